This is an optimization exercise on Yosys and OpenROAD, whose aim is small area, a short achievable clock period and few clock cycles, not a production implementation. At most, simulation tests tie the RTL to the original design; equivalence was not proved. Order is by start time. A run may have started before the one above it ended, and the first run may already hold edits. Not every run is shown, and edits may drop behaviour that the tests do not exercise. Function not checked in runs 5 to 9, 13, 14, 16, 18, 26 and 27: the RTL went through the layout flow alone. No activity file was given, so power comes from the tool's default toggle rates.

**run.sh**
```bash
#!/bin/bash
# synth_recipe.tcl (not shown) runs the flow's synth.tcl, then flattens the netlist and writes it again
# the make line also repeats each setting of config.mk as NAME=value (left out here)
make -C /OpenROAD-flow-scripts/flow DESIGN_CONFIG=/design/flow/config.mk WORK_HOME=/design/flow/orfs CLKGATE_MAP_FILE= SYNTH_SCRIPT=/design/flow/synth_recipe.tcl finish
```
**config.mk**
```make
export PLATFORM = sky130hd
export DESIGN_NAME = fcs_framer
export DESIGN_NICKNAME = fcs_framer
export VERILOG_FILES = /design/flow/design.v
export SDC_FILE = /design/flow/constraint.sdc
export NUM_CORES = 4
export LEC_CHECK = 0
export CAP_MARGIN = 20
export CORE_MARGIN = 2
export CORE_UTILIZATION = 40
export PLACE_DENSITY = 0.6
export SLEW_MARGIN = 20
```
**constraint.sdc**
```tcl
create_clock -name core_clock -period 6.5 [get_ports {clk}]
set_input_delay 1.3000 -clock core_clock [delete_from_list [all_inputs] [get_ports {clk}]]
set_output_delay 1.3000 -clock core_clock [all_outputs]
set_load 0.01 [all_outputs]
```
**design.v**
```verilog
module fcs_framer #(
    parameter N_CH     = 8,
    parameter MAX_DLEN = 65545
) (
    input  wire        clk,
    input  wire        rst,
    input  wire        cmd_valid,
    output wire        cmd_ready,
    input  wire [31:0] cmd_word,
    input  wire [16:0] cmd_dlen,
    input  wire        in_valid,
    output wire        in_ready,
    input  wire [7:0]  in_data,
    output reg         out_valid,
    input  wire        out_ready,
    output reg  [7:0]  out_data,
    output reg         out_last,
    output wire        rsp_valid,
    input  wire        rsp_ready,
    output reg  [7:0]  rsp_status,
    output reg  [15:0] rsp_res16,
    output reg         rsp_match,
    output reg  [7:0]  rsp_outcome,
    output reg  [7:0]  rsp_dstatus,
    output reg  [31:0] rsp_dropped,
    output reg  [15:0] rsp_diag_rx,
    output reg  [15:0] rsp_diag_calc,
    output reg         rsp_frame,
    output reg  [15:0] rsp_pid,
    output reg  [15:0] rsp_info_len,
    output reg  [7:0]  rsp_info_cmd,
    output reg  [15:0] rsp_fcs
);
    localparam [7:0] OP_REFLECT  = 8'h01, OP_CRC    = 8'h02, OP_VERIFY  = 8'h03,
                     OP_DECODE   = 8'h10, OP_RELAY  = 8'h11, OP_CMDFRAME = 8'h12,
                     OP_REWRAP   = 8'h13, OP_PUSH   = 8'h20, OP_RESET   = 8'h21;
    localparam [7:0] ST_OK = 8'h00, ST_HDR = 8'h01, ST_CKSUM = 8'h02, ST_TRUNC = 8'h03,
                     ST_ARGS = 8'h04, ST_ILLEGAL = 8'h05;
    localparam [7:0] OC_NONE = 8'h00, OC_NOOP = 8'h01, OC_RETAINED = 8'h02, OC_GARBAGE = 8'h03,
                     OC_INCOMPLETE = 8'h04, OC_FRAME = 8'h05, OC_FRAME_ERROR = 8'h06;
    localparam [2:0] S_IDLE = 3'd0,   
                     S_HOLD = 3'd1,   
                     S_HDR  = 3'd2,   
                     S_DATA = 3'd3,   
                     S_TRL  = 3'd4,   
                     S_FLSH = 3'd5,   
                     S_FIN  = 3'd6,   
                     S_RSP  = 3'd7;   
    function [7:0] rev8(input [7:0] b);
        integer k;
        begin
            for (k = 0; k < 8; k = k + 1)
                rev8[k] = b[7-k];
        end
    endfunction
    function [15:0] crc_step(input [15:0] c, input [7:0] b);
        integer k;
        reg [15:0] r;
        begin
            r = c ^ {rev8(b), 8'h00};
            for (k = 0; k < 8; k = k + 1)
                r = r[15] ? ((r << 1) ^ 16'h1021) : (r << 1);
            crc_step = r;
        end
    endfunction
    function [15:0] crc_final(input [15:0] c);
        begin
            crc_final = {rev8(~c[15:8]), rev8(~c[7:0])};
        end
    endfunction
    reg [2:0]  state;
    reg [7:0]  opc;
    reg [7:0]  arg8;
    reg [15:0] arg16;
    reg [16:0] dlen;
    reg [7:0]  err;         
    reg [16:0] len_b;       
    reg [1:0]  held;        
    reg [1:0]  buf_len [0:N_CH-1];
    reg [7:0]  buf_b0  [0:N_CH-1];
    reg [7:0]  buf_b1  [0:N_CH-1];
    wire [2:0] ch = arg8[2:0];
    reg [16:0] cnt;         
    reg [16:0] idx;         
    reg [7:0]  b0, b1, b2, last_b, end_b, cmd_b;
    reg [15:0] pid, ilen, rx;
    reg [15:0] crc;
    reg [16:0] pos;
    reg [1:0]  tpos;
    wire is_enc = (opc == OP_RELAY) || (opc == OP_CMDFRAME) || (opc == OP_REWRAP);
    wire [3:0]  hdr_len = (opc == OP_CMDFRAME) ? 4'd10 : 4'd8;
    wire [16:0] enc_l   = (opc == OP_CMDFRAME) ? dlen + 17'd3 : dlen + 17'd1;
    reg [7:0] hdr_byte;
    always @(*) begin
        case (pos[3:0])
            4'd0: hdr_byte = 8'h7E;
            4'd1: hdr_byte = 8'hFF;
            4'd2: hdr_byte = 8'h03;
            4'd3: hdr_byte = (opc == OP_REWRAP) ? arg16[7:0] : 8'h00;
            4'd4: hdr_byte = (opc == OP_REWRAP) ? arg16[15:8] :
                             (opc == OP_CMDFRAME) ? 8'h22 : 8'h21;
            4'd5: hdr_byte = enc_l[15:8];
            4'd6: hdr_byte = enc_l[7:0];
            4'd7: hdr_byte = (opc == OP_RELAY) ? 8'hBF : arg8;
            4'd8: hdr_byte = arg16[7:0];
            default: hdr_byte = arg16[15:8];
        endcase
    end
    wire out_free = !out_valid || out_ready;
    wire       in_fire   = in_valid && in_ready;
    wire       feed      = (state == S_HOLD) || (in_fire && err == 8'h00 && !is_enc);
    wire [7:0] feed_byte = (state == S_HOLD) ? (idx[0] ? buf_b1[ch] : buf_b0[ch]) : in_data;
    wire       last_in   = (cnt == dlen - 17'd1);
    wire [16:0] l_end = {1'b0, ilen} + 17'd7;      
    reg in_span;
    always @(*) begin
        if (opc == OP_CRC || opc == OP_VERIFY)
            in_span = (idx >= 17'd3) && (idx + 17'd4 <= len_b);
        else
            in_span = (idx >= 17'd3) && (idx <= 17'd6 || idx < l_end);
    end
    assign cmd_ready = (state == S_IDLE);
    assign in_ready  = (state == S_DATA) && (!is_enc || err != 8'h00 || out_free);
    assign rsp_valid = (state == S_RSP);
    reg [7:0] chk;
    always @(*) begin
        chk = ST_OK;
        case (cmd_word[7:0])
            OP_REFLECT:  if (cmd_dlen > MAX_DLEN || cmd_word[31:16] != 16'h0 || cmd_dlen != 17'd0) chk = ST_ARGS;
            OP_CRC:      if (cmd_dlen > MAX_DLEN || cmd_word[31:8] != 24'h0) chk = ST_ARGS;
            OP_VERIFY:   if (cmd_dlen > MAX_DLEN || cmd_word[15:8] != 8'h0) chk = ST_ARGS;
            OP_DECODE:   if (cmd_dlen > MAX_DLEN || cmd_word[31:8] != 24'h0) chk = ST_ARGS;
            OP_RELAY:    if (cmd_dlen > MAX_DLEN || cmd_word[31:8] != 24'h0 || cmd_dlen > 17'd65534) chk = ST_ARGS;
            OP_CMDFRAME: if (cmd_dlen > MAX_DLEN || (cmd_word[15:8] != 8'hC0 && cmd_word[15:8] != 8'hC1) ||
                             (cmd_word[15:8] == 8'hC0 && cmd_dlen != 17'd0) || cmd_dlen > 17'd65532) chk = ST_ARGS;
            OP_REWRAP:   if (cmd_dlen > MAX_DLEN || cmd_dlen > 17'd65534) chk = ST_ARGS;
            OP_PUSH:     if (cmd_dlen > MAX_DLEN || cmd_word[31:16] != 16'h0 || cmd_word[15:8] >= N_CH) chk = ST_ARGS;
            OP_RESET:    if (cmd_dlen > MAX_DLEN || cmd_word[31:16] != 16'h0 || cmd_dlen != 17'd0 ||
                             cmd_word[15:8] >= N_CH) chk = ST_ARGS;
            default:     chk = ST_ILLEGAL;
        endcase
    end
    wire [16:0] frame_n = {1'b0, ilen} + 17'd10;
    wire [15:0] calc    = crc_final(crc);
    wire        hdr_ok  = (b0 == 8'h7E) && (b1 == 8'hFF) && (b2 == 8'h03);
    integer i;
    always @(posedge clk) begin
        if (rst) begin
            state     <= S_IDLE;
            out_valid <= 1'b0;
            out_last  <= 1'b0;
            for (i = 0; i < N_CH; i = i + 1)
                buf_len[i] <= 2'd0;
        end else begin
            if (out_valid && out_ready)
                out_valid <= 1'b0;
            if (feed) begin
                idx <= idx + 17'd1;
                last_b <= feed_byte;
                case (idx)
                    17'd0: b0 <= feed_byte;
                    17'd1: b1 <= feed_byte;
                    17'd2: b2 <= feed_byte;
                    17'd3: pid[7:0] <= feed_byte;
                    17'd4: pid[15:8] <= feed_byte;
                    17'd5: ilen[15:8] <= feed_byte;
                    17'd6: ilen[7:0] <= feed_byte;
                    17'd7: cmd_b <= feed_byte;
                    default: ;
                endcase
                if (idx >= 17'd7) begin
                    if (idx == l_end)          rx[7:0]  <= feed_byte;
                    if (idx == l_end + 17'd1)  rx[15:8] <= feed_byte;
                    if (idx == l_end + 17'd2)  end_b    <= feed_byte;
                end
                if (in_span)
                    crc <= crc_step(crc, feed_byte);
            end
            case (state)
                S_IDLE: if (cmd_valid) begin
                    opc   <= cmd_word[7:0];
                    arg8  <= cmd_word[15:8];
                    arg16 <= cmd_word[31:16];
                    dlen  <= cmd_dlen;
                    err   <= chk;
                    cnt   <= 17'd0;
                    idx   <= 17'd0;
                    pos   <= 17'd0;
                    tpos  <= 2'd0;
                    crc   <= 16'hFFFF;
                    held  <= 2'd0;
                    len_b <= cmd_dlen;
                    if (chk == ST_OK && cmd_word[7:0] == OP_PUSH && cmd_dlen != 17'd0 &&
                        buf_len[cmd_word[10:8]] != 2'd0) begin
                        held  <= buf_len[cmd_word[10:8]];
                        len_b <= cmd_dlen + {15'd0, buf_len[cmd_word[10:8]]};
                        state <= S_HOLD;
                    end else if (chk == ST_OK && (cmd_word[7:0] == OP_RELAY || cmd_word[7:0] == OP_CMDFRAME ||
                                                  cmd_word[7:0] == OP_REWRAP))
                        state <= S_HDR;
                    else if (cmd_dlen != 17'd0)
                        state <= S_DATA;
                    else
                        state <= S_FIN;
                end
                S_HOLD: if (idx[1:0] == held - 2'd1) state <= S_DATA;
                S_HDR: if (out_free) begin
                    out_valid <= 1'b1;
                    out_data  <= hdr_byte;
                    out_last  <= 1'b0;
                    pos       <= pos + 17'd1;
                    if (pos >= 17'd3)
                        crc <= crc_step(crc, hdr_byte);
                    if (pos[3:0] == hdr_len - 4'd1)
                        state <= (dlen != 17'd0) ? S_DATA : S_TRL;
                end
                S_DATA: if (in_fire) begin
                    cnt <= cnt + 17'd1;
                    if (is_enc && err == 8'h00) begin
                        out_valid <= 1'b1;
                        out_data  <= in_data;
                        out_last  <= 1'b0;
                        crc       <= crc_step(crc, in_data);
                    end
                    if (last_in)
                        state <= (is_enc && err == 8'h00) ? S_TRL : S_FIN;
                end
                S_TRL: if (out_free) begin
                    out_valid <= 1'b1;
                    tpos      <= tpos + 2'd1;
                    case (tpos)
                        2'd0: begin out_data <= calc[7:0];  out_last <= 1'b0; end
                        2'd1: begin out_data <= calc[15:8]; out_last <= 1'b0; end
                        default: begin out_data <= 8'h7E; out_last <= 1'b1; state <= S_FLSH; end
                    endcase
                end
                S_FLSH: if (out_valid && out_ready) state <= S_FIN;
                S_FIN: begin
                    rsp_status    <= err;
                    rsp_res16     <= 16'h0;
                    rsp_match     <= 1'b0;
                    rsp_outcome   <= OC_NONE;
                    rsp_dstatus   <= 8'h0;
                    rsp_dropped   <= 32'h0;
                    rsp_diag_rx   <= 16'h0;
                    rsp_diag_calc <= 16'h0;
                    rsp_frame     <= 1'b0;
                    rsp_pid       <= 16'h0;
                    rsp_info_len  <= 16'h0;
                    rsp_info_cmd  <= 8'h0;
                    rsp_fcs       <= 16'h0;
                    if (err == 8'h00) begin
                        case (opc)
                            OP_REFLECT: rsp_res16 <= {8'h00, rev8(arg8)};
                            OP_CRC:     rsp_res16 <= calc;
                            OP_VERIFY: begin
                                rsp_res16     <= calc;
                                rsp_match     <= (arg16 == calc);
                                rsp_diag_rx   <= arg16;
                                rsp_diag_calc <= calc;
                            end
                            OP_DECODE: begin
                                if (len_b < 17'd3 || !hdr_ok)
                                    rsp_status <= ST_HDR;
                                else if (len_b < 17'd7 || ilen == 16'h0 || len_b < frame_n)
                                    rsp_status <= ST_TRUNC;
                                else if (rx != calc) begin
                                    rsp_status    <= ST_CKSUM;
                                    rsp_diag_rx   <= rx;
                                    rsp_diag_calc <= calc;
                                end else if (end_b != 8'h7E)
                                    rsp_status <= ST_TRUNC;
                                else begin
                                    rsp_frame    <= 1'b1;
                                    rsp_pid      <= pid;
                                    rsp_info_len <= ilen;
                                    rsp_info_cmd <= cmd_b;
                                    rsp_fcs      <= rx;
                                end
                            end
                            OP_PUSH: begin
                                if (dlen == 17'd0)
                                    rsp_outcome <= OC_NOOP;
                                else if (len_b < 17'd3) begin
                                    rsp_outcome <= OC_RETAINED;
                                    buf_len[ch] <= len_b[1:0];
                                    buf_b0[ch]  <= b0;
                                    buf_b1[ch]  <= b1;
                                end else begin
                                    buf_len[ch] <= 2'd0;
                                    rsp_dropped <= {15'd0, len_b};
                                    if (!hdr_ok || last_b != 8'h7E)
                                        rsp_outcome <= OC_GARBAGE;
                                    else if (len_b < 17'd7 || frame_n > len_b)
                                        rsp_outcome <= OC_INCOMPLETE;
                                    else if (ilen == 16'h0) begin
                                        rsp_outcome <= OC_FRAME_ERROR;
                                        rsp_dstatus <= ST_TRUNC;
                                    end else if (rx != calc) begin
                                        rsp_outcome   <= OC_FRAME_ERROR;
                                        rsp_dstatus   <= ST_CKSUM;
                                        rsp_diag_rx   <= rx;
                                        rsp_diag_calc <= calc;
                                    end else if (end_b != 8'h7E) begin
                                        rsp_outcome <= OC_FRAME_ERROR;
                                        rsp_dstatus <= ST_TRUNC;
                                    end else begin
                                        rsp_outcome  <= OC_FRAME;
                                        rsp_dropped  <= {15'd0, len_b - frame_n};
                                        rsp_frame    <= 1'b1;
                                        rsp_pid      <= pid;
                                        rsp_info_len <= ilen;
                                        rsp_info_cmd <= cmd_b;
                                        rsp_fcs      <= rx;
                                    end
                                end
                            end
                            OP_RESET: begin
                                rsp_dropped <= {30'd0, buf_len[ch]};
                                buf_len[ch] <= 2'd0;
                            end
                            default: ;
                        endcase
                    end
                    state <= S_RSP;
                end
                S_RSP: if (rsp_ready) state <= S_IDLE;
                default: state <= S_IDLE;
            endcase
        end
    end
endmodule
```
==> qor_table.md, run 1 <==
| Metric | This run | Unit |
|:---|:---|:---|
| Synth Register Bits | 526 | - |
| FP Rows | 97 | - |
| Worst Setup SP | ilen[2]$_DFFE_PP_ | - |
| Worst-case headroom to the max-slew limit | 0.3040 | - |
| Dominant cell type by area after synthesis | sky130_fd_sc_hd__edfxtp_1 | - |
| Reg-to-reg endpoint | crc[9]$_DFFE_PN_ | - |
| Actual slew at the worst max-slew pin | 1.018 | ns |
| Worst IR Drop VDD | 274.5 | uV |
| Most instantiated library cell after synthesis | sky130_fd_sc_hd__edfxtp_1 | - |
| Weighted congestion reported at the end of routability-driven placement | 0.9396 | - |
| Total inserted antenna cells | 0 | - |
| Overall routing resource usage | 0.2411 | - |
| Root Driver | sky130_fd_sc_hd__clkbuf_16 | - |
| Count of different cell masters after synthesis | 104 | - |
| Sequential-to-total area share from yosys stat | 0.5513 | - |
| Power density of the placed cells | 339.5 | nW/um^2 |
| Area overhead of the layout relative to synthesis | 17.39 | % |
| Max_cap viols | 0 | - |
| Effective utilization at floorplan | 0.4056 | - |
| Number of antenna violations at the first check in global routing | 2 | - |
| Post-CTS repair timing setup buffer count | 0 | - |
| Wire length per cell after detailed routing | 25.16 | um |
| Maximum fanout along the worst path | 13 | - |
| Largest net degree at the start of global routing | 133 | - |
| Number of pins exceeding their max-slew limit in the final report | 0 | - |
| F_max | 0.1896 | GHz |
| Number of synthesized flops with an enable pin | 518 | - |
| Final hold violations | 0 | - |
| Clock tree from TritonCTS | built | - |
| Core area | 70,270 | sq um |
| Setup repair after global routing missed its margin | false | - |
| Worst Reg2Reg Path Length in Cells | 15 | - |
| Final worst setup slack | 1.227 | ns |
| Die Y-Extent | 270.9 | um |
| CTS Hold Bufs | 0 | - |
| H-tree levels | 2 | - |
| Share of flip-flops with an asynchronous set or reset | 0 | - |
| CTS sink cnt | 526 | - |
| Iter 0 DRT Violations | 2,111 | - |
| Mean cell area of the mapped netlist | 11.82 | sq um |
| Area share of the leading cell type in the synthesized netlist | 0.5457 | - |
| Cell chain of the critical path | inv_1 > ha_1 > a21boi_2 > nor4_1 > xnor2_1 > ha_1 > nand2_1 > nor4_1 > o31ai_1 > a211oi_1 > a211o_1 > nor2_1 > a2111oi_0 > a211oi_1 > a211o_1 | - |
| Yosys warning total | 1 | - |
| Launch point of the worst reg-to-reg path | ilen[2]$_DFFE_PP_ | - |
| Maximum buffer depth of the clock tree | 3 | - |
| Total wire length | 90,040 | um |
| Ports placed on the boundary | 238 | - |
| Total number of vias | 20,417 | - |
| Number of port buffers | 206 | - |
| Final setup violation count | 0 | - |
| Type of the worst min-delay path | register to register | - |
| Post-placement worst setup slack | 1.317 | ns |
| Critical Path End | crc[9]$_DFFE_PN_ | - |
| Data arrival time of the worst path | 5.67 | ns |
| DRC errors left | 0 | - |
| Net count reported at finish | 2,729 | - |
| Kind of critical path | register to register | - |
| First-pass GRT wire length | 133,200 | um |
| Total leakage power | 11.09 | nW |
| Clock slew at reported path FFs | 0.07 | ns |
| Synth top area cells | sky130_fd_sc_hd__edfxtp_1 55%, sky130_fd_sc_hd__xnor2_1 4.9%, sky130_fd_sc_hd__ha_1 3.2% | - |
| Post-layout minimum cycle time | 5.273 | ns |
| Slowest cell on the critical path | sky130_fd_sc_hd__a211oi_1 | - |
| Final core utilization | 0.4762 | - |
| Commonest cells in the synthesized netlist | 518 x sky130_fd_sc_hd__edfxtp_1, 234 x sky130_fd_sc_hd__nor2_1, 160 x sky130_fd_sc_hd__xnor2_1 | - |
| Synthesized cell area | 28,500 | sq um |
| Slowest cell delay on critical path | 0.74 | ns |
| Die Footprint | 73,410 | sq um |
| Post-detail-place hpwl | 66,700 | um |
| Congestion Overflow GR | 0 | - |
| Outcome | finished clean | - |
| Worst setup SP type | register | - |
| Antenna Nets Post-Route | 0 | - |
| Period utilisation layout | 0.8113 | - |
| Horiz. Die Dim | 270.9 | um |
| Fraction of final layout cells with drive strength greater than 1 | 0.09022 | - |
| Cell count after synthesis | 2,412 | - |
| Drt via density | 5.706 | - |
| Number of global-route vias before repair | 20,029 | - |
| Insertion delay to the later sink of the worst-skew pair | 0.65 | ns |
| Predominant post-synthesis flop cell | sky130_fd_sc_hd__edfxtp_1 | - |
| Pre-Repair DR Iteration Count | 5 | - |
| R2R setup slack | 1.23 | ns |
| Number of buffers created by CTS | 58 | - |
| Required time of the critical path | 6.90 | ns |
| Type of destination of the critical path | register | - |
| Worst clock skew | 0.04694 | ns |
| Resized Gates After CTS | 0 | - |
-- how the worst min path moves through the flow --
| stage | slack [ns] | endpoint | start | cells past startpoint |
|---|---|---|---|---|
| after floorplan | 0.48 | out_last$_SDFFE_PP0P_ | out_last$_SDFFE_PP0P_ | 2 |
| after global routing | 0.52 | out_last$_SDFFE_PP0P_ | out_last$_SDFFE_PP0P_ | 2 |
| final | 0.47 | out_last$_SDFFE_PP0P_ | out_last$_SDFFE_PP0P_ | 2 |
| after CTS | 0.48 | out_last$_SDFFE_PP0P_ | out_last$_SDFFE_PP0P_ | 2 |
| after detailed placement | 0.47 | out_last$_SDFFE_PP0P_ | out_last$_SDFFE_PP0P_ | 2 |
| after global placement | 0.46 | out_last$_SDFFE_PP0P_ | out_last$_SDFFE_PP0P_ | 2 |
-- report_power, final --
part	internal (mW)	total, mW	switching [mW]
combinational	1.34	3.27	1.92
clock	1.89	3.32	1.42
sequential	4.16	4.77	0.612
-- kinds of logic (layout without fill, tap and decap cells) --
kind of cell,count (synthesis),in the layout,share of synthesized area
AOI/OAI and AO/OA,376,376,0.09069
and+or+nand+nor,836,836,0.1528
adders and majority gates,77,77,0.03459
DFF,526,526,0.5513
other,1,31,0.0001316
buffers and inverters,240,436,0.03793
muxes,88,88,0.04719
xor gates and xnor gates,268,268,0.08529
-- per-layer routing --
layer / global-route usage / wire [um] / vias to the layer above
li1: - / - / 9273
met2: 0.3972 / 42610 / 807
met4: 0.06121 / 2387 / 2
met1: 0.3338 / 39440 / 10197
met3: 0.03577 / 5587 / 138
met5: 0 / 13 / -
-- sequential cells by signal, indices dropped and copies added, names as in the netlist, 16 cells and up, named ones only --
register	count
rsp_diag_rx	16
rx	16
buf_b0	64
pos	17
len_b	17
idx	17
rsp_dropped	17
arg16	16
rsp_fcs	16
pid	16
rsp_pid	16
rsp_info_len	16
cnt	17
rsp_diag_calc	16
dlen	17
buf_len	16
crc	16
rsp_res16	16
buf_b1	64
ilen	16
-- worst max-delay path: cells and delay by family, from the launching register on --
kind,cells,cell delay [ns]
compound gates,7,2.66
simple gates,4,0.69
xor+xnor,1,0.62
flops,1,0.54
fa+ha+maj,2,0.43
buf+inv,1,0.11
-- cells in the final DEF, fill, tap and decap left out, types with 18 or more instances in the layout --
cell / synthesis / routed
sky130_fd_sc_hd__nand3_1: 64 / 64
sky130_fd_sc_hd__nor2b_1: 23 / 23
sky130_fd_sc_hd__clkbuf_16: 0 / 58
sky130_fd_sc_hd__o21ai_0: 77 / 75
sky130_fd_sc_hd__nand4_1: 40 / 40
sky130_fd_sc_hd__nand2b_1: 23 / 23
sky130_fd_sc_hd__edfxtp_1: 518 / 518
sky130_fd_sc_hd__inv_1: 78 / 78
sky130_fd_sc_hd__buf_4: 38 / 40
sky130_fd_sc_hd__o211ai_1: 20 / 20
sky130_fd_sc_hd__mux4_2: 36 / 36
sky130_fd_sc_hd__mux2i_1: 41 / 41
sky130_fd_sc_hd__nand2_1: 157 / 157
sky130_fd_sc_hd__a211oi_1: 19 / 19
sky130_fd_sc_hd__clkdlybuf4s50_1: 0 / 206
sky130_fd_sc_hd__and2_1: 69 / 68
sky130_fd_sc_hd__and3_1: 21 / 21
sky130_fd_sc_hd__a22oi_1: 27 / 27
sky130_fd_sc_hd__xor2_1: 101 / 101
sky130_fd_sc_hd__xnor2_1: 160 / 160
sky130_fd_sc_hd__or3_1: 18 / 18
sky130_fd_sc_hd__nor4_1: 53 / 49
sky130_fd_sc_hd__conb_1: 1 / 31
sky130_fd_sc_hd__a21oi_1: 88 / 88
sky130_fd_sc_hd__nor3_1: 47 / 44
sky130_fd_sc_hd__ha_1: 74 / 74
sky130_fd_sc_hd__nor2_1: 234 / 233
-- area by class of cell --
type                       count  area (sq um)
fill                        6253         36810
sequential                   526         15720
multi-input combinational   1676         11950
timing repair buffer         247          2382
clock buffer                  65          1478
tap                          940          1176
clock inverter                44         459.2
inverter                      80         300.3
-- stage by stage --
step | cell area, sq um | setup TNS, ns | power, mW | hold slack, ns | instances
after CTS | 33450 | 0 | 11.37 | 0.4768 | 3578
after detailed placement | 31510 | 0 | 8.041 | 0.4669 | 3469
after floorplan | 28640 | -14.27 | 6.816 | 0.4761 | 2442
after global placement | 31500 | 0 | 8.008 | 0.4629 | 3469
after global routing | 33460 | 0 | 11.83 | 0.5166 | 3578
final | 33460 | 0 | 11.36 | 0.4700 | 3578
Testbench counts, summed over its fixed seeds: cycles 140,471.
==> run 2, diff against run 1 <==
==> design.v (replaced) <==
module fcs_framer #(
    parameter N_CH     = 8,
    parameter MAX_DLEN = 65545
) (
    input  wire        clk,
    input  wire        rst,
    input  wire        cmd_valid,
    output reg         cmd_ready,
    input  wire [31:0] cmd_word,
    input  wire [16:0] cmd_dlen,
    input  wire        in_valid,
    output reg         in_ready,
    input  wire [7:0]  in_data,
    output reg         out_valid,
    input  wire        out_ready,
    output reg  [7:0]  out_data,
    output reg         out_last,
    output reg         rsp_valid,
    input  wire        rsp_ready,
    output reg  [7:0]  rsp_status,
    output reg  [15:0] rsp_res16,
    output reg         rsp_match,
    output reg  [7:0]  rsp_outcome,
    output reg  [7:0]  rsp_dstatus,
    output reg  [31:0] rsp_dropped,
    output reg  [15:0] rsp_diag_rx,
    output reg  [15:0] rsp_diag_calc,
    output reg         rsp_frame,
    output reg  [15:0] rsp_pid,
    output reg  [15:0] rsp_info_len,
    output reg  [7:0]  rsp_info_cmd,
    output reg  [15:0] rsp_fcs
);
    localparam [7:0] OP_REFLECT  = 8'h01, OP_CRC    = 8'h02, OP_VERIFY  = 8'h03,
                     OP_DECODE   = 8'h10, OP_RELAY  = 8'h11, OP_CMDFRAME = 8'h12,
                     OP_REWRAP   = 8'h13, OP_PUSH   = 8'h20, OP_RESET   = 8'h21;
    localparam [2:0] ST_OK = 3'd0, ST_HDR = 3'd1, ST_CKSUM = 3'd2, ST_TRUNC = 3'd3,
                     ST_ARGS = 3'd4, ST_ILLEGAL = 3'd5;
    localparam [2:0] OC_NONE = 3'd0, OC_NOOP = 3'd1, OC_RETAINED = 3'd2, OC_GARBAGE = 3'd3,
                     OC_INCOMPLETE = 3'd4, OC_FRAME = 3'd5, OC_FRAME_ERROR = 3'd6;
    localparam [2:0] E_IDLE = 3'd0, E_DATA = 3'd1, E_HDR = 3'd2, E_PAY = 3'd3, E_TRL = 3'd4;
    function [7:0] rev8(input [7:0] b);
        integer k;
        begin
            for (k = 0; k < 8; k = k + 1)
                rev8[k] = b[7-k];
        end
    endfunction
    function [15:0] crc_step(input [15:0] c, input [7:0] b);
        integer k;
        reg [15:0] r;
        begin
            r = c ^ {rev8(b), 8'h00};
            for (k = 0; k < 8; k = k + 1)
                r = r[15] ? ((r << 1) ^ 16'h1021) : (r << 1);
            crc_step = r;
        end
    endfunction
    reg  [7:0] bm, bs;           
    reg        bmv, bsv;
    wire       push = in_valid && in_ready;
    wire       pop;
    always @(posedge clk) begin
        if (rst) begin
            bmv      <= 1'b0;
            bsv      <= 1'b0;
            in_ready <= 1'b1;
        end else begin
            if (pop || !bmv) begin
                if (bsv) begin
                    bm  <= bs;
                    bmv <= 1'b1;
                    bsv <= push;
                    bs  <= in_data;
                end else begin
                    bm  <= in_data;
                    bmv <= push;
                end
            end else if (push) begin
                bs  <= in_data;
                bsv <= 1'b1;
            end
            in_ready <= !(bmv && (bsv || push) && !pop) && !(bsv && push);
        end
    end
    reg  [31:0] cq_word;
    reg  [16:0] cq_dlen;
    reg         cqv;
    wire        take;
    always @(posedge clk) begin
        if (rst) begin
            cqv       <= 1'b0;
            cmd_ready <= 1'b1;
        end else begin
            if (cmd_valid && cmd_ready) begin
                cq_word <= cmd_word;
                cq_dlen <= cmd_dlen;
            end
            cqv       <= (cqv && !take) || (cmd_valid && cmd_ready);
            cmd_ready <= !((cqv && !take) || (cmd_valid && cmd_ready));
        end
    end
    wire [7:0]  q_opc = cq_word[7:0];
    wire [7:0]  q_a8  = cq_word[15:8];
    wire [15:0] q_a16 = cq_word[31:16];
    wire        q_big = (cq_dlen > MAX_DLEN);
    reg  [2:0]  q_err;
    always @(*) begin
        q_err = ST_OK;
        case (q_opc)
            OP_REFLECT:  if (q_big || q_a16 != 16'h0 || cq_dlen != 17'd0) q_err = ST_ARGS;
            OP_CRC:      if (q_big || cq_word[31:8] != 24'h0) q_err = ST_ARGS;
            OP_VERIFY:   if (q_big || q_a8 != 8'h0) q_err = ST_ARGS;
            OP_DECODE:   if (q_big || cq_word[31:8] != 24'h0) q_err = ST_ARGS;
            OP_RELAY:    if (q_big || cq_word[31:8] != 24'h0 || cq_dlen > 17'd65534) q_err = ST_ARGS;
            OP_CMDFRAME: if (q_big || (q_a8 != 8'hC0 && q_a8 != 8'hC1) ||
                             (q_a8 == 8'hC0 && cq_dlen != 17'd0) || cq_dlen > 17'd65532) q_err = ST_ARGS;
            OP_REWRAP:   if (q_big || cq_dlen > 17'd65534) q_err = ST_ARGS;
            OP_PUSH:     if (q_big || q_a16 != 16'h0 || q_a8 >= N_CH) q_err = ST_ARGS;
            OP_RESET:    if (q_big || q_a16 != 16'h0 || cq_dlen != 17'd0 || q_a8 >= N_CH) q_err = ST_ARGS;
            default:     q_err = ST_ILLEGAL;
        endcase
    end
    reg [1:0] ch_len [0:N_CH-1];
    reg       ch_ok  [0:N_CH-1];      
    wire [1:0] q_h    = (q_opc == OP_PUSH || q_opc == OP_RESET) ? ch_len[q_a8[2:0]] : 2'd0;
    wire       q_hok  = ch_ok[q_a8[2:0]];
    reg  [2:0]  est;
    reg  [2:0]  c_err;
    reg         c_reflect, c_crc, c_verify, c_decode, c_push, c_reset;
    reg         c_relay, c_cmdframe, c_rewrap;
    reg         c_ana;        
    reg  [7:0]  c_a8;
    reg  [15:0] c_a16;
    reg  [16:0] c_lenb;       
    reg  [16:0] rem;          
    reg  [1:0]  c_h;
    reg  [3:0]  hpos;         
    reg  [3:0]  pos;          
    reg         h_ok;
    reg  [1:0]  sp;           
    reg  [16:0] cnt;          
    reg         started;      
    reg  [15:0] crc;
    reg  [15:0] pid, ilen, rx;
    reg  [7:0]  icmd;
    reg         eq_lo, eq_hi, end_ok, lnz;
    reg         rsp_full, shlock;
    reg  [2:0]  r_status, r_outcome;
    reg  [1:0]  r_dstatus;
    reg  [16:0] r_dropped;
    reg         r_match, r_frame, s_rx, s_calc, s_diag;
    wire [15:0] calc = {rev8(~crc[15:8]), rev8(~crc[7:0])};
    wire rem_nz  = (rem != 17'd0);
    wire rem_one = (rem == 17'd1);
    wire out_free = !out_valid || out_ready;
    wire pos_ge3 = (pos >= 4'd3);
    wire pos_ge7 = (pos >= 4'd7);
    wire d_pop  = (est == E_DATA) && bmv && rem_nz &&
                  !(shlock && c_ana && pos_ge3) && !(rem_one && rsp_full);
    wire d_fin0 = (est == E_DATA) && !rem_nz && !rsp_full;
    wire e_hdr  = (est == E_HDR) && out_free && !(shlock && hpos >= 4'd3);
    wire e_pay  = (est == E_PAY) && bmv && out_free && !shlock;
    wire e_trl  = (est == E_TRL) && out_free && !(hpos[1] && rsp_full);
    wire e_fin  = e_trl && hpos[1];
    assign pop = d_pop || e_pay;
    wire d_fin = (d_pop && rem_one) || d_fin0;
    wire fin   = d_fin || e_fin;
    wire q_chop   = (q_opc == OP_PUSH || q_opc == OP_RESET);
    wire c_chop   = (c_push || c_reset);
    wire hazard   = q_chop && c_chop && (q_a8[2:0] == c_a8[2:0]);
    assign take   = cqv && ((est == E_IDLE) || (fin && !hazard));
    wire [7:0] b = bm;
    reg [7:0] hdr_byte;
    always @(*) begin
        case (hpos)
            4'd0: hdr_byte = 8'h7E;
            4'd1: hdr_byte = 8'hFF;
            4'd2: hdr_byte = 8'h03;
            4'd3: hdr_byte = c_rewrap ? c_a16[7:0] : 8'h00;
            4'd4: hdr_byte = c_rewrap ? c_a16[15:8] : (c_cmdframe ? 8'h22 : 8'h21);
            4'd5: hdr_byte = c_lenb[15:8];
            4'd6: hdr_byte = c_lenb[7:0];
            4'd7: hdr_byte = c_relay ? 8'hBF : c_a8;
            4'd8: hdr_byte = c_a16[7:0];
            default: hdr_byte = c_a16[15:8];
        endcase
    end
    wire       hdr_last = c_cmdframe ? (hpos == 4'd9) : (hpos == 4'd7);
    wire in_span = c_crc ? (pos_ge3 && (rem[16:2] != 15'd0))
                         : ((pos_ge3 && !pos_ge7) || (pos_ge7 && sp == 2'd0 && cnt != 17'd0));
    wire crc_upd = (d_pop && c_ana && in_span) || (e_hdr && hpos >= 4'd3) || e_pay;
    wire [7:0]  crc_in  = (est == E_HDR) ? hdr_byte : b;
    wire [15:0] crc_new = crc_step(crc | {16{!started}}, crc_in);
    wire hasb     = d_pop;
    wire b7e      = (b == 8'h7E);
    wire pos_ge3n = pos_ge3 || (hasb && pos == 4'd2);
    wire pos_ge7n = pos_ge7 || (hasb && pos == 4'd6);
    wire hbad     = (pos == 4'd0 && b != 8'h7E) || (pos == 4'd1 && b != 8'hFF) ||
                    (pos == 4'd2 && b != 8'h03);
    wire h_okn    = h_ok && !(hasb && hbad);
    wire end_now  = hasb && pos_ge7 && sp == 2'd2;
    wire complete = (sp == 2'd3) || end_now;
    wire endokn   = (sp == 2'd3) ? end_ok : b7e;
    wire eq       = eq_lo && eq_hi;
    wire [16:0] trail = (sp == 2'd3) ? cnt : 17'd0;
    wire [15:0] calc_eff = started ? calc : 16'h0000;
    wire lenb_lt3 = (c_lenb < 17'd3);
    integer i;
    always @(posedge clk) begin
        if (rst) begin
            est       <= E_IDLE;
            out_valid <= 1'b0;
            rsp_full  <= 1'b0;
            rsp_valid <= 1'b0;
            shlock    <= 1'b0;
            for (i = 0; i < N_CH; i = i + 1)
                ch_len[i] <= 2'd0;
        end else begin
            if (out_valid && out_ready)
                out_valid <= 1'b0;
            if (e_hdr) begin
                out_valid <= 1'b1;
                out_data  <= hdr_byte;
                out_last  <= 1'b0;
            end
            if (e_pay) begin
                out_valid <= 1'b1;
                out_data  <= b;
                out_last  <= 1'b0;
            end
            if (e_trl) begin
                out_valid <= 1'b1;
                out_data  <= hpos[1] ? 8'h7E : (hpos[0] ? calc[15:8] : calc[7:0]);
                out_last  <= hpos[1];
            end
            if (crc_upd) begin
                crc     <= crc_new;
                started <= 1'b1;
            end
            if (pop)
                rem <= rem - 17'd1;
            if (e_hdr) begin
                hpos <= hpos + 4'd1;
                if (hdr_last) begin
                    hpos <= 4'd0;
                    est  <= rem_nz ? E_PAY : E_TRL;
                end
            end
            if (e_pay && rem_one)
                est <= E_TRL;
            if (e_trl)
                hpos <= hpos + 4'd1;
            if (d_pop && c_ana) begin
                if (!pos[3])
                    pos <= pos + 4'd1;
                if (hbad)
                    h_ok <= 1'b0;
                case (pos)
                    4'd3: pid[7:0]   <= b;
                    4'd4: pid[15:8]  <= b;
                    4'd5: ilen[15:8] <= b;
                    4'd6: begin
                        ilen[7:0] <= b;
                        cnt       <= {1'b0, ilen[15:8], b};
                        lnz       <= (ilen[15:8] != 8'h00) || (b != 8'h00);
                    end
                    4'd7: icmd <= b;
                    default: ;
                endcase
                if (pos_ge7) begin
                    case (sp)
                        2'd0: if (cnt != 17'd0)
                                  cnt <= cnt - 17'd1;
                              else begin
                                  rx[7:0] <= b;
                                  eq_lo   <= (b == calc[7:0]);
                                  sp      <= 2'd1;
                              end
                        2'd1: begin
                            rx[15:8] <= b;
                            eq_hi    <= (b == calc[15:8]);
                            sp       <= 2'd2;
                        end
                        2'd2: begin
                            end_ok <= b7e;
                            cnt    <= rem - 17'd1;
                            sp     <= 2'd3;
                        end
                        default: ;
                    endcase
                end
            end
            if (rsp_valid && rsp_ready) begin
                rsp_full <= 1'b0;
                shlock   <= 1'b0;
            end
            if (fin) begin
                rsp_full  <= 1'b1;
                r_status  <= c_err;
                r_outcome <= OC_NONE;
                r_dstatus <= 2'd0;
                r_dropped <= 17'd0;
                r_match   <= 1'b0;
                r_frame   <= 1'b0;
                s_rx      <= 1'b0;
                s_calc    <= 1'b0;
                s_diag    <= 1'b0;
                shlock    <= 1'b0;
                if (!started && !crc_upd)
                    crc <= 16'hFFFF;
                if (c_err == ST_OK) begin
                    if (c_reflect) begin
                        rx     <= {8'h00, rev8(c_a8)};
                        s_rx   <= 1'b1;
                        shlock <= 1'b1;
                    end
                    if (c_crc) begin
                        s_calc <= 1'b1;
                        shlock <= 1'b1;
                    end
                    if (c_verify) begin
                        rx      <= c_a16;
                        r_match <= (c_a16 == calc_eff);
                        s_diag  <= 1'b1;
                    end
                    if (c_decode) begin
                        if (!pos_ge3n || !h_okn)
                            r_status <= ST_HDR;
                        else if (!pos_ge7n || !lnz || !complete)
                            r_status <= ST_TRUNC;
                        else if (!eq) begin
                            r_status <= ST_CKSUM;
                            s_diag   <= 1'b1;
                            shlock   <= 1'b1;
                        end else if (!endokn)
                            r_status <= ST_TRUNC;
                        else begin
                            r_frame <= 1'b1;
                            shlock  <= 1'b1;
                        end
                    end
                    if (c_push) begin
                        if (!hasb)
                            r_outcome <= OC_NOOP;
                        else if (lenb_lt3) begin
                            r_outcome       <= OC_RETAINED;
                            ch_len[c_a8[2:0]] <= c_lenb[1:0];
                            ch_ok[c_a8[2:0]]  <= h_okn;
                        end else begin
                            ch_len[c_a8[2:0]] <= 2'd0;
                            r_dropped <= c_lenb;
                            if (!h_okn || !b7e)
                                r_outcome <= OC_GARBAGE;
                            else if (!pos_ge7n || !complete)
                                r_outcome <= OC_INCOMPLETE;
                            else if (!lnz) begin
                                r_outcome <= OC_FRAME_ERROR;
                                r_dstatus <= 2'd3;
                            end else if (!eq) begin
                                r_outcome <= OC_FRAME_ERROR;
                                r_dstatus <= 2'd2;
                                s_diag    <= 1'b1;
                                shlock    <= 1'b1;
                            end else if (!endokn) begin
                                r_outcome <= OC_FRAME_ERROR;
                                r_dstatus <= 2'd3;
                            end else begin
                                r_outcome <= OC_FRAME;
                                r_dropped <= trail;
                                r_frame   <= 1'b1;
                                shlock    <= 1'b1;
                            end
                        end
                    end
                    if (c_reset) begin
                        r_dropped         <= {15'd0, c_h};
                        ch_len[c_a8[2:0]] <= 2'd0;
                    end
                end
                if (c_verify && c_err == ST_OK) begin
                    s_calc <= 1'b1;
                    shlock <= 1'b1;
                end
                if (fin && !take)
                    est <= E_IDLE;
            end
            if (take) begin
                c_err      <= q_err;
                c_reflect  <= (q_opc == OP_REFLECT);
                c_crc      <= (q_opc == OP_CRC) || (q_opc == OP_VERIFY);
                c_verify   <= (q_opc == OP_VERIFY);
                c_decode   <= (q_opc == OP_DECODE);
                c_push     <= (q_opc == OP_PUSH);
                c_reset    <= (q_opc == OP_RESET);
                c_relay    <= (q_opc == OP_RELAY);
                c_cmdframe <= (q_opc == OP_CMDFRAME);
                c_rewrap   <= (q_opc == OP_REWRAP);
                c_ana      <= (q_err == ST_OK) && (q_opc == OP_CRC || q_opc == OP_VERIFY ||
                                                   q_opc == OP_DECODE || q_opc == OP_PUSH);
                c_a8       <= q_a8;
                c_a16      <= q_a16;
                c_h        <= q_h;
                c_lenb     <= cq_dlen + ((q_opc == OP_CMDFRAME) ? 17'd3 :
                                         (q_opc == OP_RELAY || q_opc == OP_REWRAP) ? 17'd1 :
                                         {15'd0, q_h});
                rem        <= cq_dlen;
                hpos       <= 4'd0;
                pos        <= {2'b00, q_h};
                h_ok       <= (q_h == 2'd0) || q_hok;
                sp         <= 2'd0;
                started    <= 1'b0;
                if (q_err == ST_OK && (q_opc == OP_RELAY || q_opc == OP_CMDFRAME || q_opc == OP_REWRAP))
                    est <= E_HDR;
                else
                    est <= E_DATA;
            end
            rsp_valid <= (fin || (rsp_full && !(rsp_valid && rsp_ready))) &&
                         !(e_fin || (out_valid && out_last && !out_ready));
        end
    end
    always @(*) begin
        rsp_status    = {5'd0, r_status};
        rsp_match     = r_match;
        rsp_outcome   = {5'd0, r_outcome};
        rsp_dstatus   = {6'd0, r_dstatus};
        rsp_dropped   = {15'd0, r_dropped};
        rsp_frame     = r_frame;
        rsp_res16     = (s_rx ? rx : 16'h0) | (s_calc ? calc : 16'h0);
        rsp_diag_rx   = s_diag ? rx : 16'h0;
        rsp_diag_calc = s_diag ? calc : 16'h0;
        rsp_fcs       = r_frame ? rx : 16'h0;
        rsp_pid       = r_frame ? pid : 16'h0;
        rsp_info_len  = r_frame ? ilen : 16'h0;
        rsp_info_cmd  = r_frame ? icmd : 8'h0;
    end
endmodule
==> run 2 against run 1 <==
Clock-buffer cell count is 23 lower. Area after synthesis is 40% lower. Core utilization is 1.6 points higher. Sequential share of layout area is 1.3 points lower. Total power decreased by 57%. Non-clock buffer count decreased by 21. Flip-flop and latch count shrank 206. Worst hold slack lost 0.019 ns. Setup slack gained 0.79 ns. Via count shrank 36%. Highest routed layer is now met4.
==> qor_table.md, run 2 <==
| Metric | This run | Unit | Change |
|:---|:---|:---|:---|
| Fraction of final layout cells with drive strength greater than 1 | 0.07532 | - | -0.01490 |
| Horiz. Die Dim | 210.4 | um | -22% |
| Area share of the leading cell type in the synthesized netlist | 0.5374 | - | -0.008312 |
| Clock slew at reported path FFs | 0.06 | ns | about the same |
| Worst hold-check slack | 0.4515 | ns | -0.01852 ns |
| Effective utilization at floorplan | 0.4054 | - | about the same |
| Placed Instance Area | 19,460 | sq um | -38% |
| Cell count after synthesis | 1,529 | - | -37% |
| Power density of the placed cells | 237.1 | nW/um^2 | -30% |
| Post-detail-place hpwl | 38,790 | um | -42% |
| DRC errors left | 0 | - | unchanged |
| Worst clock skew | 0.01633 | ns | -0.03061 ns |
| Flip-flop count of the largest register after layout | 32 | - |  |
| Net count reported at finish | 1,781 | - | -35% |
| Synth top area cells | sky130_fd_sc_hd__edfxtp_1 54%, sky130_fd_sc_hd__and2_1 3.0%, sky130_fd_sc_hd__xnor2_1 2.9% | - |  |
| Post-CTS repair timing setup buffer count | 0 | - | unchanged |
| Number of buffers created by CTS | 37 | - | -36% |
| Total negative setup slack | 0 | ns | unchanged |
| GR peak layer | met2 | - |  |
| Met2 Use GR | 0.3591 | - | -0.03806 |
| Arithmetic-cell share of the synthesized area counting full adders, half adders and majority gates | 0.01512 | - | -0.01947 |
| Ports placed on the boundary | 238 | - | unchanged |
| Worst setup SP type | register | - |  |
| Max_cap viols | 0 | - | unchanged |
| Pre-Repair DR Iteration Count | 6 | - | +1 |
| H-tree levels | 2 | - | unchanged |
| Drt via density | 5.741 | - | +0.62% |
| Insertion delay to the later sink of the worst-skew pair | 0.54 | ns | -0.11 ns |
| Area overhead of the layout relative to synthesis | 21.47 | % |  |
| Wire length per cell after detailed routing | 23.05 | um | -8.4% |
| Mean cell area of the mapped netlist | 11.15 | sq um | -5.7% |
| Met1 usage in global routing | 0.3397 | - | +0.005890 |
| Kind of critical path | register to register | - |  |
| Data arrival time of the worst path | 4.64 | ns | -1.03 ns |
| Weighted congestion reported at the end of routability-driven placement | 0.9255 | - | -1.5% |
| Commonest cells after routing, fill and taps aside | 305 x sky130_fd_sc_hd__edfxtp_1, 206 x sky130_fd_sc_hd__clkdlybuf4s50_1, 116 x sky130_fd_sc_hd__nand2_1 | - |  |
| Die Y-Extent | 210.4 | um | -22% |
| Post-layout minimum cycle time | 4.479 | ns | -0.7943 ns |
| CTS sink cnt | 320 | - | -39% |
| Number of placed instances, taps included | 2,197 | - | -37% |
| Commonest cells in the synthesized netlist | 305 x sky130_fd_sc_hd__edfxtp_1, 116 x sky130_fd_sc_hd__nand2_1, 116 x sky130_fd_sc_hd__nor2_1 | - |  |
| Resized Gates After CTS | 0 | - | unchanged |
| Final setup violation count | 0 | - | unchanged |
| Most common library cell in the layout ignoring fill and taps | sky130_fd_sc_hd__edfxtp_1 | - |  |
| Share of flip-flops with an asynchronous set or reset | 0 | - | unchanged |
| R2R setup slack | 2.02 | ns | +0.79 ns |
| Layout Cells excl Fill | 2,266 | - | -37% |
| Final total power | 4.909 | mW | -57% |
| XOR/XNOR Fraction of Synth Area | 0.04882 | - | -0.03647 |
| Largest net degree at the start of global routing | 58 | - | -56% |
| FP Rows | 75 | - | -23% |
| Overall routing resource usage | 0.2322 | - | -0.008956 |
| Required time of the critical path | 6.66 | ns | -0.24 ns |
| Number of port buffers | 206 | - | unchanged |
| Type of destination of the critical path | register | - |  |
| Count of different cell masters after synthesis | 80 | - | -23% |
| Maximum fanout along the worst path | 56 | - | +43 |
| Clock tree from TritonCTS | built | - |  |
| Fraction of synthesized area in multiplexers | 0.04912 | - | +0.001927 |
| Worst-case headroom to the max-slew limit | 0.3531 | - | +0.04912 |
| Die Footprint | 44,270 | sq um | -40% |
| CTS Hold Bufs | 0 | - | unchanged |
| Worst IR Drop VDD | 141.6 | uV | -48% |
| Outcome | finished clean | - |  |
| Iter 0 DRT Violations | 1,362 | - | -35% |
| Root Driver | sky130_fd_sc_hd__clkbuf_16 | - |  |
| F_max | 0.2233 | GHz | +18% |
| Total wire length | 52,220 | um | -42% |
| Fin area | 20,700 | sq um | -38% |
| Number of global-route vias before repair | 12,288 | - | -39% |
| Maximum buffer depth of the clock tree | 3 | - | unchanged |
| Total number of vias | 13,010 | - | -36% |
| Antenna Nets Post-Route | 0 | - | unchanged |
| Predominant post-synthesis flop cell | sky130_fd_sc_hd__edfxtp_1 | - |  |
| Yosys warning total | 1 | - | unchanged |
| Number of synthesized flops with an enable pin | 305 | - | -41% |
| Dominant cell type by area after synthesis | sky130_fd_sc_hd__edfxtp_1 | - |  |
| First-pass GRT wire length | 78,000 | um | -41% |
| Top register by number of flip-flops | cq_word | - |  |
| Number of pins exceeding their max-slew limit in the final report | 0 | - | unchanged |
| Final hold violations | 0 | - | unchanged |
| Setup repair after global routing missed its margin | false | - |  |
| Synth Register Bits | 320 | - | -39% |
| Combinational family with the most area after synthesis | simple AND/OR/NAND/NOR gates | - |  |
| Synthesized cell area | 17,040 | sq um | -40% |
| Number of antenna violations at the first check in global routing | 0 | - | -2 |
| Global routing usage on met3 | 0.03278 | - | -0.002991 |
| Synthesized-area fraction occupied by and/or/nand/nor cells | 0.1737 | - | +0.02086 |
| Most instantiated library cell after synthesis | sky130_fd_sc_hd__edfxtp_1 | - |  |
| Sequential-to-total area share from yosys stat | 0.5550 | - | +0.003689 |
| Type of the worst min-delay path | register to register | - |  |
| Actual slew at the worst max-slew pin | 0.9681 | ns | -0.04966 ns |
| Congestion Overflow GR | 0 | - | unchanged |
| Period utilisation layout | 0.6891 | - | -0.1222 |
| Total leakage power | 7.088 | nW | -36% |
| Core area | 42,040 | sq um | -40% |
| Compound-gate portion of the synthesized area | 0.1151 | - | +0.02443 |
-- run 2: changes by cell type after synthesis, sizes merged, moves of 38 or more --
cell,previous run,this run
a21oi,88,50
edfxtp,518,305
ha,74,19
inv,80,35
nand2,157,116
nor2,235,116
xnor2,163,56
xor2,102,39
-- run 2: layout make-up --
type	count	area, sq um
clock inverter	25	214.0
inverter	37	138.9
multi-input combinational	1076	6997
tap	539	674.4
sequential	320	9459
timing repair buffer	226	2220
antenna	1	2.502
fill	3781	21340
clock buffer	42	996.0
-- run 2: worst paths after layout --
check	startpoint	to	depth (start not counted)
setup / recovery	rem[11]$_DFFE_PP_	c_a16[12]$_DFFE_PP_	8
hold / removal	cq_word[26]$_DFFE_PP_	c_a16[10]$_DFFE_PP_	0
setup reg to reg	rem[11]$_DFFE_PP_	c_a16[12]$_DFFE_PP_	8
hold reg to reg	cq_word[26]$_DFFE_PP_	c_a16[10]$_DFFE_PP_	0
-- run 2: through the flow --
stage                     worst slack (ns)    util
final                                2.021  0.4924
after global routing                 1.727  0.4924
after CTS                            2.049  0.4918
after detailed placement             1.980  0.4630
after global placement               2.032  0.4630
after floorplan                      1.205       -
-- run 2: cells by family after synthesis --
logic type | count (synthesis)
multiplexers | 73
buffers and inverters | 163
AND/OR/NAND/NOR | 568
adder cells (fa/ha/maj) | 20
XOR/XNOR | 95
other | 1
flip-flops | 320
AO/OA/AOI/OAI | 289
-- run 2: power by group --
group	internal, mW	switching [mW]
Combinational	0.187	0.224
Sequential	2.34	0.102
Clock	1.19	0.866
-- run 2: per-layer routing --
metal  wire length (um)  vias to the layer above  share of wire
met3               3905                       83          0.075
met1              23300                     6388           0.45
li1                   -                     5960              -
met5                  0                        -              0
met4               1408                        0          0.027
met2              23610                      579           0.45
-- run 2: worst max-delay path, stage by stage (launching register included) --
cell and delay (ns):
sky130_fd_sc_hd__edfxtp_1 0.44, sky130_fd_sc_hd__nor4_1 0.66, sky130_fd_sc_hd__nand4_1 0.48, sky130_fd_sc_hd__o41ai_2 0.65, sky130_fd_sc_hd__inv_1 0.27, sky130_fd_sc_hd__o32a_1 0.23
sky130_fd_sc_hd__nand2b_1 0.54, sky130_fd_sc_hd__nor2_4 0.21, sky130_fd_sc_hd__buf_4 0.58
Testbench counts for the RTL of run 2, summed over its fixed seeds: cycles 127,733.
==> run 3, diff against run 2 <==
--- a/config.mk
+++ b/config.mk
@@ -5,8 +5,10 @@
 export SDC_FILE = /design/flow/constraint.sdc
 export NUM_CORES = 4
 export LEC_CHECK = 0
+export ABC_CLOCK_PERIOD_IN_PS = 2500
 export CAP_MARGIN = 20
 export CORE_MARGIN = 2
-export CORE_UTILIZATION = 40
-export PLACE_DENSITY = 0.6
+export CORE_UTILIZATION = 55
+export PLACE_DENSITY = 0.65
+export SETUP_SLACK_MARGIN = 4.0
 export SLEW_MARGIN = 20
==> run 3 against run 2 <==
Setup slack improved by 1.4 ns. Combinational power increased by 71%. Critical path depth increased by 2. Register-to-register slack improved by 1.4 ns. Sequential power about the same. Clock power decreased by 2%. Worst hold slack improved by 0.0013 ns. Routed wire length increased by 29%. First-iteration DRC count increased by 69%. Via count increased by 24%. Sequential share of layout area decreased by 9.6 points. Synthesized cell count unchanged.
==> qor_table.md, run 3 <==
| Metric | This run | Unit | Change |
|:---|:---|:---|:---|
| Outcome | finished clean | - |  |
| Compound-gate portion of the synthesized area | 0.1151 | - | unchanged |
| Die Footprint | 32,410 | sq um | -27% |
| Part of the total power dissipated in sequential elements | 0.474 | - | -0.023 |
| Multi-input combinational cell area | 9661 | sq um | +38% |
| Horiz. Die Dim | 180.0 | um | -14% |
| Yosys warning total | 1 | - | unchanged |
| Largest net degree at the start of global routing | 58 | - | unchanged |
| Clock power share | 0.390 | - | -0.030 |
| Worst setup SP type | register | - |  |
| Fraction of final layout cells with drive strength greater than 1 | 0.4491 | - | +0.3737 |
| Wire length per cell after detailed routing | 27.91 | um | +21% |
| Type of the worst min-delay path | register to register | - |  |
| Arithmetic-cell share of the synthesized area counting full adders, half adders and majority gates | 0.01512 | - | unchanged |
| Number of synthesized flops with an enable pin | 305 | - | unchanged |
| Synth top area cells | sky130_fd_sc_hd__edfxtp_1 54%, sky130_fd_sc_hd__and2_1 3.0%, sky130_fd_sc_hd__xnor2_1 2.9% | - |  |
| Final core utilization | 0.8564 | - | +0.3640 |
| Iter 0 DRT Violations | 2,303 | - | +69% |
| Data arrival time of the worst path | 3.40 | ns | -1.24 ns |
| Clock tree from TritonCTS | built | - |  |
| Comb power frac | 0.137 | - | +0.053 |
| Commonest cells in the synthesized netlist | 305 x sky130_fd_sc_hd__edfxtp_1, 116 x sky130_fd_sc_hd__nand2_1, 116 x sky130_fd_sc_hd__nor2_1 | - |  |
| Effective utilization at floorplan | 0.5571 | - | +0.1518 |
| Number of port buffers | 206 | - | unchanged |
| Fillcell total | 1,424 | - | -62% |
| Core area | 30,590 | sq um | -27% |
| Number of global-route vias before repair | 14,220 | - | +16% |
| Power density of the placed cells | 196.4 | nW/um^2 | -17% |
| Final hold violations | 0 | - | unchanged |
| Congestion Overflow GR | 0 | - | unchanged |
| Synthesized-area fraction occupied by and/or/nand/nor cells | 0.1737 | - | unchanged |
| Type of destination of the critical path | register | - |  |
| Fraction of synthesized area in multiplexers | 0.04912 | - | unchanged |
| Insertion delay to the later sink of the worst-skew pair | 0.53 | ns | about the same |
| Drt via density | 6.658 | - | +16% |
| Total number of vias | 16,099 | - | +24% |
| Overall routing resource usage | 0.3515 | - | +0.1193 |
| Period utilisation layout | 0.4803 | - | -0.2087 |
| CTS Hold Bufs | 0 | - | unchanged |
| Pre-Repair DR Iteration Count | 7 | - | +1 |
| Worst IR Drop VDD | 190.8 | uV | +35% |
| Number of pins exceeding their max-slew limit in the final report | 0 | - | unchanged |
| Synth Register Bits | 320 | - | unchanged |
| Worst clock skew | 0.01526 | ns | -0.001068 ns |
| Switching share of power | 0.2571 | - | +0.01428 |
| Area overhead of the layout relative to synthesis | 53.71 | % |  |
| Top register by number of flip-flops | cq_word | - |  |
| Maximum fanout along the worst path | 8 | - | -86% |
| CTS sink cnt | 320 | - | unchanged |
| DRC errors left | 0 | - | unchanged |
| Number of buffers created by CTS | 35 | - | -5.4% |
| Internal power summed over all cells | 3.822 | mW | +2.8% |
| Actual slew at the worst max-slew pin | 0.9839 | ns | +0.01583 ns |
| Total inserted antenna cells | 0 | - | -1 |
| Commonest cells after routing, fill and taps aside | 305 x sky130_fd_sc_hd__edfxtp_1, 168 x sky130_fd_sc_hd__buf_6, 167 x sky130_fd_sc_hd__buf_4 | - |  |
| Dominant cell type by area after synthesis | sky130_fd_sc_hd__edfxtp_1 | - |  |
| Psw | 1.323 | mW | +11% |
| Final worst setup slack | 3.378 | ns | +1.357 ns |
| FP Rows | 64 | - | -15% |
| Flip-flop count of the largest register after layout | 32 | - | unchanged |
| Launch point of the worst reg-to-reg path | cnt[1]$_DFFE_PP_ | - |  |
| Count of different cell masters after synthesis | 80 | - | unchanged |
| Synthesized cell area | 17,040 | sq um | unchanged |
| Setup repair after global routing missed its margin | true | - |  |
| Final total power | 5.145 | mW | +4.8% |
| Final setup violation count | 0 | - | unchanged |
| Post-layout minimum cycle time | 3.122 | ns | -1.357 ns |
| Critical hold path startpoint | cq_word[28]$_DFFE_PP_ | - |  |
| Weighted congestion reported at the end of routability-driven placement | 0.9320 | - | +0.70% |
| First-pass GRT wire length | 87,300 | um | +12% |
| Ports placed on the boundary | 238 | - | unchanged |
| Antenna Nets Post-Route | 0 | - | unchanged |
| Net count reported at finish | 2,082 | - | +17% |
| Cell count after synthesis | 1,529 | - | unchanged |
| Number of antenna violations at the first check in global routing | 0 | - | unchanged |
| Placed Instance Area | 19,760 | sq um | +1.5% |
| Total wire length | 67,490 | um | +29% |
| Area share of the leading cell type in the synthesized netlist | 0.5374 | - | unchanged |
| Root Driver | sky130_fd_sc_hd__clkbuf_16 | - |  |
| Max_cap viols | 0 | - | unchanged |
| F_max | 0.3203 | GHz | +43% |
| Die Y-Extent | 180.0 | um | -14% |
| H-tree levels | 2 | - | unchanged |
| Total negative setup slack | 0 | ns | unchanged |
| Worst Setup SP | cnt[1]$_DFFE_PP_ | - |  |
| Predominant post-synthesis flop cell | sky130_fd_sc_hd__edfxtp_1 | - |  |
| XOR/XNOR Fraction of Synth Area | 0.04882 | - | unchanged |
| Total leakage power | 9.823 | nW | +39% |
| Fin area | 26,200 | sq um | +27% |
| Worst-case headroom to the max-slew limit | 0.3425 | - | -0.01061 |
| Most instantiated library cell after synthesis | sky130_fd_sc_hd__edfxtp_1 | - |  |
| Combinational family with the most area after synthesis | simple AND/OR/NAND/NOR gates | - |  |
| Clock slew at reported path FFs | 0.07 | ns | about the same |
| Required time of the critical path | 6.77 | ns | +0.11 ns |
| Maximum buffer depth of the clock tree | 3 | - | unchanged |
| Mean cell area of the mapped netlist | 11.15 | sq um | unchanged |
| Post-detail-place hpwl | 35,070 | um | -9.6% |
| Share of flip-flops with an asynchronous set or reset | 0 | - | unchanged |
| Most common library cell in the layout ignoring fill and taps | sky130_fd_sc_hd__edfxtp_1 | - |  |
| Post-placement worst setup slack | 1.796 | ns | -0.1837 ns |
| Sequential-to-total area share from yosys stat | 0.5550 | - | unchanged |
| Area taken by flip-flops and latches | 9468 | sq um | about the same |
| Kind of critical path | register to register | - |  |
-- run 3: repair_timing --
item	CTS	global route
endpoints found under the setup margin	595	482
setup buffers	165	106
gates resized for setup	515	591
gates cloned	25	12
pin swaps	118	80
-- run 3: critical path, stage by stage (launching register included) --
cell and delay, ns:
sky130_fd_sc_hd__edfxtp_1 0.45, sky130_fd_sc_hd__inv_1 0.12, sky130_fd_sc_hd__ha_1 0.24, sky130_fd_sc_hd__nand3b_1 0.15
sky130_fd_sc_hd__or4_4 0.52, sky130_fd_sc_hd__buf_6 0.14, sky130_fd_sc_hd__nor3_4 0.28, sky130_fd_sc_hd__a21oi_4 0.14
sky130_fd_sc_hd__a311o_2 0.51, sky130_fd_sc_hd__mux2i_1 0.24, sky130_fd_sc_hd__nand2_1 0.07
-- run 3: worst paths after layout --
| check | endpoint | slack (ns) | cells after the start |
|---|---|---|---|
| setup / recovery | crc[11]$_DFFE_PN_ | 3.38 | 10 |
| hold / removal | c_a16[12]$_DFFE_PP_ | 0.45 | 0 |
| setup reg to reg | crc[11]$_DFFE_PN_ | 3.38 | 10 |
| hold reg to reg | c_a16[12]$_DFFE_PP_ | 0.45 | 0 |
-- run 3: power by group through the flow --
stage	Combinational [mW]	Sequential [mW]	Clock (mW)
after floorplan	0.316	2.41	0
after global placement	0.414	2.47	0
after detailed placement	0.421	2.47	0
after CTS	0.582	2.42	1.99
after global routing	0.727	2.44	2.09
final	0.704	2.44	2.01
-- run 3: metrics by stage --
step	hold WS, ns	std cells
2_1_floorplan	0.4268	1559
3_3_place_gp	0.4363	2050
3_5_place_dp	0.4406	2050
4_1_cts	0.4585	2300
5_1_grt	0.4687	2418
6_report	0.4528	2418
-- run 3: cell type report --
type                            instances  share of cell area
Clock buffer                           42             0.03444
Timing Repair Buffer                  514              0.2019
Tap cell                              396             0.01891
Sequential cell                       320              0.3614
Inverter                               37            0.005970
Multi-Input combinational cell       1089              0.3688
Clock inverter                         18            0.007976
Timing Repair inverter                  2           0.0005731
-- run 3: logic make-up after synthesis --
| logic type | after synthesis |
|---|---|
| and+or+nand+nor | 568 |
| DFF | 320 |
| AOI/OAI and AO/OA | 289 |
| buffers and inverters | 163 |
| xor gates and xnor gates | 95 |
| muxes | 73 |
| adders and majority gates | 20 |
| other | 1 |
-- run 3: metal layers --
| metal | GRT usage | vias up | routed length [um] |
|---|---|---|---|
| li1 | - | 6598 | - |
| met1 | 0.4735 | 7646 | 23760 |
| met2 | 0.5519 | 1449 | 30520 |
| met3 | 0.08711 | 406 | 8545 |
| met4 | 0.1394 | 0 | 4657 |
| met5 | 0 | - | 0 |
==> run 4, diff against run 3 <==
==> config.mk (replaced) <==
export PLATFORM = sky130hd
export DESIGN_NAME = fcs_framer
export DESIGN_NICKNAME = fcs_framer
export VERILOG_FILES = /design/flow/design.v
export SDC_FILE = /design/flow/constraint.sdc
export NUM_CORES = 4
export LEC_CHECK = 0
export CAP_MARGIN = 20
export CORE_MARGIN = 2
export CORE_UTILIZATION = 40
export PLACE_DENSITY = 0.6
export SETUP_SLACK_MARGIN = 3.0
export SLEW_MARGIN = 20
==> run 4 against run 3 <==
Global-route usage is 12 points lower. Total power is 2.4% lower. Non-clock buffer count fell by 261. Clock power rose by 7%. Combinational power decreased by 39%. Fmax down 7.7%. Clock-buffer cell count rose by 6. Final area down 19%. Critical path depth fell by 1. Critical endpoint is now c_lenb[8]$_DFFE_PP_. Largest power group unchanged. Highest routed layer unchanged.
==> qor_table.md, run 4 <==
| Metric | This run | Unit | Change |
|:---|:---|:---|:---|
| Outcome | finished clean | - |  |
| Mean cell area of the mapped netlist | 11.15 | sq um | unchanged |
| Total inserted antenna cells | 0 | - | unchanged |
| Core area | 42,040 | sq um | +37% |
| Setup repair after global routing missed its margin | false | - |  |
| Overall routing resource usage | 0.2359 | - | -0.1156 |
| Clock slew at reported path FFs | 0.07 | ns | about the same |
| Clock tree from TritonCTS | built | - |  |
| Drt via density | 5.749 | - | -14% |
| Type of the worst min-delay path | register to register | - |  |
| Maximum fanout along the worst path | 30 | - | +22 |
| Number of pins exceeding their max-slew limit in the final report | 0 | - | unchanged |
| Synthesized cell area | 17,040 | sq um | unchanged |
| Cell count after synthesis | 1,529 | - | unchanged |
| Worst IR Drop VDD | 140.2 | uV | -27% |
| Number of antenna violations at the first check in global routing | 0 | - | unchanged |
| Largest net degree at the start of global routing | 58 | - | unchanged |
| Final total power | 5.021 | mW | -2.4% |
| H-tree levels | 2 | - | unchanged |
| Wire length per cell after detailed routing | 23.42 | um | -16% |
| CTS sink cnt | 320 | - | unchanged |
| Number of global-route vias before repair | 12,311 | - | -13% |
| Effective utilization at floorplan | 0.4054 | - | -0.1518 |
| Total leakage power | 7.295 | nW | -26% |
| Required time of the critical path | 6.72 | ns | -0.05 ns |
| Area overhead of the layout relative to synthesis | 24.65 | % |  |
| Number of synthesized flops with an enable pin | 305 | - | unchanged |
| Horiz. Die Dim | 210.4 | um | +17% |
| Antenna Nets Post-Route | 0 | - | unchanged |
| Iter 0 DRT Violations | 1,533 | - | -33% |
| Top register by number of flip-flops | cq_word | - |  |
| Post-layout minimum cycle time | 3.382 | ns | +0.2594 ns |
| Share of flip-flops with an asynchronous set or reset | 0 | - | unchanged |
| Max_cap viols | 0 | - | unchanged |
| Kind of critical path | register to register | - |  |
| Number of port buffers | 206 | - | unchanged |
| Dominant cell type by area after synthesis | sky130_fd_sc_hd__edfxtp_1 | - |  |
| Worst hold-check slack | 0.4501 | ns | -0.002709 ns |
| Die Y-Extent | 210.4 | um | +17% |
| Number of buffers created by CTS | 37 | - | +5.7% |
| Commonest cells in the synthesized netlist | 305 x sky130_fd_sc_hd__edfxtp_1, 116 x sky130_fd_sc_hd__nand2_1, 116 x sky130_fd_sc_hd__nor2_1 | - |  |
| Multi-input combinational cell area | 7237 | sq um | -25% |
| Net count reported at finish | 1,813 | - | -13% |
| Worst clock skew | 0.01817 | ns | +0.002913 ns |
| Period utilisation layout | 0.5203 | - | +0.03991 |
| Predominant post-synthesis flop cell | sky130_fd_sc_hd__edfxtp_1 | - |  |
| Fillcell total | 3,766 | - | +160% |
| Count of different cell masters after synthesis | 80 | - | unchanged |
| Most common library cell in the layout ignoring fill and taps | sky130_fd_sc_hd__edfxtp_1 | - |  |
| Congestion Overflow GR | 0 | - | unchanged |
| Final worst setup slack | 3.118 | ns | -0.2594 ns |
| Insertion delay to the later sink of the worst-skew pair | 0.54 | ns | about the same |
| Die Footprint | 44,270 | sq um | +37% |
| Post-detail-place hpwl | 38,210 | um | +8.9% |
| Pre-Repair DR Iteration Count | 5 | - | -2 |
| Synth Register Bits | 320 | - | unchanged |
| Power density of the placed cells | 236.4 | nW/um^2 | +20% |
| Maximum buffer depth of the clock tree | 3 | - | unchanged |
| Total negative setup slack | 0 | ns | unchanged |
| Actual slew at the worst max-slew pin | 1.015 | ns | +0.03134 ns |
| Fraction of final layout cells with drive strength greater than 1 | 0.1121 | - | -0.3370 |
| FP Rows | 75 | - | +17% |
| Weighted congestion reported at the end of routability-driven placement | 0.9179 | - | -1.5% |
| Ports placed on the boundary | 238 | - | unchanged |
| Area share of the leading cell type in the synthesized netlist | 0.5374 | - | unchanged |
| Commonest cells after routing, fill and taps aside | 305 x sky130_fd_sc_hd__edfxtp_1, 205 x sky130_fd_sc_hd__clkdlybuf4s50_1, 111 x sky130_fd_sc_hd__nand2_1 | - |  |
| Final hold violations | 0 | - | unchanged |
| Sequential-to-total area share from yosys stat | 0.5550 | - | unchanged |
| Type of destination of the critical path | register | - |  |
| Post-placement worst setup slack | 1.865 | ns | +0.06894 ns |
| DRC errors left | 0 | - | unchanged |
| Worst setup SP type | register | - |  |
| Data arrival time of the worst path | 3.60 | ns | +0.20 ns |
| Final core utilization | 0.5053 | - | -0.3511 |
| Total number of vias | 13,205 | - | -18% |
| Flip-flop count of the largest register after layout | 32 | - | unchanged |
| Final setup violation count | 0 | - | unchanged |
| CTS Hold Bufs | 0 | - | unchanged |
| Worst-case headroom to the max-slew limit | 0.3232 | - | -0.01930 |
| Root Driver | sky130_fd_sc_hd__clkbuf_16 | - |  |
| Total wire length | 53,800 | um | -20% |
| Area taken by flip-flops and latches | 9459 | sq um | about the same |
| Synth top area cells | sky130_fd_sc_hd__edfxtp_1 54%, sky130_fd_sc_hd__and2_1 3.0%, sky130_fd_sc_hd__xnor2_1 2.9% | - |  |
| First-pass GRT wire length | 78,770 | um | -9.8% |
| F_max | 0.2957 | GHz | -7.7% |
| Yosys warning total | 1 | - | unchanged |
| Most instantiated library cell after synthesis | sky130_fd_sc_hd__edfxtp_1 | - |  |
-- run 4: kinds of logic after synthesis --
kind of cell,Yosys count,share of synthesized area
AND/OR/NAND/NOR,568,0.1737
XOR/XNOR,95,0.04882
other,1,0.0002200
buffers and inverters,163,0.04287
AO/OA/AOI/OAI,289,0.1151
flip-flops,320,0.5550
adder cells (fa/ha/maj),20,0.01512
multiplexers,73,0.04912
-- run 4: worst paths after layout --
path,start,end,slack (ns),cells past startpoint
worst max-delay path,pos[0]$_DFFE_PP_,c_lenb[8]$_DFFE_PP_,3.12,9
worst min-delay path,cq_word[26]$_DFFE_PP_,c_a16[10]$_DFFE_PP_,0.45,0
worst max register to register,pos[0]$_DFFE_PP_,c_lenb[8]$_DFFE_PP_,3.12,9
worst min register to register,cq_word[26]$_DFFE_PP_,c_a16[10]$_DFFE_PP_,0.45,0
-- run 4: routing by layer --
layer,track usage,up-vias,share of wire
li1,-,6018,-
met1,0.3421,6531,0.45
met2,0.3675,568,0.45
met3,0.03695,88,0.068
met4,0.06629,0,0.028
met5,0,-,0
-- run 4: what timing repair did --
item / in CTS / in global routing
resized for setup: 29 / 26
setup buffers: 18 / 13
gates cloned: 5 / 0
pin swaps: 7 / 3
endpoints found under the setup margin: 257 / 247
-- run 4: layout make-up --
| class | instances | area share |
|---|---|---|
| clock buffer | 48 | 0.04700 |
| clock inverter | 19 | 0.01154 |
| inverter | 37 | 0.006891 |
| multi-input combinational | 1080 | 0.3407 |
| sequential | 320 | 0.4453 |
| tap | 539 | 0.03175 |
| timing repair buffer | 253 | 0.1167 |
| timing repair inverter | 1 | 0.0002356 |
-- run 4: metrics by stage --
stage	instance area (sq um)	cells
detailed placement	19470	2194
finish	21240	2297
global route	21240	2297
floorplan	17210	1559
CTS	21040	2284
global placement	19470	2194
-- run 4: power by group --
| group | switching, mW | internal (mW) | leakage (nW) |
|---|---|---|---|
| clock | 0.864 | 1.29 | 0.603 |
| sequential | 0.102 | 2.34 | 2.92 |
| combinational | 0.235 | 0.194 | 3.77 |
| total | 1.20 | 3.82 | 7.29 |
-- run 4: worst max-delay path, cell delays in order, from the launching register on --
cell	delay, ns
sky130_fd_sc_hd__edfxtp_1	0.46
sky130_fd_sc_hd__ha_1	0.35
sky130_fd_sc_hd__o311ai_2	0.35
sky130_fd_sc_hd__a31oi_1	0.18
sky130_fd_sc_hd__o41ai_4	0.44
sky130_fd_sc_hd__inv_2	0.20
sky130_fd_sc_hd__o32a_1	0.28
sky130_fd_sc_hd__nand2b_4	0.33
sky130_fd_sc_hd__nor2_4	0.19
sky130_fd_sc_hd__buf_8	0.25
==> run 5, diff against run 4 <==
==> design.v (replaced) <==
module fcs_framer #(
    parameter N_CH     = 8,
    parameter MAX_DLEN = 65545
) (
    input  wire        clk,
    input  wire        rst,
    input  wire        cmd_valid,
    output reg         cmd_ready,
    input  wire [31:0] cmd_word,
    input  wire [16:0] cmd_dlen,
    input  wire        in_valid,
    output reg         in_ready,
    input  wire [7:0]  in_data,
    output reg         out_valid,
    input  wire        out_ready,
    output reg  [7:0]  out_data,
    output reg         out_last,
    output reg         rsp_valid,
    input  wire        rsp_ready,
    output reg  [7:0]  rsp_status,
    output reg  [15:0] rsp_res16,
    output reg         rsp_match,
    output reg  [7:0]  rsp_outcome,
    output reg  [7:0]  rsp_dstatus,
    output reg  [31:0] rsp_dropped,
    output reg  [15:0] rsp_diag_rx,
    output reg  [15:0] rsp_diag_calc,
    output reg         rsp_frame,
    output reg  [15:0] rsp_pid,
    output reg  [15:0] rsp_info_len,
    output reg  [7:0]  rsp_info_cmd,
    output reg  [15:0] rsp_fcs
);
    localparam [7:0] OP_REFLECT  = 8'h01, OP_CRC    = 8'h02, OP_VERIFY  = 8'h03,
                     OP_DECODE   = 8'h10, OP_RELAY  = 8'h11, OP_CMDFRAME = 8'h12,
                     OP_REWRAP   = 8'h13, OP_PUSH   = 8'h20, OP_RESET   = 8'h21;
    localparam [2:0] ST_OK = 3'd0, ST_HDR = 3'd1, ST_CKSUM = 3'd2, ST_TRUNC = 3'd3,
                     ST_ARGS = 3'd4, ST_ILLEGAL = 3'd5;
    localparam [2:0] OC_NONE = 3'd0, OC_NOOP = 3'd1, OC_RETAINED = 3'd2, OC_GARBAGE = 3'd3,
                     OC_INCOMPLETE = 3'd4, OC_FRAME = 3'd5, OC_FRAME_ERROR = 3'd6;
    localparam [2:0] E_IDLE = 3'd0, E_DATA = 3'd1, E_HDR = 3'd2, E_PAY = 3'd3, E_TRL = 3'd4,
                     E_FIN = 3'd5;
    function [7:0] rev8(input [7:0] b);
        integer k;
        begin
            for (k = 0; k < 8; k = k + 1)
                rev8[k] = b[7-k];
        end
    endfunction
    function [15:0] crc_step(input [15:0] c, input [7:0] b);
        integer k;
        reg [15:0] r;
        begin
            r = c ^ {rev8(b), 8'h00};
            for (k = 0; k < 8; k = k + 1)
                r = r[15] ? ((r << 1) ^ 16'h1021) : (r << 1);
            crc_step = r;
        end
    endfunction
    reg  [7:0] bm, bs;           
    reg        bmv, bsv;
    wire       push = in_valid && in_ready;
    wire       pop;
    always @(posedge clk) begin
        if (rst) begin
            bmv      <= 1'b0;
            bsv      <= 1'b0;
            in_ready <= 1'b1;
        end else begin
            if (pop || !bmv) begin
                if (bsv) begin
                    bm  <= bs;
                    bmv <= 1'b1;
                    bsv <= 1'b0;
                end else begin
                    bm  <= in_data;
                    bmv <= push;
                end
            end else if (push) begin
                bs  <= in_data;
                bsv <= 1'b1;
            end
            in_ready <= !(bmv && (bsv || push) && !pop);
        end
    end
    wire [7:0]  i_opc = cmd_word[7:0];
    wire [7:0]  i_a8  = cmd_word[15:8];
    wire [15:0] i_a16 = cmd_word[31:16];
    wire        i_big = (cmd_dlen > MAX_DLEN);
    wire        i_nz  = (cmd_dlen != 17'd0);
    reg  [2:0]  i_err;
    always @(*) begin
        i_err = ST_OK;
        case (i_opc)
            OP_REFLECT:  if (i_big || i_a16 != 16'h0 || i_nz) i_err = ST_ARGS;
            OP_CRC:      if (i_big || cmd_word[31:8] != 24'h0) i_err = ST_ARGS;
            OP_VERIFY:   if (i_big || i_a8 != 8'h0) i_err = ST_ARGS;
            OP_DECODE:   if (i_big || cmd_word[31:8] != 24'h0) i_err = ST_ARGS;
            OP_RELAY:    if (i_big || cmd_word[31:8] != 24'h0 || cmd_dlen > 17'd65534) i_err = ST_ARGS;
            OP_CMDFRAME: if (i_big || (i_a8 != 8'hC0 && i_a8 != 8'hC1) ||
                             (i_a8 == 8'hC0 && i_nz) || cmd_dlen > 17'd65532) i_err = ST_ARGS;
            OP_REWRAP:   if (i_big || cmd_dlen > 17'd65534) i_err = ST_ARGS;
            OP_PUSH:     if (i_big || i_a16 != 16'h0 || i_a8 >= N_CH) i_err = ST_ARGS;
            OP_RESET:    if (i_big || i_a16 != 16'h0 || i_nz || i_a8 >= N_CH) i_err = ST_ARGS;
            default:     i_err = ST_ILLEGAL;
        endcase
    end
    wire i_enc = (i_opc == OP_RELAY) || (i_opc == OP_CMDFRAME) || (i_opc == OP_REWRAP);
    reg  [2:0]  est;
    reg  [2:0]  c_err;
    reg         c_reflect, c_crc, c_verify, c_decode, c_push, c_reset;
    reg         c_cmdframe, c_rewrap, c_ana, c_nz;
    reg  [7:0]  c_a8;
    reg  [15:0] c_a16;
    reg  [16:0] rem;          
    reg  [3:0]  hpos;         
    reg  [1:0]  ch_len [0:N_CH-1];
    reg         ch_ok  [0:N_CH-1];      
    reg  [3:0]  pos;          
    reg         h_ok;
    reg  [1:0]  sp;           
    reg  [16:0] cnt;          
    reg         started;      
    reg  [15:0] crc;
    reg  [15:0] pid, ilen, rx;
    reg  [7:0]  icmd;
    reg         eq_lo, eq_hi, end_ok, lnz, last7e;
    reg         rsp_full;
    reg  [2:0]  r_status, r_outcome;
    reg  [1:0]  r_dstatus;
    reg  [16:0] r_dropped;    
    reg         r_match, r_frame, s_rx, s_calc, s_diag;
    wire [15:0] calc = {rev8(~crc[15:8]), rev8(~crc[7:0])};
    wire [15:0] calc_eff = started ? calc : 16'h0000;
    wire rem_one  = (rem == 17'd1);
    wire out_free = !out_valid || out_ready;
    wire pos_ge3  = (pos >= 4'd3);
    wire pos_ge7  = (pos >= 4'd7);
    wire d_pop    = (est == E_DATA) && bmv && !(rsp_full && c_ana && pos_ge3);
    wire hdr_ok   = (c_err == ST_OK);
    wire e_hdr    = (est == E_HDR) && hdr_ok && out_free && !(rsp_full && hpos >= 4'd3);
    wire e_pay    = (est == E_PAY) && bmv && out_free && !rsp_full;
    wire e_trl    = (est == E_TRL) && out_free;
    wire e_end    = e_trl && hpos[1];
    wire fin_done = (est == E_FIN) && !rsp_full;
    assign pop    = d_pop || e_pay;
    wire acc      = cmd_valid && cmd_ready;
    reg [7:0] hdr_byte;
    always @(*) begin
        case (hpos)
            4'd0: hdr_byte = 8'h7E;
            4'd1: hdr_byte = 8'hFF;
            4'd2: hdr_byte = 8'h03;
            4'd3: hdr_byte = c_rewrap ? c_a16[7:0] : 8'h00;
            4'd4: hdr_byte = c_rewrap ? c_a16[15:8] : (c_cmdframe ? 8'h22 : 8'h21);
            4'd5: hdr_byte = cnt[15:8];
            4'd6: hdr_byte = cnt[7:0];
            4'd7: hdr_byte = (c_cmdframe || c_rewrap) ? c_a8 : 8'hBF;
            4'd8: hdr_byte = c_a16[7:0];
            default: hdr_byte = c_a16[15:8];
        endcase
    end
    wire hdr_last = c_cmdframe ? (hpos == 4'd9) : (hpos == 4'd7);
    wire [7:0] b = bm;
    wire in_span = c_crc ? (pos_ge3 && (rem[16:2] != 15'd0))
                         : ((pos_ge3 && !pos_ge7) || (pos_ge7 && sp == 2'd0 && cnt != 17'd0));
    wire crc_upd = (d_pop && c_ana && in_span) || (e_hdr && hpos >= 4'd3) || e_pay;
    wire [7:0]  crc_in  = (est == E_HDR) ? hdr_byte : b;
    wire [15:0] crc_new = crc_step(crc | {16{!started}}, crc_in);
    wire hbad = (pos == 4'd0 && b != 8'h7E) || (pos == 4'd1 && b != 8'hFF) ||
                (pos == 4'd2 && b != 8'h03);
    reg [2:0] est_n;
    always @(*) begin
        est_n = est;
        case (est)
            E_DATA: if (d_pop && rem_one) est_n = E_FIN;
            E_HDR:  if (!hdr_ok) est_n = (rem != 17'd0) ? E_DATA : E_FIN;
                    else if (e_hdr && hdr_last) est_n = (rem != 17'd0) ? E_PAY : E_TRL;
            E_PAY:  if (e_pay && rem_one) est_n = E_TRL;
            E_TRL:  if (e_end) est_n = E_FIN;
            E_FIN:  if (fin_done) est_n = E_IDLE;
            default: ;
        endcase
        if (acc)
            est_n = i_enc ? E_HDR : (i_nz ? E_DATA : E_FIN);
    end
    wire rsp_full_n = fin_done || (rsp_full && !(rsp_valid && rsp_ready));
    wire       fwd0 = fin_done && c_reset && hdr_ok && (c_a8[2:0] == i_a8[2:0]);
    wire [1:0] i_h  = (i_opc == OP_PUSH || i_opc == OP_RESET) && !fwd0 ? ch_len[i_a8[2:0]] : 2'd0;
    wire [3:0] pos_n = pos + 4'd1;
    integer i;
    always @(posedge clk) begin
        if (rst) begin
            est       <= E_IDLE;
            cmd_ready <= 1'b1;
            out_valid <= 1'b0;
            rsp_full  <= 1'b0;
            rsp_valid <= 1'b0;
            for (i = 0; i < N_CH; i = i + 1)
                ch_len[i] <= 2'd0;
        end else begin
            est       <= est_n;
            rsp_full  <= rsp_full_n;
            cmd_ready <= (est_n == E_IDLE) || (est_n == E_FIN && !rsp_full_n);
            rsp_valid <= rsp_full_n &&
                         !(e_end || (out_valid && out_last && !out_ready));
            if (out_valid && out_ready)
                out_valid <= 1'b0;
            if (e_hdr) begin
                out_valid <= 1'b1;
                out_data  <= hdr_byte;
                out_last  <= 1'b0;
            end
            if (e_pay) begin
                out_valid <= 1'b1;
                out_data  <= b;
                out_last  <= 1'b0;
            end
            if (e_trl) begin
                out_valid <= 1'b1;
                out_data  <= hpos[1] ? 8'h7E : (hpos[0] ? calc[15:8] : calc[7:0]);
                out_last  <= hpos[1];
            end
            if (crc_upd) begin
                crc     <= crc_new;
                started <= 1'b1;
            end
            if (pop)
                rem <= rem - 17'd1;
            if (e_hdr) begin
                hpos <= hpos + 4'd1;
                if (hpos == 4'd0)
                    cnt <= rem + (c_cmdframe ? 17'd3 : 17'd1);
                if (hdr_last)
                    hpos <= 4'd0;
            end
            if (e_trl)
                hpos <= hpos + 4'd1;
            if (d_pop && c_ana) begin
                if (!pos[3])
                    pos <= pos_n;
                if (hbad)
                    h_ok <= 1'b0;
                last7e <= (b == 8'h7E);
                if (c_push) begin
                    ch_len[c_a8[2:0]] <= (pos <= 4'd1) ? pos_n[1:0] : 2'd0;
                    ch_ok[c_a8[2:0]]  <= h_ok && !hbad;
                end
                case (pos)
                    4'd3: begin pid[7:0] <= b; r_dropped <= 17'd4; end
                    4'd4: pid[15:8]  <= b;
                    4'd5: ilen[15:8] <= b;
                    4'd6: begin
                        ilen[7:0] <= b;
                        cnt       <= {1'b0, ilen[15:8], b};
                        lnz       <= (ilen[15:8] != 8'h00) || (b != 8'h00);
                    end
                    4'd7: icmd <= b;
                    default: ;
                endcase
                if (pos >= 4'd4)
                    r_dropped <= r_dropped + 17'd1;
                if (pos_ge7) begin
                    case (sp)
                        2'd0: if (cnt != 17'd0)
                                  cnt <= cnt - 17'd1;
                              else begin
                                  rx[7:0] <= b;
                                  eq_lo   <= (b == calc[7:0]);
                                  sp      <= 2'd1;
                              end
                        2'd1: begin
                            rx[15:8] <= b;
                            eq_hi    <= (b == calc[15:8]);
                            sp       <= 2'd2;
                        end
                        2'd2: begin
                            end_ok <= (b == 8'h7E);
                            cnt    <= rem - 17'd1;
                            sp     <= 2'd3;
                        end
                        default: ;
                    endcase
                end
            end
            if (fin_done) begin
                r_status  <= c_err;
                r_outcome <= OC_NONE;
                r_dstatus <= 2'd0;
                r_dropped <= 17'd0;
                r_match   <= 1'b0;
                r_frame   <= 1'b0;
                s_rx      <= 1'b0;
                s_calc    <= 1'b0;
                s_diag    <= 1'b0;
                if (!started)
                    crc <= 16'hFFFF;
                if (c_err == ST_OK) begin
                    if (c_reflect) begin
                        rx   <= {8'h00, rev8(c_a8)};
                        s_rx <= 1'b1;
                    end
                    if (c_crc)
                        s_calc <= 1'b1;
                    if (c_verify) begin
                        rx      <= c_a16;
                        r_match <= (c_a16 == calc_eff);
                        s_diag  <= 1'b1;
                    end
                    if (c_decode) begin
                        if (!pos_ge3 || !h_ok)
                            r_status <= ST_HDR;
                        else if (!pos_ge7 || !lnz || sp != 2'd3)
                            r_status <= ST_TRUNC;
                        else if (!(eq_lo && eq_hi)) begin
                            r_status <= ST_CKSUM;
                            s_diag   <= 1'b1;
                        end else if (!end_ok)
                            r_status <= ST_TRUNC;
                        else
                            r_frame <= 1'b1;
                    end
                    if (c_push) begin
                        if (!c_nz)
                            r_outcome <= OC_NOOP;
                        else if (!pos_ge3)
                            r_outcome <= OC_RETAINED;
                        else begin
                            r_dropped <= (pos == 4'd3) ? 17'd3 : r_dropped;
                            if (!h_ok || !last7e)
                                r_outcome <= OC_GARBAGE;
                            else if (!pos_ge7 || sp != 2'd3)
                                r_outcome <= OC_INCOMPLETE;
                            else if (!lnz) begin
                                r_outcome <= OC_FRAME_ERROR;
                                r_dstatus <= 2'd3;
                            end else if (!(eq_lo && eq_hi)) begin
                                r_outcome <= OC_FRAME_ERROR;
                                r_dstatus <= 2'd2;
                                s_diag    <= 1'b1;
                            end else if (!end_ok) begin
                                r_outcome <= OC_FRAME_ERROR;
                                r_dstatus <= 2'd3;
                            end else begin
                                r_outcome <= OC_FRAME;
                                r_dropped <= cnt;
                                r_frame   <= 1'b1;
                            end
                        end
                    end
                    if (c_reset) begin
                        r_dropped         <= {13'd0, pos};
                        ch_len[c_a8[2:0]] <= 2'd0;
                    end
                end
            end
            if (acc) begin
                c_err      <= i_err;
                c_reflect  <= (i_opc == OP_REFLECT);
                c_crc      <= (i_opc == OP_CRC) || (i_opc == OP_VERIFY);
                c_verify   <= (i_opc == OP_VERIFY);
                c_decode   <= (i_opc == OP_DECODE);
                c_push     <= (i_opc == OP_PUSH);
                c_reset    <= (i_opc == OP_RESET);
                c_cmdframe <= (i_opc == OP_CMDFRAME);
                c_rewrap   <= (i_opc == OP_REWRAP);
                c_ana      <= (i_err == ST_OK) && (i_opc == OP_CRC || i_opc == OP_VERIFY ||
                                                   i_opc == OP_DECODE || i_opc == OP_PUSH);
                c_nz       <= i_nz;
                c_a8       <= i_a8;
                c_a16      <= i_a16;
                rem        <= cmd_dlen;
                hpos       <= 4'd0;
                pos        <= {2'b00, i_h};
                h_ok       <= (i_h == 2'd0) || ch_ok[i_a8[2:0]];
                sp         <= 2'd0;
                started    <= 1'b0;
            end
        end
    end
    always @(*) begin
        rsp_status    = {5'd0, r_status};
        rsp_match     = r_match;
        rsp_outcome   = {5'd0, r_outcome};
        rsp_dstatus   = {6'd0, r_dstatus};
        rsp_dropped   = {15'd0, r_dropped};
        rsp_frame     = r_frame;
        rsp_res16     = (s_rx ? rx : 16'h0) | (s_calc ? calc : 16'h0);
        rsp_diag_rx   = s_diag ? rx : 16'h0;
        rsp_diag_calc = s_diag ? calc : 16'h0;
        rsp_fcs       = r_frame ? rx : 16'h0;
        rsp_pid       = r_frame ? pid : 16'h0;
        rsp_info_len  = r_frame ? ilen : 16'h0;
        rsp_info_cmd  = r_frame ? icmd : 8'h0;
    end
endmodule
==> run 5 against run 4 <==
Still clean on timing, DRC and antenna. First-iteration DRC count fell by 8.7%. Fmax fell by 3.0%. Clock skew rose by 0.00062 ns. Routed wire length fell by 0.10%. Core utilization fell by 0.87 points. Clock-buffer cell count fell by 14. Flip-flop and latch count fell by 72. Combinational power rose by 48%. Critical endpoint is now crc[13]$_DFFE_PN_. Highest routed layer unchanged.
==> qor_table.md, run 5 <==
| Metric | This run | Unit | Change |
|:---|:---|:---|:---|
| GR peak layer | met2 | - |  |
| Cell family contributing the most delay on the critical path | simple AND/OR/NAND/NOR gates | - |  |
| Synth top area cells | sky130_fd_sc_hd__edfxtp_1 46%, sky130_fd_sc_hd__nor2_1 4.1%, sky130_fd_sc_hd__and2_1 3.7% | - |  |
| Slowest cell delay on critical path | 0.56 | ns | +0.10 ns |
| Maximum fanout along the worst path | 7 | - | -77% |
| Predominant post-synthesis flop cell | sky130_fd_sc_hd__edfxtp_1 | - |  |
| Ports placed on the boundary | 238 | - | unchanged |
| Most common library cell in the layout ignoring fill and taps | sky130_fd_sc_hd__edfxtp_1 | - |  |
| Post-detail-place hpwl | 39,120 | um | +2.4% |
| Share of flip-flops with an asynchronous set or reset | 0 | - | unchanged |
| DRC errors left | 0 | - | unchanged |
| Effective utilization at floorplan | 0.4043 | - | -0.001087 |
| Worst IR Drop VDD | 182.9 | uV | +30% |
| Slowest cell on the critical path | sky130_fd_sc_hd__edfxtp_1 | - |  |
| Total wire length | 53,740 | um | -0.10% |
| Weighted congestion reported at the end of routability-driven placement | 0.9732 | - | +6.0% |
| Total leakage power | 6.714 | nW | -8.0% |
| Max_cap viols | 0 | - | unchanged |
| Mean cell area of the mapped netlist | 9.675 | sq um | -13% |
| Wire length per cell after detailed routing | 23.18 | um | -1.0% |
| Area taken by flip-flops and latches | 7347 | sq um | -22% |
| Number of placed instances, taps included | 2,248 | - | +2.5% |
| Iter 0 DRT Violations | 1,399 | - | -8.7% |
| Clock slew at reported path FFs | 0.06 | ns | about the same |
| Area share of the leading cell type in the synthesized netlist | 0.4574 | - | -0.08001 |
| Net count reported at finish | 1,865 | - | +2.9% |
| Yosys warning total | 1 | - | unchanged |
| Number of port buffers | 206 | - | unchanged |
| Met1 usage in global routing | 0.3560 | - | +0.01384 |
| Synthesized cell area | 15,620 | sq um | -8.3% |
| Root Driver | sky130_fd_sc_hd__clkbuf_16 | - |  |
| Core area | 38,650 | sq um | -8.1% |
| Cell count after synthesis | 1,615 | - | +5.6% |
| Number of antenna violations at the first check in global routing | 0 | - | unchanged |
| Count of different cell masters after synthesis | 87 | - | +8.8% |
| Die Footprint | 40,660 | sq um | -8.2% |
| Overall routing resource usage | 0.2573 | - | +0.02144 |
| Type of the worst min-delay path | register to register | - |  |
| Commonest cells after routing, fill and taps aside | 238 x sky130_fd_sc_hd__edfxtp_1, 206 x sky130_fd_sc_hd__clkdlybuf4s50_1, 166 x sky130_fd_sc_hd__nor2_1 | - |  |
| Largest net degree at the start of global routing | 59 | - | +1.7% |
| Synth Register Bits | 248 | - | -23% |
| Sequential-to-total area share from yosys stat | 0.4702 | - | -0.08481 |
| Fin area | 19,190 | sq um | -9.7% |
| Insertion delay to the later sink of the worst-skew pair | 0.56 | ns | +0.02 ns |
| CTS sink cnt | 248 | - | -23% |
| Pre-Repair DR Iteration Count | 8 | - | +3 |
| Setup repair after global routing missed its margin | true | - |  |
| Worst setup SP type | register | - |  |
| Total number of vias | 13,531 | - | +2.5% |
| Multi-input combinational cell area | 7729 | sq um | +6.8% |
| Commonest cells in the synthesized netlist | 238 x sky130_fd_sc_hd__edfxtp_1, 169 x sky130_fd_sc_hd__nor2_1, 128 x sky130_fd_sc_hd__nand2_1 | - |  |
| Clock tree from TritonCTS | built | - |  |
| Worst-case headroom to the max-slew limit | 0.3631 | - | +0.03997 |
| Fraction of final layout cells with drive strength greater than 1 | 0.08500 | - | -0.02706 |
| H-tree levels | 1 | - | -1 |
| Worst Path Buf+Inv | 2 | - | unchanged |
| Maximum buffer depth of the clock tree | 3 | - | unchanged |
| Area overhead of the layout relative to synthesis | 22.84 | % |  |
| Antenna Nets Post-Route | 0 | - | unchanged |
| Fillcell total | 3,616 | - | -4.0% |
| FP Rows | 72 | - | -4.0% |
| Top flop regs | cnt: 17 flops, r_dropped: 17 flops, rem: 17 flops | - |  |
| Horiz. Die Dim | 201.6 | um | -4.2% |
| Met2 Use GR | 0.4032 | - | +0.03565 |
| Placed Instance Area | 17,960 | sq um | -7.8% |
| Critical path depth | 11 | - | +2 |
| Worst Reg2Reg Path Length in Cells | 11 | - | +2 |
| Number of pins exceeding their max-slew limit in the final report | 0 | - | unchanged |
| Die Y-Extent | 201.6 | um | -4.2% |
| Worst clock skew | 0.01880 | ns | +0.0006237 ns |
| Most instantiated library cell after synthesis | sky130_fd_sc_hd__edfxtp_1 | - |  |
| Dominant cell type by area after synthesis | sky130_fd_sc_hd__edfxtp_1 | - |  |
| Congestion Overflow GR | 0 | - | unchanged |
| Layout Cells excl Fill | 2,318 | - | +0.91% |
| Drt via density | 5.837 | - | +1.5% |
| Actual slew at the worst max-slew pin | 0.9312 | ns | -0.08404 ns |
| Number of instances on the worst hold path | 1 | - | +1 |
| Number of buffers created by CTS | 28 | - | -24% |
| Post-layout minimum cycle time | 3.487 | ns | +0.1056 ns |
| Period utilisation layout | 0.5365 | - | +0.01625 |
| Type of destination of the critical path | register | - |  |
| Kind of critical path | register to register | - |  |
| Final hold violations | 0 | - | unchanged |
| Worst hold-check slack | 0.5434 | ns | +0.09338 ns |
| Power density of the placed cells | 218.2 | nW/um^2 | -7.7% |
| Global routing usage on met3 | 0.04584 | - | +0.008889 |
| Total inserted antenna cells | 0 | - | unchanged |
| Total negative setup slack | 0 | ns | unchanged |
| First-pass GRT wire length | 80,280 | um | +1.9% |
| Cell chain of the critical path | inv_1 > ha_1 > nor2b_1 > nand4b_4 > o31a_1 > or3_4 > a31oi_4 > buf_12 > and3b_1 > mux2i_1 > nand3_1 | - |  |
| Number of synthesized flops with an enable pin | 238 | - | -22% |
| Outcome | finished clean | - |  |
| Final setup violation count | 0 | - | unchanged |
| F_max | 0.2868 | GHz | -3.0% |
| Number of global-route vias before repair | 12,722 | - | +3.3% |
| Data arrival time of the worst path | 3.79 | ns | +0.19 ns |
| Required time of the critical path | 6.80 | ns | +0.08 ns |
run 5: cell count changes in the layout (fill, tap and decap cells not counted), moves of 16 or more:
cell / before / now
sky130_fd_sc_hd__a21oi_1: 47 / 109
sky130_fd_sc_hd__o22ai_1: 15 / 36
sky130_fd_sc_hd__edfxtp_1: 305 / 238
sky130_fd_sc_hd__and3_1: 5 / 29
sky130_fd_sc_hd__nor2_1: 108 / 166
sky130_fd_sc_hd__nand2_1: 111 / 127
sky130_fd_sc_hd__nor3_1: 47 / 26
run 5: timing repair:
item	in CTS	in global routing
pin swaps	2	1
gates resized for setup	12	16
gates cloned	3	0
hold buffers	0	0
setup buffers	8	10
setup endpoints to repair	104	99
run 5: final timing paths:
kind	from	to	slack (ns)
min	bs[4]$_DFFE_PP_	bm[4]$_DFFE_PP_	0.54
max	cnt[0]$_DFFE_PN_	crc[13]$_DFFE_PN_	3.01
max reg2reg	cnt[0]$_DFFE_PN_	crc[13]$_DFFE_PN_	3.01
min reg2reg	bs[4]$_DFFE_PP_	bm[4]$_DFFE_PP_	0.54
run 5: metal layers:
layer / part of all wire / routed length, um / vias to the layer above
met5: 0 / 0 / -
met4: 0.042 / 2243 / 0
met3: 0.088 / 4737 / 111
met2: 0.44 / 23850 / 691
met1: 0.43 / 22910 / 6556
li1: - / - / 6173
run 5: cells by family after synthesis:
family,share of synthesized area
mux,0.04228
compound gates,0.1450
simple gates,0.2125
buf+inv,0.05445
other cells,0.0002400
xor+xnor,0.05798
fa+ha+maj,0.01730
flops,0.4702
run 5: area by class of cell:
type / count / share of cell area
clock buffer: 34 / 0.03879
clock inverter: 15 / 0.007758
inverter: 41 / 0.008018
multi-input combinational: 1213 / 0.4027
sequential: 248 / 0.3828
tap: 518 / 0.03377
timing repair buffer: 249 / 0.1262
run 5: stage by stage:
step / total power [mW] / setup slack, ns / utilization
2_1_floorplan: 2.353 / 3.006 / -
3_3_place_gp: 2.591 / 2.382 / 0.4645
3_5_place_dp: 2.602 / 2.277 / 0.4646
4_1_cts: 4.179 / 2.925 / 0.4911
5_1_grt: 4.327 / 2.994 / 0.4966
6_report: 4.187 / 3.013 / 0.4966
run 5: where the power goes:
group / total [mW] / switching (mW) / internal (mW)
logic: 0.637 / 0.357 / 0.280
registers: 1.98 / 0.142 / 1.84
clock network: 1.57 / 0.646 / 0.925
==> run 6, diff against run 5 <==
==> design.v (replaced) <==
module fcs_framer #(
    parameter N_CH     = 8,
    parameter MAX_DLEN = 65545
) (
    input  wire        clk,
    input  wire        rst,
    input  wire        cmd_valid,
    output reg         cmd_ready,
    input  wire [31:0] cmd_word,
    input  wire [16:0] cmd_dlen,
    input  wire        in_valid,
    output reg         in_ready,
    input  wire [7:0]  in_data,
    output reg         out_valid,
    input  wire        out_ready,
    output reg  [7:0]  out_data,
    output reg         out_last,
    output reg         rsp_valid,
    input  wire        rsp_ready,
    output reg  [7:0]  rsp_status,
    output reg  [15:0] rsp_res16,
    output reg         rsp_match,
    output reg  [7:0]  rsp_outcome,
    output reg  [7:0]  rsp_dstatus,
    output reg  [31:0] rsp_dropped,
    output reg  [15:0] rsp_diag_rx,
    output reg  [15:0] rsp_diag_calc,
    output reg         rsp_frame,
    output reg  [15:0] rsp_pid,
    output reg  [15:0] rsp_info_len,
    output reg  [7:0]  rsp_info_cmd,
    output reg  [15:0] rsp_fcs
);
    localparam [7:0] OP_REFLECT  = 8'h01, OP_CRC    = 8'h02, OP_VERIFY  = 8'h03,
                     OP_DECODE   = 8'h10, OP_RELAY  = 8'h11, OP_CMDFRAME = 8'h12,
                     OP_REWRAP   = 8'h13, OP_PUSH   = 8'h20, OP_RESET   = 8'h21;
    localparam [2:0] ST_OK = 3'd0, ST_HDR = 3'd1, ST_CKSUM = 3'd2, ST_TRUNC = 3'd3,
                     ST_ARGS = 3'd4, ST_ILLEGAL = 3'd5;
    localparam [2:0] OC_NONE = 3'd0, OC_NOOP = 3'd1, OC_RETAINED = 3'd2, OC_GARBAGE = 3'd3,
                     OC_INCOMPLETE = 3'd4, OC_FRAME = 3'd5, OC_FRAME_ERROR = 3'd6;
    localparam [2:0] E_IDLE = 3'd0, E_DATA = 3'd1, E_HDR = 3'd2, E_PAY = 3'd3, E_FIN = 3'd4;
    function [7:0] rev8(input [7:0] b);
        integer k;
        begin
            for (k = 0; k < 8; k = k + 1)
                rev8[k] = b[7-k];
        end
    endfunction
    function [15:0] crc_step(input [15:0] c, input [7:0] b);
        integer k;
        reg [15:0] r;
        begin
            r = c ^ {rev8(b), 8'h00};
            for (k = 0; k < 8; k = k + 1)
                r = r[15] ? ((r << 1) ^ 16'h1021) : (r << 1);
            crc_step = r;
        end
    endfunction
    reg  [7:0] bm, bs;           
    reg        bmv, bsv;
    wire       push = in_valid && in_ready;
    wire       pop;
    always @(posedge clk) begin
        if (rst) begin
            bmv      <= 1'b0;
            bsv      <= 1'b0;
            in_ready <= 1'b1;
        end else begin
            if (pop || !bmv) begin
                if (bsv) begin
                    bm  <= bs;
                    bmv <= 1'b1;
                    bsv <= 1'b0;
                end else begin
                    bm  <= in_data;
                    bmv <= push;
                end
            end else if (push) begin
                bs  <= in_data;
                bsv <= 1'b1;
            end
            in_ready <= !(bmv && (bsv || push) && !pop);
        end
    end
    wire [7:0]  i_opc = cmd_word[7:0];
    wire [7:0]  i_a8  = cmd_word[15:8];
    wire [15:0] i_a16 = cmd_word[31:16];
    wire        i_big = (cmd_dlen > MAX_DLEN);
    wire        i_nz  = (cmd_dlen != 17'd0);
    reg  [2:0]  i_err;
    always @(*) begin
        i_err = ST_OK;
        case (i_opc)
            OP_REFLECT:  if (i_big || i_a16 != 16'h0 || i_nz) i_err = ST_ARGS;
            OP_CRC:      if (i_big || cmd_word[31:8] != 24'h0) i_err = ST_ARGS;
            OP_VERIFY:   if (i_big || i_a8 != 8'h0) i_err = ST_ARGS;
            OP_DECODE:   if (i_big || cmd_word[31:8] != 24'h0) i_err = ST_ARGS;
            OP_RELAY:    if (i_big || cmd_word[31:8] != 24'h0 || cmd_dlen > 17'd65534) i_err = ST_ARGS;
            OP_CMDFRAME: if (i_big || (i_a8 != 8'hC0 && i_a8 != 8'hC1) ||
                             (i_a8 == 8'hC0 && i_nz) || cmd_dlen > 17'd65532) i_err = ST_ARGS;
            OP_REWRAP:   if (i_big || cmd_dlen > 17'd65534) i_err = ST_ARGS;
            OP_PUSH:     if (i_big || i_a16 != 16'h0 || i_a8 >= N_CH) i_err = ST_ARGS;
            OP_RESET:    if (i_big || i_a16 != 16'h0 || i_nz || i_a8 >= N_CH) i_err = ST_ARGS;
            default:     i_err = ST_ILLEGAL;
        endcase
    end
    wire i_enc = (i_opc == OP_RELAY) || (i_opc == OP_CMDFRAME) || (i_opc == OP_REWRAP);
    reg  [2:0]  est;
    reg  [2:0]  c_err;
    reg         c_reflect, c_crc, c_verify, c_decode, c_push, c_reset;
    reg         c_cmdframe, c_rewrap, c_ana, c_nz;
    reg  [7:0]  c_a8;
    reg  [15:0] c_a16;
    reg  [16:0] rem;          
    reg  [3:0]  hpos;         
    reg         trl;          
    reg  [1:0]  tpos;
    reg  [1:0]  ch_len [0:N_CH-1];
    reg         ch_ok  [0:N_CH-1];      
    reg  [3:0]  pos;          
    reg         h_ok;
    reg  [1:0]  sp;           
    reg  [16:0] cnt;          
    reg         started;      
    reg  [15:0] crc;
    reg  [15:0] pid, ilen, rx;
    reg  [7:0]  icmd;
    reg         eq_lo, eq_hi, end_ok, lnz;
    reg         rsp_full;
    reg         shlock;       
    reg  [2:0]  r_status, r_outcome;
    reg  [1:0]  r_dstatus;
    reg  [16:0] r_dropped;    
    reg         r_match, r_frame, s_drop, s_rx, s_calc, s_drx, s_dcalc;
    wire [15:0] calc = {rev8(~crc[15:8]), rev8(~crc[7:0])};
    wire [15:0] calc_eff = started ? calc : 16'h0000;
    reg  rem_z, rem_one, rem_two, rem_ge4, info;
    wire out_free = !out_valid || out_ready;
    wire pos_ge3  = (pos >= 4'd3);
    wire pos_ge7  = (pos >= 4'd7);
    wire trlc     = trl && (tpos != 2'd2);    
    wire lock     = shlock || trlc;
    wire hdr_last = c_cmdframe ? (hpos == 4'd9) : (hpos == 4'd7);
    wire hdr_go   = (c_err == ST_OK);
    wire d_pop  = (est == E_DATA) && bmv && !(lock && c_ana && pos_ge3) && !(rem_one && rsp_full);
    wire fin_d  = d_pop && rem_one;
    wire fin_0  = (est == E_FIN) && !rsp_full;
    wire e_hdr  = (est == E_HDR) && hdr_go && out_free && !trl && !(shlock && hpos >= 4'd3) &&
                  !(hdr_last && rem_z && rsp_full);
    wire e_pay  = (est == E_PAY) && bmv && out_free && !shlock && !(rem_one && rsp_full);
    wire fin_e  = (e_pay && rem_one) || (e_hdr && hdr_last && rem_z);
    wire e_trl  = trl && out_free;
    wire e_end  = e_trl && tpos == 2'd2;
    wire fin    = fin_d || fin_0 || fin_e;
    assign pop  = d_pop || e_pay;
    wire acc    = cmd_valid && cmd_ready;
    reg [7:0] hdr_byte;
    always @(*) begin
        case (hpos)
            4'd0: hdr_byte = 8'h7E;
            4'd1: hdr_byte = 8'hFF;
            4'd2: hdr_byte = 8'h03;
            4'd3: hdr_byte = c_rewrap ? c_a16[7:0] : 8'h00;
            4'd4: hdr_byte = c_rewrap ? c_a16[15:8] : (c_cmdframe ? 8'h22 : 8'h21);
            4'd5: hdr_byte = cnt[15:8];
            4'd6: hdr_byte = cnt[7:0];
            4'd7: hdr_byte = (c_cmdframe || c_rewrap) ? c_a8 : 8'hBF;
            4'd8: hdr_byte = c_a16[7:0];
            default: hdr_byte = c_a16[15:8];
        endcase
    end
    wire [7:0] b = bm;
    wire in_span = c_crc ? (pos_ge3 && rem_ge4)
                         : ((pos_ge3 && !pos_ge7) || (pos_ge7 && sp == 2'd0 && info));
    wire crc_upd = (d_pop && c_ana && in_span) || (e_hdr && hpos >= 4'd3) || e_pay;
    wire [7:0]  crc_in  = (est == E_HDR) ? hdr_byte : b;
    wire [15:0] crc_new = crc_step(crc | {16{!started}}, crc_in);
    wire hbad = (pos == 4'd0 && b != 8'h7E) || (pos == 4'd1 && b != 8'hFF) ||
                (pos == 4'd2 && b != 8'h03);
    wire [3:0]  pos_n    = pos + 4'd1;
    wire [16:0] drop_inc = r_dropped + 17'd1;
    wire hasb     = d_pop;
    wire b7e      = (b == 8'h7E);
    wire pos_ge3n = pos_ge3 || (hasb && pos == 4'd2);
    wire pos_ge7n = pos_ge7 || (hasb && pos == 4'd6);
    wire h_okn    = h_ok && !(hasb && hbad);
    wire complete = (sp == 2'd3) || (hasb && pos_ge7 && sp == 2'd2);
    wire endokn   = (sp == 2'd3) ? end_ok : b7e;
    wire eq       = eq_lo && eq_hi;
    wire [16:0] trail = (sp == 2'd3) ? cnt : 17'd0;
    wire [16:0] cb_n  = (pos == 4'd2) ? 17'd3 : (pos == 4'd3) ? 17'd4 : drop_inc;
    reg  [2:0]  n_status, n_outcome;
    reg  [1:0]  n_dstatus;
    reg  [16:0] n_dropped;
    reg         n_match, n_frame, n_drop, n_rx, n_calc, n_drx, n_dcalc, n_sh, n_wrx;
    reg  [15:0] n_rxv;
    always @(*) begin
        n_status  = c_err;
        n_outcome = OC_NONE;
        n_dstatus = 2'd0;
        n_dropped = cb_n;
        n_match   = 1'b0;
        n_frame   = 1'b0;
        n_drop    = 1'b0;
        n_rx      = 1'b0;
        n_calc    = 1'b0;
        n_drx     = 1'b0;
        n_dcalc   = 1'b0;
        n_sh      = 1'b0;
        n_wrx     = 1'b0;
        n_rxv     = c_a16;
        if (c_err == ST_OK) begin
            if (c_reflect) begin
                n_wrx = 1'b1;
                n_rxv = {8'h00, rev8(c_a8)};
                n_rx  = 1'b1;
                n_sh  = 1'b1;
            end
            if (c_crc) begin
                n_calc  = started;
                n_sh    = 1'b1;
            end
            if (c_verify) begin
                n_wrx   = 1'b1;
                n_match = (c_a16 == calc_eff);
                n_drx   = 1'b1;
                n_dcalc = started;
            end
            if (c_decode) begin
                n_sh = 1'b1;
                if (!pos_ge3n || !h_okn)
                    n_status = ST_HDR;
                else if (!pos_ge7n || !lnz || !complete)
                    n_status = ST_TRUNC;
                else if (!eq) begin
                    n_status = ST_CKSUM;
                    n_drx    = 1'b1;
                    n_dcalc  = 1'b1;
                end else if (!endokn)
                    n_status = ST_TRUNC;
                else
                    n_frame = 1'b1;
            end
            if (c_push) begin
                n_sh = 1'b1;
                if (!c_nz)
                    n_outcome = OC_NOOP;
                else if (!pos_ge3n)
                    n_outcome = OC_RETAINED;
                else begin
                    n_drop = 1'b1;
                    if (!h_okn || !b7e)
                        n_outcome = OC_GARBAGE;
                    else if (!pos_ge7n || !complete)
                        n_outcome = OC_INCOMPLETE;
                    else if (!lnz) begin
                        n_outcome = OC_FRAME_ERROR;
                        n_dstatus = 2'd3;
                    end else if (!eq) begin
                        n_outcome = OC_FRAME_ERROR;
                        n_dstatus = 2'd2;
                        n_drx     = 1'b1;
                        n_dcalc   = 1'b1;
                    end else if (!endokn) begin
                        n_outcome = OC_FRAME_ERROR;
                        n_dstatus = 2'd3;
                    end else begin
                        n_outcome = OC_FRAME;
                        n_dropped = trail;
                        n_frame   = 1'b1;
                    end
                end
            end
            if (c_reset) begin
                n_sh      = 1'b1;
                n_drop    = 1'b1;
                n_dropped = {13'd0, pos};
            end
        end
    end
    reg [2:0] est_n;
    always @(*) begin
        est_n = est;
        case (est)
            E_DATA: if (fin_d) est_n = E_IDLE;
            E_HDR:  if (!hdr_go) est_n = rem_z ? E_FIN : E_DATA;
                    else if (e_hdr && hdr_last) est_n = rem_z ? E_IDLE : E_PAY;
            E_PAY:  if (fin_e) est_n = E_IDLE;
            E_FIN:  if (fin_0) est_n = E_IDLE;
            default: ;
        endcase
        if (acc)
            est_n = i_enc ? E_HDR : (i_nz ? E_DATA : E_FIN);
    end
    wire rsp_full_n = fin || (rsp_full && !(rsp_valid && rsp_ready));
    wire trl_n      = fin_e || (trl && !e_end);
    wire [1:0] tpos_n = fin_e ? 2'd0 : (e_trl ? tpos + 2'd1 : tpos);
    wire bmv_n      = (pop || !bmv) ? (bsv || push) : 1'b1;
    wire rem_one_n  = pop ? rem_two : rem_one;
    wire pos_ge3_n  = pos_ge3 || (d_pop && c_ana && pos == 4'd2);
    wire last_n     = !acc && est_n == E_DATA && bmv_n && rem_one_n && !rsp_full_n &&
                      !(trl_n && tpos_n != 2'd2 && c_ana && pos_ge3_n);
    wire       fwd0  = fin_0 && c_reset && hdr_go && (c_a8[2:0] == i_a8[2:0]);
    wire       fwd1  = d_pop && c_ana && c_push && (c_a8[2:0] == i_a8[2:0]);
    wire [1:0] ch_hn = fwd1 ? ((pos <= 4'd1) ? pos_n[1:0] : 2'd0) : fwd0 ? 2'd0 : ch_len[i_a8[2:0]];
    wire [1:0] i_h   = (i_opc == OP_PUSH || i_opc == OP_RESET) ? ch_hn : 2'd0;
    wire       i_hok = fwd1 ? (h_ok && !hbad) : ch_ok[i_a8[2:0]];
    integer i;
    always @(posedge clk) begin
        if (rst) begin
            est       <= E_IDLE;
            cmd_ready <= 1'b1;
            out_valid <= 1'b0;
            rsp_full  <= 1'b0;
            rsp_valid <= 1'b0;
            shlock    <= 1'b0;
            trl       <= 1'b0;
            for (i = 0; i < N_CH; i = i + 1)
                ch_len[i] <= 2'd0;
        end else begin
            est       <= est_n;
            rsp_full  <= rsp_full_n;
            trl       <= trl_n;
            tpos      <= tpos_n;
            cmd_ready <= (est_n == E_IDLE && !acc) || (est_n == E_FIN && !rsp_full_n) || last_n;
            rsp_valid <= rsp_full_n && !(trl_n || e_end || (out_valid && out_last && !out_ready));
            if (rsp_valid && rsp_ready)
                shlock <= 1'b0;
            if (out_valid && out_ready)
                out_valid <= 1'b0;
            if (e_hdr) begin
                out_valid <= 1'b1;
                out_data  <= hdr_byte;
                out_last  <= 1'b0;
            end
            if (e_pay) begin
                out_valid <= 1'b1;
                out_data  <= b;
                out_last  <= 1'b0;
            end
            if (e_trl) begin
                out_valid <= 1'b1;
                out_data  <= tpos[1] ? 8'h7E : (tpos[0] ? calc[15:8] : calc[7:0]);
                out_last  <= tpos[1];
            end
            if (crc_upd) begin
                crc     <= crc_new;
                started <= 1'b1;
            end
            if (pop) begin
                rem     <= rem - 17'd1;
                rem_z   <= rem_one;
                rem_one <= rem_two;
                rem_two <= (rem == 17'd3);
                rem_ge4 <= (rem[16:3] != 14'd0) || (rem[2] && rem[1:0] != 2'd0);
            end
            if (e_hdr) begin
                hpos <= hpos + 4'd1;
                if (hpos == 4'd0)
                    cnt <= rem + (c_cmdframe ? 17'd3 : 17'd1);
            end
            if (d_pop && c_ana) begin
                if (!pos[3])
                    pos <= pos_n;
                if (hbad)
                    h_ok <= 1'b0;
                if (c_push) begin
                    ch_len[c_a8[2:0]] <= (pos <= 4'd1) ? pos_n[1:0] : 2'd0;
                    ch_ok[c_a8[2:0]]  <= h_ok && !hbad;
                end
                case (pos)
                    4'd3: begin pid[7:0] <= b; r_dropped <= 17'd4; end
                    4'd4: pid[15:8]  <= b;
                    4'd5: ilen[15:8] <= b;
                    4'd6: begin
                        ilen[7:0] <= b;
                        cnt       <= {1'b0, ilen[15:8], b};
                        info      <= (ilen[15:8] != 8'h00) || (b != 8'h00);
                        lnz       <= (ilen[15:8] != 8'h00) || (b != 8'h00);
                    end
                    4'd7: icmd <= b;
                    default: ;
                endcase
                if (pos >= 4'd4)
                    r_dropped <= drop_inc;
                if (pos_ge7) begin
                    case (sp)
                        2'd0: if (info) begin
                                  cnt  <= cnt - 17'd1;
                                  info <= (cnt != 17'd1);
                              end else begin
                                  rx[7:0] <= b;
                                  eq_lo   <= (b == calc[7:0]);
                                  sp      <= 2'd1;
                              end
                        2'd1: begin
                            rx[15:8] <= b;
                            eq_hi    <= (b == calc[15:8]);
                            sp       <= 2'd2;
                        end
                        2'd2: begin
                            end_ok <= b7e;
                            cnt    <= rem - 17'd1;
                            sp     <= 2'd3;
                        end
                        default: ;
                    endcase
                end
            end
            if (fin) begin
                r_status  <= n_status;
                r_outcome <= n_outcome;
                r_dstatus <= n_dstatus;
                r_dropped <= n_dropped;
                r_match   <= n_match;
                r_frame   <= n_frame;
                s_drop    <= n_drop;
                s_rx      <= n_rx;
                s_calc    <= n_calc;
                s_drx     <= n_drx;
                s_dcalc   <= n_dcalc;
                shlock    <= n_sh;
                if (n_wrx)
                    rx <= n_rxv;
                if (fin_0 && c_reset && hdr_go)
                    ch_len[c_a8[2:0]] <= 2'd0;
            end
            if (cmd_ready) begin
                c_err      <= i_err;
                c_reflect  <= (i_opc == OP_REFLECT);
                c_crc      <= (i_opc == OP_CRC) || (i_opc == OP_VERIFY);
                c_verify   <= (i_opc == OP_VERIFY);
                c_decode   <= (i_opc == OP_DECODE);
                c_push     <= (i_opc == OP_PUSH);
                c_reset    <= (i_opc == OP_RESET);
                c_cmdframe <= (i_opc == OP_CMDFRAME);
                c_rewrap   <= (i_opc == OP_REWRAP);
                c_ana      <= (i_err == ST_OK) && (i_opc == OP_CRC || i_opc == OP_VERIFY ||
                                                   i_opc == OP_DECODE || i_opc == OP_PUSH);
                c_nz       <= i_nz;
                c_a8       <= i_a8;
                c_a16      <= i_a16;
                rem        <= cmd_dlen;
                rem_z      <= (cmd_dlen == 17'd0);
                rem_one    <= (cmd_dlen == 17'd1);
                rem_two    <= (cmd_dlen == 17'd2);
                rem_ge4    <= (cmd_dlen[16:2] != 15'd0);
                hpos       <= 4'd0;
                pos        <= {2'b00, i_h};
                h_ok       <= (i_h == 2'd0) || i_hok;
                sp         <= 2'd0;
                started    <= 1'b0;
            end
        end
    end
    always @(*) begin
        rsp_status    = {5'd0, r_status};
        rsp_match     = r_match;
        rsp_outcome   = {5'd0, r_outcome};
        rsp_dstatus   = {6'd0, r_dstatus};
        rsp_dropped   = {15'd0, s_drop ? r_dropped : 17'd0};
        rsp_frame     = r_frame;
        rsp_res16     = (s_rx ? rx : 16'h0) | (s_calc ? calc : 16'h0);
        rsp_diag_rx   = s_drx ? rx : 16'h0;
        rsp_diag_calc = s_dcalc ? calc : 16'h0;
        rsp_fcs       = r_frame ? rx : 16'h0;
        rsp_pid       = r_frame ? pid : 16'h0;
        rsp_info_len  = r_frame ? ilen : 16'h0;
        rsp_info_cmd  = r_frame ? icmd : 8'h0;
    end
endmodule
==> run 6 against run 5 <==
Clock skew is 0.0060 ns higher. Synthesized cell count rose by 0.25%. Die area rose by 3.1%. Global-route usage decreased by 0.83 points. Critical path type unchanged. Largest cell class unchanged.
==> qor_table.md, run 6 <==
| Metric | This run | Unit | Change |
|:---|:---|:---|:---|
| R2R setup slack | 3.11 | ns | +0.10 ns |
| Synth top area cells | sky130_fd_sc_hd__edfxtp_1 46%, sky130_fd_sc_hd__and2_1 3.7%, sky130_fd_sc_hd__nand2_1 3.7% | - |  |
| Actual slew at the worst max-slew pin | 0.9278 | ns | -0.003377 ns |
| Reg-to-reg endpoint | cnt[14]$_DFFE_PN_ | - |  |
| Outcome | finished clean | - |  |
| Number of pins exceeding their max-slew limit in the final report | 0 | - | unchanged |
| Mean cell area of the mapped netlist | 9.956 | sq um | +2.9% |
| Critical hold path startpoint | bs[5]$_DFFE_PP_ | - |  |
| Insertion delay to the later sink of the worst-skew pair | 0.58 | ns | +0.02 ns |
| Post-detail-place hpwl | 39,420 | um | +0.77% |
| F_max | 0.2951 | GHz | +2.9% |
| Worst IR Drop VDD | 231.9 | uV | +27% |
| Worst Reg2Reg Path Length in Cells | 9 | - | -2 |
| Synthesized cell area | 16,120 | sq um | +3.2% |
| Total wire length | 53,190 | um | -1.0% |
| Worst-case headroom to the max-slew limit | 0.3727 | - | +0.009589 |
| Count of different cell masters after synthesis | 95 | - | +9.2% |
| Antenna Nets Post-Route | 0 | - | unchanged |
| Die Footprint | 41,920 | sq um | +3.1% |
| Effective utilization at floorplan | 0.4057 | - | +0.001400 |
| Final setup violation count | 0 | - | unchanged |
| Final worst setup slack | 3.111 | ns | +0.09860 ns |
| CTS sink cnt | 258 | - | +4.0% |
| Yosys warning total | 1 | - | unchanged |
| Sequential-to-total area share from yosys stat | 0.4732 | - | +0.002970 |
| Final hold violations | 0 | - | unchanged |
| Fraction of final layout cells with drive strength greater than 1 | 0.09384 | - | +0.008837 |
| Dominant cell type by area after synthesis | sky130_fd_sc_hd__edfxtp_1 | - |  |
| Final total power | 4.869 | mW | +16% |
| Weighted congestion reported at the end of routability-driven placement | 0.9296 | - | -4.5% |
| Overall routing resource usage | 0.2490 | - | -0.008336 |
| Total leakage power | 6.777 | nW | +0.94% |
| Slowest cell delay on critical path | 0.59 | ns | +0.03 ns |
| Maximum buffer depth of the clock tree | 3 | - | unchanged |
| Area overhead of the layout relative to synthesis | 21.81 | % |  |
| Drt via density | 5.856 | - | +0.33% |
| Total inserted antenna cells | 0 | - | unchanged |
| Type of the worst min-delay path | register to register | - |  |
| Number of port buffers | 206 | - | unchanged |
| Commonest cells after routing, fill and taps aside | 246 x sky130_fd_sc_hd__edfxtp_1, 205 x sky130_fd_sc_hd__clkdlybuf4s50_1, 159 x sky130_fd_sc_hd__nand2_1 | - |  |
| Iter 0 DRT Violations | 1,643 | - | +17% |
| FP Rows | 73 | - | +1.4% |
| Max_cap viols | 0 | - | unchanged |
| Total negative setup slack | 0 | ns | unchanged |
| Fillcell total | 3,673 | - | +1.6% |
| First-pass GRT wire length | 79,500 | um | -0.97% |
| Core area | 39,730 | sq um | +2.8% |
| Worst clock skew | 0.02477 | ns | +0.005970 ns |
| Die Y-Extent | 204.7 | um | +1.5% |
| Commonest cells in the synthesized netlist | 246 x sky130_fd_sc_hd__edfxtp_1, 159 x sky130_fd_sc_hd__nand2_1, 135 x sky130_fd_sc_hd__nor2_1 | - |  |
| Number of antenna violations at the first check in global routing | 0 | - | unchanged |
| Share of flip-flops with an asynchronous set or reset | 0 | - | unchanged |
| Most common library cell in the layout ignoring fill and taps | sky130_fd_sc_hd__edfxtp_1 | - |  |
| Clock tree from TritonCTS | built | - |  |
| Worst setup SP type | register | - |  |
| Number of synthesized flops with an enable pin | 246 | - | +3.4% |
| Cell chain of the critical path | ha_2 > a21o_1 > and2_2 > a21oi_1 > and2_1 > a221oi_1 > o21ai_0 > a21oi_1 > nor2_1 | - |  |
| Horiz. Die Dim | 204.7 | um | +1.5% |
| Most used cell along the critical path | sky130_fd_sc_hd__a21oi_1 | - |  |
| Period utilisation layout | 0.5213 | - | -0.01517 |
| Root Driver | sky130_fd_sc_hd__clkbuf_16 | - |  |
| Final core utilization | 0.4942 | - | -0.002443 |
| Required time of the critical path | 6.94 | ns | +0.14 ns |
| Wire length per cell after detailed routing | 22.87 | um | -1.4% |
| Cell count after synthesis | 1,619 | - | +0.25% |
| Number of buffers created by CTS | 30 | - | +7.1% |
| Post-placement worst setup slack | 2.011 | ns | -0.2667 ns |
| Predominant post-synthesis flop cell | sky130_fd_sc_hd__edfxtp_1 | - |  |
| Power density of the placed cells | 248.0 | nW/um^2 | +14% |
| Synth Register Bits | 258 | - | +4.0% |
| H-tree levels | 1 | - | unchanged |
| Number of instances on the worst hold path | 1 | - | unchanged |
| Type of destination of the critical path | register | - |  |
| Setup repair after global routing missed its margin | true | - |  |
| Net count reported at finish | 1,865 | - | unchanged |
| Pre-Repair DR Iteration Count | 6 | - | -2 |
| Post-layout minimum cycle time | 3.389 | ns | -0.09860 ns |
| DRC errors left | 0 | - | unchanged |
| Maximum fanout along the worst path | 15 | - | +8 |
| Worst Setup SP | pos[0]$_DFFE_PP_ | - |  |
| Most instantiated library cell after synthesis | sky130_fd_sc_hd__edfxtp_1 | - |  |
| Slowest cell on the critical path | sky130_fd_sc_hd__and2_1 | - |  |
| Kind of critical path | register to register | - |  |
| Critical Path End | cnt[14]$_DFFE_PN_ | - |  |
| Launch point of the worst reg-to-reg path | pos[0]$_DFFE_PP_ | - |  |
| Congestion Overflow GR | 0 | - | unchanged |
| Total number of vias | 13,622 | - | +0.67% |
| Number of global-route vias before repair | 12,736 | - | +0.11% |
| Data arrival time of the worst path | 3.82 | ns | +0.03 ns |
| Clock slew at reported path FFs | 0.07 | ns | about the same |
| Ports placed on the boundary | 238 | - | unchanged |
| Area share of the leading cell type in the synthesized netlist | 0.4583 | - | +0.0008792 |
| Top flop regs | cnt: 17 flops, r_dropped: 17 flops, rem: 17 flops | - |  |
| Largest net degree at the start of global routing | 58 | - | -1.7% |
[run 6: changes by cell type after synthesis, moves of 8 or more]
| cell | change |
|---|---|
| sky130_fd_sc_hd__a21oi_1 | -44 |
| sky130_fd_sc_hd__a31oi_1 | +11 |
| sky130_fd_sc_hd__and3_1 | -11 |
| sky130_fd_sc_hd__buf_2 | +11 |
| sky130_fd_sc_hd__clkbuf_1 | -19 |
| sky130_fd_sc_hd__edfxtp_1 | +8 |
| sky130_fd_sc_hd__mux2_2 | +16 |
| sky130_fd_sc_hd__nand2_1 | +31 |
| sky130_fd_sc_hd__nand3_1 | +9 |
| sky130_fd_sc_hd__nor2_1 | -34 |
| sky130_fd_sc_hd__nor3_1 | +8 |
| sky130_fd_sc_hd__o21ai_0 | +22 |
| sky130_fd_sc_hd__o22ai_1 | -23 |
| sky130_fd_sc_hd__xor2_1 | +9 |
[run 6: per-layer routing]
| layer | global-route usage | vias to the layer above | routed length, um |
|---|---|---|---|
| met5 | 0 | - | 0 |
| li1 | - | 6185 | - |
| met2 | 0.3757 | 763 | 23420 |
| met4 | 0.06910 | 0 | 1346 |
| met3 | 0.03961 | 87 | 4971 |
| met1 | 0.3684 | 6587 | 23450 |
[run 6: logic make-up (layout without fill, tap and decap cells)]
family,count (synthesis),count (layout),synth area share
AO/OA/AOI/OAI,337,338,0.1366
XOR/XNOR,111,111,0.06349
adder cells (fa/ha/maj),23,23,0.01832
buffers and inverters,176,327,0.05123
flip-flops,258,258,0.4732
multiplexers,69,69,0.04968
other,1,31,0.0002326
AND/OR/NAND/NOR,644,644,0.2072
[run 6: through the flow]
| stage | instance area, sq um | instances | hold slack (ns) |
|---|---|---|---|
| final | 19640 | 2326 | 0.5441 |
| after global routing | 19640 | 2326 | 0.5624 |
| after CTS | 19570 | 2324 | 0.5526 |
| after detailed placement | 18450 | 2265 | 0.5389 |
| after global placement | 18450 | 2265 | 0.5311 |
| after floorplan | 16240 | 1649 | 0.4790 |
[run 6: timing repair]
action	CTS	global route
gates resized for setup	16	10
gates cloned	1	0
pin swaps	1	2
setup endpoints to repair	119	61
setup buffers	4	2
hold buffers	0	0
[run 6: worst min-delay path by stage]
| stage | end | slack, ns |
|---|---|---|
| after floorplan | rsp_valid$_SDFF_PP0_ | 0.48 |
| after global routing | bmv$_SDFFE_PP0N_ | 0.56 |
| after detailed placement | bm[5]$_DFFE_PP_ | 0.54 |
| after global placement | bm[4]$_DFFE_PP_ | 0.53 |
| final | bm[5]$_DFFE_PP_ | 0.54 |
| after CTS | bm[5]$_DFFE_PP_ | 0.55 |
[run 6: power by group]
part           total [mW]  switching, mW  internal, mW
Combinational       0.963          0.561         0.402
Sequential           2.17          0.188          1.98
Clock                1.74          0.714          1.03
[run 6: critical path, delay by kind of cell, from the launching register on]
kind	cells	cell delay, ns
flops	1	0.54
compound gates	5	1.31
fa+ha+maj	1	0.34
simple gates	3	1.05
[run 6: cell type report]
| type | instances | area (sq um) | share of cell area |
|---|---|---|---|
| Clock buffer | 34 | 787.0 | 0.04008 |
| Tap cell | 525 | 656.9 | 0.03345 |
| Inverter | 40 | 150.1 | 0.007647 |
| Multi-Input combinational cell | 1216 | 7929 | 0.4038 |
| Sequential cell | 258 | 7627 | 0.3885 |
| Timing Repair Buffer | 233 | 2271 | 0.1157 |
| Clock inverter | 20 | 214.0 | 0.01090 |
==> run 7, diff against run 6 <==
--- a/config.mk
+++ b/config.mk
@@ -9,5 +9,5 @@
 export CORE_MARGIN = 2
 export CORE_UTILIZATION = 40
 export PLACE_DENSITY = 0.6
-export SETUP_SLACK_MARGIN = 3.0
+export SETUP_SLACK_MARGIN = 3.6
 export SLEW_MARGIN = 20
==> run 7 against run 6 <==
Clock power about the same. Critical path depth down 3. Core utilization up 4.9 points. Fmax up 11%. Largest power group unchanged. Setup slack better by 0.34 ns. Final area up 9.9%. Sequential share of layout area down 3.5 points. Register-to-register slack better by 0.44 ns. Clock skew down 0.0099 ns. Largest cell class unchanged.
==> qor_table.md, run 7 <==
| Metric | This run | Unit | Change |
|:---|:---|:---|:---|
| Cell count after synthesis | 1,619 | - | unchanged |
| Fillcell total | 3,496 | - | -4.8% |
| Worst clock skew | 0.01489 | ns | -0.009879 ns |
| Largest net degree at the start of global routing | 50 | - | -14% |
| Max_cap viols | 0 | - | unchanged |
| Overall routing resource usage | 0.2624 | - | +0.01342 |
| Maximum buffer depth of the clock tree | 3 | - | unchanged |
| Final setup violation count | 0 | - | unchanged |
| Psw | 1.564 | mW | +6.9% |
| Total wire length | 58,050 | um | +9.1% |
| Most common library cell in the layout ignoring fill and taps | sky130_fd_sc_hd__edfxtp_1 | - |  |
| Required time of the critical path | 5.20 | ns | -1.74 ns |
| Number of antenna violations at the first check in global routing | 0 | - | unchanged |
| Yosys warning total | 1 | - | unchanged |
| Number of placed instances, taps included | 2,261 | - | -0.18% |
| Area overhead of the layout relative to synthesis | 33.81 | % |  |
| Placed Instance Area | 18,590 | sq um | +0.72% |
| Commonest cells in the synthesized netlist | 246 x sky130_fd_sc_hd__edfxtp_1, 159 x sky130_fd_sc_hd__nand2_1, 135 x sky130_fd_sc_hd__nor2_1 | - |  |
| Clock power share | 0.345 | - | -0.012 |
| CTS sink cnt | 258 | - | unchanged |
| Final worst setup slack | 3.452 | ns | +0.3408 ns |
| Worst IR Drop VDD | 191.1 | uV | -18% |
| Total leakage power | 8.148 | nW | +20% |
| Sequential-to-total area share from yosys stat | 0.4732 | - | unchanged |
| Number of port buffers | 206 | - | unchanged |
| Area share of the leading cell type in the synthesized netlist | 0.4583 | - | unchanged |
| Total negative setup slack | 0 | ns | unchanged |
| Net count reported at finish | 2,006 | - | +7.6% |
| Layout Cells excl Fill | 2,471 | - | +6.2% |
| Dominant cell type by area after synthesis | sky130_fd_sc_hd__edfxtp_1 | - |  |
| Reg-to-reg endpoint | r_dropped[4]$_DFFE_PP_ | - |  |
| Weighted congestion reported at the end of routability-driven placement | 0.9473 | - | +1.9% |
| Mean cell area of the mapped netlist | 9.956 | sq um | unchanged |
| Worst-case headroom to the max-slew limit | 0.4148 | - | +0.04211 |
| Die Y-Extent | 204.7 | um | unchanged |
| Iter 0 DRT Violations | 1,831 | - | +11% |
| Area taken by flip-flops and latches | 7631 | sq um | about the same |
| Data arrival time of the worst path | 1.75 | ns | -2.07 ns |
| Number of buffers created by CTS | 30 | - | unchanged |
| Outcome | finished clean | - |  |
| Setup repair after global routing missed its margin | true | - |  |
| Synth top area cells | sky130_fd_sc_hd__edfxtp_1 46%, sky130_fd_sc_hd__and2_1 3.7%, sky130_fd_sc_hd__nand2_1 3.7% | - |  |
| Power density of the placed cells | 233.6 | nW/um^2 | -5.8% |
| Final hold violations | 0 | - | unchanged |
| Insertion delay to the later sink of the worst-skew pair | 0.58 | ns | about the same |
| Critical hold path startpoint | bs[0]$_DFFE_PP_ | - |  |
| Number of synthesized flops with an enable pin | 246 | - | unchanged |
| Kind of critical path | register to output port | - |  |
| Type of destination of the critical path | output port | - |  |
| Commonest cells after routing, fill and taps aside | 246 x sky130_fd_sc_hd__edfxtp_1, 155 x sky130_fd_sc_hd__nand2_1, 121 x sky130_fd_sc_hd__nor2_1 | - |  |
| Root Driver | sky130_fd_sc_hd__clkbuf_16 | - |  |
| Internal power summed over all cells | 3.476 | mW | +2.1% |
| H-tree levels | 1 | - | unchanged |
| Period utilisation layout | 0.4689 | - | -0.05244 |
| Ports placed on the boundary | 238 | - | unchanged |
| Congestion Overflow GR | 0 | - | unchanged |
| Pre-Repair DR Iteration Count | 11 | - | +5 |
| Clock tree from TritonCTS | built | - |  |
| Core area | 39,730 | sq um | unchanged |
| F_max | 0.3281 | GHz | +11% |
| Number of global-route vias before repair | 13,195 | - | +3.6% |
| Antenna Nets Post-Route | 0 | - | unchanged |
| Clock slew at reported path FFs | 0.06 | ns | about the same |
| Fraction of final layout cells with drive strength greater than 1 | 0.2757 | - | +0.1819 |
| Total number of vias | 14,455 | - | +6.1% |
| Horiz. Die Dim | 204.7 | um | unchanged |
| Fin area | 21,570 | sq um | +9.9% |
| Worst setup SP type | register | - |  |
| Drt via density | 5.850 | - | -0.11% |
| Switching share of power | 0.3103 | - | +0.009761 |
| DRC errors left | 0 | - | unchanged |
| Predominant post-synthesis flop cell | sky130_fd_sc_hd__edfxtp_1 | - |  |
| Number of pins exceeding their max-slew limit in the final report | 0 | - | unchanged |
| Worst Reg2Reg Path Length in Cells | 11 | - | +2 |
| Post-detail-place hpwl | 39,310 | um | -0.28% |
| Part of the total power dissipated in sequential elements | 0.427 | - | -0.018 |
| Comb power frac | 0.228 | - | +0.030 |
| Actual slew at the worst max-slew pin | 0.8756 | ns | -0.05221 ns |
| Die Footprint | 41,920 | sq um | unchanged |
| Wire length per cell after detailed routing | 23.49 | um | +2.7% |
| Share of flip-flops with an asynchronous set or reset | 0 | - | unchanged |
| Number of instances on the worst hold path | 1 | - | unchanged |
| Effective utilization at floorplan | 0.4057 | - | unchanged |
| Most instantiated library cell after synthesis | sky130_fd_sc_hd__edfxtp_1 | - |  |
| R2R setup slack | 3.55 | ns | +0.44 ns |
| Type of the worst min-delay path | register to register | - |  |
| Launch point of the worst reg-to-reg path | pos[1]$_DFFE_PP_ | - |  |
| Post-placement worst setup slack | 2.264 | ns | +0.2534 ns |
| First-pass GRT wire length | 82,590 | um | +3.9% |
| Top flop regs | cnt: 17 flops, r_dropped: 17 flops, rem: 17 flops | - |  |
| FP Rows | 73 | - | unchanged |
| Post-layout minimum cycle time | 3.048 | ns | -0.3408 ns |
| Synth Register Bits | 258 | - | unchanged |
| Worst hold-check slack | 0.5516 | ns | +0.007490 ns |
| Count of different cell masters after synthesis | 95 | - | unchanged |
| Multi-input combinational cell area | 8718 | sq um | +10% |
| Synthesized cell area | 16,120 | sq um | unchanged |
| Maximum fanout along the worst path | 6 | - | -9 |
| Hold-critical path endpoint | bm[0]$_DFFE_PP_ | - |  |
## run 7: power by group through the flow
stage	registers, mW	clock network, mW	logic [mW]
after floorplan	2.08	0	0.709
after global placement	2.20	0	0.917
after detailed placement	2.20	0	0.930
after CTS	2.15	1.76	1.02
after global routing	2.16	1.82	1.22
final	2.15	1.74	1.15
## run 7: final cells by class
class | instances | area share
timing repair buffer | 368 | 0.1567
multi-input combinational | 1221 | 0.4042
clock buffer | 33 | 0.03678
inverter | 40 | 0.007135
tap | 525 | 0.03045
clock inverter | 23 | 0.01033
sequential | 258 | 0.3538
timing repair inverter | 1 | 0.0003480
antenna | 2 | 0.0002320
## run 7: cell families after synthesis
kind of cell             share of synthesized area
buffers and inverters                      0.05123
multiplexers                               0.04968
AO/OA/AOI/OAI                               0.1366
flip-flops                                  0.4732
other                                    0.0002326
XOR/XNOR                                   0.06349
AND/OR/NAND/NOR                             0.2072
adder cells (fa/ha/maj)                    0.01832
## run 7: what timing repair did
action / CTS / global route
resized for setup: 442 / 256
setup buffers: 89 / 45
pin swaps: 25 / 54
cloned: 11 / 7
hold buffers: 0 / 0
setup endpoints to repair: 402 / 270
## run 7: worst max path at each step
stage | start | end | slack, ns
2_1_floorplan | out_ready | r_dropped[12]$_DFFE_PP_ | 3.39
3_3_place_gp | out_ready | rem_ge4$_DFFE_PP_ | 2.21
3_5_place_dp | out_ready | rx[14]$_DFFE_PN_ | 2.26
4_1_cts | r_frame$_SDFFCE_PP0P_ | rsp_pid[5] | 3.40
5_1_grt | r_frame$_SDFFCE_PP0P_ | rsp_pid[5] | 3.41
6_report | r_frame$_SDFFCE_PP0P_ | rsp_info_len[6] | 3.45
## run 7: stage by stage
stage | total power [mW] | util
after floorplan | 2.786 | -
after global placement | 3.119 | 0.4677
after detailed placement | 3.134 | 0.4678
after CTS | 4.925 | 0.5198
after global routing | 5.201 | 0.5427
final | 5.040 | 0.5429
## run 7: routing by layer
metal,share of wire,global-route usage,vias to the layer above
met5,0,0,-
met4,0.029,0.08100,0
met3,0.11,0.04900,111
met2,0.45,0.4008,871
met1,0.42,0.3764,6984
li1,-,-,6489
## run 7: worst max-delay path, stage by stage, from the launching register on
cell and delay, ns:
sky130_fd_sc_hd__edfxtp_1 0.42, sky130_fd_sc_hd__buf_6 0.15, sky130_fd_sc_hd__buf_8 0.13, sky130_fd_sc_hd__buf_16 0.13, sky130_fd_sc_hd__buf_6 0.11, sky130_fd_sc_hd__and2_4 0.13, sky130_fd_sc_hd__buf_6 0.11
==> run 8, diff against run 7 <==
==> flow/run.sh (new file) <==
#!/bin/bash
# Layout flow: the standard flow, with plain buffers (buf_2) as the port buffers
# instead of the delay cells that buffer_ports picks by default.
set -o pipefail
cd "$(dirname "$0")/.."
export BUFFER_PORTS_ARGS="-buffer_cell sky130_fd_sc_hd__buf_2"
ls -la > flow_ls.log 2>&1
cat standard.sh > flow_standard_sh.log 2>&1
bash standard.sh > flow_standard.log 2>&1
==> standard.sh (new file) <==
#!/bin/bash
# synth_recipe.tcl (not shown) runs the flow's synth.tcl, then flattens the netlist and writes it again
# the make line also repeats each setting of config.mk as NAME=value (left out here)
make -C /OpenROAD-flow-scripts/flow DESIGN_CONFIG=/design/flow/config.mk WORK_HOME=/design/flow/orfs CLKGATE_MAP_FILE= SYNTH_SCRIPT=/design/flow/synth_recipe.tcl "${@:-finish}"
removed: run.sh
==> run 8 against run 7 <==
First-iteration DRC count shrank 0.66%. Register-to-register slack is essentially flat. Die area is the same. Still clean on timing, DRC and antenna. Final area shrank 7.0%. Combinational power shrank 4%. Flip-flop and latch count is the same. Largest power group unchanged.
==> qor_table.md, run 8 <==
| Metric | This run | Unit | Change |
|:---|:---|:---|:---|
| Combinational family with the most area after synthesis | simple AND/OR/NAND/NOR gates | - |  |
| Synthesized-area fraction occupied by and/or/nand/nor cells | 0.2072 | - | unchanged |
| Congestion Overflow GR | 0 | - | unchanged |
| Number of antenna violations at the first check in global routing | 1 | - | +1 |
| H-tree levels | 1 | - | unchanged |
| Final setup violation count | 0 | - | unchanged |
| Number of synthesized flops with an enable pin | 246 | - | unchanged |
| Weighted congestion reported at the end of routability-driven placement | 0.9336 | - | -1.4% |
| Period utilisation layout | 0.4556 | - | -0.01329 |
| Total number of vias | 14,136 | - | -2.2% |
| Die Footprint | 41,920 | sq um | unchanged |
| Number of instances on the worst hold path | 2 | - | +1 |
| Synth top area cells | sky130_fd_sc_hd__edfxtp_1 46%, sky130_fd_sc_hd__and2_1 3.7%, sky130_fd_sc_hd__nand2_1 3.7% | - |  |
| Clock tree from TritonCTS | built | - |  |
| Actual slew at the worst max-slew pin | 0.9104 | ns | +0.03476 ns |
| Area share of the leading cell type in the synthesized netlist | 0.4583 | - | unchanged |
| Synth Register Bits | 258 | - | unchanged |
| Launch point of the worst reg-to-reg path | hpos[1]$_SDFFCE_PP0P_ | - |  |
| Final hold violations | 0 | - | unchanged |
| Root Driver | sky130_fd_sc_hd__clkbuf_16 | - |  |
| Count of different cell masters after synthesis | 95 | - | unchanged |
| Fillcell total | 3,604 | - | +3.1% |
| Synthesized cell area | 16,120 | sq um | unchanged |
| Sequential-to-total area share from yosys stat | 0.4732 | - | unchanged |
| Type of destination of the critical path | output port | - |  |
| Iter 0 DRT Violations | 1,819 | - | -0.66% |
| Core area | 39,730 | sq um | unchanged |
| Fraction of final layout cells with drive strength greater than 1 | 0.2865 | - | +0.01075 |
| F_max | 0.3377 | GHz | +2.9% |
| Worst setup SP type | register | - |  |
| DRC errors left | 0 | - | unchanged |
| Final total power | 5.075 | mW | +0.71% |
| Total leakage power | 7.507 | nW | -7.9% |
| Critical hold path startpoint | bmv$_SDFFE_PP0N_ | - |  |
| Number of global-route vias before repair | 12,670 | - | -4.0% |
| CTS Hold Bufs | 0 | - | unchanged |
| Die Y-Extent | 204.7 | um | unchanged |
| Total wire length | 54,850 | um | -5.5% |
| CTS sink cnt | 258 | - | unchanged |
| Predominant post-synthesis flop cell | sky130_fd_sc_hd__edfxtp_1 | - |  |
| Ports placed on the boundary | 238 | - | unchanged |
| First-pass GRT wire length | 79,180 | um | -4.1% |
| FP Rows | 73 | - | unchanged |
| Top flop regs | cnt: 17 flops, r_dropped: 17 flops, rem: 17 flops | - |  |
| Clock slew at reported path FFs | 0.06 | ns | about the same |
| Power density of the placed cells | 252.9 | nW/um^2 | +8.2% |
| Dominant cell type by area after synthesis | sky130_fd_sc_hd__edfxtp_1 | - |  |
| Share of flip-flops with an asynchronous set or reset | 0 | - | unchanged |
| Post-layout minimum cycle time | 2.961 | ns | -0.08639 ns |
| Drt via density | 5.849 | - | about the same |
| Most instantiated library cell after synthesis | sky130_fd_sc_hd__edfxtp_1 | - |  |
| Post-detail-place hpwl | 38,950 | um | -0.93% |
| Worst Setup SP | r_frame$_SDFFCE_PP0P_ | - |  |
| Number of buffers created by CTS | 30 | - | unchanged |
| Area overhead of the layout relative to synthesis | 24.50 | % |  |
| XOR/XNOR Fraction of Synth Area | 0.06349 | - | unchanged |
| Most common library cell in the layout ignoring fill and taps | sky130_fd_sc_hd__edfxtp_1 | - |  |
| Number of port buffers | 206 | - | unchanged |
| Number of pins exceeding their max-slew limit in the final report | 0 | - | unchanged |
| Fraction of synthesized area in multiplexers | 0.04968 | - | unchanged |
| Commonest cells after routing, fill and taps aside | 246 x sky130_fd_sc_hd__edfxtp_1, 199 x sky130_fd_sc_hd__buf_2, 156 x sky130_fd_sc_hd__nand2_1 | - |  |
| Type of the worst min-delay path | register to register | - |  |
| Total inserted antenna cells | 0 | - | -2 |
| Mean cell area of the mapped netlist | 9.956 | sq um | unchanged |
| Net count reported at finish | 1,954 | - | -2.6% |
| Worst clock skew | 0.03846 | ns | +0.02358 ns |
| Worst Reg2Reg Path Length in Cells | 10 | - | -1 |
| Kind of critical path | register to output port | - |  |
| Data arrival time of the worst path | 1.66 | ns | -0.09 ns |
| Overall routing resource usage | 0.2494 | - | -0.01299 |
| Max_cap viols | 0 | - | unchanged |
| Outcome | finished clean | - |  |
| Commonest cells in the synthesized netlist | 246 x sky130_fd_sc_hd__edfxtp_1, 159 x sky130_fd_sc_hd__nand2_1, 135 x sky130_fd_sc_hd__nor2_1 | - |  |
| Insertion delay to the later sink of the worst-skew pair | 0.59 | ns | about the same |
| Worst-case headroom to the max-slew limit | 0.3924 | - | -0.02243 |
| Horiz. Die Dim | 204.7 | um | unchanged |
| Worst IR Drop VDD | 174.5 | uV | -8.7% |
| Total negative setup slack | 0 | ns | unchanged |
| Cell count after synthesis | 1,619 | - | unchanged |
| Arithmetic-cell share of the synthesized area counting full adders, half adders and majority gates | 0.01832 | - | unchanged |
| Pre-Repair DR Iteration Count | 8 | - | -3 |
| Largest net degree at the start of global routing | 50 | - | unchanged |
| Yosys warning total | 1 | - | unchanged |
| Maximum buffer depth of the clock tree | 3 | - | unchanged |
| Wire length per cell after detailed routing | 22.69 | um | -3.4% |
| Maximum fanout along the worst path | 7 | - | +1 |
| Effective utilization at floorplan | 0.4057 | - | unchanged |
| Compound-gate portion of the synthesized area | 0.1366 | - | unchanged |
| Setup repair after global routing missed its margin | true | - |  |
| Antenna Nets Post-Route | 0 | - | unchanged |
| Required time of the critical path | 5.20 | ns | about the same |
## run 8: cell counts after synthesis
Identical to the previous run, type by type.
## run 8: report_power, final
part	total, mW	switching, mW	leakage, nW	internal [mW]
registers	2.16	0.180	2.39	1.98
clock network	1.82	0.722	0.512	1.09
logic	1.10	0.633	4.60	0.467
## run 8: worst max-delay path: stages (launching register included)
cell                       delay, ns
sky130_fd_sc_hd__edfxtp_1       0.40
sky130_fd_sc_hd__buf_6          0.17
sky130_fd_sc_hd__buf_12         0.13
sky130_fd_sc_hd__buf_16         0.13
sky130_fd_sc_hd__and2_4         0.16
sky130_fd_sc_hd__buf_6          0.11
## run 8: final timing paths
kind | slack, ns | end
setup / recovery | 3.54 | rsp_info_len[13]
hold / removal | 0.55 | bmv$_SDFFE_PP0N_
setup reg to reg | 3.55 | crc[6]$_DFFE_PP_
hold reg to reg | 0.55 | bmv$_SDFFE_PP0N_
## run 8: logic make-up after synthesis
| kind of cell | after synthesis |
|---|---|
| flip-flops | 258 |
| multiplexers | 69 |
| buffers and inverters | 176 |
| XOR/XNOR | 111 |
| AO/OA/AOI/OAI | 337 |
| other | 1 |
| adder cells (fa/ha/maj) | 23 |
| AND/OR/NAND/NOR | 644 |
## run 8: timing repair
item                       CTS  global route
cloned                       6             3
setup endpoints to repair  295           265
pin swaps                   15            32
resized for setup           58            86
setup buffers               33            58
## run 8: stage by stage
step	worst slack, ns	area, sq um	utilization	std cells	hold slack, ns
2_1_floorplan	3.386	16490	-	1649	0.4790
3_3_place_gp	2.721	17550	0.4417	2261	0.5314
3_5_place_dp	2.634	17550	0.4417	2261	0.5399
4_1_cts	3.519	19230	0.4841	2356	0.5489
5_1_grt	3.492	20070	0.5051	2417	0.5700
6_report	3.539	20070	0.5051	2417	0.5502
## run 8: cell type report
| class | instances | area (sq um) | area share |
|---|---|---|---|
| Tap cell | 525 | 656.9 | 0.03273 |
| Multi-Input combinational cell | 1219 | 8453 | 0.4212 |
| Clock buffer | 35 | 769.5 | 0.03834 |
| Sequential cell | 258 | 7629 | 0.3801 |
| Clock inverter | 21 | 296.5 | 0.01478 |
| Timing Repair inverter | 1 | 7.507 | 0.0003741 |
| Timing Repair Buffer | 318 | 2102 | 0.1047 |
| Inverter | 40 | 153.9 | 0.007669 |
## run 8: metal layers
| layer | global-route usage | up-vias | wire, um |
|---|---|---|---|
| met3 | 0.03261 | 121 | 5141 |
| met1 | 0.3696 | 6802 | 23780 |
| met4 | 0.08618 | 2 | 1697 |
| li1 | - | 6377 | - |
| met5 | 0 | - | 13 |
| met2 | 0.3732 | 834 | 24220 |
==> run 9, diff against run 8 <==
--- a/config.mk
+++ b/config.mk
@@ -9,5 +9,5 @@
 export CORE_MARGIN = 2
 export CORE_UTILIZATION = 40
 export PLACE_DENSITY = 0.6
-export SETUP_SLACK_MARGIN = 3.6
+export SETUP_SLACK_MARGIN = 3.0
 export SLEW_MARGIN = 20
==> run 9 against run 8 <==
Largest power group unchanged. Flip-flop and latch count is the same. Final area is 7.5% lower. Fmax decreased by 14%.
==> qor_table.md, run 9 <==
| Metric | This run | Unit | Change |
|:---|:---|:---|:---|
| Outcome | finished clean | - |  |
| Die Y-Extent | 204.7 | um | unchanged |
| Largest net degree at the start of global routing | 41 | - | -18% |
| F_max | 0.2916 | GHz | -14% |
| Drt via density | 5.762 | - | -1.5% |
| Area overhead of the layout relative to synthesis | 15.11 | % |  |
| Iter 0 DRT Violations | 1,742 | - | -4.2% |
| Total negative setup slack | 0 | ns | unchanged |
| Commonest cells in the synthesized netlist | 246 x sky130_fd_sc_hd__edfxtp_1, 159 x sky130_fd_sc_hd__nand2_1, 135 x sky130_fd_sc_hd__nor2_1 | - |  |
| Yosys warning total | 1 | - | unchanged |
| Data arrival time of the worst path | 3.69 | ns | +2.03 ns |
| Die Footprint | 41,920 | sq um | unchanged |
| Root Driver | sky130_fd_sc_hd__clkbuf_16 | - |  |
| Number of global-route vias before repair | 12,645 | - | -0.20% |
| Fraction of final layout cells with drive strength greater than 1 | 0.2037 | - | -0.08280 |
| Type of destination of the critical path | register | - |  |
| Synth Register Bits | 258 | - | unchanged |
| Net count reported at finish | 1,860 | - | -4.8% |
| Number of buffers created by CTS | 29 | - | -3.3% |
| Congestion Overflow GR | 0 | - | unchanged |
| Total inserted antenna cells | 0 | - | unchanged |
| Number of synthesized flops with an enable pin | 246 | - | unchanged |
| Count of different cell masters after synthesis | 95 | - | unchanged |
| Actual slew at the worst max-slew pin | 1.031 | ns | +0.1210 ns |
| Insertion delay to the later sink of the worst-skew pair | 0.57 | ns | -0.02 ns |
| Pre-Repair DR Iteration Count | 7 | - | -1 |
| Number of port buffers | 206 | - | unchanged |
| Worst-case headroom to the max-slew limit | 0.3124 | - | -0.07999 |
| Effective utilization at floorplan | 0.4057 | - | unchanged |
| Total wire length | 52,120 | um | -5.0% |
| Number of pins exceeding their max-slew limit in the final report | 0 | - | unchanged |
| Type of the worst min-delay path | register to register | - |  |
| Mean cell area of the mapped netlist | 9.956 | sq um | unchanged |
| Setup repair after global routing missed its margin | false | - |  |
| Top flop regs | cnt: 17 flops, r_dropped: 17 flops, rem: 17 flops | - |  |
| Worst IR Drop VDD | 173.7 | uV | -0.44% |
| Kind of critical path | register to register | - |  |
| Wire length per cell after detailed routing | 22.45 | um | -1.1% |
| Fraction of synthesized area in multiplexers | 0.04968 | - | unchanged |
| Antenna Nets Post-Route | 0 | - | unchanged |
| Compound-gate portion of the synthesized area | 0.1366 | - | unchanged |
| Final setup violation count | 0 | - | unchanged |
| Final hold violations | 0 | - | unchanged |
| Cell count after synthesis | 1,619 | - | unchanged |
| DRC errors left | 0 | - | unchanged |
| Final worst setup slack | 3.070 | ns | -0.4682 ns |
| Maximum fanout along the worst path | 10 | - | +3 |
| FP Rows | 73 | - | unchanged |
| Max_cap viols | 0 | - | unchanged |
| Core area | 39,730 | sq um | unchanged |
| XOR/XNOR Fraction of Synth Area | 0.06349 | - | unchanged |
| Most common library cell in the layout ignoring fill and taps | sky130_fd_sc_hd__edfxtp_1 | - |  |
| Maximum buffer depth of the clock tree | 3 | - | unchanged |
| Synthesized-area fraction occupied by and/or/nand/nor cells | 0.2072 | - | unchanged |
| Power density of the placed cells | 262.0 | nW/um^2 | +3.6% |
| Worst setup SP type | register | - |  |
| Clock tree from TritonCTS | built | - |  |
| Weighted congestion reported at the end of routability-driven placement | 0.9772 | - | +4.7% |
| Arithmetic-cell share of the synthesized area counting full adders, half adders and majority gates | 0.01832 | - | unchanged |
| Commonest cells after routing, fill and taps aside | 246 x sky130_fd_sc_hd__edfxtp_1, 206 x sky130_fd_sc_hd__buf_2, 159 x sky130_fd_sc_hd__nand2_1 | - |  |
| Combinational family with the most area after synthesis | simple AND/OR/NAND/NOR gates | - |  |
| Clock slew at reported path FFs | 0.06 | ns | about the same |
| Total number of vias | 13,379 | - | -5.4% |
| Overall routing resource usage | 0.2444 | - | -0.005031 |
| Share of flip-flops with an asynchronous set or reset | 0 | - | unchanged |
| Horiz. Die Dim | 204.7 | um | unchanged |
| Most instantiated library cell after synthesis | sky130_fd_sc_hd__edfxtp_1 | - |  |
| Total leakage power | 6.893 | nW | -8.2% |
| Predominant post-synthesis flop cell | sky130_fd_sc_hd__edfxtp_1 | - |  |
| Synthesized cell area | 16,120 | sq um | unchanged |
| First-pass GRT wire length | 77,540 | um | -2.1% |
| Area share of the leading cell type in the synthesized netlist | 0.4583 | - | unchanged |
| Ports placed on the boundary | 238 | - | unchanged |
| H-tree levels | 1 | - | unchanged |
| Period utilisation layout | 0.5276 | - | +0.07204 |
| Post-layout minimum cycle time | 3.430 | ns | +0.4682 ns |
| Sequential-to-total area share from yosys stat | 0.4732 | - | unchanged |
| Required time of the critical path | 6.76 | ns | +1.56 ns |
| Final core utilization | 0.4670 | - | -0.03807 |
| Worst clock skew | 0.009232 | ns | -0.02923 ns |
| Post-detail-place hpwl | 39,180 | um | +0.60% |
| Number of antenna violations at the first check in global routing | 0 | - | -1 |
| Post-placement worst setup slack | 2.412 | ns | -0.2222 ns |
| Dominant cell type by area after synthesis | sky130_fd_sc_hd__edfxtp_1 | - |  |
| CTS sink cnt | 258 | - | unchanged |
| Synth top area cells | sky130_fd_sc_hd__edfxtp_1 46%, sky130_fd_sc_hd__and2_1 3.7%, sky130_fd_sc_hd__nand2_1 3.7% | - |  |
## run 9: cell count changes in the layout (fill, tap and decap cells not counted), sizes merged, moves of 2 or more
cell      delta
clkinvlp     -2
clkbuf       -3
buf         -87
clkinv       -3
a21oi        -3
inv          +4
## run 9: cell families after synthesis
| group | Yosys count |
|---|---|
| xor+xnor | 111 |
| mux | 69 |
| compound gates | 337 |
| fa+ha+maj | 23 |
| simple gates | 644 |
| flops | 258 |
| other cells | 1 |
| buf+inv | 176 |
## run 9: power breakdown
part           switching (mW)  leakage, nW  internal, mW
sequential              0.190         2.40          1.98
clock                   0.700        0.501          1.08
combinational           0.551         4.00         0.359
total                    1.44         6.89          3.42
## run 9: per-stage QoR
| stage | hold WS, ns | power, mW | std cells | instance area, sq um |
|---|---|---|---|---|
| finish | 0.5451 | 4.862 | 2322 | 18560 |
| detailed placement | 0.5340 | 3.079 | 2265 | 17430 |
| global placement | 0.5282 | 3.062 | 2265 | 17420 |
| floorplan | 0.4790 | 2.770 | 1649 | 16240 |
| global route | 0.5665 | 5.048 | 2322 | 18560 |
| CTS | 0.5432 | 4.870 | 2321 | 18510 |
## run 9: final timing paths
check	startpoint	endpoint	slack, ns	depth (start not counted)
hold reg to reg	bmv$_SDFFE_PP0N_	bmv$_SDFFE_PP0N_	0.55	2
hold / removal	bmv$_SDFFE_PP0N_	bmv$_SDFFE_PP0N_	0.55	2
setup / recovery	pos[0]$_DFFE_PP_	icmd[0]$_DFFE_PP_	3.07	8
setup reg to reg	pos[0]$_DFFE_PP_	icmd[0]$_DFFE_PP_	3.07	8
## run 9: worst max-delay path, cell delays in order, from the launching register on
cell and delay, ns:
sky130_fd_sc_hd__edfxtp_1 0.55, sky130_fd_sc_hd__ha_2 0.35, sky130_fd_sc_hd__or3_4 0.39, sky130_fd_sc_hd__o211a_2 0.20, sky130_fd_sc_hd__nor3b_4 0.40, sky130_fd_sc_hd__buf_4 0.27, sky130_fd_sc_hd__nand2_1 0.25, sky130_fd_sc_hd__nor3b_1 0.37
sky130_fd_sc_hd__and2_2 0.33
## run 9: cell type report
| type | instances | area (sq um) |
|---|---|---|
| clock buffers | 33 | 760.7 |
| clock inverters | 21 | 279.0 |
| fillers | 3753 | 21180 |
| inverters | 40 | 150.1 |
| multi-input cells | 1215 | 7870 |
| flip-flops and latches | 258 | 7627 |
| well taps | 525 | 656.9 |
| repair buffers | 230 | 1211 |
## run 9: timing repair
item / 4_1_cts / 5_1_grt
pin swaps: 1 / 0
gates resized for setup: 8 / 7
hold buffers: 0 / 0
setup buffers: 2 / 1
setup endpoints to repair: 79 / 92
## run 9: metal layers
metal	routed length (um)	global-route usage	share of wire
met1	22850	0.3542	0.44
met2	22710	0.3676	0.44
met3	4759	0.03882	0.091
met4	1794	0.08929	0.034
met5	0	0	0
==> run 10, diff against run 9 <==
--- a/design.v
+++ b/design.v
@@ -61,11 +61,7 @@
     wire       push = in_valid && in_ready;
     wire       pop;
     always @(posedge clk) begin
-        if (rst) begin
-            bmv      <= 1'b0;
-            bsv      <= 1'b0;
-            in_ready <= 1'b1;
-        end else begin
+        begin
             if (pop || !bmv) begin
                 if (bsv) begin
                     bm  <= bs;
@@ -81,6 +77,11 @@
             end
             in_ready <= !(bmv && (bsv || push) && !pop);
         end
+        if (rst) begin
+            bmv      <= 1'b0;
+            bsv      <= 1'b0;
+            in_ready <= 1'b1;
+        end
     end
     wire [7:0]  i_opc = cmd_word[7:0];
     wire [7:0]  i_a8  = cmd_word[15:8];
@@ -126,8 +127,8 @@
     reg  [15:0] pid, ilen, rx;
     reg  [7:0]  icmd;
     reg         eq_lo, eq_hi, end_ok, lnz;
+    reg         fgood;        
     reg         rsp_full;
-    reg         shlock;       
     reg  [2:0]  r_status, r_outcome;
     reg  [1:0]  r_dstatus;
     reg  [16:0] r_dropped;    
@@ -139,34 +140,36 @@
     wire pos_ge3  = (pos >= 4'd3);
     wire pos_ge7  = (pos >= 4'd7);
     wire trlc     = trl && (tpos != 2'd2);    
-    wire lock     = shlock || trlc;
+    wire lock     = rsp_full || trlc;    
     wire hdr_last = c_cmdframe ? (hpos == 4'd9) : (hpos == 4'd7);
     wire hdr_go   = (c_err == ST_OK);
     wire d_pop  = (est == E_DATA) && bmv && !(lock && c_ana && pos_ge3) && !(rem_one && rsp_full);
     wire fin_d  = d_pop && rem_one;
     wire fin_0  = (est == E_FIN) && !rsp_full;
-    wire e_hdr  = (est == E_HDR) && hdr_go && out_free && !trl && !(shlock && hpos >= 4'd3) &&
+    wire e_hdr  = (est == E_HDR) && hdr_go && out_free && !trl && !(rsp_full && hpos >= 4'd3) &&
                   !(hdr_last && rem_z && rsp_full);
-    wire e_pay  = (est == E_PAY) && bmv && out_free && !shlock && !(rem_one && rsp_full);
+    wire e_pay  = (est == E_PAY) && bmv && out_free && !rsp_full;
     wire fin_e  = (e_pay && rem_one) || (e_hdr && hdr_last && rem_z);
     wire e_trl  = trl && out_free;
     wire e_end  = e_trl && tpos == 2'd2;
     wire fin    = fin_d || fin_0 || fin_e;
     assign pop  = d_pop || e_pay;
     wire acc    = cmd_valid && cmd_ready;
-    reg [7:0] hdr_byte;
+    reg [7:0] hb;
+    wire [7:0] hdr_byte = hb;
+    reg [7:0] hdr_nx;
     always @(*) begin
-        case (hpos)
-            4'd0: hdr_byte = 8'h7E;
-            4'd1: hdr_byte = 8'hFF;
-            4'd2: hdr_byte = 8'h03;
-            4'd3: hdr_byte = c_rewrap ? c_a16[7:0] : 8'h00;
-            4'd4: hdr_byte = c_rewrap ? c_a16[15:8] : (c_cmdframe ? 8'h22 : 8'h21);
-            4'd5: hdr_byte = cnt[15:8];
-            4'd6: hdr_byte = cnt[7:0];
-            4'd7: hdr_byte = (c_cmdframe || c_rewrap) ? c_a8 : 8'hBF;
-            4'd8: hdr_byte = c_a16[7:0];
-            default: hdr_byte = c_a16[15:8];
+        case (hpos + 4'd1)
+            4'd0: hdr_nx = 8'h7E;
+            4'd1: hdr_nx = 8'hFF;
+            4'd2: hdr_nx = 8'h03;
+            4'd3: hdr_nx = c_rewrap ? c_a16[7:0] : 8'h00;
+            4'd4: hdr_nx = c_rewrap ? c_a16[15:8] : (c_cmdframe ? 8'h22 : 8'h21);
+            4'd5: hdr_nx = cnt[15:8];
+            4'd6: hdr_nx = cnt[7:0];
+            4'd7: hdr_nx = (c_cmdframe || c_rewrap) ? c_a8 : 8'hBF;
+            4'd8: hdr_nx = c_a16[7:0];
+            default: hdr_nx = c_a16[15:8];
         endcase
     end
     wire [7:0] b = bm;
@@ -189,10 +192,12 @@
     wire eq       = eq_lo && eq_hi;
     wire [16:0] trail = (sp == 2'd3) ? cnt : 17'd0;
     wire [16:0] cb_n  = (pos == 4'd2) ? 17'd3 : (pos == 4'd3) ? 17'd4 : drop_inc;
+    wire frm      = (sp == 2'd3) ? fgood
+                                 : (hasb && pos_ge7 && sp == 2'd2 && h_ok && lnz && eq_lo && eq_hi && b7e);
     reg  [2:0]  n_status, n_outcome;
     reg  [1:0]  n_dstatus;
     reg  [16:0] n_dropped;
-    reg         n_match, n_frame, n_drop, n_rx, n_calc, n_drx, n_dcalc, n_sh, n_wrx;
+    reg         n_match, n_frame, n_drop, n_rx, n_calc, n_drx, n_dcalc, n_wrx;
     reg  [15:0] n_rxv;
     always @(*) begin
         n_status  = c_err;
@@ -206,7 +211,6 @@
         n_calc    = 1'b0;
         n_drx     = 1'b0;
         n_dcalc   = 1'b0;
-        n_sh      = 1'b0;
         n_wrx     = 1'b0;
         n_rxv     = c_a16;
         if (c_err == ST_OK) begin
@@ -214,12 +218,9 @@
                 n_wrx = 1'b1;
                 n_rxv = {8'h00, rev8(c_a8)};
                 n_rx  = 1'b1;
-                n_sh  = 1'b1;
-            end
-            if (c_crc) begin
-                n_calc  = started;
-                n_sh    = 1'b1;
             end
+            if (c_crc)
+                n_calc = started;
             if (c_verify) begin
                 n_wrx   = 1'b1;
                 n_match = (c_a16 == calc_eff);
@@ -227,7 +228,6 @@
                 n_dcalc = started;
             end
             if (c_decode) begin
-                n_sh = 1'b1;
                 if (!pos_ge3n || !h_okn)
                     n_status = ST_HDR;
                 else if (!pos_ge7n || !lnz || !complete)
@@ -238,11 +238,9 @@
                     n_dcalc  = 1'b1;
                 end else if (!endokn)
                     n_status = ST_TRUNC;
-                else
-                    n_frame = 1'b1;
+                n_frame = frm;
             end
             if (c_push) begin
-                n_sh = 1'b1;
                 if (!c_nz)
                     n_outcome = OC_NOOP;
                 else if (!pos_ge3n)
@@ -264,15 +262,15 @@
                     end else if (!endokn) begin
                         n_outcome = OC_FRAME_ERROR;
                         n_dstatus = 2'd3;
-                    end else begin
+                    end else
                         n_outcome = OC_FRAME;
+                    if (frm && b7e) begin
                         n_dropped = trail;
                         n_frame   = 1'b1;
                     end
                 end
             end
             if (c_reset) begin
-                n_sh      = 1'b1;
                 n_drop    = 1'b1;
                 n_dropped = {13'd0, pos};
             end
@@ -307,25 +305,13 @@
     wire       i_hok = fwd1 ? (h_ok && !hbad) : ch_ok[i_a8[2:0]];
     integer i;
     always @(posedge clk) begin
-        if (rst) begin
-            est       <= E_IDLE;
-            cmd_ready <= 1'b1;
-            out_valid <= 1'b0;
-            rsp_full  <= 1'b0;
-            rsp_valid <= 1'b0;
-            shlock    <= 1'b0;
-            trl       <= 1'b0;
-            for (i = 0; i < N_CH; i = i + 1)
-                ch_len[i] <= 2'd0;
-        end else begin
+        begin
             est       <= est_n;
             rsp_full  <= rsp_full_n;
             trl       <= trl_n;
             tpos      <= tpos_n;
             cmd_ready <= (est_n == E_IDLE && !acc) || (est_n == E_FIN && !rsp_full_n) || last_n;
             rsp_valid <= rsp_full_n && !(trl_n || e_end || (out_valid && out_last && !out_ready));
-            if (rsp_valid && rsp_ready)
-                shlock <= 1'b0;
             if (out_valid && out_ready)
                 out_valid <= 1'b0;
             if (e_hdr) begin
@@ -356,6 +342,7 @@
             end
             if (e_hdr) begin
                 hpos <= hpos + 4'd1;
+                hb   <= hdr_nx;
                 if (hpos == 4'd0)
                     cnt <= rem + (c_cmdframe ? 17'd3 : 17'd1);
             end
@@ -400,6 +387,7 @@
                         end
                         2'd2: begin
                             end_ok <= b7e;
+                            fgood  <= h_ok && lnz && eq_lo && eq_hi && b7e;
                             cnt    <= rem - 17'd1;
                             sp     <= 2'd3;
                         end
@@ -419,9 +407,13 @@
                 s_calc    <= n_calc;
                 s_drx     <= n_drx;
                 s_dcalc   <= n_dcalc;
-                shlock    <= n_sh;
                 if (n_wrx)
                     rx <= n_rxv;
+                if (!n_frame) begin
+                    pid  <= 16'h0;
+                    ilen <= 16'h0;
+                    icmd <= 8'h0;
+                end
                 if (fin_0 && c_reset && hdr_go)
                     ch_len[c_a8[2:0]] <= 2'd0;
             end
@@ -446,12 +438,23 @@
                 rem_two    <= (cmd_dlen == 17'd2);
                 rem_ge4    <= (cmd_dlen[16:2] != 15'd0);
                 hpos       <= 4'd0;
+                hb         <= 8'h7E;
                 pos        <= {2'b00, i_h};
                 h_ok       <= (i_h == 2'd0) || i_hok;
                 sp         <= 2'd0;
                 started    <= 1'b0;
             end
         end
+        if (rst) begin
+            est       <= E_IDLE;
+            cmd_ready <= 1'b1;
+            out_valid <= 1'b0;
+            rsp_full  <= 1'b0;
+            rsp_valid <= 1'b0;
+            trl       <= 1'b0;
+            for (i = 0; i < N_CH; i = i + 1)
+                ch_len[i] <= 2'd0;
+        end
     end
     always @(*) begin
         rsp_status    = {5'd0, r_status};
@@ -464,8 +467,8 @@
         rsp_diag_rx   = s_drx ? rx : 16'h0;
         rsp_diag_calc = s_dcalc ? calc : 16'h0;
         rsp_fcs       = r_frame ? rx : 16'h0;
-        rsp_pid       = r_frame ? pid : 16'h0;
-        rsp_info_len  = r_frame ? ilen : 16'h0;
-        rsp_info_cmd  = r_frame ? icmd : 8'h0;
+        rsp_pid       = pid;
+        rsp_info_len  = ilen;
+        rsp_info_cmd  = icmd;
     end
 endmodule
--- a/config.mk
+++ b/config.mk
@@ -9,5 +9,5 @@
 export CORE_MARGIN = 2
 export CORE_UTILIZATION = 40
 export PLACE_DENSITY = 0.6
-export SETUP_SLACK_MARGIN = 3.0
+export SETUP_SLACK_MARGIN = 4.0
 export SLEW_MARGIN = 20
==> run 10 against run 9 <==
Routed wire length rose by 13%. Global-route usage up 2.5 points. Combinational power shrank 16%. Clock skew up 0.0057 ns. Flip-flop and latch count is 8 higher. Critical path depth is the same. Synthesized cell count is 7.4% higher. Worst hold slack worse by 0.076 ns. Register-to-register slack better by 0.75 ns. Clock-buffer cell count increased by 13. Die area hardly changed. Non-clock buffer count up 157. Critical endpoint is now h_ok$_SDFFCE_PN0P_. Largest power group unchanged. Highest routed layer unchanged.
==> qor_table.md, run 10 <==
| Metric | This run | Unit | Change |
|:---|:---|:---|:---|
| Outcome | finished clean | - |  |
| Fillcell total | 3,468 | - | -7.6% |
| Number of antenna violations at the first check in global routing | 0 | - | unchanged |
| Actual slew at the worst max-slew pin | 0.9641 | ns | -0.06729 ns |
| Largest net degree at the start of global routing | 29 | - | -29% |
| Maximum fanout along the worst path | 6 | - | -4 |
| Number of port buffers | 206 | - | unchanged |
| Share of flip-flops with an asynchronous set or reset | 0 | - | unchanged |
| Pre-Repair DR Iteration Count | 5 | - | -2 |
| Worst clock skew | 0.01496 | ns | +0.005732 ns |
| Kind of critical path | input port to register | - |  |
| Worst Reg2Reg Path Length in Cells | 10 | - | +2 |
| Cell family contributing the most delay on the critical path | simple AND/OR/NAND/NOR gates | - |  |
| Final setup violation count | 0 | - | unchanged |
| Insertion delay to the later sink of the worst-skew pair | 0.57 | ns | about the same |
| Synthesized cell area | 16,120 | sq um | about the same |
| FP Rows | 73 | - | unchanged |
| Fin area | 21,840 | sq um | +18% |
| Total wire length | 58,820 | um | +13% |
| Sequential-to-total area share from yosys stat | 0.4211 | - | -0.05213 |
| Final core utilization | 0.5497 | - | +0.08273 |
| Synth Register Bits | 266 | - | +3.1% |
| Area share of the leading cell type in the synthesized netlist | 0.2720 | - | -0.1863 |
| DRC errors left | 0 | - | unchanged |
| Critical path depth | 8 | - | unchanged |
| Period utilisation layout | 0.4371 | - | -0.09058 |
| Area overhead of the layout relative to synthesis | 35.51 | % |  |
| Number of pins exceeding their max-slew limit in the final report | 0 | - | unchanged |
| Root Driver | sky130_fd_sc_hd__clkbuf_16 | - |  |
| Post-layout minimum cycle time | 2.841 | ns | -0.5887 ns |
| Most common library cell in the layout ignoring fill and taps | sky130_fd_sc_hd__buf_2 | - |  |
| Cell chain of the critical path | buf_6 > or4b_4 > or4_4 > o21bai_4 > nor2_2 > mux2i_1 > a221oi_2 > nor2_1 | - |  |
| H-tree levels | 1 | - | unchanged |
| CTS sink cnt | 266 | - | +3.1% |
| Commonest cells in the synthesized netlist | 159 x sky130_fd_sc_hd__nand2_1, 146 x sky130_fd_sc_hd__edfxtp_1, 143 x sky130_fd_sc_hd__nor2_1 | - |  |
| Power density of the placed cells | 212.4 | nW/um^2 | -19% |
| Maximum buffer depth of the clock tree | 3 | - | unchanged |
| First-pass GRT wire length | 85,940 | um | +11% |
| Multi-input combinational cell area | 9980 | sq um | +27% |
| Clock slew at reported path FFs | 0.07 | ns | about the same |
| CTS Hold Bufs | 0 | - | unchanged |
| Horiz. Die Dim | 204.7 | um | about the same |
| Total inserted antenna cells | 0 | - | unchanged |
| Post-detail-place hpwl | 39,630 | um | +1.1% |
| Area taken by flip-flops and latches | 6818 | sq um | -11% |
| Net count reported at finish | 2,139 | - | +15% |
| Drt via density | 5.784 | - | +0.39% |
| Type of the worst min-delay path | register to register | - |  |
| Die Footprint | 41,920 | sq um | about the same |
| Slowest cell on the critical path | sky130_fd_sc_hd__or4b_4 | - |  |
| Worst-case headroom to the max-slew limit | 0.3505 | - | +0.03807 |
| Cell count after synthesis | 1,738 | - | +7.4% |
| Layout Cells excl Fill | 2,602 | - | +12% |
| Total leakage power | 8.479 | nW | +23% |
| Number of placed instances, taps included | 2,368 | - | +4.5% |
| Fraction of final layout cells with drive strength greater than 1 | 0.3770 | - | +0.1733 |
| Effective utilization at floorplan | 0.4057 | - | about the same |
| Dominant cell type by area after synthesis | sky130_fd_sc_hd__edfxtp_1 | - |  |
| Clock tree from TritonCTS | built | - |  |
| Die Y-Extent | 204.7 | um | about the same |
| Top flop regs | cnt: 17 flops, r_dropped: 17 flops, rem: 17 flops | - |  |
| Commonest cells after routing, fill and taps aside | 172 x sky130_fd_sc_hd__buf_2, 146 x sky130_fd_sc_hd__edfxtp_1, 130 x sky130_fd_sc_hd__nor2_1 | - |  |
| Yosys warning total | 1 | - | unchanged |
| Worst Path Buf+Inv | 1 | - | unchanged |
| Most instantiated library cell after synthesis | sky130_fd_sc_hd__nand2_1 | - |  |
| Total negative setup slack | 0 | ns | unchanged |
| Number of synthesized flops with an enable pin | 146 | - | -41% |
| Overall routing resource usage | 0.2696 | - | +0.02516 |
| Worst IR Drop VDD | 211.1 | uV | +22% |
| Core area | 39,730 | sq um | unchanged |
| Number of instances on the worst hold path | 2 | - | unchanged |
| Mean cell area of the mapped netlist | 9.274 | sq um | -6.9% |
| Max_cap viols | 0 | - | unchanged |
| Count of different cell masters after synthesis | 89 | - | -6.3% |
| Number of buffers created by CTS | 30 | - | +3.4% |
| Setup repair after global routing missed its margin | true | - |  |
| Antenna Nets Post-Route | 0 | - | unchanged |
| Congestion Overflow GR | 0 | - | unchanged |
| Predominant post-synthesis flop cell | sky130_fd_sc_hd__edfxtp_1 | - |  |
| Weighted congestion reported at the end of routability-driven placement | 0.9455 | - | -3.2% |
| F_max | 0.3520 | GHz | +21% |
| Final hold violations | 0 | - | unchanged |
| Synth top area cells | sky130_fd_sc_hd__edfxtp_1 27%, sky130_fd_sc_hd__dfxtp_1 15%, sky130_fd_sc_hd__mux2i_1 5.3% | - |  |
| Data arrival time of the worst path | 3.14 | ns | -0.55 ns |
| Slowest cell delay on critical path | 0.52 | ns | -0.03 ns |
| Placed Instance Area | 17,520 | sq um | +0.54% |
| Wire length per cell after detailed routing | 22.61 | um | +0.72% |
| Type of destination of the critical path | register | - |  |
| Required time of the critical path | 6.80 | ns | +0.04 ns |
| Iter 0 DRT Violations | 1,299 | - | -25% |
| Number of global-route vias before repair | 14,084 | - | +11% |
| Ports placed on the boundary | 238 | - | unchanged |
| Total number of vias | 15,051 | - | +12% |
| Worst setup SP type | input port | - |  |
[run 10: cells by family (layout without fill, tap and decap cells)]
group	Yosys count	count (layout)	synth area share
AND/OR/NAND/NOR	677	681	0.2198
flip-flops	266	266	0.4211
other	1	31	0.0002327
adder cells (fa/ha/maj)	23	23	0.01832
XOR/XNOR	108	108	0.05869
multiplexers	125	125	0.08485
AO/OA/AOI/OAI	353	354	0.1424
buffers and inverters	185	489	0.05465
[run 10: final cells by class]
type,count,share of cell area
inverters,44,0.009337
multi-input cells,1322,0.4569
clock inverters,10,0.004984
well taps,525,0.03007
repair inverters,2,0.0006301
repair buffers,387,0.1413
clock buffers,46,0.04468
flip-flops and latches,266,0.3121
[run 10: power by group]
part,switching (mW),internal [mW]
Sequential,0.168,1.88
Clock,0.715,1.11
Combinational,0.433,0.330
[run 10: what timing repair did]
item                                    CTS  global route
gates resized for setup                 207           191
setup buffers                           120            43
cloned                                   12             3
pin swaps                                46            49
endpoints found under the setup margin  371           257
[run 10: metal layers]
metal,vias up,share of wire,GRT usage
li1,6887,-,-
met1,7303,0.42,0.3625
met2,715,0.46,0.4260
met3,146,0.078,0.04788
met4,0,0.042,0.1139
met5,-,0,0
[run 10: path summary, 6_finish.rpt]
| check | startpoint | slack (ns) | end |
|---|---|---|---|
| hold reg to reg | ilen[6]$_DFF_P_ | 0.47 | ilen[6]$_DFF_P_ |
| hold / removal | ilen[6]$_DFF_P_ | 0.47 | ilen[6]$_DFF_P_ |
| setup / recovery | cmd_word[6] | 3.66 | h_ok$_SDFFCE_PN0P_ |
| setup reg to reg | pos[0]$_DFFE_PP_ | 3.82 | pos[1]$_DFFE_PP_ |
[run 10: worst min-delay path, stage by stage, from the launching register on]
cell,delay (ns)
sky130_fd_sc_hd__dfxtp_1,0.31
sky130_fd_sc_hd__nand2_1,0.07
sky130_fd_sc_hd__a21oi_2,0.05
[run 10: stage by stage]
stage | hold WS (ns) | total power, mW | setup WS, ns
floorplan | 0.4600 | 2.425 | 3.242
global placement | 0.4567 | 2.637 | 2.253
detailed placement | 0.4616 | 2.648 | 2.148
CTS | 0.4698 | 4.563 | 3.619
global route | 0.4926 | 4.784 | 3.617
finish | 0.4694 | 4.640 | 3.659
Testbench counts for the RTL of run 10, summed over its fixed seeds: cycles 126,900.
==> run 11, diff against run 10 <==
--- a/config.mk
+++ b/config.mk
@@ -9,5 +9,5 @@
 export CORE_MARGIN = 2
 export CORE_UTILIZATION = 40
 export PLACE_DENSITY = 0.6
-export SETUP_SLACK_MARGIN = 4.0
+export SETUP_SLACK_MARGIN = 3.6
 export SLEW_MARGIN = 20
==> run 11 against run 10 <==
Clock skew up 0.012 ns. Fmax down 0.90%. First-iteration DRC count up 14%. Final area down 13%. Register-to-register slack worse by 0.12 ns. Worst hold slack worse by 0.0033 ns. Die area unchanged. Global-route usage down 2.0 points. Routed wire length down 9.4%. Setup slack worse by 0.026 ns. Largest cell class unchanged.
==> qor_table.md, run 11 <==
| Metric | This run | Unit | Change |
|:---|:---|:---|:---|
| Type of the worst min-delay path | register to register | - |  |
| Drt via density | 5.792 | - | +0.14% |
| Net count reported at finish | 1,993 | - | -6.8% |
| Final setup violation count | 0 | - | unchanged |
| Launch point of the worst reg-to-reg path | pos[1]$_DFFE_PP_ | - |  |
| Die Y-Extent | 204.7 | um | unchanged |
| Number of placed instances, taps included | 2,371 | - | +0.13% |
| Mean cell area of the mapped netlist | 9.274 | sq um | unchanged |
| Ports placed on the boundary | 238 | - | unchanged |
| Maximum fanout along the worst path | 8 | - | +2 |
| Area share of the leading cell type in the synthesized netlist | 0.2720 | - | unchanged |
| Number of port buffers | 206 | - | unchanged |
| Final core utilization | 0.4777 | - | -0.07208 |
| CTS sink cnt | 266 | - | unchanged |
| Top flop regs | cnt: 17 flops, r_dropped: 17 flops, rem: 17 flops | - |  |
| Core area | 39,730 | sq um | unchanged |
| Cell family contributing the most delay on the critical path | flip-flops | - |  |
| Horiz. Die Dim | 204.7 | um | unchanged |
| Commonest cells in the synthesized netlist | 159 x sky130_fd_sc_hd__nand2_1, 146 x sky130_fd_sc_hd__edfxtp_1, 143 x sky130_fd_sc_hd__nor2_1 | - |  |
| Max_cap viols | 0 | - | unchanged |
| Required time of the critical path | 5.20 | ns | -1.60 ns |
| Antenna Nets Post-Route | 0 | - | unchanged |
| Synth top area cells | sky130_fd_sc_hd__edfxtp_1 27%, sky130_fd_sc_hd__dfxtp_1 15%, sky130_fd_sc_hd__mux2i_1 5.3% | - |  |
| Root Driver | sky130_fd_sc_hd__clkbuf_16 | - |  |
| Data arrival time of the worst path | 1.57 | ns | -1.57 ns |
| Weighted congestion reported at the end of routability-driven placement | 0.9372 | - | -0.88% |
| Most common library cell in the layout ignoring fill and taps | sky130_fd_sc_hd__buf_2 | - |  |
| Count of different cell masters after synthesis | 89 | - | unchanged |
| Clock tree from TritonCTS | built | - |  |
| Iter 0 DRT Violations | 1,481 | - | +14% |
| H-tree levels | 1 | - | unchanged |
| Placed Instance Area | 17,360 | sq um | -0.91% |
| Share of flip-flops with an asynchronous set or reset | 0 | - | unchanged |
| Most instantiated library cell after synthesis | sky130_fd_sc_hd__nand2_1 | - |  |
| Fraction of final layout cells with drive strength greater than 1 | 0.2378 | - | -0.1392 |
| Number of pins exceeding their max-slew limit in the final report | 0 | - | unchanged |
| Die Footprint | 41,920 | sq um | unchanged |
| CTS Hold Bufs | 0 | - | unchanged |
| Predominant post-synthesis flop cell | sky130_fd_sc_hd__edfxtp_1 | - |  |
| Worst IR Drop VDD | 167.5 | uV | -21% |
| Maximum buffer depth of the clock tree | 3 | - | unchanged |
| Worst-case headroom to the max-slew limit | 0.3881 | - | +0.03761 |
| Pre-Repair DR Iteration Count | 6 | - | +1 |
| Cell count after synthesis | 1,738 | - | unchanged |
| Kind of critical path | register to output port | - |  |
| Type of destination of the critical path | output port | - |  |
| Worst Setup SP | crc[15]$_DFFE_PP_ | - |  |
| Critical hold path startpoint | ilen[3]$_DFF_P_ | - |  |
| DRC errors left | 0 | - | unchanged |
| Post-detail-place hpwl | 39,290 | um | -0.85% |
| Area overhead of the layout relative to synthesis | 17.75 | % |  |
| Post-layout minimum cycle time | 2.867 | ns | +0.02578 ns |
| Period utilisation layout | 0.4410 | - | +0.003966 |
| Worst Path Buf+Inv | 1 | - | unchanged |
| Number of antenna violations at the first check in global routing | 0 | - | unchanged |
| Cell chain of the critical path | o21ai_0 > buf_2 | - |  |
| Power density of the placed cells | 233.7 | nW/um^2 | +10% |
| Slowest cell delay on critical path | 0.59 | ns | +0.07 ns |
| Effective utilization at floorplan | 0.4057 | - | unchanged |
| First-pass GRT wire length | 80,810 | um | -6.0% |
| Wire length per cell after detailed routing | 21.70 | um | -4.0% |
| Total negative setup slack | 0 | ns | unchanged |
| Actual slew at the worst max-slew pin | 0.9082 | ns | -0.05582 ns |
| Total inserted antenna cells | 0 | - | unchanged |
| Number of global-route vias before repair | 13,399 | - | -4.9% |
| Slowest cell on the critical path | sky130_fd_sc_hd__edfxtp_1 | - |  |
| Congestion Overflow GR | 0 | - | unchanged |
| Multi-input combinational cell area | 8889 | sq um | -11% |
| F_max | 0.3488 | GHz | -0.90% |
| Worst clock skew | 0.02714 | ns | +0.01217 ns |
| Fin area | 18,980 | sq um | -13% |
| Layout Cells excl Fill | 2,455 | - | -5.6% |
| Total number of vias | 14,220 | - | -5.5% |
| Clock slew at reported path FFs | 0.06 | ns | about the same |
| Synth Register Bits | 266 | - | unchanged |
| Number of synthesized flops with an enable pin | 146 | - | unchanged |
| FP Rows | 73 | - | unchanged |
| Area taken by flip-flops and latches | 6793 | sq um | -0.37% |
| Total wire length | 53,290 | um | -9.4% |
| Overall routing resource usage | 0.2494 | - | -0.02020 |
| Synthesized cell area | 16,120 | sq um | unchanged |
| Commonest cells after routing, fill and taps aside | 204 x sky130_fd_sc_hd__buf_2, 154 x sky130_fd_sc_hd__nand2_1, 146 x sky130_fd_sc_hd__edfxtp_1 | - |  |
| Final hold violations | 0 | - | unchanged |
| Dominant cell type by area after synthesis | sky130_fd_sc_hd__edfxtp_1 | - |  |
| Number of buffers created by CTS | 31 | - | +3.3% |
| Fillcell total | 3,779 | - | +9.0% |
| Insertion delay to the later sink of the worst-skew pair | 0.58 | ns | about the same |
| Final total power | 4.435 | mW | -4.4% |
| Yosys warning total | 1 | - | unchanged |
| Total leakage power | 7.359 | nW | -13% |
| Largest net degree at the start of global routing | 62 | - | +110% |
| Outcome | finished clean | - |  |
| Worst setup SP type | register | - |  |
| Sequential-to-total area share from yosys stat | 0.4211 | - | unchanged |
| Setup repair after global routing missed its margin | true | - |  |
## run 11: changes by cell type in the layout (fill, tap and decap cells not counted), sizes merged
cell | before | now
buf | 383 | 246
and2 | 63 | 62
clkbuf | 49 | 48
bufinv | 2 | 0
bufbuf | 1 | 0
nand3 | 59 | 57
nor2 | 178 | 177
clkinv | 8 | 6
## run 11: cells by family after synthesis
logic type,share of synthesized area
AOI/OAI and AO/OA,0.1424
xor gates and xnor gates,0.05869
adders and majority gates,0.01832
buffers and inverters,0.05465
DFF,0.4211
muxes,0.08485
other,0.0002327
and+or+nand+nor,0.2198
## run 11: power by group
group,switching (mW),internal [mW],total (mW)
logic,0.374,0.229,0.602
clock network,0.709,1.07,1.78
registers,0.169,1.88,2.05
total,1.25,3.18,4.44
## run 11: metrics by stage
step	worst slack, ns	hold WS (ns)
final	3.633	0.4661
after global placement	2.408	0.4578
after floorplan	3.242	0.4600
after global routing	3.544	0.4916
after detailed placement	2.277	0.4639
after CTS	3.601	0.4713
## run 11: what timing repair did
action / CTS / global route
setup buffers: 12 / 15
gates resized for setup: 41 / 27
pin swaps: 9 / 7
cloned: 1 / 0
endpoints found under the setup margin: 210 / 157
hold endpoints to repair: 0 / 0
## run 11: area by class of cell
cell class / instances / area share
multi-input cells: 1318 / 0.4684
flip-flops and latches: 266 / 0.3579
repair buffers: 246 / 0.07318
clock buffers: 48 / 0.05353
well taps: 525 / 0.03461
inverters: 44 / 0.009823
clock inverters: 8 / 0.002571
## run 11: worst paths after layout
path	end	slack, ns	depth (start not counted)
worst min-delay path	ilen[3]$_DFF_P_	0.47	2
worst min register to register	ilen[3]$_DFF_P_	0.47	2
worst max register to register	r_status[1]$_SDFFCE_PP0N_	3.70	8
worst max-delay path	rsp_res16[8]	3.63	2
## run 11: worst register-to-register path, delay by kind of cell, from the launching register on
| family | cells | cell delay (ns) |
|---|---|---|
| compound gates | 4 | 1.08 |
| flops | 1 | 0.51 |
| fa+ha+maj | 1 | 0.23 |
| simple gates | 3 | 0.74 |
## run 11: per-layer routing
layer | share of wire | track usage | up-vias
met5 | 0 | 0 | -
met4 | 0.031 | 0.08540 | 0
met3 | 0.081 | 0.03484 | 106
met2 | 0.44 | 0.3854 | 635
met1 | 0.45 | 0.3564 | 6906
li1 | - | - | 6573
==> run 12, diff against run 11 <==
--- a/config.mk
+++ b/config.mk
@@ -7,7 +7,7 @@
 export LEC_CHECK = 0
 export CAP_MARGIN = 20
 export CORE_MARGIN = 2
-export CORE_UTILIZATION = 40
-export PLACE_DENSITY = 0.6
-export SETUP_SLACK_MARGIN = 3.6
+export CORE_UTILIZATION = 55
+export PLACE_DENSITY = 0.7
+export SETUP_SLACK_MARGIN = 3.7
 export SLEW_MARGIN = 20
==> run 12 against run 11 <==
Still clean on timing, DRC and antenna. Sequential share of layout area is 0.061 points lower. Non-clock buffer count is 29 higher. Combinational power is 1% higher. Routed wire length is 1.1% lower. Final cell count is 4.6% lower. Final area is 0.26% higher. Clock power is 7% lower. Setup slack worse by 0.010 ns. Via count is 1.6% higher. Highest routed layer unchanged.
==> qor_table.md, run 12 <==
| Metric | This run | Unit | Change |
|:---|:---|:---|:---|
| Maximum buffer depth of the clock tree | 3 | - | unchanged |
| Wire length per cell after detailed routing | 22.51 | um | +3.7% |
| Data arrival time of the worst path | 3.16 | ns | +1.59 ns |
| XOR/XNOR Fraction of Synth Area | 0.05869 | - | unchanged |
| Fin area | 19,030 | sq um | +0.26% |
| Max_cap viols | 0 | - | unchanged |
| Area share of the leading cell type in the synthesized netlist | 0.2720 | - | unchanged |
| Outcome | finished clean | - |  |
| Post-detail-place hpwl | 37,570 | um | -4.4% |
| Period utilisation layout | 0.4426 | - | +0.001557 |
| Compound-gate portion of the synthesized area | 0.1424 | - | unchanged |
| Synth top area cells | sky130_fd_sc_hd__edfxtp_1 27%, sky130_fd_sc_hd__dfxtp_1 15%, sky130_fd_sc_hd__mux2i_1 5.3% | - |  |
| Worst Setup SP | cmd_word[6] | - |  |
| Net count reported at finish | 2,022 | - | +1.5% |
| Synthesized-area fraction occupied by and/or/nand/nor cells | 0.2198 | - | unchanged |
| Critical Path End | h_ok$_SDFFCE_PN0P_ | - |  |
| Number of global-route vias before repair | 13,698 | - | +2.2% |
| Commonest cells after routing, fill and taps aside | 203 x sky130_fd_sc_hd__buf_2, 148 x sky130_fd_sc_hd__nand2_1, 146 x sky130_fd_sc_hd__edfxtp_1 | - |  |
| Worst clock skew | 0.01295 | ns | -0.01419 ns |
| Type of destination of the critical path | register | - |  |
| Launch point of the worst reg-to-reg path | tpos[0]$_DFF_P_ | - |  |
| Top flop regs | cnt: 17 flops, r_dropped: 17 flops, rem: 17 flops | - |  |
| Number of buffers created by CTS | 28 | - | -9.7% |
| Final setup violation count | 0 | - | unchanged |
| Final hold violations | 0 | - | unchanged |
| Congestion Overflow GR | 0 | - | unchanged |
| Number of pins exceeding their max-slew limit in the final report | 0 | - | unchanged |
| FP Rows | 62 | - | -15% |
| Most used cell along the critical path | sky130_fd_sc_hd__nor2_1 | - |  |
| Layout Cells excl Fill | 2,342 | - | -4.6% |
| Arithmetic-cell share of the synthesized area counting full adders, half adders and majority gates | 0.01832 | - | unchanged |
| Reg-to-reg endpoint | r_dropped[9]$_DFFE_PP_ | - |  |
| Root Driver | sky130_fd_sc_hd__clkbuf_16 | - |  |
| Total wire length | 52,720 | um | -1.1% |
| Core area | 28,780 | sq um | -28% |
| Commonest cells in the synthesized netlist | 159 x sky130_fd_sc_hd__nand2_1, 146 x sky130_fd_sc_hd__edfxtp_1, 143 x sky130_fd_sc_hd__nor2_1 | - |  |
| Total number of vias | 14,447 | - | +1.6% |
| Required time of the critical path | 6.78 | ns | +1.58 ns |
| Pre-Repair DR Iteration Count | 5 | - | -1 |
| Most instantiated library cell after synthesis | sky130_fd_sc_hd__nand2_1 | - |  |
| Effective utilization at floorplan | 0.5600 | - | +0.1544 |
| Ports placed on the boundary | 238 | - | unchanged |
| F_max | 0.3476 | GHz | -0.35% |
| Fraction of final layout cells with drive strength greater than 1 | 0.2559 | - | +0.01805 |
| Placed Instance Area | 17,220 | sq um | -0.82% |
| DRC errors left | 0 | - | unchanged |
| Number of synthesized flops with an enable pin | 146 | - | unchanged |
| Final worst setup slack | 3.623 | ns | -0.01012 ns |
| Largest net degree at the start of global routing | 48 | - | -23% |
| Synthesized cell area | 16,120 | sq um | unchanged |
| Number of placed instances, taps included | 2,230 | - | -5.9% |
| Horiz. Die Dim | 175.2 | um | -14% |
| Maximum fanout along the worst path | 4 | - | -4 |
| Count of different cell masters after synthesis | 89 | - | unchanged |
| Yosys warning total | 1 | - | unchanged |
| Die Y-Extent | 175.2 | um | -14% |
| Worst-case headroom to the max-slew limit | 0.2739 | - | -0.1143 |
| Drt via density | 6.169 | - | +6.5% |
| Kind of critical path | input port to register | - |  |
| Total leakage power | 7.494 | nW | +1.8% |
| Number of port buffers | 206 | - | unchanged |
| Power density of the placed cells | 226.9 | nW/um^2 | -2.9% |
| Worst Reg2Reg Path Length in Cells | 12 | - | +4 |
| Overall routing resource usage | 0.3362 | - | +0.08682 |
| Most common library cell in the layout ignoring fill and taps | sky130_fd_sc_hd__buf_2 | - |  |
| Fraction of synthesized area in multiplexers | 0.08485 | - | unchanged |
| Combinational family with the most area after synthesis | simple AND/OR/NAND/NOR gates | - |  |
| Slowest cell delay on critical path | 0.53 | ns | -0.06 ns |
| Weighted congestion reported at the end of routability-driven placement | 1.011 | - | +7.9% |
| Actual slew at the worst max-slew pin | 1.078 | ns | +0.1696 ns |
| Cell chain of the critical path | buf_6 > or4b_4 > or4_4 > o21bai_4 > nor2_1 > mux2i_1 > a221oi_1 > nor2_1 | - |  |
| Mean cell area of the mapped netlist | 9.274 | sq um | unchanged |
| Clock slew at reported path FFs | 0.06 | ns | about the same |
| Die Footprint | 30,690 | sq um | -27% |
| Slowest cell on the critical path | sky130_fd_sc_hd__or4b_4 | - |  |
| Post-layout minimum cycle time | 2.877 | ns | +0.01012 ns |
| Area overhead of the layout relative to synthesis | 18.06 | % |  |
| R2R setup slack | 3.78 | ns | +0.08 ns |
| Type of the worst min-delay path | register to register | - |  |
| Synth Register Bits | 266 | - | unchanged |
| First-pass GRT wire length | 80,370 | um | -0.55% |
| Antenna Nets Post-Route | 0 | - | unchanged |
| Clock tree from TritonCTS | built | - |  |
| Predominant post-synthesis flop cell | sky130_fd_sc_hd__edfxtp_1 | - |  |
| Setup repair after global routing missed its margin | true | - |  |
| Total negative setup slack | 0 | ns | unchanged |
| Post-placement worst setup slack | 2.323 | ns | +0.04599 ns |
| Number of antenna violations at the first check in global routing | 0 | - | unchanged |
| Share of flip-flops with an asynchronous set or reset | 0 | - | unchanged |
| Dominant cell type by area after synthesis | sky130_fd_sc_hd__edfxtp_1 | - |  |
| H-tree levels | 1 | - | unchanged |
| CTS sink cnt | 266 | - | unchanged |
| Cell count after synthesis | 1,738 | - | unchanged |
| Sequential-to-total area share from yosys stat | 0.4211 | - | unchanged |
| Worst IR Drop VDD | 209.8 | uV | +25% |
| Insertion delay to the later sink of the worst-skew pair | 0.56 | ns | -0.02 ns |
| Worst setup SP type | input port | - |  |
| Total inserted antenna cells | 0 | - | unchanged |
| Iter 0 DRT Violations | 1,511 | - | +2.0% |
-- run 12: cell counts after synthesis --
Identical to the previous run, type by type.
-- run 12: how the worst min path moves through the flow --
stage                                    startpoint                         to  slack (ns)  depth (start not counted)
after floorplan           ch_len[2][0]$_SDFFE_PP0P_  ch_len[2][0]$_SDFFE_PP0P_        0.46                          2
after global placement              ilen[2]$_DFF_P_            ilen[2]$_DFF_P_        0.46                          2
after detailed placement            ilen[1]$_DFF_P_            ilen[1]$_DFF_P_        0.46                          2
after CTS                           ilen[0]$_DFF_P_            ilen[0]$_DFF_P_        0.47                          2
after global routing                ilen[1]$_DFF_P_            ilen[1]$_DFF_P_        0.48                          2
final                               ilen[0]$_DFF_P_            ilen[0]$_DFF_P_        0.47                          2
-- run 12: area by class of cell --
type	instances	area, sq um
multi-input cells	1320	8975
flip-flops and latches	266	6799
repair buffers	275	1637
fillers	2422	9752
clock inverters	12	115.1
well taps	384	480.5
inverters	44	185.2
repair inverters	1	6.256
clock buffers	40	830.8
-- run 12: critical path, delay by kind of cell --
family / cells / cell delay [ns]
mux: 1 / 0.10
simple gates: 4 / 1.17
compound gates: 2 / 0.49
buf+inv: 1 / 0.09
-- run 12: repair_timing --
item / 4_1_cts / 5_1_grt
hold buffers: 0 / 0
pin swaps: 14 / 9
endpoints found under the setup margin: 270 / 124
gates resized for setup: 50 / 36
gates cloned: 3 / 1
setup buffers: 38 / 18
-- run 12: cell families after synthesis --
| group | count (synthesis) |
|---|---|
| and+or+nand+nor | 677 |
| other | 1 |
| xor gates and xnor gates | 108 |
| muxes | 125 |
| buffers and inverters | 185 |
| adders and majority gates | 23 |
| DFF | 266 |
| AOI/OAI and AO/OA | 353 |
-- run 12: per-layer routing --
metal,GRT usage,wire length [um]
met4,0.1358,2279
met2,0.5248,23400
met5,0,0
met3,0.05331,4932
met1,0.4676,22110
-- run 12: per-stage QoR --
step / util / power [mW] / hold WS [ns]
6_report: 0.6612 / 4.318 / 0.4705
5_1_grt: 0.6612 / 4.445 / 0.4845
4_1_cts: 0.6506 / 4.285 / 0.4720
3_5_place_dp: 0.5983 / 2.635 / 0.4627
3_3_place_gp: 0.5983 / 2.621 / 0.4560
2_1_floorplan: - / 2.419 / 0.4600
-- run 12: where the power goes --
group / internal, mW / switching, mW / leakage, nW / total, mW
sequential: 1.88 / 0.170 / 2.36 / 2.05
clock: 0.969 / 0.685 / 0.465 / 1.65
combinational: 0.237 / 0.373 / 4.67 / 0.610
==> run 13, diff against run 12 <==
--- a/design.v
+++ b/design.v
@@ -132,7 +132,7 @@
     reg  [2:0]  r_status, r_outcome;
     reg  [1:0]  r_dstatus;
     reg  [16:0] r_dropped;    
-    reg         r_match, r_frame, s_drop, s_rx, s_calc, s_drx, s_dcalc;
+    reg         r_match, r_frame, s_calc, s_drx, s_dcalc;
     wire [15:0] calc = {rev8(~crc[15:8]), rev8(~crc[7:0])};
     wire [15:0] calc_eff = started ? calc : 16'h0000;
     reg  rem_z, rem_one, rem_two, rem_ge4, info;
@@ -197,8 +197,7 @@
     reg  [2:0]  n_status, n_outcome;
     reg  [1:0]  n_dstatus;
     reg  [16:0] n_dropped;
-    reg         n_match, n_frame, n_drop, n_rx, n_calc, n_drx, n_dcalc, n_wrx;
-    reg  [15:0] n_rxv;
+    reg         n_match, n_frame, n_drop, n_calc, n_drx, n_dcalc, n_wrx, n_wcrc;
     always @(*) begin
         n_status  = c_err;
         n_outcome = OC_NONE;
@@ -207,17 +206,15 @@
         n_match   = 1'b0;
         n_frame   = 1'b0;
         n_drop    = 1'b0;
-        n_rx      = 1'b0;
         n_calc    = 1'b0;
         n_drx     = 1'b0;
         n_dcalc   = 1'b0;
         n_wrx     = 1'b0;
-        n_rxv     = c_a16;
+        n_wcrc    = 1'b0;
         if (c_err == ST_OK) begin
             if (c_reflect) begin
-                n_wrx = 1'b1;
-                n_rxv = {8'h00, rev8(c_a8)};
-                n_rx  = 1'b1;
+                n_wcrc = 1'b1;
+                n_calc = 1'b1;
             end
             if (c_crc)
                 n_calc = started;
@@ -302,7 +299,7 @@
     wire       fwd1  = d_pop && c_ana && c_push && (c_a8[2:0] == i_a8[2:0]);
     wire [1:0] ch_hn = fwd1 ? ((pos <= 4'd1) ? pos_n[1:0] : 2'd0) : fwd0 ? 2'd0 : ch_len[i_a8[2:0]];
     wire [1:0] i_h   = (i_opc == OP_PUSH || i_opc == OP_RESET) ? ch_hn : 2'd0;
-    wire       i_hok = fwd1 ? (h_ok && !hbad) : ch_ok[i_a8[2:0]];
+    wire       i_hok = fwd1 ? (pos > 4'd1 || (h_ok && !hbad)) : (fwd0 || ch_ok[i_a8[2:0]]);
     integer i;
     always @(posedge clk) begin
         begin
@@ -353,7 +350,7 @@
                     h_ok <= 1'b0;
                 if (c_push) begin
                     ch_len[c_a8[2:0]] <= (pos <= 4'd1) ? pos_n[1:0] : 2'd0;
-                    ch_ok[c_a8[2:0]]  <= h_ok && !hbad;
+                    ch_ok[c_a8[2:0]]  <= (pos > 4'd1) || (h_ok && !hbad);
                 end
                 case (pos)
                     4'd3: begin pid[7:0] <= b; r_dropped <= 17'd4; end
@@ -399,23 +396,25 @@
                 r_status  <= n_status;
                 r_outcome <= n_outcome;
                 r_dstatus <= n_dstatus;
-                r_dropped <= n_dropped;
+                r_dropped <= n_drop ? n_dropped : 17'd0;
                 r_match   <= n_match;
                 r_frame   <= n_frame;
-                s_drop    <= n_drop;
-                s_rx      <= n_rx;
                 s_calc    <= n_calc;
                 s_drx     <= n_drx;
                 s_dcalc   <= n_dcalc;
                 if (n_wrx)
-                    rx <= n_rxv;
+                    rx <= c_a16;
+                if (n_wcrc)
+                    crc <= {8'hFF, ~c_a8};
                 if (!n_frame) begin
                     pid  <= 16'h0;
                     ilen <= 16'h0;
                     icmd <= 8'h0;
                 end
-                if (fin_0 && c_reset && hdr_go)
+                if (fin_0 && c_reset && hdr_go) begin
                     ch_len[c_a8[2:0]] <= 2'd0;
+                    ch_ok[c_a8[2:0]]  <= 1'b1;
+                end
             end
             if (cmd_ready) begin
                 c_err      <= i_err;
@@ -440,7 +439,7 @@
                 hpos       <= 4'd0;
                 hb         <= 8'h7E;
                 pos        <= {2'b00, i_h};
-                h_ok       <= (i_h == 2'd0) || i_hok;
+                h_ok       <= (i_opc != OP_PUSH) || i_hok;
                 sp         <= 2'd0;
                 started    <= 1'b0;
             end
@@ -452,8 +451,10 @@
             rsp_full  <= 1'b0;
             rsp_valid <= 1'b0;
             trl       <= 1'b0;
-            for (i = 0; i < N_CH; i = i + 1)
+            for (i = 0; i < N_CH; i = i + 1) begin
                 ch_len[i] <= 2'd0;
+                ch_ok[i]  <= 1'b1;
+            end
         end
     end
     always @(*) begin
@@ -461,9 +462,9 @@
         rsp_match     = r_match;
         rsp_outcome   = {5'd0, r_outcome};
         rsp_dstatus   = {6'd0, r_dstatus};
-        rsp_dropped   = {15'd0, s_drop ? r_dropped : 17'd0};
+        rsp_dropped   = {15'd0, r_dropped};
         rsp_frame     = r_frame;
-        rsp_res16     = (s_rx ? rx : 16'h0) | (s_calc ? calc : 16'h0);
+        rsp_res16     = s_calc ? calc : 16'h0;
         rsp_diag_rx   = s_drx ? rx : 16'h0;
         rsp_diag_calc = s_dcalc ? calc : 16'h0;
         rsp_fcs       = r_frame ? rx : 16'h0;
--- a/config.mk
+++ b/config.mk
@@ -7,7 +7,7 @@
 export LEC_CHECK = 0
 export CAP_MARGIN = 20
 export CORE_MARGIN = 2
-export CORE_UTILIZATION = 55
-export PLACE_DENSITY = 0.7
-export SETUP_SLACK_MARGIN = 3.7
+export CORE_UTILIZATION = 40
+export PLACE_DENSITY = 0.6
+export SETUP_SLACK_MARGIN = 3.6
 export SLEW_MARGIN = 20
==> run 13 against run 12 <==
Still clean on timing, DRC and antenna. Via count shrank 2.3%. Clock skew grew 0.0053 ns. Clock-buffer cell count grew 2. Setup slack gained 0.016 ns.
==> qor_table.md, run 13 <==
| Metric | This run | Unit | Change |
|:---|:---|:---|:---|
| Sequential-to-total area share from yosys stat | 0.4012 | - | -0.01985 |
| Cell chain of the critical path | ha_4 > o31ai_4 > a21oi_2 > or4b_4 > a21o_4 > a41oi_4 > buf_12 > o2bb2ai_1 | - |  |
| Final worst setup slack | 3.639 | ns | +0.01589 ns |
| Synth Register Bits | 264 | - | -0.75% |
| Fraction of synthesized area in multiplexers | 0.1018 | - | +0.01700 |
| Slowest cell delay on critical path | 0.59 | ns | +0.06 ns |
| Cell count after synthesis | 1,732 | - | -0.35% |
| Number of port buffers | 206 | - | unchanged |
| F_max | 0.3495 | GHz | +0.56% |
| Type of the worst min-delay path | register to register | - |  |
| Number of buffers created by CTS | 30 | - | +7.1% |
| Synth top area cells | sky130_fd_sc_hd__edfxtp_1 22%, sky130_fd_sc_hd__dfxtp_1 18%, sky130_fd_sc_hd__mux2i_1 7.1% | - |  |
| Cell family contributing the most delay on the critical path | compound AO/OA/AOI/OAI gates | - |  |
| Predominant post-synthesis flop cell | sky130_fd_sc_hd__dfxtp_1 | - |  |
| Worst Path Buf+Inv | 1 | - | unchanged |
| Share of flip-flops with an asynchronous set or reset | 0 | - | unchanged |
| Horiz. Die Dim | 205.0 | um | +17% |
| Number of global-route vias before repair | 13,108 | - | -4.3% |
| Top flop regs | cnt: 17 flops, r_dropped: 17 flops, rem: 17 flops | - |  |
| Actual slew at the worst max-slew pin | 1.071 | ns | -0.006576 ns |
| Insertion delay to the later sink of the worst-skew pair | 0.58 | ns | +0.02 ns |
| Combinational family with the most area after synthesis | simple AND/OR/NAND/NOR gates | - |  |
| Outcome | finished clean | - |  |
| Final setup violation count | 0 | - | unchanged |
| Die Y-Extent | 205.0 | um | +17% |
| Worst-case headroom to the max-slew limit | 0.2849 | - | +0.01100 |
| Max_cap viols | 0 | - | unchanged |
| Worst clock skew | 0.01829 | ns | +0.005342 ns |
| Worst hold-check slack | 0.4576 | ns | -0.01287 ns |
| Total negative setup slack | 0 | ns | unchanged |
| Kind of critical path | register to register | - |  |
| Most common library cell in the layout ignoring fill and taps | sky130_fd_sc_hd__buf_2 | - |  |
| Root Driver | sky130_fd_sc_hd__clkbuf_16 | - |  |
| Period utilisation layout | 0.4401 | - | -0.002445 |
| Weighted congestion reported at the end of routability-driven placement | 0.9789 | - | -3.2% |
| XOR/XNOR Fraction of Synth Area | 0.05905 | - | +0.0003646 |
| CTS sink cnt | 264 | - | -0.75% |
| Total leakage power | 7.514 | nW | +0.26% |
| Required time of the critical path | 6.81 | ns | +0.03 ns |
| Synthesized cell area | 16,170 | sq um | +0.30% |
| Overall routing resource usage | 0.2541 | - | -0.08204 |
| Effective utilization at floorplan | 0.4060 | - | -0.1541 |
| Worst setup SP type | register | - |  |
| Clock tree from TritonCTS | built | - |  |
| Slowest cell on the critical path | sky130_fd_sc_hd__or4b_4 | - |  |
| Area share of the leading cell type in the synthesized netlist | 0.2229 | - | -0.04911 |
| Compound-gate portion of the synthesized area | 0.1601 | - | +0.01768 |
| Largest net degree at the start of global routing | 36 | - | -25% |
| Maximum buffer depth of the clock tree | 3 | - | unchanged |
| Post-placement worst setup slack | 2.586 | ns | +0.2630 ns |
| Ports placed on the boundary | 238 | - | unchanged |
| Post-layout minimum cycle time | 2.861 | ns | -0.01589 ns |
| First-pass GRT wire length | 81,230 | um | +1.1% |
| Arithmetic-cell share of the synthesized area counting full adders, half adders and majority gates | 0.01749 | - | -0.0008292 |
| Clock slew at reported path FFs | 0.06 | ns | about the same |
| Post-detail-place hpwl | 40,030 | um | +6.5% |
| Most instantiated library cell after synthesis | sky130_fd_sc_hd__nor2_1 | - |  |
| Type of destination of the critical path | register | - |  |
| Final total power | 5.577 | mW | +29% |
| FP Rows | 73 | - | +18% |
| Iter 0 DRT Violations | 1,382 | - | -8.5% |
| Final core utilization | 0.4768 | - | -0.1843 |
| Maximum fanout along the worst path | 13 | - | +9 |
| Worst IR Drop VDD | 200.2 | uV | -4.6% |
| Area overhead of the layout relative to synthesis | 17.45 | % |  |
| Count of different cell masters after synthesis | 100 | - | +12% |
| Total wire length | 55,100 | um | +4.5% |
| Data arrival time of the worst path | 3.17 | ns | about the same |
| Yosys warning total | 1 | - | unchanged |
| H-tree levels | 1 | - | unchanged |
| Final hold violations | 0 | - | unchanged |
| DRC errors left | 0 | - | unchanged |
| Total number of vias | 14,110 | - | -2.3% |
| Number of antenna violations at the first check in global routing | 0 | - | unchanged |
| Drt via density | 5.790 | - | -6.1% |
| Number of pins exceeding their max-slew limit in the final report | 0 | - | unchanged |
| Number of synthesized flops with an enable pin | 120 | - | -18% |
| Setup repair after global routing missed its margin | true | - |  |
| Pre-Repair DR Iteration Count | 5 | - | unchanged |
| Total inserted antenna cells | 0 | - | unchanged |
| Commonest cells after routing, fill and taps aside | 206 x sky130_fd_sc_hd__buf_2, 151 x sky130_fd_sc_hd__nor2_1, 141 x sky130_fd_sc_hd__nand2_1 | - |  |
| Net count reported at finish | 1,974 | - | -2.4% |
| Commonest cells in the synthesized netlist | 157 x sky130_fd_sc_hd__nor2_1, 144 x sky130_fd_sc_hd__dfxtp_1, 144 x sky130_fd_sc_hd__nand2_1 | - |  |
| Die Footprint | 42,040 | sq um | +37% |
| Wire length per cell after detailed routing | 22.61 | um | +0.46% |
| Core area | 39,820 | sq um | +38% |
| Synthesized-area fraction occupied by and/or/nand/nor cells | 0.2036 | - | -0.01614 |
| Congestion Overflow GR | 0 | - | unchanged |
| Dominant cell type by area after synthesis | sky130_fd_sc_hd__edfxtp_1 | - |  |
| Power density of the placed cells | 293.7 | nW/um^2 | +29% |
| Fraction of final layout cells with drive strength greater than 1 | 0.2280 | - | -0.02784 |
| Antenna Nets Post-Route | 0 | - | unchanged |
| Mean cell area of the mapped netlist | 9.334 | sq um | +0.65% |
==> run 13: per-stage QoR <==
step                      instances  instance area [sq um]
final                          2437                  18990
after global routing           2437                  18990
after CTS                      2426                  18740
after detailed placement       2364                  17470
after global placement         2364                  17470
after floorplan                1762                  16390
==> run 13: repair_timing <==
item	CTS	global route
endpoints found under the setup margin	166	161
gates cloned	2	0
hold buffers	0	0
pin swaps	3	4
resized for setup	23	29
setup buffers	5	11
==> run 13: power breakdown <==
| part | leakage (nW) | total (mW) | switching [mW] | internal (mW) |
|---|---|---|---|---|
| Sequential | 2.31 | 2.41 | 0.456 | 1.96 |
| Clock | 0.534 | 1.88 | 0.725 | 1.15 |
| Combinational | 4.67 | 1.29 | 0.738 | 0.548 |
| Total | 7.51 | 5.58 | 1.92 | 3.66 |
==> run 13: per-layer routing <==
metal	track usage	vias to the layer above	part of all wire	routed length, um
met5	0	-	0	0
met4	0.1025	0	0.040	2193
met3	0.04502	117	0.085	4682
met2	0.3912	695	0.44	24420
met1	0.3524	6735	0.43	23800
li1	-	6563	-	-
==> run 13: worst paths after layout <==
kind / from / endpoint / slack (ns) / cells after the start
setup / recovery: pos[0]$_DFFE_PP_ / r_dropped[4]$_DFFE_PP_ / 3.64 / 8
hold / removal: ch_len[0][1]$_SDFFE_PP0P_ / ch_len[0][1]$_SDFFE_PP0P_ / 0.46 / 2
setup reg to reg: pos[0]$_DFFE_PP_ / r_dropped[4]$_DFFE_PP_ / 3.64 / 8
hold reg to reg: ch_len[0][1]$_SDFFE_PP0P_ / ch_len[0][1]$_SDFFE_PP0P_ / 0.46 / 2
==> run 13: layout make-up <==
| type | count | area, sq um |
|---|---|---|
| Clock buffer | 42 | 889.6 |
| Inverter | 49 | 196.4 |
| Timing Repair Buffer | 238 | 1354 |
| Tap cell | 525 | 656.9 |
| Timing Repair inverter | 1 | 5.005 |
| Multi-Input combinational cell | 1305 | 9185 |
| Fill cell | 3827 | 20840 |
| Sequential cell | 264 | 6499 |
| Clock inverter | 13 | 202.7 |
==> run 13: cell families after synthesis <==
group / count (synthesis)
DFF: 264
and+or+nand+nor: 637
muxes: 153
other: 1
xor gates and xnor gates: 109
adders and majority gates: 22
buffers and inverters: 194
AOI/OAI and AO/OA: 352
==> run 13: worst min-delay path, cell delays in order (launching register included) <==
cell                      delay [ns]
sky130_fd_sc_hd__dfxtp_1        0.31
sky130_fd_sc_hd__nand2_1        0.05
sky130_fd_sc_hd__mux2i_1        0.05
==> run 14, diff against run 13 <==
--- a/config.mk
+++ b/config.mk
@@ -9,5 +9,5 @@
 export CORE_MARGIN = 2
 export CORE_UTILIZATION = 40
 export PLACE_DENSITY = 0.6
-export SETUP_SLACK_MARGIN = 3.6
+export SETUP_SLACK_MARGIN = 3.85
 export SLEW_MARGIN = 20
==> run 14 against run 13 <==
Still clean. Setup slack improved by 0.10 ns. Synthesized cell count did not move. Via count rose by 3.6%. Core utilization rose by 2.7 points. Register-to-register slack gained 0.12 ns.
==> qor_table.md, run 14 <==
| Metric | This run | Unit | Change |
|:---|:---|:---|:---|
| Outcome | finished clean | - |  |
| Most instantiated library cell after synthesis | sky130_fd_sc_hd__nor2_1 | - |  |
| Kind of critical path | register to output port | - |  |
| Congestion Overflow GR | 0 | - | unchanged |
| Insertion delay to the later sink of the worst-skew pair | 0.58 | ns | about the same |
| Total inserted antenna cells | 0 | - | unchanged |
| Number of global-route vias before repair | 13,613 | - | +3.9% |
| Worst setup SP type | register | - |  |
| Root Driver | sky130_fd_sc_hd__clkbuf_16 | - |  |
| Met2 Use GR | 0.4142 | - | +0.02305 |
| Drt via density | 5.873 | - | +1.4% |
| Horiz. Die Dim | 205.0 | um | unchanged |
| Final worst setup slack | 3.742 | ns | +0.1031 ns |
| F_max | 0.3626 | GHz | +3.7% |
| Worst Reg2Reg Path Length in Cells | 9 | - | +1 |
| Antenna Nets Post-Route | 0 | - | unchanged |
| Largest net degree at the start of global routing | 33 | - | -8.3% |
| Net count reported at finish | 2,026 | - | +2.6% |
| Period utilisation layout | 0.4243 | - | -0.01586 |
| Worst clock skew | 0.03300 | ns | +0.01471 ns |
| Ports placed on the boundary | 238 | - | unchanged |
| Total negative setup slack | 0 | ns | unchanged |
| Actual slew at the worst max-slew pin | 0.8905 | ns | -0.1807 ns |
| Wire length per cell after detailed routing | 23.51 | um | +4.0% |
| Final setup violation count | 0 | - | unchanged |
| Core area | 39,820 | sq um | unchanged |
| Synth top area cells | sky130_fd_sc_hd__edfxtp_1 22%, sky130_fd_sc_hd__dfxtp_1 18%, sky130_fd_sc_hd__mux2i_1 7.1% | - |  |
| Type of the worst min-delay path | register to register | - |  |
| Commonest cells in the synthesized netlist | 157 x sky130_fd_sc_hd__nor2_1, 144 x sky130_fd_sc_hd__dfxtp_1, 144 x sky130_fd_sc_hd__nand2_1 | - |  |
| Data arrival time of the worst path | 1.46 | ns | -1.71 ns |
| Count of different cell masters after synthesis | 100 | - | unchanged |
| Effective utilization at floorplan | 0.4060 | - | unchanged |
| Final total power | 5.413 | mW | -2.9% |
| Slowest cell delay on critical path | 0.43 | ns | -0.16 ns |
| Iter 0 DRT Violations | 1,436 | - | +3.9% |
| Max_cap viols | 0 | - | unchanged |
| Post-layout minimum cycle time | 2.758 | ns | -0.1031 ns |
| Number of port buffers | 206 | - | unchanged |
| Clock slew at reported path FFs | 0.06 | ns | about the same |
| Total number of vias | 14,613 | - | +3.6% |
| Share of flip-flops with an asynchronous set or reset | 0 | - | unchanged |
| Dominant cell type by area after synthesis | sky130_fd_sc_hd__edfxtp_1 | - |  |
| Area overhead of the layout relative to synthesis | 24.09 | % |  |
| CTS Hold Bufs | 0 | - | unchanged |
| Yosys warning total | 1 | - | unchanged |
| Maximum buffer depth of the clock tree | 3 | - | unchanged |
| H-tree levels | 1 | - | unchanged |
| Clock tree from TritonCTS | built | - |  |
| Total wire length | 58,490 | um | +6.2% |
| Type of destination of the critical path | output port | - |  |
| Number of buffers created by CTS | 28 | - | -6.7% |
| Area share of the leading cell type in the synthesized netlist | 0.2229 | - | unchanged |
| First-pass GRT wire length | 85,230 | um | +4.9% |
| Total leakage power | 7.841 | nW | +4.4% |
| FP Rows | 73 | - | unchanged |
| Number of instances on the worst hold path | 2 | - | unchanged |
| Top flop regs | cnt: 17 flops, r_dropped: 17 flops, rem: 17 flops | - |  |
| Post-detail-place hpwl | 40,460 | um | +1.1% |
| Worst Path Buf+Inv | 2 | - | +1 |
| Number of synthesized flops with an enable pin | 120 | - | unchanged |
| Fraction of final layout cells with drive strength greater than 1 | 0.2868 | - | +0.05877 |
| Final core utilization | 0.5038 | - | +0.02696 |
| Die Footprint | 42,040 | sq um | unchanged |
| Pre-Repair DR Iteration Count | 6 | - | +1 |
| Synth Register Bits | 264 | - | unchanged |
| Predominant post-synthesis flop cell | sky130_fd_sc_hd__dfxtp_1 | - |  |
| Power density of the placed cells | 269.8 | nW/um^2 | -8.1% |
| Cell count after synthesis | 1,732 | - | unchanged |
| Die Y-Extent | 205.0 | um | unchanged |
| Global routing usage on met3 | 0.04868 | - | +0.003659 |
| Required time of the critical path | 5.20 | ns | -1.61 ns |
| Commonest cells after routing, fill and taps aside | 195 x sky130_fd_sc_hd__buf_2, 140 x sky130_fd_sc_hd__nor2_1, 138 x sky130_fd_sc_hd__nand2_1 | - |  |
| Setup repair after global routing missed its margin | true | - |  |
| Overall routing resource usage | 0.2683 | - | +0.01413 |
| DRC errors left | 0 | - | unchanged |
| Final hold violations | 0 | - | unchanged |
| Number of antenna violations at the first check in global routing | 0 | - | unchanged |
| Sequential-to-total area share from yosys stat | 0.4012 | - | unchanged |
| Worst IR Drop VDD | 164.6 | uV | -18% |
| Post-placement worst setup slack | 2.615 | ns | +0.02921 ns |
| Met1 usage in global routing | 0.3646 | - | +0.01215 |
| Mean cell area of the mapped netlist | 9.334 | sq um | unchanged |
| Cell family contributing the most delay on the critical path | flip-flops | - |  |
| Number of pins exceeding their max-slew limit in the final report | 0 | - | unchanged |
| GR peak layer | met2 | - |  |
| Most common library cell in the layout ignoring fill and taps | sky130_fd_sc_hd__buf_2 | - |  |
| Synthesized cell area | 16,170 | sq um | unchanged |
| Slowest cell on the critical path | sky130_fd_sc_hd__edfxtp_1 | - |  |
| Weighted congestion reported at the end of routability-driven placement | 0.9606 | - | -1.9% |
| Maximum fanout along the worst path | 8 | - | -5 |
| Worst-case headroom to the max-slew limit | 0.4057 | - | +0.1208 |
| Critical path depth | 3 | - | -5 |
| CTS sink cnt | 264 | - | unchanged |
| Cell chain of the critical path | buf_6 > and2_1 > buf_2 | - |  |
[run 14: cell count changes in the layout (fill, tap and decap cells not counted), sizes merged]
| cell | delta |
|---|---|
| buf | +48 |
| clkinv | +3 |
| bufbuf | +2 |
| inv | +1 |
| nor3 | -1 |
| bufinv | -5 |
| nor2 | +5 |
| clkinvlp | -1 |
| clkbuf | -1 |
[run 14: tightest hold or removal path, delay by kind of cell (launching register included)]
family	cells	cell delay, ns
simple gates	1	0.05
mux	1	0.05
flops	1	0.31
[run 14: report_power, final]
part | total (mW) | switching (mW) | internal (mW)
sequential | 2.42 | 0.464 | 1.96
combinational | 1.41 | 0.794 | 0.612
clock | 1.59 | 0.697 | 0.889
total | 5.41 | 1.95 | 3.46
[run 14: per-stage QoR]
stage	cells	area, sq um	hold slack (ns)
3_5_place_dp	2363	17560	0.4506
2_1_floorplan	1762	16560	0.4243
6_report	2488	20060	0.4569
4_1_cts	2466	19320	0.4590
3_3_place_gp	2363	17560	0.4401
5_1_grt	2488	20060	0.4689
[run 14: final cells by class]
| class | count | area [sq um] |
|---|---|---|
| clock buffer | 41 | 832.0 |
| clock inverter | 11 | 66.31 |
| fill | 3658 | 19760 |
| inverter | 49 | 203.9 |
| multi-input combinational | 1309 | 9799 |
| sequential | 264 | 6511 |
| tap | 525 | 656.9 |
| timing repair buffer | 288 | 1984 |
| timing repair inverter | 1 | 7.507 |
[run 14: path summary, 6_finish.rpt]
path / slack [ns] / endpoint / start
max: 3.74 / rsp_diag_rx[2] / s_drx$_SDFFCE_PP0N_
min reg2reg: 0.46 / ch_len[2][1]$_SDFFE_PP0P_ / ch_len[2][1]$_SDFFE_PP0P_
max reg2reg: 3.76 / crc[4]$_DFF_P_ / pos[0]$_DFFE_PP_
min: 0.46 / ch_len[2][1]$_SDFFE_PP0P_ / ch_len[2][1]$_SDFFE_PP0P_
[run 14: what timing repair did]
item,CTS,global route
resized for setup,81,118
pin swaps,16,28
setup buffers,44,19
setup endpoints to repair,280,212
gates cloned,7,3
[run 14: cell families after synthesis]
family | synth area share
other | 0.0002320
buffers and inverters | 0.05642
muxes | 0.1018
adders and majority gates | 0.01749
and+or+nand+nor | 0.2036
AOI/OAI and AO/OA | 0.1601
xor gates and xnor gates | 0.05905
DFF | 0.4012
[run 14: per-layer routing]
| layer | wire [um] | vias up | part of all wire |
|---|---|---|---|
| met5 | 0 | - | 0 |
| met4 | 2876 | 0 | 0.049 |
| met3 | 4855 | 139 | 0.083 |
| met2 | 26010 | 713 | 0.44 |
| met1 | 24750 | 7069 | 0.42 |
| li1 | - | 6692 | - |
==> run 15, diff against run 14 <==
--- a/design.v
+++ b/design.v
@@ -132,7 +132,7 @@
     reg  [2:0]  r_status, r_outcome;
     reg  [1:0]  r_dstatus;
     reg  [16:0] r_dropped;    
-    reg         r_match, r_frame, s_calc, s_drx, s_dcalc;
+    reg         r_match, r_frame, s_calc, s_dcalc;
     wire [15:0] calc = {rev8(~crc[15:8]), rev8(~crc[7:0])};
     wire [15:0] calc_eff = started ? calc : 16'h0000;
     reg  rem_z, rem_one, rem_two, rem_ge4, info;
@@ -400,10 +400,11 @@
                 r_match   <= n_match;
                 r_frame   <= n_frame;
                 s_calc    <= n_calc;
-                s_drx     <= n_drx;
                 s_dcalc   <= n_dcalc;
                 if (n_wrx)
                     rx <= c_a16;
+                else if (!n_drx)
+                    rx <= 16'h0;
                 if (n_wcrc)
                     crc <= {8'hFF, ~c_a8};
                 if (!n_frame) begin
@@ -465,9 +466,9 @@
         rsp_dropped   = {15'd0, r_dropped};
         rsp_frame     = r_frame;
         rsp_res16     = s_calc ? calc : 16'h0;
-        rsp_diag_rx   = s_drx ? rx : 16'h0;
+        rsp_diag_rx   = rx;
         rsp_diag_calc = s_dcalc ? calc : 16'h0;
-        rsp_fcs       = r_frame ? rx : 16'h0;
+        rsp_fcs       = r_frame ? calc : 16'h0;    
         rsp_pid       = pid;
         rsp_info_len  = ilen;
         rsp_info_cmd  = icmd;
--- a/config.mk
+++ b/config.mk
@@ -9,5 +9,5 @@
 export CORE_MARGIN = 2
 export CORE_UTILIZATION = 40
 export PLACE_DENSITY = 0.6
-export SETUP_SLACK_MARGIN = 3.85
+export SETUP_SLACK_MARGIN = 3.6
 export SLEW_MARGIN = 20
==> run 15 against run 14 <==
Critical path depth is 4 higher. Via count is 1.9% lower. Combinational power hardly changed. Non-clock buffer count is 41 lower. Largest cell class unchanged. Core utilization is 2.4 points lower. Clock power is 9% higher. Sequential power is 3% higher. Global-route usage hardly changed. Clock-buffer cell count is 1 lower. Fmax is 3.2% lower.
==> qor_table.md, run 15 <==
| Metric | This run | Unit | Change |
|:---|:---|:---|:---|
| Clock tree from TritonCTS | built | - |  |
| Maximum fanout along the worst path | 15 | - | +7 |
| Cell family contributing the most delay on the critical path | compound AO/OA/AOI/OAI gates | - |  |
| H-tree levels | 1 | - | unchanged |
| Synth Register Bits | 263 | - | -0.38% |
| Worst IR Drop VDD | 205.4 | uV | +25% |
| Launch point of the worst reg-to-reg path | bm[5]$_DFFE_PP_ | - |  |
| F_max | 0.3511 | GHz | -3.2% |
| R2R setup slack | 3.65 | ns | -0.11 ns |
| Final hold violations | 0 | - | unchanged |
| Fraction of final layout cells with drive strength greater than 1 | 0.2210 | - | -0.06581 |
| Data arrival time of the worst path | 3.17 | ns | +1.71 ns |
| Core area | 38,740 | sq um | -2.7% |
| Count of different cell masters after synthesis | 84 | - | -16% |
| Yosys warning total | 1 | - | unchanged |
| Kind of critical path | register to register | - |  |
| Type of destination of the critical path | register | - |  |
| Iter 0 DRT Violations | 1,545 | - | +7.6% |
| Die Footprint | 40,880 | sq um | -2.8% |
| Outcome | finished clean | - |  |
| Setup repair after global routing missed its margin | false | - |  |
| Weighted congestion reported at the end of routability-driven placement | 0.9786 | - | +1.9% |
| Maximum buffer depth of the clock tree | 3 | - | unchanged |
| Effective utilization at floorplan | 0.4056 | - | about the same |
| Most instantiated library cell after synthesis | sky130_fd_sc_hd__nand2_1 | - |  |
| Number of antenna violations at the first check in global routing | 1 | - | +1 |
| Number of global-route vias before repair | 13,325 | - | -2.1% |
| Switching share of power | 0.3680 | - | +0.006910 |
| Ports placed on the boundary | 238 | - | unchanged |
| Top flop regs | cnt: 17 flops, r_dropped: 17 flops, rem: 17 flops | - |  |
| Power density of the placed cells | 303.8 | nW/um^2 | +13% |
| Fin area | 18,580 | sq um | -7.4% |
| Total inserted antenna cells | 0 | - | unchanged |
| Wire length per cell after detailed routing | 23.49 | um | -0.10% |
| Congestion Overflow GR | 0 | - | unchanged |
| Share of flip-flops with an asynchronous set or reset | 0 | - | unchanged |
| Psw | 2.077 | mW | +6.3% |
| Synth top area cells | sky130_fd_sc_hd__edfxtp_1 23%, sky130_fd_sc_hd__dfxtp_1 18%, sky130_fd_sc_hd__mux2i_1 6.1% | - |  |
| Dominant cell type by area after synthesis | sky130_fd_sc_hd__edfxtp_1 | - |  |
| First-pass GRT wire length | 84,300 | um | -1.1% |
| Actual slew at the worst max-slew pin | 1.039 | ns | +0.1484 ns |
| Cell chain of the critical path | buf_4 > or4_1 > o41ai_2 > a31oi_1 > a31oi_4 > and2_1 > a211oi_1 | - |  |
| DRC errors left | 0 | - | unchanged |
| Total wire length | 56,700 | um | -3.1% |
| Root Driver | sky130_fd_sc_hd__clkbuf_16 | - |  |
| Overall routing resource usage | 0.2688 | - | +0.0004880 |
| Net count reported at finish | 1,957 | - | -3.4% |
| Period utilisation layout | 0.4382 | - | +0.01388 |
| Synthesized cell area | 15,710 | sq um | -2.8% |
| Total number of vias | 14,339 | - | -1.9% |
| Area overhead of the layout relative to synthesis | 18.25 | % |  |
| Horiz. Die Dim | 202.2 | um | -1.4% |
| Number of pins exceeding their max-slew limit in the final report | 0 | - | unchanged |
| Slowest cell delay on critical path | 0.60 | ns | +0.17 ns |
| Commonest cells after routing, fill and taps aside | 206 x sky130_fd_sc_hd__buf_2, 169 x sky130_fd_sc_hd__nand2_1, 139 x sky130_fd_sc_hd__dfxtp_1 | - |  |
| Largest net degree at the start of global routing | 54 | - | +64% |
| Worst Reg2Reg Path Length in Cells | 7 | - | -2 |
| Predominant post-synthesis flop cell | sky130_fd_sc_hd__dfxtp_1 | - |  |
| Sequential-to-total area share from yosys stat | 0.4109 | - | +0.009686 |
| Number of synthesized flops with an enable pin | 119 | - | -0.83% |
| Die Y-Extent | 202.2 | um | -1.4% |
| Number of buffers created by CTS | 30 | - | +7.1% |
| Max_cap viols | 0 | - | unchanged |
| Worst-case headroom to the max-slew limit | 0.3074 | - | -0.09830 |
| Part of the total power dissipated in sequential elements | 0.444 | - | -0.003 |
| Clock power share | 0.306 | - | +0.013 |
| Worst Path Buf+Inv | 1 | - | -1 |
| Hold-critical path endpoint | pid[11]$_DFF_P_ | - |  |
| Post-layout minimum cycle time | 2.848 | ns | +0.09021 ns |
| Final setup violation count | 0 | - | unchanged |
| Clock slew at reported path FFs | 0.06 | ns | about the same |
| Cell count after synthesis | 1,717 | - | -0.87% |
| Worst clock skew | 0.01848 | ns | -0.01452 ns |
| Total negative setup slack | 0 | ns | unchanged |
| Pre-Repair DR Iteration Count | 6 | - | unchanged |
| Slowest cell on the critical path | sky130_fd_sc_hd__or4_1 | - |  |
| Number of port buffers | 206 | - | unchanged |
| Comb power frac | 0.251 | - | -0.009 |
| Insertion delay to the later sink of the worst-skew pair | 0.58 | ns | about the same |
| Worst setup SP type | register | - |  |
| Drt via density | 5.940 | - | +1.1% |
| Number of instances on the worst hold path | 2 | - | unchanged |
| Placed Instance Area | 17,030 | sq um | -3.0% |
| Antenna Nets Post-Route | 0 | - | unchanged |
| Internal power summed over all cells | 3.568 | mW | +3.2% |
| Required time of the critical path | 6.82 | ns | +1.62 ns |
| Reg-to-reg endpoint | r_outcome[1]$_SDFFCE_PN0N_ | - |  |
| Type of the worst min-delay path | register to register | - |  |
| FP Rows | 72 | - | -1.4% |
| Post-detail-place hpwl | 40,680 | um | +0.53% |
| Commonest cells in the synthesized netlist | 173 x sky130_fd_sc_hd__nand2_1, 144 x sky130_fd_sc_hd__dfxtp_1, 119 x sky130_fd_sc_hd__edfxtp_1 | - |  |
| Area share of the leading cell type in the synthesized netlist | 0.2274 | - | +0.004532 |
| Most common library cell in the layout ignoring fill and taps | sky130_fd_sc_hd__buf_2 | - |  |
| Critical hold path startpoint | pid[11]$_DFF_P_ | - |  |
| CTS sink cnt | 263 | - | -0.38% |
| Total leakage power | 7.005 | nW | -11% |
| Mean cell area of the mapped netlist | 9.151 | sq um | -2.0% |
-- run 15: cell count changes after synthesis, sizes merged, moves of 10 or more --
cell / delta
nor3: -10
clkbuf: +13
mux2i: -19
nand2: +29
and2: -31
nor2: -47
o2bb2ai: +11
a21oi: +26
nor2b: +19
-- run 15: how the worst max path moves through the flow --
stage	startpoint	endpoint	slack (ns)	depth (start not counted)
2_1_floorplan	out_ready	r_dropped[3]$_DFFE_PP_	3.46	8
3_3_place_gp	out_ready	r_dropped[4]$_DFFE_PP_	2.50	8
5_1_grt	pos[0]$_DFFE_PP_	cnt[7]$_DFF_P_	3.54	11
6_report	bm[5]$_DFFE_PP_	r_outcome[1]$_SDFFCE_PN0N_	3.65	7
3_5_place_dp	out_ready	r_dropped[5]$_DFFE_PP_	2.44	8
4_1_cts	pos[0]$_DFFE_PP_	pid[2]$_DFF_P_	3.56	8
-- run 15: final cells by class --
cell class | instances | area, sq um
fill | 3684 | 20160
multi-input combinational | 1287 | 8934
sequential | 263 | 6465
timing repair buffer | 247 | 1375
clock buffer | 40 | 809.5
tap | 518 | 648.1
clock inverter | 16 | 173.9
inverter | 42 | 167.7
timing repair inverter | 1 | 7.507
-- run 15: kinds of logic (layout without fill, tap and decap cells) --
logic type	Yosys count	in the layout	synth area share
other	1	31	0.0002387
and+or+nand+nor	634	634	0.2078
DFF	263	263	0.4109
AOI/OAI and AO/OA	366	366	0.1597
buffers and inverters	197	346	0.05590
xor gates and xnor gates	106	106	0.05909
muxes	128	128	0.08839
adders and majority gates	22	22	0.01800
-- run 15: routing by layer --
| layer | up-vias | wire length, um | GRT usage | part of all wire |
|---|---|---|---|---|
| met5 | - | 12 | 0 | 0.00021 |
| met4 | 2 | 1806 | 0.08655 | 0.032 |
| met1 | 6933 | 24510 | 0.3757 | 0.43 |
| met2 | 758 | 25210 | 0.4195 | 0.44 |
| met3 | 117 | 5156 | 0.05111 | 0.091 |
| li1 | 6529 | - | - | - |
-- run 15: per-stage QoR --
stage | total power [mW] | worst slack, ns | std cells | utilization | hold slack, ns
global placement | 3.848 | 2.500 | 2335 | 0.4397 | 0.4392
detailed placement | 3.872 | 2.443 | 2335 | 0.4397 | 0.4453
floorplan | 3.245 | 3.459 | 1747 | - | 0.4244
global route | 5.878 | 3.536 | 2414 | 0.4797 | 0.4658
CTS | 5.611 | 3.561 | 2410 | 0.4732 | 0.4537
finish | 5.645 | 3.652 | 2414 | 0.4797 | 0.4491
-- run 15: repair_timing --
action	in CTS	in global routing
hold endpoints to repair	0	0
endpoints found under the setup margin	163	144
gates resized for setup	37	41
cloned	1	0
pin swaps	6	4
setup buffers	18	4
hold buffers	0	0
-- run 15: tightest hold or removal path: cells and delay by family (launching register included) --
kind | cells | cell delay (ns)
flops | 1 | 0.30
compound gates | 1 | 0.05
simple gates | 1 | 0.05
-- run 15: power by group through the flow --
stage | Clock, mW | Combinational, mW | Sequential [mW]
after floorplan | 0 | 1.04 | 2.21
after global placement | 0 | 1.34 | 2.51
after detailed placement | 0 | 1.36 | 2.51
after CTS | 1.75 | 1.38 | 2.48
after global routing | 1.81 | 1.54 | 2.53
final | 1.73 | 1.41 | 2.50
Testbench counts for the RTL of run 15, summed over its fixed seeds: cycles 126,900.
==> run 16, diff against run 15 <==
--- a/design.v
+++ b/design.v
@@ -115,6 +115,7 @@
     reg  [16:0] rem;          
     reg  [3:0]  hpos;         
     reg         trl;          
+    reg         efin;         
     reg  [1:0]  tpos;
     reg  [1:0]  ch_len [0:N_CH-1];
     reg         ch_ok  [0:N_CH-1];      
@@ -140,19 +141,19 @@
     wire pos_ge3  = (pos >= 4'd3);
     wire pos_ge7  = (pos >= 4'd7);
     wire trlc     = trl && (tpos != 2'd2);    
-    wire lock     = rsp_full || trlc;    
+    wire lock     = rsp_full || trlc || efin;    
     wire hdr_last = c_cmdframe ? (hpos == 4'd9) : (hpos == 4'd7);
     wire hdr_go   = (c_err == ST_OK);
-    wire d_pop  = (est == E_DATA) && bmv && !(lock && c_ana && pos_ge3) && !(rem_one && rsp_full);
+    wire d_pop  = (est == E_DATA) && bmv && !(lock && c_ana && pos_ge3) && !(rem_one && (rsp_full || efin));
     wire fin_d  = d_pop && rem_one;
-    wire fin_0  = (est == E_FIN) && !rsp_full;
-    wire e_hdr  = (est == E_HDR) && hdr_go && out_free && !trl && !(rsp_full && hpos >= 4'd3) &&
-                  !(hdr_last && rem_z && rsp_full);
+    wire fin_0  = (est == E_FIN) && !rsp_full && !efin;
+    wire e_hdr  = (est == E_HDR) && hdr_go && out_free && !trl && !(rsp_full && hpos >= 4'd3);
     wire e_pay  = (est == E_PAY) && bmv && out_free && !rsp_full;
     wire fin_e  = (e_pay && rem_one) || (e_hdr && hdr_last && rem_z);
     wire e_trl  = trl && out_free;
     wire e_end  = e_trl && tpos == 2'd2;
-    wire fin    = fin_d || fin_0 || fin_e;
+    wire fin_e2 = efin && !rsp_full;       
+    wire fin    = fin_d || fin_0 || fin_e2;
     assign pop  = d_pop || e_pay;
     wire acc    = cmd_valid && cmd_ready;
     reg [7:0] hb;
@@ -289,11 +290,12 @@
     end
     wire rsp_full_n = fin || (rsp_full && !(rsp_valid && rsp_ready));
     wire trl_n      = fin_e || (trl && !e_end);
+    wire efin_n     = fin_e || (efin && !fin_e2);
     wire [1:0] tpos_n = fin_e ? 2'd0 : (e_trl ? tpos + 2'd1 : tpos);
     wire bmv_n      = (pop || !bmv) ? (bsv || push) : 1'b1;
     wire rem_one_n  = pop ? rem_two : rem_one;
     wire pos_ge3_n  = pos_ge3 || (d_pop && c_ana && pos == 4'd2);
-    wire last_n     = !acc && est_n == E_DATA && bmv_n && rem_one_n && !rsp_full_n &&
+    wire last_n     = !acc && est_n == E_DATA && bmv_n && rem_one_n && !rsp_full_n && !efin_n &&
                       !(trl_n && tpos_n != 2'd2 && c_ana && pos_ge3_n);
     wire       fwd0  = fin_0 && c_reset && hdr_go && (c_a8[2:0] == i_a8[2:0]);
     wire       fwd1  = d_pop && c_ana && c_push && (c_a8[2:0] == i_a8[2:0]);
@@ -306,8 +308,9 @@
             est       <= est_n;
             rsp_full  <= rsp_full_n;
             trl       <= trl_n;
+            efin      <= efin_n;
             tpos      <= tpos_n;
-            cmd_ready <= (est_n == E_IDLE && !acc) || (est_n == E_FIN && !rsp_full_n) || last_n;
+            cmd_ready <= (est_n == E_IDLE && !acc) || (est_n == E_FIN && !rsp_full_n && !efin_n) || last_n;
             rsp_valid <= rsp_full_n && !(trl_n || e_end || (out_valid && out_last && !out_ready));
             if (out_valid && out_ready)
                 out_valid <= 1'b0;
@@ -392,7 +395,20 @@
                     endcase
                 end
             end
-            if (fin) begin
+            if (fin_e2) begin
+                r_status  <= ST_OK;
+                r_outcome <= OC_NONE;
+                r_dstatus <= 2'd0;
+                r_dropped <= 17'd0;
+                r_match   <= 1'b0;
+                r_frame   <= 1'b0;
+                s_calc    <= 1'b0;
+                s_dcalc   <= 1'b0;
+                rx        <= 16'h0;
+                pid       <= 16'h0;
+                ilen      <= 16'h0;
+                icmd      <= 8'h0;
+            end else if (fin) begin
                 r_status  <= n_status;
                 r_outcome <= n_outcome;
                 r_dstatus <= n_dstatus;
@@ -452,6 +468,7 @@
             rsp_full  <= 1'b0;
             rsp_valid <= 1'b0;
             trl       <= 1'b0;
+            efin      <= 1'b0;
             for (i = 0; i < N_CH; i = i + 1) begin
                 ch_len[i] <= 2'd0;
                 ch_ok[i]  <= 1'b1;
==> run 16 against run 15 <==
Critical path depth up 1. Routed wire length up 1.2%. Clock-buffer cell count up 3. Combinational power down about 30%. Clock power up 9%. Register-to-register slack better by 0.02 ns. Fmax up 0.37%. Final area up 2.0%. Total power down 7.8%. Largest cell class unchanged. Highest routed layer is now met4.
==> qor_table.md, run 16 <==
| Metric | This run | Unit | Change |
|:---|:---|:---|:---|
| Maximum buffer depth of the clock tree | 3 | - | unchanged |
| Largest net degree at the start of global routing | 52 | - | -3.7% |
| Required time of the critical path | 6.83 | ns | about the same |
| Clock slew at reported path FFs | 0.06 | ns | about the same |
| Total negative setup slack | 0 | ns | unchanged |
| Max_cap viols | 0 | - | unchanged |
| Area overhead of the layout relative to synthesis | 19.79 | % |  |
| Overall routing resource usage | 0.2668 | - | -0.001924 |
| Power density of the placed cells | 274.9 | nW/um^2 | -9.5% |
| Type of destination of the critical path | register | - |  |
| Slowest cell delay on critical path | 0.38 | ns | -0.22 ns |
| Placed Instance Area | 17,080 | sq um | +0.25% |
| Final setup violation count | 0 | - | unchanged |
| CTS Hold Bufs | 0 | - | unchanged |
| Total leakage power | 7.556 | nW | +7.9% |
| Yosys warning total | 1 | - | unchanged |
| Number of port buffers | 206 | - | unchanged |
| H-tree levels | 1 | - | unchanged |
| Outcome | finished clean | - |  |
| Share of flip-flops with an asynchronous set or reset | 0 | - | unchanged |
| Number of pins exceeding their max-slew limit in the final report | 0 | - | unchanged |
| Insertion delay to the later sink of the worst-skew pair | 0.61 | ns | +0.03 ns |
| Commonest cells in the synthesized netlist | 174 x sky130_fd_sc_hd__dfxtp_1, 159 x sky130_fd_sc_hd__nor2_1, 152 x sky130_fd_sc_hd__nand2_1 | - |  |
| Drt via density | 5.901 | - | -0.65% |
| Ports placed on the boundary | 238 | - | unchanged |
| Met1 usage in global routing | 0.3725 | - | -0.003204 |
| Area share of the leading cell type in the synthesized netlist | 0.2202 | - | -0.007189 |
| Pre-Repair DR Iteration Count | 8 | - | +2 |
| Post-layout minimum cycle time | 2.837 | ns | -0.01062 ns |
| Antenna Nets Post-Route | 0 | - | unchanged |
| Met2 Use GR | 0.4041 | - | -0.01538 |
| R2R setup slack | 3.67 | ns | +0.02 ns |
| CTS sink cnt | 264 | - | +0.38% |
| Dominant cell type by area after synthesis | sky130_fd_sc_hd__dfxtp_1 | - |  |
| Wire length per cell after detailed routing | 23.01 | um | -2.0% |
| Die Y-Extent | 202.9 | um | +0.32% |
| Cell chain of the critical path | buf_2 > nor4_1 > nand4_1 > nor4_1 > o21ai_1 > a22oi_1 > o311ai_1 > a31o_2 | - |  |
| Congestion Overflow GR | 0 | - | unchanged |
| Most used cell along the critical path | sky130_fd_sc_hd__nor4_1 | - |  |
| Maximum fanout along the worst path | 3 | - | -12 |
| Period utilisation layout | 0.4365 | - | -0.001634 |
| Number of buffers created by CTS | 31 | - | +3.3% |
| Fraction of final layout cells with drive strength greater than 1 | 0.2273 | - | +0.006350 |
| Count of different cell masters after synthesis | 89 | - | +6.0% |
| Top flop regs | cnt: 17 flops, r_dropped: 17 flops, rem: 17 flops | - |  |
| Effective utilization at floorplan | 0.4074 | - | +0.001734 |
| Number of antenna violations at the first check in global routing | 1 | - | unchanged |
| Net count reported at finish | 2,035 | - | +4.0% |
| Worst setup SP type | input port | - |  |
| Synth top area cells | sky130_fd_sc_hd__dfxtp_1 22%, sky130_fd_sc_hd__edfxtp_1 17%, sky130_fd_sc_hd__mux2i_1 7.4% | - |  |
| Worst-case headroom to the max-slew limit | 0.3193 | - | +0.01188 |
| Actual slew at the worst max-slew pin | 1.020 | ns | -0.01921 ns |
| Worst Path Buf+Inv | 1 | - | unchanged |
| Most instantiated library cell after synthesis | sky130_fd_sc_hd__dfxtp_1 | - |  |
| Setup repair after global routing missed its margin | false | - |  |
| Total number of vias | 14,718 | - | +2.6% |
| Cell family contributing the most delay on the critical path | simple AND/OR/NAND/NOR gates | - |  |
| Weighted congestion reported at the end of routability-driven placement | 0.9677 | - | -1.1% |
| Commonest cells after routing, fill and taps aside | 206 x sky130_fd_sc_hd__buf_2, 165 x sky130_fd_sc_hd__dfxtp_1, 153 x sky130_fd_sc_hd__nor2_1 | - |  |
| Global routing usage on met3 | 0.05730 | - | +0.006191 |
| Slowest cell on the critical path | sky130_fd_sc_hd__nor4_1 | - |  |
| Number of global-route vias before repair | 13,688 | - | +2.7% |
| Synth Register Bits | 264 | - | +0.38% |
| Post-detail-place hpwl | 41,180 | um | +1.2% |
| Final hold violations | 0 | - | unchanged |
| Kind of critical path | input port to register | - |  |
| Mean cell area of the mapped netlist | 8.901 | sq um | -2.7% |
| Most common library cell in the layout ignoring fill and taps | sky130_fd_sc_hd__buf_2 | - |  |
| DRC errors left | 0 | - | unchanged |
| FP Rows | 72 | - | unchanged |
| Number of synthesized flops with an enable pin | 90 | - | -24% |
| Worst clock skew | 0.03982 | ns | +0.02134 ns |
| Root Driver | sky130_fd_sc_hd__clkbuf_16 | - |  |
| Worst IR Drop VDD | 228.8 | uV | +11% |
| First-pass GRT wire length | 84,530 | um | +0.28% |
| Predominant post-synthesis flop cell | sky130_fd_sc_hd__dfxtp_1 | - |  |
| F_max | 0.3524 | GHz | +0.37% |
| Cell count after synthesis | 1,777 | - | +3.5% |
| Fin area | 18,950 | sq um | +2.0% |
| GR peak layer | met2 | - |  |
| Sequential-to-total area share from yosys stat | 0.3911 | - | -0.01979 |
| Core area | 38,830 | sq um | +0.23% |
| Data arrival time of the worst path | 3.17 | ns | about the same |
| Total wire length | 57,380 | um | +1.2% |
| Type of the worst min-delay path | register to register | - |  |
| Synthesized cell area | 15,820 | sq um | +0.66% |
| Clock tree from TritonCTS | built | - |  |
| Iter 0 DRT Violations | 1,738 | - | +12% |
| Horiz. Die Dim | 202.9 | um | +0.32% |
| Die Footprint | 41,150 | sq um | +0.65% |
==> run 16: cell count changes after synthesis, moves of 13 or more <==
cell	before	now
sky130_fd_sc_hd__o21ai_0	52	112
sky130_fd_sc_hd__nand2b_1	31	18
sky130_fd_sc_hd__and2_1	11	28
sky130_fd_sc_hd__mux2i_1	96	117
sky130_fd_sc_hd__edfxtp_1	119	90
sky130_fd_sc_hd__nor2_1	112	159
sky130_fd_sc_hd__nand2_1	173	152
sky130_fd_sc_hd__o2bb2ai_1	33	3
sky130_fd_sc_hd__a21oi_1	103	77
sky130_fd_sc_hd__dfxtp_1	144	174
sky130_fd_sc_hd__xnor2_1	58	45
==> run 16: worst min-delay path, stage by stage (launching register included) <==
cell and delay (ns):
sky130_fd_sc_hd__dfxtp_1 0.31, sky130_fd_sc_hd__nand2_1 0.05, sky130_fd_sc_hd__nand2_1 0.04
==> run 16: cell families after synthesis <==
group,after synthesis,synth area share
adders and majority gates,22,0.01788
buffers and inverters,197,0.05680
muxes,148,0.1004
and+or+nand+nor,658,0.2130
other,1,0.0002371
DFF,264,0.3911
xor gates and xnor gates,101,0.05593
AOI/OAI and AO/OA,386,0.1647
==> run 16: layout make-up <==
type | instances | area, sq um
antenna | 1 | 2.502
tap | 518 | 648.1
multi-input combinational | 1348 | 9281
timing repair buffer | 258 | 1519
clock inverter | 15 | 192.7
clock buffer | 43 | 914.6
fill | 3670 | 19880
timing repair inverter | 1 | 5.005
sequential | 264 | 6202
inverter | 46 | 180.2
==> run 16: stage by stage <==
| stage | setup WS (ns) | std cells | power, mW | hold slack (ns) | utilization |
|---|---|---|---|---|---|
| 2_1_floorplan | 3.603 | 1807 | 2.833 | 0.4218 | - |
| 3_3_place_gp | 2.445 | 2393 | 3.233 | 0.4301 | 0.4397 |
| 3_5_place_dp | 2.338 | 2393 | 3.254 | 0.4435 | 0.4398 |
| 4_1_cts | 3.528 | 2480 | 5.162 | 0.4521 | 0.4805 |
| 5_1_grt | 3.571 | 2493 | 5.413 | 0.4803 | 0.4879 |
| 6_report | 3.663 | 2494 | 5.208 | 0.4475 | 0.4879 |
==> run 16: worst paths after layout <==
| path | end | startpoint | depth (start not counted) |
|---|---|---|---|
| worst max-delay path | c_err[2]$_DFFE_PP_ | cmd_word[17] | 8 |
| worst min-delay path | r_match$_SDFFE_PP0N_ | r_match$_SDFFE_PP0N_ | 2 |
| worst max register to register | crc[7]$_DFF_P_ | pos[0]$_DFFE_PP_ | 9 |
| worst min register to register | r_match$_SDFFE_PP0N_ | r_match$_SDFFE_PP0N_ | 2 |
==> run 16: where the power goes <==
group / leakage [nW] / internal [mW] / switching (mW)
Combinational: 4.73 / 0.424 / 0.563
Sequential: 2.29 / 1.91 / 0.435
Clock: 0.534 / 1.14 / 0.734
Total: 7.56 / 3.48 / 1.73
==> run 16: timing repair <==
action / CTS / global route
pin swaps: 2 / 5
gates cloned: 2 / 2
setup buffers: 27 / 11
endpoints found under the setup margin: 172 / 150
resized for setup: 54 / 31
==> run 16: per-layer routing <==
layer / vias to the layer above / wire (um)
met5: - / 0
met4: 0 / 2292
met3: 140 / 5561
met2: 844 / 24790
met1: 6995 / 24730
li1: 6739 / -
==> run 17, diff against run 16 <==
==> design.v: back to that of run 15 <==
--- a/config.mk
+++ b/config.mk
@@ -8,6 +8,7 @@
 export CAP_MARGIN = 20
 export CORE_MARGIN = 2
 export CORE_UTILIZATION = 40
+export CTS_BUF_LIST = sky130_fd_sc_hd__clkbuf_4 sky130_fd_sc_hd__clkbuf_8
 export PLACE_DENSITY = 0.6
 export SETUP_SLACK_MARGIN = 3.6
 export SLEW_MARGIN = 20
==> run 17 against run 16 <==
Die area down 0.64%. Core utilization down 0.71 points. Clock-buffer cell count up 27. Via count down 2.2%. Final cell count down 1.7%. Routed wire length about the same. Final area down 1.7%. Sequential share of layout area up 2.0 points. Register-to-register slack worse by 0.08 ns. Largest cell class unchanged.
==> qor_table.md, run 17 <==
| Metric | This run | Unit | Change |
|:---|:---|:---|:---|
| Outcome | finished clean | - |  |
| Weighted congestion reported at the end of routability-driven placement | 0.9786 | - | +1.1% |
| Comb power frac | 0.252 | - | +0.062 |
| First-pass GRT wire length | 85,180 | um | +0.77% |
| Type of destination of the critical path | register | - |  |
| Total negative setup slack | 0 | ns | unchanged |
| Root Driver | sky130_fd_sc_hd__clkbuf_8 | - |  |
| Internal power summed over all cells | 3.526 | mW | +1.5% |
| Slowest cell on the critical path | sky130_fd_sc_hd__edfxtp_1 | - |  |
| Worst clock skew | 0.03012 | ns | -0.009704 ns |
| R2R setup slack | 3.59 | ns | -0.08 ns |
| Post-layout minimum cycle time | 2.914 | ns | +0.07698 ns |
| H-tree levels | 2 | - | +1 |
| Yosys warning total | 1 | - | unchanged |
| Commonest cells in the synthesized netlist | 173 x sky130_fd_sc_hd__nand2_1, 144 x sky130_fd_sc_hd__dfxtp_1, 119 x sky130_fd_sc_hd__edfxtp_1 | - |  |
| Dominant cell type by area after synthesis | sky130_fd_sc_hd__edfxtp_1 | - |  |
| Congestion Overflow GR | 0 | - | unchanged |
| Cell count after synthesis | 1,717 | - | -3.4% |
| Die Footprint | 40,880 | sq um | -0.64% |
| Synthesized cell area | 15,710 | sq um | -0.66% |
| Top flop regs | cnt: 17 flops, r_dropped: 17 flops, rem: 17 flops | - |  |
| Area share of the leading cell type in the synthesized netlist | 0.2274 | - | +0.007189 |
| Switching share of power | 0.3766 | - | +0.04408 |
| Actual slew at the worst max-slew pin | 0.9829 | ns | -0.03679 ns |
| Area overhead of the layout relative to synthesis | 18.55 | % |  |
| DRC errors left | 0 | - | unchanged |
| Number of synthesized flops with an enable pin | 119 | - | +32% |
| Largest net degree at the start of global routing | 54 | - | +3.8% |
| FP Rows | 72 | - | unchanged |
| Ports placed on the boundary | 238 | - | unchanged |
| Multi-input combinational cell area | 8927 | sq um | -3.8% |
| Part of the total power dissipated in sequential elements | 0.443 | - | -0.007 |
| Arithmetic-cell share of the synthesized area counting full adders, half adders and majority gates | 0.01800 | - | +0.0001182 |
| Fraction of synthesized area in multiplexers | 0.08839 | - | -0.01200 |
| Cell chain of the critical path | ha_4 > o41ai_1 > o2111ai_2 > buf_6 > o31ai_2 > buf_4 > mux2_2 > mux2i_1 | - |  |
| Total leakage power | 7.088 | nW | -6.2% |
| Number of global-route vias before repair | 13,555 | - | -0.97% |
| Most instantiated library cell after synthesis | sky130_fd_sc_hd__nand2_1 | - |  |
| Most common library cell in the layout ignoring fill and taps | sky130_fd_sc_hd__buf_2 | - |  |
| XOR/XNOR Fraction of Synth Area | 0.05909 | - | +0.003157 |
| Commonest cells after routing, fill and taps aside | 206 x sky130_fd_sc_hd__buf_2, 169 x sky130_fd_sc_hd__nand2_1, 139 x sky130_fd_sc_hd__dfxtp_1 | - |  |
| Slowest cell delay on critical path | 0.49 | ns | +0.11 ns |
| Overall routing resource usage | 0.2732 | - | +0.006385 |
| Compound-gate portion of the synthesized area | 0.1597 | - | -0.005043 |
| Kind of critical path | register to register | - |  |
| Count of different cell masters after synthesis | 84 | - | -5.6% |
| Number of pins exceeding their max-slew limit in the final report | 0 | - | unchanged |
| Antenna Nets Post-Route | 0 | - | unchanged |
| Worst-case headroom to the max-slew limit | 0.3358 | - | +0.01652 |
| Period utilisation layout | 0.4484 | - | +0.01184 |
| Synth top area cells | sky130_fd_sc_hd__edfxtp_1 23%, sky130_fd_sc_hd__dfxtp_1 18%, sky130_fd_sc_hd__mux2i_1 6.1% | - |  |
| Final hold violations | 0 | - | unchanged |
| Area taken by flip-flops and latches | 6465 | sq um | +4.2% |
| Final setup violation count | 0 | - | unchanged |
| Predominant post-synthesis flop cell | sky130_fd_sc_hd__dfxtp_1 | - |  |
| Share of flip-flops with an asynchronous set or reset | 0 | - | unchanged |
| Net count reported at finish | 1,976 | - | -2.9% |
| Max_cap viols | 0 | - | unchanged |
| Cell family contributing the most delay on the critical path | compound AO/OA/AOI/OAI gates | - |  |
| Number of buffers created by CTS | 48 | - | +55% |
| Wire length per cell after detailed routing | 23.43 | um | +1.8% |
| Worst Path Buf+Inv | 2 | - | +1 |
| Total wire length | 57,420 | um | about the same |
| Pre-Repair DR Iteration Count | 6 | - | -2 |
| Drt via density | 5.874 | - | -0.46% |
| CTS sink cnt | 263 | - | -0.38% |
| Type of the worst min-delay path | register to register | - |  |
| Iter 0 DRT Violations | 1,475 | - | -15% |
| Synthesized-area fraction occupied by and/or/nand/nor cells | 0.2078 | - | -0.005122 |
| Psw | 2.131 | mW | +23% |
| Sequential-to-total area share from yosys stat | 0.4109 | - | +0.01979 |
| Worst IR Drop VDD | 143.5 | uV | -37% |
| Maximum fanout along the worst path | 20 | - | +17 |
| Post-detail-place hpwl | 40,680 | um | -1.2% |
| Core area | 38,740 | sq um | -0.23% |
| F_max | 0.3431 | GHz | -2.6% |
| Fraction of final layout cells with drive strength greater than 1 | 0.2372 | - | +0.009841 |
| Effective utilization at floorplan | 0.4056 | - | -0.001734 |
| Number of port buffers | 206 | - | unchanged |
| Horiz. Die Dim | 202.2 | um | -0.32% |
| Data arrival time of the worst path | 3.46 | ns | +0.29 ns |
| Combinational family with the most area after synthesis | simple AND/OR/NAND/NOR gates | - |  |
| Clock tree from TritonCTS | built | - |  |
| Insertion delay to the later sink of the worst-skew pair | 0.64 | ns | +0.03 ns |
| Maximum buffer depth of the clock tree | 3 | - | unchanged |
| Worst setup SP type | register | - |  |
| Total number of vias | 14,398 | - | -2.2% |
| Clock power share | 0.305 | - | -0.055 |
| Die Y-Extent | 202.2 | um | -0.32% |
| Required time of the critical path | 7.05 | ns | +0.22 ns |
| Mean cell area of the mapped netlist | 9.151 | sq um | +2.8% |
| CTS Hold Bufs | 0 | - | unchanged |
| Clock slew at reported path FFs | 0.06 | ns | about the same |
| Power density of the placed cells | 303.7 | nW/um^2 | +10% |
| Final total power | 5.657 | mW | +8.6% |
| Synth Register Bits | 263 | - | -0.38% |
| Number of antenna violations at the first check in global routing | 0 | - | -1 |
| Setup repair after global routing missed its margin | true | - |  |
| Fillcell total | 3,714 | - | +1.2% |
## run 17: cells by family (layout without fill, tap and decap cells)
family,count (synthesis),in the layout
xor gates and xnor gates,106,106
AOI/OAI and AO/OA,366,366
DFF,263,263
buffers and inverters,197,381
and+or+nand+nor,634,634
muxes,128,128
adders and majority gates,22,22
other,1,33
## run 17: final cells by class
cell class,count,share of cell area
clock buffer,70,0.04702
clock inverter,20,0.008194
antenna,2,0.0002687
multi-input combinational,1287,0.4792
tap,518,0.03479
timing repair inverter,1,0.0004030
inverter,42,0.009001
sequential,263,0.3471
timing repair buffer,248,0.07402
## run 17: path summary, 6_finish.rpt
path / start / end / depth (start not counted)
worst max-delay path: pos[0]$_DFFE_PP_ / crc[3]$_DFF_P_ / 8
worst min-delay path: pid[10]$_DFF_P_ / pid[10]$_DFF_P_ / 2
worst max register to register: pos[0]$_DFFE_PP_ / crc[3]$_DFF_P_ / 8
worst min register to register: pid[10]$_DFF_P_ / pid[10]$_DFF_P_ / 2
## run 17: what timing repair did
item / 4_1_cts / 5_1_grt
setup buffers: 20 / 3
gates cloned: 1 / 0
endpoints found under the hold margin: 0 / 0
setup endpoints to repair: 167 / 144
resized for setup: 37 / 39
pin swaps: 6 / 6
## run 17: tightest hold or removal path: cells and delay by family (launching register included)
| family | cells | cell delay (ns) |
|---|---|---|
| and+or+nand+nor | 1 | 0.05 |
| AOI/OAI and AO/OA | 1 | 0.05 |
| DFF | 1 | 0.30 |
## run 17: power by group through the flow
stage	clock network [mW]	logic (mW)	registers, mW
6_report	1.73	1.43	2.50
5_1_grt	1.82	1.55	2.53
4_1_cts	1.75	1.38	2.48
3_5_place_dp	0	1.36	2.51
3_3_place_gp	0	1.34	2.51
2_1_floorplan	0	1.04	2.21
## run 17: layer usage
metal | vias to the layer above | routed length (um) | global-route usage
li1 | 6586 | - | -
met4 | 0 | 1842 | 0.1027
met2 | 765 | 25460 | 0.4188
met3 | 123 | 5363 | 0.06095
met1 | 6924 | 24750 | 0.3769
met5 | - | 0 | 0
## run 17: through the flow
step	worst slack [ns]	util	instances	hold slack (ns)	instance area [sq um]
finish	3.586	0.4809	2451	0.4491	18630
floorplan	3.459	-	1747	0.4244	15940
global placement	2.500	0.4397	2335	0.4392	17030
CTS	3.586	0.4747	2446	0.4533	18390
global route	3.446	0.4807	2449	0.4653	18620
detailed placement	2.443	0.4397	2335	0.4453	17030
Testbench counts for the RTL of run 17, summed over its fixed seeds: cycles 126,900.
==> run 18, diff against run 17 <==
--- a/design.v
+++ b/design.v
@@ -115,6 +115,7 @@
     reg  [16:0] rem;          
     reg  [3:0]  hpos;         
     reg         trl;          
+    reg         efin;         
     reg  [1:0]  tpos;
     reg  [1:0]  ch_len [0:N_CH-1];
     reg         ch_ok  [0:N_CH-1];      
@@ -136,23 +137,24 @@
     wire [15:0] calc = {rev8(~crc[15:8]), rev8(~crc[7:0])};
     wire [15:0] calc_eff = started ? calc : 16'h0000;
     reg  rem_z, rem_one, rem_two, rem_ge4, info;
+    reg  span;                
     wire out_free = !out_valid || out_ready;
     wire pos_ge3  = (pos >= 4'd3);
     wire pos_ge7  = (pos >= 4'd7);
     wire trlc     = trl && (tpos != 2'd2);    
-    wire lock     = rsp_full || trlc;    
+    wire lock     = rsp_full || trlc || efin;    
     wire hdr_last = c_cmdframe ? (hpos == 4'd9) : (hpos == 4'd7);
     wire hdr_go   = (c_err == ST_OK);
-    wire d_pop  = (est == E_DATA) && bmv && !(lock && c_ana && pos_ge3) && !(rem_one && rsp_full);
+    wire d_pop  = (est == E_DATA) && bmv && !(lock && c_ana && pos_ge3) && !(rem_one && (rsp_full || efin));
     wire fin_d  = d_pop && rem_one;
-    wire fin_0  = (est == E_FIN) && !rsp_full;
-    wire e_hdr  = (est == E_HDR) && hdr_go && out_free && !trl && !(rsp_full && hpos >= 4'd3) &&
-                  !(hdr_last && rem_z && rsp_full);
+    wire fin_0  = (est == E_FIN) && !rsp_full && !efin;
+    wire e_hdr  = (est == E_HDR) && hdr_go && out_free && !trl && !(rsp_full && hpos >= 4'd3);
     wire e_pay  = (est == E_PAY) && bmv && out_free && !rsp_full;
     wire fin_e  = (e_pay && rem_one) || (e_hdr && hdr_last && rem_z);
     wire e_trl  = trl && out_free;
     wire e_end  = e_trl && tpos == 2'd2;
-    wire fin    = fin_d || fin_0 || fin_e;
+    wire fin_e2 = efin && !rsp_full;       
+    wire fin    = fin_d || fin_0 || fin_e2;
     assign pop  = d_pop || e_pay;
     wire acc    = cmd_valid && cmd_ready;
     reg [7:0] hb;
@@ -173,9 +175,12 @@
         endcase
     end
     wire [7:0] b = bm;
-    wire in_span = c_crc ? (pos_ge3 && rem_ge4)
-                         : ((pos_ge3 && !pos_ge7) || (pos_ge7 && sp == 2'd0 && info));
-    wire crc_upd = (d_pop && c_ana && in_span) || (e_hdr && hpos >= 4'd3) || e_pay;
+    wire rem_ge5  = (rem[16:3] != 14'd0) || (rem[2] && rem[1:0] != 2'd0);
+    wire span_n   = c_crc ? (pos >= 4'd2 && rem_ge5)
+                          : ((pos >= 4'd2 && pos <= 4'd5) ||
+                             (pos == 4'd6 && (ilen[15:8] != 8'h00 || b != 8'h00)) ||
+                             (pos_ge7 && sp == 2'd0 && info && cnt != 17'd1));
+    wire crc_upd = (d_pop && c_ana && span) || (e_hdr && hpos >= 4'd3) || e_pay;
     wire [7:0]  crc_in  = (est == E_HDR) ? hdr_byte : b;
     wire [15:0] crc_new = crc_step(crc | {16{!started}}, crc_in);
     wire hbad = (pos == 4'd0 && b != 8'h7E) || (pos == 4'd1 && b != 8'hFF) ||
@@ -289,11 +294,12 @@
     end
     wire rsp_full_n = fin || (rsp_full && !(rsp_valid && rsp_ready));
     wire trl_n      = fin_e || (trl && !e_end);
+    wire efin_n     = fin_e || (efin && !fin_e2);
     wire [1:0] tpos_n = fin_e ? 2'd0 : (e_trl ? tpos + 2'd1 : tpos);
     wire bmv_n      = (pop || !bmv) ? (bsv || push) : 1'b1;
     wire rem_one_n  = pop ? rem_two : rem_one;
     wire pos_ge3_n  = pos_ge3 || (d_pop && c_ana && pos == 4'd2);
-    wire last_n     = !acc && est_n == E_DATA && bmv_n && rem_one_n && !rsp_full_n &&
+    wire last_n     = !acc && est_n == E_DATA && bmv_n && rem_one_n && !rsp_full_n && !efin_n &&
                       !(trl_n && tpos_n != 2'd2 && c_ana && pos_ge3_n);
     wire       fwd0  = fin_0 && c_reset && hdr_go && (c_a8[2:0] == i_a8[2:0]);
     wire       fwd1  = d_pop && c_ana && c_push && (c_a8[2:0] == i_a8[2:0]);
@@ -306,8 +312,9 @@
             est       <= est_n;
             rsp_full  <= rsp_full_n;
             trl       <= trl_n;
+            efin      <= efin_n;
             tpos      <= tpos_n;
-            cmd_ready <= (est_n == E_IDLE && !acc) || (est_n == E_FIN && !rsp_full_n) || last_n;
+            cmd_ready <= (est_n == E_IDLE && !acc) || (est_n == E_FIN && !rsp_full_n && !efin_n) || last_n;
             rsp_valid <= rsp_full_n && !(trl_n || e_end || (out_valid && out_last && !out_ready));
             if (out_valid && out_ready)
                 out_valid <= 1'b0;
@@ -335,7 +342,7 @@
                 rem_z   <= rem_one;
                 rem_one <= rem_two;
                 rem_two <= (rem == 17'd3);
-                rem_ge4 <= (rem[16:3] != 14'd0) || (rem[2] && rem[1:0] != 2'd0);
+                rem_ge4 <= rem_ge5;
             end
             if (e_hdr) begin
                 hpos <= hpos + 4'd1;
@@ -344,6 +351,7 @@
                     cnt <= rem + (c_cmdframe ? 17'd3 : 17'd1);
             end
             if (d_pop && c_ana) begin
+                span <= span_n;
                 if (!pos[3])
                     pos <= pos_n;
                 if (hbad)
@@ -392,7 +400,20 @@
                     endcase
                 end
             end
-            if (fin) begin
+            if (fin_e2) begin
+                r_status  <= ST_OK;
+                r_outcome <= OC_NONE;
+                r_dstatus <= 2'd0;
+                r_dropped <= 17'd0;
+                r_match   <= 1'b0;
+                r_frame   <= 1'b0;
+                s_calc    <= 1'b0;
+                s_dcalc   <= 1'b0;
+                rx        <= 16'h0;
+                pid       <= 16'h0;
+                ilen      <= 16'h0;
+                icmd      <= 8'h0;
+            end else if (fin) begin
                 r_status  <= n_status;
                 r_outcome <= n_outcome;
                 r_dstatus <= n_dstatus;
@@ -443,6 +464,7 @@
                 h_ok       <= (i_opc != OP_PUSH) || i_hok;
                 sp         <= 2'd0;
                 started    <= 1'b0;
+                span       <= 1'b0;
             end
         end
         if (rst) begin
@@ -452,6 +474,7 @@
             rsp_full  <= 1'b0;
             rsp_valid <= 1'b0;
             trl       <= 1'b0;
+            efin      <= 1'b0;
             for (i = 0; i < N_CH; i = i + 1) begin
                 ch_len[i] <= 2'd0;
                 ch_ok[i]  <= 1'b1;
--- a/config.mk
+++ b/config.mk
@@ -8,7 +8,6 @@
 export CAP_MARGIN = 20
 export CORE_MARGIN = 2
 export CORE_UTILIZATION = 40
-export CTS_BUF_LIST = sky130_fd_sc_hd__clkbuf_4 sky130_fd_sc_hd__clkbuf_8
 export PLACE_DENSITY = 0.6
 export SETUP_SLACK_MARGIN = 3.6
 export SLEW_MARGIN = 20
==> run 18 against run 17 <==
Die area is 0.94% higher. Clock power is 3% higher. Critical endpoint is now r_dropped[2]$_SDFFE_PP0P_. Register-to-register slack better by 0.07 ns. Core utilization is 0.66 points higher. Highest routed layer unchanged. Critical path type unchanged.
==> qor_table.md, run 18 <==
| Metric | This run | Unit | Change |
|:---|:---|:---|:---|
| F_max | 0.3512 | GHz | +2.4% |
| Predominant post-synthesis flop cell | sky130_fd_sc_hd__dfxtp_1 | - |  |
| Yosys warning total | 1 | - | unchanged |
| Die Footprint | 41,270 | sq um | +0.94% |
| Worst-case headroom to the max-slew limit | 0.3108 | - | -0.02497 |
| Clock slew at reported path FFs | 0.06 | ns | about the same |
| DRT met1 WL | 24,690 | um | -0.27% |
| Iter 0 DRT Violations | 1,617 | - | +9.6% |
| Most common library cell in the layout ignoring fill and taps | sky130_fd_sc_hd__buf_2 | - |  |
| Overall routing resource usage | 0.2615 | - | -0.01174 |
| Final worst setup slack | 3.653 | ns | +0.06728 ns |
| Largest net degree at the start of global routing | 72 | - | +33% |
| Worst clock skew | 0.02580 | ns | -0.004318 ns |
| Synth Register Bits | 264 | - | +0.38% |
| DRC errors left | 0 | - | unchanged |
| Most used cell along the critical path | sky130_fd_sc_hd__or3_4 | - |  |
| Number of placed instances, taps included | 2,416 | - | +3.5% |
| Final core utilization | 0.4875 | - | +0.006582 |
| Top flop regs | cnt: 17 flops, r_dropped: 17 flops, rem: 17 flops | - |  |
| Insertion delay to the later sink of the worst-skew pair | 0.58 | ns | -0.06 ns |
| Maximum fanout along the worst path | 10 | - | -50% |
| Data arrival time of the worst path | 3.37 | ns | -0.09 ns |
| Number of pins exceeding their max-slew limit in the final report | 0 | - | unchanged |
| Drt via density | 5.878 | - | about the same |
| Number of buffers created by CTS | 30 | - | -38% |
| Worst IR Drop VDD | 231.7 | uV | +61% |
| FP Rows | 72 | - | unchanged |
| Outcome | finished clean | - |  |
| Fraction of final layout cells with drive strength greater than 1 | 0.2234 | - | -0.01374 |
| Max_cap viols | 0 | - | unchanged |
| Sequential-to-total area share from yosys stat | 0.3893 | - | -0.02156 |
| Fillcell total | 3,678 | - | -0.97% |
| Post-detail-place hpwl | 40,250 | um | -1.1% |
| Total negative setup slack | 0 | ns | unchanged |
| Post-layout minimum cycle time | 2.847 | ns | -0.06728 ns |
| Setup repair after global routing missed its margin | true | - |  |
| Number of synthesized flops with an enable pin | 89 | - | -25% |
| Synth top area cells | sky130_fd_sc_hd__dfxtp_1 22%, sky130_fd_sc_hd__edfxtp_1 17%, sky130_fd_sc_hd__mux2i_1 7.5% | - |  |
| Core area | 38,920 | sq um | +0.46% |
| First-pass GRT wire length | 83,430 | um | -2.0% |
| Power density of the placed cells | 277.7 | nW/um^2 | -8.6% |
| Total leakage power | 7.706 | nW | +8.7% |
| Uppermost metal layer occupied by signal nets | met4 | - |  |
| Wire length per cell after detailed routing | 22.28 | um | -4.9% |
| Area overhead of the layout relative to synthesis | 19.59 | % |  |
| Slowest cell on the critical path | sky130_fd_sc_hd__edfxtp_1 | - |  |
| Area share of the leading cell type in the synthesized netlist | 0.2209 | - | -0.006570 |
| Layout Cells excl Fill | 2,523 | - | +2.9% |
| CTS sink cnt | 264 | - | +0.38% |
| Total number of vias | 14,831 | - | +3.0% |
| Pre-Repair DR Iteration Count | 7 | - | +1 |
| Post-placement worst setup slack | 2.397 | ns | -0.04647 ns |
| Commonest cells in the synthesized netlist | 175 x sky130_fd_sc_hd__dfxtp_1, 175 x sky130_fd_sc_hd__nor2_1, 166 x sky130_fd_sc_hd__nand2_1 | - |  |
| Final setup violation count | 0 | - | unchanged |
| Slowest cell delay on critical path | 0.48 | ns | about the same |
| Number of port buffers | 206 | - | unchanged |
| Worst Path Buf+Inv | 2 | - | unchanged |
| Commonest cells after routing, fill and taps aside | 206 x sky130_fd_sc_hd__buf_2, 173 x sky130_fd_sc_hd__nor2_1, 170 x sky130_fd_sc_hd__dfxtp_1 | - |  |
| Met2 routed WL | 24,340 | um | -4.4% |
| Horiz. Die Dim | 203.1 | um | +0.47% |
| Type of destination of the critical path | register | - |  |
| Effective utilization at floorplan | 0.4076 | - | +0.001980 |
| Mean cell area of the mapped netlist | 8.783 | sq um | -4.0% |
| Worst setup SP type | register | - |  |
| Ports placed on the boundary | 238 | - | unchanged |
| Number of antenna violations at the first check in global routing | 0 | - | unchanged |
| Final hold violations | 0 | - | unchanged |
| Maximum buffer depth of the clock tree | 3 | - | unchanged |
| H-tree levels | 1 | - | -1 |
| Root Driver | sky130_fd_sc_hd__clkbuf_16 | - |  |
| Die Y-Extent | 203.1 | um | +0.47% |
| Weighted congestion reported at the end of routability-driven placement | 1.002 | - | +2.3% |
| Type of the worst min-delay path | register to register | - |  |
| Met3 Routed Length | 5154 | um | -3.9% |
| Dominant cell type by area after synthesis | sky130_fd_sc_hd__dfxtp_1 | - |  |
| Cell chain of the critical path | ha_4 > or3_4 > a31oi_4 > or3_4 > a21oi_2 > buf_6 > buf_4 > a221o_1 > a2111oi_2 > o221a_2 | - |  |
| Share of flip-flops with an asynchronous set or reset | 0 | - | unchanged |
| Count of different cell masters after synthesis | 81 | - | -3.6% |
| Number of global-route vias before repair | 13,663 | - | +0.80% |
| Net count reported at finish | 2,069 | - | +4.7% |
| Required time of the critical path | 7.02 | ns | -0.03 ns |
| Clock tree from TritonCTS | built | - |  |
| Total wire length | 56,220 | um | -2.1% |
| Actual slew at the worst max-slew pin | 1.030 | ns | +0.04706 ns |
| Worst hold-check slack | 0.4548 | ns | +0.005741 ns |
| Cell family contributing the most delay on the critical path | compound AO/OA/AOI/OAI gates | - |  |
| Kind of critical path | register to register | - |  |
| Cell count after synthesis | 1,806 | - | +5.2% |
| Total inserted antenna cells | 0 | - | -2 |
| Synthesized cell area | 15,860 | sq um | +0.96% |
| Antenna Nets Post-Route | 0 | - | unchanged |
| Period utilisation layout | 0.4380 | - | -0.01035 |
| Congestion Overflow GR | 0 | - | unchanged |
-- run 18: cell count changes after synthesis, sizes merged, moves of 30 or more --
cell | before | now
dfxtp | 144 | 175
edfxtp | 119 | 89
nor2 | 112 | 176
o21ai | 55 | 88
o2bb2ai | 33 | 1
-- run 18: worst paths after layout --
path                                                  end  slack [ns]  cells after the start                 startpoint
worst min register to register  r_outcome[2]$_SDFFE_PP0N_        0.45                      2  r_outcome[2]$_SDFFE_PP0N_
worst max register to register  r_dropped[2]$_SDFFE_PP0P_        3.65                     10           pos[0]$_DFFE_PP_
worst min-delay path            r_outcome[2]$_SDFFE_PP0N_        0.45                      2  r_outcome[2]$_SDFFE_PP0N_
worst max-delay path            r_dropped[2]$_SDFFE_PP0P_        3.65                     10           pos[0]$_DFFE_PP_
-- run 18: power breakdown --
group          switching (mW)  leakage [nW]  total, mW  internal [mW]
Combinational           0.644          4.90       1.13          0.487
Sequential              0.438          2.29       2.35           1.92
Clock                   0.740         0.516       1.78           1.04
Total                    1.82          7.71       5.27           3.45
-- run 18: timing repair --
item,CTS,global route
setup buffers,7,41
pin swaps,5,15
hold buffers,0,0
gates resized for setup,52,46
gates cloned,2,1
setup endpoints to repair,166,122
-- run 18: worst min-delay path, cell delays in order, from the launching register on --
cell and delay, ns:
sky130_fd_sc_hd__dfxtp_1 0.31, sky130_fd_sc_hd__nand2_1 0.05, sky130_fd_sc_hd__nand2_1 0.05
-- run 18: cells by family (layout without fill, tap and decap cells) --
group | Yosys count | count (layout) | synth area share
AOI/OAI and AO/OA | 382 | 383 | 0.1617
xor gates and xnor gates | 103 | 103 | 0.05687
adders and majority gates | 25 | 25 | 0.02019
buffers and inverters | 210 | 376 | 0.05853
DFF | 264 | 264 | 0.3893
muxes | 154 | 154 | 0.1042
other | 1 | 31 | 0.0002364
and+or+nand+nor | 667 | 669 | 0.2089
-- run 18: area by class of cell --
type | instances | area [sq um] | share of cell area
Multi-Input combinational cell | 1365 | 9239 | 0.4870
Sequential cell | 264 | 6187 | 0.3261
Timing Repair Buffer | 274 | 1669 | 0.08798
Clock buffer | 40 | 883.3 | 0.04656
Tap cell | 518 | 648.1 | 0.03416
Inverter | 46 | 177.7 | 0.009365
Clock inverter | 16 | 166.4 | 0.008772
-- run 18: per-layer routing --
metal,vias up,global-route usage
met2,759,0.4002
li1,6846,-
met4,0,0.08942
met5,-,0
met3,136,0.05193
met1,7090,0.3681
-- run 18: stage by stage --
step,instance area (sq um),power [mW]
final,18970,5.268
after CTS,18410,5.208
after global routing,18970,5.478
after detailed placement,17080,3.412
after floorplan,16010,2.941
after global placement,17080,3.394
==> run 19, diff against run 18 <==
==> design.v: back to that of run 15 <==
--- a/config.mk
+++ b/config.mk
@@ -5,6 +5,7 @@
 export SDC_FILE = /design/flow/constraint.sdc
 export NUM_CORES = 4
 export LEC_CHECK = 0
+export ABC_AREA = 1
 export CAP_MARGIN = 20
 export CORE_MARGIN = 2
 export CORE_UTILIZATION = 40
==> run 19 against run 18 <==
Largest cell class unchanged. Combinational power up about 30%. Sequential power up 3%. Final area rose by 0.36%. Routed wire length is 7.1% higher. Still clean. Via count increased by 8.5%. Non-clock buffer count shrank 36. Clock power barely moved. Total power rose by 7.4%. Core utilization fell by 1.2 points.
==> qor_table.md, run 19 <==
| Metric | This run | Unit | Change |
|:---|:---|:---|:---|
| Clock slew at reported path FFs | 0.06 | ns | about the same |
| Insertion delay to the later sink of the worst-skew pair | 0.58 | ns | about the same |
| CTS sink cnt | 263 | - | -0.38% |
| Met2 routed WL | 25,870 | um | +6.3% |
| First-pass GRT wire length | 89,610 | um | +7.4% |
| Type of the worst min-delay path | register to register | - |  |
| CTS Hold Bufs | 0 | - | unchanged |
| Ports placed on the boundary | 238 | - | unchanged |
| Core area | 40,010 | sq um | +2.8% |
| Die Footprint | 42,410 | sq um | +2.8% |
| F_max | 0.3464 | GHz | -1.4% |
| Yosys warning total | 1 | - | unchanged |
| Actual slew at the worst max-slew pin | 0.7741 | ns | -0.2559 ns |
| Overall routing resource usage | 0.2780 | - | +0.01651 |
| Fin area | 19,040 | sq um | +0.36% |
| Commonest cells after routing, fill and taps aside | 521 x sky130_fd_sc_hd__nand2_1, 287 x sky130_fd_sc_hd__nor2_1, 229 x sky130_fd_sc_hd__inv_1 | - |  |
| Final worst setup slack | 3.613 | ns | -0.03968 ns |
| Setup repair after global routing missed its margin | true | - |  |
| Die Y-Extent | 205.9 | um | +1.4% |
| Clock tree from TritonCTS | built | - |  |
| Synthesized cell area | 16,310 | sq um | +2.8% |
| Weighted congestion reported at the end of routability-driven placement | 0.9765 | - | -2.5% |
| Worst IR Drop VDD | 194.5 | uV | -16% |
| Number of port buffers | 206 | - | unchanged |
| Synth Register Bits | 263 | - | -0.38% |
| Post-placement worst setup slack | 2.104 | ns | -0.2931 ns |
| Dominant cell type by area after synthesis | sky130_fd_sc_hd__edfxtp_1 | - |  |
| H-tree levels | 1 | - | unchanged |
| Number of synthesized flops with an enable pin | 119 | - | +34% |
| Placed Instance Area | 17,540 | sq um | +2.7% |
| Slowest cell delay on critical path | 0.46 | ns | -0.02 ns |
| Count of different cell masters after synthesis | 63 | - | -22% |
| Period utilisation layout | 0.4441 | - | +0.006105 |
| Total inserted antenna cells | 0 | - | unchanged |
| Total number of vias | 16,097 | - | +8.5% |
| Met3 Routed Length | 5342 | um | +3.6% |
| Cell count after synthesis | 2,267 | - | +26% |
| FP Rows | 73 | - | +1.4% |
| Worst setup SP type | register | - |  |
| Fraction of final layout cells with drive strength greater than 1 | 0.1687 | - | -0.05476 |
| DRT met1 WL | 27,190 | um | +10% |
| Maximum fanout along the worst path | 16 | - | +6 |
| Kind of critical path | register to output port | - |  |
| Pre-Repair DR Iteration Count | 6 | - | -1 |
| Most common library cell in the layout ignoring fill and taps | sky130_fd_sc_hd__nand2_1 | - |  |
| Slowest cell on the critical path | sky130_fd_sc_hd__edfxtp_1 | - |  |
| Effective utilization at floorplan | 0.4077 | - | about the same |
| Sequential-to-total area share from yosys stat | 0.3958 | - | +0.006491 |
| Cell family contributing the most delay on the critical path | buffers and inverters | - |  |
| Power density of the placed cells | 297.2 | nW/um^2 | +7.0% |
| Post-detail-place hpwl | 46,010 | um | +14% |
| Uppermost metal layer occupied by signal nets | met4 | - |  |
| Synth top area cells | sky130_fd_sc_hd__edfxtp_1 22%, sky130_fd_sc_hd__dfxtp_1 18%, sky130_fd_sc_hd__nand2_1 12% | - |  |
| Mean cell area of the mapped netlist | 7.195 | sq um | -18% |
| Number of global-route vias before repair | 14,797 | - | +8.3% |
| Cell chain of the critical path | clkinvlp_4 > buf_12 > nor2_1 > buf_2 | - |  |
| Area overhead of the layout relative to synthesis | 16.73 | % |  |
| Maximum buffer depth of the clock tree | 3 | - | unchanged |
| Most instantiated library cell after synthesis | sky130_fd_sc_hd__nand2_1 | - |  |
| Congestion Overflow GR | 0 | - | unchanged |
| Iter 0 DRT Violations | 1,874 | - | +16% |
| Data arrival time of the worst path | 1.59 | ns | -1.78 ns |
| Area share of the leading cell type in the synthesized netlist | 0.2191 | - | -0.001769 |
| Type of destination of the critical path | output port | - |  |
| Worst-case headroom to the max-slew limit | 0.4785 | - | +0.1677 |
| Post-layout minimum cycle time | 2.887 | ns | +0.03968 ns |
| Top flop regs | cnt: 17 flops, r_dropped: 17 flops, rem: 17 flops | - |  |
| Drt via density | 5.360 | - | -8.8% |
| Share of flip-flops with an asynchronous set or reset | 0 | - | unchanged |
| Final setup violation count | 0 | - | unchanged |
| Max_cap viols | 0 | - | unchanged |
| Worst Path Buf+Inv | 3 | - | +1 |
| Number of antenna violations at the first check in global routing | 0 | - | unchanged |
| Required time of the critical path | 5.20 | ns | -1.82 ns |
| DRC errors left | 0 | - | unchanged |
| Total wire length | 60,200 | um | +7.1% |
| Largest net degree at the start of global routing | 54 | - | -25% |
| Outcome | finished clean | - |  |
| Final hold violations | 0 | - | unchanged |
| Predominant post-synthesis flop cell | sky130_fd_sc_hd__dfxtp_1 | - |  |
| Horiz. Die Dim | 205.9 | um | +1.4% |
| Fillcell total | 4,004 | - | +8.9% |
| Number of buffers created by CTS | 31 | - | +3.3% |
| Net count reported at finish | 2,540 | - | +23% |
| Number of pins exceeding their max-slew limit in the final report | 0 | - | unchanged |
| Root Driver | sky130_fd_sc_hd__clkbuf_16 | - |  |
| Wire length per cell after detailed routing | 20.05 | um | -10% |
| Total leakage power | 8.453 | nW | +9.7% |
| Total negative setup slack | 0 | ns | unchanged |
| Worst clock skew | 0.01971 | ns | -0.006087 ns |
| Commonest cells in the synthesized netlist | 525 x sky130_fd_sc_hd__nand2_1, 292 x sky130_fd_sc_hd__nor2_1, 237 x sky130_fd_sc_hd__inv_1 | - |  |
| Antenna Nets Post-Route | 0 | - | unchanged |
-- run 19: cell types whose count changed after synthesis, moves of 29 or more --
cell,change
sky130_fd_sc_hd__nor2b_1,-55
sky130_fd_sc_hd__o21ai_0,+103
sky130_fd_sc_hd__edfxtp_1,+30
sky130_fd_sc_hd__clkbuf_1,-70
sky130_fd_sc_hd__mux2i_1,-111
sky130_fd_sc_hd__nor2_1,+117
sky130_fd_sc_hd__mux2_2,-29
sky130_fd_sc_hd__inv_1,+193
sky130_fd_sc_hd__dfxtp_1,-31
sky130_fd_sc_hd__xnor2_1,-29
sky130_fd_sc_hd__nor2_2,+37
sky130_fd_sc_hd__nand2_1,+359
sky130_fd_sc_hd__nand3_1,+93
-- run 19: cells by family after synthesis --
logic type	synth area share
AOI/OAI and AO/OA	0.1338
xor gates and xnor gates	0.04242
adders and majority gates	0.01734
buffers and inverters	0.1003
DFF	0.3958
muxes	0.004910
other	0.0002299
and+or+nand+nor	0.3052
-- run 19: cell type report --
| cell class | instances | area (sq um) | share of cell area |
|---|---|---|---|
| clock buffers | 42 | 879.6 | 0.04620 |
| clock inverters | 14 | 146.4 | 0.007689 |
| inverters | 258 | 1021 | 0.05362 |
| multi-input cells | 1662 | 8492 | 0.4460 |
| flip-flops and latches | 263 | 6461 | 0.3394 |
| well taps | 525 | 656.9 | 0.03450 |
| repair buffers | 238 | 1375 | 0.07222 |
| repair inverters | 1 | 7.507 | 0.0003943 |
-- run 19: what timing repair did --
action                     CTS  global route
setup endpoints to repair  228           161
resized for setup           21            21
pin swaps                    3             6
gates cloned                 3             0
setup buffers                7            16
-- run 19: power by group --
part	total (mW)	internal [mW]	switching, mW
clock network	1.77	1.06	0.712
registers	2.42	1.98	0.434
logic	1.47	0.468	1.00
total	5.66	3.51	2.15
-- run 19: worst paths after layout --
path                            depth (start not counted)  slack, ns                      start                         to
worst min register to register                          2       0.45  ch_len[5][0]$_SDFFE_PP0P_  ch_len[5][0]$_SDFFE_PP0P_
worst min-delay path                                    2       0.45  ch_len[5][0]$_SDFFE_PP0P_  ch_len[5][0]$_SDFFE_PP0P_
worst max register to register                         11       3.67           pos[1]$_DFFE_PP_             cnt[1]$_DFF_P_
worst max-delay path                                    4       3.61          r_frame$_DFFE_PN_                rsp_fcs[10]
-- run 19: stage by stage --
step                utilization  hold WS (ns)  power (mW)  std cells
CTS                      0.4686        0.4518       5.609       2987
floorplan                     -        0.4205       3.229       2297
global placement         0.4385        0.4383       3.822       2921
detailed placement       0.4385        0.4428       3.829       2921
global route             0.4759        0.4724       5.916       3003
finish                   0.4759        0.4489       5.659       3003
-- run 19: tightest hold or removal path, cell delays in order, from the launching register on --
cell and delay (ns):
sky130_fd_sc_hd__dfxtp_1 0.31, sky130_fd_sc_hd__inv_1 0.05, sky130_fd_sc_hd__a21oi_1 0.05
-- run 19: routing by layer --
metal	vias up	global-route usage
met4	0	0.08265
met5	-	0
li1	7792	-
met1	7428	0.4055
met2	778	0.4234
met3	99	0.04178
Testbench counts for the RTL of run 19, summed over its fixed seeds: cycles 126,900.
==> run 20, diff against run 19 <==
--- a/config.mk
+++ b/config.mk
@@ -5,10 +5,11 @@
 export SDC_FILE = /design/flow/constraint.sdc
 export NUM_CORES = 4
 export LEC_CHECK = 0
-export ABC_AREA = 1
 export CAP_MARGIN = 20
 export CORE_MARGIN = 2
 export CORE_UTILIZATION = 40
+export CTS_CLUSTER_DIAMETER = 70
+export CTS_CLUSTER_SIZE = 24
 export PLACE_DENSITY = 0.6
 export SETUP_SLACK_MARGIN = 3.6
 export SLEW_MARGIN = 20
==> run 20 against run 19 <==
Largest power group unchanged. Routed wire length shrank 5.9%. Largest cell class unchanged. Register-to-register slack is essentially flat. Die area down 3.6%. Combinational power shrank 3%. Area after synthesis decreased by 3.7%. Setup slack improved by 0.046 ns. Core utilization increased by 0.23 points. Global-route usage fell by 1.1 points. Final area fell by 2.7%. Total power fell by 2.3%.
==> qor_table.md, run 20 <==
| Metric | This run | Unit | Change |
|:---|:---|:---|:---|
| Final core utilization | 0.4782 | - | +0.002280 |
| Number of pins exceeding their max-slew limit in the final report | 0 | - | unchanged |
| Total negative setup slack | 0 | ns | unchanged |
| R2R setup slack | 3.66 | ns | about the same |
| Weighted congestion reported at the end of routability-driven placement | 0.9786 | - | +0.22% |
| Total inserted antenna cells | 0 | - | unchanged |
| Type of destination of the critical path | register | - |  |
| Required time of the critical path | 6.78 | ns | +1.58 ns |
| Kind of critical path | register to register | - |  |
| Worst IR Drop VDD | 183.5 | uV | -5.6% |
| Effective utilization at floorplan | 0.4056 | - | -0.002086 |
| Max_cap viols | 0 | - | unchanged |
| Worst-case headroom to the max-slew limit | 0.3341 | - | -0.1443 |
| CTS Hold Bufs | 0 | - | unchanged |
| Clock slew at reported path FFs | 0.09 | ns | +0.03 ns |
| DRC errors left | 0 | - | unchanged |
| Iter 0 DRT Violations | 1,424 | - | -24% |
| Fraction of synthesized area in multiplexers | 0.08839 | - | +0.08348 |
| Wire length per cell after detailed routing | 23.53 | um | +17% |
| XOR/XNOR Fraction of Synth Area | 0.05909 | - | +0.01666 |
| Synthesized cell area | 15,710 | sq um | -3.7% |
| Area share of the leading cell type in the synthesized netlist | 0.2274 | - | +0.008339 |
| Most instantiated library cell after synthesis | sky130_fd_sc_hd__nand2_1 | - |  |
| Final setup violation count | 0 | - | unchanged |
| Fillcell total | 3,710 | - | -7.3% |
| Horiz. Die Dim | 202.2 | um | -1.8% |
| Critical hold path startpoint | pid[11]$_DFF_P_ | - |  |
| Total wire length | 56,670 | um | -5.9% |
| Multi-input combinational cell area | 8942 | sq um | +5.3% |
| Insertion delay to the later sink of the worst-skew pair | 0.58 | ns | about the same |
| Core area | 38,740 | sq um | -3.2% |
| Die Footprint | 40,880 | sq um | -3.6% |
| Period utilisation layout | 0.4371 | - | -0.007066 |
| Predominant post-synthesis flop cell | sky130_fd_sc_hd__dfxtp_1 | - |  |
| Actual slew at the worst max-slew pin | 0.9853 | ns | +0.2112 ns |
| Synthesized-area fraction occupied by and/or/nand/nor cells | 0.2078 | - | -0.09740 |
| Power density of the placed cells | 298.6 | nW/um^2 | +0.47% |
| F_max | 0.3520 | GHz | +1.6% |
| Total number of vias | 14,254 | - | -11% |
| Combinational family with the most area after synthesis | simple AND/OR/NAND/NOR gates | - |  |
| Commonest cells after routing, fill and taps aside | 206 x sky130_fd_sc_hd__buf_2, 170 x sky130_fd_sc_hd__nand2_1, 138 x sky130_fd_sc_hd__dfxtp_1 | - |  |
| Worst setup SP type | register | - |  |
| Final hold violations | 0 | - | unchanged |
| Area taken by flip-flops and latches | 6466 | sq um | about the same |
| Yosys warning total | 1 | - | unchanged |
| Placed Instance Area | 17,030 | sq um | -2.9% |
| Sequential-to-total area share from yosys stat | 0.4109 | - | +0.01507 |
| Arithmetic-cell share of the synthesized area counting full adders, half adders and majority gates | 0.01800 | - | +0.0006599 |
| Area overhead of the layout relative to synthesis | 17.89 | % |  |
| Pre-Repair DR Iteration Count | 6 | - | unchanged |
| Die Y-Extent | 202.2 | um | -1.8% |
| H-tree levels | 1 | - | unchanged |
| Fraction of final layout cells with drive strength greater than 1 | 0.2217 | - | +0.05301 |
| Largest net degree at the start of global routing | 54 | - | unchanged |
| Fin area | 18,520 | sq um | -2.7% |
| Count of different cell masters after synthesis | 84 | - | +33% |
| Cell chain of the critical path | buf_4 > or4_1 > o41ai_2 > a31oi_1 > a31oi_4 > and2_1 > a211oi_1 | - |  |
| Number of buffers created by CTS | 24 | - | -23% |
| Number of antenna violations at the first check in global routing | 1 | - | +1 |
| Overall routing resource usage | 0.2675 | - | -0.01051 |
| Layout Cells excl Fill | 2,408 | - | -20% |
| Setup repair after global routing missed its margin | false | - |  |
| Share of flip-flops with an asynchronous set or reset | 0 | - | unchanged |
| Hold-critical path endpoint | pid[11]$_DFF_P_ | - |  |
| Number of placed instances, taps included | 2,335 | - | -20% |
| Type of the worst min-delay path | register to register | - |  |
| Post-layout minimum cycle time | 2.841 | ns | -0.04593 ns |
| Reg-to-reg endpoint | r_outcome[1]$_SDFFCE_PN0N_ | - |  |
| Top flop regs | cnt: 17 flops, r_dropped: 17 flops, rem: 17 flops | - |  |
| Clock tree from TritonCTS | built | - |  |
| Compound-gate portion of the synthesized area | 0.1597 | - | +0.02588 |
| Slowest cell on the critical path | sky130_fd_sc_hd__or4_1 | - |  |
| Post-detail-place hpwl | 40,680 | um | -12% |
| Mean cell area of the mapped netlist | 9.151 | sq um | +27% |
| Net count reported at finish | 1,957 | - | -23% |
| Data arrival time of the worst path | 3.12 | ns | +1.53 ns |
| Drt via density | 5.919 | - | +10% |
| Ports placed on the boundary | 238 | - | unchanged |
| Number of instances on the worst hold path | 2 | - | unchanged |
| Antenna Nets Post-Route | 0 | - | unchanged |
| Commonest cells in the synthesized netlist | 173 x sky130_fd_sc_hd__nand2_1, 144 x sky130_fd_sc_hd__dfxtp_1, 119 x sky130_fd_sc_hd__edfxtp_1 | - |  |
| Number of global-route vias before repair | 13,239 | - | -11% |
| Most common library cell in the layout ignoring fill and taps | sky130_fd_sc_hd__buf_2 | - |  |
| Synth top area cells | sky130_fd_sc_hd__edfxtp_1 23%, sky130_fd_sc_hd__dfxtp_1 18%, sky130_fd_sc_hd__mux2i_1 6.1% | - |  |
| Launch point of the worst reg-to-reg path | bm[5]$_DFFE_PP_ | - |  |
| Maximum buffer depth of the clock tree | 3 | - | unchanged |
| Root Driver | sky130_fd_sc_hd__clkbuf_16 | - |  |
| Total leakage power | 6.992 | nW | -17% |
| Outcome | finished clean | - |  |
| Synth Register Bits | 263 | - | unchanged |
| CTS sink cnt | 263 | - | unchanged |
| Number of synthesized flops with an enable pin | 119 | - | unchanged |
| Congestion Overflow GR | 0 | - | unchanged |
| Number of port buffers | 206 | - | unchanged |
| Maximum fanout along the worst path | 15 | - | -1 |
| Worst clock skew | 0.04688 | ns | +0.02717 ns |
| Worst Reg2Reg Path Length in Cells | 7 | - | -4 |
| First-pass GRT wire length | 83,770 | um | -6.5% |
| Dominant cell type by area after synthesis | sky130_fd_sc_hd__edfxtp_1 | - |  |
| FP Rows | 72 | - | -1.4% |
| Cell count after synthesis | 1,717 | - | -24% |
| Slowest cell delay on critical path | 0.59 | ns | +0.13 ns |
## run 20: cell types whose count changed in the layout (fill, tap and decap cells not counted), sizes merged, moves of 40 or more
cell   before  now
nand2     533  173
nor2      338  112
inv       245   44
o21ai     203   55
nand3     151   50
mux2i       8   96
nor2b       0   66
xnor2      18   58
## run 20: metal layers
metal,global-route usage,vias up,part of all wire
met4,0.07873,2,0.029
met2,0.4212,756,0.45
met3,0.05450,121,0.095
met5,0,-,0.00034
li1,-,6524,-
met1,0.3714,6851,0.43
## run 20: how the worst max path moves through the flow
| stage | from | endpoint | cells after the start |
|---|---|---|---|
| floorplan | out_ready | r_dropped[3]$_DFFE_PP_ | 8 |
| global placement | out_ready | r_dropped[4]$_DFFE_PP_ | 8 |
| detailed placement | out_ready | r_dropped[5]$_DFFE_PP_ | 8 |
| CTS | pos[0]$_DFFE_PP_ | rx[3]$_DFF_P_ | 7 |
| global route | est[2]$_SDFF_PP0_ | cnt[3]$_DFF_P_ | 8 |
| finish | bm[5]$_DFFE_PP_ | r_outcome[1]$_SDFFCE_PN0N_ | 7 |
## run 20: worst max-delay path, delay by kind of cell (launching register included)
family | cells | cell delay, ns
AOI/OAI and AO/OA | 4 | 1.12
buffers and inverters | 1 | 0.25
DFF | 1 | 0.38
and+or+nand+nor | 2 | 0.81
## run 20: layout make-up
class / count / share of cell area
timing repair buffer: 253 / 0.07579
timing repair inverter: 1 / 0.0004053
clock buffer: 30 / 0.03533
tap: 518 / 0.03499
clock inverter: 14 / 0.01263
inverter: 42 / 0.009051
multi-input combinational: 1287 / 0.4827
sequential: 263 / 0.3491
## run 20: cell families (layout without fill, tap and decap cells)
| family | count (synthesis) | in the layout |
|---|---|---|
| XOR/XNOR | 106 | 106 |
| AND/OR/NAND/NOR | 634 | 634 |
| AO/OA/AOI/OAI | 366 | 366 |
| adder cells (fa/ha/maj) | 22 | 22 |
| buffers and inverters | 197 | 340 |
| flip-flops | 263 | 263 |
| other | 1 | 31 |
| multiplexers | 128 | 128 |
## run 20: through the flow
stage	worst slack [ns]	hold WS [ns]	total power, mW
6_report	3.659	0.4535	5.532
5_1_grt	3.589	0.4699	5.757
4_1_cts	3.549	0.4581	5.492
3_5_place_dp	2.443	0.4453	3.872
3_3_place_gp	2.500	0.4392	3.848
2_1_floorplan	3.459	0.4244	3.245
## run 20: power by group
part	internal, mW	switching (mW)	total (mW)
registers	2.00	0.496	2.50
clock network	0.845	0.763	1.61
logic	0.574	0.855	1.43
total	3.42	2.11	5.53
## run 20: timing repair
action | CTS | global route
cloned | 1 | 0
pin swaps | 8 | 9
setup endpoints to repair | 163 | 137
setup buffers | 20 | 8
hold endpoints to repair | 0 | 0
gates resized for setup | 34 | 44
==> run 21, diff against run 20 <==
==> flow/run.sh (replaced) <==
#!/bin/bash
# Layout flow: the standard flow, with plain buffers (buf_1) as the port buffers
# instead of the delay cells that buffer_ports picks by default.
set -o pipefail
cd "$(dirname "$0")/.."
export BUFFER_PORTS_ARGS="-buffer_cell sky130_fd_sc_hd__buf_1"
ls -la > flow_ls.log 2>&1
cat standard.sh > flow_standard_sh.log 2>&1
bash standard.sh > flow_standard.log 2>&1
--- a/config.mk
+++ b/config.mk
@@ -8,8 +8,6 @@
 export CAP_MARGIN = 20
 export CORE_MARGIN = 2
 export CORE_UTILIZATION = 40
-export CTS_CLUSTER_DIAMETER = 70
-export CTS_CLUSTER_SIZE = 24
 export PLACE_DENSITY = 0.6
 export SETUP_SLACK_MARGIN = 3.6
 export SLEW_MARGIN = 20
==> run 21 against run 20 <==
Still clean. Setup slack got worse by 0.049 ns. Clock-buffer cell count increased by 9. Area after synthesis unchanged. Final area increased by 0.59%. First-iteration DRC count increased by 1.3%. Global-route usage increased by 0.35 points. Flip-flop and latch count unchanged. Combinational power about the same. Sequential share of layout area decreased by 0.17 points. Via count increased by 1.5%. Synthesized cell count unchanged. Largest cell class unchanged.
==> qor_table.md, run 21 <==
| Metric | This run | Unit | Change |
|:---|:---|:---|:---|
| Total leakage power | 6.465 | nW | -7.5% |
| Number of global-route vias before repair | 13,515 | - | +2.1% |
| H-tree levels | 1 | - | unchanged |
| Fraction of final layout cells with drive strength greater than 1 | 0.1260 | - | -0.09565 |
| Psw | 2.123 | mW | +0.48% |
| Setup repair after global routing missed its margin | true | - |  |
| Root Driver | sky130_fd_sc_hd__clkbuf_16 | - |  |
| Area overhead of the layout relative to synthesis | 18.59 | % |  |
| Most instantiated library cell after synthesis | sky130_fd_sc_hd__nand2_1 | - |  |
| Iter 0 DRT Violations | 1,442 | - | +1.3% |
| Area taken by flip-flops and latches | 6472 | sq um | about the same |
| Worst clock skew | 0.02580 | ns | -0.02108 ns |
| Fillcell total | 3,743 | - | +0.89% |
| Post-detail-place hpwl | 40,590 | um | -0.23% |
| Data arrival time of the worst path | 3.33 | ns | +0.21 ns |
| Dominant cell type by area after synthesis | sky130_fd_sc_hd__edfxtp_1 | - |  |
| Insertion delay to the later sink of the worst-skew pair | 0.59 | ns | about the same |
| Type of destination of the critical path | register | - |  |
| Maximum buffer depth of the clock tree | 3 | - | unchanged |
| Total number of vias | 14,464 | - | +1.5% |
| Comb power frac | 0.248 | - | -0.010 |
| Most common library cell in the layout ignoring fill and taps | sky130_fd_sc_hd__buf_1 | - |  |
| Actual slew at the worst max-slew pin | 1.033 | ns | +0.04799 ns |
| Multi-input combinational cell area | 8999 | sq um | +0.63% |
| Total wire length | 57,330 | um | +1.2% |
| Largest net degree at the start of global routing | 41 | - | -24% |
| Drt via density | 5.950 | - | +0.51% |
| Total negative setup slack | 0 | ns | unchanged |
| Wire length per cell after detailed routing | 23.58 | um | +0.20% |
| Slowest cell on the critical path | sky130_fd_sc_hd__edfxtp_1 | - |  |
| Max_cap viols | 0 | - | unchanged |
| Part of the total power dissipated in sequential elements | 0.434 | - | -0.017 |
| Ports placed on the boundary | 238 | - | unchanged |
| Synthesized cell area | 15,710 | sq um | unchanged |
| Net count reported at finish | 1,972 | - | +0.77% |
| Top flop regs | cnt: 17 flops, r_dropped: 17 flops, rem: 17 flops | - |  |
| Congestion Overflow GR | 0 | - | unchanged |
| Clock power share | 0.318 | - | +0.027 |
| Effective utilization at floorplan | 0.4056 | - | unchanged |
| Slowest cell delay on critical path | 0.51 | ns | -0.08 ns |
| DRC errors left | 0 | - | unchanged |
| Maximum fanout along the worst path | 20 | - | +5 |
| Synth Register Bits | 263 | - | unchanged |
| CTS sink cnt | 263 | - | unchanged |
| Antenna Nets Post-Route | 0 | - | unchanged |
| Commonest cells after routing, fill and taps aside | 204 x sky130_fd_sc_hd__buf_1, 170 x sky130_fd_sc_hd__nand2_1, 135 x sky130_fd_sc_hd__dfxtp_1 | - |  |
| Switching share of power | 0.3690 | - | -0.01301 |
| Period utilisation layout | 0.4446 | - | +0.007580 |
| Worst IR Drop VDD | 195.4 | uV | +6.5% |
| Commonest cells in the synthesized netlist | 173 x sky130_fd_sc_hd__nand2_1, 144 x sky130_fd_sc_hd__dfxtp_1, 119 x sky130_fd_sc_hd__edfxtp_1 | - |  |
| Count of different cell masters after synthesis | 84 | - | unchanged |
| Synth top area cells | sky130_fd_sc_hd__edfxtp_1 23%, sky130_fd_sc_hd__dfxtp_1 18%, sky130_fd_sc_hd__mux2i_1 6.1% | - |  |
| Overall routing resource usage | 0.2710 | - | +0.003499 |
| Post-layout minimum cycle time | 2.890 | ns | +0.04927 ns |
| Final setup violation count | 0 | - | unchanged |
| F_max | 0.3460 | GHz | -1.7% |
| Layout Cells excl Fill | 2,431 | - | +0.96% |
| Horiz. Die Dim | 202.2 | um | unchanged |
| Number of placed instances, taps included | 2,335 | - | unchanged |
| Pre-Repair DR Iteration Count | 6 | - | unchanged |
| Number of buffers created by CTS | 31 | - | +29% |
| Cell count after synthesis | 1,717 | - | unchanged |
| CTS Hold Bufs | 0 | - | unchanged |
| Worst-case headroom to the max-slew limit | 0.3017 | - | -0.03243 |
| Number of synthesized flops with an enable pin | 119 | - | unchanged |
| Worst setup SP type | register | - |  |
| Internal power summed over all cells | 3.631 | mW | +6.2% |
| FP Rows | 72 | - | unchanged |
| Number of antenna violations at the first check in global routing | 0 | - | -1 |
| Share of flip-flops with an asynchronous set or reset | 0 | - | unchanged |
| Type of the worst min-delay path | register to register | - |  |
| Predominant post-synthesis flop cell | sky130_fd_sc_hd__dfxtp_1 | - |  |
| Clock slew at reported path FFs | 0.06 | ns | -0.03 ns |
| Number of pins exceeding their max-slew limit in the final report | 0 | - | unchanged |
| Mean cell area of the mapped netlist | 9.151 | sq um | unchanged |
| Clock tree from TritonCTS | built | - |  |
| Cell chain of the critical path | ha_4 > o41ai_2 > o2111ai_4 > buf_4 > o31ai_2 > buf_4 > and2_1 > a22oi_1 | - |  |
| Sequential-to-total area share from yosys stat | 0.4109 | - | unchanged |
| Kind of critical path | register to register | - |  |
| Most used cell along the critical path | sky130_fd_sc_hd__buf_4 | - |  |
| Die Y-Extent | 202.2 | um | unchanged |
| Die Footprint | 40,880 | sq um | unchanged |
| First-pass GRT wire length | 85,220 | um | +1.7% |
| Power density of the placed cells | 308.8 | nW/um^2 | +3.4% |
| Yosys warning total | 1 | - | unchanged |
| Area share of the leading cell type in the synthesized netlist | 0.2274 | - | unchanged |
| Core area | 38,740 | sq um | unchanged |
| Required time of the critical path | 6.94 | ns | +0.16 ns |
| Weighted congestion reported at the end of routability-driven placement | 0.9645 | - | -1.4% |
| Final hold violations | 0 | - | unchanged |
| Outcome | finished clean | - |  |
| Number of port buffers | 206 | - | unchanged |
run 21: cell counts after synthesis:
No cell type changed its count.
run 21: layout make-up:
type                       count  area share
antenna                        1   0.0001343
clock buffer                  39     0.04485
clock inverter                19     0.01182
inverter                      42    0.009065
multi-input combinational   1288      0.4829
sequential                   263      0.3473
tap                          518     0.03478
timing repair buffer         259     0.06856
timing repair inverter         2   0.0005372
run 21: power groups by stage:
stage	Clock (mW)	Combinational (mW)	Sequential, mW
detailed placement	0	1.30	2.54
CTS	1.85	1.39	2.47
global route	1.92	1.55	2.51
global placement	0	1.28	2.53
floorplan	0	1.04	2.21
finish	1.83	1.43	2.49
run 21: worst max-delay path: cells and delay by family, from the launching register on:
family | cells | cell delay [ns]
flops | 1 | 0.51
buf+inv | 2 | 0.57
compound gates | 4 | 1.02
simple gates | 1 | 0.34
fa+ha+maj | 1 | 0.30
run 21: cells by family after synthesis:
| family | Yosys count | share of synthesized area |
|---|---|---|
| AND/OR/NAND/NOR | 634 | 0.2078 |
| multiplexers | 128 | 0.08839 |
| XOR/XNOR | 106 | 0.05909 |
| adder cells (fa/ha/maj) | 22 | 0.01800 |
| flip-flops | 263 | 0.4109 |
| AO/OA/AOI/OAI | 366 | 0.1597 |
| other | 1 | 0.0002387 |
| buffers and inverters | 197 | 0.05590 |
run 21: layer usage:
metal  global-route usage  wire length, um
met1               0.3749            24580
met2               0.4154            25060
met3              0.05498             5483
met4               0.1077             2206
met5                    0                0
run 21: through the flow:
| step | area, sq um | hold slack (ns) | util | total power [mW] | setup slack (ns) |
|---|---|---|---|---|---|
| after floorplan | 15940 | 0.4244 | - | 3.245 | 3.459 |
| after global placement | 16770 | 0.4419 | 0.4328 | 3.806 | 2.448 |
| after detailed placement | 16770 | 0.4485 | 0.4330 | 3.834 | 2.357 |
| after CTS | 18250 | 0.4562 | 0.4710 | 5.717 | 3.585 |
| after global routing | 18630 | 0.4758 | 0.4810 | 5.984 | 3.493 |
| final | 18630 | 0.4531 | 0.4810 | 5.754 | 3.610 |
run 21: what timing repair did:
action / in CTS / in global routing
setup buffers: 20 / 14
pin swaps: 6 / 9
cloned: 1 / 2
setup endpoints to repair: 189 / 195
gates resized for setup: 46 / 44
run 21: path summary, 6_finish.rpt:
path                          end              from  slack [ns]  cells after the start
setup / recovery  crc[14]$_DFF_P_  pos[0]$_DFFE_PP_        3.61                      8
hold / removal    pid[12]$_DFF_P_   pid[12]$_DFF_P_        0.45                      2
setup reg to reg  crc[14]$_DFF_P_  pos[0]$_DFFE_PP_        3.61                      8
hold reg to reg   pid[12]$_DFF_P_   pid[12]$_DFF_P_        0.45                      2
==> run 22, diff against run 21 <==
==> flow/run.sh (replaced) <==
#!/bin/bash
# Layout flow: the standard flow, with plain buffers (buf_2) as the port buffers
# instead of the delay cells that buffer_ports picks by default.
set -o pipefail
cd "$(dirname "$0")/.."
export BUFFER_PORTS_ARGS="-buffer_cell sky130_fd_sc_hd__buf_2"
ls -la > flow_ls.log 2>&1
cat standard.sh > flow_standard_sh.log 2>&1
bash standard.sh > flow_standard.log 2>&1
--- a/config.mk
+++ b/config.mk
@@ -8,6 +8,8 @@
 export CAP_MARGIN = 20
 export CORE_MARGIN = 2
 export CORE_UTILIZATION = 40
+export CTS_CLUSTER_DIAMETER = 100
+export CTS_CLUSTER_SIZE = 20
 export PLACE_DENSITY = 0.6
-export SETUP_SLACK_MARGIN = 3.6
+export SETUP_SLACK_MARGIN = 3.8
 export SLEW_MARGIN = 20
==> run 22 against run 21 <==
Routed wire length rose by 2.3%. Core utilization rose by 1.2 points. Fmax rose by 6.6%. Combinational power rose by 13%. Final cell count rose by 0.58%. Synthesized cell count did not move. Worst hold slack got worse by 0.0045 ns. Non-clock buffer count rose by 46. Setup slack improved by 0.18 ns. Global-route usage rose by 0.60 points. Area after synthesis did not move. Highest routed layer unchanged.
==> qor_table.md, run 22 <==
| Metric | This run | Unit | Change |
|:---|:---|:---|:---|
| Number of synthesized flops with an enable pin | 119 | - | unchanged |
| Top flop regs | cnt: 17 flops, r_dropped: 17 flops, rem: 17 flops | - |  |
| Congestion Overflow GR | 0 | - | unchanged |
| CTS sink cnt | 263 | - | unchanged |
| Root Driver | sky130_fd_sc_hd__clkbuf_16 | - |  |
| Share of flip-flops with an asynchronous set or reset | 0 | - | unchanged |
| Antenna Nets Post-Route | 0 | - | unchanged |
| Max_cap viols | 0 | - | unchanged |
| Total inserted antenna cells | 0 | - | -1 |
| F_max | 0.3689 | GHz | +6.6% |
| Post-layout minimum cycle time | 2.711 | ns | -0.1795 ns |
| Fraction of final layout cells with drive strength greater than 1 | 0.2605 | - | +0.1345 |
| Arithmetic-cell share of the synthesized area counting full adders, half adders and majority gates | 0.01800 | - | unchanged |
| Iter 0 DRT Violations | 1,474 | - | +2.2% |
| Drt via density | 5.929 | - | -0.35% |
| Net count reported at finish | 2,002 | - | +1.5% |
| Kind of critical path | register to register | - |  |
| Worst Path Buf+Inv | 3 | - | +1 |
| Ports placed on the boundary | 238 | - | unchanged |
| First-pass GRT wire length | 86,620 | um | +1.7% |
| Required time of the critical path | 6.93 | ns | about the same |
| Maximum fanout along the worst path | 9 | - | -55% |
| Horiz. Die Dim | 202.2 | um | unchanged |
| Period utilisation layout | 0.4170 | - | -0.02761 |
| Post-placement worst setup slack | 2.375 | ns | +0.01874 ns |
| Count of different cell masters after synthesis | 84 | - | unchanged |
| CTS Hold Bufs | 0 | - | unchanged |
| Most used cell along the critical path | sky130_fd_sc_hd__buf_6 | - |  |
| Total leakage power | 7.291 | nW | +13% |
| Cell count after synthesis | 1,717 | - | unchanged |
| Core area | 38,740 | sq um | unchanged |
| Met2 Use GR | 0.4385 | - | +0.02307 |
| Total negative setup slack | 0 | ns | unchanged |
| Actual slew at the worst max-slew pin | 1.016 | ns | -0.01691 ns |
| Area overhead of the layout relative to synthesis | 21.63 | % |  |
| Slowest cell on the critical path | sky130_fd_sc_hd__or4_4 | - |  |
| Number of global-route vias before repair | 13,665 | - | +1.1% |
| Number of buffers created by CTS | 17 | - | -45% |
| Pre-Repair DR Iteration Count | 5 | - | -1 |
| Compound-gate portion of the synthesized area | 0.1597 | - | unchanged |
| Number of antenna violations at the first check in global routing | 0 | - | unchanged |
| Worst-case headroom to the max-slew limit | 0.3215 | - | +0.01974 |
| Power density of the placed cells | 272.1 | nW/um^2 | -12% |
| Most instantiated library cell after synthesis | sky130_fd_sc_hd__nand2_1 | - |  |
| Clock slew at reported path FFs | 0.09 | ns | +0.03 ns |
| Global routing usage on met3 | 0.04418 | - | -0.01080 |
| Type of destination of the critical path | register | - |  |
| Slowest cell delay on critical path | 0.59 | ns | +0.08 ns |
| Yosys warning total | 1 | - | unchanged |
| Die Footprint | 40,880 | sq um | unchanged |
| Outcome | finished clean | - |  |
| Area share of the leading cell type in the synthesized netlist | 0.2274 | - | unchanged |
| Cell chain of the critical path | or4b_4 > or4_4 > buf_6 > nor2_4 > buf_6 > buf_6 > mux2i_4 > o22ai_2 > a21o_1 | - |  |
| DRC errors left | 0 | - | unchanged |
| Commonest cells in the synthesized netlist | 173 x sky130_fd_sc_hd__nand2_1, 144 x sky130_fd_sc_hd__dfxtp_1, 119 x sky130_fd_sc_hd__edfxtp_1 | - |  |
| Number of pins exceeding their max-slew limit in the final report | 0 | - | unchanged |
| Effective utilization at floorplan | 0.4056 | - | unchanged |
| Final total power | 5.200 | mW | -9.6% |
| Commonest cells after routing, fill and taps aside | 199 x sky130_fd_sc_hd__buf_2, 170 x sky130_fd_sc_hd__nand2_1, 119 x sky130_fd_sc_hd__edfxtp_1, 119 x sky130_fd_sc_hd__dfxtp_1, 102 x sky130_fd_sc_hd__nor2_1 | - |  |
| Final setup violation count | 0 | - | unchanged |
| Synth Register Bits | 263 | - | unchanged |
| Weighted congestion reported at the end of routability-driven placement | 0.9664 | - | +0.20% |
| Largest net degree at the start of global routing | 41 | - | unchanged |
| GR peak layer | met2 | - |  |
| Setup repair after global routing missed its margin | true | - |  |
| Total wire length | 58,620 | um | +2.3% |
| Sequential-to-total area share from yosys stat | 0.4109 | - | unchanged |
| H-tree levels | 1 | - | unchanged |
| Maximum buffer depth of the clock tree | 3 | - | unchanged |
| Predominant post-synthesis flop cell | sky130_fd_sc_hd__dfxtp_1 | - |  |
| R2R setup slack | 3.79 | ns | +0.18 ns |
| Number of port buffers | 206 | - | unchanged |
| XOR/XNOR Fraction of Synth Area | 0.05909 | - | unchanged |
| Worst IR Drop VDD | 238.9 | uV | +22% |
| Synth top area cells | sky130_fd_sc_hd__edfxtp_1 23%, sky130_fd_sc_hd__dfxtp_1 18%, sky130_fd_sc_hd__mux2i_1 6.1% | - |  |
| FP Rows | 72 | - | unchanged |
| Total number of vias | 14,496 | - | +0.22% |
| Dominant cell type by area after synthesis | sky130_fd_sc_hd__edfxtp_1 | - |  |
| Overall routing resource usage | 0.2769 | - | +0.005968 |
| Combinational family with the most area after synthesis | simple AND/OR/NAND/NOR gates | - |  |
| Fraction of synthesized area in multiplexers | 0.08839 | - | unchanged |
| Insertion delay to the later sink of the worst-skew pair | 0.55 | ns | -0.04 ns |
| Most common library cell in the layout ignoring fill and taps | sky130_fd_sc_hd__buf_2 | - |  |
| Synthesized-area fraction occupied by and/or/nand/nor cells | 0.2078 | - | unchanged |
| Wire length per cell after detailed routing | 23.98 | um | +1.7% |
| Die Y-Extent | 202.2 | um | unchanged |
| Type of the worst min-delay path | register to register | - |  |
| Final hold violations | 0 | - | unchanged |
| Mean cell area of the mapped netlist | 9.151 | sq um | unchanged |
| Clock tree from TritonCTS | built | - |  |
| Final worst setup slack | 3.789 | ns | +0.1795 ns |
| Worst clock skew | 0.04934 | ns | +0.02354 ns |
| Post-detail-place hpwl | 41,150 | um | +1.4% |
| Data arrival time of the worst path | 3.15 | ns | -0.18 ns |
| Synthesized cell area | 15,710 | sq um | unchanged |
| Worst setup SP type | register | - |  |
| Cell family contributing the most delay on the critical path | simple AND/OR/NAND/NOR gates | - |  |
| Met1 usage in global routing | 0.3853 | - | +0.01040 |
## run 22: cell count changes in the layout (fill, tap and decap cells not counted), sizes merged
cell      delta
bufinv       -3
bufbuf       +2
clkinv       -8
clkinvlp     -5
clkbuf      -16
buf         +45
diode        -1
## run 22: kinds of logic (layout without fill, tap and decap cells)
group | after synthesis | after routing
AOI/OAI and AO/OA | 366 | 367
buffers and inverters | 197 | 376
DFF | 263 | 263
other | 1 | 31
xor gates and xnor gates | 106 | 106
and+or+nand+nor | 634 | 634
adders and majority gates | 22 | 22
muxes | 128 | 128
## run 22: worst paths after layout
path	startpoint	end	depth (start not counted)
setup / recovery	est[1]$_SDFF_PP0_	cnt[4]$_DFF_P_	9
hold / removal	icmd[4]$_DFF_P_	icmd[4]$_DFF_P_	2
setup reg to reg	est[1]$_SDFF_PP0_	cnt[4]$_DFF_P_	9
hold reg to reg	icmd[4]$_DFF_P_	icmd[4]$_DFF_P_	2
## run 22: layout make-up
class / instances / area [sq um]
Tap cell: 518 / 648.1
Clock inverter: 5 / 47.55
Sequential cell: 263 / 6510
Clock buffer: 24 / 451.7
Fill cell: 3665 / 19630
Inverter: 42 / 175.2
Multi-Input combinational cell: 1288 / 9291
Timing Repair Buffer: 305 / 1987
## run 22: worst register-to-register path, stage by stage (launching register included)
cell                      delay [ns]
sky130_fd_sc_hd__dfxtp_4        0.41
sky130_fd_sc_hd__or4b_4         0.48
sky130_fd_sc_hd__or4_4          0.59
sky130_fd_sc_hd__buf_6          0.16
sky130_fd_sc_hd__nor2_4         0.18
sky130_fd_sc_hd__buf_6          0.15
sky130_fd_sc_hd__buf_6          0.12
sky130_fd_sc_hd__mux2i_4        0.25
sky130_fd_sc_hd__o22ai_2        0.11
sky130_fd_sc_hd__a21o_1         0.16
## run 22: per-stage QoR
stage                     hold WS [ns]    util  area (sq um)  std cells
after CTS                       0.4563  0.4768         18470       2414
after global routing            0.4862  0.4933         19110       2445
after detailed placement        0.4437  0.4406         17070       2337
final                           0.4487  0.4933         19110       2445
after floorplan                 0.4242       -         15980       1747
after global placement          0.4374  0.4406         17070       2337
## run 22: what timing repair did
action	CTS	global route
endpoints found under the setup margin	282	195
pin swaps	21	43
gates cloned	3	1
setup buffers	45	30
resized for setup	108	93
## run 22: report_power, final
part / total [mW] / switching [mW] / internal (mW)
clock network: 1.11 / 0.597 / 0.517
logic: 1.61 / 0.935 / 0.671
registers: 2.48 / 0.472 / 2.01
total: 5.20 / 2.00 / 3.20
## run 22: per-layer routing
metal | vias to the layer above | wire length, um | share of wire
met4 | 0 | 2052 | 0.035
met5 | - | 0 | 0
met2 | 718 | 26420 | 0.45
li1 | 6625 | - | -
met3 | 128 | 4876 | 0.083
met1 | 7025 | 25270 | 0.43
==> run 23, diff against run 22 <==
==> flow/run.sh (replaced) <==
#!/bin/bash
# Layout flow: the standard flow, with plain buffers (buf_2) as the port buffers
# instead of the delay cells that buffer_ports picks by default, and clock tree
# synthesis without dummy loads.
set -o pipefail
cd "$(dirname "$0")/.."
export BUFFER_PORTS_ARGS="-buffer_cell sky130_fd_sc_hd__buf_2"
export CTS_ARGS="-sink_clustering_enable -repair_clock_nets -sink_clustering_size 20 -sink_clustering_max_diameter 100 -dont_use_dummy_load"
ls -la > flow_ls.log 2>&1
cat standard.sh > flow_standard_sh.log 2>&1
bash standard.sh > flow_standard.log 2>&1
--- a/config.mk
+++ b/config.mk
@@ -11,5 +11,5 @@
 export CTS_CLUSTER_DIAMETER = 100
 export CTS_CLUSTER_SIZE = 20
 export PLACE_DENSITY = 0.6
-export SETUP_SLACK_MARGIN = 3.8
+export SETUP_SLACK_MARGIN = 3.6
 export SLEW_MARGIN = 20
==> run 23 against run 22 <==
Non-clock buffer count fell by 62. Routed wire length shrank 4.3%. Critical path depth is 2 lower. Setup slack lost 0.12 ns. First-iteration DRC count up 3.9%. Clock skew up 0.0085 ns. Via count fell by 2.7%. Critical endpoint is now hb[6]$_SDFFE_PP1N_.
==> qor_table.md, run 23 <==
| Metric | This run | Unit | Change |
|:---|:---|:---|:---|
| Number of pins exceeding their max-slew limit in the final report | 0 | - | unchanged |
| Final setup violation count | 0 | - | unchanged |
| Type of the worst min-delay path | register to register | - |  |
| Worst IR Drop VDD | 187.1 | uV | -22% |
| Number of port buffers | 206 | - | unchanged |
| Comb power frac | 0.286 | - | -0.023 |
| Count of different cell masters after synthesis | 84 | - | unchanged |
| Number of buffers created by CTS | 17 | - | unchanged |
| Commonest cells after routing, fill and taps aside | 206 x sky130_fd_sc_hd__buf_2, 169 x sky130_fd_sc_hd__nand2_1, 137 x sky130_fd_sc_hd__dfxtp_1 | - |  |
| Cell count after synthesis | 1,717 | - | unchanged |
| Post-layout minimum cycle time | 2.835 | ns | +0.1248 ns |
| FP Rows | 72 | - | unchanged |
| Antenna Nets Post-Route | 0 | - | unchanged |
| Compound-gate portion of the synthesized area | 0.1597 | - | unchanged |
| Kind of critical path | register to register | - |  |
| Area overhead of the layout relative to synthesis | 14.56 | % |  |
| Number of placed instances, taps included | 2,335 | - | -0.086% |
| Cell chain of the critical path | and3b_1 > or3b_2 > o21ai_1 > a221oi_1 > buf_4 > nor4bb_1 > o31ai_1 | - |  |
| Commonest cells in the synthesized netlist | 173 x sky130_fd_sc_hd__nand2_1, 144 x sky130_fd_sc_hd__dfxtp_1, 119 x sky130_fd_sc_hd__edfxtp_1 | - |  |
| Top flop regs | cnt: 17 flops, r_dropped: 17 flops, rem: 17 flops | - |  |
| Area share of the leading cell type in the synthesized netlist | 0.2274 | - | unchanged |
| Root Driver | sky130_fd_sc_hd__clkbuf_16 | - |  |
| Part of the total power dissipated in sequential elements | 0.505 | - | +0.028 |
| Insertion delay to the later sink of the worst-skew pair | 0.53 | ns | -0.02 ns |
| CTS sink cnt | 263 | - | unchanged |
| Outcome | finished clean | - |  |
| Slowest cell delay on critical path | 0.65 | ns | +0.06 ns |
| Horiz. Die Dim | 202.2 | um | unchanged |
| Psw | 1.912 | mW | -4.6% |
| Synthesized cell area | 15,710 | sq um | unchanged |
| Fraction of final layout cells with drive strength greater than 1 | 0.2105 | - | -0.05004 |
| Wire length per cell after detailed routing | 23.65 | um | -1.4% |
| Most instantiated library cell after synthesis | sky130_fd_sc_hd__nand2_1 | - |  |
| XOR/XNOR Fraction of Synth Area | 0.05909 | - | unchanged |
| Synth Register Bits | 263 | - | unchanged |
| Period utilisation layout | 0.4362 | - | +0.01920 |
| Cell family contributing the most delay on the critical path | simple AND/OR/NAND/NOR gates | - |  |
| Worst Path Buf+Inv | 1 | - | -2 |
| Ports placed on the boundary | 238 | - | unchanged |
| First-pass GRT wire length | 83,570 | um | -3.5% |
| Clock tree from TritonCTS | built | - |  |
| Total leakage power | 6.718 | nW | -7.9% |
| Worst hold-check slack | 0.4526 | ns | +0.003948 ns |
| Die Y-Extent | 202.2 | um | unchanged |
| Net count reported at finish | 1,940 | - | -3.1% |
| Arithmetic-cell share of the synthesized area counting full adders, half adders and majority gates | 0.01800 | - | unchanged |
| F_max | 0.3527 | GHz | -4.4% |
| Final hold violations | 0 | - | unchanged |
| Synth top area cells | sky130_fd_sc_hd__edfxtp_1 23%, sky130_fd_sc_hd__dfxtp_1 18%, sky130_fd_sc_hd__mux2i_1 6.1% | - |  |
| Switching share of power | 0.3863 | - | +0.0008503 |
| Type of destination of the critical path | register | - |  |
| Final worst setup slack | 3.665 | ns | -0.1248 ns |
| Die Footprint | 40,880 | sq um | unchanged |
| Number of instances on the worst hold path | 2 | - | unchanged |
| R2R setup slack | 3.66 | ns | -0.12 ns |
| Total number of vias | 14,103 | - | -2.7% |
| Post-detail-place hpwl | 40,680 | um | -1.1% |
| Core area | 38,740 | sq um | unchanged |
| Data arrival time of the worst path | 3.25 | ns | +0.10 ns |
| Overall routing resource usage | 0.2658 | - | -0.01111 |
| Worst Reg2Reg Path Length in Cells | 7 | - | -2 |
| Total inserted antenna cells | 0 | - | unchanged |
| Fraction of synthesized area in multiplexers | 0.08839 | - | unchanged |
| Fillcell total | 3,734 | - | +1.9% |
| Iter 0 DRT Violations | 1,532 | - | +3.9% |
| Most common library cell in the layout ignoring fill and taps | sky130_fd_sc_hd__buf_2 | - |  |
| Final total power | 4.949 | mW | -4.8% |
| DRC errors left | 0 | - | unchanged |
| Worst-case headroom to the max-slew limit | 0.3315 | - | +0.01005 |
| Maximum buffer depth of the clock tree | 3 | - | unchanged |
| Actual slew at the worst max-slew pin | 1.003 | ns | -0.01382 ns |
| Setup repair after global routing missed its margin | false | - |  |
| Drt via density | 5.948 | - | +0.33% |
| Yosys warning total | 1 | - | unchanged |
| Synthesized-area fraction occupied by and/or/nand/nor cells | 0.2078 | - | unchanged |
| Post-placement worst setup slack | 2.443 | ns | +0.06777 ns |
| Layout Cells excl Fill | 2,371 | - | -3.0% |
| Combinational family with the most area after synthesis | simple AND/OR/NAND/NOR gates | - |  |
| Share of flip-flops with an asynchronous set or reset | 0 | - | unchanged |
| Clock power share | 0.209 | - | -0.005 |
| Predominant post-synthesis flop cell | sky130_fd_sc_hd__dfxtp_1 | - |  |
| Total wire length | 56,080 | um | -4.3% |
| Mean cell area of the mapped netlist | 9.151 | sq um | unchanged |
| Sequential-to-total area share from yosys stat | 0.4109 | - | unchanged |
| Max_cap viols | 0 | - | unchanged |
| Dominant cell type by area after synthesis | sky130_fd_sc_hd__edfxtp_1 | - |  |
| Largest net degree at the start of global routing | 54 | - | +32% |
| Critical path depth | 7 | - | -2 |
| Maximum fanout along the worst path | 14 | - | +5 |
| CTS Hold Bufs | 0 | - | unchanged |
| Worst clock skew | 0.05782 | ns | +0.008476 ns |
| Total negative setup slack | 0 | ns | unchanged |
| H-tree levels | 1 | - | unchanged |
| Number of antenna violations at the first check in global routing | 0 | - | unchanged |
| Clock slew at reported path FFs | 0.09 | ns | about the same |
| Worst setup SP type | register | - |  |
| Internal power summed over all cells | 3.037 | mW | -4.9% |
| Pre-Repair DR Iteration Count | 7 | - | +2 |
| Number of synthesized flops with an enable pin | 119 | - | unchanged |
| Effective utilization at floorplan | 0.4056 | - | unchanged |
| Weighted congestion reported at the end of routability-driven placement | 0.9786 | - | +1.3% |
| Congestion Overflow GR | 0 | - | unchanged |
| Power density of the placed cells | 274.9 | nW/um^2 | +1.1% |
| Required time of the critical path | 6.91 | ns | -0.02 ns |
| Slowest cell on the critical path | sky130_fd_sc_hd__dfxtp_1 | - |  |
| Number of global-route vias before repair | 13,094 | - | -4.2% |
run 23: cell counts after synthesis:
No cell type changed its count.
run 23: per-layer routing:
metal	up-vias	global-route usage	wire [um]
met1	6803	0.3822	24880
met3	96	0.03886	4667
met5	-	0	0
met2	719	0.4148	24960
met4	0	0.07769	1567
li1	6485	-	-
run 23: worst paths after layout:
path | startpoint | to
max | hpos[3]$_SDFFE_PP0N_ | hb[6]$_SDFFE_PP1N_
min | pid[10]$_DFF_P_ | pid[10]$_DFF_P_
max reg2reg | hpos[3]$_SDFFE_PP0N_ | hb[6]$_SDFFE_PP1N_
min reg2reg | pid[10]$_DFF_P_ | pid[10]$_DFF_P_
run 23: timing repair:
| item | in CTS | in global routing |
|---|---|---|
| resized for setup | 44 | 39 |
| setup buffers | 17 | 1 |
| pin swaps | 8 | 4 |
| endpoints found under the setup margin | 163 | 125 |
| hold endpoints to repair | 0 | 0 |
| cloned | 1 | 0 |
run 23: stage by stage:
step                instance area [sq um]    util
CTS                                 17800  0.4594
finish                              18000  0.4647
global route                        18000  0.4647
detailed placement                  17030  0.4397
global placement                    17030  0.4397
floorplan                           15940       -
run 23: cells by family after synthesis:
kind of cell	after synthesis
other	1
xor gates and xnor gates	106
DFF	263
muxes	128
and+or+nand+nor	634
buffers and inverters	197
adders and majority gates	22
AOI/OAI and AO/OA	366
run 23: power groups by stage:
stage          logic (mW)  registers, mW  clock network [mW]
2_1_floorplan        1.04           2.21                   0
3_3_place_gp         1.34           2.51                   0
3_5_place_dp         1.36           2.51                   0
4_1_cts              1.38           2.48                1.06
5_1_grt              1.54           2.52                1.11
6_report             1.41           2.50                1.03
run 23: tightest hold or removal path: stages (launching register included):
cell and delay (ns):
sky130_fd_sc_hd__dfxtp_1 0.31, sky130_fd_sc_hd__nand2_1 0.05, sky130_fd_sc_hd__a21oi_1 0.05
run 23: area by class of cell:
cell class / count / area [sq um] / area share
clock buffer: 17 / 425.4 / 0.02363
inverter: 42 / 167.7 / 0.009314
multi-input combinational: 1287 / 8952 / 0.4973
sequential: 263 / 6467 / 0.3593
tap: 518 / 648.1 / 0.03600
timing repair buffer: 243 / 1333 / 0.07403
timing repair inverter: 1 / 7.507 / 0.0004170
==> run 24, diff against run 23 <==
==> flow/run.sh (replaced) <==
#!/bin/bash
# Layout flow: the standard flow, with plain buffers (buf_2) as the port buffers
# instead of the delay cells that buffer_ports picks by default.
set -o pipefail
cd "$(dirname "$0")/.."
export BUFFER_PORTS_ARGS="-buffer_cell sky130_fd_sc_hd__buf_2"
ls -la > flow_ls.log 2>&1
cat standard.sh > flow_standard_sh.log 2>&1
bash standard.sh > flow_standard.log 2>&1
==> run 24 against run 23 <==
Routed wire length increased by 0.23%. Fmax fell by 0.21%. Synthesized cell count did not move. Die area unchanged. Global-route usage barely moved. Via count is 1.0% higher. Final cell count grew 0.59%. Sequential share of layout area down 0.11 points. Non-clock buffer count unchanged. Clock power grew 8%. Critical path depth is the same. Area after synthesis stayed put. Largest power group unchanged.
==> qor_table.md, run 24 <==
| Metric | This run | Unit | Change |
|:---|:---|:---|:---|
| Worst setup SP type | register | - |  |
| Number of port buffers | 206 | - | unchanged |
| Fillcell total | 3,739 | - | +0.13% |
| Wire length per cell after detailed routing | 23.57 | um | -0.36% |
| Required time of the critical path | 6.91 | ns | about the same |
| Weighted congestion reported at the end of routability-driven placement | 0.9786 | - | unchanged |
| Setup repair after global routing missed its margin | false | - |  |
| Fin area | 18,050 | sq um | +0.30% |
| Final setup violation count | 0 | - | unchanged |
| Critical path depth | 7 | - | unchanged |
| R2R setup slack | 3.66 | ns | about the same |
| Period utilisation layout | 0.4371 | - | +0.0008969 |
| CTS sink cnt | 263 | - | unchanged |
| Maximum fanout along the worst path | 14 | - | unchanged |
| Power density of the placed cells | 278.1 | nW/um^2 | +1.1% |
| Net count reported at finish | 1,940 | - | unchanged |
| Total number of vias | 14,244 | - | +1.0% |
| FP Rows | 72 | - | unchanged |
| Insertion delay to the later sink of the worst-skew pair | 0.53 | ns | about the same |
| Ports placed on the boundary | 238 | - | unchanged |
| Post-detail-place hpwl | 40,680 | um | unchanged |
| Number of global-route vias before repair | 13,115 | - | +0.16% |
| Launch point of the worst reg-to-reg path | hpos[3]$_SDFFE_PP0N_ | - |  |
| H-tree levels | 1 | - | unchanged |
| Final hold violations | 0 | - | unchanged |
| Type of destination of the critical path | register | - |  |
| Top flop regs | cnt: 17 flops, r_dropped: 17 flops, rem: 17 flops | - |  |
| Yosys warning total | 1 | - | unchanged |
| Commonest cells after routing, fill and taps aside | 206 x sky130_fd_sc_hd__buf_2, 169 x sky130_fd_sc_hd__nand2_1, 137 x sky130_fd_sc_hd__dfxtp_1 | - |  |
| Kind of critical path | register to register | - |  |
| Commonest cells in the synthesized netlist | 173 x sky130_fd_sc_hd__nand2_1, 144 x sky130_fd_sc_hd__dfxtp_1, 119 x sky130_fd_sc_hd__edfxtp_1 | - |  |
| Drt via density | 5.972 | - | +0.41% |
| Cell chain of the critical path | and3b_1 > or3b_2 > o21ai_1 > a221oi_1 > buf_4 > nor4bb_1 > o31ai_1 | - |  |
| Placed Instance Area | 17,030 | sq um | unchanged |
| Core area | 38,740 | sq um | unchanged |
| F_max | 0.3520 | GHz | -0.21% |
| Worst Path Buf+Inv | 1 | - | unchanged |
| Cell family contributing the most delay on the critical path | simple AND/OR/NAND/NOR gates | - |  |
| Actual slew at the worst max-slew pin | 1.037 | ns | +0.03401 ns |
| Die Y-Extent | 202.2 | um | unchanged |
| Total negative setup slack | 0 | ns | unchanged |
| Worst-case headroom to the max-slew limit | 0.3088 | - | -0.02267 |
| Worst IR Drop VDD | 193.0 | uV | +3.2% |
| Predominant post-synthesis flop cell | sky130_fd_sc_hd__dfxtp_1 | - |  |
| Root Driver | sky130_fd_sc_hd__clkbuf_16 | - |  |
| Worst Setup SP | hpos[3]$_SDFFE_PP0N_ | - |  |
| Iter 0 DRT Violations | 1,415 | - | -7.6% |
| Antenna Nets Post-Route | 0 | - | unchanged |
| Synth Register Bits | 263 | - | unchanged |
| Final core utilization | 0.4661 | - | +0.001389 |
| Die Footprint | 40,880 | sq um | unchanged |
| Pre-Repair DR Iteration Count | 7 | - | unchanged |
| Mean cell area of the mapped netlist | 9.151 | sq um | unchanged |
| Most common library cell in the layout ignoring fill and taps | sky130_fd_sc_hd__buf_2 | - |  |
| Count of different cell masters after synthesis | 84 | - | unchanged |
| Number of synthesized flops with an enable pin | 119 | - | unchanged |
| Worst clock skew | 0.03874 | ns | -0.01908 ns |
| Number of buffers created by CTS | 17 | - | unchanged |
| Most instantiated library cell after synthesis | sky130_fd_sc_hd__nand2_1 | - |  |
| Area overhead of the layout relative to synthesis | 14.91 | % |  |
| Outcome | finished clean | - |  |
| Worst Reg2Reg Path Length in Cells | 7 | - | unchanged |
| DRC errors left | 0 | - | unchanged |
| Congestion Overflow GR | 0 | - | unchanged |
| Type of the worst min-delay path | register to register | - |  |
| Cell count after synthesis | 1,717 | - | unchanged |
| Clock slew at reported path FFs | 0.10 | ns | about the same |
| Slowest cell on the critical path | sky130_fd_sc_hd__dfxtp_1 | - |  |
| Dominant cell type by area after synthesis | sky130_fd_sc_hd__edfxtp_1 | - |  |
| Synthesized cell area | 15,710 | sq um | unchanged |
| Synth top area cells | sky130_fd_sc_hd__edfxtp_1 23%, sky130_fd_sc_hd__dfxtp_1 18%, sky130_fd_sc_hd__mux2i_1 6.1% | - |  |
| Max_cap viols | 0 | - | unchanged |
| Slowest cell delay on critical path | 0.64 | ns | about the same |
| Critical Path End | hb[6]$_SDFFE_PP1N_ | - |  |
| First-pass GRT wire length | 83,750 | um | +0.22% |
| Maximum buffer depth of the clock tree | 3 | - | unchanged |
| Number of pins exceeding their max-slew limit in the final report | 0 | - | unchanged |
| Effective utilization at floorplan | 0.4056 | - | unchanged |
| Total wire length | 56,210 | um | +0.23% |
| Number of instances on the worst hold path | 2 | - | unchanged |
| Fraction of final layout cells with drive strength greater than 1 | 0.2107 | - | +0.0002544 |
| Clock tree from TritonCTS | built | - |  |
| Sequential-to-total area share from yosys stat | 0.4109 | - | unchanged |
| Horiz. Die Dim | 202.2 | um | unchanged |
| Post-layout minimum cycle time | 2.841 | ns | +0.005830 ns |
| Number of antenna violations at the first check in global routing | 0 | - | unchanged |
| Share of flip-flops with an asynchronous set or reset | 0 | - | unchanged |
| Reg-to-reg endpoint | hb[6]$_SDFFE_PP1N_ | - |  |
| Total leakage power | 6.741 | nW | +0.34% |
| Area share of the leading cell type in the synthesized netlist | 0.2274 | - | unchanged |
| Overall routing resource usage | 0.2663 | - | +0.0004766 |
| Largest net degree at the start of global routing | 54 | - | unchanged |
| Data arrival time of the worst path | 3.25 | ns | about the same |
-- run 24: cell counts after synthesis --
No cell type changed its count.
-- run 24: worst min path at each step --
| stage | from | slack [ns] | endpoint |
|---|---|---|---|
| after global routing | pid[8]$_DFF_P_ | 0.47 | pid[8]$_DFF_P_ |
| after CTS | pid[10]$_DFF_P_ | 0.46 | pid[10]$_DFF_P_ |
| after detailed placement | pid[10]$_DFF_P_ | 0.45 | pid[10]$_DFF_P_ |
| final | pid[10]$_DFF_P_ | 0.45 | pid[10]$_DFF_P_ |
| after global placement | pid[12]$_DFF_P_ | 0.44 | pid[12]$_DFF_P_ |
| after floorplan | c_a8[3]$_DFFE_PP_ | 0.42 | crc[3]$_DFF_P_ |
-- run 24: worst min-delay path: cells and delay by family (launching register included) --
| kind | cells | cell delay (ns) |
|---|---|---|
| compound gates | 1 | 0.05 |
| flops | 1 | 0.31 |
| simple gates | 1 | 0.05 |
-- run 24: area by class of cell --
class	count	area (sq um)	share of cell area
tap	518	648.1	0.03590
clock inverter	1	16.27	0.0009009
clock buffer	28	476.7	0.02640
sequential	263	6467	0.3582
timing repair inverter	1	7.507	0.0004158
multi-input combinational	1287	8934	0.4948
antenna	2	5.005	0.0002772
timing repair buffer	243	1333	0.07380
inverter	42	167.7	0.009286
-- run 24: per-layer routing --
layer	global-route usage	share of wire
met1	0.3827	0.44
met2	0.4167	0.45
met3	0.03805	0.088
met4	0.07716	0.027
met5	0	0
-- run 24: per-stage QoR --
step	hold WS [ns]	worst slack (ns)	power, mW	instances
after detailed placement	0.4453	2.443	3.872	2335
after CTS	0.4574	3.581	4.988	2382
after floorplan	0.4244	3.459	3.245	1747
final	0.4528	3.659	5.021	2385
after global placement	0.4392	2.500	3.848	2335
after global routing	0.4696	3.567	5.246	2383
-- run 24: kinds of logic (layout without fill, tap and decap cells) --
logic type	count (synthesis)	count (layout)	synth area share
fa+ha+maj	22	22	0.01800
flops	263	263	0.4109
buf+inv	197	315	0.05590
mux	128	128	0.08839
simple gates	634	634	0.2078
other cells	1	33	0.0002387
xor+xnor	106	106	0.05909
compound gates	366	366	0.1597
-- run 24: power breakdown --
| group | internal (mW) | switching, mW |
|---|---|---|
| Combinational | 0.570 | 0.841 |
| Clock | 0.512 | 0.597 |
| Sequential | 2.00 | 0.501 |
| Total | 3.08 | 1.94 |
-- run 24: timing repair --
action,in CTS,in global routing
hold buffers,0,0
gates resized for setup,44,38
setup buffers,17,1
setup endpoints to repair,163,125
gates cloned,1,0
pin swaps,8,4
==> run 25, diff against run 24 <==
--- a/config.mk
+++ b/config.mk
@@ -11,5 +11,6 @@
 export CTS_CLUSTER_DIAMETER = 100
 export CTS_CLUSTER_SIZE = 20
 export PLACE_DENSITY = 0.6
-export SETUP_SLACK_MARGIN = 3.6
+export SETUP_SLACK_MARGIN = 3.8
 export SLEW_MARGIN = 20
+export TNS_END_PERCENT = 5
==> run 25 against run 24 <==
First-iteration DRC count grew 3.3%. Via count grew 0.25%. Die area is the same. Critical path depth grew 2.
==> qor_table.md, run 25 <==
| Metric | This run | Unit | Change |
|:---|:---|:---|:---|
| Actual slew at the worst max-slew pin | 1.023 | ns | -0.01394 ns |
| Predominant post-synthesis flop cell | sky130_fd_sc_hd__dfxtp_1 | - |  |
| Number of port buffers | 206 | - | unchanged |
| Area overhead of the layout relative to synthesis | 17.52 | % |  |
| Insertion delay to the later sink of the worst-skew pair | 0.54 | ns | about the same |
| Commonest cells after routing, fill and taps aside | 207 x sky130_fd_sc_hd__buf_2, 170 x sky130_fd_sc_hd__nand2_1, 134 x sky130_fd_sc_hd__dfxtp_1 | - |  |
| Worst IR Drop VDD | 184.8 | uV | -4.3% |
| Number of synthesized flops with an enable pin | 119 | - | unchanged |
| Power density of the placed cells | 275.3 | nW/um^2 | -1.0% |
| Weighted congestion reported at the end of routability-driven placement | 0.9771 | - | -0.15% |
| Area share of the leading cell type in the synthesized netlist | 0.2274 | - | unchanged |
| Ports placed on the boundary | 238 | - | unchanged |
| Clock tree from TritonCTS | built | - |  |
| Largest net degree at the start of global routing | 41 | - | -24% |
| Wire length per cell after detailed routing | 23.60 | um | +0.14% |
| Dominant cell type by area after synthesis | sky130_fd_sc_hd__edfxtp_1 | - |  |
| DRC errors left | 0 | - | unchanged |
| H-tree levels | 1 | - | unchanged |
| Sequential-to-total area share from yosys stat | 0.4109 | - | unchanged |
| FP Rows | 72 | - | unchanged |
| Share of flip-flops with an asynchronous set or reset | 0 | - | unchanged |
| Die Y-Extent | 202.2 | um | unchanged |
| Most common library cell in the layout ignoring fill and taps | sky130_fd_sc_hd__buf_2 | - |  |
| First-pass GRT wire length | 85,060 | um | +1.6% |
| Type of the worst min-delay path | register to register | - |  |
| Clock slew at reported path FFs | 0.09 | ns | about the same |
| Top flop regs | cnt: 17 flops, r_dropped: 17 flops, rem: 17 flops | - |  |
| Effective utilization at floorplan | 0.4056 | - | unchanged |
| Overall routing resource usage | 0.2703 | - | +0.003981 |
| Number of antenna violations at the first check in global routing | 2 | - | +2 |
| Period utilisation layout | 0.4373 | - | about the same |
| Antenna Nets Post-Route | 0 | - | unchanged |
| CTS sink cnt | 263 | - | unchanged |
| Setup repair after global routing missed its margin | true | - |  |
| Final setup violation count | 0 | - | unchanged |
| Horiz. Die Dim | 202.2 | um | unchanged |
| Post-layout minimum cycle time | 2.842 | ns | +0.0008800 ns |
| Commonest cells in the synthesized netlist | 173 x sky130_fd_sc_hd__nand2_1, 144 x sky130_fd_sc_hd__dfxtp_1, 119 x sky130_fd_sc_hd__edfxtp_1 | - |  |
| Worst hold-check slack | 0.4524 | ns | -0.0004130 ns |
| Type of destination of the critical path | register | - |  |
| Number of buffers created by CTS | 17 | - | unchanged |
| Number of global-route vias before repair | 13,278 | - | +1.2% |
| Iter 0 DRT Violations | 1,461 | - | +3.3% |
| Fraction of final layout cells with drive strength greater than 1 | 0.2320 | - | +0.02131 |
| F_max | 0.3518 | GHz | about the same |
| Core area | 38,740 | sq um | unchanged |
| Yosys warning total | 1 | - | unchanged |
| Data arrival time of the worst path | 3.31 | ns | +0.06 ns |
| Outcome | finished clean | - |  |
| Most instantiated library cell after synthesis | sky130_fd_sc_hd__nand2_1 | - |  |
| Mean cell area of the mapped netlist | 9.151 | sq um | unchanged |
| Pre-Repair DR Iteration Count | 6 | - | -1 |
| Total number of vias | 14,279 | - | +0.25% |
| Worst setup SP type | register | - |  |
| Cell count after synthesis | 1,717 | - | unchanged |
| Post-detail-place hpwl | 40,600 | um | -0.19% |
| Root Driver | sky130_fd_sc_hd__clkbuf_16 | - |  |
| Total leakage power | 6.939 | nW | +2.9% |
| Max_cap viols | 0 | - | unchanged |
| Number of pins exceeding their max-slew limit in the final report | 0 | - | unchanged |
| Net count reported at finish | 1,966 | - | +1.3% |
| Synthesized cell area | 15,710 | sq um | unchanged |
| Worst clock skew | 0.03658 | ns | -0.002155 ns |
| Congestion Overflow GR | 0 | - | unchanged |
| Count of different cell masters after synthesis | 84 | - | unchanged |
| Total negative setup slack | 0 | ns | unchanged |
| Synth top area cells | sky130_fd_sc_hd__edfxtp_1 23%, sky130_fd_sc_hd__dfxtp_1 18%, sky130_fd_sc_hd__mux2i_1 6.1% | - |  |
| Drt via density | 5.920 | - | -0.88% |
| Kind of critical path | register to register | - |  |
| Maximum fanout along the worst path | 16 | - | +2 |
| Total wire length | 56,920 | um | +1.3% |
| Synth Register Bits | 263 | - | unchanged |
| Final hold violations | 0 | - | unchanged |
| Worst-case headroom to the max-slew limit | 0.3173 | - | +0.008455 |
| Maximum buffer depth of the clock tree | 3 | - | unchanged |
| Required time of the critical path | 6.96 | ns | +0.05 ns |
| Die Footprint | 40,880 | sq um | unchanged |
## run 25: cell counts after synthesis
Identical to the previous run, type by type.
## run 25: per-layer routing
metal | vias up | GRT usage | wire [um] | part of all wire
met3 | 125 | 0.03983 | 4578 | 0.080
met1 | 6899 | 0.3873 | 25580 | 0.45
met2 | 712 | 0.4213 | 24980 | 0.44
met4 | 2 | 0.08264 | 1773 | 0.031
met5 | - | 0 | 13 | 0.00023
li1 | 6541 | - | - | -
## run 25: final timing paths
check	endpoint	cells past startpoint	start	slack, ns
hold reg to reg	icmd[7]$_DFF_P_	2	icmd[7]$_DFF_P_	0.45
setup / recovery	rx[3]$_DFF_P_	9	pos[0]$_DFFE_PP_	3.66
setup reg to reg	rx[3]$_DFF_P_	9	pos[0]$_DFFE_PP_	3.66
hold / removal	icmd[7]$_DFF_P_	2	icmd[7]$_DFF_P_	0.45
## run 25: final cells by class
class	count	area [sq um]
Fill cell	3720	20270
Timing Repair inverter	2	15.01
Tap cell	518	648.1
Inverter	42	170.2
Antenna cell	2	5.005
Sequential cell	263	6479
Clock inverter	3	26.28
Timing Repair Buffer	267	1554
Multi-Input combinational cell	1288	9095
Clock buffer	27	473.0
## run 25: report_power, final
group	switching, mW	leakage [nW]	internal, mW
Combinational	0.864	4.39	0.609
Clock	0.605	0.242	0.512
Sequential	0.494	2.30	2.00
Total	1.96	6.94	3.12
## run 25: through the flow
step                cell area (sq um)  utilization  std cells  power (mW)  worst slack (ns)
global route                    18460       0.4766       2410       5.318             3.553
CTS                             18270       0.4717       2402       5.062             3.704
finish                          18470       0.4767       2412       5.083             3.658
global placement                17010       0.4390       2336       3.846             2.487
detailed placement              17010       0.4391       2337       3.868             2.387
floorplan                       15890            -       1747       3.243             3.459
## run 25: kinds of logic after synthesis
logic type               count (synthesis)  synth area share
AND/OR/NAND/NOR                        634            0.2078
AO/OA/AOI/OAI                          366            0.1597
flip-flops                             263            0.4109
buffers and inverters                  197           0.05590
other                                    1         0.0002387
XOR/XNOR                               106           0.05909
adder cells (fa/ha/maj)                 22           0.01800
multiplexers                           128           0.08839
## run 25: what timing repair did
item | CTS | global route
hold buffers | 0 | 0
pin swaps | 16 | 6
endpoints found under the setup margin | 286 | 236
cloned | 2 | 1
resized for setup | 92 | 32
setup buffers | 33 | 7
## run 25: critical path, cell delays in order, from the launching register on
cell and delay [ns]:
sky130_fd_sc_hd__edfxtp_1 0.46, sky130_fd_sc_hd__buf_4 0.18, sky130_fd_sc_hd__inv_1 0.12, sky130_fd_sc_hd__ha_2 0.36, sky130_fd_sc_hd__and3b_2 0.50, sky130_fd_sc_hd__a41oi_2 0.26, sky130_fd_sc_hd__a2111oi_4 0.43, sky130_fd_sc_hd__buf_4 0.19
sky130_fd_sc_hd__a21oi_4 0.12, sky130_fd_sc_hd__o2bb2ai_1 0.17
==> run 26, diff against run 25 <==
--- a/design.v
+++ b/design.v
@@ -123,7 +123,7 @@
     reg  [1:0]  sp;           
     reg  [16:0] cnt;          
     reg         started;      
-    reg  [15:0] crc;
+    reg  [15:0] crc;          
     reg  [15:0] pid, ilen, rx;
     reg  [7:0]  icmd;
     reg         eq_lo, eq_hi, end_ok, lnz;
@@ -133,7 +133,7 @@
     reg  [1:0]  r_dstatus;
     reg  [16:0] r_dropped;    
     reg         r_match, r_frame, s_calc, s_dcalc;
-    wire [15:0] calc = {rev8(~crc[15:8]), rev8(~crc[7:0])};
+    wire [15:0] calc = {rev8(crc[15:8]), rev8(crc[7:0])};
     wire [15:0] calc_eff = started ? calc : 16'h0000;
     reg  rem_z, rem_one, rem_two, rem_ge4, info;
     wire out_free = !out_valid || out_ready;
@@ -177,7 +177,7 @@
                          : ((pos_ge3 && !pos_ge7) || (pos_ge7 && sp == 2'd0 && info));
     wire crc_upd = (d_pop && c_ana && in_span) || (e_hdr && hpos >= 4'd3) || e_pay;
     wire [7:0]  crc_in  = (est == E_HDR) ? hdr_byte : b;
-    wire [15:0] crc_new = crc_step(crc | {16{!started}}, crc_in);
+    wire [15:0] crc_new = ~crc_step(~(crc & {16{started}}), crc_in);
     wire hbad = (pos == 4'd0 && b != 8'h7E) || (pos == 4'd1 && b != 8'hFF) ||
                 (pos == 4'd2 && b != 8'h03);
     wire [3:0]  pos_n    = pos + 4'd1;
@@ -406,7 +406,7 @@
                 else if (!n_drx)
                     rx <= 16'h0;
                 if (n_wcrc)
-                    crc <= {8'hFF, ~c_a8};
+                    crc <= {8'h00, c_a8};
                 if (!n_frame) begin
                     pid  <= 16'h0;
                     ilen <= 16'h0;
--- a/config.mk
+++ b/config.mk
@@ -11,6 +11,5 @@
 export CTS_CLUSTER_DIAMETER = 100
 export CTS_CLUSTER_SIZE = 20
 export PLACE_DENSITY = 0.6
-export SETUP_SLACK_MARGIN = 3.8
+export SETUP_SLACK_MARGIN = 3.6
 export SLEW_MARGIN = 20
-export TNS_END_PERCENT = 5
==> run 26 against run 25 <==
Critical path type is now input port to register. Sequential share of layout area grew 0.30 points. Largest cell class unchanged. Still clean on timing, DRC and antenna. Area after synthesis grew 0.77%. Largest power group unchanged. Final area shrank 1.0%. Sequential power grew 13%. Die area grew 0.76%. Clock-buffer cell count grew 1.
==> qor_table.md, run 26 <==
| Metric | This run | Unit | Change |
|:---|:---|:---|:---|
| Outcome | finished clean | - |  |
| Total inserted antenna cells | 0 | - | -2 |
| Antenna Nets Post-Route | 0 | - | unchanged |
| Predominant post-synthesis flop cell | sky130_fd_sc_hd__dfxtp_1 | - |  |
| Die Footprint | 41,190 | sq um | +0.76% |
| Total negative setup slack | 0 | ns | unchanged |
| Weighted congestion reported at the end of routability-driven placement | 0.9670 | - | -1.0% |
| Wire length per cell after detailed routing | 22.67 | um | -3.9% |
| Most common library cell in the layout ignoring fill and taps | sky130_fd_sc_hd__buf_2 | - |  |
| Fin area | 18,280 | sq um | -1.0% |
| Worst IR Drop VDD | 153.6 | uV | -17% |
| Period utilisation layout | 0.4424 | - | +0.005126 |
| DRC errors left | 0 | - | unchanged |
| Max_cap viols | 0 | - | unchanged |
| Number of antenna violations at the first check in global routing | 0 | - | -2 |
| Post-detail-place hpwl | 39,450 | um | -2.8% |
| First-pass GRT wire length | 81,660 | um | -4.0% |
| Iter 0 DRT Violations | 1,807 | - | +24% |
| Count of different cell masters after synthesis | 89 | - | +6.0% |
| Area overhead of the layout relative to synthesis | 15.42 | % |  |
| Overall routing resource usage | 0.2563 | - | -0.01398 |
| Most instantiated library cell after synthesis | sky130_fd_sc_hd__nand2_1 | - |  |
| Number of synthesized flops with an enable pin | 119 | - | unchanged |
| Dominant cell type by area after synthesis | sky130_fd_sc_hd__edfxtp_1 | - |  |
| Total wire length | 54,980 | um | -3.4% |
| Root Driver | sky130_fd_sc_hd__clkbuf_16 | - |  |
| Final hold violations | 0 | - | unchanged |
| Net count reported at finish | 1,982 | - | +0.81% |
| Cell count after synthesis | 1,751 | - | +2.0% |
| Data arrival time of the worst path | 3.14 | ns | -0.17 ns |
| Post-layout minimum cycle time | 2.876 | ns | +0.03332 ns |
| Effective utilization at floorplan | 0.4078 | - | +0.002185 |
| FP Rows | 72 | - | unchanged |
| Number of port buffers | 206 | - | unchanged |
| Die Y-Extent | 203.0 | um | +0.38% |
| Synthesized cell area | 15,830 | sq um | +0.77% |
| Sequential-to-total area share from yosys stat | 0.4077 | - | -0.003149 |
| Top flop regs | cnt: 17 flops, r_dropped: 17 flops, rem: 17 flops | - |  |
| Maximum buffer depth of the clock tree | 3 | - | unchanged |
| Number of buffers created by CTS | 17 | - | unchanged |
| H-tree levels | 1 | - | unchanged |
| CTS sink cnt | 263 | - | unchanged |
| Type of the worst min-delay path | register to register | - |  |
| Total leakage power | 6.961 | nW | +0.31% |
| Fraction of final layout cells with drive strength greater than 1 | 0.2098 | - | -0.02228 |
| Final setup violation count | 0 | - | unchanged |
| Number of global-route vias before repair | 13,211 | - | -0.50% |
| Setup repair after global routing missed its margin | true | - |  |
| Maximum fanout along the worst path | 4 | - | -12 |
| Largest net degree at the start of global routing | 41 | - | unchanged |
| Worst-case headroom to the max-slew limit | 0.3067 | - | -0.01053 |
| Actual slew at the worst max-slew pin | 1.040 | ns | +0.01720 ns |
| Pre-Repair DR Iteration Count | 8 | - | +2 |
| Power density of the placed cells | 309.8 | nW/um^2 | +13% |
| Synth top area cells | sky130_fd_sc_hd__edfxtp_1 23%, sky130_fd_sc_hd__dfxtp_1 18%, sky130_fd_sc_hd__mux2i_1 5.9% | - |  |
| Ports placed on the boundary | 238 | - | unchanged |
| Synth Register Bits | 263 | - | unchanged |
| Clock tree from TritonCTS | built | - |  |
| Required time of the critical path | 6.76 | ns | -0.20 ns |
| Worst clock skew | 0.01896 | ns | -0.01762 ns |
| Drt via density | 5.904 | - | -0.26% |
| Area share of the leading cell type in the synthesized netlist | 0.2257 | - | -0.001743 |
| Clock slew at reported path FFs | 0.09 | ns | about the same |
| Yosys warning total | 1 | - | unchanged |
| Placed Instance Area | 17,140 | sq um | +0.77% |
| Worst setup SP type | input port | - |  |
| Core area | 38,830 | sq um | +0.23% |
| Mean cell area of the mapped netlist | 9.043 | sq um | -1.2% |
| Type of destination of the critical path | register | - |  |
| Commonest cells after routing, fill and taps aside | 206 x sky130_fd_sc_hd__buf_2, 153 x sky130_fd_sc_hd__nand2_1, 147 x sky130_fd_sc_hd__nor2_1 | - |  |
| Number of pins exceeding their max-slew limit in the final report | 0 | - | unchanged |
| Share of flip-flops with an asynchronous set or reset | 0 | - | unchanged |
| Horiz. Die Dim | 203.0 | um | +0.38% |
| Total number of vias | 14,318 | - | +0.27% |
| F_max | 0.3478 | GHz | -1.2% |
| Congestion Overflow GR | 0 | - | unchanged |
| Kind of critical path | input port to register | - |  |
| Commonest cells in the synthesized netlist | 154 x sky130_fd_sc_hd__nand2_1, 152 x sky130_fd_sc_hd__nor2_1, 144 x sky130_fd_sc_hd__dfxtp_1 | - |  |
| Insertion delay to the later sink of the worst-skew pair | 0.52 | ns | -0.02 ns |
-- run 26: worst max-delay path, cell delays in order --
cell and delay (ns):
sky130_fd_sc_hd__buf_2 0.14, sky130_fd_sc_hd__nor4_4 0.28, sky130_fd_sc_hd__buf_6 0.17, sky130_fd_sc_hd__a41oi_4 0.17, sky130_fd_sc_hd__nor3_2 0.16, sky130_fd_sc_hd__a211oi_1 0.06, sky130_fd_sc_hd__or4_4 0.55, sky130_fd_sc_hd__or3_1 0.31
-- run 26: layout make-up --
cell class	instances	area (sq um)
tap	518	648.1
clock buffer	28	496.7
inverter	56	220.2
timing repair inverter	1	6.256
timing repair buffer	254	1415
sequential	263	6467
fill	3748	20550
multi-input combinational	1304	9006
clock inverter	1	16.27
-- run 26: repair_timing --
item | CTS | global route
pin swaps | 12 | 9
setup buffers | 22 | 9
gates cloned | 1 | 1
resized for setup | 52 | 35
setup endpoints to repair | 234 | 142
hold buffers | 0 | 0
-- run 26: worst paths after layout --
path / start / end / slack [ns] / cells past startpoint
max reg2reg: bm[4]$_DFFE_PP_ / rx[3]$_DFF_P_ / 3.66 / 7
max: cmd_dlen[15] / c_err[2]$_DFFE_PP_ / 3.62 / 8
min: ch_len[0][0]$_SDFFE_PP0P_ / ch_len[0][0]$_SDFFE_PP0P_ / 0.47 / 2
min reg2reg: ch_len[0][0]$_SDFFE_PP0P_ / ch_len[0][0]$_SDFFE_PP0P_ / 0.47 / 2
-- run 26: logic make-up after synthesis --
logic type                 count (synthesis)  share of synthesized area
buffers and inverters                    215                    0.05950
adders and majority gates                 22                    0.01786
DFF                                      263                     0.4077
and+or+nand+nor                          657                     0.2115
muxes                                    129                    0.08858
AOI/OAI and AO/OA                        356                     0.1548
xor gates and xnor gates                 108                    0.05974
other                                      1                  0.0002368
-- run 26: metal layers --
metal | track usage | wire length [um] | up-vias
met2 | 0.4042 | 24540 | 750
met3 | 0.04302 | 4812 | 143
met4 | 0.09176 | 2283 | 0
met5 | 0 | 0 | -
li1 | - | - | 6602
met1 | 0.3543 | 23350 | 6823
-- run 26: report_power, final --
group / internal, mW / switching, mW / total (mW)
clock: 0.530 / 0.594 / 1.12
combinational: 0.735 / 0.987 / 1.72
sequential: 2.17 / 0.646 / 2.82
-- run 26: stage by stage --
stage                     hold WS (ns)  instances  worst slack [ns]    util  total power [mW]
final                           0.4651       2425             3.625  0.4707             5.663
after global routing            0.4720       2425             3.525  0.4707             5.955
after CTS                       0.4635       2415             3.599  0.4654             5.616
after detailed placement        0.4510       2363             2.457  0.4415             4.463
after global placement          0.4401       2363             2.511  0.4415             4.428
after floorplan                 0.4315       1781             3.414       -             3.718
==> run 27, diff against run 26 <==
--- a/design.v
+++ b/design.v
@@ -123,7 +123,7 @@
     reg  [1:0]  sp;           
     reg  [16:0] cnt;          
     reg         started;      
-    reg  [15:0] crc;          
+    reg  [15:0] crc;
     reg  [15:0] pid, ilen, rx;
     reg  [7:0]  icmd;
     reg         eq_lo, eq_hi, end_ok, lnz;
@@ -133,7 +133,7 @@
     reg  [1:0]  r_dstatus;
     reg  [16:0] r_dropped;    
     reg         r_match, r_frame, s_calc, s_dcalc;
-    wire [15:0] calc = {rev8(crc[15:8]), rev8(crc[7:0])};
+    wire [15:0] calc = {rev8(~crc[15:8]), rev8(~crc[7:0])};
     wire [15:0] calc_eff = started ? calc : 16'h0000;
     reg  rem_z, rem_one, rem_two, rem_ge4, info;
     wire out_free = !out_valid || out_ready;
@@ -155,21 +155,19 @@
     wire fin    = fin_d || fin_0 || fin_e;
     assign pop  = d_pop || e_pay;
     wire acc    = cmd_valid && cmd_ready;
-    reg [7:0] hb;
-    wire [7:0] hdr_byte = hb;
-    reg [7:0] hdr_nx;
+    reg [7:0] hdr_byte;
     always @(*) begin
-        case (hpos + 4'd1)
-            4'd0: hdr_nx = 8'h7E;
-            4'd1: hdr_nx = 8'hFF;
-            4'd2: hdr_nx = 8'h03;
-            4'd3: hdr_nx = c_rewrap ? c_a16[7:0] : 8'h00;
-            4'd4: hdr_nx = c_rewrap ? c_a16[15:8] : (c_cmdframe ? 8'h22 : 8'h21);
-            4'd5: hdr_nx = cnt[15:8];
-            4'd6: hdr_nx = cnt[7:0];
-            4'd7: hdr_nx = (c_cmdframe || c_rewrap) ? c_a8 : 8'hBF;
-            4'd8: hdr_nx = c_a16[7:0];
-            default: hdr_nx = c_a16[15:8];
+        case (hpos)
+            4'd0: hdr_byte = 8'h7E;
+            4'd1: hdr_byte = 8'hFF;
+            4'd2: hdr_byte = 8'h03;
+            4'd3: hdr_byte = c_rewrap ? c_a16[7:0] : 8'h00;
+            4'd4: hdr_byte = c_rewrap ? c_a16[15:8] : (c_cmdframe ? 8'h22 : 8'h21);
+            4'd5: hdr_byte = cnt[15:8];
+            4'd6: hdr_byte = cnt[7:0];
+            4'd7: hdr_byte = (c_cmdframe || c_rewrap) ? c_a8 : 8'hBF;
+            4'd8: hdr_byte = c_a16[7:0];
+            default: hdr_byte = c_a16[15:8];
         endcase
     end
     wire [7:0] b = bm;
@@ -177,7 +175,7 @@
                          : ((pos_ge3 && !pos_ge7) || (pos_ge7 && sp == 2'd0 && info));
     wire crc_upd = (d_pop && c_ana && in_span) || (e_hdr && hpos >= 4'd3) || e_pay;
     wire [7:0]  crc_in  = (est == E_HDR) ? hdr_byte : b;
-    wire [15:0] crc_new = ~crc_step(~(crc & {16{started}}), crc_in);
+    wire [15:0] crc_new = crc_step(crc | {16{!started}}, crc_in);
     wire hbad = (pos == 4'd0 && b != 8'h7E) || (pos == 4'd1 && b != 8'hFF) ||
                 (pos == 4'd2 && b != 8'h03);
     wire [3:0]  pos_n    = pos + 4'd1;
@@ -339,7 +337,6 @@
             end
             if (e_hdr) begin
                 hpos <= hpos + 4'd1;
-                hb   <= hdr_nx;
                 if (hpos == 4'd0)
                     cnt <= rem + (c_cmdframe ? 17'd3 : 17'd1);
             end
@@ -406,7 +403,7 @@
                 else if (!n_drx)
                     rx <= 16'h0;
                 if (n_wcrc)
-                    crc <= {8'h00, c_a8};
+                    crc <= {8'hFF, ~c_a8};
                 if (!n_frame) begin
                     pid  <= 16'h0;
                     ilen <= 16'h0;
@@ -438,7 +435,6 @@
                 rem_two    <= (cmd_dlen == 17'd2);
                 rem_ge4    <= (cmd_dlen[16:2] != 15'd0);
                 hpos       <= 4'd0;
-                hb         <= 8'h7E;
                 pos        <= {2'b00, i_h};
                 h_ok       <= (i_opc != OP_PUSH) || i_hok;
                 sp         <= 2'd0;
==> run 27 against run 26 <==
Still clean. Final cell count up 0.16%. Core utilization is 1.5 points higher. Synthesized cell count decreased by 1.3%. Sequential power decreased by 22%. Sequential share of layout area is 0.88 points lower. Critical endpoint is now r_dropped[15]$_DFFE_PP_. Largest cell class unchanged.
==> qor_table.md, run 27 <==
| Metric | This run | Unit | Change |
|:---|:---|:---|:---|
| Commonest cells in the synthesized netlist | 189 x sky130_fd_sc_hd__nand2_1, 170 x sky130_fd_sc_hd__nor2_1, 136 x sky130_fd_sc_hd__dfxtp_1 | - |  |
| Maximum fanout along the worst path | 8 | - | +4 |
| Clock slew at reported path FFs | 0.09 | ns | about the same |
| DRC errors left | 0 | - | unchanged |
| Number of buffers created by CTS | 16 | - | -1 |
| Worst-case headroom to the max-slew limit | 0.3334 | - | +0.02666 |
| Synthesized cell area | 15,300 | sq um | -3.4% |
| Horiz. Die Dim | 199.6 | um | -1.7% |
| XOR/XNOR Fraction of Synth Area | 0.05840 | - | -0.001334 |
| FP Rows | 71 | - | -1.4% |
| Drt via density | 5.950 | - | +0.77% |
| Actual slew at the worst max-slew pin | 0.9894 | ns | -0.05045 ns |
| Synth top area cells | sky130_fd_sc_hd__edfxtp_1 23%, sky130_fd_sc_hd__dfxtp_1 18%, sky130_fd_sc_hd__mux2i_1 5.4% | - |  |
| Core area | 37,670 | sq um | -3.0% |
| Post-detail-place hpwl | 39,690 | um | +0.61% |
| Multi-input combinational cell area | 8969 | sq um | -0.42% |
| Insertion delay to the later sink of the worst-skew pair | 0.53 | ns | about the same |
| Number of global-route vias before repair | 13,148 | - | -0.48% |
| Compound-gate portion of the synthesized area | 0.1516 | - | -0.003226 |
| Maximum buffer depth of the clock tree | 3 | - | unchanged |
| Pre-Repair DR Iteration Count | 6 | - | -2 |
| Net count reported at finish | 1,993 | - | +0.55% |
| Number of antenna violations at the first check in global routing | 0 | - | unchanged |
| Max_cap viols | 0 | - | unchanged |
| Count of different cell masters after synthesis | 82 | - | -7.9% |
| Area taken by flip-flops and latches | 6316 | sq um | -2.3% |
| Weighted congestion reported at the end of routability-driven placement | 0.9482 | - | -1.9% |
| Fin area | 18,300 | sq um | +0.15% |
| Dominant cell type by area after synthesis | sky130_fd_sc_hd__edfxtp_1 | - |  |
| Synth Register Bits | 255 | - | -3.0% |
| Share of flip-flops with an asynchronous set or reset | 0 | - | unchanged |
| Most used cell along the critical path | sky130_fd_sc_hd__o21ai_1 | - |  |
| Clock power share | 0.255 | - | +0.057 |
| Total inserted antenna cells | 0 | - | unchanged |
| Commonest cells after routing, fill and taps aside | 206 x sky130_fd_sc_hd__buf_2, 173 x sky130_fd_sc_hd__nand2_1, 161 x sky130_fd_sc_hd__nor2_1 | - |  |
| Number of synthesized flops with an enable pin | 119 | - | unchanged |
| Data arrival time of the worst path | 3.35 | ns | +0.21 ns |
| Setup repair after global routing missed its margin | true | - |  |
| Iter 0 DRT Violations | 1,763 | - | -2.4% |
| Predominant post-synthesis flop cell | sky130_fd_sc_hd__dfxtp_1 | - |  |
| Final hold violations | 0 | - | unchanged |
| Final setup violation count | 0 | - | unchanged |
| Die Footprint | 39,820 | sq um | -3.3% |
| Comb power frac | 0.220 | - | -0.084 |
| Kind of critical path | register to register | - |  |
| Arithmetic-cell share of the synthesized area counting full adders, half adders and majority gates | 0.01849 | - | +0.0006282 |
| Antenna Nets Post-Route | 0 | - | unchanged |
| Effective utilization at floorplan | 0.4061 | - | -0.001713 |
| Worst clock skew | 0.02720 | ns | +0.008237 ns |
| Combinational family with the most area after synthesis | simple AND/OR/NAND/NOR gates | - |  |
| Total wire length | 56,400 | um | +2.6% |
| Post-layout minimum cycle time | 2.978 | ns | +0.1022 ns |
| Wire length per cell after detailed routing | 23.22 | um | +2.4% |
| Worst IR Drop VDD | 139.7 | uV | -9.0% |
| Root Driver | sky130_fd_sc_hd__clkbuf_16 | - |  |
| Slowest cell delay on critical path | 0.48 | ns | -0.07 ns |
| First-pass GRT wire length | 82,710 | um | +1.3% |
| Fraction of synthesized area in multiplexers | 0.08229 | - | -0.006291 |
| Top flop regs | cnt: 17 flops, r_dropped: 17 flops, rem: 17 flops | - |  |
| F_max | 0.3358 | GHz | -3.4% |
| CTS sink cnt | 255 | - | -3.0% |
| Fraction of final layout cells with drive strength greater than 1 | 0.2398 | - | +0.03008 |
| Ports placed on the boundary | 238 | - | unchanged |
| Total leakage power | 7.163 | nW | +2.9% |
| Area share of the leading cell type in the synthesized netlist | 0.2336 | - | +0.007938 |
| Internal power summed over all cells | 2.759 | mW | -20% |
| Switching share of power | 0.3424 | - | -0.05086 |
| Cell chain of the critical path | ha_4 > or3_4 > a311oi_2 > o21ai_1 > and3_4 > inv_12 > nand3_4 > nor4bb_4 > buf_4 > nand2_1 > o21ai_1 | - |  |
| Yosys warning total | 1 | - | unchanged |
| Outcome | finished clean | - |  |
| Part of the total power dissipated in sequential elements | 0.525 | - | +0.028 |
| Power density of the placed cells | 229.2 | nW/um^2 | -26% |
| Slowest cell on the critical path | sky130_fd_sc_hd__edfxtp_1 | - |  |
| Clock tree from TritonCTS | built | - |  |
| Worst setup SP type | register | - |  |
| Fillcell total | 3,626 | - | -3.3% |
| Die Y-Extent | 199.6 | um | -1.7% |
| Sequential-to-total area share from yosys stat | 0.4116 | - | +0.003872 |
| Mean cell area of the mapped netlist | 8.852 | sq um | -2.1% |
| Synthesized-area fraction occupied by and/or/nand/nor cells | 0.2220 | - | +0.01047 |
| Total number of vias | 14,452 | - | +0.94% |
| Type of the worst min-delay path | register to register | - |  |
| Psw | 1.437 | mW | -35% |
| Most instantiated library cell after synthesis | sky130_fd_sc_hd__nand2_1 | - |  |
| Largest net degree at the start of global routing | 41 | - | unchanged |
| Cell count after synthesis | 1,728 | - | -1.3% |
| Area overhead of the layout relative to synthesis | 19.66 | % |  |
| Most common library cell in the layout ignoring fill and taps | sky130_fd_sc_hd__buf_2 | - |  |
| H-tree levels | 1 | - | unchanged |
| Period utilisation layout | 0.4581 | - | +0.01572 |
| Total negative setup slack | 0 | ns | unchanged |
| Placed Instance Area | 16,590 | sq um | -3.2% |
| Number of pins exceeding their max-slew limit in the final report | 0 | - | unchanged |
| Number of port buffers | 206 | - | unchanged |
| Overall routing resource usage | 0.2736 | - | +0.01733 |
| Congestion Overflow GR | 0 | - | unchanged |
| Required time of the critical path | 6.88 | ns | +0.12 ns |
| Type of destination of the critical path | register | - |  |
==> run 27: cell count changes after synthesis, sizes merged, moves of 16 or more <==
cell,previous run,this run
and2,56,5
inv,55,38
nand2,154,189
nand3,63,47
nor2,154,171
nor2b,17,65
xnor2,75,41
xor2,33,61
==> run 27: layout make-up <==
class | instances | share of cell area
sequential | 255 | 0.3451
clock buffer | 27 | 0.02584
tap | 511 | 0.03493
clock inverter | 1 | 0.0002734
multi-input combinational | 1316 | 0.4900
timing repair inverter | 1 | 0.0004785
inverter | 40 | 0.009912
timing repair buffer | 278 | 0.09351
==> run 27: path summary, 6_finish.rpt <==
| path | start | to | slack, ns | depth (start not counted) |
|---|---|---|---|---|
| min reg2reg | ilen[1]$_DFF_P_ | ilen[1]$_DFF_P_ | 0.46 | 2 |
| max | pos[0]$_DFFE_PP_ | r_dropped[15]$_DFFE_PP_ | 3.52 | 11 |
| min | ilen[1]$_DFF_P_ | ilen[1]$_DFF_P_ | 0.46 | 2 |
| max reg2reg | pos[0]$_DFFE_PP_ | r_dropped[15]$_DFFE_PP_ | 3.52 | 11 |
==> run 27: kinds of logic (layout without fill, tap and decap cells) <==
logic type / after synthesis / in the layout
AND/OR/NAND/NOR: 687 / 689
AO/OA/AOI/OAI: 357 / 357
adder cells (fa/ha/maj): 22 / 22
XOR/XNOR: 102 / 102
buffers and inverters: 189 / 347
other: 1 / 31
flip-flops: 255 / 255
multiplexers: 115 / 115
==> run 27: per-stage QoR <==
stage | cells | hold slack [ns] | worst slack [ns] | power [mW] | utilization
final | 2429 | 0.4591 | 3.522 | 4.196 | 0.4859
after global routing | 2429 | 0.4829 | 3.405 | 4.370 | 0.4859
after CTS | 2403 | 0.4605 | 3.504 | 4.161 | 0.4700
after detailed placement | 2342 | 0.4477 | 2.821 | 3.044 | 0.4403
after global placement | 2342 | 0.4425 | 2.929 | 3.027 | 0.4403
after floorplan | 1758 | 0.4226 | 3.548 | 2.655 | -
==> run 27: critical path, delay by kind of cell (launching register included) <==
kind / cells / cell delay, ns
AO/OA/AOI/OAI: 3 / 0.50
adder cells (fa/ha/maj): 1 / 0.22
buffers and inverters: 2 / 0.31
flip-flops: 1 / 0.48
AND/OR/NAND/NOR: 5 / 1.32
==> run 27: per-layer routing <==
layer	wire length [um]	part of all wire	GRT usage
met3	5305	0.094	0.04304
met5	0	0	0
met1	24500	0.43	0.3892
met2	24690	0.44	0.4195
met4	1900	0.034	0.09794
==> run 27: repair_timing <==
| item | 4_1_cts | 5_1_grt |
|---|---|---|
| cloned | 2 | 2 |
| setup buffers | 31 | 24 |
| gates resized for setup | 91 | 95 |
| hold buffers | 0 | 0 |
| pin swaps | 10 | 27 |
| setup endpoints to repair | 196 | 179 |
==> run 27: power by group through the flow <==
stage / logic, mW / registers, mW / clock network, mW
final: 0.924 / 2.20 / 1.07
after global routing: 1.01 / 2.22 / 1.14
after CTS: 0.886 / 2.19 / 1.09
after detailed placement: 0.820 / 2.22 / 0
after global placement: 0.805 / 2.22 / 0
after floorplan: 0.658 / 2.00 / 0
==> run 28, diff against run 27 <==
--- a/design.v
+++ b/design.v
@@ -155,19 +155,21 @@
     wire fin    = fin_d || fin_0 || fin_e;
     assign pop  = d_pop || e_pay;
     wire acc    = cmd_valid && cmd_ready;
-    reg [7:0] hdr_byte;
+    reg [7:0] hb;
+    wire [7:0] hdr_byte = hb;
+    reg [7:0] hdr_nx;
     always @(*) begin
-        case (hpos)
-            4'd0: hdr_byte = 8'h7E;
-            4'd1: hdr_byte = 8'hFF;
-            4'd2: hdr_byte = 8'h03;
-            4'd3: hdr_byte = c_rewrap ? c_a16[7:0] : 8'h00;
-            4'd4: hdr_byte = c_rewrap ? c_a16[15:8] : (c_cmdframe ? 8'h22 : 8'h21);
-            4'd5: hdr_byte = cnt[15:8];
-            4'd6: hdr_byte = cnt[7:0];
-            4'd7: hdr_byte = (c_cmdframe || c_rewrap) ? c_a8 : 8'hBF;
-            4'd8: hdr_byte = c_a16[7:0];
-            default: hdr_byte = c_a16[15:8];
+        case (hpos + 4'd1)
+            4'd0: hdr_nx = 8'h7E;
+            4'd1: hdr_nx = 8'hFF;
+            4'd2: hdr_nx = 8'h03;
+            4'd3: hdr_nx = c_rewrap ? c_a16[7:0] : 8'h00;
+            4'd4: hdr_nx = c_rewrap ? c_a16[15:8] : (c_cmdframe ? 8'h22 : 8'h21);
+            4'd5: hdr_nx = cnt[15:8];
+            4'd6: hdr_nx = cnt[7:0];
+            4'd7: hdr_nx = (c_cmdframe || c_rewrap) ? c_a8 : 8'hBF;
+            4'd8: hdr_nx = c_a16[7:0];
+            default: hdr_nx = c_a16[15:8];
         endcase
     end
     wire [7:0] b = bm;
@@ -337,6 +339,7 @@
             end
             if (e_hdr) begin
                 hpos <= hpos + 4'd1;
+                hb   <= hdr_nx;
                 if (hpos == 4'd0)
                     cnt <= rem + (c_cmdframe ? 17'd3 : 17'd1);
             end
@@ -435,6 +438,7 @@
                 rem_two    <= (cmd_dlen == 17'd2);
                 rem_ge4    <= (cmd_dlen[16:2] != 15'd0);
                 hpos       <= 4'd0;
+                hb         <= 8'h7E;
                 pos        <= {2'b00, i_h};
                 h_ok       <= (i_opc != OP_PUSH) || i_hok;
                 sp         <= 2'd0;
--- a/config.mk
+++ b/config.mk
@@ -10,6 +10,6 @@
 export CORE_UTILIZATION = 40
 export CTS_CLUSTER_DIAMETER = 100
 export CTS_CLUSTER_SIZE = 20
-export PLACE_DENSITY = 0.6
+export PLACE_DENSITY = 0.75
 export SETUP_SLACK_MARGIN = 3.6
 export SLEW_MARGIN = 20
==> run 28 against run 27 <==
Final area is 0.31% higher. Sequential power up 12%. Via count is 1.7% higher. Setup slack better by 0.13 ns. Global-route usage fell by 1.1 points.
==> qor_table.md, run 28 <==
| Metric | This run | Unit | Change |
|:---|:---|:---|:---|
| Sequential-to-total area share from yosys stat | 0.4109 | - | -0.0007221 |
| Fraction of final layout cells with drive strength greater than 1 | 0.2247 | - | -0.01515 |
| Ports placed on the boundary | 238 | - | unchanged |
| Clock tree from TritonCTS | built | - |  |
| Reg-to-reg endpoint | cnt[11]$_DFF_P_ | - |  |
| Number of port buffers | 206 | - | unchanged |
| Worst IR Drop VDD | 232.4 | uV | +66% |
| Post-detail-place hpwl | 40,130 | um | +1.1% |
| Commonest cells in the synthesized netlist | 173 x sky130_fd_sc_hd__nand2_1, 144 x sky130_fd_sc_hd__dfxtp_1, 119 x sky130_fd_sc_hd__edfxtp_1 | - |  |
| Yosys warning total | 1 | - | unchanged |
| Cell family contributing the most delay on the critical path | flip-flops | - |  |
| Number of synthesized flops with an enable pin | 119 | - | unchanged |
| Actual slew at the worst max-slew pin | 0.9683 | ns | -0.02108 ns |
| Required time of the critical path | 6.94 | ns | +0.06 ns |
| Worst Setup SP | pos[3]$_SDFFE_PP0P_ | - |  |
| Slowest cell delay on critical path | 0.84 | ns | +0.36 ns |
| Critical path depth | 9 | - | -2 |
| Maximum fanout along the worst path | 15 | - | +7 |
| Number of pins exceeding their max-slew limit in the final report | 0 | - | unchanged |
| R2R setup slack | 3.65 | ns | +0.13 ns |
| Slowest cell on the critical path | sky130_fd_sc_hd__dfxtp_1 | - |  |
| Type of destination of the critical path | register | - |  |
| Total negative setup slack | 0 | ns | unchanged |
| Total inserted antenna cells | 0 | - | unchanged |
| Hold-critical path endpoint | pid[12]$_DFF_P_ | - |  |
| Drt via density | 6.086 | - | +2.3% |
| Final setup violation count | 0 | - | unchanged |
| Synth top area cells | sky130_fd_sc_hd__edfxtp_1 23%, sky130_fd_sc_hd__dfxtp_1 18%, sky130_fd_sc_hd__mux2i_1 6.1% | - |  |
| Worst Reg2Reg Path Length in Cells | 9 | - | -2 |
| Setup repair after global routing missed its margin | false | - |  |
| Most instantiated library cell after synthesis | sky130_fd_sc_hd__nand2_1 | - |  |
| Launch point of the worst reg-to-reg path | pos[3]$_SDFFE_PP0P_ | - |  |
| Root Driver | sky130_fd_sc_hd__clkbuf_16 | - |  |
| Share of flip-flops with an asynchronous set or reset | 0 | - | unchanged |
| Predominant post-synthesis flop cell | sky130_fd_sc_hd__dfxtp_1 | - |  |
| Number of buffers created by CTS | 17 | - | +1 |
| Total leakage power | 6.916 | nW | -3.5% |
| H-tree levels | 1 | - | unchanged |
| Wire length per cell after detailed routing | 23.10 | um | -0.54% |
| Total number of vias | 14,691 | - | +1.7% |
| Maximum buffer depth of the clock tree | 3 | - | unchanged |
| Synthesized cell area | 15,710 | sq um | +2.7% |
| Mean cell area of the mapped netlist | 9.151 | sq um | +3.4% |
| Antenna Nets Post-Route | 0 | - | unchanged |
| Count of different cell masters after synthesis | 84 | - | +2.4% |
| Iter 0 DRT Violations | 1,501 | - | -15% |
| FP Rows | 72 | - | +1.4% |
| Worst Path Buf+Inv | 4 | - | +2 |
| Total wire length | 55,750 | um | -1.2% |
| Area share of the leading cell type in the synthesized netlist | 0.2274 | - | -0.006195 |
| Most used cell along the critical path | sky130_fd_sc_hd__clkinvlp_4 | - |  |
| Kind of critical path | register to register | - |  |
| Dominant cell type by area after synthesis | sky130_fd_sc_hd__edfxtp_1 | - |  |
| Top flop regs | cnt: 17 flops, r_dropped: 17 flops, rem: 17 flops | - |  |
| Commonest cells after routing, fill and taps aside | 206 x sky130_fd_sc_hd__buf_2, 170 x sky130_fd_sc_hd__nand2_1, 135 x sky130_fd_sc_hd__dfxtp_1 | - |  |
| Congestion Overflow GR | 0 | - | unchanged |
| Worst clock skew | 0.02777 | ns | +0.0005711 ns |
| Core area | 38,740 | sq um | +2.8% |
| Area overhead of the layout relative to synthesis | 16.86 | % |  |
| Max_cap viols | 0 | - | unchanged |
| Data arrival time of the worst path | 3.29 | ns | -0.06 ns |
| DRC errors left | 0 | - | unchanged |
| Most common library cell in the layout ignoring fill and taps | sky130_fd_sc_hd__buf_2 | - |  |
| Clock slew at reported path FFs | 0.09 | ns | about the same |
| Effective utilization at floorplan | 0.4056 | - | -0.0004720 |
| Largest net degree at the start of global routing | 41 | - | unchanged |
| CTS Hold Bufs | 0 | - | unchanged |
| Worst setup SP type | register | - |  |
| Cell chain of the critical path | nor3_1 > o2111ai_1 > buf_6 > clkinvlp_4 > nand2_4 > clkinvlp_4 > buf_4 > a32o_1 > a211o_1 | - |  |
| Number of global-route vias before repair | 13,659 | - | +3.9% |
| Net count reported at finish | 1,970 | - | -1.2% |
| Number of antenna violations at the first check in global routing | 1 | - | +1 |
| Type of the worst min-delay path | register to register | - |  |
| Insertion delay to the later sink of the worst-skew pair | 0.54 | ns | about the same |
| Critical hold path startpoint | pid[12]$_DFF_P_ | - |  |
| Worst-case headroom to the max-slew limit | 0.3536 | - | +0.02014 |
| F_max | 0.3509 | GHz | +4.5% |
| Die Y-Extent | 202.2 | um | +1.3% |
| Post-layout minimum cycle time | 2.850 | ns | -0.1278 ns |
| Horiz. Die Dim | 202.2 | um | +1.3% |
| Pre-Repair DR Iteration Count | 6 | - | unchanged |
| Number of placed instances, taps included | 2,333 | - | -0.38% |
| Synth Register Bits | 263 | - | +3.1% |
| Weighted congestion reported at the end of routability-driven placement | 1.015 | - | +7.1% |
| Die Footprint | 40,880 | sq um | +2.7% |
| Outcome | finished clean | - |  |
| Overall routing resource usage | 0.2629 | - | -0.01079 |
| Final hold violations | 0 | - | unchanged |
| Layout Cells excl Fill | 2,414 | - | -0.62% |
| Number of instances on the worst hold path | 2 | - | unchanged |
| CTS sink cnt | 263 | - | +3.1% |
| Cell count after synthesis | 1,717 | - | -0.64% |
| Power density of the placed cells | 277.0 | nW/um^2 | +21% |
| Period utilisation layout | 0.4384 | - | -0.01966 |
| Fillcell total | 3,644 | - | +0.50% |
| First-pass GRT wire length | 83,320 | um | +0.73% |
-- run 28: changes by cell type in the layout (fill, tap and decap cells not counted), sizes merged, moves of 12 or more --
cell	change
a21oi	+25
a31oi	-12
mux2i	+13
nand2	-16
nor2	-60
o21ai	-41
o2bb2ai	+30
xnor2	+17
xor2	-13
-- run 28: worst min-delay path, cell delays in order (launching register included) --
cell	delay (ns)
sky130_fd_sc_hd__dfxtp_1	0.31
sky130_fd_sc_hd__nand2_1	0.05
sky130_fd_sc_hd__a21oi_1	0.05
-- run 28: stage by stage --
stage / setup WS (ns) / instance area [sq um] / power (mW) / hold WS (ns) / util
floorplan: 3.459 / 15940 / 3.245 / 0.4244 / -
global placement: 2.543 / 17020 / 3.808 / 0.4388 / 0.4393
detailed placement: 2.417 / 17020 / 3.851 / 0.4445 / 0.4393
CTS: 3.611 / 17990 / 4.982 / 0.4566 / 0.4644
global route: 3.604 / 18360 / 5.274 / 0.4761 / 0.4740
finish: 3.650 / 18360 / 5.086 / 0.4528 / 0.4740
-- run 28: worst max path at each step --
stage	to	slack, ns
finish	cnt[11]$_DFF_P_	3.65
global route	rsp_diag_calc[13]	3.60
CTS	r_dropped[4]$_DFFE_PP_	3.61
detailed placement	r_dropped[5]$_DFFE_PP_	2.42
global placement	r_dropped[5]$_DFFE_PP_	2.54
floorplan	r_dropped[3]$_DFFE_PP_	3.46
-- run 28: routing by layer --
layer  wire length (um)  vias to the layer above  GRT usage
met5                 13                        -          0
met4               2656                        2     0.1131
met3               6551                      180    0.05272
met2              25040                      960     0.4169
met1              21490                     7002     0.3491
li1                   -                     6547          -
-- run 28: layout make-up --
| class | count | area [sq um] | area share |
|---|---|---|---|
| sequential | 263 | 6470 | 0.3524 |
| timing repair inverter | 1 | 5.005 | 0.0002726 |
| clock inverter | 3 | 28.78 | 0.001567 |
| multi-input combinational | 1287 | 8986 | 0.4894 |
| tap | 518 | 648.1 | 0.03530 |
| inverter | 42 | 167.7 | 0.009131 |
| clock buffer | 27 | 462.9 | 0.02521 |
| timing repair buffer | 273 | 1593 | 0.08675 |
-- run 28: what timing repair did --
action	4_1_cts	5_1_grt
setup endpoints to repair	194	152
resized for setup	47	41
setup buffers	30	19
pin swaps	8	7
gates cloned	1	0
-- run 28: cell families (layout without fill, tap and decap cells) --
| family | after synthesis | after routing | synth area share |
|---|---|---|---|
| buffers and inverters | 197 | 346 | 0.05590 |
| AND/OR/NAND/NOR | 634 | 634 | 0.2078 |
| AO/OA/AOI/OAI | 366 | 366 | 0.1597 |
| multiplexers | 128 | 128 | 0.08839 |
| flip-flops | 263 | 263 | 0.4109 |
| other | 1 | 31 | 0.0002387 |
| XOR/XNOR | 106 | 106 | 0.05909 |
| adder cells (fa/ha/maj) | 22 | 22 | 0.01800 |
-- run 28: power by group --
part | total [mW] | internal, mW | switching, mW
clock | 1.11 | 0.503 | 0.611
sequential | 2.47 | 2.00 | 0.473
combinational | 1.50 | 0.617 | 0.883
Testbench counts for the RTL of run 28, summed over its fixed seeds: cycles 126,900.
==> run 29, diff against run 28 <==
--- a/config.mk
+++ b/config.mk
@@ -10,6 +10,6 @@
 export CORE_UTILIZATION = 40
 export CTS_CLUSTER_DIAMETER = 100
 export CTS_CLUSTER_SIZE = 20
-export PLACE_DENSITY = 0.75
+export PLACE_DENSITY = 0.5
 export SETUP_SLACK_MARGIN = 3.6
 export SLEW_MARGIN = 20
==> run 29 against run 28 <==
Combinational power is 3% lower. Total power is 0.28% lower. Flip-flop and latch count stayed put. Clock skew is 0.0036 ns lower. Clock power hardly changed. Critical path depth is 2 lower. Critical path type unchanged.
==> qor_table.md, run 29 <==
| Metric | This run | Unit | Change |
|:---|:---|:---|:---|
| Outcome | finished clean | - |  |
| Core area | 38,740 | sq um | unchanged |
| Most common library cell in the layout ignoring fill and taps | sky130_fd_sc_hd__buf_2 | - |  |
| Internal power summed over all cells | 3.104 | mW | -0.47% |
| Maximum buffer depth of the clock tree | 3 | - | unchanged |
| Root Driver | sky130_fd_sc_hd__clkbuf_16 | - |  |
| Total leakage power | 6.838 | nW | -1.1% |
| Fillcell total | 3,825 | - | +5.0% |
| DRC errors left | 0 | - | unchanged |
| Type of the worst min-delay path | register to register | - |  |
| Worst Reg2Reg Path Length in Cells | 7 | - | -2 |
| Wire length per cell after detailed routing | 24.11 | um | +4.4% |
| Switching share of power | 0.3880 | - | +0.001157 |
| Synth top area cells | sky130_fd_sc_hd__edfxtp_1 23%, sky130_fd_sc_hd__dfxtp_1 18%, sky130_fd_sc_hd__mux2i_1 6.1% | - |  |
| Net count reported at finish | 1,956 | - | -0.71% |
| H-tree levels | 1 | - | unchanged |
| Worst IR Drop VDD | 175.2 | uV | -25% |
| Horiz. Die Dim | 202.2 | um | unchanged |
| Ports placed on the boundary | 238 | - | unchanged |
| Worst-case headroom to the max-slew limit | 0.2900 | - | -0.06358 |
| Predominant post-synthesis flop cell | sky130_fd_sc_hd__dfxtp_1 | - |  |
| Final core utilization | 0.4696 | - | -0.004361 |
| Hold-critical path endpoint | pid[12]$_DFF_P_ | - |  |
| Total inserted antenna cells | 0 | - | unchanged |
| Power density of the placed cells | 278.8 | nW/um^2 | +0.64% |
| Final hold violations | 0 | - | unchanged |
| Overall routing resource usage | 0.2763 | - | +0.01345 |
| Synth Register Bits | 263 | - | unchanged |
| Actual slew at the worst max-slew pin | 1.064 | ns | +0.09525 ns |
| Fraction of final layout cells with drive strength greater than 1 | 0.2169 | - | -0.007778 |
| First-pass GRT wire length | 86,000 | um | +3.2% |
| Antenna Nets Post-Route | 0 | - | unchanged |
| Critical hold path startpoint | pid[12]$_DFF_P_ | - |  |
| Area share of the leading cell type in the synthesized netlist | 0.2274 | - | unchanged |
| Number of buffers created by CTS | 17 | - | unchanged |
| Mean cell area of the mapped netlist | 9.151 | sq um | unchanged |
| Yosys warning total | 1 | - | unchanged |
| Part of the total power dissipated in sequential elements | 0.493 | - | +0.007 |
| Synthesized cell area | 15,710 | sq um | unchanged |
| Clock tree from TritonCTS | built | - |  |
| Launch point of the worst reg-to-reg path | bm[5]$_DFFE_PP_ | - |  |
| Required time of the critical path | 6.88 | ns | -0.06 ns |
| Final total power | 5.072 | mW | -0.28% |
| Drt via density | 5.839 | - | -4.1% |
| Psw | 1.968 | mW | about the same |
| Commonest cells after routing, fill and taps aside | 207 x sky130_fd_sc_hd__buf_2, 170 x sky130_fd_sc_hd__nand2_1, 136 x sky130_fd_sc_hd__dfxtp_1 | - |  |
| Die Footprint | 40,880 | sq um | unchanged |
| Maximum fanout along the worst path | 15 | - | unchanged |
| Total wire length | 57,850 | um | +3.8% |
| Insertion delay to the later sink of the worst-skew pair | 0.53 | ns | about the same |
| Number of pins exceeding their max-slew limit in the final report | 0 | - | unchanged |
| Multi-input combinational cell area | 8945 | sq um | -0.46% |
| Worst setup SP type | register | - |  |
| Effective utilization at floorplan | 0.4056 | - | unchanged |
| Total number of vias | 14,008 | - | -4.6% |
| Area taken by flip-flops and latches | 6471 | sq um | about the same |
| CTS sink cnt | 263 | - | unchanged |
| Die Y-Extent | 202.2 | um | unchanged |
| Post-layout minimum cycle time | 2.856 | ns | +0.006280 ns |
| Period utilisation layout | 0.4394 | - | +0.0009662 |
| Clock power share | 0.221 | - | +0.002 |
| Cell count after synthesis | 1,717 | - | unchanged |
| FP Rows | 72 | - | unchanged |
| Number of instances on the worst hold path | 2 | - | unchanged |
| R2R setup slack | 3.64 | ns | about the same |
| Final setup violation count | 0 | - | unchanged |
| F_max | 0.3501 | GHz | -0.22% |
| Placed Instance Area | 17,050 | sq um | +0.16% |
| Clock slew at reported path FFs | 0.09 | ns | about the same |
| Comb power frac | 0.286 | - | -0.009 |
| Commonest cells in the synthesized netlist | 173 x sky130_fd_sc_hd__nand2_1, 144 x sky130_fd_sc_hd__dfxtp_1, 119 x sky130_fd_sc_hd__edfxtp_1 | - |  |
| Number of port buffers | 206 | - | unchanged |
| Setup repair after global routing missed its margin | true | - |  |
| Count of different cell masters after synthesis | 84 | - | unchanged |
| Pre-Repair DR Iteration Count | 5 | - | -1 |
| Number of synthesized flops with an enable pin | 119 | - | unchanged |
| Sequential-to-total area share from yosys stat | 0.4109 | - | unchanged |
| Weighted congestion reported at the end of routability-driven placement | 0.9297 | - | -8.4% |
| Total negative setup slack | 0 | ns | unchanged |
| Post-detail-place hpwl | 42,000 | um | +4.6% |
| Worst clock skew | 0.02418 | ns | -0.003597 ns |
| Kind of critical path | register to register | - |  |
| Number of antenna violations at the first check in global routing | 1 | - | unchanged |
| Area overhead of the layout relative to synthesis | 15.78 | % |  |
| Iter 0 DRT Violations | 1,174 | - | -22% |
| Dominant cell type by area after synthesis | sky130_fd_sc_hd__edfxtp_1 | - |  |
| Reg-to-reg endpoint | r_status[1]$_SDFFCE_PP0N_ | - |  |
| Largest net degree at the start of global routing | 41 | - | unchanged |
| Most instantiated library cell after synthesis | sky130_fd_sc_hd__nand2_1 | - |  |
| Max_cap viols | 0 | - | unchanged |
| Number of global-route vias before repair | 13,147 | - | -3.7% |
| Share of flip-flops with an asynchronous set or reset | 0 | - | unchanged |
| Data arrival time of the worst path | 3.24 | ns | -0.05 ns |
| Top flop regs | cnt: 17 flops, r_dropped: 17 flops, rem: 17 flops | - |  |
| Type of destination of the critical path | register | - |  |
| Congestion Overflow GR | 0 | - | unchanged |
| Fin area | 18,190 | sq um | -0.92% |
[run 29: power by group through the flow]
stage | clock network (mW) | logic, mW | registers, mW
final | 1.12 | 1.45 | 2.50
after global routing | 1.21 | 1.57 | 2.53
after CTS | 1.15 | 1.40 | 2.50
after detailed placement | 0 | 1.37 | 2.52
after global placement | 0 | 1.36 | 2.52
after floorplan | 0 | 1.04 | 2.21
[run 29: metrics by stage]
stage | worst slack, ns | hold WS [ns] | std cells
after floorplan | 3.459 | 0.4244 | 1747
after global placement | 2.472 | 0.4389 | 2336
after detailed placement | 2.387 | 0.4447 | 2337
after CTS | 3.558 | 0.4553 | 2387
after global routing | 3.590 | 0.4741 | 2399
final | 3.644 | 0.4524 | 2399
[run 29: logic make-up after synthesis]
group / share of synthesized area
AOI/OAI and AO/OA: 0.1597
xor gates and xnor gates: 0.05909
adders and majority gates: 0.01800
buffers and inverters: 0.05590
DFF: 0.4109
muxes: 0.08839
other: 0.0002387
and+or+nand+nor: 0.2078
[run 29: timing repair]
action,in CTS,in global routing
cloned,1,0
setup buffers,20,12
resized for setup,52,31
hold buffers,0,0
endpoints found under the setup margin,214,171
pin swaps,6,4
[run 29: worst max-delay path: stages, from the launching register on]
cell,delay (ns)
sky130_fd_sc_hd__edfxtp_1,0.39
sky130_fd_sc_hd__buf_4,0.25
sky130_fd_sc_hd__or4_1,0.63
sky130_fd_sc_hd__o41ai_2,0.40
sky130_fd_sc_hd__a31oi_1,0.28
sky130_fd_sc_hd__a31oi_4,0.32
sky130_fd_sc_hd__and2_1,0.21
sky130_fd_sc_hd__and4_1,0.22
[run 29: worst max-delay path by stage]
| stage | start | end |
|---|---|---|
| global route | pos[1]$_DFFE_PP_ | cnt[2]$_DFF_P_ |
| CTS | pos[0]$_DFFE_PP_ | r_dropped[3]$_DFFE_PP_ |
| detailed placement | out_ready | r_dropped[5]$_DFFE_PP_ |
| global placement | out_ready | r_dropped[4]$_DFFE_PP_ |
| finish | bm[5]$_DFFE_PP_ | r_status[1]$_SDFFCE_PP0N_ |
| floorplan | out_ready | r_dropped[3]$_DFFE_PP_ |
[run 29: per-layer routing]
metal	GRT usage	part of all wire	wire (um)
met1	0.4048	0.46	26870
met2	0.4297	0.44	25430
met3	0.03757	0.070	4030
met4	0.06882	0.026	1516
met5	0	0	0
[run 29: layout make-up]
class / instances / share of cell area
clock inverter: 2 / 0.0009629
multi-input combinational: 1287 / 0.4917
sequential: 263 / 0.3557
timing repair buffer: 259 / 0.08040
clock buffer: 27 / 0.02600
timing repair inverter: 1 / 0.0004127
inverter: 42 / 0.009216
tap: 518 / 0.03563

[afterwards: timing with drivers on the ports]
The flow's constraints put no driver on any port. The routed layouts listed below were extracted and timed again, unchanged, in two steps. Step 1 (the two cells are an assumption about what drives the block):
set clk [get_ports {clk}]
set_driving_cell -lib_cell sky130_fd_sc_hd__clkbuf_16 $clk
set_driving_cell -lib_cell sky130_fd_sc_hd__buf_2 [delete_from_list [all_inputs] $clk]
Step 2 moves the port delays by t, midway between the first and last clock arrival at a register: inputs arrive t later, outputs are due t later. That takes back most of the time a late clock gives input paths. Three values: ideal, step 1, step 2; two values: the first two.
| run | t (ns) | setup slack, ns | latest minus earliest clock arrival (ns) | cell pins on the clock port's net |
|---|---|---|---|---|
| run 1 | 0.696 | 1.227 / 1.227 / 1.227 | 0.047 / 0.047 | 1 |
| run 2 | 0.584 | 2.021 / 2.021 / 1.896 | 0.016 / 0.016 | 1 |
| run 3 | 0.575 | 3.378 / 3.378 / 3.065 | 0.016 / 0.015 | 1 |
| run 4 | 0.587 | 3.118 / 3.101 / 2.547 | 0.018 / 0.018 | 1 |
| run 5 | 0.603 | 3.013 / 3.013 / 2.509 | 0.020 / 0.020 | 1 |
| run 6 | 0.623 | 3.111 / 3.111 / 2.530 | 0.024 / 0.025 | 1 |
| run 7 | 0.626 | 3.452 / 3.396 / 3.097 | 0.015 / 0.014 | 1 |
| run 8 | 0.629 | 3.539 / 3.484 / 3.096 | 0.038 / 0.039 | 1 |
| run 9 | 0.627 | 3.070 / 3.070 / 2.673 | 0.010 / 0.009 | 1 |
| run 10 | 0.621 | 3.659 / 3.631 / 3.062 | 0.015 / 0.015 | 1 |
| run 11 | 0.627 | 3.633 / 3.572 / 3.113 | 0.027 / 0.027 | 1 |
| run 12 | 0.603 | 3.623 / 3.647 / 3.044 | 0.013 / 0.013 | 1 |
| run 13 | 0.621 | 3.639 / 3.633 / 3.035 | 0.018 / 0.019 | 1 |
| run 14 | 0.627 | 3.742 / 3.680 / 3.200 | 0.033 / 0.033 | 1 |
| run 15 | 0.626 | 3.652 / 3.633 / 3.082 | 0.019 / 0.018 | 1 |
| run 16 | 0.640 | 3.663 / 3.613 / 3.056 | 0.039 / 0.040 | 1 |
| run 17 | 0.676 | 3.586 / 3.586 / 3.088 | 0.034 / 0.034 | 1 |
| run 18 | 0.619 | 3.653 / 3.643 / 3.194 | 0.026 / 0.026 | 1 |
| run 19 | 0.629 | 3.613 / 3.554 / 3.167 | 0.021 / 0.021 | 1 |
| run 20 | 0.616 | 3.659 / 3.607 / 3.122 | 0.048 / 0.048 | 1 |
| run 21 | 0.634 | 3.610 / 3.610 / 3.069 | 0.026 / 0.026 | 1 |
| run 22 | 0.581 | 3.789 / 3.762 / 3.225 | 0.050 / 0.049 | 1 |
| run 23 | 0.555 | 3.665 / 3.661 / 3.133 | 0.058 / 0.058 | 1 |
| run 24 | 0.566 | 3.659 / 3.631 / 3.142 | 0.039 / 0.039 | 1 |
| run 25 | 0.575 | 3.658 / 3.658 / 3.133 | 0.037 / 0.037 | 1 |
| run 26 | 0.562 | 3.625 / 3.634 / 3.080 | 0.023 / 0.022 | 1 |
| run 27 | 0.570 | 3.522 / 3.522 / 3.116 | 0.028 / 0.028 | 1 |
| run 28 | 0.587 | 3.650 / 3.625 / 3.107 | 0.028 / 0.029 | 1 |
| run 29 | 0.574 | 3.644 / 3.644 / 3.135 | 0.024 / 0.024 | 1 |
After both steps setup and hold are still met in every run listed. For run 16, which loses most, drivers alone change the setup slack by -0.050 ns; drivers and shift together by -0.607 ns.
